What follows belongs to an exercise in optimizing a design on an open flow for small area, a short achievable clock period and few clock cycles; a production flow would make more cautious choices.
Where RTL was checked, it was by simulation tests only, not by an equivalence proof against the original.
The runs stand in the order in which they began. Some may have run side by side, so a run need not build on the results above it, and the first need not be the original design.
Not every run is shown, and edits may drop behaviour that the tests do not exercise.
No functional check of the RTL was part of runs 2 to 16 and 19 to 21.
Power figures rest on the tool's default switching activity, not on a simulated workload.

<file path="flow/run.sh">
#!/bin/bash
# synth_recipe.tcl (not shown) runs the flow's synth.tcl, then flattens the netlist and writes it again
# the make line also repeats each setting of config.mk as NAME=value (left out here)
make -C /OpenROAD-flow-scripts/flow DESIGN_CONFIG=/design/flow/config.mk WORK_HOME=/design/flow/orfs CLKGATE_MAP_FILE= SYNTH_SCRIPT=/design/flow/synth_recipe.tcl finish
</file>
<file path="flow/config.mk">
export PLATFORM = sky130hd
export DESIGN_NAME = fehuf_decoder
export DESIGN_NICKNAME = fehuf_decoder
export VERILOG_FILES = /design/flow/design.v
export SDC_FILE = /design/flow/constraint.sdc
export NUM_CORES = 4
export LEC_CHECK = 0
export CAP_MARGIN = 20
export CORE_MARGIN = 2
export CORE_UTILIZATION = 40
export PLACE_DENSITY = 0.6
export SLEW_MARGIN = 20
</file>
<file path="flow/constraint.sdc">
create_clock -name core_clock -period 5.0 [get_ports {clk}]
set_input_delay 1.0000 -clock core_clock [delete_from_list [all_inputs] [get_ports {clk}]]
set_output_delay 1.0000 -clock core_clock [all_outputs]
set_load 0.01 [all_outputs]
</file>
<file path="flow/design.v">
`default_nettype none
module fehuf_decoder (
    input  wire        clk,
    input  wire        rst,             
    input  wire        start,           
    input  wire [31:0] src_off,
    input  wire [31:0] src_len,
    output reg         in_req,
    output reg  [31:0] in_addr,
    input  wire        in_ack,
    input  wire [31:0] in_rdata,        
    output reg         out_valid,
    output reg  [7:0]  out_data,
    input  wire        out_ready,
    output wire [1:0]  state,           
    output reg  [3:0]  err,
    output reg         trailing,
    output reg         short_out,
    output reg  [23:0] out_len,
    output reg  [23:0] exp_len
);
    localparam [7:0]  TAG     = 8'h28;
    localparam [24:0] OUTSIZE = 25'd65536;
    localparam [3:0] ERR_TRUNC_HDR  = 4'd2,
                     ERR_TRUNC_TBL  = 4'd3,
                     ERR_BAD_TAG    = 4'd4,
                     ERR_POS_OOT    = 4'd5,
                     ERR_OUT_OVF    = 4'd10;
    localparam [3:0] S_IDLE   = 4'd0,
                     S_DONE   = 4'd1,
                     S_FAULT  = 4'd2,
                     S_CHK0   = 4'd3,    
                     S_RDCNT  = 4'd4,    
                     S_CHK1   = 4'd5,    
                     S_RDHDR  = 4'd6,    
                     S_RDBOOT = 4'd7,    
                     S_WLOOP  = 4'd8,    
                     S_RDGRP  = 4'd9,    
                     S_STEP   = 4'd10,   
                     S_RDTBL  = 4'd11,   
                     S_EMIT   = 4'd12;   
    reg [3:0]  st;
    reg [31:0] off;
    reg [31:0] len;
    reg [7:0]  cnt;
    reg [23:0] explen;
    reg [7:0]  boot;
    reg [31:0] pay;       
    reg [31:0] plen;      
    reg [29:0] g;         
    reg [31:0] w;         
    reg [4:0]  k;         
    reg [7:0]  cur;
    reg [8:0]  pos;
    reg [23:0] outcnt;
    assign state = (st == S_IDLE)  ? 2'd0 :
                   (st == S_DONE)  ? 2'd2 :
                   (st == S_FAULT) ? 2'd3 : 2'd1;
    wire [31:0] tbl_end  = 32'd6 + {23'd0, cnt, 1'b0};       
    wire [29:0] ng       = plen[31:2];
    wire        bit_in   = w[k];
    wire [8:0]  npos     = pos + {3'd0, cur[5:0]} + 9'd1;
    wire        is_leaf  = bit_in ? cur[6] : cur[7];
    always @(posedge clk) begin
        if (rst) begin
            st        <= S_IDLE;
            in_req    <= 1'b0;
            in_addr   <= 32'd0;
            out_valid <= 1'b0;
            out_data  <= 8'd0;
            err       <= 4'd0;
            trailing  <= 1'b0;
            short_out <= 1'b0;
            out_len   <= 24'd0;
            exp_len   <= 24'd0;
        end else begin
            case (st)
                S_IDLE, S_DONE, S_FAULT: begin
                    if (start) begin
                        off       <= src_off;
                        len       <= src_len;
                        err       <= 4'd0;
                        trailing  <= 1'b0;
                        short_out <= 1'b0;
                        out_len   <= 24'd0;
                        exp_len   <= 24'd0;
                        st        <= S_CHK0;
                    end
                end
                S_CHK0: begin
                    if (len < 32'd4) begin
                        err <= ERR_TRUNC_HDR;
                        st  <= S_FAULT;
                    end else if (len < 32'd6) begin
                        err <= ERR_TRUNC_TBL;
                        st  <= S_FAULT;
                    end else begin
                        in_req  <= 1'b1;
                        in_addr <= off + 32'd4;
                        st      <= S_RDCNT;
                    end
                end
                S_RDCNT: begin
                    if (in_ack) begin
                        in_req <= 1'b0;
                        cnt    <= in_rdata[7:0];
                        st     <= S_CHK1;
                    end
                end
                S_CHK1: begin
                    if (len < tbl_end) begin
                        err <= ERR_TRUNC_TBL;
                        st  <= S_FAULT;
                    end else begin
                        in_req  <= 1'b1;
                        in_addr <= off;
                        st      <= S_RDHDR;
                    end
                end
                S_RDHDR: begin
                    if (in_ack) begin
                        in_req <= 1'b0;
                        explen <= in_rdata[31:8];
                        if (in_rdata[7:0] != TAG) begin
                            err <= ERR_BAD_TAG;
                            st  <= S_FAULT;
                        end else if ({1'b0, in_rdata[31:8]} > OUTSIZE) begin
                            err <= ERR_OUT_OVF;
                            st  <= S_FAULT;
                        end else begin
                            in_req  <= 1'b1;
                            in_addr <= off + 32'd5;
                            st      <= S_RDBOOT;
                        end
                    end
                end
                S_RDBOOT: begin
                    if (in_ack) begin
                        in_req  <= 1'b0;
                        boot    <= in_rdata[7:0];
                        cur     <= in_rdata[7:0];
                        pos     <= 9'd0;
                        outcnt  <= 24'd0;
                        g       <= 30'd0;
                        pay     <= off + tbl_end;
                        plen    <= len - tbl_end;
                        exp_len <= explen;
                        st      <= S_WLOOP;
                    end
                end
                S_WLOOP: begin
                    if (outcnt == explen || g == ng) begin
                        short_out <= (outcnt < explen);
                        trailing  <= (g != ng) || (plen[1:0] != 2'd0);
                        out_len   <= outcnt;
                        st        <= S_DONE;
                    end else begin
                        in_req  <= 1'b1;
                        in_addr <= pay + {g, 2'b00};
                        st      <= S_RDGRP;
                    end
                end
                S_RDGRP: begin
                    if (in_ack) begin
                        in_req <= 1'b0;
                        w      <= in_rdata;
                        k      <= 5'd31;
                        g      <= g + 30'd1;
                        st     <= S_STEP;
                    end
                end
                S_STEP: begin
                    if (outcnt == explen) begin
                        st <= S_WLOOP;
                    end else if (npos > {1'b0, cnt}) begin
                        err <= ERR_POS_OOT;
                        st  <= S_FAULT;
                    end else begin
                        pos     <= npos;
                        in_req  <= 1'b1;
                        in_addr <= off + 32'd4 + {22'd0, npos, bit_in};
                        st      <= S_RDTBL;
                    end
                end
                S_RDTBL: begin
                    if (in_ack) begin
                        in_req <= 1'b0;
                        if (is_leaf) begin
                            out_valid <= 1'b1;
                            out_data  <= in_rdata[7:0];
                            st        <= S_EMIT;
                        end else begin
                            cur <= in_rdata[7:0];
                            if (k == 5'd0)
                                st <= S_WLOOP;
                            else begin
                                k  <= k - 5'd1;
                                st <= S_STEP;
                            end
                        end
                    end
                end
                S_EMIT: begin
                    if (out_ready) begin
                        out_valid <= 1'b0;
                        outcnt    <= outcnt + 24'd1;
                        cur       <= boot;
                        pos       <= 9'd0;
                        if (k == 5'd0)
                            st <= S_WLOOP;
                        else begin
                            k  <= k - 5'd1;
                            st <= S_STEP;
                        end
                    end
                end
                default: st <= S_IDLE;
            endcase
        end
    end
endmodule
`default_nettype wire
</file>
==> results of run 1 <==
## layout make-up
type                       instances  area, um^2
multi-input combinational       1542       10360
sequential                       376       10290
clock inverter                    27       294.0
inverter                          90       337.8
timing repair buffer             237        2270
clock buffer                      56        1240
fill                            4799       27000
tap                              688       860.8
antenna                            1       2.502
## registers in the layout (all words and copies together), names as in the netlist, 8 cells and up
register,flops
boot,8
cnt,8
cur,8
exp_len,24
explen,24
g,30
in_addr,32
len,32
off,32
out_data,8
out_len,24
outcnt,24
pay,32
plen,32
pos,9
w,32
## power groups by stage
stage / combinational [W] / clock (W) / sequential (W)
floorplan: 0.000360 / 0 / 0.00352
global placement: 0.000608 / 0 / 0.00357
detailed placement: 0.000617 / 0 / 0.00357
CTS: 0.000620 / 0.00348 / 0.00350
global route: 0.000671 / 0.00361 / 0.00351
finish: 0.000616 / 0.00341 / 0.00350
## worst paths after layout
| check | startpoint | endpoint | slack (ns) |
|---|---|---|---|
| setup / recovery | k[0]$_SDFFCE_PP1P_ | in_addr[30]$_SDFFE_PP0P_ | 0.68 |
| setup reg to reg | k[0]$_SDFFCE_PP1P_ | in_addr[30]$_SDFFE_PP0P_ | 0.68 |
| hold reg to reg | out_len[21]$_SDFFE_PP0P_ | out_len[21]$_SDFFE_PP0P_ | 0.45 |
| hold / removal | out_len[21]$_SDFFE_PP0P_ | out_len[21]$_SDFFE_PP0P_ | 0.45 |
## what timing repair did
action                                  4_1_cts  5_1_grt
setup buffers                                 0        2
endpoints found under the setup margin        0        1
gates resized for setup                       0        0
## cell families (layout without fill, tap and decap cells)
| kind of cell | count (synthesis) | after routing | synth area share [%] |
|---|---|---|---|
| mux | 33 | 33 | 2.154 |
| simple gates | 707 | 707 | 16.05 |
| flops | 376 | 376 | 48.27 |
| other cells | 0 | 1 | 0 |
| fa+ha+maj | 107 | 107 | 6.456 |
| buf+inv | 188 | 410 | 3.457 |
| xor+xnor | 213 | 213 | 8.985 |
| compound gates | 482 | 482 | 14.63 |
## tightest hold or removal path: stages (launching register included)
cell	delay, ns
dfxtp_1	0.31
nand2_1	0.05
a21oi_1	0.05
## stage by stage
| stage | worst slack [ns] | power, W | std cells | util, % | cell area, um^2 |
|---|---|---|---|---|---|
| CTS | 0.4191 | 0.007600 | 3014 | 48.69 | 25640 |
| floorplan | 0.5213 | 0.003884 | 2106 | - | 21330 |
| global placement | 0.5320 | 0.004176 | 2931 | 45.78 | 24100 |
| global route | 0.2848 | 0.007789 | 3016 | 48.72 | 25650 |
| detailed placement | 0.4376 | 0.004184 | 2931 | 45.78 | 24100 |
| finish | 0.6753 | 0.007533 | 3017 | 48.72 | 25660 |
## routing by layer
metal / routed length [um] / part of all wire (%) / up-vias / GRT usage, %
li1: - / - / 8149 / -
met1: 26180 / 41 / 8286 / 27.60
met2: 31720 / 49 / 512 / 39.30
met3: 3669 / 5.7 / 146 / 4.558
met4: 2807 / 4.4 / 12 / 10.24
met5: 80 / 0.12 / - / 0
## placed cells by master (no fill, tap or decap), types with 9 or more instances in the layout
cell type,netlist,layout
and2_1,14,14
o21bai_1,10,10
a22oi_1,10,10
mux2i_1,20,20
o211ai_1,18,18
a21o_1,24,24
nand3_1,83,83
or3_1,24,24
o21ai_0,110,110
nand2_1,182,182
nand2b_1,19,19
nor4_1,24,23
dfxtp_1,100,100
clkdlybuf4s50_1,0,197
clkbuf_16,0,47
edfxtp_1,276,276
xnor2_1,110,110
clkinv_2,0,9
ha_1,102,102
mux4_2,10,10
a22o_1,23,23
nand4_1,33,33
and3_1,20,20
o311ai_0,12,12
nor3_1,51,46
buf_4,0,39
a221oi_1,13,13
nor2_1,197,194
inv_1,90,90
o31ai_1,11,11
nor2b_1,17,17
o21a_1,19,19
a21oi_1,138,136
a31oi_1,16,16
xor2_1,99,99
o22ai_1,9,9
a211oi_1,12,12
==> results.toml, run 1 <==
[run_status]
status = "finished clean"

[floorplan]
fp-row-count = 84
dieArea_mm2 = 0.05516
num_io_pins = 199
dieHeight_um = 234.9
die_w_um = 234.9
initial_core_util_pct = 40.49
core-area_mm2 = 0.05266

[yosys]
postSynthCellCount = 2106
ys_types = 84
synth_edf_count = 276
ys_seq_area_share_pct = 48.27
ys_seq_elements = 376
synth_most_common_cell = "edfxtp_1"
synth_area_leaders = "edfxtp_1, dfxtp_1, ha_1"
synth_area_mm2 = 0.02132
netlist.top_cell.by_area = "edfxtp_1"
synth_top_flop_cell = "edfxtp_1"
synth_common_cells = "edfxtp_1, nor2_1, nand2_1"
syn_avg_cell_area_um2 = 10.12
ys_warn_count = 1
yosysTopAreaCellShare_pct = 38.88
synth-async-reset-ratio_pct = 0

[clock_network]
hold_buffers = 0
cts_max_path_buffers = 3
tritoncts = "done"
htree_levels = 2
insertion_delay_ns = 0.60
cts-buffers-inserted = 45
cts-root-buf = "clkbuf_16"
clk_pin_slew_ns = 0.06
cts_sinks = 376

[drt]
first_pass_iters = 9
vias = 17110
drc_errors = 0
drt_wl_total_um = 64460
avgViaCountPerCell = 5.670
dr.first_iter.drc_count = 1256
drtAntennaViolNets = 0
avgRoutedWirePerCell_um = 21.36

[power]
p_seq_share_pct = 46.5
ir_drop_v = 0.0002445
swShare_pct = 24.53
power.density_mw_per_mm2 = 293.6
switching_power_w = 0.001848
combPwrFrac_pct = 8.2
clkPwrFrac_pct = 45.3
p_int_w = 0.005685
p_leak_nw = 9.188

[timing]
fin_skew_ns = 0.03097
fin_crit_sh_pct = 86.49
setup_viol = 0
period_minus_slack_ns = 4.325
hold_violations = 0
timing.hold.ws_ns = 0.4525
max_clock_freq_mhz = 231.2
setup_tns_ns = 0
grt_setup_unrepaired = "false"
worst_pin_slew_ns = 0.9551
slew_viol_final = 0
relSlewSlack_pct = 36.33

[grt]
grt_pass1_wl_um = 99190
antenna_found_initial = 7
grt_max_degree = 63
grt_use_total_pct = 22.84
grt_pass1_vias = 17220
overflow = 0

[cells_and_area]
syn2layout_area_growth_pct = 20.34
drive_gt1_share_pct = 7.002
layout.nets = 2500

[run]
drv_cap = 0

[critical_path]
slowest_delay_ns = 0.50
cp_data_arrival_time_ns = 4.79
path_max_fanout = 14
cp_top_family = "compound AO/OA/AOI/OAI gates"
crit_chain = "buf_4 > mux4_2 > mux4_2 > mux2_2 > ha_1 > inv_1 > fa_1 > nor2b_1 > o21a_1 > o21ai_0 > o2bb2ai_1 > o31ai_1 > a31oi_1 > buf_4 > nor4_2 > xnor2_1 > a221oi_1 > o32ai_1"
critPathBufInv = 3
crit_path_start_kind = "flip-flop"
cpMaxStageDelayCell = "mux4_2"
critPathKind = "reg2reg"
end_kind = "flip-flop"
cp.required_ns = 5.46
crit_cells = 18
r2r_cells = 18

[place]
place.gp.congestion = 0.9122
portBuffers = 198
hpwlAfterDp_um = 48070

[min_path]
hold_depth = 2
hp-class = "reg2reg"
Testbench counts, summed over its fixed seeds: cycles 229,308.
==> inputs of run 2 (changes only) <==
==> flow/design.v (replaced) <==
`default_nettype none
module fehuf_decoder (
    input  wire        clk,
    input  wire        rst,             
    input  wire        start,           
    input  wire [31:0] src_off,
    input  wire [31:0] src_len,
    output wire        in_req,
    output wire [31:0] in_addr,
    input  wire        in_ack,
    input  wire [31:0] in_rdata,        
    output reg         out_valid,
    output reg  [7:0]  out_data,
    input  wire        out_ready,
    output wire [1:0]  state,           
    output reg  [3:0]  err,
    output reg         trailing,
    output reg         short_out,
    output wire [23:0] out_len,
    output wire [23:0] exp_len
);
    localparam integer D  = 2;                
    localparam integer NE = 1 << D;           
    localparam integer LB = $clog2(D + 1);    
    localparam [1:0] ST_IDLE = 2'd0, ST_BUSY = 2'd1, ST_DONE = 2'd2, ST_FAULT = 2'd3;
    localparam [1:0] PH_H1 = 2'd0,    
                     PH_H2 = 2'd1,    
                     PH_FILL = 2'd2,  
                     PH_WALK = 2'd3;  
    reg  [1:0]  st;
    reg  [1:0]  ph;
    assign state = st;
    reg  [31:0] off;
    reg  [22:0] rem;       
    reg  [31:2] ga;        
    reg  [1:0]  ga_lo;
    reg  [8:0]  x;         
    reg  [1:0]  f;         
    reg  [8:0]  cntx;      
    reg  [6:0]  p0x;       
    reg  [1:0]  bf;        
    reg  [31:0] w;         
    reg  [5:0]  n;         
    reg         mode_m;    
    reg         first;     
    reg  [D-1:0] fc;       
    reg         fld;       
    reg  [16:0] olen;
    reg  [16:0] elen;
    assign out_len = {7'd0, olen};
    assign exp_len = {7'd0, elen};
    reg [NE-1:0]    lk;
    reg [NE*LB-1:0] ll;
    reg [NE*9-1:0]  lv;
    reg [NE*2-1:0]  lf;
    function [D-1:0] rep_idx(input [D-1:0] c);
        integer i, lvl;
        begin
            lvl = 0;
            for (i = 0; i < D; i = i + 1)
                if (c[i]) lvl = i;              
            rep_idx = (c ^ ({{(D-1){1'b0}}, 1'b1} << lvl)) << (D - lvl);
        end
    endfunction
    function integer clvl(input integer c);
        integer i;
        begin
            clvl = 0;
            for (i = 0; i < D; i = i + 1)
                if ((c >> i) & 1) clvl = i + 1;
        end
    endfunction
    wire        busy  = (st == ST_BUSY);
    wire        walk  = busy && (ph == PH_WALK);
    wire        fill  = busy && (ph == PH_FILL);
    wire        eq    = (olen == elen);
    wire        remg  = |rem[22:2];
    wire        xok   = (x <= cntx);
    wire        nz    = (n != 6'd0);
    wire [31:0] ta    = off + {22'd0, x, 1'b0};
    wire        use_ga = walk && !nz && !first;
    assign in_addr = use_ga ? {ga, ga_lo} : ta;
    wire [23:0] pl      = {1'b0, rem} - {14'd0, cntx, 1'b0} - 24'd2;
    wire        len_ok6 = (rem >= 23'd6);
    assign in_req = busy && (
                      (ph == PH_H1)   ? len_ok6 :
                      (ph == PH_H2)   ? 1'b1 :
                      (ph == PH_FILL) ? (!fld && xok) :
                      (!eq && (nz ? xok : remg)));
    wire        stall = (in_req && !in_ack) || (out_valid && !out_ready);
    wire        go    = !stall;
    wire [7:0]  e0    = in_rdata[7:0];
    wire [7:0]  e1    = in_rdata[15:8];
    wire [8:0]  sum0  = x + {3'd0, e0[5:0]} + 9'd1;
    wire [8:0]  sum1  = x + {3'd0, e1[5:0]} + 9'd1;
    wire        leaf0 = f[1];
    wire        leaf1 = f[0];
    wire [D-1:0] lidx = fill ? rep_idx(fld ? fc : fc + 1'b1)
                             : (mode_m ? w[30 -: D] : w[31 -: D]);
    wire          r_k = lk[lidx];
    wire [LB-1:0] r_l = ll[lidx*LB +: LB];
    wire [8:0]    r_v = lv[lidx*9 +: 9];
    wire [1:0]    r_f = lf[lidx*2 +: 2];
    wire        b      = w[31];
    wire [7:0]  eb     = b ? e1 : e0;
    wire [8:0]  sumb   = b ? sum1 : sum0;
    wire        leafb  = b ? leaf1 : leaf0;
    wire        usable = ({{(6-LB){1'b0}}, r_l} <= n);
    wire        foldok = !r_k && ({{(6-LB){1'b0}}, r_l} < n);
    wire        lut_step = !mode_m && usable;      
    wire        mem_step = !lut_step;              
    reg  [2:0]  s;         
    always @(*) begin
        if (lut_step)
            s = {{(3-LB){1'b0}}, r_l};
        else if (leafb && mode_m && foldok)
            s = 3'd1 + {{(3-LB){1'b0}}, r_l};
        else
            s = 3'd1;
    end
    wire          fexp   = xok;
    wire          flast  = (fc == {D{1'b1}});
    integer i, c;
    always @(posedge clk) begin
        if (rst) begin
            st        <= ST_IDLE;
            out_valid <= 1'b0;
            out_data  <= 8'd0;
            err       <= 4'd0;
            trailing  <= 1'b0;
            short_out <= 1'b0;
            olen      <= 17'd0;
            elen      <= 17'd0;
        end else if (!busy) begin
            if (start) begin
                off       <= src_off;
                rem       <= {|src_len[31:22], src_len[21:0]};
                x         <= 9'd2;
                err       <= 4'd0;
                trailing  <= 1'b0;
                short_out <= 1'b0;
                olen      <= 17'd0;
                elen      <= 17'd0;
                st        <= ST_BUSY;
                ph        <= PH_H1;
            end
        end else begin
          if (out_ready)
              out_valid <= 1'b0;          
          if (go) begin
            case (ph)
                PH_H1: begin
                    if (rem < 23'd4) begin
                        err <= 4'd2;
                        st  <= ST_FAULT;
                    end else if (!len_ok6) begin
                        err <= 4'd3;
                        st  <= ST_FAULT;
                    end else begin
                        cntx <= {1'b0, in_rdata[7:0]} + 9'd2;
                        p0x  <= {1'b0, in_rdata[13:8]} + 7'd3;
                        bf   <= in_rdata[15:14];
                        x    <= 9'd0;
                        ph   <= PH_H2;
                    end
                end
                PH_H2: begin
                    if (pl[23]) begin
                        err <= 4'd3;
                        st  <= ST_FAULT;
                    end else if (in_rdata[7:0] != 8'h28) begin
                        err <= 4'd4;
                        st  <= ST_FAULT;
                    end else if (in_rdata[31:8] > 24'd65536) begin
                        err <= 4'd10;
                        st  <= ST_FAULT;
                    end else begin
                        rem  <= pl[22:0];
                        elen <= in_rdata[24:8];
                        x    <= {2'd0, p0x};
                        f    <= bf;
                        fc   <= {{(D-1){1'b0}}, 1'b1};
                        fld  <= 1'b0;
                        ph   <= PH_FILL;
                    end
                end
                PH_FILL: begin
                    if (fld) begin
                        x   <= r_k ? 9'h1ff : r_v;
                        f   <= r_f;
                        fld <= 1'b0;
                    end else begin
                        for (c = 1; c < NE; c = c + 1) begin
                            if (fc == c) begin
                                for (i = 0; i < NE; i = i + 1) begin
                                    if ((i >> (D - clvl(c) + 1)) == (c - (1 << (clvl(c) - 1)))) begin
                                        if (!fexp) begin
                                            if (c == 1) begin
                                                lk[i]            <= 1'b0;
                                                ll[i*LB +: LB]   <= {LB{1'b0}};
                                                lv[i*9 +: 9]     <= x;
                                                lf[i*2 +: 2]     <= f;
                                            end
                                        end else if (((i >> (D - clvl(c))) & 1) != 0) begin
                                            lk[i]            <= leaf1;
                                            ll[i*LB +: LB]   <= clvl(c);
                                            lv[i*9 +: 9]     <= leaf1 ? {1'b0, e1} : sum1;
                                            lf[i*2 +: 2]     <= e1[7:6];
                                        end else begin
                                            lk[i]            <= leaf0;
                                            ll[i*LB +: LB]   <= clvl(c);
                                            lv[i*9 +: 9]     <= leaf0 ? {1'b0, e0} : sum0;
                                            lf[i*2 +: 2]     <= e0[7:6];
                                        end
                                    end
                                end
                            end
                        end
                        if (flast) begin
                            x      <= cntx + 9'd1;
                            f      <= bf;
                            w      <= 32'd0;
                            n      <= 6'd0;
                            mode_m <= 1'b0;
                            first  <= 1'b1;
                            ph     <= PH_WALK;
                        end else if (fc == 1 && D > 1) begin
                            fld <= 1'b1;            
                            fc  <= fc + 1'b1;
                        end else begin
                            x   <= r_k ? 9'h1ff : r_v;
                            f   <= r_f;
                            fc  <= fc + 1'b1;
                        end
                    end
                end
                PH_WALK: begin
                    if (eq || (!nz && !remg)) begin
                        short_out <= !eq;
                        trailing  <= |rem;
                        st        <= ST_DONE;
                    end else if (!nz) begin
                        w     <= in_rdata;
                        n     <= 6'd32;
                        rem   <= rem - 23'd4;
                        ga    <= in_addr[31:2] + 30'd1;
                        if (first) begin
                            ga_lo <= in_addr[1:0];
                            x     <= {2'd0, p0x};
                        end
                        first <= 1'b0;
                    end else if (mem_step && !xok) begin
                        err  <= 4'd5;
                        olen <= 17'd0;
                        st   <= ST_FAULT;
                    end else begin
                        w <= w << s;
                        n <= n - {3'd0, s};
                        if (lut_step) begin
                            if (r_k) begin
                                out_valid <= 1'b1;
                                out_data  <= r_v[7:0];
                                olen      <= olen + 17'd1;
                            end else begin
                                x      <= r_v;
                                f      <= r_f;
                                mode_m <= 1'b1;
                            end
                        end else if (leafb) begin
                            out_valid <= 1'b1;
                            out_data  <= eb;
                            olen      <= olen + 17'd1;
                            if (mode_m && foldok) begin
                                x      <= r_v;
                                f      <= r_f;
                                mode_m <= 1'b1;
                            end else begin
                                x      <= {2'd0, p0x};
                                f      <= bf;
                                mode_m <= 1'b0;
                            end
                        end else begin
                            x      <= sumb;
                            f      <= eb[7:6];
                            mode_m <= 1'b1;
                        end
                    end
                end
            endcase
          end
        end
    end
endmodule
`default_nettype wire
==> results.toml, run 2 <==
[floorplan]
num_io_pins = 199
initial_core_util_pct = 40.42
fp-row-count = 78
die_w_um = 217.9
dieHeight_um = 217.9
dieArea_mm2 = 0.04749
core-area_mm2 = 0.04528

[critical_path]
crit_chain = "ha_1 > nand3_1 > a21o_1 > a21o_2 > or4_1 > a31oi_2 > clkdlybuf4s50_1"
end_kind = "output port"
path_max_fanout = 11
cpMaxStageDelayCell = "clkdlybuf4s50_1"
slowest_delay_ns = 0.60
critPathKind = "reg2out"
cp_data_arrival_time_ns = 3.87
cp.required_ns = 4.00
crit_path_start_kind = "flip-flop"

[power]
ir_drop_v = 0.0002780
p_leak_nw = 8.285
power.density_mw_per_mm2 = 308.1
fin_total_pwr_w = 0.006827

[drt]
drtAntennaViolNets = 0
vias = 16780
wl_met3_um = 5410
drt-met1-wl_um = 28650
first_pass_iters = 5
dr.first_iter.drc_count = 1520
routed-wl-met2_um = 28730
highest_layer = "met5"
drc_errors = 0
drt_wl_total_um = 64910
avgViaCountPerCell = 5.920
avgRoutedWirePerCell_um = 22.90

[timing]
max_clock_freq_mhz = 205.5
fin_crit_sh_pct = 97.31
worst_pin_slew_ns = 1.135
slew_viol_final = 0
fin_skew_ns = 0.03555
setup_viol = 0
period_minus_slack_ns = 4.865
worst_slack_ns = 0.1347
hold_violations = 0
relSlewSlack_pct = 23.51

[clock_network]
cts-buffers-inserted = 35
cts_sinks = 268
hold_buffers = 0
insertion_delay_ns = 0.55
cts_max_path_buffers = 3
tritoncts = "done"
cts-root-buf = "clkbuf_16"
clk_pin_slew_ns = 0.06
htree_levels = 2

[cells_and_area]
drive_gt1_share_pct = 8.143
layout.nets = 2387
antenna_cells = 0
regMostFlops = "lv"
final_util_pct = 48.94
nFillCells = 4301
final_common_cell = "nand2_1"
largest_reg_flops = 36
top_regs = "lv: 36 flops, off: 32 flops, w: 32 flops"
design_area_mm2 = 0.02216
syn2layout_area_growth_pct = 21.07
final_cell_mix = "nand2_1, edfxtp_1, clkdlybuf4s50_1"

[yosys]
ys_seq_elements = 268
syn_avg_cell_area_um2 = 9.021
synth_edf_count = 217
yosysTopAreaCellShare_pct = 35.60
synth_top_flop_cell = "edfxtp_1"
postSynthCellCount = 2029
synth_area_mm2 = 0.01830
synth_most_common_cell = "nand2_1"
ys_types = 88
ys_warn_count = 1
synth_area_leaders = "edfxtp_1, nand2_1, dfxtp_1"
synth_common_cells = "nand2_1, edfxtp_1, o21ai_0"
ys_seq_area_share_pct = 41.18
netlist.top_cell.by_area = "edfxtp_1"
synth-async-reset-ratio_pct = 0

[grt]
grt_max_degree = 59
grt_pass1_vias = 16160
overflow = 0
grt_use_total_pct = 27.00
grt_pass1_wl_um = 98170
antenna_found_initial = 2

[place]
hpwlAfterDp_um = 48010
place_area_mm2 = 0.02105
dpl_worst_slack_ns = -0.1973
place.gp.congestion = 0.9668
portBuffers = 184

[run]
drv_cap = 0

[run_status]
status = "finished clean"

[min_path]
hp-class = "reg2reg"
run 2: cell types whose count changed after synthesis, moves of 18 or more:
| cell | change |
|---|---|
| a21oi_1 | -34 |
| a22o_1 | -18 |
| a22oi_1 | +30 |
| dfxtp_1 | -49 |
| edfxtp_1 | -59 |
| ha_1 | -33 |
| mux2i_1 | +72 |
| nand2_1 | +109 |
| nor2_1 | -67 |
| o21ai_0 | +49 |
| xnor2_1 | -43 |
| xor2_1 | -61 |
run 2: stage by stage:
| stage | hold slack (ns) | setup TNS, ns | std cells |
|---|---|---|---|
| 2_1_floorplan | 0.4805 | 0 | 2042 |
| 3_3_place_gp | 0.4607 | -1.008 | 2773 |
| 3_5_place_dp | 0.4631 | -3.160 | 2773 |
| 4_1_cts | 0.4739 | 0 | 2833 |
| 5_1_grt | 0.4936 | -0.3020 | 2835 |
| 6_report | 0.4721 | 0 | 2835 |
run 2: cell type report:
cell class / instances / area, um^2 / area share, %
flip-flops and latches: 268 / 7537 / 34.01
inverters: 98 / 367.9 / 1.660
clock buffers: 50 / 963.4 / 4.347
clock inverters: 10 / 47.55 / 0.2145
repair buffers: 261 / 2432 / 10.98
multi-input cells: 1548 / 10060 / 45.40
well taps: 600 / 750.7 / 3.388
run 2: path summary, 6_finish.rpt:
kind / startpoint / to / slack (ns) / cells past startpoint
setup / recovery: x[3]$_SDFFCE_PP0P_ / in_addr[18] / 0.13 / 7
hold reg to reg: err[0]$_SDFFE_PP0P_ / err[0]$_SDFFE_PP0P_ / 0.47 / 2
setup reg to reg: ph[0]$_SDFFCE_PN0P_ / x[6]$_SDFFCE_PP0P_ / 0.26 / 17
hold / removal: err[0]$_SDFFE_PP0P_ / err[0]$_SDFFE_PP0P_ / 0.47 / 2
run 2: kinds of logic after synthesis:
group | count (synthesis) | share of synthesized area, %
buffers and inverters | 226 | 5.058
flip-flops | 268 | 41.18
AO/OA/AOI/OAI | 522 | 18.57
adder cells (fa/ha/maj) | 74 | 5.264
XOR/XNOR | 105 | 5.024
other | 1 | 0.02049
AND/OR/NAND/NOR | 734 | 19.41
multiplexers | 99 | 5.475
run 2: repair_timing:
action                                  in CTS  in global routing
endpoints found under the setup margin      40                 61
gates resized for setup                      4                 15
setup buffers                                0                  2
cloned                                       0                  0
run 2: power by group:
group          internal (W)  leakage [nW]  switching (W)
registers           0.00255          2.40       0.000104
clock network       0.00134         0.494       0.000997
logic              0.000714          5.40        0.00112
run 2: metal layers:
| metal | vias up | GRT usage [%] |
|---|---|---|
| met5 | - | 0 |
| met4 | 4 | 9.728 |
| met3 | 121 | 5.328 |
| met2 | 711 | 41.85 |
| met1 | 8130 | 37.35 |
| li1 | 7818 | - |
run 2: worst max-delay path, delay by kind of cell, from the launching register on:
kind / cells / cell delay [ns]
AOI/OAI and AO/OA: 3 / 0.94
and+or+nand+nor: 2 / 0.69
buffers and inverters: 1 / 0.60
DFF: 1 / 0.59
adders and majority gates: 1 / 0.49
==> inputs of run 3 (changes only) <==
--- a/flow/design.v
+++ b/flow/design.v
@@ -19,7 +19,7 @@
     output wire [23:0] out_len,
     output wire [23:0] exp_len
 );
-    localparam integer D  = 2;                
+    localparam integer D  = 3;                
     localparam integer NE = 1 << D;           
     localparam integer LB = $clog2(D + 1);    
     localparam [1:0] ST_IDLE = 2'd0, ST_BUSY = 2'd1, ST_DONE = 2'd2, ST_FAULT = 2'd3;
==> results.toml, run 3 <==
[yosys]
ys_seq_elements = 325
synth_xor_area_share_pct = 4.088
synth_compound_area_share_pct = 20.19
synth_edf_count = 274
ys_seq_area_share_pct = 41.11
postSynthCellCount = 2406
synth_common_cells = "nand2_1, edfxtp_1, nor2_1"
synth_top_flop_cell = "edfxtp_1"
synth_comb_area_leader = "compound AO/OA/AOI/OAI gates"
yosysTopAreaCellShare_pct = 36.57
synthMuxAreaShare_pct = 8.209
synth_most_common_cell = "nand2_1"
yosys.area_share.simple_pct = 17.28
synthAdderAreaFrac_pct = 4.360
synth_area_leaders = "edfxtp_1, nand2_1, dfxtp_1"
ys_warn_count = 1
ys_types = 95
synth-async-reset-ratio_pct = 0
syn_avg_cell_area_um2 = 9.351
netlist.top_cell.by_area = "edfxtp_1"
synth_area_mm2 = 0.02250

[timing]
timing.hold.ws_ns = 0.4872
relSlewSlack_pct = 35.71
fin_skew_ns = 0.03424
hold_violations = 0
setup_tns_ns = 0
worst_pin_slew_ns = 0.9621
period_minus_slack_ns = 4.933
fin_crit_sh_pct = 98.66
setup_viol = 0
max_clock_freq_mhz = 202.7
slew_viol_final = 0

[clock_network]
cts_max_path_buffers = 3
cts-root-buf = "clkbuf_16"
hold_buffers = 0
clk_pin_slew_ns = 0.06
cts_sinks = 325
insertion_delay_ns = 0.60
cts-buffers-inserted = 41
htree_levels = 2
tritoncts = "done"

[cells_and_area]
layout.nets = 2814
final_util_pct = 49.67
syn2layout_area_growth_pct = 22.10
regArea_mm2 = 0.009249
multiInputGateArea_mm2 = 0.01246
largest_reg_flops = 72
top_regs = "lv: 72 flops, off: 32 flops, w: 32 flops"
final_common_cell = "edfxtp_1"
nFillCells = 5219
final_cells = 3419
final_cell_mix = "edfxtp_1, nand2_1, clkdlybuf4s50_1"
drive_gt1_share_pct = 13.15
regMostFlops = "lv"

[critical_path]
slowest_delay_ns = 0.67
path_max_fanout = 26
critPathBufInv = 2
critPathKind = "reg2out"
cp_top_family = "simple AND/OR/NAND/NOR gates"
cp.required_ns = 4.00
crit_path_start_kind = "flip-flop"
reg2reg_from = "fc[1]$_SDFFCE_PP0P_"
crit_chain = "or4_4 > or4_4 > buf_4 > and3_1 > a221o_1 > a311o_1 > clkdlybuf4s50_1"
reg2reg_slack_ns = 0.18
r2r_cells = 20
r2r-end = "w[31]$_SDFFCE_PN0P_"
end_kind = "output port"
cpMaxStageDelayCell = "or4_4"
cp_common_cell = "or4_4"
cp_data_arrival_time_ns = 3.93

[floorplan]
dieHeight_um = 241.2
die_w_um = 241.2
num_io_pins = 199
initial_core_util_pct = 40.68
core-area_mm2 = 0.05531
fp-row-count = 86
dieArea_mm2 = 0.05816

[grt]
grt_max_degree = 113
overflow = 0
grt_pass1_vias = 19900
grt_pass1_wl_um = 119100
grt_use_total_pct = 26.56
antenna_found_initial = 2

[drt]
first_pass_iters = 6
dr.first_iter.drc_count = 2011
drc_errors = 0
drt_wl_total_um = 79210
vias = 20720
drtAntennaViolNets = 0
avgViaCountPerCell = 6.059
avgRoutedWirePerCell_um = 23.17

[power]
ir_drop_v = 0.0002244
fin_total_pwr_w = 0.007670
power.density_mw_per_mm2 = 279.2
p_leak_nw = 10.15

[place]
placedCellCount = 3325
portBuffers = 184
hpwlAfterDp_um = 57570
place.gp.congestion = 0.9205

[min_path]
min_from = "short_out$_SDFFE_PP0P_"
hp-class = "reg2reg"
hold_path_end = "short_out$_SDFFE_PP0P_"
hold_depth = 1

[run_status]
status = "finished clean"

[run]
drv_cap = 0
## run 3: cell count changes after synthesis, moves of 15 or more
cell      delta
a31oi_1     +15
mux2_2      +29
a211oi_1    +27
edfxtp_1    +57
nor2_1      +38
clkbuf_1    +36
nor3_1      +23
mux4_2      +23
a21oi_1     +24
nand3_1     +18
nand2_1     -16
o211ai_1    +20
## run 3: cell families after synthesis
family | after synthesis
and+or+nand+nor | 807
AOI/OAI and AO/OA | 680
DFF | 325
buffers and inverters | 261
muxes | 151
xor gates and xnor gates | 105
adders and majority gates | 76
other | 1
## run 3: timing repair
action	4_1_cts	5_1_grt
gates resized for setup	5	22
pin swaps	0	4
cloned	0	2
setup endpoints to repair	13	61
setup buffers	2	13
## run 3: final cells by class
| type | count | area share, % |
|---|---|---|
| well taps | 748 | 3.407 |
| repair buffers | 337 | 11.32 |
| diodes | 1 | 0.009110 |
| clock inverters | 20 | 0.8381 |
| multi-input cells | 1833 | 45.36 |
| clock buffers | 56 | 4.049 |
| flip-flops and latches | 325 | 33.67 |
| inverters | 99 | 1.353 |
## run 3: metrics by stage
| step | area [um^2] | setup slack, ns |
|---|---|---|
| after floorplan | 22640 | -0.1210 |
| after global placement | 25870 | 0.02561 |
| after detailed placement | 25870 | -0.07057 |
| after CTS | 27260 | -0.005540 |
| after global routing | 27470 | -0.03733 |
| final | 27470 | 0.06684 |
## run 3: how the worst max path moves through the flow
| stage | from | end | slack, ns | depth (start not counted) |
|---|---|---|---|---|
| final | n[4]$_SDFFCE_PN0P_ | in_addr[26] | 0.07 | 7 |
| after global routing | fc[1]$_SDFFCE_PP0P_ | w[31]$_SDFFCE_PN0P_ | -0.04 | 20 |
| after CTS | fc[1]$_SDFFCE_PP0P_ | w[31]$_SDFFCE_PN0P_ | -0.006 | 19 |
| after detailed placement | fc[1]$_SDFFCE_PP0P_ | w[4]$_SDFFCE_PN0P_ | -0.07 | 19 |
| after global placement | fc[1]$_SDFFCE_PP0P_ | w[31]$_SDFFCE_PN0P_ | 0.03 | 19 |
| after floorplan | rem[15]$_DFFE_PP_ | lf[0]$_DFFE_PP_ | -0.12 | 8 |
## run 3: report_power, final
| part | leakage [nW] | switching, W | internal (W) | total [W] |
|---|---|---|---|---|
| combinational | 6.57 | 0.000911 | 0.000627 | 0.00154 |
| sequential | 2.91 | 0.0000655 | 0.00303 | 0.00309 |
| clock | 0.660 | 0.00126 | 0.00178 | 0.00304 |
## run 3: per-layer routing
layer | GRT usage, % | part of all wire (%) | wire (um)
met5 | 0 | 0.016 | 13
met4 | 9.671 | 3.6 | 2822
met3 | 3.946 | 7.7 | 6107
met2 | 41.84 | 45 | 35940
met1 | 37.06 | 43 | 34330
==> inputs of run 4 (changes only) <==
==> flow/design.v (replaced) <==
`default_nettype none
module fehuf_decoder (
    input  wire        clk,
    input  wire        rst,             
    input  wire        start,           
    input  wire [31:0] src_off,
    input  wire [31:0] src_len,
    output wire        in_req,
    output wire [31:0] in_addr,
    input  wire        in_ack,
    input  wire [31:0] in_rdata,        
    output reg         out_valid,
    output reg  [7:0]  out_data,
    input  wire        out_ready,
    output wire [1:0]  state,           
    output reg  [3:0]  err,
    output reg         trailing,
    output reg         short_out,
    output wire [23:0] out_len,
    output wire [23:0] exp_len
);
    localparam integer D  = 3;                
    localparam integer NE = 1 << D;           
    localparam integer LB = $clog2(D + 1);    
    localparam integer EW = 1 + LB + 9 + 2;   
    localparam [1:0] ST_IDLE = 2'd0, ST_BUSY = 2'd1, ST_DONE = 2'd2, ST_FAULT = 2'd3;
    localparam [1:0] PH_H1   = 2'd0,    
                     PH_H2   = 2'd1,    
                     PH_FILL = 2'd2,    
                     PH_WALK = 2'd3;    
    reg  [1:0]  st;
    reg  [1:0]  ph;
    assign state = st;
    reg  [31:0] off;
    reg  [22:0] len;
    reg  [20:0] gx;        
    reg  [8:0]  x;         
    reg  [1:0]  f;         
    reg  [8:0]  cntx;      
    reg  [6:0]  p0x;       
    reg  [1:0]  bf;        
    reg  [31:0] w;         
    reg  [5:0]  n;         
    reg         mode_m;    
    reg  [D-1:0] fc;       
    reg  [16:0] olen;
    reg  [16:0] elen;
    assign out_len = {7'd0, olen};
    assign exp_len = {7'd0, elen};
    reg  [NE*EW-1:0] lut;
    function integer clvl(input integer c);
        integer i;
        begin
            clvl = 0;
            for (i = 0; i < D; i = i + 1)
                if ((c >> i) & 1) clvl = i + 1;
        end
    endfunction
    function [D-1:0] rep_idx(input [D-1:0] c);
        integer i, k;
        begin
            rep_idx = {D{1'b0}};
            for (i = 1; i < NE; i = i + 1)
                if (c == i) begin
                    k = clvl(i);
                    rep_idx = (i - (1 << (k - 1))) << (D - k + 1);
                end
        end
    endfunction
    wire        busy  = (st == ST_BUSY);
    wire        walk  = busy && (ph == PH_WALK);
    wire        eq    = (olen == elen);
    wire        xok   = (x <= cntx);
    wire        nz    = (n != 6'd0);
    wire [23:0] diff  = {1'b0, len} - {2'd0, gx, 1'b0};
    wire        remg  = !diff[23] && (|diff[22:2]);
    wire        gsel  = walk && !nz;
    assign in_addr = off + {10'd0, gsel ? gx : {12'd0, x}, 1'b0};
    wire        len_ok6 = (len >= 23'd6);
    assign in_req = busy && (
                      (ph == PH_H1)   ? len_ok6 :
                      (ph == PH_H2)   ? 1'b1 :
                      (ph == PH_FILL) ? xok :
                      (!eq && (nz ? xok : remg)));
    wire        stall = (in_req && !in_ack) || (out_valid && !out_ready);
    wire        go    = !stall;
    wire        b     = w[31];
    wire [7:0]  eb    = b ? in_rdata[15:8] : in_rdata[7:0];
    wire [8:0]  sumb  = x + {3'd0, eb[5:0]} + 9'd1;
    wire        leafb = b ? f[0] : f[1];
    wire [D-1:0] lidx = (ph == PH_FILL) ? rep_idx(fc + 1'b1)
                                        : (mode_m ? w[30 -: D] : w[31 -: D]);
    wire [EW-1:0] rd  = lut[lidx*EW +: EW];
    wire          r_k = rd[EW-1];
    wire [LB-1:0] r_l = rd[EW-2 -: LB];
    wire [8:0]    r_v = rd[10:2];
    wire [1:0]    r_f = rd[1:0];
    wire        usable   = ({{(6-LB){1'b0}}, r_l} <= n);
    wire        foldok   = !r_k && ({{(6-LB){1'b0}}, r_l} < n);
    wire        lut_step = !mode_m && usable;      
    reg  [2:0]  s;         
    always @(*) begin
        if (lut_step)
            s = {{(3-LB){1'b0}}, r_l};
        else if (leafb && mode_m && foldok)
            s = 3'd1 + {{(3-LB){1'b0}}, r_l};
        else
            s = 3'd1;
    end
    reg  [NE-1:0] fwe;
    reg  [LB-1:0] flvl;
    integer i, c;
    always @(*) begin
        fwe  = {NE{1'b0}};
        flvl = {LB{1'b0}};
        for (c = 1; c < NE; c = c + 1)
            if (fc == c) begin
                flvl = clvl(c);
                for (i = 0; i < NE; i = i + 1)
                    if ((i >> (D - clvl(c))) == ((c - (1 << (clvl(c) - 1))) * 2 + b))
                        fwe[i] = xok || (c == 1);
            end
    end
    wire [EW-1:0] fdata = xok ? {leafb, flvl, leafb ? {1'b0, eb} : sumb, eb[7:6]}
                              : {1'b0, {LB{1'b0}}, x, f};
    always @(posedge clk) begin
        if (ph == PH_FILL && busy && go)
            for (i = 0; i < NE; i = i + 1)
                if (fwe[i]) lut[i*EW +: EW] <= fdata;
    end
    always @(posedge clk) begin
        if (rst) begin
            st        <= ST_IDLE;
            out_valid <= 1'b0;
            out_data  <= 8'd0;
            err       <= 4'd0;
            trailing  <= 1'b0;
            short_out <= 1'b0;
            olen      <= 17'd0;
            elen      <= 17'd0;
        end else if (!busy) begin
            if (start) begin
                off       <= src_off;
                len       <= {|src_len[31:22], src_len[21:0]};
                x         <= 9'd2;
                err       <= 4'd0;
                trailing  <= 1'b0;
                short_out <= 1'b0;
                olen      <= 17'd0;
                elen      <= 17'd0;
                st        <= ST_BUSY;
                ph        <= PH_H1;
            end
        end else begin
            if (out_ready)
                out_valid <= 1'b0;          
            if (go) begin
                case (ph)
                    PH_H1: begin
                        if (len < 23'd4) begin
                            err <= 4'd2;
                            st  <= ST_FAULT;
                        end else if (!len_ok6) begin
                            err <= 4'd3;
                            st  <= ST_FAULT;
                        end else begin
                            cntx <= {1'b0, in_rdata[7:0]} + 9'd2;
                            gx   <= {13'd0, in_rdata[7:0]} + 21'd3;
                            p0x  <= {1'b0, in_rdata[13:8]} + 7'd3;
                            bf   <= in_rdata[15:14];
                            x    <= 9'd0;
                            ph   <= PH_H2;
                        end
                    end
                    PH_H2: begin
                        if (diff[23]) begin
                            err <= 4'd3;
                            st  <= ST_FAULT;
                        end else if (in_rdata[7:0] != 8'h28) begin
                            err <= 4'd4;
                            st  <= ST_FAULT;
                        end else if (in_rdata[31:8] > 24'd65536) begin
                            err <= 4'd10;
                            st  <= ST_FAULT;
                        end else begin
                            elen  <= in_rdata[24:8];
                            x     <= {2'd0, p0x};
                            f     <= bf;
                            fc    <= {{(D-1){1'b0}}, 1'b1};
                            w[31] <= 1'b0;
                            ph    <= PH_FILL;
                        end
                    end
                    PH_FILL: begin
                        if (!b) begin
                            w[31] <= 1'b1;
                        end else if (fc == {D{1'b1}}) begin
                            x      <= {2'd0, p0x};
                            f      <= bf;
                            n      <= 6'd0;
                            mode_m <= 1'b0;
                            ph     <= PH_WALK;
                        end else begin
                            x     <= r_k ? 9'h1ff : r_v;
                            f     <= r_f;
                            fc    <= fc + 1'b1;
                            w[31] <= 1'b0;
                        end
                    end
                    PH_WALK: begin
                        if (eq || (!nz && !remg)) begin
                            short_out <= !eq;
                            trailing  <= |diff[22:0];
                            st        <= ST_DONE;
                        end else if (!nz) begin
                            w  <= in_rdata;
                            n  <= 6'd32;
                            gx <= gx + 21'd2;
                        end else if (!lut_step && !xok) begin
                            err  <= 4'd5;
                            olen <= 17'd0;
                            st   <= ST_FAULT;
                        end else begin
                            w <= w << s;
                            n <= n - {3'd0, s};
                            if (lut_step) begin
                                if (r_k) begin
                                    out_valid <= 1'b1;
                                    out_data  <= r_v[7:0];
                                    olen      <= olen + 17'd1;
                                end else begin
                                    x      <= r_v;
                                    f      <= r_f;
                                    mode_m <= 1'b1;
                                end
                            end else if (leafb) begin
                                out_valid <= 1'b1;
                                out_data  <= eb;
                                olen      <= olen + 17'd1;
                                if (mode_m && foldok) begin
                                    x      <= r_v;
                                    f      <= r_f;
                                end else begin
                                    x      <= {2'd0, p0x};
                                    f      <= bf;
                                    mode_m <= 1'b0;
                                end
                            end else begin
                                x      <= sumb;
                                f      <= eb[7:6];
                                mode_m <= 1'b1;
                            end
                        end
                    end
                endcase
            end
        end
    end
endmodule
`default_nettype wire
==> results.toml, run 4 <==
[drt]
vias = 15740
drtAntennaViolNets = 0
avgRoutedWirePerCell_um = 21.48
avgViaCountPerCell = 5.704
first_pass_iters = 8
dr.first_iter.drc_count = 1512
drt_wl_total_um = 59250
drc_errors = 0

[yosys]
synth_xor_area_share_pct = 4.187
synth_area_leaders = "edfxtp_1, ha_1, dfxtp_1"
synth-async-reset-ratio_pct = 0
ys_seq_elements = 312
synthAdderAreaFrac_pct = 5.941
yosys.area_share.simple_pct = 14.28
yosysTopAreaCellShare_pct = 42.10
synthMuxAreaShare_pct = 9.288
synth_common_cells = "edfxtp_1, nand2_1, a21oi_1"
synth_top_flop_cell = "edfxtp_1"
ys_types = 92
synth_compound_area_share_pct = 14.25
synth_most_common_cell = "edfxtp_1"
synth_edf_count = 261
synth_comb_area_leader = "simple AND/OR/NAND/NOR gates"
synth_area_mm2 = 0.01862
netlist.top_cell.by_area = "edfxtp_1"
ys_warn_count = 1
ys_seq_area_share_pct = 47.58
postSynthCellCount = 1755
syn_avg_cell_area_um2 = 10.61

[critical_path]
cp_data_arrival_time_ns = 4.90
crit_path_start_kind = "flip-flop"
cp.required_ns = 4.00
critPathKind = "reg2out"
end_kind = "output port"
path_max_fanout = 6

[power]
ir_drop_v = 0.0002424
clkPwrFrac_pct = 41.6
p_int_w = 0.005087
p_leak_nw = 9.256
switching_power_w = 0.001741
power.density_mw_per_mm2 = 278.7
fin_total_pwr_w = 0.006828
p_seq_share_pct = 42.8
swShare_pct = 25.50
combPwrFrac_pct = 15.6

[floorplan]
die_w_um = 219.7
initial_core_util_pct = 40.24
core-area_mm2 = 0.04626
dieHeight_um = 219.7
num_io_pins = 199
fp-row-count = 79
dieArea_mm2 = 0.04828

[min_path]
hp-class = "reg2reg"

[clock_network]
cts_max_path_buffers = 3
cts-buffers-inserted = 37
tritoncts = "done"
clk_pin_slew_ns = 0.06
htree_levels = 2
insertion_delay_ns = 0.57
cts_sinks = 312
cts-root-buf = "clkbuf_16"
hold_buffers = 0

[cells_and_area]
layout.nets = 2311
top_regs = "lut: 112 flops, off: 32 flops, w: 32 flops"
syn2layout_area_growth_pct = 31.59
drive_gt1_share_pct = 23.23
final_common_cell = "edfxtp_1"
antenna_cells = 0
design_area_mm2 = 0.02450
regMostFlops = "lut"
largest_reg_flops = 112
nFillCells = 4105
final_cell_mix = "edfxtp_1, buf_4, clkdlybuf4s50_1"

[place]
portBuffers = 184
place_area_mm2 = 0.02243
hpwlAfterDp_um = 43420
place.gp.congestion = 0.9340

[timing]
fin_skew_ns = 0.03039
hold_violations = 0
relSlewSlack_pct = 39.09
slew_viol_final = 0
worst_pin_slew_ns = 0.9137
setup_viol = 26
grt_setup_unrepaired = "true"
max_clock_freq_mhz = 169.5
fin_crit_sh_pct = 118.0
worst_slack_ns = -0.8996
period_minus_slack_ns = 5.900

[run_status]
check-failures = "negative setup slack"
status = "finished with violations"

[grt]
grt_pass1_wl_um = 89580
grt_pass1_vias = 15350
overflow = 0
grt_use_total_pct = 24.19
grt_max_degree = 57
antenna_found_initial = 0

[run]
drv_cap = 0
run 4: changes by cell type in the layout (fill, tap and decap cells not counted), moves of 33 or more:
cell     before  now
buf_4       142  215
nand2_1     273  133
nor2_1      163  115
nor3_1       62   27
o21ai_0     149   91
o31ai_1      36    3
run 4: power by group through the flow:
stage / Sequential, W / Clock (W) / Combinational [W]
after floorplan: 0.00297 / 0 / 0.000555
after global placement: 0.00298 / 0 / 0.000972
after detailed placement: 0.00298 / 0 / 0.000985
after CTS: 0.00292 / 0.00289 / 0.00103
after global routing: 0.00292 / 0.00299 / 0.00115
final: 0.00292 / 0.00284 / 0.00107
run 4: cell families (layout without fill, tap and decap cells):
logic type,count (synthesis),after routing
xor gates and xnor gates,89,89
and+or+nand+nor,531,532
other,1,14
adders and majority gates,86,86
buffers and inverters,199,582
AOI/OAI and AO/OA,404,404
muxes,133,133
DFF,312,312
run 4: timing repair:
| item | 4_1_cts | 5_1_grt |
|---|---|---|
| pin swaps | 53 | 38 |
| setup endpoints to repair | 35 | 147 |
| gates resized for setup | 184 | 41 |
| setup buffers | 34 | 23 |
| endpoints found under the hold margin | 0 | 0 |
| gates cloned | 1 | 1 |
run 4: cell type report:
type	instances	area [um^2]	area share, %
clock inverters	21	236.5	0.9653
inverters	94	354.1	1.445
repair buffers	421	3667	14.97
multi-input cells	1258	9567	39.05
clock buffers	46	1055	4.306
flip-flops and latches	312	8859	36.16
well taps	607	759.5	3.100
run 4: worst paths after layout:
kind | startpoint | to | slack [ns] | depth (start not counted)
worst max register to register | len[1]$_DFFE_PP_ | err[1]$_SDFFE_PP0P_ | 0.21 | 28
worst max-delay path | n[4]$_SDFFCE_PN0P_ | in_addr[26] | -0.90 | 21
worst min-delay path | out_data[7]$_SDFFE_PP0P_ | out_data[7]$_SDFFE_PP0P_ | 0.46 | 2
worst min register to register | out_data[7]$_SDFFE_PP0P_ | out_data[7]$_SDFFE_PP0P_ | 0.46 | 2
run 4: metal layers:
metal	up-vias	part of all wire, %	GRT usage (%)
met3	100	5.5	3.257
met4	0	3.0	7.740
met5	-	0	0
met1	7797	43	32.50
met2	557	48	40.39
li1	7284	-	-
run 4: critical path: stages (launching register included):
cell and delay, ns:
edfxtp_1 0.39, or4_4 0.55, or3_4 0.41, nor2_4 0.23, buf_6 0.14, nand2_4 0.04, o21ai_2 0.07, ha_1 0.27
a21o_1 0.18, a21oi_2 0.16, nor2b_2 0.07, o31a_1 0.33, a311oi_4 0.36, o31ai_4 0.11, nor3_2 0.20, o21bai_1 0.10
a21oi_2 0.17, buf_4 0.14, buf_6 0.09, nor2_2 0.03, xor2_1 0.13, buf_2 0.15
run 4: stage by stage:
step                      hold slack, ns  worst slack, ns  std cells  util [%]  setup TNS, ns
final                             0.4575          -0.8996       2759     52.96         -13.86
after global routing              0.4720           -1.072       2759     52.96         -17.69
after CTS                         0.4593          -0.8730       2741     52.29         -13.05
after detailed placement          0.4505          -0.8980       2642     48.48         -12.72
after global placement            0.4478          -0.8076       2642     48.48         -11.06
after floorplan                   0.4761          -0.1073       1768         -        -0.5869
==> inputs of run 5 (changes only) <==
==> flow/design.v (replaced) <==
`default_nettype none
module fehuf_decoder (
    input  wire        clk,
    input  wire        rst,             
    input  wire        start,           
    input  wire [31:0] src_off,
    input  wire [31:0] src_len,
    output wire        in_req,
    output wire [31:0] in_addr,
    input  wire        in_ack,
    input  wire [31:0] in_rdata,        
    output reg         out_valid,
    output reg  [7:0]  out_data,
    input  wire        out_ready,
    output wire [1:0]  state,           
    output reg  [3:0]  err,
    output reg         trailing,
    output reg         short_out,
    output wire [23:0] out_len,
    output wire [23:0] exp_len
);
    localparam integer D  = 3;                
    localparam integer NE = 1 << D;           
    localparam integer LB = $clog2(D + 1);    
    localparam integer EW = 2 + LB + 11 + 2;  
    localparam [1:0] ST_IDLE = 2'd0, ST_BUSY = 2'd1, ST_DONE = 2'd2, ST_FAULT = 2'd3;
    localparam [1:0] PH_H1   = 2'd0,    
                     PH_H2   = 2'd1,    
                     PH_FILL = 2'd2,    
                     PH_WALK = 2'd3;    
    reg  [1:0]  st;
    reg  [1:0]  ph;
    assign state = st;
    reg  [22:0] rem;       
    reg         remg;      
    reg         len4, len6;
    reg         tbad;      
    reg  [21:0] ohi, ohp1; 
    reg  [31:2] ga;        
    reg  [1:0]  galo;
    reg  [10:0] a;         
    reg         xok;       
    reg  [1:0]  f;         
    reg  [10:0] lim;
    reg  [10:0] p0a;       
    reg         p0ok;
    reg  [1:0]  bf;        
    reg  [31:0] w;         
    reg  [5:0]  n;         
    reg         mode_m;    
    reg  [D-1:0] fc;       
    reg  [16:0] olen;
    reg  [16:0] elen;
    reg         eq;        
    assign out_len = {7'd0, olen};
    assign exp_len = {7'd0, elen};
    reg  [NE*EW-1:0] lut;
    function integer clvl(input integer c);
        integer i;
        begin
            clvl = 0;
            for (i = 0; i < D; i = i + 1)
                if ((c >> i) & 1) clvl = i + 1;
        end
    endfunction
    function [D-1:0] rep_idx(input [D-1:0] c);
        integer i, k;
        begin
            rep_idx = {D{1'b0}};
            for (i = 1; i < NE; i = i + 1)
                if (c == i) begin
                    k = clvl(i);
                    rep_idx = (i - (1 << (k - 1))) << (D - k + 1);
                end
        end
    endfunction
    wire        busy  = (st == ST_BUSY);
    wire        walk  = busy && (ph == PH_WALK);
    wire        nz    = (n != 6'd0);
    wire        gsel  = walk && !nz;
    assign in_addr = gsel ? {ga, galo} : {a[10] ? ohp1 : ohi, a[9:0]};
    assign in_req = busy && (
                      (ph == PH_H1)   ? len6 :
                      (ph == PH_H2)   ? 1'b1 :
                      (ph == PH_FILL) ? xok :
                      (!eq && (nz ? xok : remg)));
    wire        stall = (in_req && !in_ack) || (out_valid && !out_ready);
    wire        go    = !stall;
    wire        b     = w[31];
    wire [7:0]  eb    = b ? in_rdata[15:8] : in_rdata[7:0];
    wire [10:0] suma  = a + {4'd0, eb[5:0], 1'b0} + 11'd2;
    wire [9:0]  room  = lim[10:1] - a[10:1];               
    wire        sok   = (room > {4'd0, eb[5:0]});           
    wire        leafb = b ? f[0] : f[1];
    wire [D-1:0]  lidx = mode_m ? w[30 -: D] : w[31 -: D];
    wire [EW-1:0] rd   = lut[lidx*EW +: EW];
    wire          r_k  = rd[EW-1];
    wire          r_ok = rd[EW-2];
    wire [LB-1:0] r_l  = rd[EW-3 -: LB];
    wire [10:0]   r_a  = rd[12:2];
    wire [1:0]    r_f  = rd[1:0];
    wire        usable   = ({{(6-LB){1'b0}}, r_l} <= n);
    wire        foldok   = !r_k && ({{(6-LB){1'b0}}, r_l} < n);
    wire        lut_step = !mode_m && usable;      
    reg  [2:0]  s;         
    always @(*) begin
        if (lut_step)
            s = {{(3-LB){1'b0}}, r_l};
        else if (leafb && mode_m && foldok)
            s = 3'd1 + {{(3-LB){1'b0}}, r_l};
        else
            s = 3'd1;
    end
    wire [16:0] olen1 = olen + 17'd1;
    reg  [NE-1:0] fwe;
    reg  [LB-1:0] flvl;
    integer i, c;
    always @(*) begin
        fwe  = {NE{1'b0}};
        flvl = {LB{1'b0}};
        for (c = 1; c < NE; c = c + 1)
            if (fc == c) begin
                flvl = clvl(c);
                for (i = 0; i < NE; i = i + 1)
                    if ((i >> (D - clvl(c))) == ((c - (1 << (clvl(c) - 1))) * 2 + b))
                        fwe[i] = xok || (c == 1);
            end
    end
    wire [EW-1:0] fdata = xok ? {leafb, sok, flvl, leafb ? {3'd0, eb} : suma, eb[7:6]}
                              : {2'b00, {LB{1'b0}}, a, f};
    always @(posedge clk) begin
        if (ph == PH_FILL && busy && go)
            for (i = 0; i < NE; i = i + 1)
                if (fwe[i]) lut[i*EW +: EW] <= fdata;
    end
    wire [23:0] pl = {1'b0, rem} - {15'd0, in_rdata[7:0], 1'b0} - 24'd6;
    wire [10:0] paya = lim + 11'd2;                        
    wire [22:0] rem4 = rem - 23'd4;
    always @(posedge clk) begin
        if (rst) begin
            st        <= ST_IDLE;
            out_valid <= 1'b0;
            out_data  <= 8'd0;
            err       <= 4'd0;
            trailing  <= 1'b0;
            short_out <= 1'b0;
            olen      <= 17'd0;
            elen      <= 17'd0;
        end else if (!busy) begin
            if (start) begin
                ohi       <= src_off[31:10];
                ohp1      <= src_off[31:10] + 22'd1;
                a         <= {1'b0, src_off[9:0]} + 11'd4;
                rem       <= {|src_len[31:22], src_len[21:0]};
                len4      <= (src_len >= 32'd4);
                len6      <= (src_len >= 32'd6);
                err       <= 4'd0;
                trailing  <= 1'b0;
                short_out <= 1'b0;
                olen      <= 17'd0;
                elen      <= 17'd0;
                st        <= ST_BUSY;
                ph        <= PH_H1;
            end
        end else begin
            if (out_ready)
                out_valid <= 1'b0;          
            if (go) begin
                case (ph)
                    PH_H1: begin
                        if (!len4) begin
                            err <= 4'd2;
                            st  <= ST_FAULT;
                        end else if (!len6) begin
                            err <= 4'd3;
                            st  <= ST_FAULT;
                        end else begin
                            lim  <= a + {2'd0, in_rdata[7:0], 1'b0};
                            p0a  <= a + {4'd0, in_rdata[13:8], 1'b0} + 11'd2;
                            bf   <= in_rdata[15:14];
                            rem  <= pl[22:0];
                            tbad <= pl[23];
                            remg <= |pl[22:2];
                            a    <= a - 11'd4;
                            ph   <= PH_H2;
                        end
                    end
                    PH_H2: begin
                        if (tbad) begin
                            err <= 4'd3;
                            st  <= ST_FAULT;
                        end else if (in_rdata[7:0] != 8'h28) begin
                            err <= 4'd4;
                            st  <= ST_FAULT;
                        end else if (in_rdata[31:8] > 24'd65536) begin
                            err <= 4'd10;
                            st  <= ST_FAULT;
                        end else begin
                            elen   <= in_rdata[24:8];
                            eq     <= (in_rdata[24:8] == 17'd0);
                            ga     <= {paya[10] ? ohp1 : ohi, paya[9:2]};
                            galo   <= paya[1:0];
                            a      <= p0a;
                            xok    <= (p0a <= lim);
                            p0ok   <= (p0a <= lim);
                            f      <= bf;
                            fc     <= {{(D-1){1'b0}}, 1'b1};
                            mode_m <= 1'b1;
                            w[31]  <= 1'b0;
                            w[30 -: D] <= rep_idx(2);
                            ph     <= PH_FILL;
                        end
                    end
                    PH_FILL: begin
                        if (!b) begin
                            w[31] <= 1'b1;
                        end else if (fc == {D{1'b1}}) begin
                            a      <= p0a;
                            xok    <= p0ok;
                            f      <= bf;
                            n      <= 6'd0;
                            mode_m <= 1'b0;
                            ph     <= PH_WALK;
                        end else begin
                            a     <= r_a;
                            xok   <= r_ok && !r_k;
                            f     <= r_f;
                            fc    <= fc + 1'b1;
                            w[31] <= 1'b0;
                            w[30 -: D] <= rep_idx(fc + 2'd2);
                        end
                    end
                    PH_WALK: begin
                        if (eq || (!nz && !remg)) begin
                            short_out <= !eq;
                            trailing  <= |rem;
                            st        <= ST_DONE;
                        end else if (!nz) begin
                            w    <= in_rdata;
                            n    <= 6'd32;
                            ga   <= ga + 30'd1;
                            rem  <= rem4;
                            remg <= |rem4[22:2];
                        end else if (!lut_step && !xok) begin
                            err  <= 4'd5;
                            olen <= 17'd0;
                            st   <= ST_FAULT;
                        end else begin
                            w <= w << s;
                            n <= n - {3'd0, s};
                            if (lut_step) begin
                                if (r_k) begin
                                    out_valid <= 1'b1;
                                    out_data  <= r_a[7:0];
                                    olen      <= olen1;
                                    eq        <= (olen1 == elen);
                                end else begin
                                    a      <= r_a;
                                    xok    <= r_ok;
                                    f      <= r_f;
                                    mode_m <= 1'b1;
                                end
                            end else if (leafb) begin
                                out_valid <= 1'b1;
                                out_data  <= eb;
                                olen      <= olen1;
                                eq        <= (olen1 == elen);
                                if (mode_m && foldok) begin
                                    a      <= r_a;
                                    xok    <= r_ok;
                                    f      <= r_f;
                                end else begin
                                    a      <= p0a;
                                    xok    <= p0ok;
                                    f      <= bf;
                                    mode_m <= 1'b0;
                                end
                            end else begin
                                a      <= suma;
                                xok    <= sok;
                                f      <= eb[7:6];
                                mode_m <= 1'b1;
                            end
                        end
                    end
                endcase
            end
        end
    end
endmodule
`default_nettype wire
==> results.toml, run 5 <==
[cells_and_area]
drive_gt1_share_pct = 9.295
regMostFlops = "lut"
layout.nets = 2624
syn2layout_area_growth_pct = 19.24
final_cell_mix = "edfxtp_1, nand2_1, nor2_1"
largest_reg_flops = 136
top_regs = "lut: 136 flops, w: 32 flops, ga: 30 flops"
final_common_cell = "edfxtp_1"
nFillCells = 5221
final_cells = 3210

[timing]
worst_slack_ns = 0.3828
slew_viol_final = 0
grt_setup_unrepaired = "false"
fin_crit_sh_pct = 92.34
worst_pin_slew_ns = 0.9964
period_minus_slack_ns = 4.617
max_clock_freq_mhz = 216.6
fin_skew_ns = 0.03328
relSlewSlack_pct = 32.87
setup_viol = 0
hold_violations = 0
setup_tns_ns = 0

[clock_network]
clk_pin_slew_ns = 0.06
cts_max_path_buffers = 3
insertion_delay_ns = 0.59
cts-root-buf = "clkbuf_16"
cts-buffers-inserted = 44
cts_sinks = 373
tritoncts = "done"
cts_resized = 0
hold_buffers = 0
htree_levels = 2
cts_setup_buffers = 0

[power]
combPwrFrac_pct = 18.1
p_seq_share_pct = 44.0
p_leak_nw = 9.965
clkPwrFrac_pct = 37.9
power.density_mw_per_mm2 = 300.6
swShare_pct = 27.62
ir_drop_v = 0.0002384
p_int_w = 0.005894
fin_total_pwr_w = 0.008143
switching_power_w = 0.002250

[run_status]
status = "finished clean"

[floorplan]
num_io_pins = 199
die_w_um = 242.3
dieArea_mm2 = 0.05872
core-area_mm2 = 0.05628
initial_core_util_pct = 40.37
fp-row-count = 87
dieHeight_um = 242.3

[grt]
antenna_found_initial = 4
overflow = 0
grt_use_total_pct = 23.44
grt_pass1_vias = 18090
grt_max_degree = 69
grt_pass1_wl_um = 106900

[critical_path]
reg2reg_from = "mode_m$_SDFFCE_PP1P_"
slowest_delay_ns = 0.45
critPathKind = "reg2reg"
cpMaxStageDelayCell = "mux2i_1"
crit_path_start_kind = "flip-flop"
path_max_fanout = 9
r2r-end = "n[5]$_SDFFCE_PN0P_"
cp_data_arrival_time_ns = 4.93
crit_chain = "mux2i_2 > mux2i_1 > mux2i_1 > mux2i_1 > inv_1 > ha_1 > nor2b_1 > o21a_1 > nand2b_1 > a21oi_1 > a31o_1 > inv_2 > ha_1 > inv_1 > maj3_1 > a2111o_1 > a22oi_1 > nor2_1"
cp.required_ns = 5.31
cp_common_cell = "mux2i_1"
end_kind = "flip-flop"
r2r_cells = 18
reg2reg_slack_ns = 0.38

[yosys]
postSynthCellCount = 2218
synth_common_cells = "edfxtp_1, nand2_1, nor2_1"
netlist.top_cell.by_area = "edfxtp_1"
ys_warn_count = 1
synth-async-reset-ratio_pct = 0
ys_seq_elements = 373
synth_area_mm2 = 0.02272
ys_seq_area_share_pct = 47.06
synth_most_common_cell = "edfxtp_1"
syn_avg_cell_area_um2 = 10.24
synth_edf_count = 322
synth_top_flop_cell = "edfxtp_1"
ys_types = 81
yosysTopAreaCellShare_pct = 42.56
synth_area_leaders = "edfxtp_1, mux2i_1, ha_1"

[drt]
dr.first_iter.drc_count = 1513
drt_wl_total_um = 70470
drc_errors = 0
vias = 18360
avgViaCountPerCell = 5.718
first_pass_iters = 6
drtAntennaViolNets = 0
avgRoutedWirePerCell_um = 21.95

[min_path]
min_from = "olen[16]$_SDFFE_PP0P_"
hold_path_end = "olen[16]$_SDFFE_PP0P_"
hold_depth = 2
hp-class = "reg2reg"

[run]
drv_cap = 0

[place]
placedCellCount = 3128
portBuffers = 184
dpl_worst_slack_ns = 0.1778
place.gp.congestion = 0.9243
hpwlAfterDp_um = 51580
## run 5: changes by cell type in the layout (fill, tap and decap cells not counted), sizes merged, moves of 29 or more
| cell | delta |
|---|---|
| buf | -184 |
| edfxtp | +61 |
| a21oi | +51 |
| xnor2 | +55 |
| clkdlybuf4s50 | +29 |
| mux2i | +53 |
| nand2 | +70 |
| nor2 | +76 |
## run 5: layer usage
metal / vias up / track usage, % / wire [um]
met5: - / 0 / 41
met4: 6 / 7.898 / 2295
met3: 153 / 5.140 / 5700
met2: 720 / 37.18 / 32080
met1: 8930 / 31.77 / 30350
li1: 8546 / - / -
## run 5: worst max-delay path by stage
stage / to / cells past startpoint / from / slack, ns
after global placement: rem[21]$_DFFE_PP_ / 13 / in_rdata[2] / 0.26
final: n[5]$_SDFFCE_PN0P_ / 18 / mode_m$_SDFFCE_PP1P_ / 0.38
after CTS: n[5]$_SDFFCE_PN0P_ / 18 / mode_m$_SDFFCE_PP1P_ / 0.36
after detailed placement: remg$_DFFE_PP_ / 13 / in_rdata[1] / 0.18
after global routing: n[5]$_SDFFCE_PN0P_ / 18 / mode_m$_SDFFCE_PP1P_ / 0.04
after floorplan: n[5]$_SDFFCE_PN0P_ / 23 / mode_m$_SDFFCE_PP1P_ / 0.39
## run 5: area by class of cell
class | count | area, um^2 | share of cell area [%]
diodes | 1 | 2.502 | 0.009238
clock buffers | 58 | 1194 | 4.406
clock inverters | 23 | 175.2 | 0.6467
inverters | 104 | 390.4 | 1.441
multi-input cells | 1632 | 11250 | 41.52
flip-flops and latches | 373 | 10690 | 39.46
well taps | 756 | 945.9 | 3.492
repair buffers | 263 | 2442 | 9.016
## run 5: critical path, delay by kind of cell, from the launching register on
family / cells / cell delay, ns
and+or+nand+nor: 3 / 0.34
AOI/OAI and AO/OA: 5 / 1.09
DFF: 1 / 0.42
buffers and inverters: 3 / 0.39
adders and majority gates: 3 / 0.91
muxes: 4 / 1.20
## run 5: cell families after synthesis
group,count (synthesis),share of synthesized area [%]
simple gates,702,14.46
compound gates,472,12.53
flops,373,47.06
buf+inv,226,4.158
mux,177,9.583
xor+xnor,161,6.207
fa+ha+maj,106,5.992
other cells,1,0.01651
## run 5: power groups by stage
stage / combinational (W) / clock (W) / sequential [W]
final: 0.00147 / 0.00309 / 0.00358
after global routing: 0.00161 / 0.00327 / 0.00359
after CTS: 0.00146 / 0.00315 / 0.00358
after detailed placement: 0.00145 / 0 / 0.00365
after global placement: 0.00143 / 0 / 0.00365
after floorplan: 0.000934 / 0 / 0.00362
## run 5: through the flow
stage	area (um^2)	utilization, %	hold WS (ns)
floorplan	22770	-	0.4514
global placement	25710	45.69	0.4670
detailed placement	25710	45.69	0.4742
CTS	27080	48.12	0.4826
global route	27090	48.13	0.5179
finish	27090	48.13	0.4840
==> inputs of run 6 (changes only) <==
--- a/flow/config.mk
+++ b/flow/config.mk
@@ -5,8 +5,10 @@
 export SDC_FILE = /design/flow/constraint.sdc
 export NUM_CORES = 4
 export LEC_CHECK = 0
+export ABC_CLOCK_PERIOD_IN_PS = 3200
 export CAP_MARGIN = 20
 export CORE_MARGIN = 2
 export CORE_UTILIZATION = 40
 export PLACE_DENSITY = 0.6
+export SETUP_SLACK_MARGIN = 1.5
 export SLEW_MARGIN = 20
==> results.toml, run 6 <==
[power]
clkPwrFrac_pct = 37.7
power.density_mw_per_mm2 = 282.5
p_seq_share_pct = 41.6
switching_power_w = 0.002469
p_int_w = 0.006141
ir_drop_v = 0.0002499
swShare_pct = 28.68
p_leak_nw = 11.18
combPwrFrac_pct = 20.7
fin_total_pwr_w = 0.008610

[timing]
timing.hold.ws_ns = 0.4924
setup_tns_ns = 0
relSlewSlack_pct = 26.59
hold_violations = 0
max_clock_freq_mhz = 249.6
worst_slack_ns = 0.9936
setup_viol = 0
period_minus_slack_ns = 4.006
slew_viol_final = 0
grt_setup_unrepaired = "true"
fin_crit_sh_pct = 80.13
fin_skew_ns = 0.02923
worst_pin_slew_ns = 1.099

[cells_and_area]
layout.nets = 2775
syn2layout_area_growth_pct = 34.16
final_cell_mix = "edfxtp_1, nand2_1, nor2_1"
regMostFlops = "lut"
top_regs = "lut: 136 flops, w: 32 flops, ga: 30 flops"
final_common_cell = "edfxtp_1"
largest_reg_flops = 136
drive_gt1_share_pct = 24.83
final_util_pct = 54.16

[yosys]
synth_edf_count = 322
synth_area_mm2 = 0.02272
synth_common_cells = "edfxtp_1, nand2_1, nor2_1"
netlist.top_cell.by_area = "edfxtp_1"
synth_top_flop_cell = "edfxtp_1"
ys_warn_count = 1
ys_seq_area_share_pct = 47.06
syn_avg_cell_area_um2 = 10.24
synth_most_common_cell = "edfxtp_1"
ys_seq_elements = 373
yosysTopAreaCellShare_pct = 42.56
postSynthCellCount = 2218
ys_types = 81
synth_area_leaders = "edfxtp_1, mux2i_1, ha_1"
synth-async-reset-ratio_pct = 0

[grt]
grt_use_total_pct = 24.80
grt_max_degree = 69
antenna_found_initial = 3
grt_pass1_vias = 18570
overflow = 0
grt_pass1_wl_um = 112700

[critical_path]
path_max_fanout = 7
reg2reg_slack_ns = 0.99
cp.required_ns = 5.34
reg2reg_from = "mode_m$_SDFFCE_PP1P_"
r2r-end = "w[22]$_DFFE_PP_"
cp_data_arrival_time_ns = 4.35
end_kind = "flip-flop"
r2r_cells = 20
crit_path_start_kind = "flip-flop"
critPathKind = "reg2reg"

[min_path]
hp-class = "reg2reg"
hold_path_end = "olen[16]$_SDFFE_PP0P_"
hold_depth = 2
min_from = "olen[16]$_SDFFE_PP0P_"

[floorplan]
dieArea_mm2 = 0.05872
dieHeight_um = 242.3
core-area_mm2 = 0.05628
num_io_pins = 199
initial_core_util_pct = 40.37
fp-row-count = 87
die_w_um = 242.3

[clock_network]
htree_levels = 2
cts_max_path_buffers = 3
insertion_delay_ns = 0.60
hold_buffers = 0
clk_pin_slew_ns = 0.06
tritoncts = "done"
cts-buffers-inserted = 44
cts_sinks = 373
cts-root-buf = "clkbuf_16"

[drt]
avgViaCountPerCell = 5.816
drc_errors = 0
avgRoutedWirePerCell_um = 23.00
first_pass_iters = 6
drtAntennaViolNets = 0
drt_wl_total_um = 77270
vias = 19540
dr.first_iter.drc_count = 1715

[run_status]
status = "finished clean"

[place]
portBuffers = 184
dpl_worst_slack_ns = 0.2523
hpwlAfterDp_um = 51160
place.gp.congestion = 0.9203

[run]
drv_cap = 0
## run 6: metal layers
metal | vias to the layer above | wire, um | track usage (%)
li1 | 8855 | - | -
met1 | 9667 | 31970 | 33.51
met2 | 846 | 36770 | 40.70
met3 | 161 | 6519 | 5.052
met4 | 6 | 1982 | 6.336
met5 | - | 28 | 0
## run 6: final cells by class
cell class | instances | area [um^2]
fill | 4853 | 25800
timing repair buffer | 411 | 4031
antenna | 1 | 2.502
multi-input combinational | 1635 | 12960
clock inverter | 24 | 205.2
sequential | 373 | 10690
tap | 756 | 945.9
inverter | 104 | 404.1
clock buffer | 55 | 1241
## run 6: how the worst max path moves through the flow
stage,start,to,cells after the start
finish,mode_m$_SDFFCE_PP1P_,w[22]$_DFFE_PP_,20
CTS,mode_m$_SDFFCE_PP1P_,n[5]$_SDFFCE_PN0P_,20
global placement,in_rdata[1],remg$_DFFE_PP_,13
floorplan,mode_m$_SDFFCE_PP1P_,n[5]$_SDFFCE_PN0P_,23
global route,mode_m$_SDFFCE_PP1P_,w[22]$_DFFE_PP_,19
detailed placement,in_rdata[1],lut[61]$_DFFE_PP_,13
## run 6: worst max-delay path: stages (launching register included)
cell,delay [ns]
edfxtp_1,0.41
buf_12,0.16
buf_6,0.13
mux2i_4,0.28
mux4_2,0.36
mux2_4,0.30
inv_2,0.07
ha_4,0.13
nor2b_4,0.03
o21a_2,0.23
nand2b_4,0.15
a21oi_4,0.15
a31o_4,0.22
buf_6,0.11
buf_6,0.08
buf_6,0.09
buf_12,0.13
mux2i_4,0.30
mux2i_2,0.13
o22ai_1,0.20
nor2_1,0.07
## run 6: per-stage QoR
| stage | area (um^2) | instances |
|---|---|---|
| after detailed placement | 25810 | 3127 |
| after floorplan | 22900 | 2231 |
| after CTS | 29270 | 3291 |
| final | 30480 | 3359 |
| after global routing | 30480 | 3358 |
| after global placement | 25810 | 3127 |
## run 6: cells by family after synthesis
group / after synthesis / synth area share, %
buf+inv: 226 / 4.158
xor+xnor: 161 / 6.207
flops: 373 / 47.06
simple gates: 702 / 14.46
fa+ha+maj: 106 / 5.992
compound gates: 472 / 12.53
other cells: 1 / 0.01651
mux: 177 / 9.583
## run 6: power by group through the flow
stage	logic, W	clock network, W	registers (W)
2_1_floorplan	0.000949	0	0.00362
3_3_place_gp	0.00145	0	0.00365
3_5_place_dp	0.00147	0	0.00365
4_1_cts	0.00162	0.00329	0.00359
5_1_grt	0.00191	0.00342	0.00359
6_report	0.00178	0.00324	0.00359
## run 6: timing repair
item | CTS | global route
gates resized for setup | 331 | 273
gates cloned | 11 | 6
hold endpoints to repair | 0 | 0
pin swaps | 90 | 64
setup endpoints to repair | 272 | 258
setup buffers | 74 | 60
==> inputs of run 7 (changes only) <==
--- a/flow/config.mk
+++ b/flow/config.mk
@@ -5,10 +5,10 @@
 export SDC_FILE = /design/flow/constraint.sdc
 export NUM_CORES = 4
 export LEC_CHECK = 0
-export ABC_CLOCK_PERIOD_IN_PS = 3200
+export ABC_CLOCK_PERIOD_IN_PS = 2500
 export CAP_MARGIN = 20
 export CORE_MARGIN = 2
 export CORE_UTILIZATION = 40
 export PLACE_DENSITY = 0.6
-export SETUP_SLACK_MARGIN = 1.5
+export SETUP_SLACK_MARGIN = 2.0
 export SLEW_MARGIN = 20
==> results.toml, run 7 <==
[timing]
hold_violations = 0
worst_pin_slew_ns = 1.077
timing.hold.ws_ns = 0.4978
grt_setup_unrepaired = "true"
slew_viol_final = 0
fin_crit_sh_pct = 84.30
fin_skew_ns = 0.01763
setup_viol = 0
setup_tns_ns = 0
max_clock_freq_mhz = 237.3
relSlewSlack_pct = 27.66
period_minus_slack_ns = 4.215

[critical_path]
crit_chain = "mux2i_4 > mux2i_2 > mux2i_1 > mux2i_2 > inv_2 > ha_4 > nor2b_4 > o21a_2 > a21o_1 > nor2_2 > a31o_4 > inv_4 > ha_4 > inv_2 > maj3_2 > a2111o_1 > a22oi_2 > nor2_1"
critPathBufInv = 3
path_max_fanout = 5
cp_data_arrival_time_ns = 4.53
slowest_delay_ns = 0.45
critPathLaunch = "mode_m$_SDFFCE_PP1P_"
cpMaxStageDelayCell = "edfxtp_1"
end_kind = "flip-flop"
reg2reg_from = "mode_m$_SDFFCE_PP1P_"
critPathKind = "reg2reg"
crit_path_start_kind = "flip-flop"
cp_top_family = "compound AO/OA/AOI/OAI gates"
cp.required_ns = 5.32

[floorplan]
fp-row-count = 87
core-area_mm2 = 0.05628
die_w_um = 242.3
dieArea_mm2 = 0.05872
num_io_pins = 199
dieHeight_um = 242.3
initial_core_util_pct = 40.37

[drt]
avgViaCountPerCell = 5.799
vias = 19900
first_pass_iters = 5
dr.first_iter.drc_count = 1848
drt_wl_total_um = 81970
drc_errors = 0
drtAntennaViolNets = 0
avgRoutedWirePerCell_um = 23.88

[power]
p_leak_nw = 11.86
power.density_mw_per_mm2 = 268.7
ir_drop_v = 0.0002342

[run_status]
status = "finished clean"

[place]
portBuffers = 184
place.gp.congestion = 0.8765
hpwlAfterDp_um = 51740

[yosys]
ys_seq_elements = 373
ys_seq_area_share_pct = 47.06
syn_avg_cell_area_um2 = 10.24
ys_types = 81
synth_area_mm2 = 0.02272
synth_edf_count = 322
synth_most_common_cell = "edfxtp_1"
synth_top_flop_cell = "edfxtp_1"
yosysTopAreaCellShare_pct = 42.56
synth_common_cells = "edfxtp_1, nand2_1, nor2_1"
ys_warn_count = 1
postSynthCellCount = 2218
synth_area_leaders = "edfxtp_1, mux2i_1, ha_1"
netlist.top_cell.by_area = "edfxtp_1"
synth-async-reset-ratio_pct = 0

[clock_network]
clk_pin_slew_ns = 0.06
cts_max_path_buffers = 3
insertion_delay_ns = 0.59
tritoncts = "done"
hold_buffers = 0
cts-buffers-inserted = 43
cts-root-buf = "clkbuf_16"
cts_sinks = 373
htree_levels = 2

[grt]
grt_use_total_pct = 26.07
grt_pass1_vias = 19350
grt_pass1_wl_um = 118400
antenna_found_initial = 1
overflow = 0
grt_max_degree = 73

[cells_and_area]
nFillCells = 4549
largest_reg_flops = 136
regMostFlops = "lut"
top_regs = "lut: 136 flops, w: 32 flops, ga: 30 flops"
syn2layout_area_growth_pct = 43.42
drive_gt1_share_pct = 31.58
final_common_cell = "edfxtp_1"
final_cell_mix = "edfxtp_1, nand2_1, nor2_1"
final_util_pct = 57.90
antenna_cells = 0
layout.nets = 2848

[min_path]
hp-class = "reg2reg"
min_from = "olen[1]$_SDFFE_PP0P_"

[run]
drv_cap = 0
## run 7: cell counts after synthesis
Identical to the previous run, type by type.
## run 7: final timing paths
kind | endpoint | slack [ns] | cells after the start
hold reg to reg | olen[1]$_SDFFE_PP0P_ | 0.50 | 2
hold / removal | olen[1]$_SDFFE_PP0P_ | 0.50 | 2
setup reg to reg | n[5]$_SDFFCE_PN0P_ | 0.79 | 18
setup / recovery | n[5]$_SDFFCE_PN0P_ | 0.79 | 18
## run 7: routing by layer
| layer | wire length (um) | track usage (%) |
|---|---|---|
| met4 | 2550 | 8.606 |
| met2 | 38500 | 42.23 |
| met3 | 6494 | 4.863 |
| met1 | 34410 | 35.20 |
| met5 | 8 | 0 |
## run 7: per-stage QoR
| step | cells | total power [W] | instance area, um^2 | setup WS [ns] |
|---|---|---|---|---|
| 3_3_place_gp | 3117 | 0.005126 | 25960 | 0.4031 |
| 4_1_cts | 3343 | 0.008605 | 30450 | 0.9201 |
| 5_1_grt | 3432 | 0.009064 | 32580 | 0.6746 |
| 6_report | 3432 | 0.008756 | 32580 | 0.7852 |
| 3_5_place_dp | 3117 | 0.005147 | 25960 | 0.3229 |
| 2_1_floorplan | 2231 | 0.004600 | 23130 | 0.6949 |
## run 7: layout make-up
class                   count  area (um^2)  share of cell area [%]
multi-input cells        1636        13790                   42.32
flip-flops and latches    373        10690                   32.82
repair buffers            484         5364                   16.46
clock buffers              55         1201                   3.686
well taps                 756        945.9                   2.903
inverters                 104        406.6                   1.248
clock inverters            24        183.9                  0.5645
## run 7: repair_timing
action | in CTS | in global routing
endpoints found under the setup margin | 544 | 490
resized for setup | 606 | 293
pin swaps | 135 | 100
setup buffers | 133 | 68
cloned | 14 | 21
## run 7: where the power goes
group / leakage, nW / internal [W] / switching (W) / total, W
clock: 0.677 / 0.00181 / 0.00137 / 0.00318
sequential: 3.34 / 0.00351 / 0.0000743 / 0.00358
combinational: 7.85 / 0.000896 / 0.00110 / 0.00200
## run 7: cell families (layout without fill, tap and decap cells)
| kind of cell | Yosys count | after routing | share of synthesized area, % |
|---|---|---|---|
| compound gates | 472 | 472 | 12.53 |
| xor+xnor | 161 | 161 | 6.207 |
| fa+ha+maj | 106 | 106 | 5.992 |
| buf+inv | 226 | 667 | 4.158 |
| flops | 373 | 373 | 47.06 |
| mux | 177 | 177 | 9.583 |
| other cells | 1 | 14 | 0.01651 |
| simple gates | 702 | 706 | 14.46 |
## run 7: tightest hold or removal path, stage by stage, from the launching register on
cell and delay, ns:
dfxtp_2 0.35, nand2_1 0.06, a21oi_1 0.05
==> inputs of run 8 (changes only) <==
--- a/flow/design.v
+++ b/flow/design.v
@@ -22,7 +22,8 @@
     localparam integer D  = 3;                
     localparam integer NE = 1 << D;           
     localparam integer LB = $clog2(D + 1);    
-    localparam integer EW = 2 + LB + 11 + 2;  
+    localparam integer EW = 2 + 10 + 2;       
+    localparam [LB-1:0] DL = D;
     localparam [1:0] ST_IDLE = 2'd0, ST_BUSY = 2'd1, ST_DONE = 2'd2, ST_FAULT = 2'd3;
     localparam [1:0] PH_H1   = 2'd0,    
                      PH_H2   = 2'd1,    
@@ -33,16 +34,15 @@
     assign state = st;
     reg  [22:0] rem;       
     reg         remg;      
-    reg         len4, len6;
-    reg         tbad;      
     reg  [21:0] ohi, ohp1; 
     reg  [31:2] ga;        
-    reg  [1:0]  galo;
-    reg  [10:0] a;         
+    reg         galo;
+    reg         o0;        
+    reg  [10:1] a;         
     reg         xok;       
     reg  [1:0]  f;         
-    reg  [10:0] lim;
-    reg  [10:0] p0a;       
+    reg  [10:1] lim;
+    reg  [10:1] p0a;       
     reg         p0ok;
     reg  [1:0]  bf;        
     reg  [31:0] w;         
@@ -78,7 +78,9 @@
     wire        walk  = busy && (ph == PH_WALK);
     wire        nz    = (n != 6'd0);
     wire        gsel  = walk && !nz;
-    assign in_addr = gsel ? {ga, galo} : {a[10] ? ohp1 : ohi, a[9:0]};
+    assign in_addr = gsel ? {ga, galo, o0} : {a[10] ? ohp1 : ohi, a[9:1], o0};
+    wire        len4  = |rem[22:2];
+    wire        len6  = len4 && (rem[22:3] != 20'd0 || rem[1]);
     assign in_req = busy && (
                       (ph == PH_H1)   ? len6 :
                       (ph == PH_H2)   ? 1'b1 :
@@ -88,16 +90,16 @@
     wire        go    = !stall;
     wire        b     = w[31];
     wire [7:0]  eb    = b ? in_rdata[15:8] : in_rdata[7:0];
-    wire [10:0] suma  = a + {4'd0, eb[5:0], 1'b0} + 11'd2;
-    wire [9:0]  room  = lim[10:1] - a[10:1];               
+    wire [10:1] suma  = a + {4'd0, eb[5:0]} + 10'd1;
+    wire [9:0]  room  = lim - a;                           
     wire        sok   = (room > {4'd0, eb[5:0]});           
     wire        leafb = b ? f[0] : f[1];
     wire [D-1:0]  lidx = mode_m ? w[30 -: D] : w[31 -: D];
     wire [EW-1:0] rd   = lut[lidx*EW +: EW];
     wire          r_k  = rd[EW-1];
     wire          r_ok = rd[EW-2];
-    wire [LB-1:0] r_l  = rd[EW-3 -: LB];
-    wire [10:0]   r_a  = rd[12:2];
+    wire [LB-1:0] r_l  = r_ok ? DL : rd[11 -: LB];
+    wire [10:1]   r_a  = rd[11:2];
     wire [1:0]    r_f  = rd[1:0];
     wire        usable   = ({{(6-LB){1'b0}}, r_l} <= n);
     wire        foldok   = !r_k && ({{(6-LB){1'b0}}, r_l} < n);
@@ -126,15 +128,17 @@
                         fwe[i] = xok || (c == 1);
             end
     end
-    wire [EW-1:0] fdata = xok ? {leafb, sok, flvl, leafb ? {3'd0, eb} : suma, eb[7:6]}
-                              : {2'b00, {LB{1'b0}}, a, f};
+    wire [EW-1:0] fdata = !xok  ? {2'b00, 12'd0} :
+                          leafb ? {2'b10, flvl, {(2-LB){1'b0}}, eb, 2'b00} :
+                          sok   ? {2'b01, suma, eb[7:6]} :
+                                  {2'b00, flvl, {(12-LB){1'b0}}};
     always @(posedge clk) begin
         if (ph == PH_FILL && busy && go)
             for (i = 0; i < NE; i = i + 1)
                 if (fwe[i]) lut[i*EW +: EW] <= fdata;
     end
     wire [23:0] pl = {1'b0, rem} - {15'd0, in_rdata[7:0], 1'b0} - 24'd6;
-    wire [10:0] paya = lim + 11'd2;                        
+    wire [10:1] paya = lim + 10'd1;                        
     wire [22:0] rem4 = rem - 23'd4;
     always @(posedge clk) begin
         if (rst) begin
@@ -150,10 +154,9 @@
             if (start) begin
                 ohi       <= src_off[31:10];
                 ohp1      <= src_off[31:10] + 22'd1;
-                a         <= {1'b0, src_off[9:0]} + 11'd4;
+                a         <= {1'b0, src_off[9:1]} + 10'd2;
+                o0        <= src_off[0];
                 rem       <= {|src_len[31:22], src_len[21:0]};
-                len4      <= (src_len >= 32'd4);
-                len6      <= (src_len >= 32'd6);
                 err       <= 4'd0;
                 trailing  <= 1'b0;
                 short_out <= 1'b0;
@@ -174,22 +177,21 @@
                         end else if (!len6) begin
                             err <= 4'd3;
                             st  <= ST_FAULT;
-                        end else begin
-                            lim  <= a + {2'd0, in_rdata[7:0], 1'b0};
-                            p0a  <= a + {4'd0, in_rdata[13:8], 1'b0} + 11'd2;
+                        end else if (pl[23]) begin
+                            err <= 4'd3;
+                            st  <= ST_FAULT;
+                        end else begin
+                            lim  <= a + {2'd0, in_rdata[7:0]};
+                            p0a  <= a + {4'd0, in_rdata[13:8]} + 10'd1;
                             bf   <= in_rdata[15:14];
                             rem  <= pl[22:0];
-                            tbad <= pl[23];
                             remg <= |pl[22:2];
-                            a    <= a - 11'd4;
+                            a    <= a - 10'd2;
                             ph   <= PH_H2;
                         end
                     end
                     PH_H2: begin
-                        if (tbad) begin
-                            err <= 4'd3;
-                            st  <= ST_FAULT;
-                        end else if (in_rdata[7:0] != 8'h28) begin
+                        if (in_rdata[7:0] != 8'h28) begin
                             err <= 4'd4;
                             st  <= ST_FAULT;
                         end else if (in_rdata[31:8] > 24'd65536) begin
@@ -199,7 +201,7 @@
                             elen   <= in_rdata[24:8];
                             eq     <= (in_rdata[24:8] == 17'd0);
                             ga     <= {paya[10] ? ohp1 : ohi, paya[9:2]};
-                            galo   <= paya[1:0];
+                            galo   <= paya[1];
                             a      <= p0a;
                             xok    <= (p0a <= lim);
                             p0ok   <= (p0a <= lim);
@@ -223,7 +225,7 @@
                             ph     <= PH_WALK;
                         end else begin
                             a     <= r_a;
-                            xok   <= r_ok && !r_k;
+                            xok   <= r_ok;
                             f     <= r_f;
                             fc    <= fc + 1'b1;
                             w[31] <= 1'b0;
@@ -251,7 +253,7 @@
                             if (lut_step) begin
                                 if (r_k) begin
                                     out_valid <= 1'b1;
-                                    out_data  <= r_a[7:0];
+                                    out_data  <= r_a[8:1];
                                     olen      <= olen1;
                                     eq        <= (olen1 == elen);
                                 end else begin
--- a/flow/config.mk
+++ b/flow/config.mk
@@ -5,10 +5,8 @@
 export SDC_FILE = /design/flow/constraint.sdc
 export NUM_CORES = 4
 export LEC_CHECK = 0
-export ABC_CLOCK_PERIOD_IN_PS = 2500
 export CAP_MARGIN = 20
 export CORE_MARGIN = 2
 export CORE_UTILIZATION = 40
 export PLACE_DENSITY = 0.6
-export SETUP_SLACK_MARGIN = 2.0
 export SLEW_MARGIN = 20
==> results.toml, run 8 <==
[yosys]
synth-async-reset-ratio_pct = 0
ys_types = 92
synth_area_mm2 = 0.02189
yosysTopAreaCellShare_pct = 40.19
ys_seq_area_share_pct = 44.85
syn_avg_cell_area_um2 = 10.02
netlist.top_cell.by_area = "edfxtp_1"
synth_most_common_cell = "edfxtp_1"
synth_edf_count = 293
ys_seq_elements = 344
ys_warn_count = 1
synth_common_cells = "edfxtp_1, nand2_1, nor2_1"
synth_area_leaders = "edfxtp_1, ha_1, dfxtp_1"
synth_top_flop_cell = "edfxtp_1"
postSynthCellCount = 2184

[floorplan]
initial_core_util_pct = 40.60
die_w_um = 237.9
dieArea_mm2 = 0.05662
dieHeight_um = 237.9
num_io_pins = 199
core-area_mm2 = 0.05392
fp-row-count = 85

[critical_path]
crit_end = "a[10]$_DFFE_PP_"
cp.required_ns = 5.25
cp_data_arrival_time_ns = 4.97
reg2reg_slack_ns = 0.29
crit_path_start_kind = "flip-flop"
reg2reg_from = "mode_m$_SDFFCE_PP1P_"
end_kind = "flip-flop"
critPathKind = "reg2reg"
path_max_fanout = 9
critPathLaunch = "mode_m$_SDFFCE_PP1P_"
r2r-end = "a[10]$_DFFE_PP_"
r2r_cells = 15

[cells_and_area]
regMostFlops = "lut"
syn2layout_area_growth_pct = 19.35
final_cell_mix = "edfxtp_1, nand2_1, clkdlybuf4s50_1"
layout.nets = 2568
drive_gt1_share_pct = 9.676
regArea_mm2 = 0.009819
nFillCells = 4985
final_common_cell = "edfxtp_1"
multiInputGateArea_mm2 = 0.01119
top_regs = "lut: 112 flops, w: 32 flops, ga: 30 flops"
largest_reg_flops = 112

[grt]
grt_pass1_vias = 17810
grt_use_total_pct = 23.65
grt_max_degree = 97
grt_pass1_wl_um = 104300
overflow = 0
antenna_found_initial = 7

[power]
p_seq_share_pct = 34.4
fin_total_pwr_w = 0.01116
ir_drop_v = 0.0002503
swShare_pct = 36.74
p_int_w = 0.007057
switching_power_w = 0.004099
combPwrFrac_pct = 38.9
power.density_mw_per_mm2 = 427.0
clkPwrFrac_pct = 26.7
p_leak_nw = 9.620

[timing]
fin_crit_sh_pct = 94.30
period_minus_slack_ns = 4.715
max_clock_freq_mhz = 212.1
hold_violations = 0
setup_viol = 0
relSlewSlack_pct = 28.45
worst_pin_slew_ns = 1.073
slew_viol_final = 0
setup_tns_ns = 0
fin_skew_ns = 0.04330
timing.hold.ws_ns = 0.4588

[run]
drv_cap = 0

[clock_network]
cts_max_path_buffers = 3
cts-root-buf = "clkbuf_16"
clk_pin_slew_ns = 0.06
cts_sinks = 344
tritoncts = "done"
cts-buffers-inserted = 41
insertion_delay_ns = 0.58
htree_levels = 2

[drt]
dr.first_iter.drc_count = 1843
avgViaCountPerCell = 5.901
first_pass_iters = 7
vias = 18320
avgRoutedWirePerCell_um = 22.05
drtAntennaViolNets = 0
drt_wl_total_um = 68470
drc_errors = 0

[min_path]
hp-class = "reg2reg"

[place]
hpwlAfterDp_um = 49380
portBuffers = 184
place.gp.congestion = 0.8947

[run_status]
status = "finished clean"
[run 8: cell types whose count changed after synthesis, moves of 15 or more]
cell and change:
edfxtp_1 -29, mux2i_1 -39, a21oi_1 -46, o21ai_0 +16, clkbuf_1 +16, nor2_1 -48
a211oi_1 +15, nand3_1 +25
[run 8: logic make-up (layout without fill, tap and decap cells)]
family | Yosys count | count (layout) | synth area share [%]
other cells | 1 | 15 | 0.01713
mux | 130 | 130 | 7.596
buf+inv | 244 | 455 | 4.664
xor+xnor | 160 | 160 | 6.401
fa+ha+maj | 91 | 91 | 5.372
flops | 344 | 344 | 44.85
simple gates | 671 | 671 | 14.69
compound gates | 543 | 543 | 16.40
[run 8: area by class of cell]
class / instances / share of cell area [%]
inverter: 102 / 1.465
sequential: 344 / 37.58
antenna: 1 / 0.009578
tap: 696 / 3.333
multi-input combinational: 1609 / 42.84
clock inverter: 20 / 0.7087
clock buffer: 55 / 4.329
timing repair buffer: 278 / 9.731
[run 8: critical path, stage by stage, from the launching register on]
cell and delay [ns]:
edfxtp_1 0.43, mux2i_2 0.35, mux4_2 0.54, mux2i_1 0.24, and3_1 0.25, inv_1 0.08
ha_1 0.31, inv_1 0.06, a31oi_1 0.32, a21boi_2 0.28, a41oi_4 0.08, nor2_2 0.20
nor2_2 0.08, or4_1 0.54, a211oi_2 0.37, buf_4 0.26
[run 8: repair_timing]
action,4_1_cts,5_1_grt
endpoints found under the setup margin,0,81
resized for setup,0,2
setup buffers,0,0
hold buffers,0,0
[run 8: power groups by stage]
stage               registers [W]  clock network, W  logic (W)
global placement          0.00389                 0    0.00421
global route              0.00386           0.00315    0.00472
finish                    0.00384           0.00298    0.00433
floorplan                 0.00381                 0    0.00285
CTS                       0.00383           0.00305    0.00429
detailed placement        0.00389                 0    0.00426
[run 8: routing by layer]
metal / part of all wire (%) / routed length [um] / vias to the layer above / global-route usage [%]
li1: - / - / 8513 / -
met1: 41 / 28300 / 8863 / 30.91
met2: 47 / 32340 / 783 / 38.92
met3: 7.9 / 5417 / 153 / 4.685
met4: 3.4 / 2355 / 10 / 8.729
met5: 0.091 / 62 / - / 0
[run 8: worst min path at each step]
stage | start | cells after the start | end
floorplan | err[2]$_SDFFE_PP0P_ | 2 | err[2]$_SDFFE_PP0P_
global placement | out_data[6]$_SDFFE_PP0P_ | 2 | out_data[6]$_SDFFE_PP0P_
detailed placement | out_data[3]$_SDFFE_PP0P_ | 2 | out_data[3]$_SDFFE_PP0P_
CTS | out_data[3]$_SDFFE_PP0P_ | 2 | out_data[3]$_SDFFE_PP0P_
global route | out_data[3]$_SDFFE_PP0P_ | 2 | out_data[3]$_SDFFE_PP0P_
finish | out_data[4]$_SDFFE_PP0P_ | 2 | out_data[4]$_SDFFE_PP0P_
[run 8: per-stage QoR]
step | instances | setup slack, ns | instance area, um^2 | utilization [%]
after detailed placement | 3029 | 0.1567 | 24800 | 45.99
final | 3105 | 0.2852 | 26130 | 48.46
after CTS | 3104 | 0.1656 | 26120 | 48.43
after global routing | 3104 | -0.002048 | 26130 | 48.45
after global placement | 3029 | 0.2433 | 24800 | 45.99
after floorplan | 2197 | 0.09849 | 21950 | -
==> inputs of run 9 (changes only) <==
--- a/flow/config.mk
+++ b/flow/config.mk
@@ -5,6 +5,7 @@
 export SDC_FILE = /design/flow/constraint.sdc
 export NUM_CORES = 4
 export LEC_CHECK = 0
+export ABC_AREA = 1
 export CAP_MARGIN = 20
 export CORE_MARGIN = 2
 export CORE_UTILIZATION = 40
==> results.toml, run 9 <==
[run_status]
status = "finished clean"

[timing]
period_minus_slack_ns = 4.632
fin_crit_sh_pct = 92.63
worst_pin_slew_ns = 0.9360
setup_tns_ns = 0
fin_skew_ns = 0.01252
hold_violations = 0
setup_viol = 0
worst_slack_ns = 0.3683
slew_viol_final = 0
relSlewSlack_pct = 37.60
grt_setup_unrepaired = "false"
max_clock_freq_mhz = 215.9

[grt]
grt_util_met2_pct = 38.78
antenna_found_initial = 2
busiest_layer = "met2"
grt_pass1_vias = 19060
grt_max_degree = 51
use_met3_pct = 4.361
grt_use_total_pct = 24.19
use_met1_pct = 32.82
grt_pass1_wl_um = 107200
overflow = 0

[yosys]
synth_area_leaders = "edfxtp_1, nand2_1, inv_1"
ys_seq_area_share_pct = 44.86
ys_warn_count = 1
syn_avg_cell_area_um2 = 8.088
postSynthCellCount = 2706
synth-async-reset-ratio_pct = 0
synth_top_flop_cell = "edfxtp_1"
synth_edf_count = 293
synth_area_mm2 = 0.02189
ys_types = 60
netlist.top_cell.by_area = "edfxtp_1"
ys_seq_elements = 344
synth_common_cells = "nand2_1, inv_1, edfxtp_1"
yosysTopAreaCellShare_pct = 40.20
synth_most_common_cell = "nand2_1"

[critical_path]
cp_data_arrival_time_ns = 3.63
r2r_cells = 25
crit_chain = "nor2_1 > nand2_1 > inv_1 > nand3_1 > nor2_2 > inv_2 > a31oi_1 > clkdlybuf4s50_1"
critPathKind = "reg2out"
r2r-end = "n[4]$_SDFFCE_PN0P_"
reg2reg_slack_ns = 0.55
path_max_fanout = 37
end_kind = "output port"
cp.required_ns = 4.00
crit_path_start_kind = "flip-flop"
cpMaxStageDelayCell = "clkdlybuf4s50_1"
reg2reg_from = "mode_m$_SDFFCE_PP1P_"
slowest_delay_ns = 0.60

[clock_network]
cts_setup_buffers = 0
cts_resized = 0
clk_pin_slew_ns = 0.06
cts-buffers-inserted = 42
insertion_delay_ns = 0.57
cts_max_path_buffers = 3
tritoncts = "done"
htree_levels = 2
cts-root-buf = "clkbuf_16"
cts_sinks = 344
hold_buffers = 0

[floorplan]
num_io_pins = 199
core-area_mm2 = 0.05392
dieArea_mm2 = 0.05661
die_w_um = 237.9
fp-row-count = 85
dieHeight_um = 237.9
initial_core_util_pct = 40.59

[cells_and_area]
final_util_pct = 48.33
regArea_mm2 = 0.009819
layout.nets = 3096
final_common_cell = "nand2_1"
syn2layout_area_growth_pct = 19.06
drive_gt1_share_pct = 6.471
largest_reg_flops = 112
multiInputGateArea_mm2 = 0.01038
final_cell_mix = "nand2_1, inv_1, edfxtp_1"
top_regs = "lut: 112 flops, w: 32 flops, ga: 30 flops"
nFillCells = 5250
regMostFlops = "lut"

[place]
portBuffers = 184
place.gp.congestion = 0.9358
dpl_worst_slack_ns = 0.2778
hpwlAfterDp_um = 51540

[drt]
first_pass_iters = 6
drtAntennaViolNets = 0
drt_wl_total_um = 69050
avgViaCountPerCell = 5.534
avgRoutedWirePerCell_um = 19.00
drc_errors = 0
vias = 20110
dr.first_iter.drc_count = 1808

[min_path]
hold_path_end = "out_data[7]$_SDFFE_PP0P_"
min_from = "out_data[7]$_SDFFE_PP0P_"
hold_depth = 2
hp-class = "reg2reg"

[run]
drv_cap = 0

[power]
ir_drop_v = 0.0002185
p_leak_nw = 10.42
power.density_mw_per_mm2 = 380.1
run 9: stage by stage:
step	std cells	hold slack [ns]	cell area (um^2)	power [W]
after floorplan	2719	0.4838	21950	0.005701
after global placement	3556	0.4512	24680	0.006828
after detailed placement	3556	0.4541	24680	0.006871
after CTS	3632	0.4631	26060	0.009935
after global routing	3634	0.4841	26060	0.01045
final	3634	0.4601	26060	0.009905
run 9: kinds of logic (layout without fill, tap and decap cells):
group / Yosys count / after routing / share of synthesized area (%)
AOI/OAI and AO/OA: 557 / 557 / 14.77
xor gates and xnor gates: 107 / 107 / 4.282
adders and majority gates: 91 / 91 / 5.374
buffers and inverters: 445 / 662 / 8.329
DFF: 344 / 344 / 44.86
other: 1 / 16 / 0.01713
and+or+nand+nor: 1161 / 1161 / 22.37
run 9: worst max-delay path: cells and delay by family, from the launching register on:
family	cells	cell delay (ns)
compound gates	1	0.36
buf+inv	3	1.11
flops	1	0.44
simple gates	4	1.12
run 9: worst max path at each step:
stage / startpoint / endpoint / slack, ns / cells past startpoint
2_1_floorplan: in_rdata[2] / o0$_DFFE_PP_ / 0.48 / 15
3_3_place_gp: in_rdata[1] / rem[13]$_DFFE_PP_ / 0.32 / 17
3_5_place_dp: in_rdata[1] / ohp1[21]$_DFFE_PP_ / 0.28 / 17
4_1_cts: n[3]$_SDFFCE_PN0P_ / in_addr[10] / 0.38 / 8
5_1_grt: n[3]$_SDFFCE_PN0P_ / in_addr[10] / 0.14 / 8
6_report: n[3]$_SDFFCE_PN0P_ / in_addr[10] / 0.37 / 8
run 9: layout make-up:
class,count,area share (%)
Inverter,336,4.859
Antenna cell,2,0.01920
Multi-Input combinational cell,1930,39.82
Clock inverter,26,0.9122
Clock buffer,50,4.350
Timing Repair Buffer,250,9.017
Tap cell,696,3.342
Sequential cell,344,37.68
run 9: per-layer routing:
layer | wire length, um | part of all wire, %
met1 | 30220 | 44
met2 | 31420 | 45
met3 | 5142 | 7.4
met4 | 2267 | 3.3
met5 | 0 | 0
run 9: power breakdown:
part | switching, W | internal, W
combinational | 0.00199 | 0.00113
sequential | 0.000227 | 0.00350
clock | 0.00127 | 0.00178
==> inputs of run 10 (changes only) <==
--- a/flow/design.v
+++ b/flow/design.v
@@ -96,22 +96,38 @@
     wire        leafb = b ? f[0] : f[1];
     wire [D-1:0]  lidx = mode_m ? w[30 -: D] : w[31 -: D];
     wire [EW-1:0] rd   = lut[lidx*EW +: EW];
-    wire          r_k  = rd[EW-1];
-    wire          r_ok = rd[EW-2];
-    wire [LB-1:0] r_l  = r_ok ? DL : rd[11 -: LB];
+    wire          r_k  = rd[EW-1];                     
+    wire          r_ok = rd[EW-2];                     
+    wire [LB-1:0] r_l  = rd[11 -: LB];                 
     wire [10:1]   r_a  = rd[11:2];
     wire [1:0]    r_f  = rd[1:0];
-    wire        usable   = ({{(6-LB){1'b0}}, r_l} <= n);
-    wire        foldok   = !r_k && ({{(6-LB){1'b0}}, r_l} < n);
-    wire        lut_step = !mode_m && usable;      
-    reg  [2:0]  s;         
+    wire        big      = (n > D);
+    wire        lut_step = !mode_m && big;         
+    wire        fold     = mode_m && leafb && big && r_ok;
+    reg  [D+1:1] sel;
+    reg  [2:0]   s;
+    integer k;
     always @(*) begin
-        if (lut_step)
-            s = {{(3-LB){1'b0}}, r_l};
-        else if (leafb && mode_m && foldok)
-            s = 3'd1 + {{(3-LB){1'b0}}, r_l};
+        sel = {(D+1){1'b0}};
+        if (lut_step) begin
+            if (r_k) begin
+                for (k = 1; k <= D; k = k + 1)
+                    if (r_l == k) sel[k] = 1'b1;
+            end else
+                sel[D] = 1'b1;
+        end else if (fold)
+            sel[D+1] = 1'b1;
         else
-            s = 3'd1;
+            sel[1] = 1'b1;
+        s = 3'd0;
+        for (k = 1; k <= D + 1; k = k + 1)
+            if (sel[k]) s = k;
+    end
+    reg  [31:0] wsh;
+    always @(*) begin
+        wsh = 32'd0;
+        for (k = 1; k <= D + 1; k = k + 1)
+            wsh = wsh | ({32{sel[k]}} & (w << k));
     end
     wire [16:0] olen1 = olen + 17'd1;
     reg  [NE-1:0] fwe;
@@ -128,10 +144,9 @@
                         fwe[i] = xok || (c == 1);
             end
     end
-    wire [EW-1:0] fdata = !xok  ? {2'b00, 12'd0} :
-                          leafb ? {2'b10, flvl, {(2-LB){1'b0}}, eb, 2'b00} :
-                          sok   ? {2'b01, suma, eb[7:6]} :
-                                  {2'b00, flvl, {(12-LB){1'b0}}};
+    wire [EW-1:0] fdata = (xok && leafb) ? {2'b10, flvl, {(2-LB){1'b0}}, eb, 2'b00} :
+                          (xok && sok)   ? {2'b01, suma, eb[7:6]} :
+                                           {2'b00, 12'd0};
     always @(posedge clk) begin
         if (ph == PH_FILL && busy && go)
             for (i = 0; i < NE; i = i + 1)
@@ -243,12 +258,12 @@
                             ga   <= ga + 30'd1;
                             rem  <= rem4;
                             remg <= |rem4[22:2];
-                        end else if (!lut_step && !xok) begin
+                        end else if (lut_step ? (!r_k && !r_ok) : !xok) begin
                             err  <= 4'd5;
                             olen <= 17'd0;
                             st   <= ST_FAULT;
                         end else begin
-                            w <= w << s;
+                            w <= wsh;
                             n <= n - {3'd0, s};
                             if (lut_step) begin
                                 if (r_k) begin
@@ -258,7 +273,7 @@
                                     eq        <= (olen1 == elen);
                                 end else begin
                                     a      <= r_a;
-                                    xok    <= r_ok;
+                                    xok    <= 1'b1;
                                     f      <= r_f;
                                     mode_m <= 1'b1;
                                 end
@@ -267,9 +282,9 @@
                                 out_data  <= eb;
                                 olen      <= olen1;
                                 eq        <= (olen1 == elen);
-                                if (mode_m && foldok) begin
+                                if (fold) begin
                                     a      <= r_a;
-                                    xok    <= r_ok;
+                                    xok    <= 1'b1;
                                     f      <= r_f;
                                 end else begin
                                     a      <= p0a;
==> flow/flow/run.sh (new file) <==
#!/bin/bash
set -e
cp standard.sh standard_sh.txt
export BUFFER_PORTS_ARGS="-buffer_cell sky130_fd_sc_hd__buf_1"
bash standard.sh > standard.log 2>&1
==> flow/standard.sh (new file) <==
#!/bin/bash
# synth_recipe.tcl (not shown) runs the flow's synth.tcl, then flattens the netlist and writes it again
# the make line also repeats each setting of config.mk as NAME=value (left out here)
make -C /OpenROAD-flow-scripts/flow DESIGN_CONFIG=/design/flow/config.mk WORK_HOME=/design/flow/orfs CLKGATE_MAP_FILE= SYNTH_SCRIPT=/design/flow/synth_recipe.tcl "${@:-finish}"
--- a/flow/config.mk
+++ b/flow/config.mk
@@ -5,7 +5,6 @@
 export SDC_FILE = /design/flow/constraint.sdc
 export NUM_CORES = 4
 export LEC_CHECK = 0
-export ABC_AREA = 1
 export CAP_MARGIN = 20
 export CORE_MARGIN = 2
 export CORE_UTILIZATION = 40
removed: flow/run.sh
==> results.toml, run 10 <==
[timing]
relSlewSlack_pct = 29.96
max_clock_freq_mhz = 236.5
grt_setup_unrepaired = "false"
slew_viol_final = 0
fin_crit_sh_pct = 84.56
setup_viol = 0
worst_pin_slew_ns = 1.051
period_minus_slack_ns = 4.228
setup_tns_ns = 0
fin_skew_ns = 0.03223
hold_violations = 0

[grt]
grt_pass1_vias = 17560
grt_pass1_wl_um = 102700
grt_use_total_pct = 23.64
grt_max_degree = 70
antenna_found_initial = 4
overflow = 0

[yosys]
yosys.area_share.simple_pct = 15.03
synth_xor_area_share_pct = 6.365
ys_seq_elements = 344
synth_compound_area_share_pct = 17.09
synth-async-reset-ratio_pct = 0
ys_seq_area_share_pct = 45.74
syn_avg_cell_area_um2 = 9.980
synth_most_common_cell = "edfxtp_1"
postSynthCellCount = 2151
synth_edf_count = 293
synth_common_cells = "edfxtp_1, nand2_1, a21oi_1"
netlist.top_cell.by_area = "edfxtp_1"
yosysTopAreaCellShare_pct = 40.99
synthAdderAreaFrac_pct = 5.455
ys_types = 80
synthMuxAreaShare_pct = 5.974
synth_area_mm2 = 0.02147
synth_area_leaders = "edfxtp_1, ha_1, dfxtp_1"
synth_top_flop_cell = "edfxtp_1"
synth_comb_area_leader = "compound AO/OA/AOI/OAI gates"
ys_warn_count = 1

[drt]
first_pass_iters = 7
drt_wl_total_um = 66740
drc_errors = 0
avgViaCountPerCell = 5.948
drtAntennaViolNets = 0
dr.first_iter.drc_count = 1949
avgRoutedWirePerCell_um = 21.88
vias = 18140

[critical_path]
cpMaxStageDelayCell = "or4_4"
cp_top_family = "simple AND/OR/NAND/NOR gates"
reg2reg_slack_ns = 0.97
reg2reg_from = "w[30]$_SDFFCE_PP0P_"
critPathKind = "reg2out"
critPathLaunch = "n[3]$_SDFFCE_PN0P_"
cp_data_arrival_time_ns = 3.23
crit_path_start_kind = "flip-flop"
slowest_delay_ns = 0.61
cp.required_ns = 4.00
crit_chain = "or4_4 > nor3_4 > nand2_2 > buf_4 > a21oi_1 > buf_1"
critPathBufInv = 2
path_max_fanout = 29
end_kind = "output port"

[clock_network]
htree_levels = 2
cts-root-buf = "clkbuf_16"
cts_sinks = 344
tritoncts = "done"
insertion_delay_ns = 0.58
hold_buffers = 0
cts_setup_buffers = 0
clk_pin_slew_ns = 0.06
cts_max_path_buffers = 3
cts-buffers-inserted = 41
cts_resized = 0

[power]
swShare_pct = 34.02
power.density_mw_per_mm2 = 374.3
clkPwrFrac_pct = 32.7
switching_power_w = 0.003120
combPwrFrac_pct = 27.9
p_seq_share_pct = 39.5
p_int_w = 0.006052
ir_drop_v = 0.0002717
p_leak_nw = 8.800

[cells_and_area]
multiInputGateArea_mm2 = 0.01089
layout.nets = 2520
antenna_cells = 0
top_regs = "lut: 112 flops, w: 32 flops, ga: 30 flops"
final_cell_mix = "edfxtp_1, nand2_1, buf_1"
final_common_cell = "edfxtp_1"
regMostFlops = "lut"
nFillCells = 5006
largest_reg_flops = 112
syn2layout_area_growth_pct = 14.15
final_cells = 3050
drive_gt1_share_pct = 8.340
regArea_mm2 = 0.009819

[min_path]
hp-class = "reg2reg"
min_from = "err[1]$_SDFFE_PP0P_"

[place]
place.gp.congestion = 0.9234
portBuffers = 184
hpwlAfterDp_um = 48990
placedCellCount = 2974

[floorplan]
num_io_pins = 199
dieHeight_um = 235.7
dieArea_mm2 = 0.05554
fp-row-count = 84
die_w_um = 235.7
initial_core_util_pct = 40.69
core-area_mm2 = 0.05276

[run]
drv_cap = 0

[run_status]
status = "finished clean"
## run 10: changes by cell type in the layout (fill, tap and decap cells not counted), moves of 83 or more
cell / change
buf_1: +183
clkdlybuf4s50_1: -184
inv_1: -226
mux2i_1: +99
nand2_1: -414
nor2_1: -131
o21ai_0: -105
xnor2_1: +83
## run 10: cell type report
type | instances | area share, %
Multi-Input combinational cell | 1595 | 44.45
Sequential cell | 344 | 40.07
Timing Repair Buffer | 256 | 5.080
Clock buffer | 48 | 4.549
Tap cell | 688 | 3.513
Inverter | 91 | 1.394
Clock inverter | 28 | 0.9446
## run 10: cell families (layout without fill, tap and decap cells)
group,after synthesis,count (layout)
buffers and inverters,225,423
AND/OR/NAND/NOR,660,660
XOR/XNOR,156,156
multiplexers,118,118
AO/OA/AOI/OAI,557,557
other,1,14
adder cells (fa/ha/maj),90,90
flip-flops,344,344
## run 10: worst min-delay path, delay by kind of cell, from the launching register on
| kind | cells | cell delay, ns |
|---|---|---|
| AOI/OAI and AO/OA | 1 | 0.05 |
| DFF | 1 | 0.31 |
| and+or+nand+nor | 1 | 0.06 |
## run 10: final timing paths
path / to / depth (start not counted)
setup / recovery: in_addr[22] / 6
hold reg to reg: err[1]$_SDFFE_PP0P_ / 2
setup reg to reg: n[5]$_SDFFCE_PN0P_ / 13
hold / removal: err[1]$_SDFFE_PP0P_ / 2
## run 10: layer usage
metal | up-vias | track usage, % | routed length (um)
li1 | 8386 | - | -
met1 | 8874 | 31.99 | 28820
met2 | 726 | 38.18 | 30690
met3 | 146 | 4.257 | 4868
met4 | 8 | 8.087 | 2318
met5 | - | 0 | 47
## run 10: power groups by stage
stage / Combinational, W / Sequential (W) / Clock [W]
2_1_floorplan: 0.00176 / 0.00359 / 0
3_3_place_gp: 0.00249 / 0.00367 / 0
3_5_place_dp: 0.00252 / 0.00368 / 0
4_1_cts: 0.00254 / 0.00362 / 0.00305
5_1_grt: 0.00282 / 0.00364 / 0.00316
6_report: 0.00256 / 0.00362 / 0.00300
## run 10: per-stage QoR
stage	setup WS (ns)	util, %	hold WS [ns]	area (um^2)	total power, W
final	0.7719	46.45	0.4693	24500	0.009172
after global placement	0.7507	43.89	0.4518	23160	0.006165
after detailed placement	0.7157	43.89	0.4569	23160	0.006197
after global routing	0.6249	46.45	0.5023	24500	0.009618
after CTS	0.7735	46.45	0.4647	24500	0.009208
after floorplan	0.6063	-	0.4761	21520	0.005346
==> inputs of run 11 (changes only) <==
==> flow/run.sh (new file) <==
#!/bin/bash
# synth_recipe.tcl (not shown) runs the flow's synth.tcl, then flattens the netlist and writes it again
# the make line also repeats each setting of config.mk as NAME=value (left out here)
make -C /OpenROAD-flow-scripts/flow DESIGN_CONFIG=/design/flow/config.mk WORK_HOME=/design/flow/orfs CLKGATE_MAP_FILE= SYNTH_SCRIPT=/design/flow/synth_recipe.tcl finish
--- a/flow/config.mk
+++ b/flow/config.mk
@@ -5,6 +5,7 @@
 export SDC_FILE = /design/flow/constraint.sdc
 export NUM_CORES = 4
 export LEC_CHECK = 0
+export ABC_AREA = 1
 export CAP_MARGIN = 20
 export CORE_MARGIN = 2
 export CORE_UTILIZATION = 40
removed: flow/flow/run.sh
removed: flow/standard.sh
==> results.toml, run 11 <==
[floorplan]
fp-row-count = 86
initial_core_util_pct = 40.58
num_io_pins = 199
die_w_um = 240.9
core-area_mm2 = 0.05531
dieArea_mm2 = 0.05802
dieHeight_um = 240.9

[critical_path]
cp_top_family = "buffers and inverters"
critPathBufInv = 4
cp.required_ns = 4.00
crit_chain = "nor2_1 > and2_1 > nand2_2 > nor2_2 > buf_4 > clkinv_1 > buf_4 > a31oi_1 > clkdlybuf4s50_1"
slowest_delay_ns = 0.61
critPathLaunch = "n[3]$_SDFFCE_PN0P_"
path_max_fanout = 42
cp_common_cell = "buf_4"
r2r_cells = 17
reg2reg_from = "a[2]$_DFFE_PP_"
reg2reg_slack_ns = 0.61
crit_path_start_kind = "flip-flop"
cpMaxStageDelayCell = "clkdlybuf4s50_1"
end_kind = "output port"
r2r-end = "lut[94]$_DFFE_PP_"
critPathKind = "reg2out"
cp_data_arrival_time_ns = 3.65

[yosys]
syn_avg_cell_area_um2 = 7.891
netlist.top_cell.by_area = "edfxtp_1"
synth_most_common_cell = "nand2_1"
synth_top_flop_cell = "edfxtp_1"
ys_warn_count = 1
ys_types = 58
yosysTopAreaCellShare_pct = 39.20
postSynthCellCount = 2844
ys_seq_area_share_pct = 43.75
synth_area_mm2 = 0.02244
synth_edf_count = 293
synth_common_cells = "nand2_1, nor2_1, inv_1"
synth-async-reset-ratio_pct = 0
synth_area_leaders = "edfxtp_1, nand2_1, nor2_1"
ys_seq_elements = 344

[power]
p_leak_nw = 10.68
fin_total_pwr_w = 0.009621
ir_drop_v = 0.0002014
power.density_mw_per_mm2 = 364.6

[timing]
fin_skew_ns = 0.01380
slew_viol_final = 0
period_minus_slack_ns = 4.648
grt_setup_unrepaired = "false"
setup_viol = 0
worst_pin_slew_ns = 1.030
relSlewSlack_pct = 30.58
max_clock_freq_mhz = 215.1
fin_crit_sh_pct = 92.96
setup_tns_ns = 0
hold_violations = 0

[place]
placedCellCount = 3722
hpwlAfterDp_um = 56300
place_area_mm2 = 0.02506
place.gp.congestion = 0.9513
portBuffers = 184

[grt]
grt_use_total_pct = 25.56
grt_pass1_vias = 19540
grt_pass1_wl_um = 113800
grt_max_degree = 58
antenna_found_initial = 7
overflow = 0

[min_path]
min_from = "out_data[0]$_SDFFE_PP0P_"
hold_path_end = "out_data[0]$_SDFFE_PP0P_"
hp-class = "reg2reg"
hold_depth = 2

[clock_network]
insertion_delay_ns = 0.58
clk_pin_slew_ns = 0.06
cts_sinks = 344
htree_levels = 2
tritoncts = "done"
cts_setup_buffers = 0
cts-buffers-inserted = 41
hold_buffers = 0
cts-root-buf = "clkbuf_16"
cts_resized = 0
cts_max_path_buffers = 3

[drt]
drtAntennaViolNets = 0
dr.first_iter.drc_count = 1747
drc_errors = 0
avgRoutedWirePerCell_um = 19.72
first_pass_iters = 6
drt_wl_total_um = 74970
vias = 20490
avgViaCountPerCell = 5.391

[cells_and_area]
design_area_mm2 = 0.02639
multiInputGateArea_mm2 = 0.01080
top_regs = "lut: 112 flops, w: 32 flops, ga: 30 flops"
nFillCells = 5505
layout.nets = 3208
regMostFlops = "lut"
syn2layout_area_growth_pct = 17.58
largest_reg_flops = 112
drive_gt1_share_pct = 6.295
final_common_cell = "nand2_1"
regArea_mm2 = 0.009819
final_cells = 3801
final_cell_mix = "nand2_1, nor2_1, inv_1"

[run_status]
status = "finished clean"

[run]
drv_cap = 0
## run 11: cell count changes in the layout (fill, tap and decap cells not counted), sizes merged, moves of 44 or more
cell           change
inv              +251
xnor2             -80
clkdlybuf4s50    +184
mux2i            -100
nor2b             -47
a221oi            -44
nand3            +102
buf              -210
nor2             +253
nand2            +434
o21ai             +96
## run 11: per-stage QoR
step / hold slack, ns / setup WS (ns) / util [%]
floorplan: 0.4792 / 0.2002 / -
global placement: 0.4518 / 0.5478 / 45.30
detailed placement: 0.4534 / 0.4486 / 45.30
CTS: 0.4608 / 0.3286 / 47.70
global route: 0.4915 / 0.1808 / 47.71
finish: 0.4593 / 0.3519 / 47.71
## run 11: kinds of logic (layout without fill, tap and decap cells)
logic type,Yosys count,after routing,share of synthesized area [%]
AO/OA/AOI/OAI,526,526,13.57
XOR/XNOR,108,108,4.215
adder cells (fa/ha/maj),90,90,5.218
buffers and inverters,460,653,8.519
flip-flops,344,344,43.75
other,1,17,0.01671
AND/OR/NAND/NOR,1315,1315,24.71
## run 11: metal layers
metal / vias up / global-route usage (%) / share of wire (%)
li1: 9898 / - / -
met4: 8 / 8.399 / 3.0
met2: 753 / 41.32 / 46
met1: 9713 / 35.23 / 44
met3: 121 / 3.786 / 6.8
met5: - / 0 / 0.067
## run 11: worst max path at each step
stage,end,cells after the start
finish,in_addr[29],9
global route,in_addr[29],9
CTS,in_addr[29],9
detailed placement,lut[24]$_DFFE_PP_,12
global placement,a[9]$_DFFE_PP_,12
floorplan,o0$_DFFE_PP_,12
## run 11: cell type report
class	instances	share of cell area [%]
clock buffer	51	4.149
inverter	348	4.969
antenna	3	0.02845
sequential	344	37.21
clock inverter	25	0.8772
multi-input combinational	2053	40.91
timing repair buffer	229	8.307
tap	748	3.547
## run 11: worst reg2reg max path: cells and delay by family, from the launching register on
kind            cells  cell delay [ns]
xor+xnor            1             0.18
simple gates        7             0.79
flops               1             0.59
compound gates      5             1.49
buf+inv             2             0.34
fa+ha+maj           2             0.70
## run 11: report_power, final
part	switching, W	internal, W
Combinational	0.00189	0.00104
Sequential	0.000226	0.00346
Clock	0.00127	0.00172
==> inputs of run 12 (changes only) <==
--- a/flow/design.v
+++ b/flow/design.v
@@ -48,6 +48,10 @@
     reg  [31:0] w;         
     reg  [5:0]  n;         
     reg         mode_m;    
+    reg  [D-1:0] idx;      
+    reg         nz;        
+    reg         big;       
+    reg         gs;        
     reg  [D-1:0] fc;       
     reg  [16:0] olen;
     reg  [16:0] elen;
@@ -76,9 +80,7 @@
     endfunction
     wire        busy  = (st == ST_BUSY);
     wire        walk  = busy && (ph == PH_WALK);
-    wire        nz    = (n != 6'd0);
-    wire        gsel  = walk && !nz;
-    assign in_addr = gsel ? {ga, galo, o0} : {a[10] ? ohp1 : ohi, a[9:1], o0};
+    assign in_addr = gs ? {ga, galo, o0} : {a[10] ? ohp1 : ohi, a[9:1], o0};
     wire        len4  = |rem[22:2];
     wire        len6  = len4 && (rem[22:3] != 20'd0 || rem[1]);
     assign in_req = busy && (
@@ -94,14 +96,12 @@
     wire [9:0]  room  = lim - a;                           
     wire        sok   = (room > {4'd0, eb[5:0]});           
     wire        leafb = b ? f[0] : f[1];
-    wire [D-1:0]  lidx = mode_m ? w[30 -: D] : w[31 -: D];
-    wire [EW-1:0] rd   = lut[lidx*EW +: EW];
+    wire [EW-1:0] rd   = lut[idx*EW +: EW];
     wire          r_k  = rd[EW-1];                     
     wire          r_ok = rd[EW-2];                     
     wire [LB-1:0] r_l  = rd[11 -: LB];                 
     wire [10:1]   r_a  = rd[11:2];
     wire [1:0]    r_f  = rd[1:0];
-    wire        big      = (n > D);
     wire        lut_step = !mode_m && big;         
     wire        fold     = mode_m && leafb && big && r_ok;
     reg  [D+1:1] sel;
@@ -123,11 +123,21 @@
         for (k = 1; k <= D + 1; k = k + 1)
             if (sel[k]) s = k;
     end
+    wire        mm_next = lut_step ? !r_k : (!leafb || fold);
     reg  [31:0] wsh;
+    reg  [D-1:0] idx_next;
+    reg         nz_next, big_next;
     always @(*) begin
-        wsh = 32'd0;
-        for (k = 1; k <= D + 1; k = k + 1)
-            wsh = wsh | ({32{sel[k]}} & (w << k));
+        wsh      = 32'd0;
+        idx_next = {D{1'b0}};
+        nz_next  = 1'b0;
+        big_next = 1'b0;
+        for (k = 1; k <= D + 1; k = k + 1) begin
+            wsh      = wsh | ({32{sel[k]}} & (w << k));
+            idx_next = idx_next | ({D{sel[k]}} & (mm_next ? w[30 - k -: D] : w[31 - k -: D]));
+            nz_next  = nz_next  | (sel[k] && (n > k));
+            big_next = big_next | (sel[k] && (n > D + k));
+        end
     end
     wire [16:0] olen1 = olen + 17'd1;
     reg  [NE-1:0] fwe;
@@ -171,6 +181,7 @@
                 ohp1      <= src_off[31:10] + 22'd1;
                 a         <= {1'b0, src_off[9:1]} + 10'd2;
                 o0        <= src_off[0];
+                gs        <= 1'b0;
                 rem       <= {|src_len[31:22], src_len[21:0]};
                 err       <= 4'd0;
                 trailing  <= 1'b0;
@@ -224,7 +235,7 @@
                             fc     <= {{(D-1){1'b0}}, 1'b1};
                             mode_m <= 1'b1;
                             w[31]  <= 1'b0;
-                            w[30 -: D] <= rep_idx(2);
+                            idx    <= rep_idx(2);
                             ph     <= PH_FILL;
                         end
                     end
@@ -236,6 +247,9 @@
                             xok    <= p0ok;
                             f      <= bf;
                             n      <= 6'd0;
+                            nz     <= 1'b0;
+                            big    <= 1'b0;
+                            gs     <= 1'b1;
                             mode_m <= 1'b0;
                             ph     <= PH_WALK;
                         end else begin
@@ -244,7 +258,7 @@
                             f     <= r_f;
                             fc    <= fc + 1'b1;
                             w[31] <= 1'b0;
-                            w[30 -: D] <= rep_idx(fc + 2'd2);
+                            idx   <= rep_idx(fc + 2'd2);
                         end
                     end
                     PH_WALK: begin
@@ -255,6 +269,10 @@
                         end else if (!nz) begin
                             w    <= in_rdata;
                             n    <= 6'd32;
+                            nz   <= 1'b1;
+                            big  <= 1'b1;
+                            gs   <= 1'b0;
+                            idx  <= mode_m ? in_rdata[30 -: D] : in_rdata[31 -: D];
                             ga   <= ga + 30'd1;
                             rem  <= rem4;
                             remg <= |rem4[22:2];
@@ -263,8 +281,12 @@
                             olen <= 17'd0;
                             st   <= ST_FAULT;
                         end else begin
-                            w <= wsh;
-                            n <= n - {3'd0, s};
+                            w   <= wsh;
+                            n   <= n - {3'd0, s};
+                            idx <= idx_next;
+                            nz  <= nz_next;
+                            big <= big_next;
+                            gs  <= !nz_next;
                             if (lut_step) begin
                                 if (r_k) begin
                                     out_valid <= 1'b1;
==> flow/flow/run.sh (new file) <==
#!/bin/bash
set -e
cp standard.sh standard_sh.txt
export BUFFER_PORTS_ARGS="-buffer_cell sky130_fd_sc_hd__buf_1"
bash standard.sh > standard.log 2>&1
==> flow/standard.sh (new file) <==
#!/bin/bash
# synth_recipe.tcl (not shown) runs the flow's synth.tcl, then flattens the netlist and writes it again
# the make line also repeats each setting of config.mk as NAME=value (left out here)
make -C /OpenROAD-flow-scripts/flow DESIGN_CONFIG=/design/flow/config.mk WORK_HOME=/design/flow/orfs CLKGATE_MAP_FILE= SYNTH_SCRIPT=/design/flow/synth_recipe.tcl "${@:-finish}"
removed: flow/run.sh
==> results.toml, run 12 <==
[power]
p_leak_nw = 10.11
clkPwrFrac_pct = 36.1
swShare_pct = 32.21
combPwrFrac_pct = 24.4
fin_total_pwr_w = 0.009011
ir_drop_v = 0.0002412
power.density_mw_per_mm2 = 353.0
p_int_w = 0.006109
switching_power_w = 0.002902
p_seq_share_pct = 39.4

[drt]
dr.first_iter.drc_count = 2033
avgViaCountPerCell = 5.442
vias = 20590
avgRoutedWirePerCell_um = 19.17
first_pass_iters = 6
drc_errors = 0
drt_wl_total_um = 72560
drtAntennaViolNets = 0

[min_path]
hold_path_end = "out_data[7]$_SDFFE_PP0P_"
min_from = "out_data[7]$_SDFFE_PP0P_"
hp-class = "reg2reg"
hold_depth = 2

[floorplan]
die_w_um = 242.1
fp-row-count = 87
dieHeight_um = 242.1
initial_core_util_pct = 40.37
num_io_pins = 199
core-area_mm2 = 0.05617
dieArea_mm2 = 0.05861

[yosys]
synth_edf_count = 299
synth_area_leaders = "edfxtp_1, nand2_1, nor2_1"
netlist.top_cell.by_area = "edfxtp_1"
ys_warn_count = 1
synth-async-reset-ratio_pct = 0
yosysTopAreaCellShare_pct = 39.59
ys_seq_elements = 350
postSynthCellCount = 2832
ys_seq_area_share_pct = 44.10
synth_top_flop_cell = "edfxtp_1"
synth_most_common_cell = "nand2_1"
syn_avg_cell_area_um2 = 8.007
ys_types = 64
synth_common_cells = "nand2_1, nor2_1, inv_1"
synth_area_mm2 = 0.02268

[cells_and_area]
regMostFlops = "lut"
final_common_cell = "nand2_1"
final_cell_mix = "nand2_1, nor2_1, inv_1"
top_regs = "lut: 112 flops, w: 32 flops, ga: 30 flops"
drive_gt1_share_pct = 5.289
final_cells = 3784
largest_reg_flops = 112
layout.nets = 3186
syn2layout_area_growth_pct = 12.58
design_area_mm2 = 0.02553

[grt]
grt_max_degree = 62
antenna_found_initial = 5
grt_pass1_wl_um = 111500
grt_pass1_vias = 19460
grt_use_total_pct = 24.14
overflow = 0

[clock_network]
clk_pin_slew_ns = 0.06
cts_sinks = 350
htree_levels = 2
insertion_delay_ns = 0.57
tritoncts = "done"
cts_resized = 0
cts-root-buf = "clkbuf_16"
cts-buffers-inserted = 41
cts_setup_buffers = 0
cts_max_path_buffers = 3
hold_buffers = 0

[critical_path]
crit_path_start_kind = "flip-flop"
r2r_cells = 15
r2r-end = "lut[80]$_DFFE_PP_"
reg2reg_from = "a[2]$_DFFE_PP_"
reg2reg_slack_ns = 0.87
cp_common_cell = "nand2_1"
path_max_fanout = 13
slowest_delay_ns = 0.70
cpMaxStageDelayCell = "o21ai_0"
end_kind = "flip-flop"
critPathKind = "reg2reg"
cp_data_arrival_time_ns = 4.40
cp.required_ns = 5.27
crit_chain = "inv_1 > ha_1 > nand2_1 > o21ai_0 > a21boi_0 > xor2_1 > ha_1 > nand2_1 > o21ai_0 > a21oi_1 > a31oi_1 > nor3_1 > nand2_1 > nand2_1 > o21ai_0"

[run_status]
status = "finished clean"

[timing]
fin_skew_ns = 0.02791
slew_viol_final = 0
hold_violations = 0
grt_setup_unrepaired = "false"
fin_crit_sh_pct = 82.67
setup_tns_ns = 0
relSlewSlack_pct = 20.38
timing.hold.ws_ns = 0.4628
setup_viol = 0
worst_pin_slew_ns = 1.190
max_clock_freq_mhz = 241.9
period_minus_slack_ns = 4.133

[run]
drv_cap = 0

[place]
portBuffers = 184
place.gp.congestion = 0.9375
placedCellCount = 3708
hpwlAfterDp_um = 53940
place_area_mm2 = 0.02408
run 12: through the flow:
step	setup WS (ns)	utilization [%]
2_1_floorplan	0.1658	-
3_3_place_gp	0.9456	42.86
3_5_place_dp	0.8535	42.86
4_1_cts	0.9483	45.44
5_1_grt	0.5638	45.44
6_report	0.8667	45.45
run 12: layer usage:
metal  part of all wire (%)  global-route usage (%)  vias to the layer above
met4                    3.1                   8.061                        2
li1                       -                       -                     9913
met5                  0.018                       0                        -
met1                     44                   33.30                     9740
met3                    7.1                   3.379                      129
met2                     46                   39.01                      810
run 12: worst max-delay path by stage:
| stage | start | end | cells past startpoint |
|---|---|---|---|
| final | a[2]$_DFFE_PP_ | lut[80]$_DFFE_PP_ | 15 |
| after global routing | a[2]$_DFFE_PP_ | lut[66]$_DFFE_PP_ | 15 |
| after CTS | a[2]$_DFFE_PP_ | lut[52]$_DFFE_PP_ | 15 |
| after detailed placement | in_rdata[13] | lut[16]$_DFFE_PP_ | 13 |
| after global placement | in_rdata[5] | lut[10]$_DFFE_PP_ | 11 |
| after floorplan | rst | o0$_DFFE_PP_ | 2 |
run 12: kinds of logic after synthesis:
group,count (synthesis),synth area share [%]
xor+xnor,108,4.171
other cells,1,0.01654
buf+inv,456,8.486
simple gates,1246,23.53
compound gates,581,14.54
fa+ha+maj,90,5.164
flops,350,44.10
run 12: area by class of cell:
| class | count | area (um^2) |
|---|---|---|
| fill | 5646 | 30640 |
| timing repair buffer | 223 | 984.7 |
| multi-input combinational | 2039 | 10860 |
| tap | 756 | 945.9 |
| clock inverter | 20 | 334.1 |
| sequential | 350 | 10000 |
| clock buffer | 53 | 1112 |
| inverter | 340 | 1284 |
| antenna | 3 | 7.507 |
run 12: power by group through the flow:
stage | clock (W) | sequential (W) | combinational, W
after floorplan | 0 | 0.00358 | 0.00149
after global placement | 0 | 0.00361 | 0.00216
after detailed placement | 0 | 0.00361 | 0.00217
after CTS | 0.00331 | 0.00355 | 0.00218
after global routing | 0.00341 | 0.00357 | 0.00245
final | 0.00326 | 0.00355 | 0.00220
run 12: worst max-delay path, delay by kind of cell (launching register included):
| kind | cells | cell delay, ns |
|---|---|---|
| flops | 1 | 0.57 |
| compound gates | 6 | 1.52 |
| xor+xnor | 1 | 0.18 |
| fa+ha+maj | 2 | 0.65 |
| buf+inv | 1 | 0.25 |
| simple gates | 5 | 0.69 |
==> inputs of run 13 (changes only) <==
--- a/flow/config.mk
+++ b/flow/config.mk
@@ -5,7 +5,6 @@
 export SDC_FILE = /design/flow/constraint.sdc
 export NUM_CORES = 4
 export LEC_CHECK = 0
-export ABC_AREA = 1
 export CAP_MARGIN = 20
 export CORE_MARGIN = 2
 export CORE_UTILIZATION = 40
==> results.toml, run 13 <==
[timing]
hold_violations = 0
fin_crit_sh_pct = 87.91
relSlewSlack_pct = 22.30
worst_pin_slew_ns = 1.153
period_minus_slack_ns = 4.395
grt_setup_unrepaired = "false"
max_clock_freq_mhz = 227.5
setup_viol = 0
setup_tns_ns = 0
fin_skew_ns = 0.01718
slew_viol_final = 0

[drt]
vias = 17720
drc_errors = 0
drt_wl_total_um = 65490
avgRoutedWirePerCell_um = 21.73
avgViaCountPerCell = 5.879
dr.first_iter.drc_count = 1708
first_pass_iters = 6
drtAntennaViolNets = 0

[clock_network]
htree_levels = 2
insertion_delay_ns = 0.57
clk_pin_slew_ns = 0.06
cts-root-buf = "clkbuf_16"
tritoncts = "done"
cts-buffers-inserted = 40
hold_buffers = 0
cts_sinks = 350
cts_resized = 0
cts_setup_buffers = 0
cts_max_path_buffers = 3

[critical_path]
path_max_fanout = 15
r2r_cells = 16
critPathBufInv = 3
crit_path_start_kind = "flip-flop"
cpMaxStageDelayCell = "edfxtp_1"
slowest_delay_ns = 0.57
r2r-end = "lut[92]$_DFFE_PP_"
reg2reg_slack_ns = 0.60
cp.required_ns = 5.27
end_kind = "flip-flop"
reg2reg_from = "a[4]$_DFFE_PP_"
critPathKind = "reg2reg"
cp_top_family = "compound AO/OA/AOI/OAI gates"
cp_data_arrival_time_ns = 4.67
crit_chain = "inv_1 > ha_1 > o21ai_0 > a21oi_1 > o21a_1 > nor2_1 > xnor2_1 > ha_1 > o21a_1 > o22ai_1 > a21oi_1 > nor4_1 > buf_4 > or2_2 > clkinv_1 > a22o_1"

[cells_and_area]
regMostFlops = "lut"
design_area_mm2 = 0.02442
nFillCells = 4942
final_common_cell = "edfxtp_1"
drive_gt1_share_pct = 8.770
largest_reg_flops = 112
top_regs = "lut: 112 flops, w: 32 flops, ga: 30 flops"
antenna_cells = 0
syn2layout_area_growth_pct = 14.21
final_cell_mix = "edfxtp_1, nand2_1, buf_1"
layout.nets = 2486

[floorplan]
num_io_pins = 199
fp-row-count = 84
initial_core_util_pct = 40.61
die_w_um = 235.2
dieHeight_um = 235.2
core-area_mm2 = 0.05266
dieArea_mm2 = 0.05532

[min_path]
hold_path_end = "out_data[2]$_SDFFE_PP0P_"
hold_depth = 2
hp-class = "reg2reg"
min_from = "out_data[2]$_SDFFE_PP0P_"

[yosys]
postSynthCellCount = 2113
synth_xor_area_share_pct = 6.185
synth_compound_area_share_pct = 15.12
ys_warn_count = 1
synth_comb_area_leader = "simple AND/OR/NAND/NOR gates"
synth-async-reset-ratio_pct = 0
synth_edf_count = 299
netlist.top_cell.by_area = "edfxtp_1"
synth_area_leaders = "edfxtp_1, ha_1, dfxtp_1"
ys_seq_elements = 350
synth_top_flop_cell = "edfxtp_1"
synth_area_mm2 = 0.02138
syn_avg_cell_area_um2 = 10.12
synthMuxAreaShare_pct = 6.794
synth_most_common_cell = "edfxtp_1"
synthAdderAreaFrac_pct = 5.477
yosys.area_share.simple_pct = 15.58
ys_seq_area_share_pct = 46.77
yosysTopAreaCellShare_pct = 41.99
synth_common_cells = "edfxtp_1, nand2_1, nor2_1"
ys_types = 84

[grt]
grt_use_total_pct = 22.97
grt_pass1_wl_um = 99970
grt_pass1_vias = 16860
antenna_found_initial = 1
grt_max_degree = 64
overflow = 0

[place]
place_area_mm2 = 0.02307
hpwlAfterDp_um = 48030
place.gp.congestion = 0.9434
portBuffers = 184

[run]
drv_cap = 0

[power]
power.density_mw_per_mm2 = 332.8
ir_drop_v = 0.0002397
p_leak_nw = 8.605

[run_status]
status = "finished clean"
## run 13: report_power, final
group	internal (W)	switching [W]
Combinational	0.000584	0.00103
Clock	0.00180	0.00125
Sequential	0.00334	0.000126
Total	0.00573	0.00240
## run 13: how the worst max path moves through the flow
stage	from	end	depth (start not counted)
CTS	a[4]$_DFFE_PP_	lut[106]$_DFFE_PP_	16
detailed placement	in_rdata[1]	err[2]$_SDFFE_PP0P_	12
floorplan	rem[17]$_DFFE_PP_	w[0]$_SDFFCE_PP0P_	6
global placement	in_rdata[1]	err[2]$_SDFFE_PP0P_	12
finish	a[4]$_DFFE_PP_	lut[92]$_DFFE_PP_	16
global route	a[4]$_DFFE_PP_	lut[92]$_DFFE_PP_	16
## run 13: worst min-delay path, stage by stage (launching register included)
cell and delay [ns]:
dfxtp_1 0.31, nand2_1 0.05, a21oi_1 0.05
## run 13: area by class of cell
type / instances / area, um^2 / share of cell area (%)
multi-input combinational: 1565 / 10680 / 43.74
tap: 688 / 860.8 / 3.525
clock buffer: 54 / 1169 / 4.785
clock inverter: 19 / 178.9 / 0.7327
inverter: 90 / 337.8 / 1.383
timing repair buffer: 248 / 1192 / 4.883
sequential: 350 / 10000 / 40.95
## run 13: logic make-up after synthesis
family / count (synthesis)
buffers and inverters: 211
adders and majority gates: 90
AOI/OAI and AO/OA: 503
muxes: 108
and+or+nand+nor: 699
DFF: 350
other: 1
xor gates and xnor gates: 151
## run 13: per-stage QoR
stage	total power, W	instances	utilization, %	worst slack [ns]	hold WS (ns)
floorplan	0.004562	2126	-	0.8149	0.4761
global placement	0.005103	2940	43.77	0.7086	0.4458
detailed placement	0.005124	2941	43.82	0.6471	0.4520
CTS	0.008163	3014	46.38	0.7179	0.4586
global route	0.008441	3014	46.38	0.4306	0.4921
finish	0.008128	3014	46.38	0.6047	0.4555
## run 13: per-layer routing
metal | global-route usage [%] | up-vias | wire length, um
met4 | 8.266 | 2 | 2453
met1 | 31.04 | 8630 | 27970
met5 | 0 | - | 13
met2 | 36.99 | 753 | 30200
met3 | 4.139 | 139 | 4853
li1 | - | 8194 | -
==> inputs of run 14 (changes only) <==
--- a/flow/design.v
+++ b/flow/design.v
@@ -34,6 +34,7 @@
     assign state = st;
     reg  [22:0] rem;       
     reg         remg;      
+    reg         tbad;      
     reg  [21:0] ohi, ohp1; 
     reg  [31:2] ga;        
     reg         galo;
@@ -53,6 +54,7 @@
     reg         big;       
     reg         gs;        
     reg  [D-1:0] fc;       
+    reg         fcont;     
     reg  [16:0] olen;
     reg  [16:0] elen;
     reg         eq;        
@@ -104,8 +106,8 @@
     wire [1:0]    r_f  = rd[1:0];
     wire        lut_step = !mode_m && big;         
     wire        fold     = mode_m && leafb && big && r_ok;
+    wire        r_in     = (r_a <= lim);           
     reg  [D+1:1] sel;
-    reg  [2:0]   s;
     integer k;
     always @(*) begin
         sel = {(D+1){1'b0}};
@@ -119,22 +121,22 @@
             sel[D+1] = 1'b1;
         else
             sel[1] = 1'b1;
-        s = 3'd0;
-        for (k = 1; k <= D + 1; k = k + 1)
-            if (sel[k]) s = k;
     end
     wire        mm_next = lut_step ? !r_k : (!leafb || fold);
     reg  [31:0] wsh;
     reg  [D-1:0] idx_next;
+    reg  [5:0]   n_next;
     reg         nz_next, big_next;
     always @(*) begin
         wsh      = 32'd0;
         idx_next = {D{1'b0}};
+        n_next   = 6'd0;
         nz_next  = 1'b0;
         big_next = 1'b0;
         for (k = 1; k <= D + 1; k = k + 1) begin
             wsh      = wsh | ({32{sel[k]}} & (w << k));
             idx_next = idx_next | ({D{sel[k]}} & (mm_next ? w[30 - k -: D] : w[31 - k -: D]));
+            n_next   = n_next   | ({6{sel[k]}} & (n - k));
             nz_next  = nz_next  | (sel[k] && (n > k));
             big_next = big_next | (sel[k] && (n > D + k));
         end
@@ -151,12 +153,12 @@
                 flvl = clvl(c);
                 for (i = 0; i < NE; i = i + 1)
                     if ((i >> (D - clvl(c))) == ((c - (1 << (clvl(c) - 1))) * 2 + b))
-                        fwe[i] = xok || (c == 1);
+                        fwe[i] = fcont;
             end
     end
-    wire [EW-1:0] fdata = (xok && leafb) ? {2'b10, flvl, {(2-LB){1'b0}}, eb, 2'b00} :
-                          (xok && sok)   ? {2'b01, suma, eb[7:6]} :
-                                           {2'b00, 12'd0};
+    wire [EW-1:0] fdata = !xok  ? {2'b00, 12'd0} :
+                          leafb ? {2'b10, flvl, {(2-LB){1'b0}}, eb, 2'b00} :
+                                  {2'b01, suma, eb[7:6]};
     always @(posedge clk) begin
         if (ph == PH_FILL && busy && go)
             for (i = 0; i < NE; i = i + 1)
@@ -203,21 +205,22 @@
                         end else if (!len6) begin
                             err <= 4'd3;
                             st  <= ST_FAULT;
-                        end else if (pl[23]) begin
-                            err <= 4'd3;
-                            st  <= ST_FAULT;
                         end else begin
                             lim  <= a + {2'd0, in_rdata[7:0]};
                             p0a  <= a + {4'd0, in_rdata[13:8]} + 10'd1;
                             bf   <= in_rdata[15:14];
                             rem  <= pl[22:0];
+                            tbad <= pl[23];
                             remg <= |pl[22:2];
                             a    <= a - 10'd2;
                             ph   <= PH_H2;
                         end
                     end
                     PH_H2: begin
-                        if (in_rdata[7:0] != 8'h28) begin
+                        if (tbad) begin
+                            err <= 4'd3;
+                            st  <= ST_FAULT;
+                        end else if (in_rdata[7:0] != 8'h28) begin
                             err <= 4'd4;
                             st  <= ST_FAULT;
                         end else if (in_rdata[31:8] > 24'd65536) begin
@@ -233,6 +236,7 @@
                             p0ok   <= (p0a <= lim);
                             f      <= bf;
                             fc     <= {{(D-1){1'b0}}, 1'b1};
+                            fcont  <= 1'b1;
                             mode_m <= 1'b1;
                             w[31]  <= 1'b0;
                             idx    <= rep_idx(2);
@@ -254,7 +258,8 @@
                             ph     <= PH_WALK;
                         end else begin
                             a     <= r_a;
-                            xok   <= r_ok;
+                            xok   <= r_ok && r_in;
+                            fcont <= r_ok;
                             f     <= r_f;
                             fc    <= fc + 1'b1;
                             w[31] <= 1'b0;
@@ -282,7 +287,7 @@
                             st   <= ST_FAULT;
                         end else begin
                             w   <= wsh;
-                            n   <= n - {3'd0, s};
+                            n   <= n_next;
                             idx <= idx_next;
                             nz  <= nz_next;
                             big <= big_next;
@@ -295,7 +300,7 @@
                                     eq        <= (olen1 == elen);
                                 end else begin
                                     a      <= r_a;
-                                    xok    <= 1'b1;
+                                    xok    <= r_in;
                                     f      <= r_f;
                                     mode_m <= 1'b1;
                                 end
@@ -306,7 +311,7 @@
                                 eq        <= (olen1 == elen);
                                 if (fold) begin
                                     a      <= r_a;
-                                    xok    <= 1'b1;
+                                    xok    <= r_in;
                                     f      <= r_f;
                                 end else begin
                                     a      <= p0a;
--- a/flow/config.mk
+++ b/flow/config.mk
@@ -5,6 +5,7 @@
 export SDC_FILE = /design/flow/constraint.sdc
 export NUM_CORES = 4
 export LEC_CHECK = 0
+export ABC_AREA = 1
 export CAP_MARGIN = 20
 export CORE_MARGIN = 2
 export CORE_UTILIZATION = 40
==> results.toml, run 14 <==
[run_status]
status = "finished clean"

[yosys]
postSynthCellCount = 3134
synth_common_cells = "nand2_1, inv_1, nor2_1"
netlist.top_cell.by_area = "edfxtp_1"
synth_area_leaders = "edfxtp_1, nand2_1, inv_1"
ys_types = 55
synth_area_mm2 = 0.02379
synth-async-reset-ratio_pct = 0
yosysTopAreaCellShare_pct = 37.99
ys_seq_area_share_pct = 42.28
synth_top_flop_cell = "edfxtp_1"
syn_avg_cell_area_um2 = 7.591
synth_most_common_cell = "nand2_1"
ys_seq_elements = 352
synth_edf_count = 301
ys_warn_count = 1

[timing]
fin_skew_ns = 0.02742
setup_tns_ns = 0
max_clock_freq_mhz = 262.0
setup_viol = 0
fin_crit_sh_pct = 76.33
relSlewSlack_pct = 28.27
grt_setup_unrepaired = "false"
period_minus_slack_ns = 3.817
slew_viol_final = 0
worst_pin_slew_ns = 1.075
hold_violations = 0

[cells_and_area]
top_regs = "lut: 112 flops, w: 32 flops, ga: 30 flops"
nFillCells = 5939
final_cell_mix = "nand2_1, inv_1, nor2_1"
syn2layout_area_growth_pct = 12.57
layout.nets = 3504
final_util_pct = 45.46
final_common_cell = "nand2_1"
regMostFlops = "lut"
drive_gt1_share_pct = 5.972
design_area_mm2 = 0.02678
largest_reg_flops = 112

[floorplan]
dieArea_mm2 = 0.06144
core-area_mm2 = 0.05891
die_w_um = 247.9
num_io_pins = 199
dieHeight_um = 247.9
initial_core_util_pct = 40.39
fp-row-count = 89

[clock_network]
hold_buffers = 0
tritoncts = "done"
clk_pin_slew_ns = 0.06
cts-root-buf = "clkbuf_16"
cts_resized = 0
cts_sinks = 352
cts_max_path_buffers = 3
cts-buffers-inserted = 44
cts_setup_buffers = 0
htree_levels = 2
insertion_delay_ns = 0.58

[place]
place.gp.congestion = 0.9226
hpwlAfterDp_um = 55370
portBuffers = 184
place_area_mm2 = 0.02527

[critical_path]
path_max_fanout = 21
r2r-end = "olen[0]$_SDFFE_PP0P_"
reg2reg_from = "mode_m$_SDFFCE_PP1P_"
end_kind = "output port"
cp_data_arrival_time_ns = 2.82
critPathKind = "reg2out"
reg2reg_slack_ns = 1.25
r2r_cells = 10
cp.required_ns = 4.00
crit_path_start_kind = "flip-flop"

[power]
power.density_mw_per_mm2 = 372.6
clkPwrFrac_pct = 33.2
ir_drop_v = 0.0002606
switching_power_w = 0.003572
combPwrFrac_pct = 29.4
p_seq_share_pct = 37.5
p_leak_nw = 11.42
swShare_pct = 35.80
fin_total_pwr_w = 0.009978
p_int_w = 0.006406

[drt]
dr.first_iter.drc_count = 1991
drt_wl_total_um = 75300
avgRoutedWirePerCell_um = 18.33
drtAntennaViolNets = 0
avgViaCountPerCell = 5.296
drc_errors = 0
vias = 21750
first_pass_iters = 7

[min_path]
hold_path_end = "err[3]$_SDFFE_PP0P_"
hold_depth = 2
min_from = "err[3]$_SDFFE_PP0P_"
hp-class = "reg2reg"

[grt]
grt_pass1_vias = 20400
overflow = 0
grt_use_total_pct = 24.30
grt_pass1_wl_um = 115600
antenna_found_initial = 8
grt_max_degree = 58

[run]
drv_cap = 0
[run 14: cell types whose count changed after synthesis, moves of 71 or more]
cell	change
inv_1	+318
nand3_1	+136
o21ai_0	+71
xnor2_1	-89
nand2_1	+535
nor2_1	+181
[run 14: layout make-up]
| type | instances | area, um^2 | area share, % |
|---|---|---|---|
| well taps | 773 | 967.2 | 3.611 |
| inverters | 423 | 1588 | 5.929 |
| flip-flops and latches | 352 | 10060 | 37.56 |
| multi-input cells | 2251 | 11660 | 43.54 |
| repair buffers | 225 | 998.5 | 3.728 |
| diodes | 3 | 7.507 | 0.02803 |
| clock inverters | 21 | 237.7 | 0.8876 |
| clock buffers | 60 | 1264 | 4.719 |
[run 14: per-layer routing]
layer  vias up  part of all wire, %  global-route usage, %
li1      10740                    -                      -
met1     10080                   44                  33.30
met2       777                   45                  37.96
met3       151                  7.7                  4.823
met4         4                  3.3                  8.912
met5         -                0.035                      0
[run 14: cells by family after synthesis]
family	Yosys count	synth area share [%]
AND/OR/NAND/NOR	1499	26.58
AO/OA/AOI/OAI	531	12.56
adder cells (fa/ha/maj)	106	5.733
other	1	0.01576
buffers and inverters	544	9.109
flip-flops	352	42.28
XOR/XNOR	101	3.718
[run 14: per-stage QoR]
| stage | instances | hold slack [ns] | worst slack, ns |
|---|---|---|---|
| 2_1_floorplan | 3147 | 0.4869 | 0.7658 |
| 3_3_place_gp | 4024 | 0.4715 | 1.296 |
| 3_5_place_dp | 4024 | 0.4758 | 1.249 |
| 4_1_cts | 4105 | 0.4888 | 1.211 |
| 5_1_grt | 4107 | 0.5176 | 0.9709 |
| 6_report | 4108 | 0.4870 | 1.183 |
[run 14: power groups by stage]
stage	Combinational (W)	Sequential (W)	Clock, W
global placement	0.00287	0.00379	0
finish	0.00293	0.00374	0.00331
detailed placement	0.00289	0.00379	0
global route	0.00329	0.00376	0.00346
floorplan	0.00202	0.00374	0
CTS	0.00291	0.00373	0.00335
[run 14: worst max-delay path by stage]
stage,startpoint,to,slack [ns],depth (start not counted)
final,ph[0]$_SDFFCE_PN0P_,in_req,1.18,7
after global placement,in_rdata[9],lut[52]$_DFFE_PP_,1.30,14
after detailed placement,in_rdata[9],lut[52]$_DFFE_PP_,1.25,14
after floorplan,in_rdata[4],ga[10]$_DFFE_PP_,0.77,9
after global routing,mode_m$_SDFFCE_PP1P_,olen[0]$_SDFFE_PP0P_,0.97,10
after CTS,ph[0]$_SDFFCE_PN0P_,in_req,1.21,7
[run 14: worst max-delay path, stage by stage (launching register included)]
cell      delay [ns]
edfxtp_1        0.45
inv_1           0.11
ha_1            0.76
nor2_1          0.11
a21oi_1         0.29
inv_1           0.07
nor2_1          0.26
buf_1           0.19
==> inputs of run 15 (changes only) <==
--- a/flow/config.mk
+++ b/flow/config.mk
@@ -5,7 +5,6 @@
 export SDC_FILE = /design/flow/constraint.sdc
 export NUM_CORES = 4
 export LEC_CHECK = 0
-export ABC_AREA = 1
 export CAP_MARGIN = 20
 export CORE_MARGIN = 2
 export CORE_UTILIZATION = 40
==> results.toml, run 15 <==
[critical_path]
end_kind = "flip-flop"
cp_data_arrival_time_ns = 4.11
r2r_cells = 8
crit_path_start_kind = "flip-flop"
critPathKind = "reg2reg"
cp.required_ns = 5.19
path_max_fanout = 21

[floorplan]
fp-row-count = 85
core-area_mm2 = 0.05381
die_w_um = 237.4
initial_core_util_pct = 40.49
dieHeight_um = 237.4
num_io_pins = 199
dieArea_mm2 = 0.05635

[cells_and_area]
top_regs = "lut: 112 flops, w: 32 flops, ga: 30 flops"
final_common_cell = "edfxtp_1"
nFillCells = 5121
syn2layout_area_growth_pct = 13.32
drive_gt1_share_pct = 8.599
largest_reg_flops = 112
layout.nets = 2527
regMostFlops = "lut"
final_cell_mix = "edfxtp_1, nand2_1, nor2_1"

[yosys]
yosysTopAreaCellShare_pct = 41.49
synth_common_cells = "edfxtp_1, nand2_1, nor2_1"
ys_types = 85
synth_edf_count = 301
syn_avg_cell_area_um2 = 10.14
synth_xor_area_share_pct = 5.990
postSynthCellCount = 2149
ys_seq_elements = 352
synth_most_common_cell = "edfxtp_1"
ys_warn_count = 1
synthAdderAreaFrac_pct = 6.260
synth-async-reset-ratio_pct = 0
ys_seq_area_share_pct = 46.17
netlist.top_cell.by_area = "edfxtp_1"
synth_top_flop_cell = "edfxtp_1"
synth_compound_area_share_pct = 15.68
synth_area_leaders = "edfxtp_1, ha_1, dfxtp_1"
synth_area_mm2 = 0.02179
synth_comb_area_leader = "compound AO/OA/AOI/OAI gates"
yosys.area_share.simple_pct = 14.86
synthMuxAreaShare_pct = 6.828

[drt]
drc_errors = 0
vias = 17860
drt_wl_total_um = 65280
drtAntennaViolNets = 0
dr.first_iter.drc_count = 2016
avgViaCountPerCell = 5.863
avgRoutedWirePerCell_um = 21.43
first_pass_iters = 6

[timing]
max_clock_freq_mhz = 255.6
grt_setup_unrepaired = "false"
hold_violations = 0
fin_crit_sh_pct = 78.25
slew_viol_final = 0
setup_tns_ns = 0
relSlewSlack_pct = 31.19
setup_viol = 0
fin_skew_ns = 0.02375
worst_slack_ns = 1.087
worst_pin_slew_ns = 1.032
period_minus_slack_ns = 3.913

[clock_network]
cts_max_path_buffers = 3
cts-root-buf = "clkbuf_16"
clk_pin_slew_ns = 0.06
hold_buffers = 0
tritoncts = "done"
htree_levels = 2
cts_sinks = 352
cts_setup_buffers = 0
insertion_delay_ns = 0.56
cts-buffers-inserted = 40
cts_resized = 0

[power]
swShare_pct = 32.48
p_leak_nw = 8.873
switching_power_w = 0.002932
p_int_w = 0.006096
p_seq_share_pct = 40.3
power.density_mw_per_mm2 = 365.7
clkPwrFrac_pct = 32.7
ir_drop_v = 0.0003252
combPwrFrac_pct = 27.0

[place]
portBuffers = 184
hpwlAfterDp_um = 48250
dpl_worst_slack_ns = 0.6143
place.gp.congestion = 0.9432

[run_status]
status = "finished clean"

[grt]
grt_use_total_pct = 22.90
grt_pass1_wl_um = 100800
antenna_found_initial = 3
overflow = 0
grt_max_degree = 63
grt_pass1_vias = 17280

[run]
drv_cap = 0

[min_path]
hp-class = "reg2reg"
hold_depth = 2
==> run 15: cell count changes in the layout (fill, tap and decap cells not counted), sizes merged, moves of 34 or more <==
cell and delta:
nand2 -591, inv -334, nor2 -192, nand3 -150
xnor2 +85, mux2i +71, o21ai -70, a21oi -58
xor2 -37, and3 +35, a221oi +34
==> run 15: critical path: stages (launching register included) <==
cell and delay, ns:
edfxtp_1 0.49, or3_1 0.42, or4_4 0.47, nor4b_4 0.41, o21bai_1 0.25, a21oi_1 0.39, nand2_1 0.17, nor3_1 0.40
or2_2 0.52
==> run 15: final cells by class <==
cell class,count,area [um^2],area share (%)
clock buffers,52,1091,4.419
clock inverters,19,203.9,0.8261
multi-input cells,1591,10950,44.33
repair buffers,248,1189,4.815
inverters,87,326.6,1.323
well taps,696,870.8,3.527
diodes,1,2.502,0.01014
flip-flops and latches,352,10060,40.75
==> run 15: layer usage <==
layer / global-route usage [%] / up-vias / share of wire [%]
li1: - / 8323 / -
met1: 31.13 / 8675 / 43
met2: 37.19 / 734 / 47
met3: 3.937 / 126 / 7.5
met4: 7.547 / 2 / 3.0
met5: 0 / - / 0.018
==> run 15: power by group through the flow <==
stage	Sequential [W]	Combinational, W	Clock [W]
CTS	0.00364	0.00242	0.00301
global route	0.00366	0.00268	0.00311
floorplan	0.00362	0.00169	0
finish	0.00364	0.00243	0.00295
detailed placement	0.00370	0.00240	0
global placement	0.00369	0.00235	0
==> run 15: worst paths after layout <==
path,start,end,slack [ns]
max,rem[13]$_DFFE_PP_,rem[7]$_DFFE_PP_,1.09
min,out_data[7]$_SDFFE_PP0P_,out_data[7]$_SDFFE_PP0P_,0.47
max reg2reg,rem[13]$_DFFE_PP_,rem[7]$_DFFE_PP_,1.09
min reg2reg,out_data[7]$_SDFFE_PP0P_,out_data[7]$_SDFFE_PP0P_,0.47
==> run 15: kinds of logic after synthesis <==
family,after synthesis
compound gates,531
xor+xnor,149
other cells,1
buf+inv,219
mux,114
fa+ha+maj,106
simple gates,677
flops,352
==> run 15: stage by stage <==
stage                     cells  hold WS (ns)  utilization, %  cell area, um^2  power [W]
after floorplan            2162        0.4761               -            21840   0.005310
after global placement     2972        0.4614           43.41            23360   0.006048
after detailed placement   2974        0.4592           43.47            23390   0.006104
after CTS                  3045        0.4703           45.87            24690   0.009064
after global routing       3045        0.5168           45.87            24690   0.009452
final                      3046        0.4730           45.88            24690   0.009027
==> inputs of run 16 (changes only) <==
--- a/flow/config.mk
+++ b/flow/config.mk
@@ -8,5 +8,6 @@
 export CAP_MARGIN = 20
 export CORE_MARGIN = 2
 export CORE_UTILIZATION = 40
+export CTS_BUF_LIST = sky130_fd_sc_hd__clkbuf_4
 export PLACE_DENSITY = 0.6
 export SLEW_MARGIN = 20
==> results.toml, run 16 <==
[run_status]
status = "finished clean"

[place]
dpl_worst_slack_ns = 0.6143
portBuffers = 184
place.gp.congestion = 0.9432
hpwlAfterDp_um = 48250

[power]
combPwrFrac_pct = 27.7
p_leak_nw = 8.998
swShare_pct = 34.39
p_int_w = 0.005770
switching_power_w = 0.003024
power.density_mw_per_mm2 = 356.2
p_seq_share_pct = 41.4
clkPwrFrac_pct = 30.9
ir_drop_v = 0.0001917

[yosys]
synth_most_common_cell = "edfxtp_1"
netlist.top_cell.by_area = "edfxtp_1"
ys_types = 85
ys_seq_area_share_pct = 46.17
yosysTopAreaCellShare_pct = 41.49
syn_avg_cell_area_um2 = 10.14
synth_common_cells = "edfxtp_1, nand2_1, nor2_1"
synth_top_flop_cell = "edfxtp_1"
synth-async-reset-ratio_pct = 0
synth_edf_count = 301
synth_area_mm2 = 0.02179
ys_warn_count = 1
synth_area_leaders = "edfxtp_1, ha_1, dfxtp_1"
postSynthCellCount = 2149
ys_seq_elements = 352

[drt]
drc_errors = 0
avgViaCountPerCell = 5.811
drtAntennaViolNets = 0
dr.first_iter.drc_count = 1663
avgRoutedWirePerCell_um = 21.02
drt_wl_total_um = 66330
first_pass_iters = 6
vias = 18340

[clock_network]
cts-root-buf = "clkbuf_4"
tritoncts = "done"
cts_resized = 0
cts-buffers-inserted = 96
hold_buffers = 0
htree_levels = 3
cts_max_path_buffers = 3
insertion_delay_ns = 0.87
cts_setup_buffers = 0
clk_pin_slew_ns = 0.07
cts_sinks = 352

[run]
drv_cap = 0

[floorplan]
initial_core_util_pct = 40.49
core-area_mm2 = 0.05381
fp-row-count = 85
dieHeight_um = 237.4
dieArea_mm2 = 0.05635
die_w_um = 237.4
num_io_pins = 199

[cells_and_area]
syn2layout_area_growth_pct = 13.31
top_regs = "lut: 112 flops, w: 32 flops, ga: 30 flops"
largest_reg_flops = 112
drive_gt1_share_pct = 12.09
regMostFlops = "lut"
final_cell_mix = "edfxtp_1, nand2_1, nor2_1"
layout.nets = 2583
final_common_cell = "edfxtp_1"

[grt]
grt_max_degree = 63
grt_use_total_pct = 23.25
grt_pass1_wl_um = 102100
grt_pass1_vias = 17910
antenna_found_initial = 4
overflow = 0

[critical_path]
reg2reg_from = "idx[0]$_SDFFCE_PP0P_"
r2r-end = "xok$_DFFE_PP_"
path_max_fanout = 6
crit_chain = "or3_1 > or4_4 > nor4b_4 > or2_2 > a211oi_1 > buf_1"
cp_data_arrival_time_ns = 3.12
reg2reg_slack_ns = 1.04
r2r_cells = 10
critPathKind = "reg2out"
crit_path_start_kind = "flip-flop"
cpMaxStageDelayCell = "edfxtp_1"
end_kind = "output port"
cp.required_ns = 4.00
slowest_delay_ns = 0.49

[timing]
slew_viol_final = 0
period_minus_slack_ns = 4.116
fin_crit_sh_pct = 82.32
worst_slack_ns = 0.8841
hold_violations = 0
setup_tns_ns = 0
setup_viol = 0
fin_skew_ns = 0.09733
max_clock_freq_mhz = 243.0
relSlewSlack_pct = 30.55
worst_pin_slew_ns = 1.042
grt_setup_unrepaired = "false"

[min_path]
hold_depth = 1
hp-class = "in2reg"
min_from = "src_off[0]"
hold_path_end = "o0$_DFFE_PP_"
-- run 16: logic make-up after synthesis --
| kind of cell | share of synthesized area, % |
|---|---|
| buf+inv | 4.187 |
| mux | 6.828 |
| simple gates | 14.86 |
| xor+xnor | 5.990 |
| fa+ha+maj | 6.260 |
| compound gates | 15.68 |
| flops | 46.17 |
| other cells | 0.01721 |
-- run 16: how the worst max path moves through the flow --
stage / start / cells after the start / to
floorplan: rem[13]$_DFFE_PP_ / 8 / w[0]$_SDFFCE_PP0P_
global placement: in_rdata[1] / 12 / rem[21]$_DFFE_PP_
detailed placement: in_rdata[1] / 12 / rem[21]$_DFFE_PP_
CTS: rem[13]$_DFFE_PP_ / 6 / in_req
global route: rem[13]$_DFFE_PP_ / 6 / in_req
finish: rem[13]$_DFFE_PP_ / 6 / in_req
-- run 16: layout make-up --
type,count,area (um^2)
tap,696,870.8
fill,5198,29130
timing repair buffer,248,1189
multi-input combinational,1591,10950
inverter,87,326.6
antenna,2,5.005
clock inverter,43,269.0
sequential,352,10060
clock buffer,136,1021
-- run 16: per-stage QoR --
stage	power [W]	utilization, %	instances	hold WS (ns)	area [um^2]
2_1_floorplan	0.005310	-	2162	0.4761	21840
3_3_place_gp	0.006048	43.41	2972	0.4614	23360
3_5_place_dp	0.006104	43.47	2974	0.4592	23390
4_1_cts	0.008848	45.86	3153	0.2511	24680
5_1_grt	0.009275	45.87	3154	0.2831	24680
6_report	0.008794	45.87	3155	0.3575	24690
-- run 16: power groups by stage --
stage                     clock network (W)  registers (W)  logic (W)
after floorplan                           0        0.00362    0.00169
after global placement                    0        0.00369    0.00235
final                               0.00272        0.00364    0.00244
after global routing                0.00294        0.00366    0.00268
after CTS                           0.00279        0.00364    0.00242
after detailed placement                  0        0.00370    0.00240
-- run 16: worst max-delay path, delay by kind of cell (launching register included) --
family          cells  cell delay [ns]
compound gates      1             0.11
buf+inv             1             0.19
flops               1             0.49
simple gates        4             1.53
-- run 16: layer usage --
| layer | track usage [%] | vias up | wire, um |
|---|---|---|---|
| li1 | - | 8499 | - |
| met1 | 30.43 | 8859 | 27700 |
| met2 | 37.01 | 839 | 30570 |
| met3 | 5.226 | 136 | 5690 |
| met4 | 10.23 | 2 | 2351 |
| met5 | 0 | - | 12 |
==> inputs of run 17 (changes only) <==
--- a/flow/design.v
+++ b/flow/design.v
@@ -21,9 +21,8 @@
 );
     localparam integer D  = 3;                
     localparam integer NE = 1 << D;           
-    localparam integer LB = $clog2(D + 1);    
+    localparam integer LB = 2;                
     localparam integer EW = 2 + 10 + 2;       
-    localparam [LB-1:0] DL = D;
     localparam [1:0] ST_IDLE = 2'd0, ST_BUSY = 2'd1, ST_DONE = 2'd2, ST_FAULT = 2'd3;
     localparam [1:0] PH_H1   = 2'd0,    
                      PH_H2   = 2'd1,    
@@ -35,6 +34,7 @@
     reg  [22:0] rem;       
     reg         remg;      
     reg         tbad;      
+    reg         len4, len6;
     reg  [21:0] ohi, ohp1; 
     reg  [31:2] ga;        
     reg         galo;
@@ -83,8 +83,6 @@
     wire        busy  = (st == ST_BUSY);
     wire        walk  = busy && (ph == PH_WALK);
     assign in_addr = gs ? {ga, galo, o0} : {a[10] ? ohp1 : ohi, a[9:1], o0};
-    wire        len4  = |rem[22:2];
-    wire        len6  = len4 && (rem[22:3] != 20'd0 || rem[1]);
     assign in_req = busy && (
                       (ph == PH_H1)   ? len6 :
                       (ph == PH_H2)   ? 1'b1 :
@@ -185,6 +183,8 @@
                 o0        <= src_off[0];
                 gs        <= 1'b0;
                 rem       <= {|src_len[31:22], src_len[21:0]};
+                len4      <= (src_len >= 32'd4);
+                len6      <= (src_len >= 32'd6);
                 err       <= 4'd0;
                 trailing  <= 1'b0;
                 short_out <= 1'b0;
--- a/flow/config.mk
+++ b/flow/config.mk
@@ -8,6 +8,5 @@
 export CAP_MARGIN = 20
 export CORE_MARGIN = 2
 export CORE_UTILIZATION = 40
-export CTS_BUF_LIST = sky130_fd_sc_hd__clkbuf_4
 export PLACE_DENSITY = 0.6
 export SLEW_MARGIN = 20
==> results.toml, run 17 <==
[timing]
period_minus_slack_ns = 4.022
setup_tns_ns = 0
grt_setup_unrepaired = "false"
worst_pin_slew_ns = 1.156
hold_violations = 0
slew_viol_final = 0
worst_slack_ns = 0.9781
timing.hold.ws_ns = 0.4587
relSlewSlack_pct = 20.95
fin_skew_ns = 0.01353
setup_viol = 0
max_clock_freq_mhz = 248.6
fin_crit_sh_pct = 80.44

[floorplan]
fp-row-count = 86
core-area_mm2 = 0.05509
dieArea_mm2 = 0.05769
dieHeight_um = 240.2
die_w_um = 240.2
initial_core_util_pct = 40.50
num_io_pins = 199

[yosys]
synth_area_leaders = "edfxtp_1, ha_1, dfxtp_1"
synth_area_mm2 = 0.02232
synth-async-reset-ratio_pct = 0
synth_most_common_cell = "edfxtp_1"
ys_seq_elements = 354
netlist.top_cell.by_area = "edfxtp_1"
yosysTopAreaCellShare_pct = 40.77
ys_types = 85
synth_edf_count = 303
ys_seq_area_share_pct = 45.35
ys_warn_count = 1
synth_common_cells = "edfxtp_1, nand2_1, nor2_1"
postSynthCellCount = 2241
syn_avg_cell_area_um2 = 9.958
synth_top_flop_cell = "edfxtp_1"

[cells_and_area]
design_area_mm2 = 0.02539
nFillCells = 5235
regMostFlops = "lut"
final_common_cell = "edfxtp_1"
top_regs = "lut: 112 flops, w: 32 flops, ga: 30 flops"
largest_reg_flops = 112
syn2layout_area_growth_pct = 13.80
final_cell_mix = "edfxtp_1, nand2_1, nor2_1"
regArea_mm2 = 0.01012
drive_gt1_share_pct = 8.667
layout.nets = 2620
multiInputGateArea_mm2 = 0.01139
final_cells = 3196

[place]
place_area_mm2 = 0.02398
place.gp.congestion = 0.9727
hpwlAfterDp_um = 51840
placedCellCount = 3117
portBuffers = 184
dpl_worst_slack_ns = 0.7170

[critical_path]
critPathKind = "reg2reg"
cp.required_ns = 5.19
cp_data_arrival_time_ns = 4.21
crit_path_start_kind = "flip-flop"
path_max_fanout = 15
end_kind = "flip-flop"

[grt]
overflow = 0
grt_pass1_wl_um = 106800
antenna_found_initial = 4
grt_max_degree = 71
grt_pass1_vias = 17790
grt_use_total_pct = 24.11

[drt]
vias = 18830
dr.first_iter.drc_count = 1652
drtAntennaViolNets = 0
drc_errors = 0
avgRoutedWirePerCell_um = 22.12
avgViaCountPerCell = 5.891
first_pass_iters = 8
drt_wl_total_um = 70710

[clock_network]
cts-buffers-inserted = 42
cts-root-buf = "clkbuf_16"
insertion_delay_ns = 0.58
hold_buffers = 0
cts_max_path_buffers = 3
htree_levels = 2
clk_pin_slew_ns = 0.06
cts_resized = 0
cts_sinks = 354
cts_setup_buffers = 0
tritoncts = "done"

[power]
p_leak_nw = 9.073
ir_drop_v = 0.0003012
power.density_mw_per_mm2 = 352.7

[run]
drv_cap = 0

[min_path]
hp-class = "reg2reg"

[run_status]
status = "finished clean"
## run 17: power by group
group          switching (W)  total (W)  internal (W)
logic                0.00142    0.00220      0.000780
clock network        0.00129    0.00314       0.00185
registers           0.000172    0.00362       0.00345
## run 17: path summary, 6_finish.rpt
path / start / to / slack, ns / cells after the start
min: err[1]$_SDFFE_PP0P_ / err[1]$_SDFFE_PP0P_ / 0.46 / 2
max: ph[0]$_SDFFCE_PN0P_ / lut[47]$_DFFE_PP_ / 0.98 / 9
max reg2reg: ph[0]$_SDFFCE_PN0P_ / lut[47]$_DFFE_PP_ / 0.98 / 9
min reg2reg: err[1]$_SDFFE_PP0P_ / err[1]$_SDFFE_PP0P_ / 0.46 / 2
## run 17: area by class of cell
| class | count | area share [%] |
|---|---|---|
| clock buffers | 55 | 4.533 |
| flip-flops and latches | 354 | 39.85 |
| repair buffers | 247 | 4.587 |
| diodes | 2 | 0.01971 |
| clock inverters | 22 | 1.015 |
| multi-input cells | 1670 | 44.85 |
| well taps | 748 | 3.685 |
| inverters | 98 | 1.458 |
## run 17: cell families (layout without fill, tap and decap cells)
logic type,after synthesis,in the layout,synth area share [%]
simple gates,754,754,15.81
compound gates,538,538,15.82
flops,354,354,45.35
buf+inv,230,422,4.345
xor+xnor,148,148,5.809
mux,110,110,6.740
fa+ha+maj,106,106,6.112
other cells,1,16,0.01680
## run 17: metrics by stage
stage          total power [W]  utilization, %
2_1_floorplan         0.005104               -
3_3_place_gp          0.005812           43.53
3_5_place_dp          0.005843           43.53
4_1_cts               0.008989           46.08
5_1_grt               0.009357           46.08
6_report              0.008958           46.09
## run 17: worst max-delay path, stage by stage, from the launching register on
cell and delay [ns]:
edfxtp_1 0.45, inv_1 0.09, ha_1 0.42, inv_1 0.36, o21ai_1 0.16, o221ai_1 0.39
o21ai_1 0.15, nor2_1 0.18, nand3_1 0.43, a211oi_4 0.97
## run 17: routing by layer
layer	up-vias	routed length (um)	track usage, %
met2	817	32220	37.88
li1	8668	-	-
met3	153	5633	4.340
met5	-	51	0
met1	9181	30430	33.44
met4	8	2370	8.395
Testbench counts for the RTL of run 17, summed over its fixed seeds: cycles 53,153.
==> inputs of run 18 (changes only) <==
--- a/flow/config.mk
+++ b/flow/config.mk
@@ -9,4 +9,5 @@
 export CORE_MARGIN = 2
 export CORE_UTILIZATION = 40
 export PLACE_DENSITY = 0.6
+export SETUP_SLACK_MARGIN = 1.0
 export SLEW_MARGIN = 20
==> results.toml, run 18 <==
[critical_path]
critPathBufInv = 2
end_kind = "flip-flop"
r2r-end = "w[1]$_DFFE_PP_"
r2r_cells = 8
cp.required_ns = 5.31
crit_path_start_kind = "flip-flop"
reg2reg_from = "idx[1]$_SDFFCE_PP0P_"
critPathKind = "reg2reg"
path_max_fanout = 17
cp_top_family = "multiplexers"
reg2reg_slack_ns = 1.21
cpMaxStageDelayCell = "edfxtp_1"
cp_data_arrival_time_ns = 4.11
slowest_delay_ns = 0.80
critPathLaunch = "idx[1]$_SDFFCE_PP0P_"
crit_chain = "mux4_2 > mux2i_4 > inv_4 > or4b_4 > o21ai_2 > buf_4 > nand3_1 > o21ai_0"
crit_end = "w[1]$_DFFE_PP_"
crit_cells = 8

[floorplan]
core-area_mm2 = 0.05509
num_io_pins = 199
fp-row-count = 86
die_w_um = 240.2
dieArea_mm2 = 0.05769
initial_core_util_pct = 40.50
dieHeight_um = 240.2

[yosys]
synth_area_leaders = "edfxtp_1, ha_1, dfxtp_1"
yosys.area_share.simple_pct = 15.81
syn_avg_cell_area_um2 = 9.958
synth_area_mm2 = 0.02232
synth_comb_area_leader = "compound AO/OA/AOI/OAI gates"
netlist.top_cell.by_area = "edfxtp_1"
synth_xor_area_share_pct = 5.809
synth-async-reset-ratio_pct = 0
synth_common_cells = "edfxtp_1, nand2_1, nor2_1"
yosysTopAreaCellShare_pct = 40.77
synthAdderAreaFrac_pct = 6.112
postSynthCellCount = 2241
ys_seq_area_share_pct = 45.35
synthMuxAreaShare_pct = 6.740
synth_edf_count = 303
synth_top_flop_cell = "edfxtp_1"
ys_seq_elements = 354
synth_compound_area_share_pct = 15.82
ys_types = 85
ys_warn_count = 1
synth_most_common_cell = "edfxtp_1"

[timing]
period_minus_slack_ns = 3.795
timing.hold.ws_ns = 0.4516
max_clock_freq_mhz = 263.5
fin_crit_sh_pct = 75.89
setup_tns_ns = 0
hold_violations = 0
setup_viol = 0
relSlewSlack_pct = 28.80
grt_setup_unrepaired = "false"
worst_slack_ns = 1.205
slew_viol_final = 0
fin_skew_ns = 0.01786
worst_pin_slew_ns = 1.068

[grt]
grt_pass1_wl_um = 106200
grt_pass1_vias = 17750
grt_use_total_pct = 23.91
grt_max_degree = 63
antenna_found_initial = 2
overflow = 0

[cells_and_area]
layout.nets = 2625
final_cell_mix = "edfxtp_1, nand2_1, nor2_1"
syn2layout_area_growth_pct = 13.96
final_cells = 3200
drive_gt1_share_pct = 8.854
regMostFlops = "lut"
largest_reg_flops = 112
top_regs = "lut: 112 flops, w: 32 flops, ga: 30 flops"
final_common_cell = "edfxtp_1"

[drt]
drt_wl_total_um = 69780
first_pass_iters = 8
drtAntennaViolNets = 0
vias = 18710
dr.first_iter.drc_count = 1826
drc_errors = 0
avgViaCountPerCell = 5.848
avgRoutedWirePerCell_um = 21.81

[clock_network]
cts-buffers-inserted = 42
clk_pin_slew_ns = 0.06
hold_buffers = 0
cts_max_path_buffers = 3
tritoncts = "done"
htree_levels = 2
cts_sinks = 354
cts-root-buf = "clkbuf_16"
insertion_delay_ns = 0.59

[power]
switching_power_w = 0.002867
p_leak_nw = 9.077
ir_drop_v = 0.0002579
p_int_w = 0.005957
swShare_pct = 32.49
fin_total_pwr_w = 0.008823
p_seq_share_pct = 41.2
power.density_mw_per_mm2 = 347.0
combPwrFrac_pct = 24.7
clkPwrFrac_pct = 34.0

[run_status]
status = "finished clean"

[min_path]
min_from = "err[1]$_SDFFE_PP0P_"
hp-class = "reg2reg"
hold_depth = 2

[place]
dpl_worst_slack_ns = 0.7046
placedCellCount = 3114
portBuffers = 184
hpwlAfterDp_um = 51530
place.gp.congestion = 0.9800

[run]
drv_cap = 0
## run 18: worst reg2reg max path, stage by stage, from the launching register on
cell and delay, ns:
edfxtp_1 0.80, mux4_2 0.64, mux2i_4 0.33, inv_4 0.11, or4b_4 0.55, o21ai_2 0.27
buf_4 0.35, nand3_1 0.21, o21ai_0 0.28
## run 18: layout make-up
type | count | area, um^2
Antenna cell | 1 | 2.502
Clock buffer | 53 | 1132
Clock inverter | 24 | 211.5
Fill cell | 5272 | 29660
Inverter | 98 | 370.4
Multi-Input combinational cell | 1670 | 11420
Sequential cell | 354 | 10120
Tap cell | 748 | 935.9
Timing Repair Buffer | 252 | 1240
## run 18: worst min path at each step
| stage | endpoint | slack (ns) |
|---|---|---|
| 6_report | err[1]$_SDFFE_PP0P_ | 0.45 |
| 5_1_grt | out_data[2]$_SDFFE_PP0P_ | 0.47 |
| 4_1_cts | err[1]$_SDFFE_PP0P_ | 0.45 |
| 3_5_place_dp | err[1]$_SDFFE_PP0P_ | 0.45 |
| 3_3_place_gp | out_data[3]$_SDFFE_PP0P_ | 0.44 |
| 2_1_floorplan | err[1]$_SDFFE_PP0P_ | 0.48 |
## run 18: kinds of logic (layout without fill, tap and decap cells)
| family | after synthesis | count (layout) |
|---|---|---|
| muxes | 110 | 110 |
| DFF | 354 | 354 |
| other | 1 | 15 |
| adders and majority gates | 106 | 106 |
| AOI/OAI and AO/OA | 538 | 538 |
| xor gates and xnor gates | 148 | 148 |
| buffers and inverters | 230 | 427 |
| and+or+nand+nor | 754 | 754 |
## run 18: timing repair
action                                  CTS  global route
endpoints found under the setup margin    0            57
setup buffers                             0             8
resized for setup                         0             4
endpoints found under the hold margin     0             0
## run 18: through the flow
stage                     util [%]  instance area (um^2)
final                        46.16                 25430
after global routing         46.16                 25430
after CTS                    45.98                 25330
after detailed placement     43.54                 23990
after global placement       43.54                 23990
after floorplan                  -                 22380
## run 18: power groups by stage
stage / sequential [W] / combinational [W] / clock (W)
6_report: 0.00364 / 0.00218 / 0.00300
5_1_grt: 0.00365 / 0.00240 / 0.00317
4_1_cts: 0.00364 / 0.00214 / 0.00307
3_5_place_dp: 0.00370 / 0.00212 / 0
3_3_place_gp: 0.00369 / 0.00209 / 0
2_1_floorplan: 0.00361 / 0.00150 / 0
## run 18: metal layers
layer,vias to the layer above,wire [um],global-route usage [%]
met5,-,14,0
met2,762,32190,38.05
li1,8654,-,-
met3,107,5529,4.684
met4,2,1943,7.435
met1,9189,30100,32.84
==> inputs of run 19 (changes only) <==
--- a/flow/design.v
+++ b/flow/design.v
@@ -83,11 +83,8 @@
     wire        busy  = (st == ST_BUSY);
     wire        walk  = busy && (ph == PH_WALK);
     assign in_addr = gs ? {ga, galo, o0} : {a[10] ? ohp1 : ohi, a[9:1], o0};
-    assign in_req = busy && (
-                      (ph == PH_H1)   ? len6 :
-                      (ph == PH_H2)   ? 1'b1 :
-                      (ph == PH_FILL) ? xok :
-                      (!eq && (nz ? xok : remg)));
+    reg         rq;
+    assign in_req = rq;
     wire        stall = (in_req && !in_ack) || (out_valid && !out_ready);
     wire        go    = !stall;
     wire        b     = w[31];
@@ -140,6 +137,9 @@
         end
     end
     wire [16:0] olen1 = olen + 17'd1;
+    wire        emit  = lut_step ? r_k : leafb;
+    wire        eq_n  = emit ? (olen1 == elen) : eq;
+    wire        xok_n = lut_step ? (r_k ? xok : r_in) : (leafb ? (fold ? r_in : p0ok) : sok);
     reg  [NE-1:0] fwe;
     reg  [LB-1:0] flvl;
     integer i, c;
@@ -168,6 +168,7 @@
     always @(posedge clk) begin
         if (rst) begin
             st        <= ST_IDLE;
+            rq        <= 1'b0;
             out_valid <= 1'b0;
             out_data  <= 8'd0;
             err       <= 4'd0;
@@ -192,6 +193,7 @@
                 elen      <= 17'd0;
                 st        <= ST_BUSY;
                 ph        <= PH_H1;
+                rq        <= (src_len >= 32'd6);
             end
         end else begin
             if (out_ready)
@@ -202,10 +204,13 @@
                         if (!len4) begin
                             err <= 4'd2;
                             st  <= ST_FAULT;
+                            rq  <= 1'b0;
                         end else if (!len6) begin
                             err <= 4'd3;
                             st  <= ST_FAULT;
+                            rq  <= 1'b0;
                         end else begin
+                            rq   <= 1'b1;
                             lim  <= a + {2'd0, in_rdata[7:0]};
                             p0a  <= a + {4'd0, in_rdata[13:8]} + 10'd1;
                             bf   <= in_rdata[15:14];
@@ -217,6 +222,7 @@
                         end
                     end
                     PH_H2: begin
+                        rq <= 1'b0;
                         if (tbad) begin
                             err <= 4'd3;
                             st  <= ST_FAULT;
@@ -227,6 +233,7 @@
                             err <= 4'd10;
                             st  <= ST_FAULT;
                         end else begin
+                            rq     <= (p0a <= lim);
                             elen   <= in_rdata[24:8];
                             eq     <= (in_rdata[24:8] == 17'd0);
                             ga     <= {paya[10] ? ohp1 : ohi, paya[9:2]};
@@ -256,9 +263,11 @@
                             gs     <= 1'b1;
                             mode_m <= 1'b0;
                             ph     <= PH_WALK;
+                            rq     <= !eq && remg;
                         end else begin
                             a     <= r_a;
                             xok   <= r_ok && r_in;
+                            rq    <= r_ok && r_in;
                             fcont <= r_ok;
                             f     <= r_f;
                             fc    <= fc + 1'b1;
@@ -271,12 +280,14 @@
                             short_out <= !eq;
                             trailing  <= |rem;
                             st        <= ST_DONE;
+                            rq        <= 1'b0;
                         end else if (!nz) begin
                             w    <= in_rdata;
                             n    <= 6'd32;
                             nz   <= 1'b1;
                             big  <= 1'b1;
                             gs   <= 1'b0;
+                            rq   <= !eq && xok;
                             idx  <= mode_m ? in_rdata[30 -: D] : in_rdata[31 -: D];
                             ga   <= ga + 30'd1;
                             rem  <= rem4;
@@ -285,6 +296,7 @@
                             err  <= 4'd5;
                             olen <= 17'd0;
                             st   <= ST_FAULT;
+                            rq   <= 1'b0;
                         end else begin
                             w   <= wsh;
                             n   <= n_next;
@@ -292,6 +304,7 @@
                             nz  <= nz_next;
                             big <= big_next;
                             gs  <= !nz_next;
+                            rq  <= !eq_n && (nz_next ? xok_n : remg);
                             if (lut_step) begin
                                 if (r_k) begin
                                     out_valid <= 1'b1;
--- a/flow/config.mk
+++ b/flow/config.mk
@@ -9,5 +9,4 @@
 export CORE_MARGIN = 2
 export CORE_UTILIZATION = 40
 export PLACE_DENSITY = 0.6
-export SETUP_SLACK_MARGIN = 1.0
 export SLEW_MARGIN = 20
==> results.toml, run 19 <==
[timing]
period_minus_slack_ns = 3.879
max_clock_freq_mhz = 257.8
setup_viol = 0
relSlewSlack_pct = 27.55
setup_tns_ns = 0
fin_skew_ns = 0.02221
slew_viol_final = 0
grt_setup_unrepaired = "false"
worst_pin_slew_ns = 1.087
hold_violations = 0
fin_crit_sh_pct = 77.58

[drt]
avgRoutedWirePerCell_um = 21.90
dr.first_iter.drc_count = 1872
vias = 18580
avgViaCountPerCell = 5.867
drt_wl_total_um = 69370
first_pass_iters = 9
drtAntennaViolNets = 0
drc_errors = 0

[yosys]
synth_area_leaders = "edfxtp_1, ha_1, dfxtp_1"
netlist.top_cell.by_area = "edfxtp_1"
synth_common_cells = "edfxtp_1, nand2_1, nor2_1"
ys_seq_elements = 355
ys_warn_count = 1
ys_seq_area_share_pct = 45.74
synth-async-reset-ratio_pct = 0
synth_area_mm2 = 0.02217
synth_edf_count = 303
yosysTopAreaCellShare_pct = 41.05
synth_most_common_cell = "edfxtp_1"
ys_types = 80
postSynthCellCount = 2221
synth_top_flop_cell = "edfxtp_1"
syn_avg_cell_area_um2 = 9.980

[min_path]
hold_path_end = "out_data[1]$_SDFFE_PP0P_"
hp-class = "reg2reg"
min_from = "out_data[1]$_SDFFE_PP0P_"
hold_depth = 2

[power]
ir_drop_v = 0.0002819
power.density_mw_per_mm2 = 352.0
fin_total_pwr_w = 0.008884
p_leak_nw = 8.999

[cells_and_area]
drive_gt1_share_pct = 7.906
syn2layout_area_growth_pct = 13.86
nFillCells = 5274
final_common_cell = "edfxtp_1"
final_cells = 3167
regArea_mm2 = 0.01014
top_regs = "lut: 112 flops, w: 32 flops, ga: 30 flops"
final_cell_mix = "edfxtp_1, nand2_1, buf_1"
layout.nets = 2593
multiInputGateArea_mm2 = 0.01128
largest_reg_flops = 112
design_area_mm2 = 0.02524
regMostFlops = "lut"

[critical_path]
r2r_cells = 11
crit_cells = 11
reg2reg_from = "w[31]$_SDFFCE_PP0P_"
crit_path_start_kind = "flip-flop"
reg2reg_slack_ns = 1.12
end_kind = "flip-flop"
crit_chain = "mux2i_1 > inv_1 > ha_1 > nor2b_1 > o21ai_0 > a21oi_1 > o21ai_0 > nand2_1 > xnor2_1 > nor2_1 > a211oi_1"
cpMaxStageDelayCell = "edfxtp_1"
cp_top_family = "compound AO/OA/AOI/OAI gates"
path_max_fanout = 13
r2r-end = "lut[92]$_DFFE_PP_"
slowest_delay_ns = 0.84
critPathKind = "reg2reg"
cp_common_cell = "o21ai_0"
cp_data_arrival_time_ns = 4.16
critPathBufInv = 1
cp.required_ns = 5.28

[floorplan]
dieArea_mm2 = 0.05731
fp-row-count = 86
num_io_pins = 199
die_w_um = 239.4
core-area_mm2 = 0.05499
dieHeight_um = 239.4
initial_core_util_pct = 40.31

[clock_network]
insertion_delay_ns = 0.59
cts_setup_buffers = 0
hold_buffers = 0
clk_pin_slew_ns = 0.06
cts-buffers-inserted = 42
cts_sinks = 355
cts-root-buf = "clkbuf_16"
tritoncts = "done"
cts_resized = 0
htree_levels = 2
cts_max_path_buffers = 3

[place]
place_area_mm2 = 0.02386
hpwlAfterDp_um = 50980
place.gp.congestion = 0.9674
portBuffers = 184
placedCellCount = 3090

[grt]
grt_use_total_pct = 23.83
grt_max_degree = 88
grt_util_met2_pct = 37.30
antenna_found_initial = 9
busiest_layer = "met2"
grt_pass1_vias = 17900
grt_pass1_wl_um = 104800
use_met3_pct = 4.506
overflow = 0
use_met1_pct = 32.37

[run]
drv_cap = 0

[run_status]
status = "finished clean"
## run 19: cell types whose count changed after synthesis, moves of 19 or more
cell	delta
a21oi_1	-23
o21ai_0	+20
a221o_1	-22
a22o_1	+19
a221oi_1	-28
a31oi_1	+24
a222oi_1	+30
nor2_1	-53
## run 19: worst max path at each step
stage / start / to / slack [ns]
2_1_floorplan: out_ready / len4$_DFFE_PP_ / 0.97
4_1_cts: w[31]$_SDFFCE_PP0P_ / lut[92]$_DFFE_PP_ / 1.12
3_5_place_dp: in_rdata[1] / rem[21]$_DFFE_PP_ / 0.66
6_report: w[31]$_SDFFCE_PP0P_ / lut[92]$_DFFE_PP_ / 1.12
3_3_place_gp: in_rdata[1] / rem[21]$_DFFE_PP_ / 0.82
5_1_grt: w[31]$_SDFFCE_PP0P_ / lut[36]$_DFFE_PP_ / 0.77
## run 19: per-layer routing
| layer | share of wire (%) | vias up |
|---|---|---|
| li1 | - | 8591 |
| met1 | 43 | 9006 |
| met2 | 45 | 810 |
| met3 | 8.0 | 162 |
| met4 | 4.1 | 12 |
| met5 | 0.12 | - |
## run 19: worst reg2reg max path, stage by stage, from the launching register on
cell,delay [ns]
edfxtp_1,0.84
mux2i_1,0.57
inv_1,0.09
ha_1,0.32
nor2b_1,0.15
o21ai_0,0.26
a21oi_1,0.13
o21ai_0,0.23
nand2_1,0.10
xnor2_1,0.18
nor2_1,0.06
a211oi_1,0.65
## run 19: layout make-up
cell class	count	area share, %
multi-input combinational	1645	44.69
sequential	355	40.17
clock buffer	55	4.610
timing repair buffer	238	4.397
tap	748	3.708
inverter	104	1.547
clock inverter	19	0.8428
antenna	3	0.02974
## run 19: metrics by stage
stage | utilization [%] | hold WS [ns] | setup WS (ns)
final | 45.90 | 0.4465 | 1.121
after global routing | 45.90 | 0.4740 | 0.7692
after CTS | 45.89 | 0.4507 | 1.125
after detailed placement | 43.39 | 0.4447 | 0.6645
after global placement | 43.39 | 0.4386 | 0.8170
after floorplan | - | 0.4760 | 0.9711
## run 19: logic make-up after synthesis
| logic type | share of synthesized area [%] |
|---|---|
| mux | 6.508 |
| xor+xnor | 5.769 |
| flops | 45.74 |
| fa+ha+maj | 6.153 |
| simple gates | 15.49 |
| buf+inv | 4.279 |
| other cells | 0.01692 |
| compound gates | 16.04 |
## run 19: where the power goes
part           internal [W]  switching, W
logic              0.000758       0.00138
clock network       0.00181       0.00130
registers           0.00347      0.000158
total               0.00604       0.00284
==> inputs of run 20 (changes only) <==
--- a/flow/config.mk
+++ b/flow/config.mk
@@ -9,4 +9,5 @@
 export CORE_MARGIN = 2
 export CORE_UTILIZATION = 40
 export PLACE_DENSITY = 0.6
+export SETUP_SLACK_MARGIN = 1.5
 export SLEW_MARGIN = 20
==> results.toml, run 20 <==
[cells_and_area]
final_cell_mix = "edfxtp_1, nand2_1, buf_1"
drive_gt1_share_pct = 10.14
final_common_cell = "edfxtp_1"
syn2layout_area_growth_pct = 15.80
layout.nets = 2609
largest_reg_flops = 112
top_regs = "lut: 112 flops, w: 32 flops, ga: 30 flops"
regMostFlops = "lut"
antenna_cells = 0
final_util_pct = 46.68

[timing]
worst_pin_slew_ns = 1.065
relSlewSlack_pct = 29.03
slew_viol_final = 0
fin_skew_ns = 0.01746
worst_slack_ns = 1.590
hold_violations = 0
setup_viol = 0
grt_setup_unrepaired = "true"
setup_tns_ns = 0
max_clock_freq_mhz = 293.2
fin_crit_sh_pct = 68.21
period_minus_slack_ns = 3.410

[power]
fin_total_pwr_w = 0.009191
ir_drop_v = 0.0003342
p_leak_nw = 9.172
power.density_mw_per_mm2 = 358.1

[floorplan]
dieArea_mm2 = 0.05731
initial_core_util_pct = 40.31
fp-row-count = 86
dieHeight_um = 239.4
core-area_mm2 = 0.05499
num_io_pins = 199
die_w_um = 239.4

[yosys]
yosysTopAreaCellShare_pct = 41.05
synth_compound_area_share_pct = 16.04
netlist.top_cell.by_area = "edfxtp_1"
yosys.area_share.simple_pct = 15.49
postSynthCellCount = 2221
synth_comb_area_leader = "compound AO/OA/AOI/OAI gates"
synthAdderAreaFrac_pct = 6.153
synth_area_leaders = "edfxtp_1, ha_1, dfxtp_1"
synth_common_cells = "edfxtp_1, nand2_1, nor2_1"
ys_warn_count = 1
synth_most_common_cell = "edfxtp_1"
synthMuxAreaShare_pct = 6.508
ys_seq_elements = 355
syn_avg_cell_area_um2 = 9.980
ys_types = 80
synth_xor_area_share_pct = 5.769
synth_edf_count = 303
synth-async-reset-ratio_pct = 0
ys_seq_area_share_pct = 45.74
synth_top_flop_cell = "edfxtp_1"
synth_area_mm2 = 0.02217

[grt]
grt_pass1_vias = 18150
overflow = 0
grt_use_total_pct = 24.08
grt_pass1_wl_um = 106700
antenna_found_initial = 3
grt_max_degree = 64

[drt]
drt_wl_total_um = 69790
vias = 18630
drc_errors = 0
first_pass_iters = 11
avgRoutedWirePerCell_um = 21.91
avgViaCountPerCell = 5.848
dr.first_iter.drc_count = 1682
drtAntennaViolNets = 0

[critical_path]
end_kind = "flip-flop"
reg2reg_from = "idx[0]$_SDFFCE_PP0P_"
crit_path_start_kind = "flip-flop"
r2r_cells = 9
path_max_fanout = 14
r2r-end = "idx[1]$_SDFFCE_PP0P_"
reg2reg_slack_ns = 1.59
crit_end = "idx[1]$_SDFFCE_PP0P_"
cp.required_ns = 5.33
critPathLaunch = "idx[0]$_SDFFCE_PP0P_"
critPathKind = "reg2reg"
cp_data_arrival_time_ns = 3.74

[clock_network]
cts-root-buf = "clkbuf_16"
hold_buffers = 0
htree_levels = 2
tritoncts = "done"
cts_max_path_buffers = 3
cts_sinks = 355
clk_pin_slew_ns = 0.06
insertion_delay_ns = 0.59
cts-buffers-inserted = 43

[min_path]
hp-class = "reg2reg"

[place]
portBuffers = 184
place.gp.congestion = 0.9533
hpwlAfterDp_um = 51130
dpl_worst_slack_ns = 0.8479

[run_status]
status = "finished clean"

[run]
drv_cap = 0
==> run 20: cell counts after synthesis <==
Identical to the previous run, type by type.
==> run 20: cells by family (layout without fill, tap and decap cells) <==
group,count (synthesis),in the layout
other cells,1,14
buf+inv,234,437
simple gates,725,725
xor+xnor,146,146
compound gates,544,544
flops,355,355
fa+ha+maj,106,106
mux,110,110
==> run 20: area by class of cell <==
class	count	area, um^2
Sequential cell	355	10140
Clock inverter	28	356.6
Tap cell	748	935.9
Fill cell	5197	29320
Clock buffer	52	1141
Multi-Input combinational cell	1645	11420
Inverter	104	390.4
Timing Repair Buffer	253	1280
==> run 20: critical path: stages (launching register included) <==
cell and delay, ns:
edfxtp_1 0.41, buf_12 0.19, mux4_2 0.50, mux2_4 0.34
and2_1 0.35, and3_1 0.39, or2_1 0.35, a221o_1 0.37
a21oi_1 0.15, o22ai_1 0.08
==> run 20: power breakdown <==
part	total [W]	switching, W	internal (W)
Sequential	0.00362	0.000149	0.00347
Clock	0.00335	0.00134	0.00201
Combinational	0.00222	0.00143	0.000790
==> run 20: timing repair <==
item	in CTS	in global routing
pin swaps	0	5
setup endpoints to repair	125	115
setup buffers	11	5
gates cloned	0	1
endpoints found under the hold margin	0	0
gates resized for setup	7	28
==> run 20: routing by layer <==
layer / vias to the layer above / GRT usage (%) / share of wire (%)
li1: 8631 / - / -
met1: 9050 / 33.16 / 44
met2: 783 / 37.91 / 45
met3: 159 / 3.918 / 7.1
met4: 4 / 9.545 / 3.8
met5: - / 0 / 0.042
==> run 20: worst min path at each step <==
stage	from	cells after the start	endpoint	slack [ns]
after global routing	err[1]$_SDFFE_PP0P_	2	err[1]$_SDFFE_PP0P_	0.49
after detailed placement	err[3]$_SDFFE_PP0P_	2	err[3]$_SDFFE_PP0P_	0.46
after floorplan	err[1]$_SDFFE_PP0P_	2	err[1]$_SDFFE_PP0P_	0.48
final	err[3]$_SDFFE_PP0P_	2	err[3]$_SDFFE_PP0P_	0.46
after CTS	err[3]$_SDFFE_PP0P_	2	err[3]$_SDFFE_PP0P_	0.47
after global placement	err[3]$_SDFFE_PP0P_	2	err[3]$_SDFFE_PP0P_	0.45
==> run 20: per-stage QoR <==
stage | hold WS, ns | std cells | instance area, um^2
global route | 0.4905 | 3185 | 25670
CTS | 0.4678 | 3179 | 25470
global placement | 0.4510 | 3088 | 23840
detailed placement | 0.4598 | 3088 | 23840
finish | 0.4594 | 3185 | 25670
floorplan | 0.4760 | 2234 | 22250
==> inputs of run 21 (changes only) <==
--- a/flow/design.v
+++ b/flow/design.v
@@ -33,7 +33,6 @@
     assign state = st;
     reg  [22:0] rem;       
     reg         remg;      
-    reg         tbad;      
     reg         len4, len6;
     reg  [21:0] ohi, ohp1; 
     reg  [31:2] ga;        
@@ -162,7 +161,8 @@
             for (i = 0; i < NE; i = i + 1)
                 if (fwe[i]) lut[i*EW +: EW] <= fdata;
     end
-    wire [23:0] pl = {1'b0, rem} - {15'd0, in_rdata[7:0], 1'b0} - 24'd6;
+    wire [9:0]  cnt2 = lim - a;
+    wire [23:0] pl = {1'b0, rem} - {13'd0, cnt2, 1'b0} - 24'd2;
     wire [10:1] paya = lim + 10'd1;                        
     wire [22:0] rem4 = rem - 23'd4;
     always @(posedge clk) begin
@@ -214,16 +214,13 @@
                             lim  <= a + {2'd0, in_rdata[7:0]};
                             p0a  <= a + {4'd0, in_rdata[13:8]} + 10'd1;
                             bf   <= in_rdata[15:14];
-                            rem  <= pl[22:0];
-                            tbad <= pl[23];
-                            remg <= |pl[22:2];
                             a    <= a - 10'd2;
                             ph   <= PH_H2;
                         end
                     end
                     PH_H2: begin
                         rq <= 1'b0;
-                        if (tbad) begin
+                        if (pl[23]) begin
                             err <= 4'd3;
                             st  <= ST_FAULT;
                         end else if (in_rdata[7:0] != 8'h28) begin
@@ -234,6 +231,8 @@
                             st  <= ST_FAULT;
                         end else begin
                             rq     <= (p0a <= lim);
+                            rem    <= pl[22:0];
+                            remg   <= |pl[22:2];
                             elen   <= in_rdata[24:8];
                             eq     <= (in_rdata[24:8] == 17'd0);
                             ga     <= {paya[10] ? ohp1 : ohi, paya[9:2]};
--- a/flow/config.mk
+++ b/flow/config.mk
@@ -9,5 +9,5 @@
 export CORE_MARGIN = 2
 export CORE_UTILIZATION = 40
 export PLACE_DENSITY = 0.6
-export SETUP_SLACK_MARGIN = 1.5
+export SETUP_SLACK_MARGIN = 1.0
 export SLEW_MARGIN = 20
==> results.toml, run 21 <==
[clock_network]
hold_buffers = 0
insertion_delay_ns = 0.59
tritoncts = "done"
clk_pin_slew_ns = 0.06
cts_sinks = 354
cts_max_path_buffers = 3
htree_levels = 2
cts-buffers-inserted = 43
cts-root-buf = "clkbuf_16"

[yosys]
synth_most_common_cell = "edfxtp_1"
ys_types = 82
synth_edf_count = 302
ys_seq_area_share_pct = 45.30
synth_top_flop_cell = "edfxtp_1"
ys_seq_elements = 354
netlist.top_cell.by_area = "edfxtp_1"
synth_common_cells = "edfxtp_1, nor2_1, nand2_1"
synth-async-reset-ratio_pct = 0
ys_warn_count = 1
syn_avg_cell_area_um2 = 9.981
synth_area_mm2 = 0.02232
yosysTopAreaCellShare_pct = 40.64
synth_area_leaders = "edfxtp_1, ha_1, dfxtp_1"
postSynthCellCount = 2236

[power]
power.density_mw_per_mm2 = 322.9
swShare_pct = 30.50
clkPwrFrac_pct = 36.4
p_int_w = 0.005997
p_leak_nw = 9.569
p_seq_share_pct = 39.4
switching_power_w = 0.002632
combPwrFrac_pct = 24.2
ir_drop_v = 0.0002566

[critical_path]
path_max_fanout = 3
r2r_cells = 16
critPathKind = "reg2reg"
crit_chain = "ha_4 > fa_2 > nor2b_2 > o21ai_0 > a21oi_1 > ha_1 > inv_1 > ha_4 > o21a_1 > o21a_1 > o211a_4 > o211a_1 > o31a_1 > or2_4 > or3_1 > a21oi_1"
cp.required_ns = 5.51
slowest_delay_ns = 0.45
reg2reg_slack_ns = 0.70
reg2reg_from = "a[1]$_DFFE_PP_"
r2r-end = "err[2]$_SDFFE_PP0P_"
cpMaxStageDelayCell = "a21oi_1"
crit_path_start_kind = "flip-flop"
cp_data_arrival_time_ns = 4.81
end_kind = "flip-flop"

[min_path]
hold_path_end = "out_valid$_SDFFE_PP0P_"
min_from = "out_valid$_SDFFE_PP0P_"
hp-class = "reg2reg"
hold_depth = 2

[drt]
drt_wl_total_um = 74060
avgRoutedWirePerCell_um = 22.75
drc_errors = 0
dr.first_iter.drc_count = 1779
vias = 19160
first_pass_iters = 7
drtAntennaViolNets = 0
avgViaCountPerCell = 5.887

[grt]
grt_pass1_vias = 18370
use_met3_pct = 4.983
grt_pass1_wl_um = 110300
grt_max_degree = 75
antenna_found_initial = 1
busiest_layer = "met2"
grt_use_total_pct = 25.16
use_met1_pct = 32.68
grt_util_met2_pct = 41.76
overflow = 0

[floorplan]
core-area_mm2 = 0.05509
dieHeight_um = 240.2
dieArea_mm2 = 0.05770
initial_core_util_pct = 40.51
die_w_um = 240.2
num_io_pins = 199
fp-row-count = 86

[timing]
slew_viol_final = 0
worst_pin_slew_ns = 1.121
max_clock_freq_mhz = 232.5
setup_tns_ns = 0
grt_setup_unrepaired = "true"
relSlewSlack_pct = 25.27
setup_viol = 0
fin_crit_sh_pct = 86.02
fin_skew_ns = 0.02415
worst_slack_ns = 0.6991
hold_violations = 0
period_minus_slack_ns = 4.301

[place]
place_area_mm2 = 0.02414
portBuffers = 184
place.gp.congestion = 0.9739
hpwlAfterDp_um = 53060
dpl_worst_slack_ns = 0.1134

[cells_and_area]
final_cell_mix = "edfxtp_1, nand2_1, nor2_1"
regMostFlops = "lut"
layout.nets = 2686
design_area_mm2 = 0.02672
largest_reg_flops = 112
nFillCells = 5158
antenna_cells = 0
final_common_cell = "edfxtp_1"
top_regs = "lut: 112 flops, w: 32 flops, ga: 30 flops"
syn2layout_area_growth_pct = 19.74
regArea_mm2 = 0.01011
drive_gt1_share_pct = 15.08
multiInputGateArea_mm2 = 0.01199

[run]
drv_cap = 0

[run_status]
status = "finished clean"
==> run 21: cell types whose count changed after synthesis, sizes merged, moves of 9 or more <==
| cell | previous run | this run |
|---|---|---|
| a221oi | 13 | 36 |
| a222oi | 30 | 0 |
| o211ai | 22 | 13 |
| nor2 | 167 | 212 |
| nand2 | 245 | 205 |
| a31oi | 39 | 18 |
| nor2b | 30 | 21 |
| a221o | 5 | 28 |
| and3 | 37 | 27 |
| a21oi | 119 | 132 |
| a22o | 21 | 3 |
| a22oi | 10 | 23 |
==> run 21: cells by family (layout without fill, tap and decap cells) <==
kind of cell,after synthesis,count (layout),share of synthesized area (%)
buf+inv,244,500,4.435
compound gates,554,555,16.10
mux,115,116,6.963
xor+xnor,142,142,5.573
simple gates,716,716,15.27
fa+ha+maj,110,110,6.336
other cells,1,14,0.01680
flops,354,354,45.30
==> run 21: layout make-up <==
| cell class | instances | area share [%] |
|---|---|---|
| Sequential cell | 354 | 37.83 |
| Inverter | 109 | 1.559 |
| Multi-Input combinational cell | 1653 | 44.88 |
| Clock inverter | 28 | 0.9786 |
| Tap cell | 748 | 3.503 |
| Timing Repair Buffer | 314 | 7.014 |
| Clock buffer | 49 | 4.228 |
==> run 21: worst max-delay path by stage <==
stage                          start                   to  depth (start not counted)
finish                a[1]$_DFFE_PP_  err[2]$_SDFFE_PP0P_                         16
detailed placement  lim[1]$_DFFE_PP_  err[2]$_SDFFE_PP0P_                         20
global route          a[2]$_DFFE_PP_  err[2]$_SDFFE_PP0P_                         19
floorplan             a[2]$_DFFE_PP_  err[2]$_SDFFE_PP0P_                         19
global placement    lim[1]$_DFFE_PP_  err[2]$_SDFFE_PP0P_                         20
CTS                   a[1]$_DFFE_PP_  err[2]$_SDFFE_PP0P_                         19
==> run 21: power groups by stage <==
stage	sequential, W	clock [W]	combinational [W]
6_report	0.00340	0.00314	0.00209
5_1_grt	0.00341	0.00330	0.00225
4_1_cts	0.00340	0.00318	0.00194
3_5_place_dp	0.00347	0	0.00168
2_1_floorplan	0.00343	0	0.00119
3_3_place_gp	0.00347	0	0.00166
==> run 21: critical path: cells and delay by family, from the launching register on <==
| family | cells | cell delay, ns |
|---|---|---|
| and+or+nand+nor | 3 | 0.73 |
| DFF | 1 | 0.44 |
| adders and majority gates | 4 | 1.05 |
| AOI/OAI and AO/OA | 8 | 1.92 |
| buffers and inverters | 1 | 0.06 |
==> run 21: metal layers <==
metal | up-vias | wire length, um
li1 | 8796 | -
met1 | 9301 | 30540
met2 | 897 | 34990
met3 | 167 | 5889
met4 | 2 | 2629
met5 | - | 13
==> run 21: stage by stage <==
| step | total power [W] | hold slack (ns) | instances | utilization (%) |
|---|---|---|---|---|
| CTS | 0.008519 | 0.4805 | 3243 | 47.82 |
| global placement | 0.005127 | 0.4566 | 3112 | 43.80 |
| finish | 0.008629 | 0.4837 | 3255 | 48.50 |
| detailed placement | 0.005152 | 0.4722 | 3112 | 43.82 |
| floorplan | 0.004618 | 0.4805 | 2249 | - |
| global route | 0.008953 | 0.5095 | 3255 | 48.50 |
==> run 21: repair_timing <==
action | in CTS | in global routing
cloned | 4 | 3
endpoints found under the setup margin | 120 | 121
resized for setup | 77 | 64
pin swaps | 42 | 19
setup buffers | 50 | 9
==> inputs of run 22 (changes only) <==
--- a/flow/design.v
+++ b/flow/design.v
@@ -33,6 +33,7 @@
     assign state = st;
     reg  [22:0] rem;       
     reg         remg;      
+    reg         tbad;      
     reg         len4, len6;
     reg  [21:0] ohi, ohp1; 
     reg  [31:2] ga;        
@@ -161,8 +162,8 @@
             for (i = 0; i < NE; i = i + 1)
                 if (fwe[i]) lut[i*EW +: EW] <= fdata;
     end
-    wire [9:0]  cnt2 = lim - a;
-    wire [23:0] pl = {1'b0, rem} - {13'd0, cnt2, 1'b0} - 24'd2;
+    wire [11:0] pllo = {1'b0, rem[10:0]} - {3'd0, in_rdata[7:0], 1'b0} - 12'd6;
+    wire [22:0] plh2 = {rem[22:11] - {11'd0, tbad}, rem[10:0]};
     wire [10:1] paya = lim + 10'd1;                        
     wire [22:0] rem4 = rem - 23'd4;
     always @(posedge clk) begin
@@ -214,13 +215,15 @@
                             lim  <= a + {2'd0, in_rdata[7:0]};
                             p0a  <= a + {4'd0, in_rdata[13:8]} + 10'd1;
                             bf   <= in_rdata[15:14];
+                            rem[10:0] <= pllo[10:0];
+                            tbad <= pllo[11];
                             a    <= a - 10'd2;
                             ph   <= PH_H2;
                         end
                     end
                     PH_H2: begin
                         rq <= 1'b0;
-                        if (pl[23]) begin
+                        if (tbad && rem[22:11] == 12'd0) begin
                             err <= 4'd3;
                             st  <= ST_FAULT;
                         end else if (in_rdata[7:0] != 8'h28) begin
@@ -231,8 +234,8 @@
                             st  <= ST_FAULT;
                         end else begin
                             rq     <= (p0a <= lim);
-                            rem    <= pl[22:0];
-                            remg   <= |pl[22:2];
+                            rem    <= plh2;
+                            remg   <= |plh2[22:2];
                             elen   <= in_rdata[24:8];
                             eq     <= (in_rdata[24:8] == 17'd0);
                             ga     <= {paya[10] ? ohp1 : ohi, paya[9:2]};
--- a/flow/config.mk
+++ b/flow/config.mk
@@ -9,5 +9,5 @@
 export CORE_MARGIN = 2
 export CORE_UTILIZATION = 40
 export PLACE_DENSITY = 0.6
-export SETUP_SLACK_MARGIN = 1.0
+export SETUP_SLACK_MARGIN = 2.0
 export SLEW_MARGIN = 20
==> results.toml, run 22 <==
[run_status]
status = "finished clean"

[critical_path]
critPathBufInv = 3
cpMaxStageDelayCell = "mux4_2"
end_kind = "flip-flop"
r2r-end = "xok$_DFFE_PP_"
cp.required_ns = 5.32
r2r_cells = 13
slowest_delay_ns = 0.49
reg2reg_from = "idx[0]$_SDFFCE_PP0P_"
reg2reg_slack_ns = 1.75
cp_top_family = "multiplexers"
path_max_fanout = 7
critPathKind = "reg2reg"
crit_path_start_kind = "flip-flop"
cp_data_arrival_time_ns = 3.57
crit_chain = "buf_6 > clkbuf_16 > mux4_2 > mux2_4 > ha_4 > and4_4 > a31oi_2 > a21oi_2 > buf_4 > o21a_1 > a211oi_2 > a22oi_1 > o21ai_1"

[timing]
relSlewSlack_pct = 37.86
slew_viol_final = 0
fin_crit_sh_pct = 65.04
period_minus_slack_ns = 3.252
hold_violations = 0
fin_skew_ns = 0.01597
worst_slack_ns = 1.748
worst_pin_slew_ns = 0.9299
max_clock_freq_mhz = 307.5
setup_tns_ns = 0
setup_viol = 0
grt_setup_unrepaired = "true"
timing.hold.ws_ns = 0.4519

[cells_and_area]
drive_gt1_share_pct = 19.41
regMostFlops = "lut"
final_common_cell = "edfxtp_1"
regArea_mm2 = 0.01014
syn2layout_area_growth_pct = 26.47
final_cell_mix = "edfxtp_1, nand2_1, buf_1"
antenna_cells = 0
largest_reg_flops = 112
multiInputGateArea_mm2 = 0.01242
nFillCells = 4963
top_regs = "lut: 112 flops, w: 32 flops, ga: 30 flops"
layout.nets = 2773

[drt]
drc_errors = 0
vias = 19410
avgRoutedWirePerCell_um = 22.25
drtAntennaViolNets = 0
dr.first_iter.drc_count = 1771
avgViaCountPerCell = 5.804
drt_wl_total_um = 74420
first_pass_iters = 6

[yosys]
synth_most_common_cell = "edfxtp_1"
yosysTopAreaCellShare_pct = 40.98
synth_area_leaders = "edfxtp_1, ha_1, nand2_1"
synth_common_cells = "edfxtp_1, nand2_1, nor2_1"
netlist.top_cell.by_area = "edfxtp_1"
ys_seq_area_share_pct = 45.67
synth_top_flop_cell = "edfxtp_1"
synth_edf_count = 303
ys_warn_count = 1
synth-async-reset-ratio_pct = 0
ys_seq_elements = 355
syn_avg_cell_area_um2 = 9.828
ys_types = 84
synth_area_mm2 = 0.02220
postSynthCellCount = 2259

[grt]
antenna_found_initial = 2
overflow = 0
grt_pass1_wl_um = 108100
grt_pass1_vias = 17950
grt_use_total_pct = 24.47
grt_max_degree = 69

[clock_network]
htree_levels = 2
cts_sinks = 355
cts-buffers-inserted = 42
insertion_delay_ns = 0.58
clk_pin_slew_ns = 0.06
tritoncts = "done"
cts-root-buf = "clkbuf_16"
hold_buffers = 0
cts_max_path_buffers = 3

[power]
fin_total_pwr_w = 0.008445
power.density_mw_per_mm2 = 300.8
combPwrFrac_pct = 22.0
p_leak_nw = 10.06
switching_power_w = 0.002518
swShare_pct = 29.81
ir_drop_v = 0.0002394
p_seq_share_pct = 41.3
clkPwrFrac_pct = 36.7
p_int_w = 0.005927

[floorplan]
fp-row-count = 86
num_io_pins = 199
core-area_mm2 = 0.05499
die_w_um = 239.6
dieArea_mm2 = 0.05740
dieHeight_um = 239.6
initial_core_util_pct = 40.38

[place]
dpl_worst_slack_ns = 1.082
hpwlAfterDp_um = 48390
place.gp.congestion = 0.9574
portBuffers = 184

[min_path]
hold_depth = 2
hp-class = "reg2reg"
hold_path_end = "out_data[5]$_SDFFE_PP0P_"
min_from = "out_data[5]$_SDFFE_PP0P_"

[run]
drv_cap = 0
## run 22: logic make-up after synthesis
| kind of cell | share of synthesized area (%) |
|---|---|
| muxes | 6.582 |
| buffers and inverters | 4.452 |
| adders and majority gates | 6.312 |
| and+or+nand+nor | 17.26 |
| xor gates and xnor gates | 6.233 |
| other | 0.01689 |
| DFF | 45.67 |
| AOI/OAI and AO/OA | 13.48 |
## run 22: layout make-up
| class | count | share of cell area, % |
|---|---|---|
| clock buffer | 56 | 4.073 |
| clock inverter | 21 | 0.8021 |
| inverter | 102 | 1.399 |
| multi-input combinational | 1688 | 44.24 |
| sequential | 355 | 36.11 |
| tap | 748 | 3.333 |
| timing repair buffer | 374 | 10.04 |
## run 22: how the worst max path moves through the flow
stage | from | depth (start not counted) | endpoint
after floorplan | in_rdata[20] | 7 | a[10]$_DFFE_PP_
after global placement | in_rdata[5] | 8 | a[2]$_DFFE_PP_
final | idx[0]$_SDFFCE_PP0P_ | 13 | xok$_DFFE_PP_
after CTS | a[1]$_DFFE_PP_ | 14 | xok$_DFFE_PP_
after detailed placement | in_rdata[5] | 7 | ga[4]$_DFFE_PP_
after global routing | idx[0]$_SDFFCE_PP0P_ | 13 | rq$_SDFFE_PP0P_
## run 22: metrics by stage
stage	utilization (%)	cells	cell area [um^2]
floorplan	-	2272	22490
global placement	43.39	3107	23860
detailed placement	43.39	3107	23860
CTS	48.16	3265	26480
global route	51.06	3344	28080
finish	51.06	3344	28080
## run 22: repair_timing
action | 4_1_cts | 5_1_grt
endpoints found under the hold margin | 0 | 0
setup buffers | 70 | 68
pin swaps | 35 | 106
setup endpoints to repair | 391 | 226
cloned | 11 | 11
resized for setup | 94 | 173
## run 22: power by group through the flow
stage                     sequential, W  clock (W)  combinational, W
after global placement          0.00357          0           0.00150
after global routing            0.00350    0.00327           0.00201
final                           0.00349    0.00310           0.00185
after detailed placement        0.00357          0           0.00152
after CTS                       0.00349    0.00314           0.00168
after floorplan                 0.00351          0           0.00108
## run 22: worst min-delay path, cell delays in order, from the launching register on
cell     delay [ns]
dfxtp_1        0.31
nand2_1        0.05
a21oi_1        0.05
## run 22: per-layer routing
layer | global-route usage [%] | wire length [um] | vias to the layer above
met3 | 4.644 | 6503 | 148
met1 | 34.25 | 31190 | 9440
met4 | 7.519 | 2424 | 2
li1 | - | - | 8894
met2 | 38.33 | 34290 | 926
met5 | 0 | 13 | -
Testbench counts for the RTL of run 22, summed over its fixed seeds: cycles 53,153.
==> inputs of run 23 (changes only) <==
--- a/flow/config.mk
+++ b/flow/config.mk
@@ -9,5 +9,5 @@
 export CORE_MARGIN = 2
 export CORE_UTILIZATION = 40
 export PLACE_DENSITY = 0.6
-export SETUP_SLACK_MARGIN = 2.0
+export SETUP_SLACK_MARGIN = 1.5
 export SLEW_MARGIN = 20
==> results.toml, run 23 <==
[power]
switching_power_w = 0.002395
ir_drop_v = 0.0002507
fin_total_pwr_w = 0.008075
combPwrFrac_pct = 19.2
swShare_pct = 29.66
p_int_w = 0.005680
clkPwrFrac_pct = 37.4
p_leak_nw = 8.921
power.density_mw_per_mm2 = 319.2
p_seq_share_pct = 43.4

[cells_and_area]
final_cells = 3212
final_common_cell = "edfxtp_1"
drive_gt1_share_pct = 8.482
final_util_pct = 46.00
regMostFlops = "lut"
antenna_cells = 0
largest_reg_flops = 112
final_cell_mix = "edfxtp_1, nand2_1, buf_1"
layout.nets = 2641
top_regs = "lut: 112 flops, w: 32 flops, ga: 30 flops"
syn2layout_area_growth_pct = 13.94
nFillCells = 5234

[grt]
antenna_found_initial = 2
overflow = 0
grt_max_degree = 84
grt_pass1_wl_um = 103400
grt_use_total_pct = 23.41
grt_pass1_vias = 17350

[drt]
drtAntennaViolNets = 0
vias = 18340
first_pass_iters = 6
drt_wl_total_um = 68070
drc_errors = 0
avgViaCountPerCell = 5.710
dr.first_iter.drc_count = 1863
avgRoutedWirePerCell_um = 21.19

[yosys]
ys_seq_area_share_pct = 45.67
synth-async-reset-ratio_pct = 0
yosysTopAreaCellShare_pct = 40.98
synth_common_cells = "edfxtp_1, nand2_1, nor2_1"
synth_top_flop_cell = "edfxtp_1"
synth_area_mm2 = 0.02220
synth_area_leaders = "edfxtp_1, ha_1, nand2_1"
ys_warn_count = 1
ys_types = 84
ys_seq_elements = 355
synth_edf_count = 303
postSynthCellCount = 2259
syn_avg_cell_area_um2 = 9.828
synth_most_common_cell = "edfxtp_1"
netlist.top_cell.by_area = "edfxtp_1"

[timing]
setup_viol = 0
hold_violations = 0
worst_slack_ns = 1.621
relSlewSlack_pct = 29.12
worst_pin_slew_ns = 1.052
max_clock_freq_mhz = 296.0
slew_viol_final = 0
fin_crit_sh_pct = 67.57
grt_setup_unrepaired = "true"
fin_skew_ns = 0.02971
setup_tns_ns = 0
period_minus_slack_ns = 3.379

[place]
hpwlAfterDp_um = 49490
place.gp.congestion = 0.9525
portBuffers = 184
placedCellCount = 3117
dpl_worst_slack_ns = 1.058

[clock_network]
hold_buffers = 0
cts_max_path_buffers = 3
insertion_delay_ns = 0.59
cts-buffers-inserted = 42
clk_pin_slew_ns = 0.06
tritoncts = "done"
cts_sinks = 355
cts-root-buf = "clkbuf_16"
htree_levels = 2

[floorplan]
fp-row-count = 86
core-area_mm2 = 0.05499
die_w_um = 239.6
dieArea_mm2 = 0.05740
num_io_pins = 199
initial_core_util_pct = 40.38
dieHeight_um = 239.6

[critical_path]
end_kind = "flip-flop"
critPathKind = "in2reg"
path_max_fanout = 4
crit_path_start_kind = "input pin"
cp_data_arrival_time_ns = 3.68
cp.required_ns = 5.30

[run]
drv_cap = 0

[run_status]
status = "finished clean"

[min_path]
hp-class = "reg2reg"
==> run 23: final timing paths <==
check	start	to	slack, ns	depth (start not counted)
worst max-delay path	in_rdata[23]	mode_m$_SDFFCE_PP1P_	1.62	9
worst min-delay path	out_data[0]$_SDFFE_PP0P_	out_data[0]$_SDFFE_PP0P_	0.45	2
worst max register to register	a[2]$_DFFE_PP_	xok$_DFFE_PP_	1.63	15
worst min register to register	out_data[0]$_SDFFE_PP0P_	out_data[0]$_SDFFE_PP0P_	0.45	2
==> run 23: per-stage QoR <==
step,instance area (um^2),hold WS [ns]
detailed placement,23750,0.4480
global placement,23750,0.4466
floorplan,22280,0.4761
global route,25300,0.4822
CTS,25160,0.4567
finish,25300,0.4528
==> run 23: area by class of cell <==
type                    instances  area, um^2  area share [%]
clock inverters                16       131.4          0.5194
clock buffers                  61        1205           4.763
repair buffers                248        1211           4.788
well taps                     748       935.9           3.700
inverters                     102       382.9           1.514
flip-flops and latches        355       10140           40.08
multi-input cells            1682       11290           44.63
==> run 23: cells by family (layout without fill, tap and decap cells) <==
group	count (synthesis)	in the layout	share of synthesized area, %
AOI/OAI and AO/OA	477	477	13.48
xor gates and xnor gates	158	158	6.233
adders and majority gates	109	109	6.312
buffers and inverters	235	427	4.452
DFF	355	355	45.67
muxes	106	106	6.582
other	1	14	0.01689
and+or+nand+nor	818	818	17.26
==> run 23: power by group through the flow <==
stage               registers [W]  clock network, W  logic [W]
floorplan                 0.00351                 0    0.00106
global placement          0.00357                 0    0.00147
detailed placement        0.00357                 0    0.00149
CTS                       0.00350           0.00308    0.00152
global route              0.00351           0.00319    0.00171
finish                    0.00350           0.00302    0.00155
==> run 23: critical path, stage by stage <==
cell and delay [ns]:
buf_1 0.11, nor4_1 0.46, nand4_1 0.37, a2111oi_4 0.53, nand2b_1 0.19, nand3_1 0.27, nor3_1 0.33, and2_1 0.22
and3_1 0.19
==> run 23: routing by layer <==
layer  vias up  GRT usage [%]  part of all wire [%]
met5         -              0                 0.034
met4         4          7.822                   3.1
met3       131          5.013                   9.2
met2       771          36.33                    45
met1      8848          32.45                    43
li1       8588              -                     -
==> run 23: repair_timing <==
action,in CTS,in global routing
setup buffers,8,10
endpoints found under the setup margin,108,129
pin swaps,0,2
gates resized for setup,0,11
==> inputs of run 24 (changes only) <==
--- a/flow/config.mk
+++ b/flow/config.mk
@@ -7,7 +7,7 @@
 export LEC_CHECK = 0
 export CAP_MARGIN = 20
 export CORE_MARGIN = 2
-export CORE_UTILIZATION = 40
-export PLACE_DENSITY = 0.6
+export CORE_UTILIZATION = 55
+export PLACE_DENSITY = 0.7
 export SETUP_SLACK_MARGIN = 1.5
 export SLEW_MARGIN = 20
==> results.toml, run 24 <==
[timing]
setup_viol = 0
hold_violations = 0
worst_pin_slew_ns = 0.9742
fin_skew_ns = 0.02412
setup_tns_ns = 0
relSlewSlack_pct = 34.84
fin_crit_sh_pct = 69.88
grt_setup_unrepaired = "true"
slew_viol_final = 0
worst_slack_ns = 1.506
period_minus_slack_ns = 3.494
max_clock_freq_mhz = 286.2

[drt]
vias = 18660
avgRoutedWirePerCell_um = 21.79
drc_errors = 0
first_pass_iters = 7
drtAntennaViolNets = 0
drt_wl_total_um = 65000
dr.first_iter.drc_count = 1960
avgViaCountPerCell = 6.255

[critical_path]
r2r_cells = 15
end_kind = "flip-flop"
reg2reg_slack_ns = 1.51
reg2reg_from = "lim[1]$_DFFE_PP_"
path_max_fanout = 5
critPathKind = "reg2reg"
r2r-end = "xok$_DFFE_PP_"
cp_data_arrival_time_ns = 3.81
cp.required_ns = 5.31
crit_path_start_kind = "flip-flop"

[yosys]
netlist.top_cell.by_area = "edfxtp_1"
synth_common_cells = "edfxtp_1, nand2_1, nor2_1"
synth_area_mm2 = 0.02220
yosysTopAreaCellShare_pct = 40.98
synth_edf_count = 303
ys_warn_count = 1
synth_area_leaders = "edfxtp_1, ha_1, nand2_1"
ys_seq_area_share_pct = 45.67
postSynthCellCount = 2259
synth-async-reset-ratio_pct = 0
ys_types = 84
synth_top_flop_cell = "edfxtp_1"
synth_most_common_cell = "edfxtp_1"
syn_avg_cell_area_um2 = 9.828
ys_seq_elements = 355

[power]
power.density_mw_per_mm2 = 323.1
ir_drop_v = 0.0003191
p_leak_nw = 8.939
combPwrFrac_pct = 19.2
clkPwrFrac_pct = 37.5
p_int_w = 0.005782
p_seq_share_pct = 43.2
swShare_pct = 28.56
switching_power_w = 0.002311

[cells_and_area]
syn2layout_area_growth_pct = 12.82
final_common_cell = "edfxtp_1"
antenna_cells = 0
nFillCells = 3330
multiInputGateArea_mm2 = 0.01128
regArea_mm2 = 0.01014
drive_gt1_share_pct = 8.421
top_regs = "lut: 112 flops, w: 32 flops, ga: 30 flops"
regMostFlops = "lut"
largest_reg_flops = 112
final_cell_mix = "edfxtp_1, nand2_1, buf_1"
layout.nets = 2641

[clock_network]
clk_pin_slew_ns = 0.06
insertion_delay_ns = 0.57
cts-root-buf = "clkbuf_16"
cts_sinks = 355
tritoncts = "done"
cts-buffers-inserted = 41
cts_max_path_buffers = 3
htree_levels = 2

[grt]
overflow = 0
antenna_found_initial = 3
grt_use_total_pct = 30.42
grt_pass1_vias = 17450
grt_pass1_wl_um = 98280
grt_max_degree = 80

[place]
dpl_worst_slack_ns = 0.8264
portBuffers = 184
hpwlAfterDp_um = 46500
place.gp.congestion = 0.9439

[run]
drv_cap = 0

[min_path]
hp-class = "reg2reg"
hold_depth = 2
min_from = "out_data[1]$_SDFFE_PP0P_"
hold_path_end = "out_data[1]$_SDFFE_PP0P_"

[floorplan]
num_io_pins = 199
fp-row-count = 73
dieArea_mm2 = 0.04199
dieHeight_um = 204.9
core-area_mm2 = 0.03982
die_w_um = 204.9
initial_core_util_pct = 55.75

[run_status]
status = "finished clean"
## run 24: cell counts after synthesis
No cell type changed its count.
## run 24: power groups by stage
stage | registers, W | logic, W | clock network, W
floorplan | 0.00351 | 0.00106 | 0
detailed placement | 0.00357 | 0.00147 | 0
global route | 0.00351 | 0.00170 | 0.00318
finish | 0.00350 | 0.00156 | 0.00304
CTS | 0.00350 | 0.00150 | 0.00307
global placement | 0.00357 | 0.00144 | 0
## run 24: worst max-delay path by stage
| stage | endpoint | slack (ns) | cells past startpoint | start |
|---|---|---|---|---|
| after detailed placement | a[5]$_DFFE_PP_ | 0.83 | 8 | in_rdata[11] |
| after global placement | a[5]$_DFFE_PP_ | 0.89 | 8 | in_rdata[10] |
| after global routing | xok$_DFFE_PP_ | 1.38 | 15 | lim[1]$_DFFE_PP_ |
| after CTS | xok$_DFFE_PP_ | 1.48 | 13 | idx[0]$_SDFFCE_PP0P_ |
| after floorplan | ga[10]$_DFFE_PP_ | 1.53 | 6 | in_rdata[11] |
| final | xok$_DFFE_PP_ | 1.51 | 15 | lim[1]$_DFFE_PP_ |
## run 24: cell families after synthesis
logic type / count (synthesis) / synth area share (%)
simple gates: 818 / 17.26
compound gates: 477 / 13.48
flops: 355 / 45.67
buf+inv: 235 / 4.452
xor+xnor: 158 / 6.233
fa+ha+maj: 109 / 6.312
mux: 106 / 6.582
other cells: 1 / 0.01689
## run 24: worst max-delay path, cell delays in order (launching register included)
cell	delay (ns)
edfxtp_1	0.53
inv_1	0.11
ha_1	0.23
fa_1	0.41
nor2b_1	0.24
o21a_1	0.14
nor2_1	0.04
xnor2_1	0.18
ha_1	0.28
a21oi_1	0.14
nor2b_1	0.06
o32ai_1	0.26
and3_1	0.24
a211oi_1	0.10
a22oi_1	0.17
o21ai_0	0.11
## run 24: metal layers
layer | vias up | GRT usage, % | share of wire, %
met4 | 6 | 11.56 | 3.5
met2 | 861 | 49.43 | 47
met5 | - | 0 | 0.055
li1 | 8606 | - | -
met1 | 9004 | 40.47 | 41
met3 | 182 | 5.775 | 8.7
## run 24: final cells by class
cell class	count	share of cell area, %
clock inverter	16	0.7343
multi-input combinational	1682	45.02
tap	525	2.623
timing repair buffer	249	4.985
inverter	102	1.529
clock buffer	54	4.626
sequential	355	40.48
## run 24: repair_timing
action	in CTS	in global routing
hold endpoints to repair	0	0
pin swaps	0	4
endpoints found under the setup margin	69	55
cloned	0	1
hold buffers	0	0
setup buffers	4	20
gates resized for setup	4	10
## run 24: metrics by stage
step                std cells  utilization (%)  area [um^2]  total power [W]  hold WS (ns)
finish                   2983            62.90        25050         0.008093        0.4515
global route             2983            62.90        25050         0.008394        0.4779
CTS                      2962            62.28        24800         0.008064        0.4563
detailed placement       2888            58.78        23410         0.005039        0.4486
global placement         2888            58.78        23410         0.005008        0.4388
floorplan                2272                -        22280         0.004565        0.4761
==> inputs of run 25 (changes only) <==
--- a/flow/config.mk
+++ b/flow/config.mk
@@ -5,9 +5,10 @@
 export SDC_FILE = /design/flow/constraint.sdc
 export NUM_CORES = 4
 export LEC_CHECK = 0
+export ABC_AREA = 1
 export CAP_MARGIN = 20
 export CORE_MARGIN = 2
-export CORE_UTILIZATION = 55
-export PLACE_DENSITY = 0.7
+export CORE_UTILIZATION = 40
+export PLACE_DENSITY = 0.6
 export SETUP_SLACK_MARGIN = 1.5
 export SLEW_MARGIN = 20
==> results.toml, run 25 <==
[run_status]
status = "finished clean"

[floorplan]
initial_core_util_pct = 40.64
num_io_pins = 199
fp-row-count = 87
dieArea_mm2 = 0.05944
dieHeight_um = 243.8
core-area_mm2 = 0.05660
die_w_um = 243.8

[timing]
setup_tns_ns = 0
fin_crit_sh_pct = 67.27
grt_setup_unrepaired = "true"
slew_viol_final = 0
hold_violations = 0
max_clock_freq_mhz = 297.3
relSlewSlack_pct = 33.56
setup_viol = 0
worst_slack_ns = 1.637
fin_skew_ns = 0.02558
worst_pin_slew_ns = 0.9929
period_minus_slack_ns = 3.363

[yosys]
synth_area_leaders = "edfxtp_1, nand2_1, inv_1"
ys_seq_elements = 355
synth-async-reset-ratio_pct = 0
synth_top_flop_cell = "edfxtp_1"
synth_common_cells = "nand2_1, inv_1, nor2_1"
syn_avg_cell_area_um2 = 8.146
ys_seq_area_share_pct = 44.08
synth_most_common_cell = "nand2_1"
ys_types = 69
ys_warn_count = 1
yosysTopAreaCellShare_pct = 39.55
synth_area_mm2 = 0.02300
postSynthCellCount = 2824
synth_edf_count = 303
netlist.top_cell.by_area = "edfxtp_1"

[cells_and_area]
final_cell_mix = "nand2_1, inv_1, nor2_1"
top_regs = "lut: 112 flops, w: 32 flops, ga: 30 flops"
layout.nets = 3224
drive_gt1_share_pct = 6.960
nFillCells = 5641
multiInputGateArea_mm2 = 0.01095
final_cells = 3804
regMostFlops = "lut"
regArea_mm2 = 0.01014
final_util_pct = 46.05
final_common_cell = "nand2_1"
largest_reg_flops = 112
syn2layout_area_growth_pct = 13.31

[critical_path]
cp.required_ns = 5.28
r2r_cells = 12
cp_common_cell = "nand2_1"
crit_cells = 12
crit_path_start_kind = "flip-flop"
critPathBufInv = 2
cp_data_arrival_time_ns = 3.65
crit_chain = "buf_4 > nand2_1 > o21ai_2 > buf_4 > nor3_1 > nand3_2 > nand2_1 > nand2_2 > nand2_1 > o21ai_1 > a2111oi_0 > o21ai_1"
end_kind = "flip-flop"
critPathKind = "reg2reg"
slowest_delay_ns = 0.69
cp_top_family = "simple AND/OR/NAND/NOR gates"
path_max_fanout = 17
cpMaxStageDelayCell = "a2111oi_0"

[place]
dpl_worst_slack_ns = 0.8942
placedCellCount = 3708
hpwlAfterDp_um = 55200
portBuffers = 184
place.gp.congestion = 0.9852

[clock_network]
cts-buffers-inserted = 43
insertion_delay_ns = 0.58
clk_pin_slew_ns = 0.06
cts_sinks = 355
cts_max_path_buffers = 3
tritoncts = "done"
htree_levels = 2
cts-root-buf = "clkbuf_16"

[drt]
drt_wl_total_um = 74920
vias = 21140
drtAntennaViolNets = 0
avgViaCountPerCell = 5.558
first_pass_iters = 9
dr.first_iter.drc_count = 1974
avgRoutedWirePerCell_um = 19.69
drc_errors = 0

[power]
ir_drop_v = 0.0002563
p_leak_nw = 10.54
power.density_mw_per_mm2 = 365.9

[grt]
use_met1_pct = 33.76
antenna_found_initial = 3
use_met3_pct = 4.362
overflow = 0
grt_use_total_pct = 24.49
busiest_layer = "met2"
grt_pass1_wl_um = 114300
grt_util_met2_pct = 39.03
grt_max_degree = 58
grt_pass1_vias = 19840

[min_path]
hp-class = "reg2reg"
hold_depth = 2

[run]
drv_cap = 0
## run 25: changes by cell type in the layout (fill, tap and decap cells not counted), moves of 22 or more
cell / change
nand2_1: +220
a22oi_1: +47
and3_1: -26
xor2_1: +22
a21oi_1: +35
nor2_1: +136
o22ai_1: +25
xnor2_1: -99
mux4_2: -28
o21ai_0: +89
mux2i_1: -60
inv_1: +271
## run 25: cell type report
class,count,area share (%)
inverter,392,5.703
tap,756,3.629
sequential,355,38.90
timing repair inverter,1,0.01920
antenna,2,0.01920
timing repair buffer,252,4.704
multi-input combinational,1969,42.00
clock buffer,56,4.430
clock inverter,21,0.5952
## run 25: final timing paths
| path | start | to | slack (ns) |
|---|---|---|---|
| min | trailing$_SDFFE_PP0P_ | trailing$_SDFFE_PP0P_ | 0.47 |
| min reg2reg | trailing$_SDFFE_PP0P_ | trailing$_SDFFE_PP0P_ | 0.47 |
| max reg2reg | w[31]$_SDFFCE_PP0P_ | idx[0]$_SDFFCE_PP0P_ | 1.64 |
| max | w[31]$_SDFFCE_PP0P_ | idx[0]$_SDFFCE_PP0P_ | 1.64 |
## run 25: routing by layer
metal | wire length, um | vias up
met2 | 34030 | 893
met5 | 30 | -
met3 | 5610 | 159
met4 | 2246 | 4
li1 | - | 10090
met1 | 33000 | 9994
## run 25: stage by stage
stage / hold WS (ns) / cell area [um^2] / power [W]
6_report: 0.4704 / 26070 / 0.009537
3_3_place_gp: 0.4569 / 24560 / 0.006486
2_1_floorplan: 0.4830 / 23080 / 0.005593
5_1_grt: 0.5040 / 26060 / 0.01003
4_1_cts: 0.4759 / 25920 / 0.009516
3_5_place_dp: 0.4685 / 24560 / 0.006525
## run 25: kinds of logic (layout without fill, tap and decap cells)
logic type	count (synthesis)	in the layout	synth area share (%)
and+or+nand+nor	1103	1103	20.53
AOI/OAI and AO/OA	660	660	17.07
buffers and inverters	513	722	8.915
DFF	355	355	44.08
adders and majority gates	109	109	6.092
xor gates and xnor gates	82	82	3.247
other	1	16	0.01630
muxes	1	1	0.04352
## run 25: what timing repair did
action | CTS | global route
hold buffers | 0 | 0
setup buffers | 5 | 11
endpoints found under the setup margin | 18 | 38
pin swaps | 0 | 0
gates resized for setup | 5 | 23
cloned | 0 | 1
## run 25: report_power, final
group / switching, W / internal [W] / total (W)
clock: 0.00126 / 0.00173 / 0.00298
sequential: 0.000180 / 0.00354 / 0.00372
combinational: 0.00194 / 0.000889 / 0.00283
## run 25: worst min-delay path, cell delays in order, from the launching register on
cell,delay (ns)
dfxtp_1,0.31
nand2_1,0.06
a21oi_1,0.05
==> inputs of run 26 (changes only) <==
--- a/flow/config.mk
+++ b/flow/config.mk
@@ -5,10 +5,10 @@
 export SDC_FILE = /design/flow/constraint.sdc
 export NUM_CORES = 4
 export LEC_CHECK = 0
-export ABC_AREA = 1
 export CAP_MARGIN = 20
 export CORE_MARGIN = 2
 export CORE_UTILIZATION = 40
+export CTS_BUF_LIST = sky130_fd_sc_hd__clkbuf_8
 export PLACE_DENSITY = 0.6
 export SETUP_SLACK_MARGIN = 1.5
 export SLEW_MARGIN = 20
==> results.toml, run 26 <==
[run_status]
status = "finished clean"

[min_path]
hp-class = "reg2reg"
hold_depth = 2
hold_path_end = "out_data[0]$_SDFFE_PP0P_"
min_from = "out_data[0]$_SDFFE_PP0P_"

[power]
power.density_mw_per_mm2 = 307.4
p_leak_nw = 8.997
ir_drop_v = 0.0002148

[yosys]
synth_edf_count = 303
synth-async-reset-ratio_pct = 0
ys_warn_count = 1
ys_types = 84
yosysTopAreaCellShare_pct = 40.98
ys_seq_elements = 355
netlist.top_cell.by_area = "edfxtp_1"
postSynthCellCount = 2259
ys_seq_area_share_pct = 45.67
synth_most_common_cell = "edfxtp_1"
synth_common_cells = "edfxtp_1, nand2_1, nor2_1"
synth_area_leaders = "edfxtp_1, ha_1, nand2_1"
synth_top_flop_cell = "edfxtp_1"
synth_area_mm2 = 0.02220
syn_avg_cell_area_um2 = 9.828

[cells_and_area]
final_cells = 3252
largest_reg_flops = 112
final_common_cell = "edfxtp_1"
final_cell_mix = "edfxtp_1, nand2_1, buf_1"
top_regs = "lut: 112 flops, w: 32 flops, ga: 30 flops"
syn2layout_area_growth_pct = 13.57
layout.nets = 2662
regMostFlops = "lut"
drive_gt1_share_pct = 9.229

[drt]
first_pass_iters = 6
vias = 18510
routed-wl-met2_um = 30910
drtAntennaViolNets = 0
avgRoutedWirePerCell_um = 21.00
wl_met3_um = 6028
drt-met1-wl_um = 29460
drt_wl_total_um = 68290
drc_errors = 0
avgViaCountPerCell = 5.692
highest_layer = "met5"
dr.first_iter.drc_count = 1869

[timing]
setup_viol = 0
hold_violations = 0
grt_setup_unrepaired = "true"
setup_tns_ns = 0
fin_skew_ns = 0.03010
fin_crit_sh_pct = 68.90
max_clock_freq_mhz = 290.3
slew_viol_final = 0
worst_pin_slew_ns = 0.9703
worst_slack_ns = 1.555
relSlewSlack_pct = 34.63
period_minus_slack_ns = 3.445

[clock_network]
cts_max_path_buffers = 3
insertion_delay_ns = 0.68
htree_levels = 2
cts_sinks = 355
clk_pin_slew_ns = 0.07
cts-root-buf = "clkbuf_8"
cts-buffers-inserted = 61
tritoncts = "done"
hold_buffers = 0

[floorplan]
initial_core_util_pct = 40.38
num_io_pins = 199
die_w_um = 239.6
core-area_mm2 = 0.05499
fp-row-count = 86
dieHeight_um = 239.6
dieArea_mm2 = 0.05740

[place]
dpl_worst_slack_ns = 1.058
hpwlAfterDp_um = 49490
placedCellCount = 3117
portBuffers = 184
place.gp.congestion = 0.9525

[critical_path]
path_max_fanout = 16
cp.required_ns = 5.41
crit_chain = "buf_12 > mux4_2 > mux2i_4 > or3_1 > nand2_1 > o32ai_1 > a211oi_2 > a22oi_1 > o21ai_0"
end_kind = "flip-flop"
crit_path_start_kind = "flip-flop"
reg2reg_slack_ns = 1.56
cp_data_arrival_time_ns = 3.86
r2r-end = "xok$_DFFE_PP_"
critPathKind = "reg2reg"
slowest_delay_ns = 0.54
reg2reg_from = "idx[0]$_SDFFCE_PP0P_"
r2r_cells = 9
cpMaxStageDelayCell = "mux4_2"

[grt]
antenna_found_initial = 2
grt_pass1_wl_um = 104000
grt_max_degree = 84
grt_pass1_vias = 17570
overflow = 0
grt_use_total_pct = 23.50

[run]
drv_cap = 0
==> run 26: cell types whose count changed after synthesis, moves of 47 or more <==
cell     before  now
mux2i_1       1   65
a22oi_1      54    7
inv_1       375  100
nand2_1     515  292
nor2_1      313  180
o21ai_0     228  135
xnor2_1      19  119
==> run 26: area by class of cell <==
cell class / instances / area, um^2
antenna: 1 / 2.502
clock buffer: 67 / 922.1
clock inverter: 47 / 302.8
fill: 5255 / 29770
inverter: 102 / 382.9
multi-input combinational: 1682 / 11290
sequential: 355 / 10140
tap: 748 / 935.9
timing repair buffer: 250 / 1241
==> run 26: worst max path at each step <==
stage / from / end
floorplan: in_rdata[11] / ga[10]$_DFFE_PP_
global placement: in_rdata[9] / a[10]$_DFFE_PP_
detailed placement: in_rdata[9] / a[10]$_DFFE_PP_
CTS: a[2]$_DFFE_PP_ / xok$_DFFE_PP_
global route: lim[1]$_DFFE_PP_ / xok$_DFFE_PP_
finish: idx[0]$_SDFFCE_PP0P_ / xok$_DFFE_PP_
==> run 26: kinds of logic after synthesis <==
family / synth area share, %
fa+ha+maj: 6.312
other cells: 0.01689
xor+xnor: 6.233
buf+inv: 4.452
simple gates: 17.26
flops: 45.67
mux: 6.582
compound gates: 13.48
==> run 26: metal layers <==
| metal | vias to the layer above | global-route usage [%] |
|---|---|---|
| met4 | 2 | 7.879 |
| met2 | 788 | 36.46 |
| met5 | - | 0 |
| met1 | 8941 | 32.35 |
| met3 | 132 | 5.371 |
| li1 | 8648 | - |
==> run 26: what timing repair did <==
action	CTS	global route
pin swaps	0	3
setup buffers	11	9
endpoints found under the setup margin	116	68
resized for setup	0	12
==> run 26: report_power, final <==
part / internal (W) / switching [W] / leakage [nW] / total, W
clock: 0.00144 / 0.00126 / 0.709 / 0.00270
sequential: 0.00339 / 0.000114 / 3.18 / 0.00350
combinational: 0.000557 / 0.000996 / 5.11 / 0.00155
total: 0.00538 / 0.00237 / 9.00 / 0.00775
==> run 26: worst max-delay path, delay by kind of cell, from the launching register on <==
kind / cells / cell delay, ns
flops: 1 / 0.47
mux: 2 / 0.95
compound gates: 4 / 0.90
buf+inv: 1 / 0.22
simple gates: 2 / 0.65
==> run 26: through the flow <==
step	hold WS [ns]	instance area (um^2)	utilization, %	total power, W
after detailed placement	0.4480	23750	43.19	0.005066
after floorplan	0.4761	22280	-	0.004565
after global routing	0.4856	25210	45.85	0.008110
after global placement	0.4466	23750	43.19	0.005044
final	0.4529	25210	45.86	0.007752
after CTS	0.4578	25060	45.57	0.007780
==> inputs of run 27 (changes only) <==
--- a/flow/config.mk
+++ b/flow/config.mk
@@ -5,10 +5,10 @@
 export SDC_FILE = /design/flow/constraint.sdc
 export NUM_CORES = 4
 export LEC_CHECK = 0
+export ABC_CLOCK_PERIOD_IN_PS = 3500
 export CAP_MARGIN = 20
 export CORE_MARGIN = 2
 export CORE_UTILIZATION = 40
-export CTS_BUF_LIST = sky130_fd_sc_hd__clkbuf_8
 export PLACE_DENSITY = 0.6
 export SETUP_SLACK_MARGIN = 1.5
 export SLEW_MARGIN = 20
==> results.toml, run 27 <==
[run_status]
status = "finished clean"

[cells_and_area]
final_cells = 3212
layout.nets = 2641
syn2layout_area_growth_pct = 13.94
final_util_pct = 46.00
final_cell_mix = "edfxtp_1, nand2_1, buf_1"
top_regs = "lut: 112 flops, w: 32 flops, ga: 30 flops"
antenna_cells = 0
drive_gt1_share_pct = 8.482
final_common_cell = "edfxtp_1"
largest_reg_flops = 112
design_area_mm2 = 0.02530
regMostFlops = "lut"

[min_path]
hp-class = "reg2reg"

[critical_path]
cp_data_arrival_time_ns = 3.68
cp.required_ns = 5.30
path_max_fanout = 4
crit_path_start_kind = "input pin"
cp_top_family = "simple AND/OR/NAND/NOR gates"
crit_chain = "buf_1 > nor4_1 > nand4_1 > a2111oi_4 > nand2b_1 > nand3_1 > nor3_1 > and2_1 > and3_1"
critPathKind = "in2reg"
cpMaxStageDelayCell = "a2111oi_4"
critPathBufInv = 1
end_kind = "flip-flop"
slowest_delay_ns = 0.53

[clock_network]
cts-root-buf = "clkbuf_16"
clk_pin_slew_ns = 0.06
insertion_delay_ns = 0.59
tritoncts = "done"
htree_levels = 2
hold_buffers = 0
cts-buffers-inserted = 42
cts_sinks = 355
cts_max_path_buffers = 3

[timing]
grt_setup_unrepaired = "true"
period_minus_slack_ns = 3.379
slew_viol_final = 0
max_clock_freq_mhz = 296.0
worst_pin_slew_ns = 1.052
fin_skew_ns = 0.02971
relSlewSlack_pct = 29.12
setup_viol = 0
fin_crit_sh_pct = 67.57
setup_tns_ns = 0
hold_violations = 0

[yosys]
synthAdderAreaFrac_pct = 6.312
yosysTopAreaCellShare_pct = 40.98
synth_area_mm2 = 0.02220
ys_warn_count = 1
syn_avg_cell_area_um2 = 9.828
ys_types = 84
synth_xor_area_share_pct = 6.233
netlist.top_cell.by_area = "edfxtp_1"
postSynthCellCount = 2259
synth_compound_area_share_pct = 13.47
synth_most_common_cell = "edfxtp_1"
synthMuxAreaShare_pct = 6.583
synth_area_leaders = "edfxtp_1, ha_1, nand2_1"
synth_top_flop_cell = "edfxtp_1"
ys_seq_area_share_pct = 45.67
synth_common_cells = "edfxtp_1, nand2_1, nor2_1"
synth_comb_area_leader = "simple AND/OR/NAND/NOR gates"
synth_edf_count = 303
synth-async-reset-ratio_pct = 0
yosys.area_share.simple_pct = 17.26
ys_seq_elements = 355

[drt]
first_pass_iters = 6
avgViaCountPerCell = 5.710
drc_errors = 0
drt_wl_total_um = 68070
drtAntennaViolNets = 0
vias = 18340
highest_layer = "met5"
routed-wl-met2_um = 30690
dr.first_iter.drc_count = 1863
drt-met1-wl_um = 29010
wl_met3_um = 6255
avgRoutedWirePerCell_um = 21.19

[run]
drv_cap = 0

[floorplan]
core-area_mm2 = 0.05499
dieHeight_um = 239.6
dieArea_mm2 = 0.05740
initial_core_util_pct = 40.38
num_io_pins = 199
fp-row-count = 86
die_w_um = 239.6

[power]
power.density_mw_per_mm2 = 319.2
p_leak_nw = 8.921
ir_drop_v = 0.0002507

[grt]
grt_use_total_pct = 23.41
antenna_found_initial = 2
overflow = 0
grt_max_degree = 84
grt_pass1_vias = 17350
grt_pass1_wl_um = 103400

[place]
place_area_mm2 = 0.02375
place.gp.congestion = 0.9525
hpwlAfterDp_um = 49490
portBuffers = 184
placedCellCount = 3117
run 27: metal layers:
layer / up-vias / GRT usage (%)
met4: 4 / 7.822
met2: 771 / 36.33
li1: 8588 / -
met1: 8848 / 32.45
met3: 131 / 5.013
met5: - / 0
run 27: worst reg2reg max path: cells and delay by family, from the launching register on:
family	cells	cell delay [ns]
adder cells (fa/ha/maj)	2	0.55
buffers and inverters	1	0.29
XOR/XNOR	1	0.14
AND/OR/NAND/NOR	4	0.59
flip-flops	1	0.49
AO/OA/AOI/OAI	7	1.08
run 27: kinds of logic after synthesis:
kind of cell             Yosys count
AND/OR/NAND/NOR                  818
multiplexers                     106
flip-flops                       355
AO/OA/AOI/OAI                    477
adder cells (fa/ha/maj)          109
XOR/XNOR                         158
buffers and inverters            235
other                              1
run 27: repair_timing:
action / in CTS / in global routing
gates resized for setup: 0 / 11
endpoints found under the setup margin: 108 / 129
setup buffers: 8 / 10
pin swaps: 0 / 2
run 27: final cells by class:
type	instances	area, um^2
fillers	5234	29690
multi-input cells	1682	11290
flip-flops and latches	355	10140
repair buffers	248	1211
clock buffers	61	1205
well taps	748	935.9
inverters	102	382.9
clock inverters	16	131.4
run 27: per-stage QoR:
stage / power, W / setup WS (ns) / hold slack (ns)
floorplan: 0.004565 / 1.534 / 0.4761
CTS: 0.008101 / 1.517 / 0.4567
finish: 0.008075 / 1.621 / 0.4528
detailed placement: 0.005066 / 1.058 / 0.4480
global route: 0.008413 / 1.369 / 0.4822
global placement: 0.005044 / 1.095 / 0.4466
run 27: report_power, final:
| group | leakage [nW] | total (W) | switching (W) | internal [W] |
|---|---|---|---|---|
| Combinational | 5.09 | 0.00155 | 0.000996 | 0.000557 |
| Sequential | 3.18 | 0.00350 | 0.000115 | 0.00339 |
| Clock | 0.650 | 0.00302 | 0.00128 | 0.00174 |
run 27: final timing paths:
path,start,end,slack [ns],cells past startpoint
worst max-delay path,in_rdata[23],mode_m$_SDFFCE_PP1P_,1.62,9
worst min-delay path,out_data[0]$_SDFFE_PP0P_,out_data[0]$_SDFFE_PP0P_,0.45,2
worst max register to register,a[2]$_DFFE_PP_,xok$_DFFE_PP_,1.63,15
worst min register to register,out_data[0]$_SDFFE_PP0P_,out_data[0]$_SDFFE_PP0P_,0.45,2
==> inputs of run 28 (changes only) <==
--- a/flow/config.mk
+++ b/flow/config.mk
@@ -5,10 +5,9 @@
 export SDC_FILE = /design/flow/constraint.sdc
 export NUM_CORES = 4
 export LEC_CHECK = 0
-export ABC_CLOCK_PERIOD_IN_PS = 3500
 export CAP_MARGIN = 20
 export CORE_MARGIN = 2
 export CORE_UTILIZATION = 40
 export PLACE_DENSITY = 0.6
-export SETUP_SLACK_MARGIN = 1.5
+export SETUP_SLACK_MARGIN = 1.75
 export SLEW_MARGIN = 20
==> results.toml, run 28 <==
[run_status]
status = "finished clean"

[floorplan]
dieArea_mm2 = 0.05740
core-area_mm2 = 0.05499
num_io_pins = 199
die_w_um = 239.6
initial_core_util_pct = 40.38
fp-row-count = 86
dieHeight_um = 239.6

[grt]
grt_pass1_vias = 17330
antenna_found_initial = 11
use_met3_pct = 4.333
busiest_layer = "met2"
overflow = 0
grt_use_total_pct = 23.39
grt_max_degree = 77
grt_util_met2_pct = 36.95
use_met1_pct = 32.62
grt_pass1_wl_um = 103300

[timing]
setup_viol = 0
period_minus_slack_ns = 3.297
grt_setup_unrepaired = "true"
fin_skew_ns = 0.02086
setup_tns_ns = 0
max_clock_freq_mhz = 303.3
fin_crit_sh_pct = 65.93
slew_viol_final = 0
relSlewSlack_pct = 37.83
worst_pin_slew_ns = 0.9066
hold_violations = 0

[clock_network]
hold_buffers = 0
htree_levels = 2
cts_sinks = 355
cts_max_path_buffers = 3
cts-buffers-inserted = 42
clk_pin_slew_ns = 0.06
cts-root-buf = "clkbuf_16"
insertion_delay_ns = 0.58
tritoncts = "done"

[min_path]
hp-class = "reg2reg"
min_from = "out_data[6]$_SDFFE_PP0P_"

[critical_path]
crit_chain = "nand2b_2 > nor2_1 > a21oi_1 > or2_2 > nor2_1 > a31oi_1 > a311oi_4 > buf_12"
crit_end = "a[10]$_DFFE_PP_"
path_max_fanout = 40
reg2reg_slack_ns = 1.70
cp.required_ns = 5.29
cpMaxStageDelayCell = "nor2_1"
reg2reg_from = "st[1]$_SDFFE_PP0P_"
r2r-end = "a[10]$_DFFE_PP_"
end_kind = "flip-flop"
cp_common_cell = "nor2_1"
crit_cells = 8
critPathLaunch = "st[1]$_SDFFE_PP0P_"
critPathKind = "reg2reg"
r2r_cells = 8
critPathBufInv = 1
slowest_delay_ns = 0.69
cp_top_family = "simple AND/OR/NAND/NOR gates"
cp_data_arrival_time_ns = 3.58
crit_path_start_kind = "flip-flop"

[yosys]
synth_area_mm2 = 0.02220
ys_warn_count = 1
ys_seq_area_share_pct = 45.67
synth_edf_count = 303
postSynthCellCount = 2259
synth_most_common_cell = "edfxtp_1"
ys_types = 84
synth_top_flop_cell = "edfxtp_1"
netlist.top_cell.by_area = "edfxtp_1"
synth-async-reset-ratio_pct = 0
ys_seq_elements = 355
synth_area_leaders = "edfxtp_1, ha_1, nand2_1"
synth_common_cells = "edfxtp_1, nand2_1, nor2_1"
yosysTopAreaCellShare_pct = 40.98
syn_avg_cell_area_um2 = 9.828

[drt]
avgRoutedWirePerCell_um = 21.12
drc_errors = 0
vias = 18630
avgViaCountPerCell = 5.742
dr.first_iter.drc_count = 1566
drtAntennaViolNets = 0
first_pass_iters = 5
drt_wl_total_um = 68540

[cells_and_area]
nFillCells = 5147
final_cell_mix = "edfxtp_1, nand2_1, buf_1"
syn2layout_area_growth_pct = 17.57
drive_gt1_share_pct = 11.67
layout.nets = 2672
final_common_cell = "edfxtp_1"
regMostFlops = "lut"
largest_reg_flops = 112
top_regs = "lut: 112 flops, w: 32 flops, ga: 30 flops"

[power]
fin_total_pwr_w = 0.008487
power.density_mw_per_mm2 = 325.1
p_leak_nw = 9.245
ir_drop_v = 0.0002398

[place]
place.gp.congestion = 0.9499
hpwlAfterDp_um = 48790
portBuffers = 184

[run]
drv_cap = 0
==> run 28: cell counts after synthesis <==
Identical to the previous run, type by type.
==> run 28: how the worst min path moves through the flow <==
stage	end	slack, ns	cells past startpoint
floorplan	err[2]$_SDFFE_PP0P_	0.48	2
detailed placement	out_data[7]$_SDFFE_PP0P_	0.45	2
CTS	out_data[7]$_SDFFE_PP0P_	0.46	2
global placement	out_data[7]$_SDFFE_PP0P_	0.45	2
global route	out_data[3]$_SDFFE_PP0P_	0.49	2
finish	out_data[6]$_SDFFE_PP0P_	0.45	2
==> run 28: layer usage <==
metal | wire, um | share of wire [%]
met5 | 83 | 0.12
met4 | 1970 | 2.9
met3 | 5748 | 8.4
met2 | 31440 | 46
met1 | 29290 | 43
==> run 28: cells by family (layout without fill, tap and decap cells) <==
| kind of cell | count (synthesis) | in the layout | synth area share [%] |
|---|---|---|---|
| other cells | 1 | 17 | 0.01689 |
| fa+ha+maj | 109 | 109 | 6.312 |
| buf+inv | 235 | 456 | 4.452 |
| mux | 106 | 106 | 6.582 |
| compound gates | 477 | 478 | 13.48 |
| xor+xnor | 158 | 158 | 6.233 |
| flops | 355 | 355 | 45.67 |
| simple gates | 818 | 818 | 17.26 |
==> run 28: worst min-delay path: stages (launching register included) <==
cell and delay (ns):
dfxtp_1 0.31, nand2_1 0.05, a21oi_1 0.05
==> run 28: through the flow <==
stage	hold WS (ns)	cells	setup slack, ns	util (%)	area, um^2
floorplan	0.4761	2272	1.696	-	22310
global placement	0.4488	3118	0.9524	43.27	23790
detailed placement	0.4505	3118	0.8999	43.27	23790
CTS	0.4569	3223	1.649	46.67	25660
global route	0.4933	3244	1.540	47.47	26100
finish	0.4545	3245	1.703	47.47	26100
==> run 28: layout make-up <==
cell class              instances  area [um^2]  area share (%)
repair buffers                278         1520           5.824
flip-flops and latches        355        10140           38.85
multi-input cells            1683        11610           44.47
clock inverters                23        265.3           1.016
inverters                     102        385.4           1.476
well taps                     748        935.9           3.586
clock buffers                  53         1240           4.750
diodes                          3        7.507         0.02876
==> run 28: power by group <==
part | total [W] | switching, W | leakage, nW | internal (W)
sequential | 0.00350 | 0.000110 | 3.18 | 0.00339
combinational | 0.00167 | 0.00105 | 5.33 | 0.000626
clock | 0.00332 | 0.00130 | 0.732 | 0.00202
==> run 28: timing repair <==
item                                    4_1_cts  5_1_grt
setup buffers                                28       18
resized for setup                            21       61
endpoints found under the setup margin      234      138
pin swaps                                     8       16
cloned                                        1        1
==> inputs of run 29 (changes only) <==
--- a/flow/config.mk
+++ b/flow/config.mk
@@ -9,5 +9,5 @@
 export CORE_MARGIN = 2
 export CORE_UTILIZATION = 40
 export PLACE_DENSITY = 0.6
-export SETUP_SLACK_MARGIN = 1.75
+export SETUP_SLACK_MARGIN = 1.25
 export SLEW_MARGIN = 20
==> results.toml, run 29 <==
[critical_path]
r2r-end = "xok$_DFFE_PP_"
cpMaxStageDelayCell = "a2111oi_2"
reg2reg_from = "idx[2]$_SDFFCE_PP0P_"
r2r_cells = 12
crit_path_start_kind = "input pin"
crit_chain = "buf_1 > nor4_1 > nand4_1 > a2111oi_2 > nand2b_1 > nand3_1 > nor3_1 > and2_1"
cp.required_ns = 5.25
cp_data_arrival_time_ns = 3.82
slowest_delay_ns = 0.68
critPathKind = "in2reg"
reg2reg_slack_ns = 1.44
path_max_fanout = 6
end_kind = "flip-flop"

[drt]
drt_wl_total_um = 67640
dr.first_iter.drc_count = 1782
drc_errors = 0
avgRoutedWirePerCell_um = 21.12
vias = 18420
drtAntennaViolNets = 0
avgViaCountPerCell = 5.753
first_pass_iters = 6

[yosys]
syn_avg_cell_area_um2 = 9.828
synth_edf_count = 303
netlist.top_cell.by_area = "edfxtp_1"
yosysTopAreaCellShare_pct = 40.98
postSynthCellCount = 2259
synth_top_flop_cell = "edfxtp_1"
ys_seq_elements = 355
ys_warn_count = 1
synth_area_leaders = "edfxtp_1, ha_1, nand2_1"
synth-async-reset-ratio_pct = 0
ys_seq_area_share_pct = 45.67
synth_most_common_cell = "edfxtp_1"
ys_types = 84
synth_area_mm2 = 0.02220
synth_common_cells = "edfxtp_1, nand2_1, nor2_1"

[floorplan]
dieArea_mm2 = 0.05740
core-area_mm2 = 0.05499
num_io_pins = 199
initial_core_util_pct = 40.38
dieHeight_um = 239.6
fp-row-count = 86
die_w_um = 239.6

[cells_and_area]
drive_gt1_share_pct = 7.987
final_cell_mix = "edfxtp_1, nand2_1, buf_1"
final_util_pct = 45.90
syn2layout_area_growth_pct = 13.67
top_regs = "lut: 112 flops, w: 32 flops, ga: 30 flops"
regMostFlops = "lut"
antenna_cells = 0
largest_reg_flops = 112
layout.nets = 2631
nFillCells = 5289
final_cells = 3202
final_common_cell = "edfxtp_1"
design_area_mm2 = 0.02524

[grt]
grt_max_degree = 95
antenna_found_initial = 4
overflow = 0
grt_pass1_vias = 17220
grt_use_total_pct = 23.09
grt_pass1_wl_um = 102100

[timing]
fin_skew_ns = 0.02100
worst_pin_slew_ns = 1.016
setup_viol = 0
setup_tns_ns = 0
relSlewSlack_pct = 32.28
slew_viol_final = 0
max_clock_freq_mhz = 279.9
hold_violations = 0
grt_setup_unrepaired = "false"
timing.hold.ws_ns = 0.4557
fin_crit_sh_pct = 71.45
period_minus_slack_ns = 3.572

[place]
portBuffers = 184
placedCellCount = 3116
place.gp.congestion = 0.9392
hpwlAfterDp_um = 49050
place_area_mm2 = 0.02372

[clock_network]
hold_buffers = 0
cts-buffers-inserted = 42
tritoncts = "done"
clk_pin_slew_ns = 0.06
htree_levels = 2
cts-root-buf = "clkbuf_16"
insertion_delay_ns = 0.58
cts_max_path_buffers = 3
cts_sinks = 355

[run_status]
status = "finished clean"

[min_path]
hold_depth = 2
min_from = "out_data[6]$_SDFFE_PP0P_"
hold_path_end = "out_data[6]$_SDFFE_PP0P_"
hp-class = "reg2reg"

[power]
p_leak_nw = 8.890
power.density_mw_per_mm2 = 324.7
ir_drop_v = 0.0002281

[run]
drv_cap = 0
run 29: worst max path at each step:
stage	slack, ns	end	start	cells after the start
finish	1.43	idx[0]$_SDFFCE_PP0P_	in_rdata[9]	8
global route	1.28	lut[42]$_DFFE_PP_	st[1]$_SDFFE_PP0P_	4
CTS	1.40	xok$_DFFE_PP_	a[2]$_DFFE_PP_	15
detailed placement	0.87	a[10]$_DFFE_PP_	in_rdata[9]	12
global placement	0.99	idx[0]$_SDFFCE_PP0P_	in_rdata[9]	8
floorplan	1.36	a[10]$_DFFE_PP_	in_rdata[11]	7
run 29: critical path: cells and delay by family:
kind,cells,cell delay (ns)
compound gates,1,0.68
simple gates,6,1.85
buf+inv,1,0.29
run 29: cell families after synthesis:
logic type | synth area share, %
simple gates | 17.26
other cells | 0.01689
compound gates | 13.48
flops | 45.67
xor+xnor | 6.233
fa+ha+maj | 6.312
buf+inv | 4.452
mux | 6.582
run 29: cell type report:
class | instances | area (um^2) | area share [%]
multi-input cells | 1683 | 11250 | 44.60
flip-flops and latches | 355 | 10140 | 40.18
clock buffers | 53 | 1186 | 4.700
repair buffers | 237 | 1102 | 4.368
well taps | 748 | 935.9 | 3.709
inverters | 102 | 382.9 | 1.517
clock inverters | 24 | 234.0 | 0.9272
run 29: power by group:
part / internal, W / switching, W / total (W) / leakage [nW]
clock network: 0.00189 / 0.00127 / 0.00316 / 0.691
logic: 0.000547 / 0.000976 / 0.00152 / 5.02
registers: 0.00339 / 0.000121 / 0.00351 / 3.18
run 29: repair_timing:
| action | 4_1_cts | 5_1_grt |
|---|---|---|
| setup buffers | 5 | 3 |
| hold endpoints to repair | 0 | 0 |
| cloned | 1 | 0 |
| setup endpoints to repair | 30 | 2 |
| gates resized for setup | 0 | 1 |
| pin swaps | 1 | 0 |
run 29: through the flow:
stage / worst slack, ns / power, W
2_1_floorplan: 1.361 / 0.004563
3_3_place_gp: 0.9877 / 0.005033
3_5_place_dp: 0.8670 / 0.005064
4_1_cts: 1.400 / 0.008239
5_1_grt: 1.284 / 0.008527
6_report: 1.428 / 0.008193
run 29: layer usage:
layer	global-route usage (%)	up-vias	share of wire, %
met5	0	-	0.052
met2	36.12	721	46
met3	4.299	124	7.8
li1	-	8598	-
met1	32.31	8971	44
met4	7.424	6	2.8
==> inputs of run 30 (changes only) <==
--- a/flow/config.mk
+++ b/flow/config.mk
@@ -8,6 +8,7 @@
 export CAP_MARGIN = 20
 export CORE_MARGIN = 2
 export CORE_UTILIZATION = 40
+export GPL_TIMING_DRIVEN = 1
 export PLACE_DENSITY = 0.6
-export SETUP_SLACK_MARGIN = 1.25
+export SETUP_SLACK_MARGIN = 1.5
 export SLEW_MARGIN = 20
==> results.toml, run 30 <==
[run_status]
status = "finished clean"

[grt]
grt_util_met2_pct = 36.33
overflow = 0
use_met1_pct = 32.45
busiest_layer = "met2"
grt_max_degree = 84
grt_use_total_pct = 23.41
use_met3_pct = 5.013
antenna_found_initial = 2
grt_pass1_vias = 17350
grt_pass1_wl_um = 103400

[drt]
drc_errors = 0
vias = 18340
drtAntennaViolNets = 0
first_pass_iters = 6
avgViaCountPerCell = 5.710
avgRoutedWirePerCell_um = 21.19
dr.first_iter.drc_count = 1863
drt_wl_total_um = 68070

[clock_network]
cts_max_path_buffers = 3
cts-root-buf = "clkbuf_16"
htree_levels = 2
cts_sinks = 355
cts-buffers-inserted = 42
tritoncts = "done"
clk_pin_slew_ns = 0.06
insertion_delay_ns = 0.59

[critical_path]
path_max_fanout = 4
crit_chain = "buf_1 > nor4_1 > nand4_1 > a2111oi_4 > nand2b_1 > nand3_1 > nor3_1 > and2_1 > and3_1"
slowest_delay_ns = 0.53
cp.required_ns = 5.30
crit_path_start_kind = "input pin"
end_kind = "flip-flop"
cpMaxStageDelayCell = "a2111oi_4"
r2r_cells = 15
critPathKind = "in2reg"
cp_data_arrival_time_ns = 3.68

[cells_and_area]
final_cells = 3212
regMostFlops = "lut"
layout.nets = 2641
drive_gt1_share_pct = 8.482
largest_reg_flops = 112
antenna_cells = 0
nFillCells = 5234
final_common_cell = "edfxtp_1"
syn2layout_area_growth_pct = 13.94
top_regs = "lut: 112 flops, w: 32 flops, ga: 30 flops"
final_cell_mix = "edfxtp_1, nand2_1, buf_1"

[yosys]
synth_area_mm2 = 0.02220
postSynthCellCount = 2259
ys_seq_elements = 355
synth_area_leaders = "edfxtp_1, ha_1, nand2_1"
syn_avg_cell_area_um2 = 9.828
synth_top_flop_cell = "edfxtp_1"
ys_types = 84
netlist.top_cell.by_area = "edfxtp_1"
yosysTopAreaCellShare_pct = 40.98
synth_edf_count = 303
synth-async-reset-ratio_pct = 0
ys_seq_area_share_pct = 45.67
synth_most_common_cell = "edfxtp_1"
ys_warn_count = 1
synth_common_cells = "edfxtp_1, nand2_1, nor2_1"

[floorplan]
die_w_um = 239.6
fp-row-count = 86
core-area_mm2 = 0.05499
dieHeight_um = 239.6
initial_core_util_pct = 40.38
num_io_pins = 199
dieArea_mm2 = 0.05740

[timing]
max_clock_freq_mhz = 296.0
hold_violations = 0
worst_pin_slew_ns = 1.052
period_minus_slack_ns = 3.379
setup_viol = 0
fin_skew_ns = 0.02971
slew_viol_final = 0
setup_tns_ns = 0
fin_crit_sh_pct = 67.57
timing.hold.ws_ns = 0.4528
relSlewSlack_pct = 29.12
grt_setup_unrepaired = "true"

[run]
drv_cap = 0

[power]
p_leak_nw = 8.921
power.density_mw_per_mm2 = 319.2
ir_drop_v = 0.0002507

[place]
hpwlAfterDp_um = 49490
placedCellCount = 3117
portBuffers = 184
place.gp.congestion = 0.9525

[min_path]
hp-class = "reg2reg"
hold_depth = 2
## run 30: cell counts after synthesis
No cell type changed its count.
## run 30: worst paths after layout
| path | endpoint | startpoint | slack (ns) |
|---|---|---|---|
| worst max-delay path | mode_m$_SDFFCE_PP1P_ | in_rdata[23] | 1.62 |
| worst min-delay path | out_data[0]$_SDFFE_PP0P_ | out_data[0]$_SDFFE_PP0P_ | 0.45 |
| worst max register to register | xok$_DFFE_PP_ | a[2]$_DFFE_PP_ | 1.63 |
| worst min register to register | out_data[0]$_SDFFE_PP0P_ | out_data[0]$_SDFFE_PP0P_ | 0.45 |
## run 30: area by class of cell
type | count | area, um^2 | area share (%)
multi-input cells | 1682 | 11290 | 44.63
well taps | 748 | 935.9 | 3.700
clock inverters | 16 | 131.4 | 0.5194
repair buffers | 248 | 1211 | 4.788
flip-flops and latches | 355 | 10140 | 40.08
inverters | 102 | 382.9 | 1.514
clock buffers | 61 | 1205 | 4.763
## run 30: repair_timing
item,CTS,global route
setup endpoints to repair,108,129
hold buffers,0,0
gates resized for setup,0,11
setup buffers,8,10
pin swaps,0,2
## run 30: per-stage QoR
step | instance area [um^2] | setup WS (ns) | utilization (%) | power (W)
finish | 25300 | 1.621 | 46.00 | 0.008075
global route | 25300 | 1.369 | 46.00 | 0.008413
CTS | 25160 | 1.517 | 45.75 | 0.008101
detailed placement | 23750 | 1.058 | 43.19 | 0.005066
global placement | 23750 | 1.095 | 43.19 | 0.005044
floorplan | 22280 | 1.534 | - | 0.004565
## run 30: critical path, delay by kind of cell
| kind | cells | cell delay [ns] |
|---|---|---|
| AOI/OAI and AO/OA | 1 | 0.53 |
| buffers and inverters | 1 | 0.11 |
| and+or+nand+nor | 7 | 2.03 |
## run 30: cell families (layout without fill, tap and decap cells)
kind of cell    Yosys count  after routing  synth area share, %
simple gates            818            818                17.26
other cells               1             14              0.01689
fa+ha+maj               109            109                6.312
buf+inv                 235            427                4.452
compound gates          477            477                13.48
flops                   355            355                45.67
mux                     106            106                6.582
xor+xnor                158            158                6.233
## run 30: report_power, final
part | switching, W | total [W] | internal, W
registers | 0.000115 | 0.00350 | 0.00339
clock network | 0.00128 | 0.00302 | 0.00174
logic | 0.000996 | 0.00155 | 0.000557
## run 30: per-layer routing
metal,up-vias,wire length (um)
li1,8588,-
met1,8848,29010
met2,771,30690
met3,131,6255
met4,4,2088
met5,-,23
==> inputs of run 31 (changes only) <==
==> flow/config.mk (replaced) <==
export PLATFORM = sky130hd
export DESIGN_NAME = fehuf_decoder
export DESIGN_NICKNAME = fehuf_decoder
export VERILOG_FILES = /design/flow/design.v
export SDC_FILE = /design/flow/constraint.sdc
export NUM_CORES = 4
export LEC_CHECK = 0
export CAP_MARGIN = 5
export CORE_MARGIN = 2
export CORE_UTILIZATION = 40
export PLACE_DENSITY = 0.6
export SETUP_SLACK_MARGIN = 1.5
export SLEW_MARGIN = 5
==> results.toml, run 31 <==
[run_status]
status = "finished clean"

[yosys]
synth_area_mm2 = 0.02220
yosysTopAreaCellShare_pct = 40.98
synth_edf_count = 303
synth_top_flop_cell = "edfxtp_1"
synth_most_common_cell = "edfxtp_1"
ys_seq_elements = 355
syn_avg_cell_area_um2 = 9.828
postSynthCellCount = 2259
netlist.top_cell.by_area = "edfxtp_1"
synth_area_leaders = "edfxtp_1, ha_1, nand2_1"
synth-async-reset-ratio_pct = 0
ys_seq_area_share_pct = 45.67
ys_warn_count = 1
synth_common_cells = "edfxtp_1, nand2_1, nor2_1"
ys_types = 84

[timing]
period_minus_slack_ns = 3.379
setup_viol = 0
worst_pin_slew_ns = 1.052
grt_setup_unrepaired = "true"
fin_skew_ns = 0.02971
setup_tns_ns = 0
hold_violations = 0
slew_viol_final = 0
max_clock_freq_mhz = 296.0
fin_crit_sh_pct = 67.57
relSlewSlack_pct = 29.12

[power]
p_seq_share_pct = 43.4
p_leak_nw = 8.921
ir_drop_v = 0.0002507
p_int_w = 0.005680
swShare_pct = 29.66
power.density_mw_per_mm2 = 319.2
combPwrFrac_pct = 19.2
switching_power_w = 0.002395
clkPwrFrac_pct = 37.4

[drt]
drt_wl_total_um = 68070
highest_layer = "met5"
avgRoutedWirePerCell_um = 21.19
drc_errors = 0
avgViaCountPerCell = 5.710
vias = 18340
drtAntennaViolNets = 0
dr.first_iter.drc_count = 1863
first_pass_iters = 6
wl_met3_um = 6255
routed-wl-met2_um = 30690
drt-met1-wl_um = 29010

[floorplan]
die_w_um = 239.6
num_io_pins = 199
dieArea_mm2 = 0.05740
core-area_mm2 = 0.05499
fp-row-count = 86
initial_core_util_pct = 40.38
dieHeight_um = 239.6

[clock_network]
cts_sinks = 355
htree_levels = 2
tritoncts = "done"
cts_max_path_buffers = 3
hold_buffers = 0
clk_pin_slew_ns = 0.06
cts-buffers-inserted = 42
cts-root-buf = "clkbuf_16"
insertion_delay_ns = 0.59

[cells_and_area]
top_regs = "lut: 112 flops, w: 32 flops, ga: 30 flops"
final_cells = 3212
multiInputGateArea_mm2 = 0.01129
final_common_cell = "edfxtp_1"
antenna_cells = 0
final_cell_mix = "edfxtp_1, nand2_1, buf_1"
drive_gt1_share_pct = 8.482
layout.nets = 2641
regMostFlops = "lut"
syn2layout_area_growth_pct = 13.94
regArea_mm2 = 0.01014
nFillCells = 5234
largest_reg_flops = 112

[grt]
grt_use_total_pct = 23.41
grt_pass1_wl_um = 103400
grt_max_degree = 84
grt_pass1_vias = 17350
overflow = 0
antenna_found_initial = 2

[place]
place.gp.congestion = 0.9525
portBuffers = 184
placedCellCount = 3117
hpwlAfterDp_um = 49490

[critical_path]
end_kind = "flip-flop"
crit_path_start_kind = "input pin"
cp_data_arrival_time_ns = 3.68
path_max_fanout = 4
cp.required_ns = 5.30
critPathKind = "in2reg"

[run]
drv_cap = 0

[min_path]
hp-class = "reg2reg"
[run 31: cell counts after synthesis]
No cell type changed its count.
[run 31: cell type report]
class,instances,share of cell area [%]
clock buffers,61,4.763
clock inverters,16,0.5194
inverters,102,1.514
multi-input cells,1682,44.63
flip-flops and latches,355,40.08
well taps,748,3.700
repair buffers,248,4.788
[run 31: logic make-up after synthesis]
group / after synthesis / synth area share, %
flops: 355 / 45.67
mux: 106 / 6.582
fa+ha+maj: 109 / 6.312
other cells: 1 / 0.01689
xor+xnor: 158 / 6.233
buf+inv: 235 / 4.452
simple gates: 818 / 17.26
compound gates: 477 / 13.48
[run 31: per-stage QoR]
stage / power (W) / hold slack (ns) / area, um^2 / setup WS, ns / util (%)
after floorplan: 0.004565 / 0.4761 / 22280 / 1.534 / -
after global placement: 0.005044 / 0.4466 / 23750 / 1.095 / 43.19
after detailed placement: 0.005066 / 0.4480 / 23750 / 1.058 / 43.19
after CTS: 0.008101 / 0.4567 / 25160 / 1.517 / 45.75
after global routing: 0.008413 / 0.4822 / 25300 / 1.369 / 46.00
final: 0.008075 / 0.4528 / 25300 / 1.621 / 46.00
[run 31: worst max-delay path: stages]
cell	delay [ns]
buf_1	0.11
nor4_1	0.46
nand4_1	0.37
a2111oi_4	0.53
nand2b_1	0.19
nand3_1	0.27
nor3_1	0.33
and2_1	0.22
and3_1	0.19
[run 31: path summary, 6_finish.rpt]
path	from	to	slack [ns]	cells past startpoint
setup / recovery	in_rdata[23]	mode_m$_SDFFCE_PP1P_	1.62	9
hold / removal	out_data[0]$_SDFFE_PP0P_	out_data[0]$_SDFFE_PP0P_	0.45	2
setup reg to reg	a[2]$_DFFE_PP_	xok$_DFFE_PP_	1.63	15
hold reg to reg	out_data[0]$_SDFFE_PP0P_	out_data[0]$_SDFFE_PP0P_	0.45	2
[run 31: routing by layer]
metal  global-route usage [%]  vias to the layer above
met1                    32.45                     8848
met5                        0                        -
met2                    36.33                      771
met4                    7.822                        4
li1                         -                     8588
met3                    5.013                      131
[run 31: repair_timing]
action | 4_1_cts | 5_1_grt
pin swaps | 0 | 2
gates resized for setup | 0 | 11
setup buffers | 8 | 10
endpoints found under the setup margin | 108 | 129
cloned | 0 | 0
[run 31: power groups by stage]
stage               Combinational, W  Sequential (W)  Clock (W)
floorplan                    0.00106         0.00351          0
global placement             0.00147         0.00357          0
detailed placement           0.00149         0.00357          0
CTS                          0.00152         0.00350    0.00308
global route                 0.00171         0.00351    0.00319
finish                       0.00155         0.00350    0.00302
==> inputs of run 32 (changes only) <==
--- a/flow/design.v
+++ b/flow/design.v
@@ -101,7 +101,6 @@
     wire [1:0]    r_f  = rd[1:0];
     wire        lut_step = !mode_m && big;         
     wire        fold     = mode_m && leafb && big && r_ok;
-    wire        r_in     = (r_a <= lim);           
     reg  [D+1:1] sel;
     integer k;
     always @(*) begin
@@ -138,8 +137,7 @@
     end
     wire [16:0] olen1 = olen + 17'd1;
     wire        emit  = lut_step ? r_k : leafb;
-    wire        eq_n  = emit ? (olen1 == elen) : eq;
-    wire        xok_n = lut_step ? (r_k ? xok : r_in) : (leafb ? (fold ? r_in : p0ok) : sok);
+    wire        xok_n = lut_step ? (r_k ? xok : 1'b1) : (leafb ? (fold || p0ok) : sok);
     reg  [NE-1:0] fwe;
     reg  [LB-1:0] flvl;
     integer i, c;
@@ -156,7 +154,8 @@
     end
     wire [EW-1:0] fdata = !xok  ? {2'b00, 12'd0} :
                           leafb ? {2'b10, flvl, {(2-LB){1'b0}}, eb, 2'b00} :
-                                  {2'b01, suma, eb[7:6]};
+                          sok   ? {2'b01, suma, eb[7:6]} :
+                                  {2'b00, 12'd0};
     always @(posedge clk) begin
         if (ph == PH_FILL && busy && go)
             for (i = 0; i < NE; i = i + 1)
@@ -171,7 +170,6 @@
             st        <= ST_IDLE;
             rq        <= 1'b0;
             out_valid <= 1'b0;
-            out_data  <= 8'd0;
             err       <= 4'd0;
             trailing  <= 1'b0;
             short_out <= 1'b0;
@@ -265,11 +263,11 @@
                             gs     <= 1'b1;
                             mode_m <= 1'b0;
                             ph     <= PH_WALK;
-                            rq     <= !eq && remg;
+                            rq     <= remg;
                         end else begin
                             a     <= r_a;
-                            xok   <= r_ok && r_in;
-                            rq    <= r_ok && r_in;
+                            xok   <= r_ok;
+                            rq    <= r_ok;
                             fcont <= r_ok;
                             f     <= r_f;
                             fc    <= fc + 1'b1;
@@ -289,7 +287,7 @@
                             nz   <= 1'b1;
                             big  <= 1'b1;
                             gs   <= 1'b0;
-                            rq   <= !eq && xok;
+                            rq   <= xok;
                             idx  <= mode_m ? in_rdata[30 -: D] : in_rdata[31 -: D];
                             ga   <= ga + 30'd1;
                             rem  <= rem4;
@@ -306,7 +304,7 @@
                             nz  <= nz_next;
                             big <= big_next;
                             gs  <= !nz_next;
-                            rq  <= !eq_n && (nz_next ? xok_n : remg);
+                            rq  <= nz_next ? xok_n : remg;
                             if (lut_step) begin
                                 if (r_k) begin
                                     out_valid <= 1'b1;
@@ -315,7 +313,7 @@
                                     eq        <= (olen1 == elen);
                                 end else begin
                                     a      <= r_a;
-                                    xok    <= r_in;
+                                    xok    <= 1'b1;
                                     f      <= r_f;
                                     mode_m <= 1'b1;
                                 end
@@ -326,7 +324,7 @@
                                 eq        <= (olen1 == elen);
                                 if (fold) begin
                                     a      <= r_a;
-                                    xok    <= r_in;
+                                    xok    <= 1'b1;
                                     f      <= r_f;
                                 end else begin
                                     a      <= p0a;
--- a/flow/config.mk
+++ b/flow/config.mk
@@ -5,9 +5,9 @@
 export SDC_FILE = /design/flow/constraint.sdc
 export NUM_CORES = 4
 export LEC_CHECK = 0
-export CAP_MARGIN = 5
+export CAP_MARGIN = 20
 export CORE_MARGIN = 2
 export CORE_UTILIZATION = 40
 export PLACE_DENSITY = 0.6
 export SETUP_SLACK_MARGIN = 1.5
-export SLEW_MARGIN = 5
+export SLEW_MARGIN = 20
==> results.toml, run 32 <==
[timing]
hold_violations = 0
worst_slack_ns = 1.614
max_clock_freq_mhz = 295.4
timing.hold.ws_ns = 0.4525
worst_pin_slew_ns = 1.070
fin_crit_sh_pct = 67.71
fin_skew_ns = 0.02485
slew_viol_final = 0
period_minus_slack_ns = 3.386
setup_tns_ns = 0
grt_setup_unrepaired = "true"
setup_viol = 0
relSlewSlack_pct = 28.68

[yosys]
synth_area_mm2 = 0.02180
syn_avg_cell_area_um2 = 10.16
ys_types = 81
synth_top_flop_cell = "edfxtp_1"
netlist.top_cell.by_area = "edfxtp_1"
postSynthCellCount = 2145
ys_seq_area_share_pct = 46.87
synth-async-reset-ratio_pct = 0
ys_seq_elements = 355
synth_common_cells = "edfxtp_1, nand2_1, nor2_1"
synth_most_common_cell = "edfxtp_1"
ys_warn_count = 1
synth_area_leaders = "edfxtp_1, ha_1, xnor2_1"
synth_edf_count = 311
yosysTopAreaCellShare_pct = 42.83

[clock_network]
insertion_delay_ns = 0.58
clk_pin_slew_ns = 0.06
hold_buffers = 0
tritoncts = "done"
htree_levels = 2
cts_sinks = 355
cts-root-buf = "clkbuf_16"
cts-buffers-inserted = 42
cts_max_path_buffers = 3

[cells_and_area]
top_regs = "lut: 112 flops, w: 32 flops, ga: 30 flops"
final_cells = 3075
nFillCells = 5095
multiInputGateArea_mm2 = 0.01095
syn2layout_area_growth_pct = 15.15
final_util_pct = 46.65
regArea_mm2 = 0.01022
largest_reg_flops = 112
regMostFlops = "lut"
layout.nets = 2546
drive_gt1_share_pct = 10.72
final_common_cell = "edfxtp_1"
final_cell_mix = "edfxtp_1, nand2_1, buf_1"

[drt]
drt_wl_total_um = 67970
avgViaCountPerCell = 5.910
avgRoutedWirePerCell_um = 22.11
vias = 18170
drc_errors = 0
first_pass_iters = 6
drtAntennaViolNets = 0
dr.first_iter.drc_count = 1770

[power]
ir_drop_v = 0.0002401
p_leak_nw = 8.929
power.density_mw_per_mm2 = 310.5

[grt]
grt_pass1_vias = 17650
overflow = 0
grt_use_total_pct = 23.72
grt_max_degree = 78
antenna_found_initial = 2
grt_pass1_wl_um = 103700

[critical_path]
path_max_fanout = 4
cp.required_ns = 5.29
slowest_delay_ns = 0.56
crit_path_start_kind = "input pin"
critPathKind = "in2reg"
cp_data_arrival_time_ns = 3.67
end_kind = "flip-flop"
cpMaxStageDelayCell = "mux2i_1"
crit_chain = "buf_1 > mux2i_1 > inv_1 > ha_1 > nor2b_1 > o21ai_0 > a21oi_1 > o21ai_0 > a21oi_1 > xnor2_1 > o2111ai_1 > o211ai_1"

[floorplan]
die_w_um = 237.5
dieHeight_um = 237.5
initial_core_util_pct = 40.52
core-area_mm2 = 0.05381
fp-row-count = 85
num_io_pins = 199
dieArea_mm2 = 0.05639

[min_path]
hp-class = "reg2reg"

[place]
dpl_worst_slack_ns = 0.8044
hpwlAfterDp_um = 49140
placedCellCount = 2971
place.gp.congestion = 0.9916
portBuffers = 184

[run_status]
status = "finished clean"

[run]
drv_cap = 0
-- run 32: cell types whose count changed after synthesis, moves of 7 or more --
cell / change
dfxtp_1: -8
ha_1: -11
nand2_1: -98
o21ai_0: +25
buf_2: -7
nor3_1: -11
a221o_1: +26
nand4_1: -10
nand2b_1: -7
xnor2_1: -15
and2_1: +8
edfxtp_1: +8
-- run 32: stage by stage --
stage / instance area (um^2) / power [W]
floorplan: 21870 / 0.004313
global placement: 23370 / 0.004724
detailed placement: 23370 / 0.004741
CTS: 24880 / 0.007783
global route: 25110 / 0.008085
finish: 25110 / 0.007795
-- run 32: final timing paths --
check / startpoint / endpoint / slack [ns] / cells after the start
worst min-delay path: err[1]$_SDFFE_PP0P_ / err[1]$_SDFFE_PP0P_ / 0.45 / 2
worst max-delay path: in_rdata[10] / a[9]$_DFFE_PP_ / 1.61 / 12
worst max register to register: w[31]$_SDFFCE_PP0P_ / a[9]$_DFFE_PP_ / 1.63 / 12
worst min register to register: err[1]$_SDFFE_PP0P_ / err[1]$_SDFFE_PP0P_ / 0.45 / 2
-- run 32: what timing repair did --
item | in CTS | in global routing
setup buffers | 11 | 16
endpoints found under the setup margin | 158 | 162
pin swaps | 1 | 4
gates resized for setup | 19 | 25
cloned | 1 | 0
-- run 32: where the power goes --
part	internal, W	switching, W	total [W]
logic	0.000490	0.000853	0.00134
clock network	0.00176	0.00126	0.00302
registers	0.00335	0.0000828	0.00343
-- run 32: worst max-delay path: cells and delay by family --
family | cells | cell delay (ns)
compound gates | 6 | 1.18
xor+xnor | 1 | 0.19
fa+ha+maj | 1 | 0.34
buf+inv | 2 | 0.26
mux | 1 | 0.56
simple gates | 1 | 0.14
-- run 32: cell families after synthesis --
logic type | Yosys count | synth area share (%)
adders and majority gates | 98 | 5.796
AOI/OAI and AO/OA | 525 | 15.36
buffers and inverters | 227 | 4.511
muxes | 104 | 6.473
DFF | 355 | 46.87
and+or+nand+nor | 686 | 14.99
other | 1 | 0.01720
xor gates and xnor gates | 149 | 5.985
-- run 32: per-layer routing --
layer,part of all wire (%),up-vias,GRT usage [%]
li1,-,8370,-
met4,3.3,2,7.719
met5,0.022,-,0
met3,8.5,140,5.017
met1,42,8886,31.91
met2,46,775,38.22
-- run 32: final cells by class --
type | count | area share [%]
diodes | 1 | 0.009967
clock buffers | 52 | 4.500
clock inverters | 23 | 0.7824
inverters | 101 | 1.525
multi-input cells | 1577 | 43.62
flip-flops and latches | 355 | 40.71
well taps | 696 | 3.469
repair buffers | 270 | 5.387
Testbench counts for the RTL of run 32, summed over its fixed seeds: cycles 53,153.
==> inputs of run 33 (changes only) <==
--- a/flow/config.mk
+++ b/flow/config.mk
@@ -9,5 +9,5 @@
 export CORE_MARGIN = 2
 export CORE_UTILIZATION = 40
 export PLACE_DENSITY = 0.6
-export SETUP_SLACK_MARGIN = 1.5
+export SETUP_SLACK_MARGIN = 1.75
 export SLEW_MARGIN = 20
==> results.toml, run 33 <==
[run_status]
status = "finished clean"

[drt]
first_pass_iters = 8
drt_wl_total_um = 68550
dr.first_iter.drc_count = 1763
drc_errors = 0
avgRoutedWirePerCell_um = 22.24
avgViaCountPerCell = 5.886
drtAntennaViolNets = 0
vias = 18140

[critical_path]
crit_path_start_kind = "flip-flop"
critPathBufInv = 1
crit_cells = 12
critPathKind = "reg2reg"
cp.required_ns = 5.29
cp_top_family = "compound AO/OA/AOI/OAI gates"
cpMaxStageDelayCell = "edfxtp_1"
crit_chain = "inv_4 > ha_4 > a21o_1 > a21oi_1 > xnor2_1 > ha_1 > a2111oi_4 > o21ai_1 > a32o_2 > nor3_4 > nand2_4 > o2111a_2"
slowest_delay_ns = 0.43
end_kind = "flip-flop"
path_max_fanout = 8
cp_data_arrival_time_ns = 3.60
r2r_cells = 12

[power]
ir_drop_v = 0.0002313
p_leak_nw = 9.012
power.density_mw_per_mm2 = 312.5

[clock_network]
cts-root-buf = "clkbuf_16"
cts-buffers-inserted = 42
cts_max_path_buffers = 3
tritoncts = "done"
clk_pin_slew_ns = 0.06
insertion_delay_ns = 0.58
cts_sinks = 355
htree_levels = 2

[yosys]
synth_most_common_cell = "edfxtp_1"
ys_types = 81
ys_warn_count = 1
synth_area_leaders = "edfxtp_1, ha_1, xnor2_1"
synth_edf_count = 311
synth_top_flop_cell = "edfxtp_1"
ys_seq_area_share_pct = 46.87
yosysTopAreaCellShare_pct = 42.83
synth-async-reset-ratio_pct = 0
netlist.top_cell.by_area = "edfxtp_1"
ys_seq_elements = 355
synth_common_cells = "edfxtp_1, nand2_1, nor2_1"
synth_area_mm2 = 0.02180
postSynthCellCount = 2145
syn_avg_cell_area_um2 = 10.16

[place]
hpwlAfterDp_um = 49360
place.gp.congestion = 0.9222
placedCellCount = 2967
portBuffers = 184
dpl_worst_slack_ns = 0.8857

[timing]
setup_viol = 0
timing.hold.ws_ns = 0.4531
fin_crit_sh_pct = 66.18
period_minus_slack_ns = 3.309
relSlewSlack_pct = 21.03
max_clock_freq_mhz = 302.2
hold_violations = 0
fin_skew_ns = 0.02788
setup_tns_ns = 0
worst_pin_slew_ns = 1.180
slew_viol_final = 0
grt_setup_unrepaired = "true"
worst_slack_ns = 1.691

[floorplan]
num_io_pins = 199
core-area_mm2 = 0.05381
fp-row-count = 85
dieArea_mm2 = 0.05639
dieHeight_um = 237.5
die_w_um = 237.5
initial_core_util_pct = 40.52

[run]
drv_cap = 0

[cells_and_area]
drive_gt1_share_pct = 12.36
layout.nets = 2552
syn2layout_area_growth_pct = 17.12
final_util_pct = 47.45
largest_reg_flops = 112
final_cells = 3082
top_regs = "lut: 112 flops, w: 32 flops, ga: 30 flops"
antenna_cells = 0
final_common_cell = "edfxtp_1"
final_cell_mix = "edfxtp_1, nand2_1, buf_1"
nFillCells = 5060
regMostFlops = "lut"

[grt]
grt_use_total_pct = 23.67
grt_max_degree = 78
antenna_found_initial = 0
grt_pass1_wl_um = 103600
overflow = 0
grt_pass1_vias = 17190

[min_path]
hp-class = "reg2reg"
hold_depth = 2
[run 33: changes by cell type in the layout (fill, tap and decap cells not counted), moves of 4 or more]
cell	previous run	this run
mux2i_1	64	60
o21ai_1	7	11
a21oi_2	0	5
buf_6	4	10
o22ai_4	1	5
ha_4	1	6
clkinv_2	14	8
a21oi_1	148	142
mux2i_4	0	4
o21ai_0	158	152
ha_1	91	85
o22ai_2	4	0
[run 33: layer usage]
layer / routed length [um] / GRT usage (%)
met1: 29860 / 33.18
met2: 31660 / 38.17
met4: 1772 / 6.518
met3: 5251 / 3.646
met5: 0 / 0
[run 33: power by group]
| group | switching (W) | internal [W] | leakage, nW | total (W) |
|---|---|---|---|---|
| combinational | 0.000886 | 0.000532 | 5.14 | 0.00142 |
| sequential | 0.0000829 | 0.00335 | 3.19 | 0.00343 |
| clock | 0.00127 | 0.00186 | 0.681 | 0.00313 |
| total | 0.00224 | 0.00574 | 9.01 | 0.00798 |
[run 33: cell type report]
class,count,area [um^2],area share [%]
inverter,101,381.6,1.494
tap,696,870.8,3.410
clock buffer,59,1184,4.635
multi-input combinational,1577,11250,44.06
timing repair buffer,276,1435,5.620
clock inverter,18,193.9,0.7594
sequential,355,10220,40.02
[run 33: stage by stage]
step	area, um^2	power (W)
after global routing	25540	0.008264
after CTS	25240	0.007950
after detailed placement	23360	0.004742
final	25540	0.007979
after global placement	23360	0.004725
after floorplan	21890	0.004317
[run 33: path summary, 6_finish.rpt]
path	from	to	slack [ns]
worst max-delay path	a[2]$_DFFE_PP_	lut[81]$_DFFE_PP_	1.69
worst min-delay path	err[0]$_SDFFE_PP0P_	err[0]$_SDFFE_PP0P_	0.45
worst max register to register	a[2]$_DFFE_PP_	lut[81]$_DFFE_PP_	1.69
worst min register to register	err[0]$_SDFFE_PP0P_	err[0]$_SDFFE_PP0P_	0.45
[run 33: logic make-up (layout without fill, tap and decap cells)]
family          count (synthesis)  after routing  share of synthesized area (%)
simple gates                  686            687                          14.99
compound gates                525            525                          15.36
other cells                     1             14                        0.01720
flops                         355            355                          46.87
buf+inv                       227            454                          4.511
mux                           104            104                          6.473
xor+xnor                      149            149                          5.985
fa+ha+maj                      98             98                          5.796
[run 33: repair_timing]
item	CTS	global route
setup endpoints to repair	261	176
pin swaps	11	22
hold buffers	0	0
setup buffers	26	10
resized for setup	56	51
cloned	1	0
hold endpoints to repair	0	0
[run 33: tightest hold or removal path, cell delays in order (launching register included)]
cell     delay, ns
dfxtp_1       0.30
nand2_1       0.05
a21oi_1       0.05
==> inputs of run 34 (changes only) <==
--- a/flow/config.mk
+++ b/flow/config.mk
@@ -9,5 +9,5 @@
 export CORE_MARGIN = 2
 export CORE_UTILIZATION = 40
 export PLACE_DENSITY = 0.6
-export SETUP_SLACK_MARGIN = 1.75
+export SETUP_SLACK_MARGIN = 2.0
 export SLEW_MARGIN = 20
==> results.toml, run 34 <==
[grt]
grt_pass1_vias = 17600
grt_max_degree = 67
overflow = 0
grt_pass1_wl_um = 104300
grt_use_total_pct = 23.86
antenna_found_initial = 0

[yosys]
synth-async-reset-ratio_pct = 0
ys_seq_elements = 355
yosysTopAreaCellShare_pct = 42.83
synth_common_cells = "edfxtp_1, nand2_1, nor2_1"
netlist.top_cell.by_area = "edfxtp_1"
postSynthCellCount = 2145
syn_avg_cell_area_um2 = 10.16
synth_top_flop_cell = "edfxtp_1"
ys_seq_area_share_pct = 46.87
synth_area_mm2 = 0.02180
synth_edf_count = 311
ys_types = 81
synth_area_leaders = "edfxtp_1, ha_1, xnor2_1"
synth_most_common_cell = "edfxtp_1"
ys_warn_count = 1

[place]
dpl_worst_slack_ns = 0.9344
portBuffers = 184
place.gp.congestion = 0.9456
hpwlAfterDp_um = 48480

[cells_and_area]
syn2layout_area_growth_pct = 19.68
drive_gt1_share_pct = 15.01
antenna_cells = 0
layout.nets = 2580
nFillCells = 4951
final_cell_mix = "edfxtp_1, nand2_1, buf_1"
top_regs = "lut: 112 flops, w: 32 flops, ga: 30 flops"
largest_reg_flops = 112
regMostFlops = "lut"
final_common_cell = "edfxtp_1"

[drt]
vias = 18500
first_pass_iters = 6
drt_wl_total_um = 69340
dr.first_iter.drc_count = 1845
drtAntennaViolNets = 0
avgRoutedWirePerCell_um = 22.31
avgViaCountPerCell = 5.953
drc_errors = 0

[critical_path]
slowest_delay_ns = 0.45
critPathKind = "reg2reg"
cp.required_ns = 5.28
crit_path_start_kind = "flip-flop"
cpMaxStageDelayCell = "edfxtp_1"
path_max_fanout = 8
r2r_cells = 14
cp_data_arrival_time_ns = 3.58
crit_chain = "inv_4 > ha_1 > a21o_1 > a21oi_2 > xnor2_2 > ha_1 > a2111oi_4 > o21ai_1 > a32o_2 > nor3_4 > nand2_4 > nand2_8 > buf_12 > nor2_4"
cp_common_cell = "ha_1"
end_kind = "flip-flop"

[clock_network]
htree_levels = 2
cts_max_path_buffers = 3
insertion_delay_ns = 0.58
cts-root-buf = "clkbuf_16"
tritoncts = "done"
cts-buffers-inserted = 41
clk_pin_slew_ns = 0.07
cts_sinks = 355

[floorplan]
dieArea_mm2 = 0.05639
die_w_um = 237.5
num_io_pins = 199
initial_core_util_pct = 40.52
dieHeight_um = 237.5
fp-row-count = 85
core-area_mm2 = 0.05381

[power]
ir_drop_v = 0.0002088
switching_power_w = 0.002276
clkPwrFrac_pct = 37.7
swShare_pct = 28.66
p_leak_nw = 9.249
p_int_w = 0.005666
combPwrFrac_pct = 19.1
power.density_mw_per_mm2 = 304.4
p_seq_share_pct = 43.2

[timing]
period_minus_slack_ns = 3.305
grt_setup_unrepaired = "true"
relSlewSlack_pct = 24.89
worst_slack_ns = 1.695
setup_tns_ns = 0
setup_viol = 0
fin_skew_ns = 0.03542
fin_crit_sh_pct = 66.11
hold_violations = 0
worst_pin_slew_ns = 1.122
slew_viol_final = 0
max_clock_freq_mhz = 302.5

[min_path]
hp-class = "reg2reg"
hold_depth = 2

[run_status]
status = "finished clean"

[run]
drv_cap = 0
-- run 34: critical path: cells and delay by family, from the launching register on --
family | cells | cell delay (ns)
fa+ha+maj | 2 | 0.53
simple gates | 4 | 0.60
buf+inv | 2 | 0.22
compound gates | 5 | 1.03
flops | 1 | 0.45
xor+xnor | 1 | 0.15
-- run 34: power groups by stage --
stage	combinational [W]	clock [W]	sequential [W]
after CTS	0.00139	0.00303	0.00343
after floorplan	0.000891	0	0.00346
after global routing	0.00164	0.00315	0.00344
final	0.00152	0.00299	0.00343
after detailed placement	0.00126	0	0.00351
after global placement	0.00124	0	0.00351
-- run 34: final timing paths --
check	slack, ns	startpoint	end
worst max-delay path	1.69	a[2]$_DFFE_PP_	lut[15]$_DFFE_PP_
worst min register to register	0.46	err[1]$_SDFFE_PP0P_	err[1]$_SDFFE_PP0P_
worst max register to register	1.69	a[2]$_DFFE_PP_	lut[15]$_DFFE_PP_
worst min-delay path	0.46	err[1]$_SDFFE_PP0P_	err[1]$_SDFFE_PP0P_
-- run 34: through the flow --
| stage | cell area [um^2] | hold WS, ns | cells | util [%] | power (W) |
|---|---|---|---|---|---|
| 2_1_floorplan | 22080 | 0.4761 | 2158 | - | 0.004349 |
| 3_3_place_gp | 23480 | 0.4489 | 2961 | 43.62 | 0.004746 |
| 3_5_place_dp | 23480 | 0.4632 | 2961 | 43.62 | 0.004770 |
| 4_1_cts | 25480 | 0.4701 | 3073 | 47.35 | 0.007851 |
| 5_1_grt | 26090 | 0.4821 | 3108 | 48.49 | 0.008224 |
| 6_report | 26090 | 0.4616 | 3108 | 48.49 | 0.007942 |
-- run 34: kinds of logic (layout without fill, tap and decap cells) --
family | Yosys count | after routing | synth area share, %
flops | 355 | 355 | 46.87
buf+inv | 227 | 479 | 4.511
compound gates | 525 | 526 | 15.36
mux | 104 | 104 | 6.473
simple gates | 686 | 687 | 14.99
xor+xnor | 149 | 149 | 5.985
other cells | 1 | 14 | 0.01720
fa+ha+maj | 98 | 98 | 5.796
-- run 34: layer usage --
metal  track usage [%]  vias to the layer above  part of all wire (%)
met2             38.52                      795                    47
met4             7.814                        0                   3.0
met1             32.72                     9089                    43
li1                  -                     8470                     -
met3             3.960                      149                   7.8
met5                 0                        -                     0
-- run 34: area by class of cell --
class	count	area, um^2	area share (%)
Clock inverter	20	166.4	0.6377
Sequential cell	355	10220	39.17
Multi-Input combinational cell	1578	11500	44.07
Clock buffer	54	1151	4.411
Inverter	101	392.9	1.506
Tap cell	696	870.8	3.337
Timing Repair Buffer	304	1794	6.876
-- run 34: repair_timing --
| action | in CTS | in global routing |
|---|---|---|
| gates cloned | 3 | 1 |
| setup buffers | 35 | 33 |
| hold buffers | 0 | 0 |
| resized for setup | 74 | 78 |
| pin swaps | 8 | 29 |
| setup endpoints to repair | 287 | 309 |
| hold endpoints to repair | 0 | 0 |

re-timing with driven ports:
No port has a modelled driver above. Below, the same layouts with a new extraction and two added sets of constraints. Step 1, drivers: a clkbuf_16 drives clk and a buf_2 each remaining input, both assumed. Step 2 also shifts input and output timing later by t, the mid clock arrival at the registers, as if the neighbouring blocks saw the same clock. Three values: no drivers, after step 1, after step 2; two values: the first two.
run | shift t [ns] | setup slack, ns | hold WS [ns] | worst setup path after step 2 | cell pins on the clock port's net
run 1 | 0.643 | 0.675 / 0.675 / 0.675 | 0.453 / 0.453 / 0.453 | register to register | 1
run 2 | 0.594 | 0.135 / 0.075 / 0.179 | 0.472 / 0.472 / 0.472 | input to register | 1
run 3 | 0.647 | 0.067 / 0.002 / 0.181 | 0.487 / 0.487 / 0.487 | register to register | 1
run 4 | 0.615 | -0.900 / -0.961 / -0.346 | 0.457 / 0.457 / 0.457 | register to output | 1
run 5 | 0.633 | 0.383 / 0.383 / 0.062 | 0.484 / 0.484 / 0.484 | input to register | 1
run 6 | 0.651 | 0.994 / 0.994 / 0.890 | 0.492 / 0.492 / 0.492 | input to register | 1
run 7 | 0.639 | 0.785 / 0.785 / 0.785 | 0.498 / 0.498 / 0.498 | register to register | 1
run 8 | 0.617 | 0.285 / 0.285 / 0.063 | 0.459 / 0.459 / 0.459 | input to register | 1
run 9 | 0.628 | 0.368 / 0.306 / 0.217 | 0.460 / 0.460 / 0.460 | input to register | 1
run 10 | 0.627 | 0.772 / 0.712 / 0.577 | 0.469 / 0.469 / 0.469 | input to register | 1
run 11 | 0.635 | 0.352 / 0.290 / 0.305 | 0.459 / 0.459 / 0.459 | input to register | 1
run 12 | 0.619 | 0.867 / 0.867 / 0.777 | 0.463 / 0.463 / 0.463 | input to register | 1
run 13 | 0.617 | 0.605 / 0.605 / 0.567 | 0.456 / 0.456 / 0.456 | input to register | 1
run 14 | 0.632 | 1.183 / 1.120 / 1.157 | 0.487 / 0.487 / 0.487 | input to register | 1
run 15 | 0.609 | 1.087 / 1.058 / 0.558 | 0.473 / 0.473 / 0.473 | input to register | 1
run 16 | 0.880 | 0.884 / 0.825 / 0.467 | 0.358 / 0.326 / 0.468 | input to register | 1
run 17 | 0.635 | 0.978 / 0.978 / 0.610 | 0.459 / 0.459 / 0.459 | input to register | 1
run 18 | 0.638 | 1.205 / 1.205 / 0.572 | 0.452 / 0.452 / 0.452 | input to register | 1
run 19 | 0.633 | 1.121 / 1.121 / 0.637 | 0.446 / 0.446 / 0.446 | input to register | 1
run 20 | 0.639 | 1.590 / 1.590 / 0.996 | 0.459 / 0.459 / 0.459 | input to register | 1
run 21 | 0.642 | 0.699 / 0.699 / 0.508 | 0.484 / 0.484 / 0.484 | input to register | 1
run 22 | 0.629 | 1.748 / 1.748 / 1.356 | 0.452 / 0.452 / 0.452 | input to register | 1
run 23 | 0.639 | 1.621 / 1.630 / 1.001 | 0.453 / 0.453 / 0.453 | input to register | 1
run 24 | 0.615 | 1.506 / 1.506 / 1.060 | 0.452 / 0.452 / 0.452 | input to register | 1
run 25 | 0.628 | 1.637 / 1.579 / 1.049 | 0.470 / 0.470 / 0.470 | input to register | 1
run 26 | 0.725 | 1.555 / 1.555 / 0.959 | 0.453 / 0.453 / 0.453 | input to register | 1
run 27 | 0.639 | 1.621 / 1.630 / 1.001 | 0.453 / 0.453 / 0.453 | input to register | 1
run 28 | 0.623 | 1.703 / 1.703 / 1.159 | 0.454 / 0.454 / 0.454 | input to register | 1
run 29 | 0.629 | 1.428 / 1.440 / 0.841 | 0.456 / 0.456 / 0.456 | input to register | 1
run 30 | 0.639 | 1.621 / 1.630 / 1.001 | 0.453 / 0.453 / 0.453 | input to register | 1
run 31 | 0.639 | 1.621 / 1.630 / 1.001 | 0.453 / 0.453 / 0.453 | input to register | 1
run 32 | 0.625 | 1.614 / 1.630 / 1.010 | 0.453 / 0.453 / 0.453 | input to register | 1
run 33 | 0.619 | 1.691 / 1.691 / 1.244 | 0.453 / 0.453 / 0.453 | input to register | 1
run 34 | 0.629 | 1.695 / 1.695 / 1.429 | 0.462 / 0.462 / 0.462 | input to register | 1
The setup slack of run 18, which loses most, moves by 0.000 ns with the drivers and by -0.633 ns with both steps.
